From an optimization exercise on the open Yosys and OpenROAD flow, aimed at small area, a short achievable clock period and few clock cycles per item; shortcuts taken in it are not production practice. The RTL was checked by simulation tests, not by an equivalence proof against the original design. Runs are listed by start time; runs that overlapped did not see each other's results, and the first one shown may already differ from the original design. The series may have gaps, and a smaller design here may also do less where the tests do not look.

**config.mk**
```make
export PLATFORM = sky130hd
export DESIGN_NAME = himg_qmap
export DESIGN_NICKNAME = himg_qmap
export VERILOG_FILES = /design/flow/design.v
export SDC_FILE = /design/flow/constraint.sdc
export NUM_CORES = 4
export LEC_CHECK = 0
export CAP_MARGIN = 20
export CORE_MARGIN = 2
export CORE_UTILIZATION = 30
export PLACE_DENSITY = 0.45
export SLEW_MARGIN = 20
```
**constraint.sdc**
```tcl
create_clock -name core_clock -period 14.0 [get_ports {clk}]
set_input_delay 2.8000 -clock core_clock [delete_from_list [all_inputs] [get_ports {clk}]]
set_output_delay 2.8000 -clock core_clock [all_outputs]
set_load 0.01 [all_outputs]
```
**design.v**
```verilog
module himg_qmap (
    input  wire        clk,
    input  wire        rst,         
    input  wire        in_valid,
    output wire        in_ready,
    input  wire [1:0]  in_op,
    input  wire [15:0] in_data,
    output wire        out_valid,
    input  wire        out_ready,
    output wire [15:0] out_data
);
    reg  [15:0] step;
    reg  [6:0]  dq;
    reg  [10:0] qmaxn, qmaxp;    
    reg         o1_v, o2_v;
    reg  [15:0] o1_d, o2_d;
    wire        en = ~o2_v;           
    reg         s0_v;
    reg  [1:0]  s0_op;
    reg  [15:0] s0_d;
    wire        cfg_wait;
    wire        s0_cfg = s0_v & s0_op[1];
    wire [15:0] s0_step = (s0_v & (s0_op == 2'd2)) ? s0_d : step;
    assign in_ready  = en & ~cfg_wait;
    assign out_valid = o1_v;
    assign out_data  = o1_d;
    always @(posedge clk) begin
        if (rst) begin
            s0_v <= 1'b0;
        end else if (en & ~cfg_wait) begin
            s0_v <= in_valid;
        end
        if (en & ~cfg_wait) begin
            s0_op <= in_op;
            s0_d  <= in_data;
        end
    end
    always @(posedge clk) begin
        if (rst)
            step <= 16'd1;
        else if (en & ~cfg_wait & s0_v & (s0_op == 2'd2))
            step <= s0_d;
        if (en & ~cfg_wait & s0_v & (s0_op == 2'd3))
            dq <= (s0_d > 16'd100) ? 7'd0 : 7'd100 - s0_d[6:0];
    end
    wire [0:0] dec_vo;
    wire [1:0] dec_ko;
    wire [0:0] dec_nego;
    wire [16:0] dec_Ro;
    wire [0:0] dec_ovfo;
    wire [6:0] dec_didxo;
    wire [0:0] dec_dnego;
    wire [16:0] d10_Ro;
    wire [10:0] d10_qo;
    wire [16:0] d9_Ro;
    wire [10:0] d9_qo;
    reg  [16:0] p1_R;
    reg  [6:0] p1_didx;
    reg  [0:0] p1_dneg;
    reg  [1:0] p1_k;
    reg  [0:0] p1_neg;
    reg  [0:0] p1_ovf;
    reg  [10:0] p1_q;
    reg  [0:0] p1_v;
    wire [16:0] d8_Ro;
    wire [10:0] d8_qo;
    wire [16:0] d7_Ro;
    wire [10:0] d7_qo;
    wire [16:0] d6_Ro;
    wire [10:0] d6_qo;
    reg  [16:0] p2_R;
    reg  [6:0] p2_didx;
    reg  [0:0] p2_dneg;
    reg  [1:0] p2_k;
    reg  [0:0] p2_neg;
    reg  [0:0] p2_ovf;
    reg  [10:0] p2_q;
    reg  [0:0] p2_v;
    wire [16:0] d5_Ro;
    wire [10:0] d5_qo;
    wire [16:0] d4_Ro;
    wire [10:0] d4_qo;
    wire [16:0] d3_Ro;
    wire [10:0] d3_qo;
    reg  [16:0] p3_R;
    reg  [6:0] p3_didx;
    reg  [0:0] p3_dneg;
    reg  [1:0] p3_k;
    reg  [0:0] p3_neg;
    reg  [0:0] p3_ovf;
    reg  [10:0] p3_q;
    reg  [0:0] p3_v;
    wire [16:0] d2_Ro;
    wire [10:0] d2_qo;
    wire [16:0] d1_Ro;
    wire [10:0] d1_qo;
    wire [16:0] d0_Ro;
    wire [10:0] d0_qo;
    reg  [16:0] p4_R;
    reg  [6:0] p4_didx;
    reg  [0:0] p4_dneg;
    reg  [1:0] p4_k;
    reg  [0:0] p4_neg;
    reg  [0:0] p4_ovf;
    reg  [10:0] p4_q;
    reg  [0:0] p4_v;
    wire [10:0] rnd_mo;
    wire [21:0] s6_Do;
    wire [13:0] s6_Qo;
    wire [6:0] s6_io;
    reg  [21:0] p5_D;
    reg  [13:0] p5_Q;
    reg  [6:0] p5_didx;
    reg  [0:0] p5_dneg;
    reg  [6:0] p5_i;
    reg  [1:0] p5_k;
    reg  [0:0] p5_neg;
    reg  [0:0] p5_v;
    wire [21:0] s5_Do;
    wire [13:0] s5_Qo;
    wire [6:0] s5_io;
    wire [21:0] s4_Do;
    wire [13:0] s4_Qo;
    wire [6:0] s4_io;
    wire [20:0] dP_Po;
    reg  [21:0] p6_D;
    reg  [20:0] p6_P;
    reg  [13:0] p6_Q;
    reg  [6:0] p6_didx;
    reg  [0:0] p6_dneg;
    reg  [6:0] p6_i;
    reg  [1:0] p6_k;
    reg  [0:0] p6_neg;
    reg  [0:0] p6_v;
    wire [21:0] s3_Do;
    wire [13:0] s3_Qo;
    wire [6:0] s3_io;
    wire [21:0] s2_Do;
    wire [13:0] s2_Qo;
    wire [6:0] s2_io;
    wire [10:0] dT_To;
    reg  [21:0] p7_D;
    reg  [13:0] p7_Q;
    reg  [10:0] p7_T;
    reg  [0:0] p7_dneg;
    reg  [6:0] p7_i;
    reg  [1:0] p7_k;
    reg  [0:0] p7_neg;
    reg  [0:0] p7_v;
    wire [21:0] s1_Do;
    wire [13:0] s1_Qo;
    wire [6:0] s1_io;
    wire [21:0] s0_Do;
    wire [13:0] s0_Qo;
    wire [6:0] s0_io;
    wire [15:0] dM_po;
    wire [0:0] dM_psato;
    reg  [21:0] p8_D;
    reg  [13:0] p8_Q;
    reg  [0:0] p8_dneg;
    reg  [6:0] p8_i;
    reg  [1:0] p8_k;
    reg  [0:0] p8_neg;
    reg  [15:0] p8_p;
    reg  [0:0] p8_psat;
    reg  [0:0] p8_v;
    wire [7:0] pick_codeo;
    wire [15:0] dR_dreso;
    wire [16:0] dec_a = (s0_op == 2'd2) ? 17'h08000 :
                       (s0_d[15] ? (17'd0 - {1'b1, s0_d}) : {1'b0, s0_d});
    assign dec_vo    = s0_v & ~cfg_wait & (s0_op != 2'd3);
    assign dec_ko    = s0_op;
    assign dec_nego  = s0_d[15];
    assign dec_Ro    = dec_a;
    assign dec_ovfo  = (s0_step[15:5] == 11'd0) & (dec_a[16:11] >= {1'b0, s0_step[4:0]});
    assign dec_dnego = s0_d[7];
    wire [7:0] dec_c = 8'd0 - s0_d[7:0];
    assign dec_didxo = s0_d[7] ? ((s0_d[7:0] == 8'h80) ? 7'd127 : dec_c[6:0]) : s0_d[6:0];
    wire [16:0] d10_hi = dec_Ro >> 10;
    wire        d10_ge = d10_hi >= {1'b0, s0_step};
    wire [16:0] d10_sb = d10_hi - {1'b0, s0_step};
    assign d10_Ro = d10_ge ? (d10_sb << 10) | (dec_Ro & 17'd1023) : dec_Ro;
    assign d10_qo = {10'd0, d10_ge};
    wire [16:0] d9_hi = d10_Ro >> 9;
    wire        d9_ge = d9_hi >= {1'b0, s0_step};
    wire [16:0] d9_sb = d9_hi - {1'b0, s0_step};
    assign d9_Ro = d9_ge ? (d9_sb << 9) | (d10_Ro & 17'd511) : d10_Ro;
    assign d9_qo = {d10_qo, d9_ge};
    always @(posedge clk) if (en) p1_R <= d9_Ro;
    always @(posedge clk) if (en) p1_didx <= dec_didxo;
    always @(posedge clk) if (en) p1_dneg <= dec_dnego;
    always @(posedge clk) if (en) p1_k <= dec_ko;
    always @(posedge clk) if (en) p1_neg <= dec_nego;
    always @(posedge clk) if (en) p1_ovf <= dec_ovfo;
    always @(posedge clk) if (en) p1_q <= d9_qo;
    always @(posedge clk) if (rst) p1_v <= 1'b0; else if (en) p1_v <= dec_vo;
    wire [16:0] d8_hi = p1_R >> 8;
    wire        d8_ge = d8_hi >= {1'b0, step};
    wire [16:0] d8_sb = d8_hi - {1'b0, step};
    assign d8_Ro = d8_ge ? (d8_sb << 8) | (p1_R & 17'd255) : p1_R;
    assign d8_qo = {p1_q, d8_ge};
    wire [16:0] d7_hi = d8_Ro >> 7;
    wire        d7_ge = d7_hi >= {1'b0, step};
    wire [16:0] d7_sb = d7_hi - {1'b0, step};
    assign d7_Ro = d7_ge ? (d7_sb << 7) | (d8_Ro & 17'd127) : d8_Ro;
    assign d7_qo = {d8_qo, d7_ge};
    wire [16:0] d6_hi = d7_Ro >> 6;
    wire        d6_ge = d6_hi >= {1'b0, step};
    wire [16:0] d6_sb = d6_hi - {1'b0, step};
    assign d6_Ro = d6_ge ? (d6_sb << 6) | (d7_Ro & 17'd63) : d7_Ro;
    assign d6_qo = {d7_qo, d6_ge};
    always @(posedge clk) if (en) p2_R <= d6_Ro;
    always @(posedge clk) if (en) p2_didx <= p1_didx;
    always @(posedge clk) if (en) p2_dneg <= p1_dneg;
    always @(posedge clk) if (en) p2_k <= p1_k;
    always @(posedge clk) if (en) p2_neg <= p1_neg;
    always @(posedge clk) if (en) p2_ovf <= p1_ovf;
    always @(posedge clk) if (en) p2_q <= d6_qo;
    always @(posedge clk) if (rst) p2_v <= 1'b0; else if (en) p2_v <= p1_v;
    wire [16:0] d5_hi = p2_R >> 5;
    wire        d5_ge = d5_hi >= {1'b0, step};
    wire [16:0] d5_sb = d5_hi - {1'b0, step};
    assign d5_Ro = d5_ge ? (d5_sb << 5) | (p2_R & 17'd31) : p2_R;
    assign d5_qo = {p2_q, d5_ge};
    wire [16:0] d4_hi = d5_Ro >> 4;
    wire        d4_ge = d4_hi >= {1'b0, step};
    wire [16:0] d4_sb = d4_hi - {1'b0, step};
    assign d4_Ro = d4_ge ? (d4_sb << 4) | (d5_Ro & 17'd15) : d5_Ro;
    assign d4_qo = {d5_qo, d4_ge};
    wire [16:0] d3_hi = d4_Ro >> 3;
    wire        d3_ge = d3_hi >= {1'b0, step};
    wire [16:0] d3_sb = d3_hi - {1'b0, step};
    assign d3_Ro = d3_ge ? (d3_sb << 3) | (d4_Ro & 17'd7) : d4_Ro;
    assign d3_qo = {d4_qo, d3_ge};
    always @(posedge clk) if (en) p3_R <= d3_Ro;
    always @(posedge clk) if (en) p3_didx <= p2_didx;
    always @(posedge clk) if (en) p3_dneg <= p2_dneg;
    always @(posedge clk) if (en) p3_k <= p2_k;
    always @(posedge clk) if (en) p3_neg <= p2_neg;
    always @(posedge clk) if (en) p3_ovf <= p2_ovf;
    always @(posedge clk) if (en) p3_q <= d3_qo;
    always @(posedge clk) if (rst) p3_v <= 1'b0; else if (en) p3_v <= p2_v;
    wire [16:0] d2_hi = p3_R >> 2;
    wire        d2_ge = d2_hi >= {1'b0, step};
    wire [16:0] d2_sb = d2_hi - {1'b0, step};
    assign d2_Ro = d2_ge ? (d2_sb << 2) | (p3_R & 17'd3) : p3_R;
    assign d2_qo = {p3_q, d2_ge};
    wire [16:0] d1_hi = d2_Ro >> 1;
    wire        d1_ge = d1_hi >= {1'b0, step};
    wire [16:0] d1_sb = d1_hi - {1'b0, step};
    assign d1_Ro = d1_ge ? (d1_sb << 1) | (d2_Ro & 17'd1) : d2_Ro;
    assign d1_qo = {d2_qo, d1_ge};
    wire [16:0] d0_hi = d1_Ro >> 0;
    wire        d0_ge = d0_hi >= {1'b0, step};
    wire [16:0] d0_sb = d0_hi - {1'b0, step};
    assign d0_Ro = d0_ge ? (d0_sb << 0) | (d1_Ro & 17'd0) : d1_Ro;
    assign d0_qo = {d1_qo, d0_ge};
    always @(posedge clk) if (en) p4_R <= d0_Ro;
    always @(posedge clk) if (en) p4_didx <= p3_didx;
    always @(posedge clk) if (en) p4_dneg <= p3_dneg;
    always @(posedge clk) if (en) p4_k <= p3_k;
    always @(posedge clk) if (en) p4_neg <= p3_neg;
    always @(posedge clk) if (en) p4_ovf <= p3_ovf;
    always @(posedge clk) if (en) p4_q <= d0_qo;
    always @(posedge clk) if (rst) p4_v <= 1'b0; else if (en) p4_v <= p3_v;
    wire        rnd_up = ({p4_R[15:0], 1'b0} >= {1'b0, step}) & (p4_q != (p4_neg ? qmaxn : qmaxp));
    wire [11:0] rnd_m1 = {1'b0, p4_q} + {11'd0, rnd_up};
    assign rnd_mo = (p4_ovf | (rnd_m1 > 12'd1136)) ? 11'd1136 : rnd_m1[10:0];
    always @(posedge clk)
        if (rst) begin
            qmaxn <= 11'd2047;
            qmaxp <= 11'd2047;
        end else if (en & p4_v & (p4_k == 2'd2)) begin
            qmaxn <= p4_ovf ? 11'd2047 : p4_q;
            qmaxp <= p4_ovf ? 11'd2047 : p4_q - {10'd0, (p4_R == 17'd0)};
        end
    wire signed [21:0] s6_S = $signed({3'd0, dq, 12'd0}) + 22'sd102400
                              - $signed({1'b0, rnd_mo, 10'd0}) - $signed({2'b0, rnd_mo, 9'd0})
                              - $signed({5'b0, rnd_mo, 6'd0});
    wire s6_acc = s6_S[21];
    assign s6_Do = s6_acc ? s6_S : -$signed({1'b0, rnd_mo, 10'd0}) - $signed({2'b0, rnd_mo, 9'd0})
                              - $signed({5'b0, rnd_mo, 6'd0});
    assign s6_Qo = s6_acc ? {1'b0, dq, 6'd0} : 14'd0;
    assign s6_io = {6'd0, s6_acc};
    always @(posedge clk) if (en) p5_D <= s6_Do;
    always @(posedge clk) if (en) p5_Q <= s6_Qo;
    always @(posedge clk) if (en) p5_didx <= p4_didx;
    always @(posedge clk) if (en) p5_dneg <= p4_dneg;
    always @(posedge clk) if (en) p5_i <= s6_io;
    always @(posedge clk) if (en) p5_k <= p4_k;
    always @(posedge clk) if (en) p5_neg <= p4_neg;
    always @(posedge clk) if (rst) p5_v <= 1'b0; else if (en) p5_v <= p4_v;
    wire signed [21:0] s5_S = p5_D + $signed({2'd0, p5_Q, 6'd0})
                              + 22'sd51200 + $signed({5'd0, dq, 10'd0});
    wire s5_acc = s5_S[21];
    assign s5_Do = s5_acc ? s5_S : p5_D;
    assign s5_Qo = s5_acc ? p5_Q + {2'd0, dq, 5'd0} : p5_Q;
    assign s5_io = {p5_i[5:0], s5_acc};
    wire signed [21:0] s4_S = s5_Do + $signed({3'd0, s5_Qo, 5'd0})
                              + 22'sd25600 + $signed({7'd0, dq, 8'd0});
    wire s4_acc = s4_S[21];
    assign s4_Do = s4_acc ? s4_S : s5_Do;
    assign s4_Qo = s4_acc ? s5_Qo + {3'd0, dq, 4'd0} : s5_Qo;
    assign s4_io = {s5_io[5:0], s4_acc};
    assign dP_Po = dq * p5_didx * p5_didx;
    always @(posedge clk) if (en) p6_D <= s4_Do;
    always @(posedge clk) if (en) p6_P <= dP_Po;
    always @(posedge clk) if (en) p6_Q <= s4_Qo;
    always @(posedge clk) if (en) p6_didx <= p5_didx;
    always @(posedge clk) if (en) p6_dneg <= p5_dneg;
    always @(posedge clk) if (en) p6_i <= s4_io;
    always @(posedge clk) if (en) p6_k <= p5_k;
    always @(posedge clk) if (en) p6_neg <= p5_neg;
    always @(posedge clk) if (rst) p6_v <= 1'b0; else if (en) p6_v <= p5_v;
    wire signed [21:0] s3_S = p6_D + $signed({4'd0, p6_Q, 4'd0})
                              + 22'sd12800 + $signed({9'd0, dq, 6'd0});
    wire s3_acc = s3_S[21];
    assign s3_Do = s3_acc ? s3_S : p6_D;
    assign s3_Qo = s3_acc ? p6_Q + {4'd0, dq, 3'd0} : p6_Q;
    assign s3_io = {p6_i[5:0], s3_acc};
    wire signed [21:0] s2_S = s3_Do + $signed({5'd0, s3_Qo, 3'd0})
                              + 22'sd6400 + $signed({11'd0, dq, 4'd0});
    wire s2_acc = s2_S[21];
    assign s2_Do = s2_acc ? s2_S : s3_Do;
    assign s2_Qo = s2_acc ? s3_Qo + {5'd0, dq, 2'd0} : s3_Qo;
    assign s2_io = {s3_io[5:0], s2_acc};
    wire [14:0] dT_y = p6_P[20:6];
    wire [27:0] dT_e = dT_y * 14'd5243;
    assign dT_To = {4'd0, p6_didx} + dT_e[27:17];
    always @(posedge clk) if (en) p7_D <= s2_Do;
    always @(posedge clk) if (en) p7_Q <= s2_Qo;
    always @(posedge clk) if (en) p7_T <= dT_To;
    always @(posedge clk) if (en) p7_dneg <= p6_dneg;
    always @(posedge clk) if (en) p7_i <= s2_io;
    always @(posedge clk) if (en) p7_k <= p6_k;
    always @(posedge clk) if (en) p7_neg <= p6_neg;
    always @(posedge clk) if (rst) p7_v <= 1'b0; else if (en) p7_v <= p6_v;
    wire signed [21:0] s1_S = p7_D + $signed({6'd0, p7_Q, 2'd0})
                              + 22'sd3200 + $signed({13'd0, dq, 2'd0});
    wire s1_acc = s1_S[21];
    assign s1_Do = s1_acc ? s1_S : p7_D;
    assign s1_Qo = s1_acc ? p7_Q + {6'd0, dq, 1'd0} : p7_Q;
    assign s1_io = {p7_i[5:0], s1_acc};
    wire signed [21:0] s0_S = s1_Do + $signed({7'd0, s1_Qo, 1'd0})
                              + 22'sd1600 + $signed({15'd0, dq});
    wire s0_acc = s0_S[21];
    assign s0_Do = s0_acc ? s0_S : s1_Do;
    assign s0_Qo = s0_acc ? s1_Qo + {7'd0, dq} : s1_Qo;
    assign s0_io = {s1_io[5:0], s0_acc};
    wire [26:0] dM_pr = p7_T * step;
    assign dM_po = dM_pr[15:0];
    assign dM_psato = |dM_pr[26:15];
    always @(posedge clk) if (en) p8_D <= s0_Do;
    always @(posedge clk) if (en) p8_Q <= s0_Qo;
    always @(posedge clk) if (en) p8_dneg <= p7_dneg;
    always @(posedge clk) if (en) p8_i <= s0_io;
    always @(posedge clk) if (en) p8_k <= p7_k;
    always @(posedge clk) if (en) p8_neg <= p7_neg;
    always @(posedge clk) if (en) p8_p <= dM_po;
    always @(posedge clk) if (en) p8_psat <= dM_psato;
    always @(posedge clk) if (rst) p8_v <= 1'b0; else if (en) p8_v <= p7_v;
    wire [15:0] pick_X  = 16'd0 - p8_D[15:0];
    wire [15:0] pick_Y  = p8_D[15:0] + {1'b0, p8_Q, 1'b0} + {9'd0, dq} + 16'd1600;
    wire [15:0] pick_Xc = pick_X + 16'd1599;
    wire [9:0]  pick_x6 = pick_Xc[15:6];
    wire [9:0]  pick_y6 = pick_Y[15:6];
    wire [19:0] pick_xm = pick_x6 * 10'd41;
    wire [19:0] pick_ym = pick_y6 * 10'd41;
    wire pick_lo = pick_xm[19:10] <= pick_ym[19:10];
    wire [6:0]  pick_ip = (p8_i == 7'd127 || pick_lo) ? p8_i : p8_i + 7'd1;
    assign pick_codeo = p8_neg ? (8'd0 - {1'b0, pick_ip}) : {1'b0, pick_ip};
    assign dR_dreso = p8_dneg ? (p8_psat ? 16'h8000 : 16'd0 - p8_p) : (p8_psat ? 16'h7fff : p8_p);
    wire        fin_v = (p8_v & ~p8_k[1]);
    wire [15:0] fin_d = (p8_k[0] ? dR_dreso : {8'd0, pick_codeo});
    wire        take  = o1_v & out_ready;
    always @(posedge clk) begin
        if (rst) begin
            o1_v <= 1'b0;
            o2_v <= 1'b0;
        end else begin
            if (~o1_v | take) begin
                o1_v <= o2_v | (en & fin_v);
                o2_v <= 1'b0;
            end else if (en & fin_v) begin
                o2_v <= 1'b1;
            end
        end
        if (~o1_v | take)
            o1_d <= o2_v ? o2_d : fin_d;
        if (~o2_v)
            o2_d <= fin_d;
    end
    assign cfg_wait = s0_cfg & (p1_v | p2_v | p3_v | p4_v | p5_v | p6_v | p7_v | p8_v);
endmodule
```
**run.sh**
```bash
#!/bin/bash
# synth_recipe.tcl (not shown) runs the flow's synth.tcl, then flattens the netlist and writes it again
# the make line also repeats each setting of config.mk as NAME=value (left out here)
make -C /OpenROAD-flow-scripts/flow DESIGN_CONFIG=/design/flow/config.mk WORK_HOME=/design/flow/orfs CLKGATE_MAP_FILE= SYNTH_SCRIPT=/design/flow/synth_recipe.tcl finish
```
==> run summary, run 1 <==
area added between synthesis and finish 9.85%; Netlist Area Pre-Place around 0.050 sq mm; DR vias between 30000 and 40000; Die Area around 0.17 sq mm; syn avg cell area around 9.7 sq um; CTS tree built; CTS Hold Bufs 0; post-synthesis simple-gate area fraction 12.5%; Finish-stage setup viols 0; WHS around 410 ps; H-tree level count 2; GRT Total Usage approximately 15%; clock-pin slew on the worst setup and hold paths ~60 ps; NumNets Final 6387; fin cells 7475; placed insts between 7000 and 8000; RR Startpoint step[10]$_SDFFE_PP0P_; DP Wirelength 103000 um; overflow left after global routing 0; met3 Usage GRT around 1.5%; fin. max-slew vios 0; Post-CTS Setup Inserts 0; CTS root buf clkbuf_16; largest net degree at the start of global routing 90; CTS sink count 444; status no timing/DRC/antenna violations; initial core utilization roughly 30%; EDFF count, synth ~380; clk latency of the worst-skew pair 680 ps; initial antenna violation count 4; drt via density 4.83; hold crit path type reg2reg; # fillers about 17000; ratio of cells with drive above 1 in the final layout between 5 and 6%; GRT met1 Usage about a fifth; fin crit period around 9600 ps; Die W between 400 and 500 um; Startpoint Class flip-flop; Most used DFF post-synth edfxtp_1; Syn Nets 6359; post-synthesis adder-cell area fraction 33.7%; critical path data required time between 10000 and 15000 ps; final period utilization 68.8%; met2 Track Usage GR 27.9%; crit-path max FO 18; I/O Pins 40; most frequent cells in the layout 779 x ha_1, 722 x inv_1, 395 x nand2_1; vias in the first global route about 38000; DR iter-0 viols ~1700; most common cell after layout, fill and taps aside ha_1; post-layout util between 30% and 40%; Critical Path End Type flip-flop; setup_tns 0 ps; IO buf count 39; XOR/XNOR Fraction of Synth Area 6.14%; post-synthesis compound-gate area fraction 11.9%; post-CTS sizing 0; gr busiest metal met2; ANT nets after route 0; CP arrival about 10000 ps; main combinational cell family by area after synthesis adder cells; reg2reg setup slack around 4400 ps; chip height 414 um; worst slew pin tran around 1100 ps; cells on worst reg2reg path 32; CP max stage delay roughly 700 ps; CP max-delay cell dfxtp_1; CP startpoint step[10]$_SDFFE_PP0P_; number of cell rows 150; final hold vios 0; CTS max path bufs 3; WS Path Type reg2reg; Syn. warnings 1; GPL Wtd Cong 0.829; CTS buffer count 55; Synth cell types 95; Worst Skew approximately 25 ps; Syn Inst Count 5197; post-synthesis sequential area ratio 25.2%; multiplexer share of the synthesized area under 10%; Synth Register Bits 444; Worst setup endpoint p5_Q[6]$_SDFFCE_PN0N_; drt pass-1 iters 6; Core ar. between 0.15 and 0.2 sq mm; max capacitance violation total 0; r2r endpoint p5_Q[6]$_SDFFCE_PN0N_; fmax ~0.10 GHz; fraction of registers with async set/reset 0%; most used cell, CP ha_1; WL/cell 17.6 um; Detailed Route WL 131000 um; slew margin rel. 28.7%; DRC violations left 0; first-pass GRT wire length approximately 210000 um; RSZ-0062 raised after global routing no
synth_stat cells (13+ instances only):
cell      count  share of area, %
o21bai_1     52              0.77
and2_1      165               2.0
or3_1        13              0.16
xnor2_1     236               4.1
a21boi_0     20              0.30
nand2_1     395               2.9
buf_2        13              0.13
nor3_1       71              0.71
mux2i_1      81               1.6
xor2_1      114               2.0
or2_2        13              0.16
o22ai_1      14              0.17
o31ai_1      25              0.37
nor2b_1      60              0.75
a21oi_1     282               2.8
nor2_1      306               2.3
o211ai_1     13              0.19
a31oi_1      24              0.30
nor4_1       23              0.29
o21a_1       58              0.86
inv_1       722               5.4
a21o_1      122               1.8
nand3_1      57              0.57
o41ai_1      14              0.24
mux2_2      112               2.5
and3_1       20              0.25
o21ai_0     172               1.7
nand4_1      44              0.55
clkbuf_1     96              0.72
a211oi_1     21              0.31
dfxtp_1      65               2.6
fa_1        361                14
ha_1        779                19
nand2b_1     60              0.75
edfxtp_1    379                23
sequential cells by signal (all words and copies together), names as in the netlist, 17 cells and up:
| register | cells |
|---|---|
| p1_R | 17 |
| p2_R | 17 |
| p3_R | 17 |
| p4_R | 17 |
| p7_D | 18 |
layer usage:
metal	vias up	part of all wire [%]	wire, um
met3	127	2.5	3260
met5	-	0	0
met2	432	50	65100
li1	17966	-	-
met1	17613	46	60100
met4	0	2.2	2850
critical path: cells and delay by family (launching register included):
kind / cells / cell delay [ps]
AOI/OAI and AO/OA: 13 / 3220
adders and majority gates: 7 / 2530
buffers and inverters: 5 / 1240
and+or+nand+nor: 5 / 860
DFF: 1 / 680
muxes: 1 / 470
xor gates and xnor gates: 1 / 330
area by class of cell:
cell class                      instances  area, sq um  share of cell area, %
Antenna cell                            1         2.50                0.00452
Clock buffer                           64         1440                   2.60
Sequential cell                       444        12700                   22.9
Inverter                              726         2730                   4.94
Timing Repair Buffer                   94          798                   1.44
Tap cell                             2204         2760                   4.98
Clock inverter                         38          385                  0.696
Multi-Input combinational cell       3904        34500                   62.4
worst min path at each step:
| stage | startpoint | slack [ps] | to | cells after the start |
|---|---|---|---|---|
| final | p1_k[0]$_DFFE_PN_ | 410 | p2_k[0]$_DFFE_PN_ | 0 |
| after global routing | p1_k[0]$_DFFE_PN_ | 410 | p2_k[0]$_DFFE_PN_ | 0 |
| after CTS | p1_k[0]$_DFFE_PN_ | 410 | p2_k[0]$_DFFE_PN_ | 0 |
| after detailed placement | p2_didx[3]$_DFFE_PN_ | 400 | p3_didx[3]$_DFFE_PN_ | 0 |
| after global placement | p5_neg$_DFFE_PN_ | 400 | p6_neg$_DFFE_PN_ | 0 |
| after floorplan | p1_R[0]$_SDFFCE_PN0N_ | 400 | p2_R[0]$_DFFE_PN_ | 0 |
cell families (layout without fill, tap and decap cells):
logic type               Yosys count  after routing
AND/OR/NAND/NOR                 1288           1288
XOR/XNOR                         351            351
flip-flops                       444            444
multiplexers                     195            195
other                              1              2
buffers and inverters            849            922
adder cells (fa/ha/maj)         1140           1140
AO/OA/AOI/OAI                    929            929
stage by stage:
step                instance area [sq um]  setup slack, ps
floorplan                           50400             4350
global placement                    53500             4450
detailed placement                  53500             4410
CTS                                 55300             4310
global route                        55300             3590
finish                              55300             4360
Testbench counts, summed over its fixed seeds: cycles 3,408, items 3,072.
Power of run 1 is left out: the tool's default activity adds up to more than one toggle a clock period on the data nets, which glitch-free logic cannot reach.
==> run 2, diff against run 1 <==
==> design.v (replaced) <==
module himg_qmap (
    input  wire        clk,
    input  wire        rst,         
    input  wire        in_valid,
    output wire        in_ready,
    input  wire [1:0]  in_op,
    input  wire [15:0] in_data,
    output wire        out_valid,
    input  wire        out_ready,
    output wire [15:0] out_data
);
    reg  [15:0] step;
    reg  [6:0]  dq;
    reg  [10:0] qmaxn, qmaxp;    
    reg         o1_v, o2_v;
    reg  [15:0] o1_d, o2_d;
    wire        en = ~o2_v;           
    reg         s0_v;
    reg  [1:0]  s0_op;
    reg  [15:0] s0_d;
    wire        cfg_wait;
    wire        s0_cfg = s0_v & s0_op[1];
    wire [15:0] s0_step = (s0_v & (s0_op == 2'd2)) ? s0_d : step;
    assign in_ready  = en & ~cfg_wait;
    wire [6:0]  in_cabs = ~in_data[7] ? in_data[6:0] :
                          (in_data[6:0] == 7'd0) ? 7'd127 : 7'd0 - in_data[6:0];
    assign out_valid = o1_v;
    assign out_data  = o1_d;
    always @(posedge clk) begin
        if (rst) begin
            s0_v <= 1'b0;
        end else if (en & ~cfg_wait) begin
            s0_v <= in_valid;
        end
        if (en & ~cfg_wait) begin
            s0_op <= in_op;
            s0_d  <= {in_data[15:7], (in_op == 2'd1) ? in_cabs : in_data[6:0]};
        end
    end
    reg  [10:0] t64, t128;
    wire [19:0] dqk = {dq, 12'd0} + {dq, 10'd0} + {dq, 7'd0} - {dq, 2'd0} - {13'd0, dq};
    always @(posedge clk) begin
        t64  <= 11'd64 + {2'd0, dqk[19:11]};
        t128 <= 11'd128 + dqk[19:9];
    end
    always @(posedge clk) begin
        if (rst)
            step <= 16'd1;
        else if (en & ~cfg_wait & s0_v & (s0_op == 2'd2))
            step <= s0_d;
        if (en & ~cfg_wait & s0_v & (s0_op == 2'd3))
            dq <= (s0_d > 16'd100) ? 7'd0 : 7'd100 - s0_d[6:0];
    end
    wire [0:0] dec_vo;
    wire [1:0] dec_ko;
    wire [0:0] dec_nego;
    wire [15:0] dec_Ro;
    wire [6:0] dec_co;
    wire [15:0] d10_Ro;
    wire [10:0] d10_qo;
    wire [15:0] dC_Ro;
    reg  [15:0] p1_R;
    reg  [6:0] p1_c;
    reg  [1:0] p1_k;
    reg  [0:0] p1_neg;
    reg  [10:0] p1_q;
    reg  [0:0] p1_v;
    wire [15:0] d9_Ro;
    wire [10:0] d9_qo;
    wire [15:0] dY_Ro;
    reg  [15:0] p2_R;
    reg  [1:0] p2_k;
    reg  [0:0] p2_neg;
    reg  [10:0] p2_q;
    reg  [0:0] p2_v;
    wire [15:0] d8_Ro;
    wire [10:0] d8_qo;
    wire [15:0] dT_Ro;
    reg  [15:0] p3_R;
    reg  [1:0] p3_k;
    reg  [0:0] p3_neg;
    reg  [10:0] p3_q;
    reg  [0:0] p3_v;
    wire [15:0] d7_Ro;
    wire [10:0] d7_qo;
    reg  [15:0] p4_R;
    reg  [1:0] p4_k;
    reg  [0:0] p4_neg;
    reg  [10:0] p4_q;
    reg  [0:0] p4_v;
    wire [15:0] d6_Ro;
    wire [10:0] d6_qo;
    reg  [15:0] p5_R;
    reg  [1:0] p5_k;
    reg  [0:0] p5_neg;
    reg  [10:0] p5_q;
    reg  [0:0] p5_v;
    wire [15:0] d5_Ro;
    wire [10:0] d5_qo;
    reg  [15:0] p6_R;
    reg  [1:0] p6_k;
    reg  [0:0] p6_neg;
    reg  [10:0] p6_q;
    reg  [0:0] p6_v;
    wire [15:0] d4_Ro;
    wire [10:0] d4_qo;
    reg  [15:0] p7_R;
    reg  [1:0] p7_k;
    reg  [0:0] p7_neg;
    reg  [10:0] p7_q;
    reg  [0:0] p7_v;
    wire [15:0] d3_Ro;
    wire [10:0] d3_qo;
    reg  [15:0] p8_R;
    reg  [1:0] p8_k;
    reg  [0:0] p8_neg;
    reg  [10:0] p8_q;
    reg  [0:0] p8_v;
    wire [15:0] d2_Ro;
    wire [10:0] d2_qo;
    reg  [15:0] p9_R;
    reg  [1:0] p9_k;
    reg  [0:0] p9_neg;
    reg  [10:0] p9_q;
    reg  [0:0] p9_v;
    wire [15:0] d1_Ro;
    wire [10:0] d1_qo;
    reg  [15:0] p10_R;
    reg  [1:0] p10_k;
    reg  [0:0] p10_neg;
    reg  [10:0] p10_q;
    reg  [0:0] p10_v;
    wire [15:0] d0_Ro;
    wire [10:0] d0_qo;
    reg  [15:0] p11_R;
    reg  [1:0] p11_k;
    reg  [0:0] p11_neg;
    reg  [10:0] p11_q;
    reg  [0:0] p11_v;
    wire [10:0] rnd_mo;
    reg  [1:0] p12_k;
    reg  [10:0] p12_m;
    reg  [0:0] p12_neg;
    reg  [0:0] p12_v;
    wire [16:0] s6_Do;
    wire [13:0] s6_Qo;
    wire [6:0] s6_io;
    wire [0:0] s6_topo;
    reg  [16:0] p13_D;
    reg  [13:0] p13_Q;
    reg  [6:0] p13_i;
    reg  [1:0] p13_k;
    reg  [0:0] p13_neg;
    reg  [0:0] p13_top;
    reg  [0:0] p13_v;
    wire [16:0] s5_Do;
    wire [13:0] s5_Qo;
    wire [6:0] s5_io;
    reg  [16:0] p14_D;
    reg  [13:0] p14_Q;
    reg  [6:0] p14_i;
    reg  [1:0] p14_k;
    reg  [0:0] p14_neg;
    reg  [0:0] p14_top;
    reg  [0:0] p14_v;
    wire [16:0] s4_Do;
    wire [13:0] s4_Qo;
    wire [6:0] s4_io;
    reg  [16:0] p15_D;
    reg  [13:0] p15_Q;
    reg  [6:0] p15_i;
    reg  [1:0] p15_k;
    reg  [0:0] p15_neg;
    reg  [0:0] p15_top;
    reg  [0:0] p15_v;
    wire [16:0] s3_Do;
    wire [13:0] s3_Qo;
    wire [6:0] s3_io;
    reg  [16:0] p16_D;
    reg  [13:0] p16_Q;
    reg  [6:0] p16_i;
    reg  [1:0] p16_k;
    reg  [0:0] p16_neg;
    reg  [0:0] p16_top;
    reg  [0:0] p16_v;
    wire [16:0] s2_Do;
    wire [13:0] s2_Qo;
    wire [6:0] s2_io;
    reg  [16:0] p17_D;
    reg  [13:0] p17_Q;
    reg  [6:0] p17_i;
    reg  [1:0] p17_k;
    reg  [0:0] p17_neg;
    reg  [0:0] p17_top;
    reg  [0:0] p17_v;
    wire [16:0] s1_Do;
    wire [13:0] s1_Qo;
    wire [6:0] s1_io;
    reg  [16:0] p18_D;
    reg  [13:0] p18_Q;
    reg  [6:0] p18_i;
    reg  [1:0] p18_k;
    reg  [0:0] p18_neg;
    reg  [0:0] p18_top;
    reg  [0:0] p18_v;
    wire [15:0] fin_reso;
    wire        dec_isd = (s0_op == 2'd1);
    wire [15:0] dec_a   = (s0_op == 2'd2) ? 16'h8000 : (s0_d[15] ? 16'd0 - s0_d : s0_d);
    assign dec_vo   = s0_v & ~cfg_wait & (s0_op != 2'd3);
    assign dec_ko   = s0_op;
    assign dec_nego = dec_isd ? s0_d[7] : s0_d[15];
    assign dec_Ro   = dec_a;
    assign dec_co   = s0_d[6:0];
    wire [5:0] d10_hi = dec_Ro[15:10];
    wire        d10_ge = (s0_step[15:6] == 10'd0) & (d10_hi >= s0_step[5:0]) & (dec_ko != 2'd1);
    wire [5:0] d10_sb = d10_hi - s0_step[5:0];
    assign d10_Ro = d10_ge ? {d10_sb, dec_Ro[9:0]} : dec_Ro;
    assign d10_qo = {10'd0, d10_ge};
    wire [13:0] dC_c2 = s0_d[6:0] * s0_d[6:0];
    assign dC_Ro = (dec_ko == 2'd1) ? {2'd0, dC_c2} : d10_Ro;
    always @(posedge clk) if (en) p1_R <= dC_Ro;
    always @(posedge clk) if (en) p1_c <= dec_co;
    always @(posedge clk) if (en) p1_k <= dec_ko;
    always @(posedge clk) if (en) p1_neg <= dec_nego;
    always @(posedge clk) if (en) p1_q <= d10_qo;
    always @(posedge clk) if (rst) p1_v <= 1'b0; else if (en) p1_v <= dec_vo;
    wire [6:0] d9_hi = p1_R[15:9];
    wire        d9_ge = (step[15:7] == 9'd0) & (d9_hi >= step[6:0]) & (p1_k != 2'd1);
    wire [6:0] d9_sb = d9_hi - step[6:0];
    assign d9_Ro = d9_ge ? {d9_sb, p1_R[8:0]} : p1_R;
    assign d9_qo = {p1_q[9:0], d9_ge};
    wire [20:0] dY_p = p1_R[13:0] * dq + p1_c * 11'd1600;
    assign dY_Ro = (p1_k == 2'd1) ? {1'b0, dY_p[20:6]} : d9_Ro;
    always @(posedge clk) if (en) p2_R <= dY_Ro;
    always @(posedge clk) if (en) p2_k <= p1_k;
    always @(posedge clk) if (en) p2_neg <= p1_neg;
    always @(posedge clk) if (en) p2_q <= d9_qo;
    always @(posedge clk) if (rst) p2_v <= 1'b0; else if (en) p2_v <= p1_v;
    wire [7:0] d8_hi = p2_R[15:8];
    wire        d8_ge = (step[15:8] == 8'd0) & (d8_hi >= step[7:0]) & (p2_k != 2'd1);
    wire [7:0] d8_sb = d8_hi - step[7:0];
    assign d8_Ro = d8_ge ? {d8_sb, p2_R[7:0]} : p2_R;
    assign d8_qo = {p2_q[9:0], d8_ge};
    wire [27:0] dT_p = p2_R[14:0] * 13'd5243;
    assign dT_Ro = (p2_k == 2'd1) ? {5'd0, dT_p[27:17]} : d8_Ro;
    always @(posedge clk) if (en) p3_R <= dT_Ro;
    always @(posedge clk) if (en) p3_k <= p2_k;
    always @(posedge clk) if (en) p3_neg <= p2_neg;
    always @(posedge clk) if (en) p3_q <= d8_qo;
    always @(posedge clk) if (rst) p3_v <= 1'b0; else if (en) p3_v <= p2_v;
    wire [8:0] d7_hi = p3_R[15:7];
    wire        d7_ge = (step[15:9] == 7'd0) & (d7_hi >= step[8:0]) & (p3_k != 2'd1);
    wire [8:0] d7_sb = d7_hi - step[8:0];
    assign d7_Ro = d7_ge ? {d7_sb, p3_R[6:0]} : p3_R;
    assign d7_qo = {p3_q[9:0], d7_ge};
    always @(posedge clk) if (en) p4_R <= d7_Ro;
    always @(posedge clk) if (en) p4_k <= p3_k;
    always @(posedge clk) if (en) p4_neg <= p3_neg;
    always @(posedge clk) if (en) p4_q <= d7_qo;
    always @(posedge clk) if (rst) p4_v <= 1'b0; else if (en) p4_v <= p3_v;
    wire [9:0] d6_hi = p4_R[15:6];
    wire        d6_ge = (step[15:10] == 6'd0) & (d6_hi >= step[9:0]) & (p4_k != 2'd1);
    wire [9:0] d6_sb = d6_hi - step[9:0];
    assign d6_Ro = d6_ge ? {d6_sb, p4_R[5:0]} : p4_R;
    assign d6_qo = {p4_q[9:0], d6_ge};
    always @(posedge clk) if (en) p5_R <= d6_Ro;
    always @(posedge clk) if (en) p5_k <= p4_k;
    always @(posedge clk) if (en) p5_neg <= p4_neg;
    always @(posedge clk) if (en) p5_q <= d6_qo;
    always @(posedge clk) if (rst) p5_v <= 1'b0; else if (en) p5_v <= p4_v;
    wire [10:0] d5_hi = p5_R[15:5];
    wire        d5_ge = (step[15:11] == 5'd0) & (d5_hi >= step[10:0]) & (p5_k != 2'd1);
    wire [10:0] d5_sb = d5_hi - step[10:0];
    assign d5_Ro = d5_ge ? {d5_sb, p5_R[4:0]} : p5_R;
    assign d5_qo = {p5_q[9:0], d5_ge};
    always @(posedge clk) if (en) p6_R <= d5_Ro;
    always @(posedge clk) if (en) p6_k <= p5_k;
    always @(posedge clk) if (en) p6_neg <= p5_neg;
    always @(posedge clk) if (en) p6_q <= d5_qo;
    always @(posedge clk) if (rst) p6_v <= 1'b0; else if (en) p6_v <= p5_v;
    wire [11:0] d4_hi = p6_R[15:4];
    wire        d4_ge = (step[15:12] == 4'd0) & (d4_hi >= step[11:0]) & (p6_k != 2'd1);
    wire [11:0] d4_sb = d4_hi - step[11:0];
    assign d4_Ro = d4_ge ? {d4_sb, p6_R[3:0]} : p6_R;
    assign d4_qo = {p6_q[9:0], d4_ge};
    always @(posedge clk) if (en) p7_R <= d4_Ro;
    always @(posedge clk) if (en) p7_k <= p6_k;
    always @(posedge clk) if (en) p7_neg <= p6_neg;
    always @(posedge clk) if (en) p7_q <= d4_qo;
    always @(posedge clk) if (rst) p7_v <= 1'b0; else if (en) p7_v <= p6_v;
    wire [12:0] d3_hi = p7_R[15:3];
    wire        d3_ge = (step[15:13] == 3'd0) & (d3_hi >= step[12:0]) & (p7_k != 2'd1);
    wire [12:0] d3_sb = d3_hi - step[12:0];
    assign d3_Ro = d3_ge ? {d3_sb, p7_R[2:0]} : p7_R;
    assign d3_qo = {p7_q[9:0], d3_ge};
    always @(posedge clk) if (en) p8_R <= d3_Ro;
    always @(posedge clk) if (en) p8_k <= p7_k;
    always @(posedge clk) if (en) p8_neg <= p7_neg;
    always @(posedge clk) if (en) p8_q <= d3_qo;
    always @(posedge clk) if (rst) p8_v <= 1'b0; else if (en) p8_v <= p7_v;
    wire [13:0] d2_hi = p8_R[15:2];
    wire        d2_ge = (step[15:14] == 2'd0) & (d2_hi >= step[13:0]) & (p8_k != 2'd1);
    wire [13:0] d2_sb = d2_hi - step[13:0];
    assign d2_Ro = d2_ge ? {d2_sb, p8_R[1:0]} : p8_R;
    assign d2_qo = {p8_q[9:0], d2_ge};
    always @(posedge clk) if (en) p9_R <= d2_Ro;
    always @(posedge clk) if (en) p9_k <= p8_k;
    always @(posedge clk) if (en) p9_neg <= p8_neg;
    always @(posedge clk) if (en) p9_q <= d2_qo;
    always @(posedge clk) if (rst) p9_v <= 1'b0; else if (en) p9_v <= p8_v;
    wire [14:0] d1_hi = p9_R[15:1];
    wire        d1_ge = (step[15:15] == 1'd0) & (d1_hi >= step[14:0]) & (p9_k != 2'd1);
    wire [14:0] d1_sb = d1_hi - step[14:0];
    assign d1_Ro = d1_ge ? {d1_sb, p9_R[0:0]} : p9_R;
    assign d1_qo = {p9_q[9:0], d1_ge};
    always @(posedge clk) if (en) p10_R <= d1_Ro;
    always @(posedge clk) if (en) p10_k <= p9_k;
    always @(posedge clk) if (en) p10_neg <= p9_neg;
    always @(posedge clk) if (en) p10_q <= d1_qo;
    always @(posedge clk) if (rst) p10_v <= 1'b0; else if (en) p10_v <= p9_v;
    wire [15:0] d0_hi = p10_R[15:0];
    wire        d0_ge = (d0_hi >= step) & (p10_k != 2'd1);
    wire [15:0] d0_sb = d0_hi - step[15:0];
    assign d0_Ro = d0_ge ? d0_sb : p10_R;
    assign d0_qo = {p10_q[9:0], d0_ge};
    always @(posedge clk) if (en) p11_R <= d0_Ro;
    always @(posedge clk) if (en) p11_k <= p10_k;
    always @(posedge clk) if (en) p11_neg <= p10_neg;
    always @(posedge clk) if (en) p11_q <= d0_qo;
    always @(posedge clk) if (rst) p11_v <= 1'b0; else if (en) p11_v <= p10_v;
    wire        rnd_up = ({p11_R, 1'b0} >= {1'b0, step}) & (p11_q != (p11_neg ? qmaxn : qmaxp));
    wire [10:0] rnd_q1 = p11_q + 11'd1;
    wire [10:0] rnd_m0 = (p11_q > 11'd1136) ? 11'd1136 : p11_q;
    wire [10:0] rnd_m1 = (p11_q > 11'd1135) ? 11'd1136 : rnd_q1;
    assign rnd_mo = (p11_k == 2'd1) ? p11_R[10:0] : (rnd_up ? rnd_m1 : rnd_m0);
    always @(posedge clk)
        if (rst) begin
            qmaxn <= 11'd2047;
            qmaxp <= 11'd2047;
        end else if (en & p11_v & (p11_k == 2'd2)) begin
            qmaxn <= p11_q;
            qmaxp <= p11_q - {10'd0, (p11_R == 16'd0)};
        end
    always @(posedge clk) if (en) p12_k <= p11_k;
    always @(posedge clk) if (en) p12_m <= rnd_mo;
    always @(posedge clk) if (en) p12_neg <= p11_neg;
    always @(posedge clk) if (rst) p12_v <= 1'b0; else if (en) p12_v <= p11_v;
    wire        s6_isd = (p12_k == 2'd1);
    wire        s6_acc = (p12_m > t64) & ~s6_isd;
    wire [15:0] s6_K   = s6_acc ? {3'd0, dq + 7'd25, 6'd0} : 16'd0;
    wire [15:0] s6_S   = s6_K - {1'b0, p12_m, 4'd0} - {2'd0, p12_m, 3'd0} - {5'd0, p12_m};
    wire [15:0] s6_pl  = p12_m * step;
    wire        s6_hp  = |(p12_m & {|step[15:5], |step[15:6], |step[15:7], |step[15:8], |step[15:9], |step[15:10],
                                |step[15:11], |step[15:12], |step[15:13], |step[15:14], step[15]});
    assign s6_topo = s6_isd ? (s6_pl[15] | s6_hp) : (p12_m > t128);
    assign s6_Do = s6_isd ? {1'b0, s6_pl} : {s6_S[15], s6_S};
    assign s6_Qo = s6_acc ? {7'd0, dq} : 14'd0;
    assign s6_io = {6'd0, s6_acc};
    always @(posedge clk) if (en) p13_D <= s6_Do;
    always @(posedge clk) if (en) p13_Q <= s6_Qo;
    always @(posedge clk) if (en) p13_i <= s6_io;
    always @(posedge clk) if (en) p13_k <= p12_k;
    always @(posedge clk) if (en) p13_neg <= p12_neg;
    always @(posedge clk) if (en) p13_top <= s6_topo;
    always @(posedge clk) if (rst) p13_v <= 1'b0; else if (en) p13_v <= p12_v;
    wire [15:0] s5_Ds = p13_D[15:0];
    wire s5_as1 = s5_Ds[8] ^ p13_Q[2];
    wire s5_ac2 = s5_Ds[8] & p13_Q[2];
    wire s5_as3 = s5_Ds[9] ^ p13_Q[3] ^ dq[5];
    wire s5_ac4 = (s5_Ds[9] & p13_Q[3]) | (s5_Ds[9] & dq[5]) | (p13_Q[3] & dq[5]);
    wire s5_as5 = s5_Ds[10] ^ p13_Q[4];
    wire s5_ac6 = s5_Ds[10] & p13_Q[4];
    wire s5_as7 = s5_Ds[5] ^ dq[1];
    wire s5_ac8 = s5_Ds[5] & dq[1];
    wire s5_as9 = s5_Ds[6] ^ p13_Q[0] ^ dq[2];
    wire s5_ac10 = (s5_Ds[6] & p13_Q[0]) | (s5_Ds[6] & dq[2]) | (p13_Q[0] & dq[2]);
    wire s5_as11 = s5_Ds[7] ^ p13_Q[1] ^ dq[3];
    wire s5_ac12 = (s5_Ds[7] & p13_Q[1]) | (s5_Ds[7] & dq[3]) | (p13_Q[1] & dq[3]);
    wire s5_as13 = s5_as1 ^ dq[4] ^ 1'b1;
    wire s5_ac14 = (s5_as1 & dq[4]) | (s5_as1 & 1'b1) | (dq[4] & 1'b1);
    wire s5_as15 = s5_as3 ^ 1'b1 ^ s5_ac2;
    wire s5_ac16 = (s5_as3 & 1'b1) | (s5_as3 & s5_ac2) | (1'b1 & s5_ac2);
    wire s5_as17 = s5_as5 ^ dq[6] ^ s5_ac4;
    wire s5_ac18 = (s5_as5 & dq[6]) | (s5_as5 & s5_ac4) | (dq[6] & s5_ac4);
    wire s5_as19 = s5_Ds[11] ^ p13_Q[5] ^ s5_ac6;
    wire s5_ac20 = (s5_Ds[11] & p13_Q[5]) | (s5_Ds[11] & s5_ac6) | (p13_Q[5] & s5_ac6);
    wire s5_as21 = s5_Ds[12] ^ p13_Q[6];
    wire s5_ac22 = s5_Ds[12] & p13_Q[6];
    wire s5_ag23 = s5_Ds[4] & dq[0];
    wire s5_ap24 = s5_Ds[4] ^ dq[0];
    wire s5_ag25 = s5_as9 & s5_ac8;
    wire s5_ap26 = s5_as9 ^ s5_ac8;
    wire s5_ag27 = s5_as11 & s5_ac10;
    wire s5_ap28 = s5_as11 ^ s5_ac10;
    wire s5_ag29 = s5_as13 & s5_ac12;
    wire s5_ap30 = s5_as13 ^ s5_ac12;
    wire s5_ag31 = s5_as15 & s5_ac14;
    wire s5_ap32 = s5_as15 ^ s5_ac14;
    wire s5_ag33 = s5_as17 & s5_ac16;
    wire s5_ap34 = s5_as17 ^ s5_ac16;
    wire s5_ag35 = s5_as19 & s5_ac18;
    wire s5_ap36 = s5_as19 ^ s5_ac18;
    wire s5_ag37 = s5_as21 & s5_ac20;
    wire s5_ap38 = s5_as21 ^ s5_ac20;
    wire s5_ag39 = s5_Ds[13] & s5_ac22;
    wire s5_ap40 = s5_Ds[13] ^ s5_ac22;
    wire s5_aP41 = s5_Ds[1] & s5_Ds[0];
    wire s5_aP42 = s5_Ds[3] & s5_Ds[2];
    wire s5_aG43 = s5_as7 | (~s5_as7 & s5_ag23);
    wire s5_aP44 = ~s5_as7 & s5_ap24;
    wire s5_aG45 = s5_ag27 | (s5_ap28 & s5_ag25);
    wire s5_aP46 = s5_ap28 & s5_ap26;
    wire s5_aG47 = s5_ag31 | (s5_ap32 & s5_ag29);
    wire s5_aP48 = s5_ap32 & s5_ap30;
    wire s5_aG49 = s5_ag35 | (s5_ap36 & s5_ag33);
    wire s5_aP50 = s5_ap36 & s5_ap34;
    wire s5_aG51 = s5_ag39 | (s5_ap40 & s5_ag37);
    wire s5_aP52 = s5_ap40 & s5_ap38;
    wire s5_aP53 = s5_Ds[15] & s5_Ds[14];
    wire s5_aP54 = s5_Ds[2] & s5_aP41;
    wire s5_aP55 = s5_aP42 & s5_aP41;
    wire s5_aG56 = s5_ag25 | (s5_ap26 & s5_aG43);
    wire s5_aP57 = s5_ap26 & s5_aP44;
    wire s5_aG58 = s5_aG45 | (s5_aP46 & s5_aG43);
    wire s5_aP59 = s5_aP46 & s5_aP44;
    wire s5_aG60 = s5_ag33 | (s5_ap34 & s5_aG47);
    wire s5_aP61 = s5_ap34 & s5_aP48;
    wire s5_aG62 = s5_aG49 | (s5_aP50 & s5_aG47);
    wire s5_aP63 = s5_aP50 & s5_aP48;
    wire s5_aG64 = s5_Ds[14] & s5_aG51;
    wire s5_aP65 = s5_Ds[14] & s5_aP52;
    wire s5_aG66 = s5_aP53 & s5_aG51;
    wire s5_aP67 = s5_aP53 & s5_aP52;
    wire s5_aP68 = s5_ap24 & s5_aP55;
    wire s5_aP69 = s5_aP44 & s5_aP55;
    wire s5_aP70 = s5_aP57 & s5_aP55;
    wire s5_aP71 = s5_aP59 & s5_aP55;
    wire s5_aG72 = s5_ag37 | (s5_ap38 & s5_aG62);
    wire s5_aP73 = s5_ap38 & s5_aP63;
    wire s5_aG74 = s5_aG51 | (s5_aP52 & s5_aG62);
    wire s5_aP75 = s5_aP52 & s5_aP63;
    wire s5_aG76 = s5_aG64 | (s5_aP65 & s5_aG62);
    wire s5_aP77 = s5_aP65 & s5_aP63;
    wire s5_aG78 = s5_aG66 | (s5_aP67 & s5_aG62);
    wire s5_aP79 = s5_aP67 & s5_aP63;
    wire s5_aG80 = s5_ag29 | (s5_ap30 & s5_aG58);
    wire s5_aP81 = s5_ap30 & s5_aP71;
    wire s5_aG82 = s5_aG47 | (s5_aP48 & s5_aG58);
    wire s5_aP83 = s5_aP48 & s5_aP71;
    wire s5_aG84 = s5_aG60 | (s5_aP61 & s5_aG58);
    wire s5_aP85 = s5_aP61 & s5_aP71;
    wire s5_aG86 = s5_aG62 | (s5_aP63 & s5_aG58);
    wire s5_aP87 = s5_aP63 & s5_aP71;
    wire s5_aG88 = s5_aG72 | (s5_aP73 & s5_aG58);
    wire s5_aP89 = s5_aP73 & s5_aP71;
    wire s5_aG90 = s5_aG74 | (s5_aP75 & s5_aG58);
    wire s5_aP91 = s5_aP75 & s5_aP71;
    wire s5_aG92 = s5_aG76 | (s5_aP77 & s5_aG58);
    wire s5_aP93 = s5_aP77 & s5_aP71;
    wire s5_aG94 = s5_aG78 | (s5_aP79 & s5_aG58);
    wire s5_aP95 = s5_aP79 & s5_aP71;
    wire [15:0] s5_asum96 = {s5_Ds[15] ^ s5_aG92, s5_Ds[14] ^ s5_aG90, s5_ap40 ^ s5_aG88, s5_ap38 ^ s5_aG86, s5_ap36 ^ s5_aG84, s5_ap34 ^ s5_aG82, s5_ap32 ^ s5_aG80, s5_ap30 ^ s5_aG58, s5_ap28 ^ s5_aG56, s5_ap26 ^ s5_aG43, ~s5_as7 ^ s5_ag23, s5_ap24, s5_Ds[3], s5_Ds[2], s5_Ds[1], s5_Ds[0]};
    wire [15:0] s5_S  = s5_asum96;
    wire        s5_acc = s5_S[15] & (p13_k != 2'd1);
    assign s5_Do = (s5_acc ? {s5_S[15], s5_S} : {s5_Ds[15], s5_Ds});
    wire [13:0] s5_Q0 = ({p13_Q[6:0], 1'd0});
    wire [13:0] s5_Q1 = s5_Q0 + {7'd0, dq};
    wire [13:0] s5_Qs = s5_acc ? s5_Q1 : s5_Q0;
    assign s5_Qo = {{5{1'b0}}, s5_Qs[8:0]};
    assign s5_io = {p13_i[5:0], s5_acc};
    always @(posedge clk) if (en) p14_D <= s5_Do;
    always @(posedge clk) if (en) p14_Q <= s5_Qo;
    always @(posedge clk) if (en) p14_i <= s5_io;
    always @(posedge clk) if (en) p14_k <= p13_k;
    always @(posedge clk) if (en) p14_neg <= p13_neg;
    always @(posedge clk) if (en) p14_top <= p13_top;
    always @(posedge clk) if (rst) p14_v <= 1'b0; else if (en) p14_v <= p13_v;
    wire [15:0] s4_Ds = p14_D[15:0];
    wire s4_as1 = s4_Ds[4] ^ p14_Q[0];
    wire s4_ac2 = s4_Ds[4] & p14_Q[0];
    wire s4_as3 = s4_Ds[5] ^ p14_Q[1];
    wire s4_ac4 = s4_Ds[5] & p14_Q[1];
    wire s4_as5 = s4_Ds[6] ^ p14_Q[2];
    wire s4_ac6 = s4_Ds[6] & p14_Q[2];
    wire s4_as7 = s4_Ds[7] ^ p14_Q[3] ^ dq[5];
    wire s4_ac8 = (s4_Ds[7] & p14_Q[3]) | (s4_Ds[7] & dq[5]) | (p14_Q[3] & dq[5]);
    wire s4_as9 = s4_Ds[8] ^ p14_Q[4] ^ dq[6];
    wire s4_ac10 = (s4_Ds[8] & p14_Q[4]) | (s4_Ds[8] & dq[6]) | (p14_Q[4] & dq[6]);
    wire s4_as11 = s4_as1 ^ dq[2];
    wire s4_ac12 = s4_as1 & dq[2];
    wire s4_as13 = s4_as3 ^ dq[3] ^ s4_ac2;
    wire s4_ac14 = (s4_as3 & dq[3]) | (s4_as3 & s4_ac2) | (dq[3] & s4_ac2);
    wire s4_as15 = s4_as5 ^ dq[4] ^ s4_ac4;
    wire s4_ac16 = (s4_as5 & dq[4]) | (s4_as5 & s4_ac4) | (dq[4] & s4_ac4);
    wire s4_as17 = s4_as7 ^ 1'b1 ^ s4_ac6;
    wire s4_ac18 = (s4_as7 & 1'b1) | (s4_as7 & s4_ac6) | (1'b1 & s4_ac6);
    wire s4_as19 = s4_as9 ^ 1'b1 ^ s4_ac8;
    wire s4_ac20 = (s4_as9 & 1'b1) | (s4_as9 & s4_ac8) | (1'b1 & s4_ac8);
    wire s4_as21 = s4_Ds[9] ^ p14_Q[5] ^ s4_ac10;
    wire s4_ac22 = (s4_Ds[9] & p14_Q[5]) | (s4_Ds[9] & s4_ac10) | (p14_Q[5] & s4_ac10);
    wire s4_as23 = s4_Ds[10] ^ p14_Q[6];
    wire s4_ac24 = s4_Ds[10] & p14_Q[6];
    wire s4_as25 = s4_Ds[11] ^ p14_Q[7];
    wire s4_ac26 = s4_Ds[11] & p14_Q[7];
    wire s4_as27 = s4_Ds[12] ^ p14_Q[8];
    wire s4_ac28 = s4_Ds[12] & p14_Q[8];
    wire s4_ag29 = s4_Ds[2] & dq[0];
    wire s4_ap30 = s4_Ds[2] ^ dq[0];
    wire s4_ag31 = s4_Ds[3] & dq[1];
    wire s4_ap32 = s4_Ds[3] ^ dq[1];
    wire s4_ag33 = s4_as13 & s4_ac12;
    wire s4_ap34 = s4_as13 ^ s4_ac12;
    wire s4_ag35 = s4_as15 & s4_ac14;
    wire s4_ap36 = s4_as15 ^ s4_ac14;
    wire s4_ag37 = s4_as17 & s4_ac16;
    wire s4_ap38 = s4_as17 ^ s4_ac16;
    wire s4_ag39 = s4_as19 & s4_ac18;
    wire s4_ap40 = s4_as19 ^ s4_ac18;
    wire s4_ag41 = s4_as21 & s4_ac20;
    wire s4_ap42 = s4_as21 ^ s4_ac20;
    wire s4_ag43 = s4_as23 & s4_ac22;
    wire s4_ap44 = s4_as23 ^ s4_ac22;
    wire s4_ag45 = s4_as25 & s4_ac24;
    wire s4_ap46 = s4_as25 ^ s4_ac24;
    wire s4_ag47 = s4_as27 & s4_ac26;
    wire s4_ap48 = s4_as27 ^ s4_ac26;
    wire s4_ag49 = s4_Ds[13] & s4_ac28;
    wire s4_ap50 = s4_Ds[13] ^ s4_ac28;
    wire s4_aP51 = s4_Ds[1] & s4_Ds[0];
    wire s4_aG52 = s4_ag31 | (s4_ap32 & s4_ag29);
    wire s4_aP53 = s4_ap32 & s4_ap30;
    wire s4_aG54 = s4_ag33 | (s4_ap34 & s4_as11);
    wire s4_aP55 = s4_ap34 & ~s4_as11;
    wire s4_aG56 = s4_ag37 | (s4_ap38 & s4_ag35);
    wire s4_aP57 = s4_ap38 & s4_ap36;
    wire s4_aG58 = s4_ag41 | (s4_ap42 & s4_ag39);
    wire s4_aP59 = s4_ap42 & s4_ap40;
    wire s4_aG60 = s4_ag45 | (s4_ap46 & s4_ag43);
    wire s4_aP61 = s4_ap46 & s4_ap44;
    wire s4_aG62 = s4_ag49 | (s4_ap50 & s4_ag47);
    wire s4_aP63 = s4_ap50 & s4_ap48;
    wire s4_aP64 = s4_Ds[15] & s4_Ds[14];
    wire s4_aP65 = s4_ap30 & s4_aP51;
    wire s4_aP66 = s4_aP53 & s4_aP51;
    wire s4_aG67 = s4_ag35 | (s4_ap36 & s4_aG54);
    wire s4_aP68 = s4_ap36 & s4_aP55;
    wire s4_aG69 = s4_aG56 | (s4_aP57 & s4_aG54);
    wire s4_aP70 = s4_aP57 & s4_aP55;
    wire s4_aG71 = s4_ag43 | (s4_ap44 & s4_aG58);
    wire s4_aP72 = s4_ap44 & s4_aP59;
    wire s4_aG73 = s4_aG60 | (s4_aP61 & s4_aG58);
    wire s4_aP74 = s4_aP61 & s4_aP59;
    wire s4_aG75 = s4_Ds[14] & s4_aG62;
    wire s4_aP76 = s4_Ds[14] & s4_aP63;
    wire s4_aG77 = s4_aP64 & s4_aG62;
    wire s4_aP78 = s4_aP64 & s4_aP63;
    wire s4_aG79 = s4_as11 | (~s4_as11 & s4_aG52);
    wire s4_aP80 = ~s4_as11 & s4_aP66;
    wire s4_aG81 = s4_aG54 | (s4_aP55 & s4_aG52);
    wire s4_aP82 = s4_aP55 & s4_aP66;
    wire s4_aG83 = s4_aG67 | (s4_aP68 & s4_aG52);
    wire s4_aP84 = s4_aP68 & s4_aP66;
    wire s4_aG85 = s4_aG69 | (s4_aP70 & s4_aG52);
    wire s4_aP86 = s4_aP70 & s4_aP66;
    wire s4_aG87 = s4_ag47 | (s4_ap48 & s4_aG73);
    wire s4_aP88 = s4_ap48 & s4_aP74;
    wire s4_aG89 = s4_aG62 | (s4_aP63 & s4_aG73);
    wire s4_aP90 = s4_aP63 & s4_aP74;
    wire s4_aG91 = s4_aG75 | (s4_aP76 & s4_aG73);
    wire s4_aP92 = s4_aP76 & s4_aP74;
    wire s4_aG93 = s4_aG77 | (s4_aP78 & s4_aG73);
    wire s4_aP94 = s4_aP78 & s4_aP74;
    wire s4_aG95 = s4_ag39 | (s4_ap40 & s4_aG85);
    wire s4_aP96 = s4_ap40 & s4_aP86;
    wire s4_aG97 = s4_aG58 | (s4_aP59 & s4_aG85);
    wire s4_aP98 = s4_aP59 & s4_aP86;
    wire s4_aG99 = s4_aG71 | (s4_aP72 & s4_aG85);
    wire s4_aP100 = s4_aP72 & s4_aP86;
    wire s4_aG101 = s4_aG73 | (s4_aP74 & s4_aG85);
    wire s4_aP102 = s4_aP74 & s4_aP86;
    wire s4_aG103 = s4_aG87 | (s4_aP88 & s4_aG85);
    wire s4_aP104 = s4_aP88 & s4_aP86;
    wire s4_aG105 = s4_aG89 | (s4_aP90 & s4_aG85);
    wire s4_aP106 = s4_aP90 & s4_aP86;
    wire s4_aG107 = s4_aG91 | (s4_aP92 & s4_aG85);
    wire s4_aP108 = s4_aP92 & s4_aP86;
    wire s4_aG109 = s4_aG93 | (s4_aP94 & s4_aG85);
    wire s4_aP110 = s4_aP94 & s4_aP86;
    wire [15:0] s4_asum111 = {s4_Ds[15] ^ s4_aG107, s4_Ds[14] ^ s4_aG105, s4_ap50 ^ s4_aG103, s4_ap48 ^ s4_aG101, s4_ap46 ^ s4_aG99, s4_ap44 ^ s4_aG97, s4_ap42 ^ s4_aG95, s4_ap40 ^ s4_aG85, s4_ap38 ^ s4_aG83, s4_ap36 ^ s4_aG81, s4_ap34 ^ s4_aG79, ~s4_as11 ^ s4_aG52, s4_ap32 ^ s4_ag29, s4_ap30, s4_Ds[1], s4_Ds[0]};
    wire [15:0] s4_S  = s4_asum111;
    wire        s4_acc = s4_S[15] & (p14_k != 2'd1);
    assign s4_Do = (s4_acc ? {s4_S[15], s4_S} : {s4_Ds[15], s4_Ds});
    wire [13:0] s4_Q0 = ({p14_Q[8:0], 1'd0});
    wire [13:0] s4_Q1 = s4_Q0 + {7'd0, dq};
    wire [13:0] s4_Qs = s4_acc ? s4_Q1 : s4_Q0;
    assign s4_Qo = {{4{1'b0}}, s4_Qs[9:0]};
    assign s4_io = {p14_i[5:0], s4_acc};
    always @(posedge clk) if (en) p15_D <= s4_Do;
    always @(posedge clk) if (en) p15_Q <= s4_Qo;
    always @(posedge clk) if (en) p15_i <= s4_io;
    always @(posedge clk) if (en) p15_k <= p14_k;
    always @(posedge clk) if (en) p15_neg <= p14_neg;
    always @(posedge clk) if (en) p15_top <= p14_top;
    always @(posedge clk) if (rst) p15_v <= 1'b0; else if (en) p15_v <= p14_v;
    wire [15:0] s3_Ds = p15_D[15:0];
    wire s3_as1 = s3_Ds[3] ^ p15_Q[1];
    wire s3_ac2 = s3_Ds[3] & p15_Q[1];
    wire s3_as3 = s3_Ds[4] ^ p15_Q[2];
    wire s3_ac4 = s3_Ds[4] & p15_Q[2];
    wire s3_as5 = s3_Ds[5] ^ p15_Q[3];
    wire s3_ac6 = s3_Ds[5] & p15_Q[3];
    wire s3_as7 = s3_Ds[6] ^ p15_Q[4] ^ dq[6];
    wire s3_ac8 = (s3_Ds[6] & p15_Q[4]) | (s3_Ds[6] & dq[6]) | (p15_Q[4] & dq[6]);
    wire s3_as9 = s3_Ds[7] ^ p15_Q[5];
    wire s3_ac10 = s3_Ds[7] & p15_Q[5];
    wire s3_as11 = s3_Ds[2] ^ p15_Q[0];
    wire s3_ac12 = s3_Ds[2] & p15_Q[0];
    wire s3_as13 = s3_as1 ^ dq[3] ^ 1'b1;
    wire s3_ac14 = (s3_as1 & dq[3]) | (s3_as1 & 1'b1) | (dq[3] & 1'b1);
    wire s3_as15 = s3_as3 ^ dq[4] ^ s3_ac2;
    wire s3_ac16 = (s3_as3 & dq[4]) | (s3_as3 & s3_ac2) | (dq[4] & s3_ac2);
    wire s3_as17 = s3_as5 ^ dq[5] ^ s3_ac4;
    wire s3_ac18 = (s3_as5 & dq[5]) | (s3_as5 & s3_ac4) | (dq[5] & s3_ac4);
    wire s3_as19 = s3_as7 ^ 1'b1 ^ s3_ac6;
    wire s3_ac20 = (s3_as7 & 1'b1) | (s3_as7 & s3_ac6) | (1'b1 & s3_ac6);
    wire s3_as21 = s3_as9 ^ 1'b1 ^ s3_ac8;
    wire s3_ac22 = (s3_as9 & 1'b1) | (s3_as9 & s3_ac8) | (1'b1 & s3_ac8);
    wire s3_as23 = s3_Ds[8] ^ p15_Q[6] ^ s3_ac10;
    wire s3_ac24 = (s3_Ds[8] & p15_Q[6]) | (s3_Ds[8] & s3_ac10) | (p15_Q[6] & s3_ac10);
    wire s3_as25 = s3_Ds[9] ^ p15_Q[7];
    wire s3_ac26 = s3_Ds[9] & p15_Q[7];
    wire s3_as27 = s3_Ds[10] ^ p15_Q[8];
    wire s3_ac28 = s3_Ds[10] & p15_Q[8];
    wire s3_as29 = s3_Ds[11] ^ p15_Q[9];
    wire s3_ac30 = s3_Ds[11] & p15_Q[9];
    wire s3_ag31 = s3_Ds[0] & dq[0];
    wire s3_ap32 = s3_Ds[0] ^ dq[0];
    wire s3_ag33 = s3_Ds[1] & dq[1];
    wire s3_ap34 = s3_Ds[1] ^ dq[1];
    wire s3_ag35 = s3_as11 & dq[2];
    wire s3_ap36 = s3_as11 ^ dq[2];
    wire s3_ag37 = s3_as13 & s3_ac12;
    wire s3_ap38 = s3_as13 ^ s3_ac12;
    wire s3_ag39 = s3_as15 & s3_ac14;
    wire s3_ap40 = s3_as15 ^ s3_ac14;
    wire s3_ag41 = s3_as17 & s3_ac16;
    wire s3_ap42 = s3_as17 ^ s3_ac16;
    wire s3_ag43 = s3_as19 & s3_ac18;
    wire s3_ap44 = s3_as19 ^ s3_ac18;
    wire s3_ag45 = s3_as21 & s3_ac20;
    wire s3_ap46 = s3_as21 ^ s3_ac20;
    wire s3_ag47 = s3_as23 & s3_ac22;
    wire s3_ap48 = s3_as23 ^ s3_ac22;
    wire s3_ag49 = s3_as25 & s3_ac24;
    wire s3_ap50 = s3_as25 ^ s3_ac24;
    wire s3_ag51 = s3_as27 & s3_ac26;
    wire s3_ap52 = s3_as27 ^ s3_ac26;
    wire s3_ag53 = s3_as29 & s3_ac28;
    wire s3_ap54 = s3_as29 ^ s3_ac28;
    wire s3_ag55 = s3_Ds[12] & s3_ac30;
    wire s3_ap56 = s3_Ds[12] ^ s3_ac30;
    wire s3_aG57 = s3_ag33 | (s3_ap34 & s3_ag31);
    wire s3_aP58 = s3_ap34 & s3_ap32;
    wire s3_aG59 = s3_ag37 | (s3_ap38 & s3_ag35);
    wire s3_aP60 = s3_ap38 & s3_ap36;
    wire s3_aG61 = s3_ag41 | (s3_ap42 & s3_ag39);
    wire s3_aP62 = s3_ap42 & s3_ap40;
    wire s3_aG63 = s3_ag45 | (s3_ap46 & s3_ag43);
    wire s3_aP64 = s3_ap46 & s3_ap44;
    wire s3_aG65 = s3_ag49 | (s3_ap50 & s3_ag47);
    wire s3_aP66 = s3_ap50 & s3_ap48;
    wire s3_aG67 = s3_ag53 | (s3_ap54 & s3_ag51);
    wire s3_aP68 = s3_ap54 & s3_ap52;
    wire s3_aG69 = s3_Ds[13] & s3_ag55;
    wire s3_aP70 = s3_Ds[13] & s3_ap56;
    wire s3_aP71 = s3_Ds[15] & s3_Ds[14];
    wire s3_aG72 = s3_ag35 | (s3_ap36 & s3_aG57);
    wire s3_aP73 = s3_ap36 & s3_aP58;
    wire s3_aG74 = s3_aG59 | (s3_aP60 & s3_aG57);
    wire s3_aP75 = s3_aP60 & s3_aP58;
    wire s3_aG76 = s3_ag43 | (s3_ap44 & s3_aG61);
    wire s3_aP77 = s3_ap44 & s3_aP62;
    wire s3_aG78 = s3_aG63 | (s3_aP64 & s3_aG61);
    wire s3_aP79 = s3_aP64 & s3_aP62;
    wire s3_aG80 = s3_ag51 | (s3_ap52 & s3_aG65);
    wire s3_aP81 = s3_ap52 & s3_aP66;
    wire s3_aG82 = s3_aG67 | (s3_aP68 & s3_aG65);
    wire s3_aP83 = s3_aP68 & s3_aP66;
    wire s3_aG84 = s3_Ds[14] & s3_aG69;
    wire s3_aP85 = s3_Ds[14] & s3_aP70;
    wire s3_aG86 = s3_aP71 & s3_aG69;
    wire s3_aP87 = s3_aP71 & s3_aP70;
    wire s3_aG88 = s3_ag39 | (s3_ap40 & s3_aG74);
    wire s3_aP89 = s3_ap40 & s3_aP75;
    wire s3_aG90 = s3_aG61 | (s3_aP62 & s3_aG74);
    wire s3_aP91 = s3_aP62 & s3_aP75;
    wire s3_aG92 = s3_aG76 | (s3_aP77 & s3_aG74);
    wire s3_aP93 = s3_aP77 & s3_aP75;
    wire s3_aG94 = s3_aG78 | (s3_aP79 & s3_aG74);
    wire s3_aP95 = s3_aP79 & s3_aP75;
    wire s3_aG96 = s3_ag55 | (s3_ap56 & s3_aG82);
    wire s3_aP97 = s3_ap56 & s3_aP83;
    wire s3_aG98 = s3_aG69 | (s3_aP70 & s3_aG82);
    wire s3_aP99 = s3_aP70 & s3_aP83;
    wire s3_aG100 = s3_aG84 | (s3_aP85 & s3_aG82);
    wire s3_aP101 = s3_aP85 & s3_aP83;
    wire s3_aG102 = s3_aG86 | (s3_aP87 & s3_aG82);
    wire s3_aP103 = s3_aP87 & s3_aP83;
    wire s3_aG104 = s3_ag47 | (s3_ap48 & s3_aG94);
    wire s3_aP105 = s3_ap48 & s3_aP95;
    wire s3_aG106 = s3_aG65 | (s3_aP66 & s3_aG94);
    wire s3_aP107 = s3_aP66 & s3_aP95;
    wire s3_aG108 = s3_aG80 | (s3_aP81 & s3_aG94);
    wire s3_aP109 = s3_aP81 & s3_aP95;
    wire s3_aG110 = s3_aG82 | (s3_aP83 & s3_aG94);
    wire s3_aP111 = s3_aP83 & s3_aP95;
    wire s3_aG112 = s3_aG96 | (s3_aP97 & s3_aG94);
    wire s3_aP113 = s3_aP97 & s3_aP95;
    wire s3_aG114 = s3_aG98 | (s3_aP99 & s3_aG94);
    wire s3_aP115 = s3_aP99 & s3_aP95;
    wire s3_aG116 = s3_aG100 | (s3_aP101 & s3_aG94);
    wire s3_aP117 = s3_aP101 & s3_aP95;
    wire s3_aG118 = s3_aG102 | (s3_aP103 & s3_aG94);
    wire s3_aP119 = s3_aP103 & s3_aP95;
    wire [15:0] s3_asum120 = {s3_Ds[15] ^ s3_aG116, s3_Ds[14] ^ s3_aG114, s3_Ds[13] ^ s3_aG112, s3_ap56 ^ s3_aG110, s3_ap54 ^ s3_aG108, s3_ap52 ^ s3_aG106, s3_ap50 ^ s3_aG104, s3_ap48 ^ s3_aG94, s3_ap46 ^ s3_aG92, s3_ap44 ^ s3_aG90, s3_ap42 ^ s3_aG88, s3_ap40 ^ s3_aG74, s3_ap38 ^ s3_aG72, s3_ap36 ^ s3_aG57, s3_ap34 ^ s3_ag31, s3_ap32};
    wire [15:0] s3_S  = s3_asum120;
    wire        s3_acc = s3_S[15] & (p15_k != 2'd1);
    assign s3_Do = (s3_acc ? {s3_S[15], s3_S} : {s3_Ds[15], s3_Ds});
    wire [13:0] s3_Q0 = ({p15_Q[9:0], 1'd0});
    wire [13:0] s3_Q1 = s3_Q0 + {7'd0, dq};
    wire [13:0] s3_Qs = s3_acc ? s3_Q1 : s3_Q0;
    assign s3_Qo = {{3{1'b0}}, s3_Qs[10:0]};
    assign s3_io = {p15_i[5:0], s3_acc};
    always @(posedge clk) if (en) p16_D <= s3_Do;
    always @(posedge clk) if (en) p16_Q <= s3_Qo;
    always @(posedge clk) if (en) p16_i <= s3_io;
    always @(posedge clk) if (en) p16_k <= p15_k;
    always @(posedge clk) if (en) p16_neg <= p15_neg;
    always @(posedge clk) if (en) p16_top <= p15_top;
    always @(posedge clk) if (rst) p16_v <= 1'b0; else if (en) p16_v <= p15_v;
    wire [15:0] s2_Ds = {p16_D[13:0], 2'd0};
    wire s2_as1 = s2_Ds[4] ^ p16_Q[2];
    wire s2_ac2 = s2_Ds[4] & p16_Q[2];
    wire s2_as3 = s2_Ds[5] ^ p16_Q[3];
    wire s2_ac4 = s2_Ds[5] & p16_Q[3];
    wire s2_as5 = s2_Ds[6] ^ p16_Q[4];
    wire s2_ac6 = s2_Ds[6] & p16_Q[4];
    wire s2_as7 = s2_Ds[7] ^ p16_Q[5];
    wire s2_ac8 = s2_Ds[7] & p16_Q[5];
    wire s2_as9 = s2_Ds[8] ^ p16_Q[6];
    wire s2_ac10 = s2_Ds[8] & p16_Q[6];
    wire s2_as11 = s2_Ds[2] ^ p16_Q[0];
    wire s2_ac12 = s2_Ds[2] & p16_Q[0];
    wire s2_as13 = s2_Ds[3] ^ p16_Q[1] ^ dq[3];
    wire s2_ac14 = (s2_Ds[3] & p16_Q[1]) | (s2_Ds[3] & dq[3]) | (p16_Q[1] & dq[3]);
    wire s2_as15 = s2_as1 ^ dq[4] ^ 1'b1;
    wire s2_ac16 = (s2_as1 & dq[4]) | (s2_as1 & 1'b1) | (dq[4] & 1'b1);
    wire s2_as17 = s2_as3 ^ dq[5] ^ s2_ac2;
    wire s2_ac18 = (s2_as3 & dq[5]) | (s2_as3 & s2_ac2) | (dq[5] & s2_ac2);
    wire s2_as19 = s2_as5 ^ dq[6] ^ s2_ac4;
    wire s2_ac20 = (s2_as5 & dq[6]) | (s2_as5 & s2_ac4) | (dq[6] & s2_ac4);
    wire s2_as21 = s2_as7 ^ 1'b1 ^ s2_ac6;
    wire s2_ac22 = (s2_as7 & 1'b1) | (s2_as7 & s2_ac6) | (1'b1 & s2_ac6);
    wire s2_as23 = s2_as9 ^ 1'b1 ^ s2_ac8;
    wire s2_ac24 = (s2_as9 & 1'b1) | (s2_as9 & s2_ac8) | (1'b1 & s2_ac8);
    wire s2_as25 = s2_Ds[9] ^ p16_Q[7] ^ s2_ac10;
    wire s2_ac26 = (s2_Ds[9] & p16_Q[7]) | (s2_Ds[9] & s2_ac10) | (p16_Q[7] & s2_ac10);
    wire s2_as27 = s2_Ds[10] ^ p16_Q[8];
    wire s2_ac28 = s2_Ds[10] & p16_Q[8];
    wire s2_as29 = s2_Ds[11] ^ p16_Q[9];
    wire s2_ac30 = s2_Ds[11] & p16_Q[9];
    wire s2_as31 = s2_Ds[12] ^ p16_Q[10];
    wire s2_ac32 = s2_Ds[12] & p16_Q[10];
    wire s2_ag33 = s2_Ds[0] & dq[0];
    wire s2_ap34 = s2_Ds[0] ^ dq[0];
    wire s2_ag35 = s2_Ds[1] & dq[1];
    wire s2_ap36 = s2_Ds[1] ^ dq[1];
    wire s2_ag37 = s2_as11 & dq[2];
    wire s2_ap38 = s2_as11 ^ dq[2];
    wire s2_ag39 = s2_as13 & s2_ac12;
    wire s2_ap40 = s2_as13 ^ s2_ac12;
    wire s2_ag41 = s2_as15 & s2_ac14;
    wire s2_ap42 = s2_as15 ^ s2_ac14;
    wire s2_ag43 = s2_as17 & s2_ac16;
    wire s2_ap44 = s2_as17 ^ s2_ac16;
    wire s2_ag45 = s2_as19 & s2_ac18;
    wire s2_ap46 = s2_as19 ^ s2_ac18;
    wire s2_ag47 = s2_as21 & s2_ac20;
    wire s2_ap48 = s2_as21 ^ s2_ac20;
    wire s2_ag49 = s2_as23 & s2_ac22;
    wire s2_ap50 = s2_as23 ^ s2_ac22;
    wire s2_ag51 = s2_as25 & s2_ac24;
    wire s2_ap52 = s2_as25 ^ s2_ac24;
    wire s2_ag53 = s2_as27 & s2_ac26;
    wire s2_ap54 = s2_as27 ^ s2_ac26;
    wire s2_ag55 = s2_as29 & s2_ac28;
    wire s2_ap56 = s2_as29 ^ s2_ac28;
    wire s2_ag57 = s2_as31 & s2_ac30;
    wire s2_ap58 = s2_as31 ^ s2_ac30;
    wire s2_ag59 = s2_Ds[13] & s2_ac32;
    wire s2_ap60 = s2_Ds[13] ^ s2_ac32;
    wire s2_aG61 = s2_ag35 | (s2_ap36 & s2_ag33);
    wire s2_aP62 = s2_ap36 & s2_ap34;
    wire s2_aG63 = s2_ag39 | (s2_ap40 & s2_ag37);
    wire s2_aP64 = s2_ap40 & s2_ap38;
    wire s2_aG65 = s2_ag43 | (s2_ap44 & s2_ag41);
    wire s2_aP66 = s2_ap44 & s2_ap42;
    wire s2_aG67 = s2_ag47 | (s2_ap48 & s2_ag45);
    wire s2_aP68 = s2_ap48 & s2_ap46;
    wire s2_aG69 = s2_ag51 | (s2_ap52 & s2_ag49);
    wire s2_aP70 = s2_ap52 & s2_ap50;
    wire s2_aG71 = s2_ag55 | (s2_ap56 & s2_ag53);
    wire s2_aP72 = s2_ap56 & s2_ap54;
    wire s2_aG73 = s2_ag59 | (s2_ap60 & s2_ag57);
    wire s2_aP74 = s2_ap60 & s2_ap58;
    wire s2_aP75 = s2_Ds[15] & s2_Ds[14];
    wire s2_aG76 = s2_ag37 | (s2_ap38 & s2_aG61);
    wire s2_aP77 = s2_ap38 & s2_aP62;
    wire s2_aG78 = s2_aG63 | (s2_aP64 & s2_aG61);
    wire s2_aP79 = s2_aP64 & s2_aP62;
    wire s2_aG80 = s2_ag45 | (s2_ap46 & s2_aG65);
    wire s2_aP81 = s2_ap46 & s2_aP66;
    wire s2_aG82 = s2_aG67 | (s2_aP68 & s2_aG65);
    wire s2_aP83 = s2_aP68 & s2_aP66;
    wire s2_aG84 = s2_ag53 | (s2_ap54 & s2_aG69);
    wire s2_aP85 = s2_ap54 & s2_aP70;
    wire s2_aG86 = s2_aG71 | (s2_aP72 & s2_aG69);
    wire s2_aP87 = s2_aP72 & s2_aP70;
    wire s2_aG88 = s2_Ds[14] & s2_aG73;
    wire s2_aP89 = s2_Ds[14] & s2_aP74;
    wire s2_aG90 = s2_aP75 & s2_aG73;
    wire s2_aP91 = s2_aP75 & s2_aP74;
    wire s2_aG92 = s2_ag41 | (s2_ap42 & s2_aG78);
    wire s2_aP93 = s2_ap42 & s2_aP79;
    wire s2_aG94 = s2_aG65 | (s2_aP66 & s2_aG78);
    wire s2_aP95 = s2_aP66 & s2_aP79;
    wire s2_aG96 = s2_aG80 | (s2_aP81 & s2_aG78);
    wire s2_aP97 = s2_aP81 & s2_aP79;
    wire s2_aG98 = s2_aG82 | (s2_aP83 & s2_aG78);
    wire s2_aP99 = s2_aP83 & s2_aP79;
    wire s2_aG100 = s2_ag57 | (s2_ap58 & s2_aG86);
    wire s2_aP101 = s2_ap58 & s2_aP87;
    wire s2_aG102 = s2_aG73 | (s2_aP74 & s2_aG86);
    wire s2_aP103 = s2_aP74 & s2_aP87;
    wire s2_aG104 = s2_aG88 | (s2_aP89 & s2_aG86);
    wire s2_aP105 = s2_aP89 & s2_aP87;
    wire s2_aG106 = s2_aG90 | (s2_aP91 & s2_aG86);
    wire s2_aP107 = s2_aP91 & s2_aP87;
    wire s2_aG108 = s2_ag49 | (s2_ap50 & s2_aG98);
    wire s2_aP109 = s2_ap50 & s2_aP99;
    wire s2_aG110 = s2_aG69 | (s2_aP70 & s2_aG98);
    wire s2_aP111 = s2_aP70 & s2_aP99;
    wire s2_aG112 = s2_aG84 | (s2_aP85 & s2_aG98);
    wire s2_aP113 = s2_aP85 & s2_aP99;
    wire s2_aG114 = s2_aG86 | (s2_aP87 & s2_aG98);
    wire s2_aP115 = s2_aP87 & s2_aP99;
    wire s2_aG116 = s2_aG100 | (s2_aP101 & s2_aG98);
    wire s2_aP117 = s2_aP101 & s2_aP99;
    wire s2_aG118 = s2_aG102 | (s2_aP103 & s2_aG98);
    wire s2_aP119 = s2_aP103 & s2_aP99;
    wire s2_aG120 = s2_aG104 | (s2_aP105 & s2_aG98);
    wire s2_aP121 = s2_aP105 & s2_aP99;
    wire s2_aG122 = s2_aG106 | (s2_aP107 & s2_aG98);
    wire s2_aP123 = s2_aP107 & s2_aP99;
    wire [15:0] s2_asum124 = {s2_Ds[15] ^ s2_aG120, s2_Ds[14] ^ s2_aG118, s2_ap60 ^ s2_aG116, s2_ap58 ^ s2_aG114, s2_ap56 ^ s2_aG112, s2_ap54 ^ s2_aG110, s2_ap52 ^ s2_aG108, s2_ap50 ^ s2_aG98, s2_ap48 ^ s2_aG96, s2_ap46 ^ s2_aG94, s2_ap44 ^ s2_aG92, s2_ap42 ^ s2_aG78, s2_ap40 ^ s2_aG76, s2_ap38 ^ s2_aG61, s2_ap36 ^ s2_ag33, s2_ap34};
    wire [15:0] s2_S  = s2_asum124;
    wire        s2_acc = s2_S[15] & (p16_k != 2'd1);
    assign s2_Do = (p16_k == 2'd1) ? p16_D : (s2_acc ? {s2_S[15], s2_S} : {s2_Ds[15], s2_Ds});
    wire [13:0] s2_Q0 = ({p16_Q[10:0], 1'd0});
    wire [13:0] s2_Q1 = s2_Q0 + {7'd0, dq};
    wire [13:0] s2_Qs = s2_acc ? s2_Q1 : s2_Q0;
    assign s2_Qo = {{2{1'b0}}, s2_Qs[11:0]};
    assign s2_io = {p16_i[5:0], s2_acc};
    always @(posedge clk) if (en) p17_D <= s2_Do;
    always @(posedge clk) if (en) p17_Q <= s2_Qo;
    always @(posedge clk) if (en) p17_i <= s2_io;
    always @(posedge clk) if (en) p17_k <= p16_k;
    always @(posedge clk) if (en) p17_neg <= p16_neg;
    always @(posedge clk) if (en) p17_top <= p16_top;
    always @(posedge clk) if (rst) p17_v <= 1'b0; else if (en) p17_v <= p16_v;
    wire [15:0] s1_Ds = {p17_D[13:0], 2'd0};
    wire s1_as1 = s1_Ds[5] ^ p17_Q[3];
    wire s1_ac2 = s1_Ds[5] & p17_Q[3];
    wire s1_as3 = s1_Ds[6] ^ p17_Q[4];
    wire s1_ac4 = s1_Ds[6] & p17_Q[4];
    wire s1_as5 = s1_Ds[2] ^ p17_Q[0];
    wire s1_ac6 = s1_Ds[2] & p17_Q[0];
    wire s1_as7 = s1_Ds[3] ^ p17_Q[1] ^ dq[3];
    wire s1_ac8 = (s1_Ds[3] & p17_Q[1]) | (s1_Ds[3] & dq[3]) | (p17_Q[1] & dq[3]);
    wire s1_as9 = s1_Ds[4] ^ p17_Q[2] ^ dq[4];
    wire s1_ac10 = (s1_Ds[4] & p17_Q[2]) | (s1_Ds[4] & dq[4]) | (p17_Q[2] & dq[4]);
    wire s1_as11 = s1_as1 ^ dq[5] ^ 1'b1;
    wire s1_ac12 = (s1_as1 & dq[5]) | (s1_as1 & 1'b1) | (dq[5] & 1'b1);
    wire s1_as13 = s1_as3 ^ dq[6] ^ s1_ac2;
    wire s1_ac14 = (s1_as3 & dq[6]) | (s1_as3 & s1_ac2) | (dq[6] & s1_ac2);
    wire s1_as15 = s1_Ds[7] ^ p17_Q[5] ^ s1_ac4;
    wire s1_ac16 = (s1_Ds[7] & p17_Q[5]) | (s1_Ds[7] & s1_ac4) | (p17_Q[5] & s1_ac4);
    wire s1_as17 = s1_Ds[8] ^ p17_Q[6] ^ 1'b1;
    wire s1_ac18 = (s1_Ds[8] & p17_Q[6]) | (s1_Ds[8] & 1'b1) | (p17_Q[6] & 1'b1);
    wire s1_as19 = s1_Ds[9] ^ p17_Q[7] ^ 1'b1;
    wire s1_ac20 = (s1_Ds[9] & p17_Q[7]) | (s1_Ds[9] & 1'b1) | (p17_Q[7] & 1'b1);
    wire s1_as21 = s1_Ds[10] ^ p17_Q[8];
    wire s1_ac22 = s1_Ds[10] & p17_Q[8];
    wire s1_as23 = s1_Ds[11] ^ p17_Q[9];
    wire s1_ac24 = s1_Ds[11] & p17_Q[9];
    wire s1_as25 = s1_Ds[12] ^ p17_Q[10];
    wire s1_ac26 = s1_Ds[12] & p17_Q[10];
    wire s1_as27 = s1_Ds[13] ^ p17_Q[11];
    wire s1_ac28 = s1_Ds[13] & p17_Q[11];
    wire s1_ag29 = s1_Ds[0] & dq[0];
    wire s1_ap30 = s1_Ds[0] ^ dq[0];
    wire s1_ag31 = s1_Ds[1] & dq[1];
    wire s1_ap32 = s1_Ds[1] ^ dq[1];
    wire s1_ag33 = s1_as5 & dq[2];
    wire s1_ap34 = s1_as5 ^ dq[2];
    wire s1_ag35 = s1_as7 & s1_ac6;
    wire s1_ap36 = s1_as7 ^ s1_ac6;
    wire s1_ag37 = s1_as9 & s1_ac8;
    wire s1_ap38 = s1_as9 ^ s1_ac8;
    wire s1_ag39 = s1_as11 & s1_ac10;
    wire s1_ap40 = s1_as11 ^ s1_ac10;
    wire s1_ag41 = s1_as13 & s1_ac12;
    wire s1_ap42 = s1_as13 ^ s1_ac12;
    wire s1_ag43 = s1_as15 & s1_ac14;
    wire s1_ap44 = s1_as15 ^ s1_ac14;
    wire s1_ag45 = s1_as17 & s1_ac16;
    wire s1_ap46 = s1_as17 ^ s1_ac16;
    wire s1_ag47 = s1_as19 & s1_ac18;
    wire s1_ap48 = s1_as19 ^ s1_ac18;
    wire s1_ag49 = s1_as21 & s1_ac20;
    wire s1_ap50 = s1_as21 ^ s1_ac20;
    wire s1_ag51 = s1_as23 & s1_ac22;
    wire s1_ap52 = s1_as23 ^ s1_ac22;
    wire s1_ag53 = s1_as25 & s1_ac24;
    wire s1_ap54 = s1_as25 ^ s1_ac24;
    wire s1_ag55 = s1_as27 & s1_ac26;
    wire s1_ap56 = s1_as27 ^ s1_ac26;
    wire s1_ag57 = s1_Ds[14] & s1_ac28;
    wire s1_ap58 = s1_Ds[14] ^ s1_ac28;
    wire s1_aG59 = s1_ag31 | (s1_ap32 & s1_ag29);
    wire s1_aP60 = s1_ap32 & s1_ap30;
    wire s1_aG61 = s1_ag35 | (s1_ap36 & s1_ag33);
    wire s1_aP62 = s1_ap36 & s1_ap34;
    wire s1_aG63 = s1_ag39 | (s1_ap40 & s1_ag37);
    wire s1_aP64 = s1_ap40 & s1_ap38;
    wire s1_aG65 = s1_ag43 | (s1_ap44 & s1_ag41);
    wire s1_aP66 = s1_ap44 & s1_ap42;
    wire s1_aG67 = s1_ag47 | (s1_ap48 & s1_ag45);
    wire s1_aP68 = s1_ap48 & s1_ap46;
    wire s1_aG69 = s1_ag51 | (s1_ap52 & s1_ag49);
    wire s1_aP70 = s1_ap52 & s1_ap50;
    wire s1_aG71 = s1_ag55 | (s1_ap56 & s1_ag53);
    wire s1_aP72 = s1_ap56 & s1_ap54;
    wire s1_aG73 = s1_Ds[15] & s1_ag57;
    wire s1_aP74 = s1_Ds[15] & s1_ap58;
    wire s1_aG75 = s1_ag33 | (s1_ap34 & s1_aG59);
    wire s1_aP76 = s1_ap34 & s1_aP60;
    wire s1_aG77 = s1_aG61 | (s1_aP62 & s1_aG59);
    wire s1_aP78 = s1_aP62 & s1_aP60;
    wire s1_aG79 = s1_ag41 | (s1_ap42 & s1_aG63);
    wire s1_aP80 = s1_ap42 & s1_aP64;
    wire s1_aG81 = s1_aG65 | (s1_aP66 & s1_aG63);
    wire s1_aP82 = s1_aP66 & s1_aP64;
    wire s1_aG83 = s1_ag49 | (s1_ap50 & s1_aG67);
    wire s1_aP84 = s1_ap50 & s1_aP68;
    wire s1_aG85 = s1_aG69 | (s1_aP70 & s1_aG67);
    wire s1_aP86 = s1_aP70 & s1_aP68;
    wire s1_aG87 = s1_ag57 | (s1_ap58 & s1_aG71);
    wire s1_aP88 = s1_ap58 & s1_aP72;
    wire s1_aG89 = s1_aG73 | (s1_aP74 & s1_aG71);
    wire s1_aP90 = s1_aP74 & s1_aP72;
    wire s1_aG91 = s1_ag37 | (s1_ap38 & s1_aG77);
    wire s1_aP92 = s1_ap38 & s1_aP78;
    wire s1_aG93 = s1_aG63 | (s1_aP64 & s1_aG77);
    wire s1_aP94 = s1_aP64 & s1_aP78;
    wire s1_aG95 = s1_aG79 | (s1_aP80 & s1_aG77);
    wire s1_aP96 = s1_aP80 & s1_aP78;
    wire s1_aG97 = s1_aG81 | (s1_aP82 & s1_aG77);
    wire s1_aP98 = s1_aP82 & s1_aP78;
    wire s1_aG99 = s1_ag53 | (s1_ap54 & s1_aG85);
    wire s1_aP100 = s1_ap54 & s1_aP86;
    wire s1_aG101 = s1_aG71 | (s1_aP72 & s1_aG85);
    wire s1_aP102 = s1_aP72 & s1_aP86;
    wire s1_aG103 = s1_aG87 | (s1_aP88 & s1_aG85);
    wire s1_aP104 = s1_aP88 & s1_aP86;
    wire s1_aG105 = s1_aG89 | (s1_aP90 & s1_aG85);
    wire s1_aP106 = s1_aP90 & s1_aP86;
    wire s1_aG107 = s1_ag45 | (s1_ap46 & s1_aG97);
    wire s1_aP108 = s1_ap46 & s1_aP98;
    wire s1_aG109 = s1_aG67 | (s1_aP68 & s1_aG97);
    wire s1_aP110 = s1_aP68 & s1_aP98;
    wire s1_aG111 = s1_aG83 | (s1_aP84 & s1_aG97);
    wire s1_aP112 = s1_aP84 & s1_aP98;
    wire s1_aG113 = s1_aG85 | (s1_aP86 & s1_aG97);
    wire s1_aP114 = s1_aP86 & s1_aP98;
    wire s1_aG115 = s1_aG99 | (s1_aP100 & s1_aG97);
    wire s1_aP116 = s1_aP100 & s1_aP98;
    wire s1_aG117 = s1_aG101 | (s1_aP102 & s1_aG97);
    wire s1_aP118 = s1_aP102 & s1_aP98;
    wire s1_aG119 = s1_aG103 | (s1_aP104 & s1_aG97);
    wire s1_aP120 = s1_aP104 & s1_aP98;
    wire s1_aG121 = s1_aG105 | (s1_aP106 & s1_aG97);
    wire s1_aP122 = s1_aP106 & s1_aP98;
    wire [15:0] s1_asum123 = {s1_Ds[15] ^ s1_aG119, s1_ap58 ^ s1_aG117, s1_ap56 ^ s1_aG115, s1_ap54 ^ s1_aG113, s1_ap52 ^ s1_aG111, s1_ap50 ^ s1_aG109, s1_ap48 ^ s1_aG107, s1_ap46 ^ s1_aG97, s1_ap44 ^ s1_aG95, s1_ap42 ^ s1_aG93, s1_ap40 ^ s1_aG91, s1_ap38 ^ s1_aG77, s1_ap36 ^ s1_aG75, s1_ap34 ^ s1_aG59, s1_ap32 ^ s1_ag29, s1_ap30};
    wire [15:0] s1_S  = s1_asum123;
    wire        s1_acc = s1_S[15] & (p17_k != 2'd1);
    assign s1_Do = (p17_k == 2'd1) ? p17_D : (s1_acc ? {s1_S[15], s1_S} : {s1_Ds[15], s1_Ds});
    wire [13:0] s1_Q0 = ({p17_Q[11:0], 1'd0});
    wire [13:0] s1_Q1 = s1_Q0 + {7'd0, dq};
    wire [13:0] s1_Qs = s1_acc ? s1_Q1 : s1_Q0;
    assign s1_Qo = {{1{1'b0}}, s1_Qs[12:0]};
    assign s1_io = {p17_i[5:0], s1_acc};
    always @(posedge clk) if (en) p18_D <= s1_Do;
    always @(posedge clk) if (en) p18_Q <= s1_Qo;
    always @(posedge clk) if (en) p18_i <= s1_io;
    always @(posedge clk) if (en) p18_k <= p17_k;
    always @(posedge clk) if (en) p18_neg <= p17_neg;
    always @(posedge clk) if (en) p18_top <= p17_top;
    always @(posedge clk) if (rst) p18_v <= 1'b0; else if (en) p18_v <= p17_v;
    wire        fin_isd = (p18_k == 2'd1);
    wire [16:0] fin_D4 = {p18_D[14:0], 2'd0};
    wire [16:0] fin_S  = fin_D4 + {p18_Q[12:0], 2'd0} + {10'd0, dq} + 17'd1600;
    wire [16:0] fin_S2 = fin_D4 + {p18_Q[12:0], 3'd0} + {8'd0, dq, 2'd0} + 17'd3200;
    wire        fin_acc = fin_S[16];
    wire [16:0] fin_D0 = fin_acc ? fin_S : fin_D4;
    wire [16:0] fin_Y  = fin_acc ? fin_S2 : fin_S;
    wire        fin_lo = ($signed(fin_D0[16:6]) >= -11'sd25 && fin_Y[16:6] >= 11'd25) |
                      ($signed(fin_D0[16:6]) >= -11'sd50 && fin_Y[16:6] >= 11'd50) |
                      ($signed(fin_D0[16:6]) >= -11'sd75 && fin_Y[16:6] >= 11'd75) |
                      ($signed(fin_D0[16:6]) >= -11'sd100 && fin_Y[16:6] >= 11'd100) |
                      ($signed(fin_D0[16:6]) >= -11'sd125 && fin_Y[16:6] >= 11'd125) |
                      ($signed(fin_D0[16:6]) >= -11'sd150 && fin_Y[16:6] >= 11'd150) |
                      ($signed(fin_D0[16:6]) >= -11'sd175 && fin_Y[16:6] >= 11'd175) |
                      ($signed(fin_D0[16:6]) >= -11'sd200 && fin_Y[16:6] >= 11'd200) |
                      ($signed(fin_D0[16:6]) >= -11'sd225 && fin_Y[16:6] >= 11'd225) |
                      ($signed(fin_D0[16:6]) >= -11'sd250 && fin_Y[16:6] >= 11'd250) |
                      ($signed(fin_D0[16:6]) >= -11'sd275 && fin_Y[16:6] >= 11'd275) |
                      ($signed(fin_D0[16:6]) >= -11'sd300 && fin_Y[16:6] >= 11'd300) |
                      ($signed(fin_D0[16:6]) >= -11'sd325 && fin_Y[16:6] >= 11'd325) |
                      ($signed(fin_D0[16:6]) >= -11'sd350 && fin_Y[16:6] >= 11'd350) |
                      ($signed(fin_D0[16:6]) >= -11'sd375 && fin_Y[16:6] >= 11'd375) |
                      ($signed(fin_D0[16:6]) >= -11'sd400 && fin_Y[16:6] >= 11'd400) |
                      ($signed(fin_D0[16:6]) >= -11'sd425 && fin_Y[16:6] >= 11'd425);
    wire [6:0]  fin_i0 = {p18_i[5:0], fin_acc};
    wire [6:0]  fin_i1 = fin_i0 + 7'd1;
    wire        fin_sat = p18_top | (fin_i0 == 7'd127);    
    wire [7:0]  fin_c0 = p18_neg ? 8'd0 - {1'b0, fin_i0} : {1'b0, fin_i0};
    wire [7:0]  fin_c1 = p18_neg ? 8'd0 - {1'b0, fin_i1} : {1'b0, fin_i1};
    wire [7:0]  fin_c7 = p18_neg ? 8'd129 : 8'd127;
    wire [7:0]  fin_code = fin_sat ? fin_c7 : (fin_lo ? fin_c0 : fin_c1);
    wire [15:0] fin_res = p18_neg ? (p18_top ? 16'h8000 : 16'd0 - p18_D[15:0]) : (p18_top ? 16'h7fff : p18_D[15:0]);
    assign fin_reso = fin_isd ? fin_res : {8'd0, fin_code};
    wire        fin_v = p18_v & ~p18_k[1];
    wire [15:0] fin_d = fin_reso;
    wire        take  = o1_v & out_ready;
    always @(posedge clk) begin
        if (rst) begin
            o1_v <= 1'b0;
            o2_v <= 1'b0;
        end else begin
            if (~o1_v | take) begin
                o1_v <= o2_v | (en & fin_v);
                o2_v <= 1'b0;
            end else if (en & fin_v) begin
                o2_v <= 1'b1;
            end
        end
        if (~o1_v | take)
            o1_d <= o2_v ? o2_d : fin_d;
        if (~o2_v)
            o2_d <= fin_d;
    end
    assign cfg_wait = s0_cfg & (p1_v | p2_v | p3_v | p4_v | p5_v | p6_v | p7_v | p8_v | p9_v | p10_v | p11_v | p12_v | p13_v | p14_v | p15_v | p16_v | p17_v | p18_v);
endmodule
--- a/config.mk
+++ b/config.mk
@@ -7,6 +7,6 @@
 export LEC_CHECK = 0
 export CAP_MARGIN = 20
 export CORE_MARGIN = 2
-export CORE_UTILIZATION = 30
-export PLACE_DENSITY = 0.45
+export CORE_UTILIZATION = 45
+export PLACE_DENSITY = 0.6
 export SLEW_MARGIN = 20
==> run 2 against run 1 <==
Maximum frequency increased by 27%; critical endpoint is now o1_d[4]$_DFFE_PP_; area after synthesis increased by 5.8%; via count increased by 4.3%; still clean; routed wire length increased by 1.6%; first-iteration DRC count increased by 58%; critical path depth decreased by 9; highest routed layer is now met5; non-clock buffer count increased by 8.
==> run summary, run 2 <==
WL/cell 19.4 um (was 17.6 um); syn avg cell area 10.1 sq um (was 9.69 sq um); drt via density 5.48 (was 4.83); area leader, netlist edfxtp_1 (unchanged); design area 0.0579 sq mm (was 0.0553 sq mm); setup_tns 0 ps (unchanged); Synth area leaders edfxtp_1 30%, ha_1 15%, fa_1 12% (was edfxtp_1 23%, ha_1 19%, fa_1 14%); Synth top cells by count 661 x inv_1, 656 x ha_1, 540 x edfxtp_1 (was 779 x ha_1, 722 x inv_1, 395 x nand2_1); Startpoint Class flip-flop (unchanged); DR vias 37705 (was 36138); Detailed Route WL 133000 um (was 131000 um); RSZ-0062 raised after global routing no (unchanged); H-tree level count 3 (was 2); fin cells 6880 (was 7475); Critical Path End Type flip-flop (unchanged); chip height 348 um (was 414 um); placed insts 6737 (was 7372); fraction of registers with async set/reset 0% (unchanged); Syn. warnings 1 (unchanged); cell breakdown of the critical path buf_4 -> inv_1 -> fa_1 -> inv_1 -> fa_1 -> ha_1 -> and4_4 -> a211o_1 -> a21oi_2 -> o21ai_1 -> o21ai_1 -> nand2_2 -> buf_4 -> inv_2 -> a21oi_1 -> a311o_1 -> a21boi_0 -> o2111a_1 -> nand4_4 -> o311ai_2 -> a21oi_1 -> a2111oi_2 -> a221oi_1; fin. max-slew vios 0 (unchanged); CTS tree built (unchanged); Finish-stage setup viols 0 (unchanged); CP max stage delay 670 ps (was 680 ps); GRT Total Usage 22.2% (was 15.5%); Core ar. 0.118 sq mm (was 0.167 sq mm); gr busiest metal met2 (unchanged); clk latency of the worst-skew pair 650 ps (was 680 ps); area added between synthesis and finish 8.62% (was 9.85%); ratio of cells with drive above 1 in the final layout 6.21% (was 5.79%); CP max-delay cell o21ai_1 (was dfxtp_1); I/O Pins 40 (unchanged); ANT nets after route 0 (unchanged); post-CTS sizing 0 (unchanged); Most used DFF post-synth edfxtp_1 (unchanged); drt pass-1 iters 5 (was 6); Netlist Area Pre-Place 0.0533 sq mm (was 0.0504 sq mm); CTS max path bufs 3 (unchanged); DP Wirelength 101000 um (was 103000 um); GRT met1 Usage 29.8% (was 19.8%); met3 Usage GRT 2.99% (was 1.50%); most common cell after layout, fill and taps aside inv_1 (was ha_1); DR iter-0 viols 2613 (was 1659); NumNets Final 6268 (was 6387); DRC violations left 0 (unchanged); fin crit period 7590 ps (was 9640 ps); Synth Register Bits 631 (was 444); clock-pin slew on the worst setup and hold paths 60 ps (about the same); most frequent cells in the layout 660 x inv_1, 656 x ha_1, 540 x edfxtp_1 (was 779 x ha_1, 722 x inv_1, 395 x nand2_1); initial core utilization 45.3% (was 30.2%); final hold vios 0 (unchanged); Synth top area share 30.4% (was 22.6%); slew margin rel. 28.0% (was 28.7%); CTS Hold Bufs 0 (unchanged); Syn Nets 6271 (was 6359); CTS sink count 631 (was 444); Die Area 0.121 sq mm (was 0.171 sq mm); first-pass GRT wire length 213000 um (was 210000 um); met2 Track Usage GR 37.0% (was 27.9%); EDFF count, synth 540 (was 379); Die W 348 um (was 414 um); max capacitance violation total 0 (unchanged); crit-path max FO 44 (was 18); IO buf count 39 (unchanged); largest net degree at the start of global routing 167 (was 90); most frequent cell after synthesis inv_1 (was ha_1); final period utilization 54.2% (was 68.8%); Post-CTS Setup Inserts 0 (unchanged); overflow left after global routing 0 (unchanged); Syn Inst Count 5282 (was 5197); status no timing/DRC/antenna violations (unchanged); vias in the first global route 38022 (was 37612); CP arrival 7930 ps (was 10050 ps); CTS buffer count 76 (was 55); WS Path Type reg2reg (unchanged); post-synthesis sequential area ratio 33.8% (was 25.2%); Synth cell types 95 (unchanged); hold crit path type reg2reg (unchanged); worst slew pin tran 1080 ps (was 1070 ps); GPL Wtd Cong 0.922 (was 0.829); fmax 0.132 GHz (was 0.104 GHz); Worst Skew 22.9 ps (was 25.5 ps); initial antenna violation count 4 (unchanged); critical path data required time 14340 ps (was 14410 ps); CTS root buf clkbuf_16 (unchanged); area of placed instances 0.0555 sq mm (was 0.0535 sq mm); number of cell rows 126 (was 150)
## run 2: cell count changes in the layout (fill, tap and decap cells not counted), moves of 43 or more
cell / delta
a21oi_1: -61
and2_1: -71
edfxtp_1: +161
fa_1: -50
ha_1: -123
inv_1: -62
nand2_1: +46
o21ai_0: +73
xnor2_1: -43
## run 2: area by class of cell
cell class              instances  area [sq um]
diodes                          1          2.50
clock buffers                 104          2130
clock inverters                38           277
fillers                     10771         59900
inverters                     668          2510
multi-input cells            3800         32100
flip-flops and latches        631         18000
well taps                    1536          1920
repair buffers                102           883
## run 2: worst paths after layout
path                  startpoint                end  cells after the start  slack, ps
max          dq[5]$_SDFFCE_PN0P_  o1_d[4]$_DFFE_PP_                     23       6410
min            p8_R[0]$_DFFE_PN_  p9_R[0]$_DFFE_PN_                      0        400
max reg2reg  dq[5]$_SDFFCE_PN0P_  o1_d[4]$_DFFE_PP_                     23       6410
min reg2reg    p8_R[0]$_DFFE_PN_  p9_R[0]$_DFFE_PN_                      0        400
## run 2: layer usage
layer  share of wire, %  up-vias
met4                3.2        2
met2                 47      852
met1                 45    18295
li1                   -    18365
met5             0.0097        -
met3                4.8      191
## run 2: cells by family (layout without fill, tap and decap cells)
kind of cell,count (synthesis),in the layout,share of synthesized area [%]
and+or+nand+nor,1337,1337,11.9
AOI/OAI and AO/OA,1004,1004,12.4
adders and majority gates,967,967,27.1
buffers and inverters,851,912,6.04
DFF,631,631,33.8
xor gates and xnor gates,316,316,5.22
muxes,176,176,3.54
other,0,1,0
## run 2: metrics by stage
stage / util, % / setup WS, ps / hold slack [ps]
global placement: 47.1 / 6600 / 400
global route: 49.2 / 5760 / 404
finish: 49.2 / 6410 / 399
detailed placement: 47.1 / 6410 / 405
floorplan: - / 2170 / 400
CTS: 49.2 / 6360 / 394
## run 2: worst max-delay path: cells and delay by family (launching register included)
kind            cells  cell delay, ps
compound gates     12            3360
buf+inv             5            1710
fa+ha+maj           3            1240
simple gates        3             580
flops               1             320
Testbench counts for the RTL of run 2, summed over its fixed seeds: cycles 3,728, items 3,072.
Power of run 2 is left out for the same reason.
## Run 3: large edit since run 2, in outline
design.v: 1074 -> 2065 lines; modules unchanged: 0
  himg_qmap: edited, 1074 -> 2065 lines, shown in part
==> module himg_qmap, changes in run 3, first 51 of 2004 lines <==
@@ -10,7 +10,6 @@
     output wire [15:0] out_data
 );
     reg  [15:0] step;
-    reg  [6:0]  dq;
     reg  [10:0] qmaxn, qmaxp;    
     reg         o1_v, o2_v;
     reg  [15:0] o1_d, o2_d;
@@ -19,13 +18,13 @@
     reg  [1:0]  s0_op;
     reg  [15:0] s0_d;
     wire        cfg_wait;
-    wire        s0_cfg = s0_v & s0_op[1];
     wire [15:0] s0_step = (s0_v & (s0_op == 2'd2)) ? s0_d : step;
+    wire [6:0]  s0_dq   = (s0_d > 16'd100) ? 7'd0 : 7'd100 - s0_d[6:0];    
     assign in_ready  = en & ~cfg_wait;
-    wire [6:0]  in_cabs = ~in_data[7] ? in_data[6:0] :
-                          (in_data[6:0] == 7'd0) ? 7'd127 : 7'd0 - in_data[6:0];
     assign out_valid = o1_v;
     assign out_data  = o1_d;
+    wire [6:0]  in_cabs = ~in_data[7] ? in_data[6:0] :
+                          (in_data[6:0] == 7'd0) ? 7'd127 : 7'd0 - in_data[6:0];
     always @(posedge clk) begin
         if (rst) begin
             s0_v <= 1'b0;
@@ -37,19 +36,11 @@
             s0_d  <= {in_data[15:7], (in_op == 2'd1) ? in_cabs : in_data[6:0]};
         end
     end
-    reg  [10:0] t64, t128;
-    wire [19:0] dqk = {dq, 12'd0} + {dq, 10'd0} + {dq, 7'd0} - {dq, 2'd0} - {13'd0, dq};
-    always @(posedge clk) begin
-        t64  <= 11'd64 + {2'd0, dqk[19:11]};
-        t128 <= 11'd128 + dqk[19:9];
-    end
     always @(posedge clk) begin
         if (rst)
             step <= 16'd1;
         else if (en & ~cfg_wait & s0_v & (s0_op == 2'd2))
             step <= s0_d;
-        if (en & ~cfg_wait & s0_v & (s0_op == 2'd3))
-            dq <= (s0_d > 16'd100) ? 7'd0 : 7'd100 - s0_d[6:0];
     end
     wire [0:0] dec_vo;
     wire [1:0] dec_ko;
@@ -59,19 +50,23 @@
     wire [15:0] d10_Ro;
     wire [10:0] d10_qo;
     wire [15:0] dC_Ro;
+    reg  [6:0] dq_1;
     reg  [15:0] p1_R;
--- a/config.mk
+++ b/config.mk
@@ -7,6 +7,6 @@
 export LEC_CHECK = 0
 export CAP_MARGIN = 20
 export CORE_MARGIN = 2
-export CORE_UTILIZATION = 45
-export PLACE_DENSITY = 0.6
+export CORE_UTILIZATION = 55
+export PLACE_DENSITY = 0.65
 export SLEW_MARGIN = 20
==> run 3 against run 2 <==
Still clean on timing, DRC and antenna; routed wire length down 7.7%; utilization rose by 11 points; area after synthesis is 0.29% lower; die area decreased by 18%; cell count down 5.5%; highest routed layer is now met4.
==> run summary, run 3 <==
I/O Pins 40 (unchanged); initial antenna violation count 1 (was 4); Register Area 0.0201 sq mm (was 0.0180 sq mm); IO buf count 39 (unchanged); Core ar. 0.0963 sq mm (was 0.118 sq mm); chip height 315 um (was 348 um); WS Path Type reg2reg (unchanged); # fillers 8171 (was 10771); RSZ-0062 raised after global routing no (unchanged); ANT nets after route 0 (unchanged); final hold vios 0 (unchanged); Hold Path End p7_q[6]$_DFFE_PN_ (was p9_R[0]$_DFFE_PN_); post-synthesis sequential area ratio 37.7% (was 33.8%); NumNets Final 5995 (was 6268); Die Area 0.0992 sq mm (was 0.121 sq mm); WHS 409 ps (was 399 ps); Worst Skew 32.9 ps (was 22.9 ps); fin crit period 6300 ps (was 7590 ps); most common cell after layout, fill and taps aside edfxtp_1 (was inv_1); Synth top area share 34.9% (was 30.4%); vias in the first global route 36546 (was 38022); final period utilization 45.0% (was 54.2%); GPL Wtd Cong 0.896 (was 0.922); GRT Total Usage 25.2% (was 22.2%); CTS tree built (unchanged); fin cells 6499 (was 6880); Detailed Route WL 123000 um (was 133000 um); fin. max-slew vios 0 (unchanged); setup_tns 0 ps (unchanged); Synth top cells by count 618 x edfxtp_1, 615 x inv_1, 557 x ha_1 (was 661 x inv_1, 656 x ha_1, 540 x edfxtp_1); CTS max path bufs 3 (unchanged); clock-pin slew on the worst setup and hold paths 60 ps (about the same); CTS root buf clkbuf_16 (unchanged); DP Wirelength 90600 um (was 101000 um); Critical Path End Type flip-flop (unchanged); initial core utilization 55.2% (was 45.3%); H-tree level count 3 (unchanged); drt via density 5.69 (was 5.48); ratio of cells with drive above 1 in the final layout 6.32% (was 6.21%); CTS Hold Bufs 0 (unchanged); largest net degree at the start of global routing 185 (was 167); Synth area leaders edfxtp_1 35%, ha_1 13%, fa_1 9.8% (was edfxtp_1 30%, ha_1 15%, fa_1 12%); first-pass GRT wire length 199000 um (was 213000 um); WL/cell 18.9 um (was 19.4 um); number of cell rows 114 (was 126); hold crit path type reg2reg (unchanged); CTS sink count 693 (was 631); area leader, netlist edfxtp_1 (unchanged); DR vias 36969 (was 37705); footprint of the multi-input gates 0.0301 sq mm (was 0.0321 sq mm); Post-CTS Setup Inserts 0 (unchanged); cells on worst reg2reg path 18 (was 23); DRC violations left 0 (unchanged); Syn. warnings 1 (unchanged); CP arrival 6680 ps (was 7930 ps); syn avg cell area 10.3 sq um (was 10.1 sq um); RR Startpoint p18_D[4]$_DFFE_PN_ (was dq[5]$_SDFFCE_PN0P_); area added between synthesis and finish 8.49% (was 8.62%); Syn Inst Count 5163 (was 5282); most frequent cells in the layout 618 x edfxtp_1, 615 x inv_1, 557 x ha_1 (was 660 x inv_1, 656 x ha_1, 540 x edfxtp_1); reg2reg setup slack 7700 ps (was 6410 ps); Netlist Area Pre-Place 0.0532 sq mm (was 0.0533 sq mm); overflow left after global routing 0 (unchanged); placed insts 6348 (was 6737); EDFF count, synth 618 (was 540); fraction of registers with async set/reset 0% (unchanged); Startpoint Class flip-flop (unchanged); crit-path max FO 10 (was 44); Finish-stage setup viols 0 (unchanged); min-delay src p6_q[5]$_DFFE_PN_ (was p8_R[0]$_DFFE_PN_); Syn Nets 6003 (was 6271); max capacitance violation total 0 (unchanged); Synth cell types 97 (was 95); r2r endpoint o1_d[1]$_DFFE_PP_ (was o1_d[4]$_DFFE_PP_); Min-Delay Path Depth 0 (unchanged); clk latency of the worst-skew pair 650 ps (about the same); status no timing/DRC/antenna violations (unchanged); Most used DFF post-synth edfxtp_1 (unchanged); slew margin rel. 27.4% (was 28.0%); drt pass-1 iters 6 (was 5); DR iter-0 viols 2569 (was 2613); Die W 315 um (was 348 um); worst slew pin tran 1090 ps (was 1080 ps); CTS buffer count 79 (was 76); fmax 0.159 GHz (was 0.132 GHz); critical path data required time 14380 ps (was 14340 ps); Synth Register Bits 693 (was 631); post-CTS sizing 0 (unchanged); most frequent cell after synthesis edfxtp_1 (was inv_1)
[run 3: metrics by stage]
step / instance area, sq um / util [%] / setup WS [ps]
after detailed placement: 54900 / 57.0 / 7810
after global placement: 54800 / 57.0 / 7910
after floorplan: 53200 / - / 6540
final: 57700 / 59.9 / 7700
after CTS: 57600 / 59.9 / 7740
after global routing: 57700 / 59.9 / 7230
[run 3: final cells by class]
type                            instances  share of cell area, %
Inverter                              622                   4.08
Multi-Input combinational cell       3677                   52.3
Clock buffer                           95                   3.57
Sequential cell                       693                   34.8
Antenna cell                            2                0.00868
Clock inverter                         52                   1.26
Timing Repair Buffer                   82                   1.26
Tap cell                             1276                   2.77
[run 3: metal layers]
| layer | GRT usage [%] | up-vias | share of wire, % |
|---|---|---|---|
| met5 | 0 | - | 0 |
| met4 | 6.42 | 0 | 2.4 |
| met3 | 3.26 | 173 | 4.3 |
| met2 | 42.4 | 757 | 48 |
| met1 | 34.6 | 18038 | 45 |
| li1 | - | 18001 | - |
[run 3: how the worst max path moves through the flow]
stage          cells after the start                from  slack, ps            endpoint
2_1_floorplan                      3   o2_v$_SDFFE_PP0P_       6540  dq_13[0]$_DFFE_PP_
3_3_place_gp                      18  p18_D[4]$_DFFE_PN_       7910   o1_d[1]$_DFFE_PP_
3_5_place_dp                      18  p18_D[4]$_DFFE_PN_       7810   o1_d[1]$_DFFE_PP_
4_1_cts                            5  s0_op[1]$_DFFE_PP_       7740            in_ready
5_1_grt                           18  p18_D[4]$_DFFE_PN_       7230   o1_d[1]$_DFFE_PP_
6_report                          18  p18_D[4]$_DFFE_PN_       7700   o1_d[1]$_DFFE_PP_
[run 3: worst max-delay path, cell delays in order, from the launching register on]
cell and delay (ps):
edfxtp_1 550, inv_1 120, ha_1 290, inv_1 50, fa_1 450, ha_1 420
a21oi_1 180, o31a_1 520, o21ai_2 190, a211oi_1 430, nor2_1 240, nor4_1 370
o22ai_1 140, a2111oi_0 420, nand4b_1 420, o21ai_4 480, mux2_2 380, o311ai_1 230
nand3_1 130
[run 3: logic make-up (layout without fill, tap and decap cells)]
logic type	Yosys count	count (layout)	synth area share, %
other	2	4	0.0141
AND/OR/NAND/NOR	1318	1318	12.1
XOR/XNOR	315	315	5.22
AO/OA/AOI/OAI	1040	1040	12.6
multiplexers	183	183	3.70
buffers and inverters	793	851	5.69
adder cells (fa/ha/maj)	819	819	23.0
flip-flops	693	693	37.7
Testbench counts for the RTL of run 3, summed over its fixed seeds: cycles 3,560, items 3,072.
Power of run 3 is not shown: the default activity estimate is doubtful for this run.
==> run 4: too many edits to list; what changed since run 3 <==
design.v: 2065 -> 1379 lines; modules unchanged: 0
  himg_qmap: edited, 2065 -> 1379 lines, shown in part
==> module himg_qmap as of run 4, first 59 of 1379 lines <==
module himg_qmap (
    input  wire        clk,
    input  wire        rst,         
    input  wire        in_valid,
    output wire        in_ready,
    input  wire [1:0]  in_op,
    input  wire [15:0] in_data,
    output wire        out_valid,
    input  wire        out_ready,
    output wire [15:0] out_data
);
    reg  [15:0] step;
    reg  [10:0] qmaxn, qmaxp;    
    reg         o1_v, o2_v;
    reg  [15:0] o1_d, o2_d;
    wire        en = ~o2_v;           
    reg         s0_v;
    reg  [1:0]  s0_op;
    reg  [15:0] s0_d;
    wire        cfg_wait;
    wire [15:0] s0_step = (s0_v & (s0_op == 2'd2)) ? s0_d : step;
    wire [6:0]  s0_dq   = (s0_d > 16'd100) ? 7'd0 : 7'd100 - s0_d[6:0];    
    reg         in_ready_r;
    assign in_ready  = in_ready_r;
    assign out_valid = o1_v;
    assign out_data  = o1_d;
    wire [6:0]  in_cabs = ~in_data[7] ? in_data[6:0] :
                          (in_data[6:0] == 7'd0) ? 7'd127 : 7'd0 - in_data[6:0];
    always @(posedge clk) begin
        if (rst) begin
            s0_v <= 1'b0;
        end else if (en & ~cfg_wait) begin
            s0_v <= in_valid;
        end
        if (en & ~cfg_wait) begin
            s0_op <= in_op;
            s0_d  <= {in_data[15:7], (in_op == 2'd1) ? in_cabs : in_data[6:0]};
        end
    end
    always @(posedge clk) begin
        if (rst)
            step <= 16'd1;
        else if (en & ~cfg_wait & s0_v & (s0_op == 2'd2))
            step <= s0_d;
    end
    wire [0:0] dec_vo;
    wire [1:0] dec_ko;
    wire [0:0] dec_nego;
    wire [15:0] dec_Ro;
    wire [6:0] dec_co;
    wire [15:0] d10_Ro;
    wire [10:0] d10_qo;
    wire [15:0] dC_Ro;
    reg  [6:0] dq_1;
    reg  [15:0] p1_R;
    reg  [6:0] p1_c;
    reg  [1:0] p1_k;
    reg  [0:0] p1_neg;
    reg  [0:0] p1_q;
==> run 4 against run 3 <==
Largest cell class unchanged; non-clock buffer count is 2 lower; first-iteration DRC count is 11% higher; count of clock-buffer cells in the layout increased by 4.
==> run summary, run 4 <==
Critical Path End Type flip-flop (unchanged); worst slew pin tran 1130 ps (was 1090 ps); ant diodes 0 (was 2); critical path data required time 14400 ps (was 14380 ps); CTS max path bufs 3 (unchanged); ANT nets after route 0 (unchanged); Synth Register Bits 694 (was 693); most frequent cell after synthesis inv_1 (was edfxtp_1); Post-CTS Setup Inserts 0 (unchanged); Synth top area share 34.3% (was 34.9%); syn avg cell area 10.0 sq um (was 10.3 sq um); max capacitance violation total 0 (unchanged); Largest delay share family, worst path compound AO/OA/AOI/OAI gates (unchanged); Detailed Route WL 131000 um (was 123000 um); Startpoint Class flip-flop (unchanged); Syn Inst Count 5389 (was 5163); chip height 317 um (was 315 um); most frequent cells in the layout 619 x inv_1, 616 x edfxtp_1, 547 x ha_1 (was 618 x edfxtp_1, 615 x inv_1, 557 x ha_1); IO buf count 39 (unchanged); post-synthesis sequential area ratio 37.2% (was 37.7%); Synth area leaders edfxtp_1 34%, ha_1 13%, fa_1 9.2% (was edfxtp_1 35%, ha_1 13%, fa_1 9.8%); overflow left after global routing 0 (unchanged); Synth cell types 102 (was 97); # fillers 8303 (was 8171); CP arrival 6790 ps (was 6680 ps); area leader, netlist edfxtp_1 (unchanged); GPL Wtd Cong 0.915 (was 0.896); ratio of cells with drive above 1 in the final layout 5.16% (was 6.32%); slew margin rel. 24.9% (was 27.4%); CP max stage delay 610 ps (was 550 ps); WS Path Type reg2reg (unchanged); hold crit path type reg2reg (unchanged); H-tree level count 3 (unchanged); CTS root buf clkbuf_16 (unchanged); CTS buffer count 80 (was 79); Core ar. 0.0969 sq mm (was 0.0963 sq mm); initial antenna violation count 1 (unchanged); EDFF count, synth 616 (was 618); fin. max-slew vios 0 (unchanged); most common cell after layout, fill and taps aside inv_1 (was edfxtp_1); status no timing/DRC/antenna violations (unchanged); drt via density 5.80 (was 5.69); RSZ-0062 raised after global routing no (unchanged); DP Wirelength 96100 um (was 90600 um); CTS Hold Bufs 0 (unchanged); footprint of the multi-input gates 0.0307 sq mm (was 0.0301 sq mm); setup_tns 0 ps (unchanged); final period utilization 45.7% (was 45.0%); largest net degree at the start of global routing 174 (was 185); Synth top cells by count 619 x inv_1, 616 x edfxtp_1, 547 x ha_1 (was 618 x edfxtp_1, 615 x inv_1, 557 x ha_1); Most used DFF post-synth edfxtp_1 (unchanged); first-pass GRT wire length 210000 um (was 199000 um); DR iter-0 viols 2840 (was 2569); Die Area 0.101 sq mm (was 0.0992 sq mm); clock-pin slew on the worst setup and hold paths 60 ps (about the same); CP max-delay cell ha_1 (was edfxtp_1); area added between synthesis and finish 8.03% (was 8.49%); number of cell rows 114 (unchanged); crit-path max FO 18 (was 10); DRC violations left 0 (unchanged); Register Area 0.0201 sq mm (about the same); NumNets Final 6183 (was 5995); initial core utilization 55.7% (was 55.2%); I/O Pins 40 (unchanged); Finish-stage setup viols 0 (unchanged); vias in the first global route 38416 (was 36546); final hold vios 0 (unchanged); Worst Path Buf+Inv 2 (unchanged); CTS tree built (unchanged); CTS sink count 694 (was 693); fraction of registers with async set/reset 0% (unchanged); post-CTS sizing 0 (unchanged); Netlist Area Pre-Place 0.0539 sq mm (was 0.0532 sq mm); cell breakdown of the critical path ha_1 -> inv_1 -> fa_1 -> inv_1 -> ha_1 -> nand3_1 -> a21oi_1 -> o21ai_0 -> nand3_1 -> o21ai_0 -> o21ai_1 -> a32o_1 -> o2111ai_2 -> nor4_2 -> o2111ai_2 -> o21bai_1 -> a22oi_1 -> o31ai_1 -> a22o_1 (was inv_1 -> ha_1 -> inv_1 -> fa_1 -> ha_1 -> a21oi_1 -> o31a_1 -> o21ai_2 -> a211oi_1 -> nor2_1 -> nor4_1 -> o22ai_1 -> a2111oi_0 -> nand4b_1 -> o21ai_4 -> mux2_2 -> o311ai_1 -> nand3_1); GRT Total Usage 26.5% (was 25.2%); Syn Nets 6207 (was 6003); Die W 317 um (was 315 um); WL/cell 19.6 um (was 18.9 um); fmax 0.156 GHz (was 0.159 GHz); clk latency of the worst-skew pair 660 ps (was 650 ps); drt pass-1 iters 5 (was 6); fin crit period 6390 ps (was 6300 ps); Worst Skew 32.1 ps (was 32.9 ps); Syn. warnings 1 (unchanged); DR vias 38891 (was 36969)
==> run 4: area by class of cell <==
cell class	instances	share of cell area, %
Clock buffer	99	3.68
Multi-Input combinational cell	3883	52.8
Clock inverter	49	1.09
Tap cell	1276	2.74
Sequential cell	694	34.4
Timing Repair Buffer	80	1.24
Inverter	626	4.05
==> run 4: metal layers <==
layer,global-route usage [%],up-vias,routed length (um)
met5,0,-,0
met4,7.79,0,3610
met3,3.40,203,7320
met2,43.8,1030,61700
met1,36.7,18813,58700
li1,-,18845,-
==> run 4: cells by family (layout without fill, tap and decap cells) <==
family,after synthesis,after routing,share of synthesized area (%)
AOI/OAI and AO/OA,1198,1198,14.2
other,2,2,0.0139
buffers and inverters,812,854,5.86
DFF,694,694,37.2
xor gates and xnor gates,322,322,5.26
adders and majority gates,796,796,21.9
and+or+nand+nor,1440,1440,13.1
muxes,125,125,2.46
==> run 4: through the flow <==
| step | instance area, sq um | worst slack [ps] | hold slack (ps) | utilization [%] | cells |
|---|---|---|---|---|---|
| 6_report | 58200 | 7610 | 405 | 60.1 | 6707 |
| 5_1_grt | 58200 | 7170 | 417 | 60.1 | 6707 |
| 4_1_cts | 58200 | 7710 | 401 | 60.1 | 6707 |
| 3_5_place_dp | 55500 | 7750 | 405 | 57.3 | 6559 |
| 3_3_place_gp | 55400 | 7850 | 401 | 57.2 | 6558 |
| 2_1_floorplan | 53900 | 8880 | 400 | - | 5389 |
==> run 4: worst register-to-register path: cells and delay by family (launching register included) <==
family,cells,cell delay [ps]
flops,1,550
compound gates,11,3160
fa+ha+maj,3,1310
simple gates,3,1000
buf+inv,2,90
==> run 4: path summary, 6_finish.rpt <==
path                        endpoint  depth (start not counted)               start  slack [ps]
setup / recovery   o1_d[4]$_DFFE_PP_                         19  p18_D[4]$_DFFE_PN_        7610
hold / removal    p15_i[2]$_DFFE_PN_                          0  p14_i[1]$_DFFE_PN_         400
setup reg to reg   o1_d[4]$_DFFE_PP_                         19  p18_D[4]$_DFFE_PN_        7610
hold reg to reg   p15_i[2]$_DFFE_PN_                          0  p14_i[1]$_DFFE_PN_         400
Testbench counts for the RTL of run 4, summed over its fixed seeds: cycles 3,560, items 3,072.
Power of run 4 is not shown: the default activity estimate is doubtful for this run.
## Run 5: large edit since run 4, in outline
design.v: 1379 -> 1390 lines; modules unchanged: 0
  himg_qmap: edited, 1379 -> 1390 lines, shown in part
==> module himg_qmap, changes in run 5, first 52 of 667 lines <==
@@ -80,16 +80,18 @@
     reg  [0:0] p3_v;
     wire [15:0] d7_Ro;
     wire [10:0] d7_qo;
-    wire [15:0] dM_Ro;
-    wire [10:0] dM_qo;
+    wire [15:0] dMa_Ro;
+    wire [10:0] dMa_qo;
     reg  [15:0] p4_R;
     reg  [1:0] p4_k;
     reg  [0:0] p4_neg;
-    reg  [3:0] p4_q;
-    wire [10:0] p4_q_z = {7'd0, p4_q};
+    reg  [5:0] p4_q;
+    wire [10:0] p4_q_z = {5'd0, p4_q};
     reg  [0:0] p4_v;
     wire [15:0] d6_Ro;
     wire [10:0] d6_qo;
+    wire [15:0] dMb_Ro;
+    wire [10:0] dMb_qo;
     reg  [15:0] p5_R;
     reg  [1:0] p5_k;
     reg  [0:0] p5_neg;
@@ -238,7 +240,19 @@
     reg  [0:0] p18_neg;
     reg  [0:0] p18_top;
     reg  [0:0] p18_v;
-    wire [15:0] fin_reso;
+    wire [0:0] finA_loo;
+    wire [0:0] finA_aco;
+    reg  [15:0] p19_D;
+    wire [16:0] p19_D_z = {1'd0, p19_D};
+    reg  [0:0] p19_ac;
+    reg  [5:0] p19_i;
+    wire [6:0] p19_i_z = {1'd0, p19_i};
+    reg  [1:0] p19_k;
+    reg  [0:0] p19_lo;
+    reg  [0:0] p19_neg;
+    reg  [0:0] p19_top;
+    reg  [0:0] p19_v;
+    wire [15:0] finB_reso;
     wire        dec_isd = (s0_op == 2'd1);
     wire [15:0] dec_a   = (s0_op == 2'd2) ? 16'h8000 : (s0_d[15] ? 16'd0 - s0_d : s0_d);
     assign dec_vo   = s0_v & ~cfg_wait;
@@ -593,200 +607,187 @@
     wire [8:0] d7_sb = d7_hi - step[8:0];
     assign d7_Ro = d7_ge ? {d7_sb, p3_R[6:0]} : p3_R;
     assign d7_qo = {p3_q_z[9:0], d7_ge};
-    wire [10:0] dM_at1 = p3_R[10:0];
-    wire dM_as2 = (dM_at1[0] & step[9]) ^ (dM_at1[1] & step[8]);
-    wire dM_ac3 = (dM_at1[0] & step[9]) & (dM_at1[1] & step[8]);
-    wire dM_as4 = (dM_at1[0] & step[10]) ^ (dM_at1[1] & step[9]) ^ (dM_at1[2] & step[8]);
==> run 5 against run 4 <==
Sequential cell count is 31 higher; maximum frequency is 15% higher; first-iteration DRC count is 3.6% lower; via count is 2.0% higher; count of clock-buffer cells in the layout is 1 higher; sequential share of layout area is 0.56 points higher; die area is 2.9% higher; final area is 2.9% higher; critical path depth is 1 lower; register-to-register slack better by 850 ps; critical path type unchanged; clock skew is 7.5 ps higher; still clean.
==> run summary, run 5 <==
status no timing/DRC/antenna violations (unchanged); drt via density 5.75 (was 5.80); CP arrival 5930 ps (was 6790 ps); IO buf count 39 (unchanged); DR vias 39661 (was 38891); DRC violations left 0 (unchanged); critical path data required time 14390 ps (was 14400 ps); overflow left after global routing 0 (unchanged); most common cell after layout, fill and taps aside inv_1 (unchanged); Synth top area share 34.9% (was 34.3%); initial core utilization 55.4% (was 55.7%); number of cell rows 116 (was 114); Finish-stage setup viols 0 (unchanged); Worst Skew 39.6 ps (was 32.1 ps); drt pass-1 iters 5 (unchanged); slew margin rel. 24.5% (was 24.9%); GPL Wtd Cong 0.909 (was 0.915); WL/cell 19.0 um (was 19.6 um); Min-Delay Path Depth 0 (unchanged); Post-CTS Setup Inserts 0 (unchanged); syn avg cell area 10.0 sq um (about the same); Syn Nets 6365 (was 6207); worst slew pin tran 1130 ps (about the same); initial antenna violation count 4 (was 1); cells on worst reg2reg path 18 (was 19); Synth top cells by count 678 x inv_1, 646 x edfxtp_1, 551 x ha_1 (was 619 x inv_1, 616 x edfxtp_1, 547 x ha_1); area leader, netlist edfxtp_1 (unchanged); ANT nets after route 0 (unchanged); # fillers 8536 (was 8303); Startpoint Class flip-flop (unchanged); Syn Inst Count 5550 (was 5389); most frequent cells in the layout 677 x inv_1, 646 x edfxtp_1, 551 x ha_1 (was 619 x inv_1, 616 x edfxtp_1, 547 x ha_1); CTS sink count 725 (was 694); post-place setup slack 8520 ps (was 7750 ps); DP Wirelength 96800 um (was 96100 um); area added between synthesis and finish 7.96% (was 8.03%); CTS tree built (unchanged); Synth cell types 106 (was 102); clock-pin slew on the worst setup and hold paths 60 ps (about the same); WS Path Type reg2reg (unchanged); fin cells 6896 (was 6707); I/O Pins 40 (unchanged); fmax 0.181 GHz (was 0.156 GHz); Most used DFF post-synth edfxtp_1 (unchanged); fin crit period 5540 ps (was 6390 ps); final hold vios 0 (unchanged); fin. max-slew vios 0 (unchanged); placed insts 6739 (was 6559); hold crit path type reg2reg (unchanged); first-pass GRT wire length 211000 um (was 210000 um); crit-path max FO 14 (was 18); NumNets Final 6343 (was 6183); RSZ-0062 raised after global routing no (unchanged); largest net degree at the start of global routing 180 (was 174); CTS max path bufs 3 (unchanged); clk latency of the worst-skew pair 680 ps (was 660 ps); Core ar. 0.100 sq mm (was 0.0969 sq mm); final setup margin 8460 ps (was 7610 ps); H-tree level count 3 (unchanged); CTS root buf clkbuf_16 (unchanged); final period utilization 39.6% (was 45.7%); ratio of cells with drive above 1 in the final layout 5.74% (was 5.16%); CTS Hold Bufs 0 (unchanged); WHS 412 ps (was 405 ps); Synth area leaders edfxtp_1 35%, ha_1 12%, fa_1 8.7% (was edfxtp_1 34%, ha_1 13%, fa_1 9.2%); CTS buffer count 85 (was 80); Detailed Route WL 131000 um (about the same); Die W 322 um (was 317 um); post-synthesis sequential area ratio 37.8% (was 37.2%); post-CTS sizing 0 (unchanged); fraction of registers with async set/reset 0% (unchanged); reg2reg setup slack 8460 ps (was 7610 ps); setup_tns 0 ps (unchanged); Netlist Area Pre-Place 0.0555 sq mm (was 0.0539 sq mm); EDFF count, synth 646 (was 616); vias in the first global route 39471 (was 38416); most frequent cell after synthesis inv_1 (unchanged); DR iter-0 viols 2737 (was 2840); Synth Register Bits 725 (was 694); Syn. warnings 1 (unchanged); GRT Total Usage 25.6% (was 26.5%); Die Area 0.103 sq mm (was 0.101 sq mm); max capacitance violation total 0 (unchanged); chip height 322 um (was 317 um); Critical Path End Type flip-flop (unchanged)
## run 5: cells by family (layout without fill, tap and decap cells)
family                   count (synthesis)  in the layout  synth area share [%]
AND/OR/NAND/NOR                       1502           1502                  13.3
AO/OA/AOI/OAI                         1181           1181                  13.8
buffers and inverters                  870            914                  5.91
adder cells (fa/ha/maj)                793            793                  21.1
flip-flops                             725            725                  37.8
XOR/XNOR                               325            325                  5.20
multiplexers                           152            152                  2.92
other                                    2              6                0.0135
## run 5: critical path: stages, from the launching register on
cell and delay (ps):
edfxtp_1 550, and2_1 230, fa_1 530, inv_1 60
fa_1 530, inv_1 50, fa_1 500, fa_1 490
ha_1 350, a21o_1 180, a21o_1 180, a21oi_1 130
o31ai_1 170, a211oi_1 420, o31ai_1 180, a21oi_1 200
nor2b_1 90, o21a_1 190, o31a_1 230
## run 5: metal layers
| layer | global-route usage (%) | share of wire (%) | vias to the layer above |
|---|---|---|---|
| met5 | 0 | 0 | - |
| met4 | 9.09 | 3.2 | 0 |
| met3 | 3.84 | 5.0 | 215 |
| met2 | 41.9 | 47 | 883 |
| met1 | 34.8 | 45 | 19111 |
| li1 | - | - | 19452 |
## run 5: final cells by class
class / instances / area [sq um] / share of cell area [%]
multi-input combinational: 3955 / 31300 / 52.2
inverter: 680 / 2560 / 4.27
sequential: 725 / 21000 / 35.0
tap: 1298 / 1620 / 2.71
antenna: 4 / 10.0 / 0.0167
clock inverter: 53 / 559 / 0.933
timing repair buffer: 81 / 713 / 1.19
clock buffer: 100 / 2200 / 3.68
## run 5: path summary, 6_finish.rpt
| path | startpoint | end |
|---|---|---|
| max | dq_1[6]$_DFFE_PP_ | p2_R[14]$_DFFE_PN_ |
| min | p1_c[6]$_DFFE_PN_ | p2_c[6]$_DFFE_PN_ |
| max reg2reg | dq_1[6]$_DFFE_PP_ | p2_R[14]$_DFFE_PN_ |
| min reg2reg | p1_c[6]$_DFFE_PN_ | p2_c[6]$_DFFE_PN_ |
## run 5: metrics by stage
| step | util, % | cell area (sq um) |
|---|---|---|
| after floorplan | - | 55500 |
| after global placement | 57.1 | 57200 |
| after detailed placement | 57.1 | 57200 |
| after CTS | 59.8 | 59900 |
| after global routing | 59.8 | 59900 |
| final | 59.8 | 59900 |
Testbench counts for the RTL of run 5, summed over its fixed seeds: cycles 3,568, items 3,072.
Power of run 5 is not shown: the default activity estimate is doubtful for this run.
==> run 6, diff against run 5 <==
--- a/config.mk
+++ b/config.mk
@@ -5,8 +5,8 @@
 export SDC_FILE = /design/flow/constraint.sdc
 export NUM_CORES = 4
 export LEC_CHECK = 0
-export CAP_MARGIN = 20
+export CAP_MARGIN = 50
 export CORE_MARGIN = 2
 export CORE_UTILIZATION = 55
 export PLACE_DENSITY = 0.65
-export SLEW_MARGIN = 20
+export SLEW_MARGIN = 70
==> run 6 against run 5 <==
Via count rose by 1.3%; maximum frequency fell by 0.15%; clock skew fell by 16 ps; hold slack got worse by 4.6 ps; largest cell class unchanged; highest routed layer is now met5.
==> run summary, run 6 <==
syn avg cell area 10.0 sq um (unchanged); CP max-delay cell edfxtp_1 (unchanged); Critical Path End Type flip-flop (unchanged); setup_tns 0 ps (unchanged); hold crit path type reg2reg (unchanged); DRC violations left 0 (unchanged); Post-CTS Setup Inserts 0 (unchanged); DR vias 40192 (was 39661); post-synthesis sequential area ratio 37.8% (unchanged); max capacitance violation total 0 (unchanged); initial antenna violation count 3 (was 4); reg2reg setup slack 8450 ps (was 8460 ps); CTS root buf clkbuf_16 (unchanged); GRT Total Usage 26.0% (was 25.6%); post-synthesis compound-gate area fraction 13.8% (unchanged); CTS buffer count 84 (was 85); r2r endpoint p2_R[14]$_DFFE_PN_ (unchanged); CP Depth 18 (unchanged); Worst Skew 23.6 ps (was 39.6 ps); Synth top area share 34.9% (unchanged); Synth Register Bits 725 (unchanged); fin crit period 5550 ps (was 5540 ps); vias in the first global route 40035 (was 39471); main combinational cell family by area after synthesis adder cells (unchanged); crit-path max FO 14 (unchanged); IO buf count 39 (unchanged); ratio of cells with drive above 1 in the final layout 9.17% (was 5.74%); initial core utilization 55.4% (unchanged); Synth cell types 106 (unchanged); ANT nets after route 0 (unchanged); critical path data required time 14410 ps (was 14390 ps); final period utilization 39.6% (about the same); XOR/XNOR Fraction of Synth Area 5.20% (unchanged); Most used DFF post-synth edfxtp_1 (unchanged); CTS tree built (unchanged); drt via density 5.73 (was 5.75); most used cell, CP fa_1 (unchanged); Syn Inst Count 5550 (unchanged); Startpoint Class flip-flop (unchanged); overflow left after global routing 0 (unchanged); chip height 322 um (unchanged); clock-pin slew on the worst setup and hold paths 60 ps (about the same); CP arrival 5960 ps (was 5930 ps); fin. max-slew vios 0 (unchanged); DR iter-0 viols 2818 (was 2737); CTS Hold Bufs 0 (unchanged); Syn. warnings 1 (unchanged); area added between synthesis and finish 11.1% (was 7.96%); Syn Nets 6365 (unchanged); status no timing/DRC/antenna violations (unchanged); Die W 322 um (unchanged); cells on worst reg2reg path 18 (unchanged); Finish-stage setup viols 0 (unchanged); RSZ-0062 raised after global routing no (unchanged); CP startpoint dq_1[6]$_DFFE_PP_ (unchanged); Worst setup endpoint p2_R[14]$_DFFE_PN_ (unchanged); Largest delay share family, worst path adder cells (unchanged); CTS sink count 725 (unchanged); most frequent cells in the layout 669 x inv_1, 646 x edfxtp_1, 549 x ha_1 (was 677 x inv_1, 646 x edfxtp_1, 551 x ha_1); WS Path Type reg2reg (unchanged); number of cell rows 116 (unchanged); GPL Wtd Cong 0.909 (unchanged); CP max stage delay 560 ps (was 550 ps); fmax 0.180 GHz (was 0.181 GHz); most common cell after layout, fill and taps aside inv_1 (unchanged); CTS max path bufs 3 (unchanged); cell breakdown of the critical path and2_1 -> fa_1 -> inv_1 -> fa_1 -> inv_1 -> fa_1 -> fa_1 -> ha_1 -> a21o_1 -> a21o_1 -> a21oi_1 -> o31ai_4 -> a211oi_1 -> o31ai_1 -> a21oi_1 -> nor2b_1 -> o21a_1 -> o31a_1 (was and2_1 -> fa_1 -> inv_1 -> fa_1 -> inv_1 -> fa_1 -> fa_1 -> ha_1 -> a21o_1 -> a21o_1 -> a21oi_1 -> o31ai_1 -> a211oi_1 -> o31ai_1 -> a21oi_1 -> nor2b_1 -> o21a_1 -> o31a_1); DP Wirelength 101000 um (was 96800 um); area leader, netlist edfxtp_1 (unchanged); Synth top cells by count 678 x inv_1, 646 x edfxtp_1, 551 x ha_1 (unchanged); post-synthesis simple-gate area fraction 13.3% (unchanged); EDFF count, synth 646 (unchanged); I/O Pins 40 (unchanged); NumNets Final 6458 (was 6343); clk latency of the worst-skew pair 670 ps (was 680 ps); largest net degree at the start of global routing 61 (was 180); RR Startpoint dq_1[6]$_DFFE_PP_ (unchanged); final hold vios 0 (unchanged); Detailed Route WL 133000 um (was 131000 um); Synth area leaders edfxtp_1 35%, ha_1 12%, fa_1 8.7% (unchanged); H-tree level count 3 (unchanged); post-CTS sizing 0 (unchanged); Core ar. 0.100 sq mm (unchanged); fraction of registers with async set/reset 0% (unchanged); multiplexer share of the synthesized area 2.92% (unchanged); most frequent cell after synthesis inv_1 (unchanged); WL/cell 19.0 um (about the same); Netlist Area Pre-Place 0.0555 sq mm (unchanged); Die Area 0.103 sq mm (unchanged); first-pass GRT wire length 214000 um (was 211000 um); drt pass-1 iters 5 (unchanged); Worst Path Buf+Inv 2 (unchanged); post-synthesis adder-cell area fraction 21.1% (unchanged)
run 6: cell count changes in the layout (fill, tap and decap cells not counted), sizes merged, moves of 2 or more:
cell and change:
buf +113, bufinv +7, clkbuf +6, clkinv -5, diode -2, inv -2
run 6: layer usage:
layer	part of all wire (%)	GRT usage, %	up-vias
met5	0.0053	0	-
met4	3.6	9.28	2
met3	5.0	4.04	243
met2	46	42.4	969
met1	45	35.3	19293
li1	-	-	19685
run 6: worst min-delay path by stage:
stage	start	to	slack [ps]	cells past startpoint
3_3_place_gp	p10_q[8]$_DFFE_PN_	p11_q[9]$_DFFE_PN_	400	0
6_report	p16_neg$_DFFE_PN_	p17_neg$_DFFE_PN_	410	0
2_1_floorplan	p9_R[0]$_DFFE_PN_	p10_R[0]$_DFFE_PN_	400	0
5_1_grt	p17_i[2]$_DFFE_PN_	p18_i[3]$_DFFE_PN_	410	0
3_5_place_dp	p9_q[1]$_DFFE_PN_	p10_q[2]$_DFFE_PN_	400	0
4_1_cts	p17_top$_DFFE_PN_	p18_top$_DFFE_PN_	400	0
run 6: cell type report:
class                   count  area, sq um
clock inverters            52          724
well taps                1298         1620
fillers                  8330        38500
multi-input cells        3955        31800
repair buffers            197         1660
clock buffers             104         2240
diodes                      2         5.00
inverters                 680         2580
flip-flops and latches    725        21000
run 6: cells by family (layout without fill, tap and decap cells):
family	Yosys count	count (layout)
AND/OR/NAND/NOR	1502	1502
AO/OA/AOI/OAI	1181	1181
XOR/XNOR	325	325
other	2	4
adder cells (fa/ha/maj)	793	793
buffers and inverters	870	1033
multiplexers	152	152
flip-flops	725	725
run 6: per-stage QoR:
step	hold slack (ps)	util [%]	instance area, sq um	setup slack (ps)	cells
2_1_floorplan	400	-	55500	834	5550
3_3_place_gp	400	57.1	57200	8540	6739
3_5_place_dp	405	58.3	58300	8510	6836
4_1_cts	404	61.2	61300	8480	6992
5_1_grt	407	61.6	61700	8120	7012
6_report	408	61.6	61700	8450	7013
Power of run 6 is not shown: the default activity estimate is doubtful for this run.
==> run 7, diff against run 6 <==
--- a/design.v
+++ b/design.v
@@ -343,140 +343,193 @@
     assign d9_Ro = d9_ge ? {d9_sb, p1_R[8:0]} : p1_R;
     assign d9_qo = {p1_q_z[9:0], d9_ge};
     wire [13:0] dY_ac1 = p1_R[13:0];
-    wire dY_as2 = (dY_ac1[0] & dq_1[6]) ^ (dY_ac1[1] & dq_1[5]);
-    wire dY_ac3 = (dY_ac1[0] & dq_1[6]) & (dY_ac1[1] & dq_1[5]);
-    wire dY_as4 = (dY_ac1[1] & dq_1[6]) ^ (dY_ac1[2] & dq_1[5]) ^ (dY_ac1[3] & dq_1[4]);
-    wire dY_ac5 = ((dY_ac1[1] & dq_1[6]) & (dY_ac1[2] & dq_1[5])) | ((dY_ac1[1] & dq_1[6]) & (dY_ac1[3] & dq_1[4])) | ((dY_ac1[2] & dq_1[5]) & (dY_ac1[3] & dq_1[4]));
-    wire dY_as6 = (dY_ac1[2] & dq_1[6]) ^ (dY_ac1[3] & dq_1[5]) ^ (dY_ac1[4] & dq_1[4]);
-    wire dY_ac7 = ((dY_ac1[2] & dq_1[6]) & (dY_ac1[3] & dq_1[5])) | ((dY_ac1[2] & dq_1[6]) & (dY_ac1[4] & dq_1[4])) | ((dY_ac1[3] & dq_1[5]) & (dY_ac1[4] & dq_1[4]));
-    wire dY_as8 = (dY_ac1[3] & dq_1[6]) ^ (dY_ac1[4] & dq_1[5]) ^ (dY_ac1[5] & dq_1[4]);
-    wire dY_ac9 = ((dY_ac1[3] & dq_1[6]) & (dY_ac1[4] & dq_1[5])) | ((dY_ac1[3] & dq_1[6]) & (dY_ac1[5] & dq_1[4])) | ((dY_ac1[4] & dq_1[5]) & (dY_ac1[5] & dq_1[4]));
-    wire dY_as10 = (dY_ac1[4] & dq_1[6]) ^ (dY_ac1[5] & dq_1[5]) ^ (dY_ac1[6] & dq_1[4]);
-    wire dY_ac11 = ((dY_ac1[4] & dq_1[6]) & (dY_ac1[5] & dq_1[5])) | ((dY_ac1[4] & dq_1[6]) & (dY_ac1[6] & dq_1[4])) | ((dY_ac1[5] & dq_1[5]) & (dY_ac1[6] & dq_1[4]));
-    wire dY_as12 = (dY_ac1[5] & dq_1[6]) ^ (dY_ac1[6] & dq_1[5]) ^ (dY_ac1[7] & dq_1[4]);
-    wire dY_ac13 = ((dY_ac1[5] & dq_1[6]) & (dY_ac1[6] & dq_1[5])) | ((dY_ac1[5] & dq_1[6]) & (dY_ac1[7] & dq_1[4])) | ((dY_ac1[6] & dq_1[5]) & (dY_ac1[7] & dq_1[4]));
-    wire dY_as14 = (dY_ac1[6] & dq_1[6]) ^ (dY_ac1[7] & dq_1[5]) ^ (dY_ac1[8] & dq_1[4]);
-    wire dY_ac15 = ((dY_ac1[6] & dq_1[6]) & (dY_ac1[7] & dq_1[5])) | ((dY_ac1[6] & dq_1[6]) & (dY_ac1[8] & dq_1[4])) | ((dY_ac1[7] & dq_1[5]) & (dY_ac1[8] & dq_1[4]));
-    wire dY_as16 = (dY_ac1[7] & dq_1[6]) ^ (dY_ac1[8] & dq_1[5]) ^ (dY_ac1[9] & dq_1[4]);
-    wire dY_ac17 = ((dY_ac1[7] & dq_1[6]) & (dY_ac1[8] & dq_1[5])) | ((dY_ac1[7] & dq_1[6]) & (dY_ac1[9] & dq_1[4])) | ((dY_ac1[8] & dq_1[5]) & (dY_ac1[9] & dq_1[4]));
-    wire dY_as18 = (dY_ac1[8] & dq_1[6]) ^ (dY_ac1[9] & dq_1[5]);
-    wire dY_ac19 = (dY_ac1[8] & dq_1[6]) & (dY_ac1[9] & dq_1[5]);
-    wire dY_as20 = (dY_ac1[0] & dq_1[4]) ^ (dY_ac1[1] & dq_1[3]);
-    wire dY_ac21 = (dY_ac1[0] & dq_1[4]) & (dY_ac1[1] & dq_1[3]);
-    wire dY_as22 = (dY_ac1[0] & dq_1[5]) ^ (dY_ac1[1] & dq_1[4]) ^ (dY_ac1[2] & dq_1[3]);
-    wire dY_ac23 = ((dY_ac1[0] & dq_1[5]) & (dY_ac1[1] & dq_1[4])) | ((dY_ac1[0] & dq_1[5]) & (dY_ac1[2] & dq_1[3])) | ((dY_ac1[1] & dq_1[4]) & (dY_ac1[2] & dq_1[3]));
-    wire dY_as24 = (dY_ac1[3] & dq_1[2]) ^ (dY_ac1[4] & dq_1[1]);
-    wire dY_ac25 = (dY_ac1[3] & dq_1[2]) & (dY_ac1[4] & dq_1[1]);
-    wire dY_as26 = dY_as2 ^ (dY_ac1[2] & dq_1[4]) ^ (dY_ac1[3] & dq_1[3]);
-    wire dY_ac27 = (dY_as2 & (dY_ac1[2] & dq_1[4])) | (dY_as2 & (dY_ac1[3] & dq_1[3])) | ((dY_ac1[2] & dq_1[4]) & (dY_ac1[3] & dq_1[3]));
-    wire dY_as28 = (dY_ac1[4] & dq_1[2]) ^ (dY_ac1[5] & dq_1[1]) ^ (dY_ac1[6] & dq_1[0]);
-    wire dY_ac29 = ((dY_ac1[4] & dq_1[2]) & (dY_ac1[5] & dq_1[1])) | ((dY_ac1[4] & dq_1[2]) & (dY_ac1[6] & dq_1[0])) | ((dY_ac1[5] & dq_1[1]) & (dY_ac1[6] & dq_1[0]));
-    wire dY_as30 = dY_as4 ^ (dY_ac1[4] & dq_1[3]) ^ (dY_ac1[5] & dq_1[2]);
-    wire dY_ac31 = (dY_as4 & (dY_ac1[4] & dq_1[3])) | (dY_as4 & (dY_ac1[5] & dq_1[2])) | ((dY_ac1[4] & dq_1[3]) & (dY_ac1[5] & dq_1[2]));
-    wire dY_as32 = (dY_ac1[6] & dq_1[1]) ^ (dY_ac1[7] & dq_1[0]) ^ dY_ac3;
-    wire dY_ac33 = ((dY_ac1[6] & dq_1[1]) & (dY_ac1[7] & dq_1[0])) | ((dY_ac1[6] & dq_1[1]) & dY_ac3) | ((dY_ac1[7] & dq_1[0]) & dY_ac3);
-    wire dY_as34 = dY_as6 ^ (dY_ac1[5] & dq_1[3]) ^ (dY_ac1[6] & dq_1[2]);
-    wire dY_ac35 = (dY_as6 & (dY_ac1[5] & dq_1[3])) | (dY_as6 & (dY_ac1[6] & dq_1[2])) | ((dY_ac1[5] & dq_1[3]) & (dY_ac1[6] & dq_1[2]));
-    wire dY_as36 = (dY_ac1[7] & dq_1[1]) ^ (dY_ac1[8] & dq_1[0]) ^ dY_ac5;
-    wire dY_ac37 = ((dY_ac1[7] & dq_1[1]) & (dY_ac1[8] & dq_1[0])) | ((dY_ac1[7] & dq_1[1]) & dY_ac5) | ((dY_ac1[8] & dq_1[0]) & dY_ac5);
-    wire dY_as38 = dY_as8 ^ (dY_ac1[6] & dq_1[3]) ^ (dY_ac1[7] & dq_1[2]);
-    wire dY_ac39 = (dY_as8 & (dY_ac1[6] & dq_1[3])) | (dY_as8 & (dY_ac1[7] & dq_1[2])) | ((dY_ac1[6] & dq_1[3]) & (dY_ac1[7] & dq_1[2]));
-    wire dY_as40 = (dY_ac1[8] & dq_1[1]) ^ (dY_ac1[9] & dq_1[0]) ^ dY_ac7;
-    wire dY_ac41 = ((dY_ac1[8] & dq_1[1]) & (dY_ac1[9] & dq_1[0])) | ((dY_ac1[8] & dq_1[1]) & dY_ac7) | ((dY_ac1[9] & dq_1[0]) & dY_ac7);
-    wire dY_as42 = dY_as10 ^ (dY_ac1[7] & dq_1[3]) ^ (dY_ac1[8] & dq_1[2]);
-    wire dY_ac43 = (dY_as10 & (dY_ac1[7] & dq_1[3])) | (dY_as10 & (dY_ac1[8] & dq_1[2])) | ((dY_ac1[7] & dq_1[3]) & (dY_ac1[8] & dq_1[2]));
-    wire dY_as44 = (dY_ac1[9] & dq_1[1]) ^ (dY_ac1[10] & dq_1[0]) ^ dY_ac9;
-    wire dY_ac45 = ((dY_ac1[9] & dq_1[1]) & (dY_ac1[10] & dq_1[0])) | ((dY_ac1[9] & dq_1[1]) & dY_ac9) | ((dY_ac1[10] & dq_1[0]) & dY_ac9);
-    wire dY_as46 = dY_as12 ^ (dY_ac1[8] & dq_1[3]) ^ (dY_ac1[9] & dq_1[2]);
-    wire dY_ac47 = (dY_as12 & (dY_ac1[8] & dq_1[3])) | (dY_as12 & (dY_ac1[9] & dq_1[2])) | ((dY_ac1[8] & dq_1[3]) & (dY_ac1[9] & dq_1[2]));
-    wire dY_as48 = (dY_ac1[10] & dq_1[1]) ^ (dY_ac1[11] & dq_1[0]) ^ dY_ac11;
-    wire dY_ac49 = ((dY_ac1[10] & dq_1[1]) & (dY_ac1[11] & dq_1[0])) | ((dY_ac1[10] & dq_1[1]) & dY_ac11) | ((dY_ac1[11] & dq_1[0]) & dY_ac11);
-    wire dY_as50 = dY_as14 ^ (dY_ac1[9] & dq_1[3]) ^ (dY_ac1[10] & dq_1[2]);
-    wire dY_ac51 = (dY_as14 & (dY_ac1[9] & dq_1[3])) | (dY_as14 & (dY_ac1[10] & dq_1[2])) | ((dY_ac1[9] & dq_1[3]) & (dY_ac1[10] & dq_1[2]));
-    wire dY_as52 = (dY_ac1[11] & dq_1[1]) ^ (dY_ac1[12] & dq_1[0]) ^ dY_ac13;
-    wire dY_ac53 = ((dY_ac1[11] & dq_1[1]) & (dY_ac1[12] & dq_1[0])) | ((dY_ac1[11] & dq_1[1]) & dY_ac13) | ((dY_ac1[12] & dq_1[0]) & dY_ac13);
-    wire dY_as54 = dY_as16 ^ (dY_ac1[10] & dq_1[3]) ^ (dY_ac1[11] & dq_1[2]);
-    wire dY_ac55 = (dY_as16 & (dY_ac1[10] & dq_1[3])) | (dY_as16 & (dY_ac1[11] & dq_1[2])) | ((dY_ac1[10] & dq_1[3]) & (dY_ac1[11] & dq_1[2]));
-    wire dY_as56 = (dY_ac1[12] & dq_1[1]) ^ (dY_ac1[13] & dq_1[0]) ^ dY_ac15;
-    wire dY_ac57 = ((dY_ac1[12] & dq_1[1]) & (dY_ac1[13] & dq_1[0])) | ((dY_ac1[12] & dq_1[1]) & dY_ac15) | ((dY_ac1[13] & dq_1[0]) & dY_ac15);
-    wire dY_as58 = dY_as18 ^ (dY_ac1[10] & dq_1[4]) ^ (dY_ac1[11] & dq_1[3]);
-    wire dY_ac59 = (dY_as18 & (dY_ac1[10] & dq_1[4])) | (dY_as18 & (dY_ac1[11] & dq_1[3])) | ((dY_ac1[10] & dq_1[4]) & (dY_ac1[11] & dq_1[3]));
-    wire dY_as60 = (dY_ac1[12] & dq_1[2]) ^ (dY_ac1[13] & dq_1[1]) ^ dY_ac17;
-    wire dY_ac61 = ((dY_ac1[12] & dq_1[2]) & (dY_ac1[13] & dq_1[1])) | ((dY_ac1[12] & dq_1[2]) & dY_ac17) | ((dY_ac1[13] & dq_1[1]) & dY_ac17);
-    wire dY_as62 = (dY_ac1[9] & dq_1[6]) ^ (dY_ac1[10] & dq_1[5]) ^ (dY_ac1[11] & dq_1[4]);
-    wire dY_ac63 = ((dY_ac1[9] & dq_1[6]) & (dY_ac1[10] & dq_1[5])) | ((dY_ac1[9] & dq_1[6]) & (dY_ac1[11] & dq_1[4])) | ((dY_ac1[10] & dq_1[5]) & (dY_ac1[11] & dq_1[4]));
-    wire dY_as64 = (dY_ac1[12] & dq_1[3]) ^ (dY_ac1[13] & dq_1[2]) ^ dY_ac19;
-    wire dY_ac65 = ((dY_ac1[12] & dq_1[3]) & (dY_ac1[13] & dq_1[2])) | ((dY_ac1[12] & dq_1[3]) & dY_ac19) | ((dY_ac1[13] & dq_1[2]) & dY_ac19);
-    wire dY_as66 = (dY_ac1[10] & dq_1[6]) ^ (dY_ac1[11] & dq_1[5]) ^ (dY_ac1[12] & dq_1[4]);
-    wire dY_ac67 = ((dY_ac1[10] & dq_1[6]) & (dY_ac1[11] & dq_1[5])) | ((dY_ac1[10] & dq_1[6]) & (dY_ac1[12] & dq_1[4])) | ((dY_ac1[11] & dq_1[5]) & (dY_ac1[12] & dq_1[4]));
-    wire dY_as68 = (dY_ac1[0] & dq_1[3]) ^ (dY_ac1[1] & dq_1[2]);
-    wire dY_ac69 = (dY_ac1[0] & dq_1[3]) & (dY_ac1[1] & dq_1[2]);
-    wire dY_as70 = dY_as20 ^ (dY_ac1[2] & dq_1[2]) ^ (dY_ac1[3] & dq_1[1]);
-    wire dY_ac71 = (dY_as20 & (dY_ac1[2] & dq_1[2])) | (dY_as20 & (dY_ac1[3] & dq_1[1])) | ((dY_ac1[2] & dq_1[2]) & (dY_ac1[3] & dq_1[1]));
-    wire dY_as72 = dY_as22 ^ dY_as24 ^ (dY_ac1[5] & dq_1[0]);
-    wire dY_ac73 = (dY_as22 & dY_as24) | (dY_as22 & (dY_ac1[5] & dq_1[0])) | (dY_as24 & (dY_ac1[5] & dq_1[0]));
-    wire dY_as74 = dY_as26 ^ dY_as28 ^ dY_ac23;
-    wire dY_ac75 = (dY_as26 & dY_as28) | (dY_as26 & dY_ac23) | (dY_as28 & dY_ac23);
-    wire dY_as76 = dY_as30 ^ dY_as32 ^ dY_ac27;
-    wire dY_ac77 = (dY_as30 & dY_as32) | (dY_as30 & dY_ac27) | (dY_as32 & dY_ac27);
-    wire dY_as78 = dY_as34 ^ dY_as36 ^ dY_ac31;
-    wire dY_ac79 = (dY_as34 & dY_as36) | (dY_as34 & dY_ac31) | (dY_as36 & dY_ac31);
-    wire dY_as80 = dY_as38 ^ dY_as40 ^ dY_ac35;
-    wire dY_ac81 = (dY_as38 & dY_as40) | (dY_as38 & dY_ac35) | (dY_as40 & dY_ac35);
-    wire dY_as82 = dY_as42 ^ dY_as44 ^ dY_ac39;
-    wire dY_ac83 = (dY_as42 & dY_as44) | (dY_as42 & dY_ac39) | (dY_as44 & dY_ac39);
-    wire dY_as84 = dY_as46 ^ dY_as48 ^ dY_ac43;
-    wire dY_ac85 = (dY_as46 & dY_as48) | (dY_as46 & dY_ac43) | (dY_as48 & dY_ac43);
-    wire dY_as86 = dY_as50 ^ dY_as52 ^ dY_ac47;
-    wire dY_ac87 = (dY_as50 & dY_as52) | (dY_as50 & dY_ac47) | (dY_as52 & dY_ac47);
-    wire dY_as88 = dY_as54 ^ dY_as56 ^ dY_ac51;
-    wire dY_ac89 = (dY_as54 & dY_as56) | (dY_as54 & dY_ac51) | (dY_as56 & dY_ac51);
-    wire dY_as90 = dY_as58 ^ dY_as60 ^ dY_ac55;
-    wire dY_ac91 = (dY_as58 & dY_as60) | (dY_as58 & dY_ac55) | (dY_as60 & dY_ac55);
-    wire dY_as92 = dY_as62 ^ dY_as64 ^ dY_ac59;
-    wire dY_ac93 = (dY_as62 & dY_as64) | (dY_as62 & dY_ac59) | (dY_as64 & dY_ac59);
-    wire dY_as94 = dY_as66 ^ (dY_ac1[13] & dq_1[3]) ^ dY_ac63;
-    wire dY_ac95 = (dY_as66 & (dY_ac1[13] & dq_1[3])) | (dY_as66 & dY_ac63) | ((dY_ac1[13] & dq_1[3]) & dY_ac63);
-    wire dY_as96 = (dY_ac1[11] & dq_1[6]) ^ (dY_ac1[12] & dq_1[5]) ^ (dY_ac1[13] & dq_1[4]);
-    wire dY_ac97 = ((dY_ac1[11] & dq_1[6]) & (dY_ac1[12] & dq_1[5])) | ((dY_ac1[11] & dq_1[6]) & (dY_ac1[13] & dq_1[4])) | ((dY_ac1[12] & dq_1[5]) & (dY_ac1[13] & dq_1[4]));
-    wire dY_as98 = (dY_ac1[0] & dq_1[2]) ^ (dY_ac1[1] & dq_1[1]);
-    wire dY_ac99 = (dY_ac1[0] & dq_1[2]) & (dY_ac1[1] & dq_1[1]);
-    wire dY_as100 = dY_as68 ^ (dY_ac1[2] & dq_1[1]) ^ (dY_ac1[3] & dq_1[0]);
-    wire dY_ac101 = (dY_as68 & (dY_ac1[2] & dq_1[1])) | (dY_as68 & (dY_ac1[3] & dq_1[0])) | ((dY_ac1[2] & dq_1[1]) & (dY_ac1[3] & dq_1[0]));
-    wire dY_as102 = dY_as70 ^ (dY_ac1[4] & dq_1[0]) ^ dY_ac69;
-    wire dY_ac103 = (dY_as70 & (dY_ac1[4] & dq_1[0])) | (dY_as70 & dY_ac69) | ((dY_ac1[4] & dq_1[0]) & dY_ac69);
-    wire dY_as104 = dY_as72 ^ dY_ac21 ^ dY_ac71;
-    wire dY_ac105 = (dY_as72 & dY_ac21) | (dY_as72 & dY_ac71) | (dY_ac21 & dY_ac71);
-    wire dY_as106 = dY_as74 ^ dY_ac25 ^ dY_ac73;
-    wire dY_ac107 = (dY_as74 & dY_ac25) | (dY_as74 & dY_ac73) | (dY_ac25 & dY_ac73);
-    wire dY_as108 = dY_as76 ^ dY_ac29 ^ dY_ac75;
-    wire dY_ac109 = (dY_as76 & dY_ac29) | (dY_as76 & dY_ac75) | (dY_ac29 & dY_ac75);
-    wire dY_as110 = dY_as78 ^ dY_ac33 ^ dY_ac77;
-    wire dY_ac111 = (dY_as78 & dY_ac33) | (dY_as78 & dY_ac77) | (dY_ac33 & dY_ac77);
-    wire dY_as112 = dY_as80 ^ dY_ac37 ^ dY_ac79;
-    wire dY_ac113 = (dY_as80 & dY_ac37) | (dY_as80 & dY_ac79) | (dY_ac37 & dY_ac79);
-    wire dY_as114 = dY_as82 ^ dY_ac41 ^ dY_ac81;
-    wire dY_ac115 = (dY_as82 & dY_ac41) | (dY_as82 & dY_ac81) | (dY_ac41 & dY_ac81);
-    wire dY_as116 = dY_as84 ^ dY_ac45 ^ dY_ac83;
-    wire dY_ac117 = (dY_as84 & dY_ac45) | (dY_as84 & dY_ac83) | (dY_ac45 & dY_ac83);
-    wire dY_as118 = dY_as86 ^ dY_ac49 ^ dY_ac85;
-    wire dY_ac119 = (dY_as86 & dY_ac49) | (dY_as86 & dY_ac85) | (dY_ac49 & dY_ac85);
-    wire dY_as120 = dY_as88 ^ dY_ac53 ^ dY_ac87;
-    wire dY_ac121 = (dY_as88 & dY_ac53) | (dY_as88 & dY_ac87) | (dY_ac53 & dY_ac87);
-    wire dY_as122 = dY_as90 ^ dY_ac57 ^ dY_ac89;
-    wire dY_ac123 = (dY_as90 & dY_ac57) | (dY_as90 & dY_ac89) | (dY_ac57 & dY_ac89);
-    wire dY_as124 = dY_as92 ^ dY_ac61 ^ dY_ac91;
-    wire dY_ac125 = (dY_as92 & dY_ac61) | (dY_as92 & dY_ac91) | (dY_ac61 & dY_ac91);
-    wire dY_as126 = dY_as94 ^ dY_ac65 ^ dY_ac93;
-    wire dY_ac127 = (dY_as94 & dY_ac65) | (dY_as94 & dY_ac93) | (dY_ac65 & dY_ac93);
-    wire dY_as128 = dY_as96 ^ dY_ac67 ^ dY_ac95;
-    wire dY_ac129 = (dY_as96 & dY_ac67) | (dY_as96 & dY_ac95) | (dY_ac67 & dY_ac95);
-    wire dY_as130 = (dY_ac1[12] & dq_1[6]) ^ (dY_ac1[13] & dq_1[5]) ^ dY_ac97;
-    wire dY_ac131 = ((dY_ac1[12] & dq_1[6]) & (dY_ac1[13] & dq_1[5])) | ((dY_ac1[12] & dq_1[6]) & dY_ac97) | ((dY_ac1[13] & dq_1[5]) & dY_ac97);
-    wire [20:0] dY_ax132 = {1'b0, (dY_ac1[13] & dq_1[6]), dY_as130, dY_as128, dY_as126, dY_as124, dY_as122, dY_as120, dY_as118, dY_as116, dY_as114, dY_as112, dY_as110, dY_as108, dY_as106, dY_as104, dY_as102, dY_as100, dY_as98, (dY_ac1[0] & dq_1[1]), (dY_ac1[0] & dq_1[0])};
-    wire [20:0] dY_ay133 = {1'b0, dY_ac131, dY_ac129, dY_ac127, dY_ac125, dY_ac123, dY_ac121, dY_ac119, dY_ac117, dY_ac115, dY_ac113, dY_ac111, dY_ac109, dY_ac107, dY_ac105, dY_ac103, dY_ac101, dY_ac99, (dY_ac1[2] & dq_1[0]), (dY_ac1[1] & dq_1[0]), 1'b0};
-    wire [20:0] dY_asum134 = dY_ax132 + dY_ay133;
-    assign dY_Ro = (p1_k == 2'd1) ? {1'b0, dY_asum134[20:6]} : d9_Ro;
+    wire dY_ab2 = dq_1[0] ^ 1'b0;
+    wire dY_ab3 = (dq_1[1] & ~dq_1[0] & ~1'b0) | (~dq_1[1] & dq_1[0] & 1'b0);
+    wire dY_ab4 = dq_1[1];
+    wire dY_ab5 = ((dY_ab2 & dY_ac1[0])) ^ dY_ab4;
+    wire dY_ab6 = ((dY_ab2 & dY_ac1[1]) | (dY_ab3 & dY_ac1[0])) ^ dY_ab4;
+    wire dY_ab7 = ((dY_ab2 & dY_ac1[2]) | (dY_ab3 & dY_ac1[1])) ^ dY_ab4;
+    wire dY_ab8 = ((dY_ab2 & dY_ac1[3]) | (dY_ab3 & dY_ac1[2])) ^ dY_ab4;
+    wire dY_ab9 = ((dY_ab2 & dY_ac1[4]) | (dY_ab3 & dY_ac1[3])) ^ dY_ab4;
+    wire dY_ab10 = ((dY_ab2 & dY_ac1[5]) | (dY_ab3 & dY_ac1[4])) ^ dY_ab4;
+    wire dY_ab11 = ((dY_ab2 & dY_ac1[6]) | (dY_ab3 & dY_ac1[5])) ^ dY_ab4;
+    wire dY_ab12 = ((dY_ab2 & dY_ac1[7]) | (dY_ab3 & dY_ac1[6])) ^ dY_ab4;
+    wire dY_ab13 = ((dY_ab2 & dY_ac1[8]) | (dY_ab3 & dY_ac1[7])) ^ dY_ab4;
+    wire dY_ab14 = ((dY_ab2 & dY_ac1[9]) | (dY_ab3 & dY_ac1[8])) ^ dY_ab4;
+    wire dY_ab15 = ((dY_ab2 & dY_ac1[10]) | (dY_ab3 & dY_ac1[9])) ^ dY_ab4;
+    wire dY_ab16 = ((dY_ab2 & dY_ac1[11]) | (dY_ab3 & dY_ac1[10])) ^ dY_ab4;
+    wire dY_ab17 = ((dY_ab2 & dY_ac1[12]) | (dY_ab3 & dY_ac1[11])) ^ dY_ab4;
+    wire dY_ab18 = ((dY_ab2 & dY_ac1[13]) | (dY_ab3 & dY_ac1[12])) ^ dY_ab4;
+    wire dY_ab19 = ((dY_ab3 & dY_ac1[13])) ^ dY_ab4;
+    wire dY_ab20 = (1'b0) ^ dY_ab4;
+    wire dY_ab21 = (1'b0) ^ dY_ab4;
+    wire dY_ab22 = (1'b0) ^ dY_ab4;
+    wire dY_ab23 = (1'b0) ^ dY_ab4;
+    wire dY_ab24 = (1'b0) ^ dY_ab4;
+    wire dY_ab25 = (1'b0) ^ dY_ab4;
+    wire dY_ab26 = dq_1[2] ^ dq_1[1];
+    wire dY_ab27 = (dq_1[3] & ~dq_1[2] & ~dq_1[1]) | (~dq_1[3] & dq_1[2] & dq_1[1]);
+    wire dY_ab28 = dq_1[3];
+    wire dY_ab29 = ((dY_ab26 & dY_ac1[0])) ^ dY_ab28;
+    wire dY_ab30 = ((dY_ab26 & dY_ac1[1]) | (dY_ab27 & dY_ac1[0])) ^ dY_ab28;
+    wire dY_ab31 = ((dY_ab26 & dY_ac1[2]) | (dY_ab27 & dY_ac1[1])) ^ dY_ab28;
+    wire dY_ab32 = ((dY_ab26 & dY_ac1[3]) | (dY_ab27 & dY_ac1[2])) ^ dY_ab28;
+    wire dY_ab33 = ((dY_ab26 & dY_ac1[4]) | (dY_ab27 & dY_ac1[3])) ^ dY_ab28;
+    wire dY_ab34 = ((dY_ab26 & dY_ac1[5]) | (dY_ab27 & dY_ac1[4])) ^ dY_ab28;
+    wire dY_ab35 = ((dY_ab26 & dY_ac1[6]) | (dY_ab27 & dY_ac1[5])) ^ dY_ab28;
+    wire dY_ab36 = ((dY_ab26 & dY_ac1[7]) | (dY_ab27 & dY_ac1[6])) ^ dY_ab28;
+    wire dY_ab37 = ((dY_ab26 & dY_ac1[8]) | (dY_ab27 & dY_ac1[7])) ^ dY_ab28;
+    wire dY_ab38 = ((dY_ab26 & dY_ac1[9]) | (dY_ab27 & dY_ac1[8])) ^ dY_ab28;
+    wire dY_ab39 = ((dY_ab26 & dY_ac1[10]) | (dY_ab27 & dY_ac1[9])) ^ dY_ab28;
+    wire dY_ab40 = ((dY_ab26 & dY_ac1[11]) | (dY_ab27 & dY_ac1[10])) ^ dY_ab28;
+    wire dY_ab41 = ((dY_ab26 & dY_ac1[12]) | (dY_ab27 & dY_ac1[11])) ^ dY_ab28;
+    wire dY_ab42 = ((dY_ab26 & dY_ac1[13]) | (dY_ab27 & dY_ac1[12])) ^ dY_ab28;
+    wire dY_ab43 = ((dY_ab27 & dY_ac1[13])) ^ dY_ab28;
+    wire dY_ab44 = (1'b0) ^ dY_ab28;
+    wire dY_ab45 = (1'b0) ^ dY_ab28;
+    wire dY_ab46 = (1'b0) ^ dY_ab28;
+    wire dY_ab47 = (1'b0) ^ dY_ab28;
+    wire dY_ab48 = dq_1[4] ^ dq_1[3];
+    wire dY_ab49 = (dq_1[5] & ~dq_1[4] & ~dq_1[3]) | (~dq_1[5] & dq_1[4] & dq_1[3]);
+    wire dY_ab50 = dq_1[5];
+    wire dY_ab51 = ((dY_ab48 & dY_ac1[0])) ^ dY_ab50;
+    wire dY_ab52 = ((dY_ab48 & dY_ac1[1]) | (dY_ab49 & dY_ac1[0])) ^ dY_ab50;
+    wire dY_ab53 = ((dY_ab48 & dY_ac1[2]) | (dY_ab49 & dY_ac1[1])) ^ dY_ab50;
+    wire dY_ab54 = ((dY_ab48 & dY_ac1[3]) | (dY_ab49 & dY_ac1[2])) ^ dY_ab50;
+    wire dY_ab55 = ((dY_ab48 & dY_ac1[4]) | (dY_ab49 & dY_ac1[3])) ^ dY_ab50;
+    wire dY_ab56 = ((dY_ab48 & dY_ac1[5]) | (dY_ab49 & dY_ac1[4])) ^ dY_ab50;
+    wire dY_ab57 = ((dY_ab48 & dY_ac1[6]) | (dY_ab49 & dY_ac1[5])) ^ dY_ab50;
+    wire dY_ab58 = ((dY_ab48 & dY_ac1[7]) | (dY_ab49 & dY_ac1[6])) ^ dY_ab50;
+    wire dY_ab59 = ((dY_ab48 & dY_ac1[8]) | (dY_ab49 & dY_ac1[7])) ^ dY_ab50;
+    wire dY_ab60 = ((dY_ab48 & dY_ac1[9]) | (dY_ab49 & dY_ac1[8])) ^ dY_ab50;
+    wire dY_ab61 = ((dY_ab48 & dY_ac1[10]) | (dY_ab49 & dY_ac1[9])) ^ dY_ab50;
+    wire dY_ab62 = ((dY_ab48 & dY_ac1[11]) | (dY_ab49 & dY_ac1[10])) ^ dY_ab50;
+    wire dY_ab63 = ((dY_ab48 & dY_ac1[12]) | (dY_ab49 & dY_ac1[11])) ^ dY_ab50;
+    wire dY_ab64 = ((dY_ab48 & dY_ac1[13]) | (dY_ab49 & dY_ac1[12])) ^ dY_ab50;
+    wire dY_ab65 = ((dY_ab49 & dY_ac1[13])) ^ dY_ab50;
+    wire dY_ab66 = (1'b0) ^ dY_ab50;
+    wire dY_ab67 = (1'b0) ^ dY_ab50;
+    wire dY_ab68 = dq_1[6] ^ dq_1[5];
+    wire dY_ab69 = (1'b0 & ~dq_1[6] & ~dq_1[5]) | (~1'b0 & dq_1[6] & dq_1[5]);
+    wire dY_ab70 = 1'b0;
+    wire dY_ab71 = ((dY_ab68 & dY_ac1[0])) ^ dY_ab70;
+    wire dY_ab72 = ((dY_ab68 & dY_ac1[1]) | (dY_ab69 & dY_ac1[0])) ^ dY_ab70;
+    wire dY_ab73 = ((dY_ab68 & dY_ac1[2]) | (dY_ab69 & dY_ac1[1])) ^ dY_ab70;
+    wire dY_ab74 = ((dY_ab68 & dY_ac1[3]) | (dY_ab69 & dY_ac1[2])) ^ dY_ab70;
+    wire dY_ab75 = ((dY_ab68 & dY_ac1[4]) | (dY_ab69 & dY_ac1[3])) ^ dY_ab70;
+    wire dY_ab76 = ((dY_ab68 & dY_ac1[5]) | (dY_ab69 & dY_ac1[4])) ^ dY_ab70;
+    wire dY_ab77 = ((dY_ab68 & dY_ac1[6]) | (dY_ab69 & dY_ac1[5])) ^ dY_ab70;
+    wire dY_ab78 = ((dY_ab68 & dY_ac1[7]) | (dY_ab69 & dY_ac1[6])) ^ dY_ab70;
+    wire dY_ab79 = ((dY_ab68 & dY_ac1[8]) | (dY_ab69 & dY_ac1[7])) ^ dY_ab70;
+    wire dY_ab80 = ((dY_ab68 & dY_ac1[9]) | (dY_ab69 & dY_ac1[8])) ^ dY_ab70;
+    wire dY_ab81 = ((dY_ab68 & dY_ac1[10]) | (dY_ab69 & dY_ac1[9])) ^ dY_ab70;
+    wire dY_ab82 = ((dY_ab68 & dY_ac1[11]) | (dY_ab69 & dY_ac1[10])) ^ dY_ab70;
+    wire dY_ab83 = ((dY_ab68 & dY_ac1[12]) | (dY_ab69 & dY_ac1[11])) ^ dY_ab70;
+    wire dY_ab84 = ((dY_ab68 & dY_ac1[13]) | (dY_ab69 & dY_ac1[12])) ^ dY_ab70;
+    wire dY_ab85 = ((dY_ab69 & dY_ac1[13])) ^ dY_ab70;
+    wire dY_as86 = dY_ab11 ^ dY_ab33;
+    wire dY_ac87 = dY_ab11 & dY_ab33;
+    wire dY_as88 = dY_ab12 ^ dY_ab34;
+    wire dY_ac89 = dY_ab12 & dY_ab34;
+    wire dY_as90 = dY_ab13 ^ dY_ab35;
+    wire dY_ac91 = dY_ab13 & dY_ab35;
+    wire dY_as92 = dY_ab14 ^ dY_ab36;
+    wire dY_ac93 = dY_ab14 & dY_ab36;
+    wire dY_as94 = dY_ab15 ^ dY_ab37;
+    wire dY_ac95 = dY_ab15 & dY_ab37;
+    wire dY_as96 = dY_ab16 ^ dY_ab38;
+    wire dY_ac97 = dY_ab16 & dY_ab38;
+    wire dY_as98 = dY_ab17 ^ dY_ab39;
+    wire dY_ac99 = dY_ab17 & dY_ab39;
+    wire dY_as100 = dY_ab18 ^ dY_ab40;
+    wire dY_ac101 = dY_ab18 & dY_ab40;
+    wire dY_as102 = dY_ab19 ^ dY_ab41;
+    wire dY_ac103 = dY_ab19 & dY_ab41;
+    wire dY_as104 = dY_ab20 ^ dY_ab42;
+    wire dY_ac105 = dY_ab20 & dY_ab42;
+    wire dY_as106 = dY_ab21 ^ dY_ab43;
+    wire dY_ac107 = dY_ab21 & dY_ab43;
+    wire dY_as108 = dY_ab22 ^ dY_ab44;
+    wire dY_ac109 = dY_ab22 & dY_ab44;
+    wire dY_as110 = dY_ab23 ^ dY_ab45;
+    wire dY_ac111 = dY_ab23 & dY_ab45;
+    wire dY_as112 = dY_ab24 ^ dY_ab46;
+    wire dY_ac113 = dY_ab24 & dY_ab46;
+    wire dY_as114 = dY_ab25 ^ dY_ab47;
+    wire dY_as115 = dY_ab9 ^ dY_ab31;
+    wire dY_ac116 = dY_ab9 & dY_ab31;
+    wire dY_as117 = dY_ab10 ^ dY_ab32;
+    wire dY_ac118 = dY_ab10 & dY_ab32;
+    wire dY_as119 = dY_as86 ^ dY_ab53 ^ dY_ab71;
+    wire dY_ac120 = (dY_as86 & dY_ab53) | (dY_as86 & dY_ab71) | (dY_ab53 & dY_ab71);
+    wire dY_as121 = dY_as88 ^ dY_ab54 ^ dY_ab72;
+    wire dY_ac122 = (dY_as88 & dY_ab54) | (dY_as88 & dY_ab72) | (dY_ab54 & dY_ab72);
+    wire dY_as123 = dY_as90 ^ dY_ab55 ^ dY_ab73;
+    wire dY_ac124 = (dY_as90 & dY_ab55) | (dY_as90 & dY_ab73) | (dY_ab55 & dY_ab73);
+    wire dY_as125 = dY_as92 ^ dY_ab56 ^ dY_ab74;
+    wire dY_ac126 = (dY_as92 & dY_ab56) | (dY_as92 & dY_ab74) | (dY_ab56 & dY_ab74);
+    wire dY_as127 = dY_as94 ^ dY_ab57 ^ dY_ab75;
+    wire dY_ac128 = (dY_as94 & dY_ab57) | (dY_as94 & dY_ab75) | (dY_ab57 & dY_ab75);
+    wire dY_as129 = dY_as96 ^ dY_ab58 ^ dY_ab76;
+    wire dY_ac130 = (dY_as96 & dY_ab58) | (dY_as96 & dY_ab76) | (dY_ab58 & dY_ab76);
+    wire dY_as131 = dY_as98 ^ dY_ab59 ^ dY_ab77;
+    wire dY_ac132 = (dY_as98 & dY_ab59) | (dY_as98 & dY_ab77) | (dY_ab59 & dY_ab77);
+    wire dY_as133 = dY_as100 ^ dY_ab60 ^ dY_ab78;
+    wire dY_ac134 = (dY_as100 & dY_ab60) | (dY_as100 & dY_ab78) | (dY_ab60 & dY_ab78);
+    wire dY_as135 = dY_as102 ^ dY_ab61 ^ dY_ab79;
+    wire dY_ac136 = (dY_as102 & dY_ab61) | (dY_as102 & dY_ab79) | (dY_ab61 & dY_ab79);
+    wire dY_as137 = dY_as104 ^ dY_ab62 ^ dY_ab80;
+    wire dY_ac138 = (dY_as104 & dY_ab62) | (dY_as104 & dY_ab80) | (dY_ab62 & dY_ab80);
+    wire dY_as139 = dY_as106 ^ dY_ab63 ^ dY_ab81;
+    wire dY_ac140 = (dY_as106 & dY_ab63) | (dY_as106 & dY_ab81) | (dY_ab63 & dY_ab81);
+    wire dY_as141 = dY_as108 ^ dY_ab64 ^ dY_ab82;
+    wire dY_ac142 = (dY_as108 & dY_ab64) | (dY_as108 & dY_ab82) | (dY_ab64 & dY_ab82);
+    wire dY_as143 = dY_as110 ^ dY_ab65 ^ dY_ab83;
+    wire dY_ac144 = (dY_as110 & dY_ab65) | (dY_as110 & dY_ab83) | (dY_ab65 & dY_ab83);
+    wire dY_as145 = dY_as112 ^ dY_ab66 ^ dY_ab84;
+    wire dY_ac146 = (dY_as112 & dY_ab66) | (dY_as112 & dY_ab84) | (dY_ab66 & dY_ab84);
+    wire dY_as147 = dY_as114 ^ dY_ab67 ^ dY_ab85;
+    wire dY_as148 = dY_ab7 ^ dY_ab29;
+    wire dY_ac149 = dY_ab7 & dY_ab29;
+    wire dY_as150 = dY_ab8 ^ dY_ab30;
+    wire dY_ac151 = dY_ab8 & dY_ab30;
+    wire dY_as152 = dY_as115 ^ dY_ab51 ^ dY_ab50;
+    wire dY_ac153 = (dY_as115 & dY_ab51) | (dY_as115 & dY_ab50) | (dY_ab51 & dY_ab50);
+    wire dY_as154 = dY_as117 ^ dY_ab52 ^ dY_ac116;
+    wire dY_ac155 = (dY_as117 & dY_ab52) | (dY_as117 & dY_ac116) | (dY_ab52 & dY_ac116);
+    wire dY_as156 = dY_as119 ^ dY_ab70 ^ dY_ac118;
+    wire dY_ac157 = (dY_as119 & dY_ab70) | (dY_as119 & dY_ac118) | (dY_ab70 & dY_ac118);
+    wire dY_as158 = dY_as121 ^ dY_ac87 ^ dY_ac120;
+    wire dY_ac159 = (dY_as121 & dY_ac87) | (dY_as121 & dY_ac120) | (dY_ac87 & dY_ac120);
+    wire dY_as160 = dY_as123 ^ dY_ac89 ^ dY_ac122;
+    wire dY_ac161 = (dY_as123 & dY_ac89) | (dY_as123 & dY_ac122) | (dY_ac89 & dY_ac122);
+    wire dY_as162 = dY_as125 ^ dY_ac91 ^ dY_ac124;
+    wire dY_ac163 = (dY_as125 & dY_ac91) | (dY_as125 & dY_ac124) | (dY_ac91 & dY_ac124);
+    wire dY_as164 = dY_as127 ^ dY_ac93 ^ dY_ac126;
+    wire dY_ac165 = (dY_as127 & dY_ac93) | (dY_as127 & dY_ac126) | (dY_ac93 & dY_ac126);
+    wire dY_as166 = dY_as129 ^ dY_ac95 ^ dY_ac128;
+    wire dY_ac167 = (dY_as129 & dY_ac95) | (dY_as129 & dY_ac128) | (dY_ac95 & dY_ac128);
+    wire dY_as168 = dY_as131 ^ dY_ac97 ^ dY_ac130;
+    wire dY_ac169 = (dY_as131 & dY_ac97) | (dY_as131 & dY_ac130) | (dY_ac97 & dY_ac130);
+    wire dY_as170 = dY_as133 ^ dY_ac99 ^ dY_ac132;
+    wire dY_ac171 = (dY_as133 & dY_ac99) | (dY_as133 & dY_ac132) | (dY_ac99 & dY_ac132);
+    wire dY_as172 = dY_as135 ^ dY_ac101 ^ dY_ac134;
+    wire dY_ac173 = (dY_as135 & dY_ac101) | (dY_as135 & dY_ac134) | (dY_ac101 & dY_ac134);
+    wire dY_as174 = dY_as137 ^ dY_ac103 ^ dY_ac136;
+    wire dY_ac175 = (dY_as137 & dY_ac103) | (dY_as137 & dY_ac136) | (dY_ac103 & dY_ac136);
+    wire dY_as176 = dY_as139 ^ dY_ac105 ^ dY_ac138;
+    wire dY_ac177 = (dY_as139 & dY_ac105) | (dY_as139 & dY_ac138) | (dY_ac105 & dY_ac138);
+    wire dY_as178 = dY_as141 ^ dY_ac107 ^ dY_ac140;
+    wire dY_ac179 = (dY_as141 & dY_ac107) | (dY_as141 & dY_ac140) | (dY_ac107 & dY_ac140);
+    wire dY_as180 = dY_as143 ^ dY_ac109 ^ dY_ac142;
+    wire dY_ac181 = (dY_as143 & dY_ac109) | (dY_as143 & dY_ac142) | (dY_ac109 & dY_ac142);
+    wire dY_as182 = dY_as145 ^ dY_ac111 ^ dY_ac144;
+    wire dY_ac183 = (dY_as145 & dY_ac111) | (dY_as145 & dY_ac144) | (dY_ac111 & dY_ac144);
+    wire dY_as184 = dY_as147 ^ dY_ac113 ^ dY_ac146;
+    wire [20:0] dY_ax185 = {dY_as184, dY_as182, dY_as180, dY_as178, dY_as176, dY_as174, dY_as172, dY_as170, dY_as168, dY_as166, dY_as164, dY_as162, dY_as160, dY_as158, dY_as156, dY_as154, dY_as152, dY_as150, dY_as148, dY_ab6, dY_ab5};
+    wire [20:0] dY_ay186 = {dY_ac183, dY_ac181, dY_ac179, dY_ac177, dY_ac175, dY_ac173, dY_ac171, dY_ac169, dY_ac167, dY_ac165, dY_ac163, dY_ac161, dY_ac159, dY_ac157, dY_ac155, dY_ac153, dY_ac151, dY_ac149, dY_ab28, 1'b0, dY_ab4};
+    wire [20:0] dY_asum187 = dY_ax185 + dY_ay186;
+    assign dY_Ro = (p1_k == 2'd1) ? {1'b0, dY_asum187[20:6]} : d9_Ro;
     always @(posedge clk) if (en) p2_R <= dY_Ro;
     always @(posedge clk) if (en) p2_c <= p1_c;
     always @(posedge clk) if (en) p2_k <= p1_k;
==> run 7 against run 6 <==
First-iteration DRC count is 19% higher; critical endpoint unchanged; sequential cell count did not move; via count grew 2.6%.
==> run summary, run 7 <==
clock-pin slew on the worst setup and hold paths 70 ps (was 60 ps); most frequent cell after synthesis edfxtp_1 (was inv_1); DR iter-0 viols 3352 (was 2818); Synth Register Bits 725 (unchanged); ant diodes 0 (was 2); I/O Pins 40 (unchanged); initial antenna violation count 3 (unchanged); critical path data required time 14510 ps (was 14410 ps); post-synthesis adder-cell area fraction 20.3% (was 21.1%); Core ar. 0.100 sq mm (unchanged); Syn Inst Count 5560 (was 5550); area leader, netlist edfxtp_1 (unchanged); clk latency of the worst-skew pair 660 ps (was 670 ps); post-synthesis simple-gate area fraction 12.5% (was 13.3%); CTS max path bufs 3 (unchanged); CTS buffer count 83 (was 84); Most used DFF post-synth edfxtp_1 (unchanged); ANT nets after route 0 (unchanged); drt pass-1 iters 6 (was 5); Synth top area share 34.9% (about the same); GRT Total Usage 26.5% (was 26.0%); fraction of registers with async set/reset 0% (unchanged); fin. max-slew vios 0 (unchanged); area added between synthesis and finish 10.8% (was 11.1%); number of cell rows 116 (unchanged); Critical Path End Type flip-flop (unchanged); Syn. warnings 1 (unchanged); final period utilization 36.9% (was 39.6%); WL/cell 19.5 um (was 19.0 um); Die Area 0.104 sq mm (was 0.103 sq mm); DP Wirelength 103000 um (was 101000 um); crit-path max FO 13 (was 14); CP startpoint dq_1[2]$_DFFE_PP_ (was dq_1[6]$_DFFE_PP_); Synth cell types 105 (was 106); Netlist Area Pre-Place 0.0555 sq mm (about the same); final hold vios 0 (unchanged); EDFF count, synth 646 (unchanged); Startpoint Class flip-flop (unchanged); drt via density 5.87 (was 5.73); ratio of cells with drive above 1 in the final layout 9.98% (was 9.17%); Worst setup endpoint p2_R[14]$_DFFE_PN_ (unchanged); reg2reg setup slack 8830 ps (was 8450 ps); multiplexer share of the synthesized area 3.37% (was 2.92%); initial core utilization 55.5% (was 55.4%); DR vias 41243 (was 40192); main combinational cell family by area after synthesis adder cells (unchanged); H-tree level count 3 (unchanged); design area 0.0615 sq mm (was 0.0617 sq mm); max capacitance violation total 0 (unchanged); Synth area leaders edfxtp_1 35%, ha_1 13%, fa_1 7.6% (was edfxtp_1 35%, ha_1 12%, fa_1 8.7%); setup_tns 0 ps (unchanged); GPL Wtd Cong 0.886 (was 0.909); XOR/XNOR Fraction of Synth Area 5.10% (was 5.20%); r2r endpoint p2_R[14]$_DFFE_PN_ (unchanged); Syn Nets 6357 (was 6365); vias in the first global route 39563 (was 40035); syn avg cell area 9.99 sq um (was 10.0 sq um); most common cell after layout, fill and taps aside edfxtp_1 (was inv_1); CTS root buf clkbuf_16 (unchanged); largest net degree at the start of global routing 71 (was 61); WS Path Type reg2reg (unchanged); cells on worst reg2reg path 20 (was 18); fmax 0.194 GHz (was 0.180 GHz); CTS sink count 725 (unchanged); Post-CTS Setup Inserts 0 (unchanged); post-synthesis sequential area ratio 37.8% (about the same); hold crit path type reg2reg (unchanged); first-pass GRT wire length 217000 um (was 214000 um); Die W 322 um (about the same); post-synthesis compound-gate area fraction 15.2% (was 13.8%); WHS 404 ps (was 408 ps); CTS Hold Bufs 0 (unchanged); RR Startpoint dq_1[2]$_DFFE_PP_ (was dq_1[6]$_DFFE_PP_); NumNets Final 6462 (was 6458); area of placed instances 0.0585 sq mm (was 0.0583 sq mm); CTS tree built (unchanged); Worst Skew 25.4 ps (was 23.6 ps); most frequent cells in the layout 646 x edfxtp_1, 628 x inv_1, 561 x ha_1 (was 669 x inv_1, 646 x edfxtp_1, 549 x ha_1); Detailed Route WL 137000 um (was 133000 um); Finish-stage setup viols 0 (unchanged); post-layout util 61.5% (was 61.6%); DRC violations left 0 (unchanged); RSZ-0062 raised after global routing no (unchanged); fin crit period 5170 ps (was 5550 ps); post-CTS sizing 0 (unchanged); chip height 322 um (about the same); # fillers 8359 (was 8330); status no timing/DRC/antenna violations (unchanged); Synth top cells by count 646 x edfxtp_1, 635 x inv_1, 564 x ha_1 (was 678 x inv_1, 646 x edfxtp_1, 551 x ha_1); CP arrival 5670 ps (was 5960 ps); IO buf count 39 (unchanged); overflow left after global routing 0 (unchanged)
## run 7: how the worst min path moves through the flow
stage                          startpoint                  to  slack, ps  cells past startpoint
finish                  p4_R[2]$_DFFE_PN_   p5_R[2]$_DFFE_PN_        400                      0
global route        p5_q[4]$_SDFFCE_PP0N_   p6_q[5]$_DFFE_PN_        400                      0
CTS                     p5_k[1]$_DFFE_PN_   p6_k[1]$_DFFE_PN_        400                      0
detailed placement     p10_q[7]$_DFFE_PN_  p11_q[8]$_DFFE_PN_        400                      0
global placement        p14_neg$_DFFE_PN_   p15_neg$_DFFE_PN_        400                      0
floorplan               p9_R[0]$_DFFE_PN_  p10_R[0]$_DFFE_PN_        400                      0
## run 7: metrics by stage
stage                     setup WS (ps)  cells
final                              8830   7030
after global routing               8470   7030
after CTS                          8730   7016
after detailed placement           8760   6864
after global placement             8470   6743
after floorplan                     834   5560
## run 7: cell type report
cell class / instances / area, sq um / area share [%]
Multi-Input combinational cell: 3997 / 31900 / 51.9
Sequential cell: 725 / 21000 / 34.1
Inverter: 640 / 2420 / 3.94
Clock buffer: 103 / 2260 / 3.68
Timing Repair Buffer: 218 / 1750 / 2.85
Tap cell: 1298 / 1620 / 2.64
Clock inverter: 49 / 533 / 0.866
## run 7: routing by layer
layer  vias to the layer above  track usage [%]  wire length, um
li1                      19959                -                -
met1                     20003             39.4            65300
met2                      1106             40.6            60200
met3                       173             4.28             8990
met4                         2             5.92             2340
met5                         -                0               13
## run 7: kinds of logic (layout without fill, tap and decap cells)
| logic type | Yosys count | after routing |
|---|---|---|
| DFF | 725 | 725 |
| muxes | 175 | 175 |
| and+or+nand+nor | 1429 | 1429 |
| AOI/OAI and AO/OA | 1296 | 1296 |
| xor gates and xnor gates | 320 | 320 |
| other | 2 | 2 |
| buffers and inverters | 838 | 1010 |
| adders and majority gates | 775 | 775 |
## run 7: worst max-delay path, stage by stage, from the launching register on
cell and delay, ps:
edfxtp_1 490, buf_2 240, xor2_1 220, and2_2 330, a221oi_1 120, ha_1 300
inv_1 60, fa_1 530, inv_1 50, fa_1 460, ha_1 330, a21oi_1 150
o22ai_1 90, nor2_1 130, a21oi_1 100, o2111ai_2 250, a311oi_1 170, o21a_1 240
o21a_1 200, or4_1 470, nand3_1 100
Testbench counts for the RTL of run 7, summed over its fixed seeds: cycles 3,568, items 3,072.
Power of run 7 is not shown: the default activity estimate is doubtful for this run.
==> run 8, diff against run 7 <==
--- a/design.v
+++ b/design.v
@@ -148,8 +148,6 @@
     wire [15:0] rnd_mo;
     wire [0:0] rnd_topo;
     reg  [6:0] dq_12;
-    reg  [10:0] t64_12, t128_12;
-    wire [19:0] dqk_12 = {p11_R[6:0], 12'd0} + {p11_R[6:0], 10'd0} + {p11_R[6:0], 7'd0} - {p11_R[6:0], 2'd0} - {13'd0, p11_R[6:0]};
     reg  [1:0] p12_k;
     reg  [15:0] p12_m;
     reg  [0:0] p12_neg;
@@ -917,17 +915,12 @@
             qmaxp <= p11_q - {10'd0, (p11_R == 16'd0)};
         end
     always @(posedge clk) if (en & p11_v & (p11_k == 2'd3)) dq_12 <= p11_R[6:0];
-    always @(posedge clk) if (en & p11_v & (p11_k == 2'd3)) begin
-        t64_12  <= 11'd64 + {2'd0, dqk_12[19:11]};
-        t128_12 <= 11'd128 + dqk_12[19:9];
-    end
     always @(posedge clk) if (en) p12_k <= p11_k;
     always @(posedge clk) if (en) p12_m <= rnd_mo;
     always @(posedge clk) if (en) p12_neg <= p11_neg;
     always @(posedge clk) if (en) p12_top <= rnd_topo;
     always @(posedge clk) if (rst) p12_v <= 1'b0; else if (en) p12_v <= p11_v;
     wire        s6_isd = (p12_k == 2'd1);
-    wire        s6_acc = (p12_m[10:0] > t64_12) & ~p12_k[0];
     wire [10:0] s6_am1 = p12_m[10:0];
     wire [6:0] s6_ak2 = dq_12 + 7'd25;
     wire s6_as3 = ~s6_am1[0] ^ ~s6_am1[1];
@@ -1024,9 +1017,61 @@
     wire [15:0] s6_ax94 = {s6_ac93, s6_as92, s6_as90, s6_as88, s6_as86, s6_as84, s6_as82, s6_as80, s6_as78, s6_as76, s6_as74, s6_as72, s6_as70, ~s6_am1[2], ~s6_am1[1], ~s6_am1[0]};
     wire [15:0] s6_ay95 = {1'b0, s6_ac91, s6_ac89, s6_ac87, s6_ac85, s6_ac83, s6_ac81, s6_ac79, s6_ac77, s6_ac75, s6_ac73, s6_ac71, 1'b1, 1'b0, 1'b0, 1'b1};
     wire [15:0] s6_asum96 = s6_ax94 + s6_ay95;
+    wire s6_as97 = dq_12[2] ^ ~s6_am1[6];
+    wire s6_ac98 = dq_12[2] & ~s6_am1[6];
+    wire s6_as99 = ~s6_am1[0] ^ ~s6_am1[1];
+    wire s6_ac100 = ~s6_am1[0] & ~s6_am1[1];
+    wire s6_as101 = ~s6_am1[1] ^ ~s6_am1[2];
+    wire s6_ac102 = ~s6_am1[1] & ~s6_am1[2];
+    wire s6_as103 = ~s6_am1[2] ^ ~s6_am1[3];
+    wire s6_ac104 = ~s6_am1[2] & ~s6_am1[3];
+    wire s6_as105 = ~s6_am1[3] ^ ~s6_am1[4] ^ ~s6_am1[7];
+    wire s6_ac106 = (~s6_am1[3] & ~s6_am1[4]) | (~s6_am1[3] & ~s6_am1[7]) | (~s6_am1[4] & ~s6_am1[7]);
+    wire s6_as107 = dq_12[0] ^ ~s6_am1[4] ^ ~s6_am1[5];
+    wire s6_ac108 = (dq_12[0] & ~s6_am1[4]) | (dq_12[0] & ~s6_am1[5]) | (~s6_am1[4] & ~s6_am1[5]);
+    wire s6_as109 = dq_12[1] ^ ~s6_am1[5] ^ ~s6_am1[6];
+    wire s6_ac110 = (dq_12[1] & ~s6_am1[5]) | (dq_12[1] & ~s6_am1[6]) | (~s6_am1[5] & ~s6_am1[6]);
+    wire s6_as111 = s6_as97 ^ ~s6_am1[7] ^ ~s6_am1[10];
+    wire s6_ac112 = (s6_as97 & ~s6_am1[7]) | (s6_as97 & ~s6_am1[10]) | (~s6_am1[7] & ~s6_am1[10]);
+    wire s6_as113 = dq_12[3] ^ ~s6_am1[7] ^ ~s6_am1[8];
+    wire s6_ac114 = (dq_12[3] & ~s6_am1[7]) | (dq_12[3] & ~s6_am1[8]) | (~s6_am1[7] & ~s6_am1[8]);
+    wire s6_as115 = dq_12[4] ^ ~s6_am1[8];
+    wire s6_ac116 = dq_12[4] & ~s6_am1[8];
+    wire s6_as117 = dq_12[5] ^ ~s6_am1[9];
+    wire s6_ac118 = dq_12[5] & ~s6_am1[9];
+    wire s6_as119 = dq_12[6] ^ ~s6_am1[10];
+    wire s6_ac120 = dq_12[6] & ~s6_am1[10];
+    wire s6_as121 = ~s6_am1[0] ^ ~s6_am1[3];
+    wire s6_ac122 = ~s6_am1[0] & ~s6_am1[3];
+    wire s6_as123 = s6_as99 ^ ~s6_am1[4] ^ 1'b1;
+    wire s6_ac124 = (s6_as99 & ~s6_am1[4]) | (s6_as99 & 1'b1) | (~s6_am1[4] & 1'b1);
+    wire s6_as125 = s6_as101 ^ ~s6_am1[5] ^ s6_ac100;
+    wire s6_ac126 = (s6_as101 & ~s6_am1[5]) | (s6_as101 & s6_ac100) | (~s6_am1[5] & s6_ac100);
+    wire s6_as127 = s6_as103 ^ ~s6_am1[6] ^ s6_ac102;
+    wire s6_ac128 = (s6_as103 & ~s6_am1[6]) | (s6_as103 & s6_ac102) | (~s6_am1[6] & s6_ac102);
+    wire s6_as129 = s6_as105 ^ 1'b1 ^ s6_ac104;
+    wire s6_ac130 = (s6_as105 & 1'b1) | (s6_as105 & s6_ac104) | (1'b1 & s6_ac104);
+    wire s6_as131 = s6_as107 ^ ~s6_am1[8] ^ s6_ac106;
+    wire s6_ac132 = (s6_as107 & ~s6_am1[8]) | (s6_as107 & s6_ac106) | (~s6_am1[8] & s6_ac106);
+    wire s6_as133 = s6_as109 ^ ~s6_am1[9] ^ s6_ac108;
+    wire s6_ac134 = (s6_as109 & ~s6_am1[9]) | (s6_as109 & s6_ac108) | (~s6_am1[9] & s6_ac108);
+    wire s6_as135 = s6_as111 ^ 1'b1 ^ s6_ac110;
+    wire s6_ac136 = (s6_as111 & 1'b1) | (s6_as111 & s6_ac110) | (1'b1 & s6_ac110);
+    wire s6_as137 = s6_as113 ^ s6_ac98 ^ s6_ac112;
+    wire s6_ac138 = (s6_as113 & s6_ac98) | (s6_as113 & s6_ac112) | (s6_ac98 & s6_ac112);
+    wire s6_as139 = s6_as115 ^ ~s6_am1[9] ^ s6_ac114;
+    wire s6_ac140 = (s6_as115 & ~s6_am1[9]) | (s6_as115 & s6_ac114) | (~s6_am1[9] & s6_ac114);
+    wire s6_as141 = s6_as117 ^ ~s6_am1[10] ^ s6_ac116;
+    wire s6_ac142 = (s6_as117 & ~s6_am1[10]) | (s6_as117 & s6_ac116) | (~s6_am1[10] & s6_ac116);
+    wire s6_as143 = s6_as119 ^ 1'b1 ^ s6_ac118;
+    wire s6_ac144 = (s6_as119 & 1'b1) | (s6_as119 & s6_ac118) | (1'b1 & s6_ac118);
+    wire [16:0] s6_ax145 = {1'b1, s6_ac120, s6_as143, s6_as141, s6_as139, s6_as137, s6_as135, s6_as133, s6_as131, s6_as129, s6_as127, s6_as125, s6_as123, s6_as121, ~s6_am1[2], ~s6_am1[1], ~s6_am1[0]};
+    wire [16:0] s6_ay146 = {1'b0, s6_ac144, s6_ac142, s6_ac140, s6_ac138, s6_ac136, s6_ac134, s6_ac132, s6_ac130, s6_ac128, s6_ac126, s6_ac124, s6_ac122, 1'b1, 1'b0, 1'b0, 1'b1};
+    wire [16:0] s6_asum147 = s6_ax145 + s6_ay146;
+    wire        s6_acc = s6_asum49[15] & ~p12_k[0];
     wire [15:0] s6_S   = s6_acc ? s6_asum49 : s6_asum96;
     wire [15:0] s6_res = p12_neg ? (p12_top ? 16'h8000 : 16'd0 - p12_m) : (p12_top ? 16'h7fff : p12_m);
-    assign s6_topo = p12_m[10:0] > t128_12;
+    assign s6_topo = s6_asum147[16];
     assign s6_Do = s6_isd ? {1'b0, s6_res} : p12_k[0] ? {1'b0, p12_m} : {s6_S[15], s6_S};
     assign s6_Qo = s6_acc ? {7'd0, dq_12} : 14'd0;
     assign s6_io = {6'd0, s6_acc};
==> config.mk (replaced) <==
export PLATFORM = sky130hd
export DESIGN_NAME = himg_qmap
export DESIGN_NICKNAME = himg_qmap
export VERILOG_FILES = /design/flow/design.v
export SDC_FILE = /design/flow/constraint.sdc
export NUM_CORES = 4
export LEC_CHECK = 0
export CAP_MARGIN = 20
export CORE_MARGIN = 2
export CORE_UTILIZATION = 65
export PLACE_DENSITY = 0.75
export SLEW_MARGIN = 20
==> run 8 against run 7 <==
Critical endpoint unchanged; sequential cell count down 16; maximum frequency fell by 18%; area after synthesis is 3.1% lower; hold slack improved by 11 ps; non-clock buffer count fell by 138; count of clock-buffer cells in the layout fell by 6; still clean on timing, DRC and antenna; register-to-register slack worse by 1100 ps; largest cell class unchanged; worst setup slack worse by 1100 ps.
==> run summary, run 8 <==
Finish-stage setup viols 0 (unchanged); initial antenna violation count 1 (was 3); CTS max path bufs 3 (unchanged); Critical Path End Type flip-flop (unchanged); CTS root buf clkbuf_16 (unchanged); IO buf count 39 (unchanged); initial core utilization 65.6% (was 55.5%); Netlist Area Pre-Place 0.0538 sq mm (was 0.0555 sq mm); drt pass-1 iters 7 (was 6); most frequent cell after synthesis edfxtp_1 (unchanged); Synth top area share 35.2% (was 34.9%); Startpoint Class flip-flop (unchanged); slew margin rel. a little over a quarter; final period utilization 44.9% (was 36.9%); Post-CTS Setup Inserts 0 (unchanged); CTS buffer count 80 (was 83); number of cell rows 105 (was 116); Die W 292 um (was 322 um); status no timing/DRC/antenna violations (unchanged); ratio of cells with drive above 1 in the final layout 5.95% (was 9.98%); first-pass GRT wire length 210000 um (was 217000 um); hold crit path type reg2reg (unchanged); most common cell after layout, fill and taps aside edfxtp_1 (unchanged); Synth area leaders edfxtp_1 35%, ha_1 12%, fa_1 8.1% (was edfxtp_1 35%, ha_1 13%, fa_1 7.6%); chip height 292 um (was 322 um); fraction of registers with async set/reset 0% (unchanged); setup_tns 0 ps (unchanged); Most used DFF post-synth edfxtp_1 (unchanged); largest net degree at the start of global routing 122 (was 71); syn avg cell area 9.91 sq um (was 9.99 sq um); Die Area 0.0851 sq mm (was 0.104 sq mm); DR iter-0 viols 3503 (was 3352); WS Path Type reg2reg (unchanged); Detailed Route WL 131000 um (was 137000 um); vias in the first global route 38922 (was 39563); Largest delay share family, worst path compound AO/OA/AOI/OAI gates (was adder cells); Core ar. 0.0820 sq mm (was 0.100 sq mm); # fillers 6134 (was 8359); CTS tree built (unchanged); WL/cell 20.1 um (was 19.5 um); CP max stage delay 960 ps (was 530 ps); DR vias 39835 (was 41243); CTS Hold Bufs 0 (unchanged); post-synthesis sequential area ratio 38.1% (was 37.8%); most frequent cells in the layout 630 x edfxtp_1, 607 x inv_1, 511 x ha_1 (was 646 x edfxtp_1, 628 x inv_1, 561 x ha_1); Syn Inst Count 5429 (was 5560); crit-path max FO 26 (was 13); area added between synthesis and finish 7.47% (was 10.8%); ant diodes 0 (unchanged); critical path data required time 14370 ps (was 14510 ps); footprint of the multi-input gates 0.0303 sq mm (was 0.0319 sq mm); clock-pin slew on the worst setup and hold paths 60 ps (was 70 ps); Syn Nets 6181 (was 6357); max capacitance violation total 0 (unchanged); Synth top cells by count 630 x edfxtp_1, 608 x inv_1, 511 x ha_1 (was 646 x edfxtp_1, 635 x inv_1, 564 x ha_1); H-tree level count 3 (unchanged); CTS sink count 709 (was 725); I/O Pins 40 (unchanged); EDFF count, synth 630 (was 646); NumNets Final 6134 (was 6462); CP arrival 6650 ps (was 5670 ps); fmax 0.159 GHz (was 0.194 GHz); Syn. warnings 1 (unchanged); area leader, netlist edfxtp_1 (unchanged); ANT nets after route 0 (unchanged); post-CTS sizing 0 (unchanged); DRC violations left 0 (unchanged); fin crit period 6290 ps (was 5170 ps); overflow left after global routing 0 (unchanged); clk latency of the worst-skew pair 650 ps (was 660 ps); Worst Skew 28.6 ps (was 25.4 ps); cell breakdown of the critical path nor2_1 -> a21oi_1 -> nor2_1 -> a221oi_1 -> ha_1 -> inv_1 -> fa_1 -> inv_1 -> fa_1 -> ha_1 -> a21o_1 -> a21oi_1 -> nand2_1 -> nor3_1 -> nor3_1 -> a2111oi_0 -> a21oi_1 -> xnor2_1 -> o21ai_0 (was buf_2 -> xor2_1 -> and2_2 -> a221oi_1 -> ha_1 -> inv_1 -> fa_1 -> inv_1 -> fa_1 -> ha_1 -> a21oi_1 -> o22ai_1 -> nor2_1 -> a21oi_1 -> o2111ai_2 -> a311oi_1 -> o21a_1 -> o21a_1 -> or4_1 -> nand3_1); final hold vios 0 (unchanged); drt via density 6.11 (was 5.87); Synth cell types 102 (was 105); Register Area 0.0205 sq mm (was 0.0210 sq mm); RSZ-0062 raised after global routing no (unchanged); CP max-delay cell nor2_1 (was fa_1); most used cell, CP a21oi_1; GPL Wtd Cong 0.948 (was 0.886); Worst Path Buf+Inv 2 (was 3); DP Wirelength 96500 um (was 103000 um); GRT Total Usage 31.0% (was 26.5%); worst slew pin tran ~1100 ps; Synth Register Bits 709 (was 725); fin. max-slew vios 0 (unchanged)
[run 8: layer usage]
layer	vias to the layer above	track usage, %	routed length (um)
li1	19112	-	-
met1	19167	41.2	55300
met2	1309	52.4	63400
met3	247	4.09	8110
met4	0	10.8	4340
met5	-	0	0
[run 8: worst paths after layout]
path / from / end / slack, ps / cells after the start
worst max-delay path: dq_1[2]$_DFFE_PP_ / p2_R[14]$_DFFE_PN_ / 7710 / 19
worst max register to register: dq_1[2]$_DFFE_PP_ / p2_R[14]$_DFFE_PN_ / 7710 / 19
worst min-delay path: p8_neg$_DFFE_PN_ / p9_neg$_DFFE_PN_ / 410 / 0
worst min register to register: p8_neg$_DFFE_PN_ / p9_neg$_DFFE_PN_ / 410 / 0
[run 8: cell families (layout without fill, tap and decap cells)]
group,after synthesis,in the layout,synth area share (%)
DFF,709,709,38.1
muxes,157,157,3.11
adders and majority gates,730,730,20.0
xor gates and xnor gates,326,326,5.35
and+or+nand+nor,1444,1444,12.8
AOI/OAI and AO/OA,1240,1240,14.8
other,2,2,0.0140
buffers and inverters,821,840,5.78
[run 8: cell type report]
| type | instances | area share, % |
|---|---|---|
| multi-input combinational | 3899 | 52.3 |
| sequential | 709 | 35.4 |
| clock inverter | 51 | 1.06 |
| tap | 1070 | 2.31 |
| clock buffer | 97 | 3.66 |
| inverter | 612 | 3.98 |
| timing repair buffer | 80 | 1.23 |
[run 8: per-stage QoR]
stage	instances	area, sq um	setup slack (ps)	util [%]	hold slack (ps)
2_1_floorplan	5429	53800	1060	-	400
3_3_place_gp	6368	55100	7860	67.2	400
3_5_place_dp	6369	55100	7810	67.2	405
4_1_cts	6517	57800	7790	70.5	410
5_1_grt	6518	57800	7160	70.6	413
6_report	6518	57800	7710	70.6	415
Testbench counts for the RTL of run 8, summed over its fixed seeds: cycles 3,568, items 3,072.
Power of run 8 is not shown: the default activity estimate is doubtful for this run.
==> run 9, diff against run 8 <==
--- a/config.mk
+++ b/config.mk
@@ -5,6 +5,7 @@
 export SDC_FILE = /design/flow/constraint.sdc
 export NUM_CORES = 4
 export LEC_CHECK = 0
+export ABC_AREA = 1
 export CAP_MARGIN = 20
 export CORE_MARGIN = 2
 export CORE_UTILIZATION = 65
==> run 9 against run 8 <==
Critical path type unchanged; maximum frequency is 18% higher; count of clock-buffer cells in the layout decreased by 3; final area grew 2.2%; utilization up 0.11 points.
==> run summary, run 9 <==
status no timing/DRC/antenna violations (unchanged); IO buf count 39 (unchanged); WL/cell 18.2 um (was 20.1 um); Syn Inst Count 6424 (was 5429); GPL Wtd Cong 0.959 (was 0.948); hold crit path type reg2reg (unchanged); largest net degree at the start of global routing 176 (was 122); slew margin rel. 29.8% (was 27.4%); Most used DFF post-synth edfxtp_1 (unchanged); Detailed Route WL 138000 um (was 131000 um); drt pass-1 iters 7 (unchanged); # fillers 6528 (was 6134); Critical Path End Type flip-flop (unchanged); fraction of registers with async set/reset 0% (unchanged); max capacitance violation total 0 (unchanged); vias in the first global route 42219 (was 38922); footprint of the multi-input gates 0.0297 sq mm (was 0.0303 sq mm); Syn. warnings 1 (unchanged); overflow left after global routing 0 (unchanged); WS Path Type reg2reg (unchanged); CTS sink count 709 (unchanged); ANT nets after route 0 (unchanged); CTS Hold Bufs 0 (unchanged); DR iter-0 viols 3897 (was 3503); fin. max-slew vios 0 (unchanged); drt via density 5.76 (was 6.11); Startpoint Class flip-flop (unchanged); setup_tns 0 ps (unchanged); Register Area 0.0205 sq mm (unchanged); clk latency of the worst-skew pair 640 ps (was 650 ps); Synth top area share 34.4% (was 35.2%); initial antenna violation count 2 (was 1); most frequent cell after synthesis nand2_1 (was edfxtp_1); CTS tree built (unchanged); H-tree level count 3 (unchanged); chip height 295 um (was 292 um); Netlist Area Pre-Place 0.0549 sq mm (was 0.0538 sq mm); clock-pin slew on the worst setup and hold paths 60 ps (about the same); syn avg cell area 8.55 sq um (was 9.91 sq um); Core ar. 0.0837 sq mm (was 0.0820 sq mm); Synth Register Bits 709 (unchanged); final hold vios 0 (unchanged); CP arrival 5720 ps (was 6650 ps); I/O Pins 40 (unchanged); number of cell rows 106 (was 105); post-synthesis sequential area ratio 37.3% (was 38.1%); most common cell after layout, fill and taps aside nand2_1 (was edfxtp_1); Worst Skew 31.3 ps (was 28.6 ps); area leader, netlist edfxtp_1 (unchanged); Syn Nets 7176 (was 6181); ant diodes 0 (unchanged); DP Wirelength 105000 um (was 96500 um); ratio of cells with drive above 1 in the final layout 4.02% (was 5.95%); initial core utilization 65.7% (was 65.6%); fmax 0.187 GHz (was 0.159 GHz); first-pass GRT wire length 222000 um (was 210000 um); Die Area 0.0869 sq mm (was 0.0851 sq mm); area added between synthesis and finish 7.62% (was 7.47%); DRC violations left 0 (unchanged); EDFF count, synth 630 (unchanged); post-CTS sizing 0 (unchanged); CTS max path bufs 3 (unchanged); Post-CTS Setup Inserts 0 (unchanged); DR vias 43892 (was 39835); critical path data required time 14370 ps (about the same); NumNets Final 7178 (was 6134); CTS buffer count 79 (was 80); Finish-stage setup viols 0 (unchanged); Synth cell types 73 (was 102); crit-path max FO 21 (was 26); Synth area leaders edfxtp_1 34%, ha_1 12%, nand2_1 9.0% (was edfxtp_1 35%, ha_1 12%, fa_1 8.1%); fin crit period 5340 ps (was 6290 ps); most frequent cells in the layout 1315 x nand2_1, 1077 x inv_1, 630 x edfxtp_1 (was 630 x edfxtp_1, 607 x inv_1, 511 x ha_1); final period utilization 38.2% (was 44.9%); RSZ-0062 raised after global routing no (unchanged); GRT Total Usage 32.2% (was 31.0%); CTS root buf clkbuf_16 (unchanged); Die W 295 um (was 292 um); Synth top cells by count 1315 x nand2_1, 1078 x inv_1, 630 x edfxtp_1 (was 630 x edfxtp_1, 608 x inv_1, 511 x ha_1); worst slew pin tran 1050 ps (was 1090 ps)
==> run 9: cell types whose count changed after synthesis, sizes merged, moves of 84 or more <==
cell   before   now
o21ai     345   514
a21oi     296   408
nand2     477  1341
nand3      93   243
xor2      124   208
and2      148     6
inv       609  1092
nor2      319   430
xnor2     202   113
==> run 9: worst paths after layout <==
check | from | to | slack [ps] | cells after the start
max | dq_1[3]$_DFFE_PP_ | p2_R[14]$_DFFE_PN_ | 8660 | 19
min reg2reg | p10_q[9]$_DFFE_PN_ | p11_q[10]$_DFFE_PN_ | 410 | 0
max reg2reg | dq_1[3]$_DFFE_PP_ | p2_R[14]$_DFFE_PN_ | 8660 | 19
min | p10_q[9]$_DFFE_PN_ | p11_q[10]$_DFFE_PN_ | 410 | 0
==> run 9: area by class of cell <==
class,count,share of cell area (%)
Clock buffer,94,3.55
Clock inverter,52,1.12
Multi-Input combinational cell,4469,50.2
Tap cell,1134,2.40
Timing Repair Buffer,64,0.999
Inverter,1103,7.02
Sequential cell,709,34.7
==> run 9: kinds of logic after synthesis <==
family | share of synthesized area (%)
AOI/OAI and AO/OA | 12.4
xor gates and xnor gates | 5.13
adders and majority gates | 19.6
buffers and inverters | 8.62
DFF | 37.3
muxes | 0.0547
other | 0.0137
and+or+nand+nor | 16.8
==> run 9: critical path, stage by stage (launching register included) <==
cell and delay, ps:
edfxtp_1 1020, nor2_1 140, a21oi_2 540, o22ai_1 160, xor2_1 180, ha_1 320, inv_1 50, fa_1 520
inv_1 50, fa_1 470, ha_1 400, a21oi_1 120, o21ai_0 360, o21bai_1 130, nand2_1 120, nand2_1 80
o21ai_0 200, nand2_1 70, nand2_1 60, o21ai_0 70
==> run 9: routing by layer <==
metal | track usage, % | routed length (um)
met4 | 12.1 | 5340
met1 | 43.7 | 59000
met5 | 0 | 0
met2 | 53.1 | 64900
met3 | 4.00 | 9260
==> run 9: stage by stage <==
step / utilization [%] / setup slack, ps / hold slack, ps / area (sq um) / std cells
floorplan: - / 4710 / 400 / 55000 / 6424
global placement: 67.4 / 8370 / 400 / 56400 / 7479
detailed placement: 67.4 / 8370 / 405 / 56400 / 7479
CTS: 70.7 / 8360 / 399 / 59100 / 7625
global route: 70.7 / 8180 / 411 / 59100 / 7625
finish: 70.7 / 8660 / 408 / 59100 / 7625
Power of run 9 is not shown: the default activity estimate is doubtful for this run.
==> run 10, diff against run 9 <==
--- a/design.v
+++ b/design.v
@@ -48,17 +48,15 @@
     wire [0:0] dec_nego;
     wire [15:0] dec_Ro;
     wire [6:0] dec_co;
-    wire [15:0] d10_Ro;
-    wire [10:0] d10_qo;
     wire [15:0] dC_Ro;
     reg  [6:0] dq_1;
     reg  [15:0] p1_R;
     reg  [6:0] p1_c;
     reg  [1:0] p1_k;
     reg  [0:0] p1_neg;
-    reg  [0:0] p1_q;
-    wire [10:0] p1_q_z = {10'd0, p1_q};
     reg  [0:0] p1_v;
+    wire [15:0] d10_Ro;
+    wire [10:0] d10_qo;
     wire [15:0] d9_Ro;
     wire [10:0] d9_qo;
     wire [15:0] dY_Ro;
@@ -148,6 +146,8 @@
     wire [15:0] rnd_mo;
     wire [0:0] rnd_topo;
     reg  [6:0] dq_12;
+    reg  [10:0] t64_12, t128_12;
+    wire [19:0] dqk_12 = {p11_R[6:0], 12'd0} + {p11_R[6:0], 10'd0} + {p11_R[6:0], 7'd0} - {p11_R[6:0], 2'd0} - {13'd0, p11_R[6:0]};
     reg  [1:0] p12_k;
     reg  [15:0] p12_m;
     reg  [0:0] p12_neg;
@@ -258,11 +258,6 @@
     assign dec_nego = dec_isd ? s0_d[7] : s0_d[15];
     assign dec_Ro   = (s0_op == 2'd3) ? {9'd0, s0_dq} : dec_a;
     assign dec_co   = s0_d[6:0];
-    wire [5:0] d10_hi = dec_Ro[15:10];
-    wire        d10_ge = (s0_step[15:6] == 10'd0) & (d10_hi >= s0_step[5:0]) & ~dec_ko[0];
-    wire [5:0] d10_sb = d10_hi - s0_step[5:0];
-    assign d10_Ro = d10_ge ? {d10_sb, dec_Ro[9:0]} : dec_Ro;
-    assign d10_qo = {10'd0, d10_ge};
     wire [6:0] dC_ac1 = s0_d[6:0];
     wire dC_as2 = (dC_ac1[0] & dC_ac1[6]) ^ (dC_ac1[1] & dC_ac1[5]);
     wire dC_ac3 = (dC_ac1[0] & dC_ac1[6]) & (dC_ac1[1] & dC_ac1[5]);
@@ -327,176 +322,182 @@
     wire [13:0] dC_ax62 = {1'b0, (dC_ac1[6] & dC_ac1[6]), dC_as60, dC_as58, dC_as56, dC_as54, dC_as52, dC_as50, dC_as48, dC_as46, dC_as44, dC_as42, (dC_ac1[0] & dC_ac1[1]), (dC_ac1[0] & dC_ac1[0])};
     wire [13:0] dC_ay63 = {1'b0, dC_ac61, dC_ac59, dC_ac57, dC_ac55, dC_ac53, dC_ac51, dC_ac49, dC_ac47, dC_ac45, dC_ac43, (dC_ac1[2] & dC_ac1[0]), (dC_ac1[1] & dC_ac1[0]), 1'b0};
     wire [13:0] dC_asum64 = dC_ax62 + dC_ay63;
-    assign dC_Ro = (dec_ko == 2'd1) ? {2'd0, dC_asum64} : d10_Ro;
+    assign dC_Ro = (dec_ko == 2'd1) ? {2'd0, dC_asum64} : dec_Ro;
     always @(posedge clk) if (en & ~cfg_wait & s0_v & (s0_op == 2'd3)) dq_1 <= s0_dq[6:0];
     always @(posedge clk) if (en) p1_R <= dC_Ro;
     always @(posedge clk) if (en) p1_c <= dec_co;
     always @(posedge clk) if (en) p1_k <= dec_ko;
     always @(posedge clk) if (en) p1_neg <= dec_nego;
-    always @(posedge clk) if (en) p1_q <= d10_qo[0:0];
     always @(posedge clk) if (rst) p1_v <= 1'b0; else if (en) p1_v <= dec_vo;
-    wire [6:0] d9_hi = p1_R[15:9];
+    wire [5:0] d10_hi = p1_R[15:10];
+    wire        d10_ge = (step[15:6] == 10'd0) & (d10_hi >= step[5:0]) & ~p1_k[0];
+    wire [5:0] d10_sb = d10_hi - step[5:0];
+    assign d10_Ro = d10_ge ? {d10_sb, p1_R[9:0]} : p1_R;
+    assign d10_qo = {10'd0, d10_ge};
+    wire [6:0] d9_hi = d10_Ro[15:9];
     wire        d9_ge = (step[15:7] == 9'd0) & (d9_hi >= step[6:0]) & ~p1_k[0];
     wire [6:0] d9_sb = d9_hi - step[6:0];
-    assign d9_Ro = d9_ge ? {d9_sb, p1_R[8:0]} : p1_R;
-    assign d9_qo = {p1_q_z[9:0], d9_ge};
+    assign d9_Ro = d9_ge ? {d9_sb, d10_Ro[8:0]} : d10_Ro;
+    assign d9_qo = {d10_qo[9:0], d9_ge};
+    reg  [11:0] dY_enc;
+    always @(posedge clk) if (en & ~cfg_wait & s0_v & (s0_op == 2'd3)) dY_enc <= {1'b0, (1'b0 & ~s0_dq[6] & ~s0_dq[5]) | (~1'b0 & s0_dq[6] & s0_dq[5]), s0_dq[6] ^ s0_dq[5], s0_dq[5], (s0_dq[5] & ~s0_dq[4] & ~s0_dq[3]) | (~s0_dq[5] & s0_dq[4] & s0_dq[3]), s0_dq[4] ^ s0_dq[3], s0_dq[3], (s0_dq[3] & ~s0_dq[2] & ~s0_dq[1]) | (~s0_dq[3] & s0_dq[2] & s0_dq[1]), s0_dq[2] ^ s0_dq[1], s0_dq[1], (s0_dq[1] & ~s0_dq[0] & ~1'b0) | (~s0_dq[1] & s0_dq[0] & 1'b0), s0_dq[0] ^ 1'b0};
     wire [13:0] dY_ac1 = p1_R[13:0];
-    wire dY_ab2 = dq_1[0] ^ 1'b0;
-    wire dY_ab3 = (dq_1[1] & ~dq_1[0] & ~1'b0) | (~dq_1[1] & dq_1[0] & 1'b0);
-    wire dY_ab4 = dq_1[1];
-    wire dY_ab5 = ((dY_ab2 & dY_ac1[0])) ^ dY_ab4;
-    wire dY_ab6 = ((dY_ab2 & dY_ac1[1]) | (dY_ab3 & dY_ac1[0])) ^ dY_ab4;
-    wire dY_ab7 = ((dY_ab2 & dY_ac1[2]) | (dY_ab3 & dY_ac1[1])) ^ dY_ab4;
-    wire dY_ab8 = ((dY_ab2 & dY_ac1[3]) | (dY_ab3 & dY_ac1[2])) ^ dY_ab4;
-    wire dY_ab9 = ((dY_ab2 & dY_ac1[4]) | (dY_ab3 & dY_ac1[3])) ^ dY_ab4;
-    wire dY_ab10 = ((dY_ab2 & dY_ac1[5]) | (dY_ab3 & dY_ac1[4])) ^ dY_ab4;
-    wire dY_ab11 = ((dY_ab2 & dY_ac1[6]) | (dY_ab3 & dY_ac1[5])) ^ dY_ab4;
-    wire dY_ab12 = ((dY_ab2 & dY_ac1[7]) | (dY_ab3 & dY_ac1[6])) ^ dY_ab4;
-    wire dY_ab13 = ((dY_ab2 & dY_ac1[8]) | (dY_ab3 & dY_ac1[7])) ^ dY_ab4;
-    wire dY_ab14 = ((dY_ab2 & dY_ac1[9]) | (dY_ab3 & dY_ac1[8])) ^ dY_ab4;
-    wire dY_ab15 = ((dY_ab2 & dY_ac1[10]) | (dY_ab3 & dY_ac1[9])) ^ dY_ab4;
-    wire dY_ab16 = ((dY_ab2 & dY_ac1[11]) | (dY_ab3 & dY_ac1[10])) ^ dY_ab4;
-    wire dY_ab17 = ((dY_ab2 & dY_ac1[12]) | (dY_ab3 & dY_ac1[11])) ^ dY_ab4;
-    wire dY_ab18 = ((dY_ab2 & dY_ac1[13]) | (dY_ab3 & dY_ac1[12])) ^ dY_ab4;
-    wire dY_ab19 = ((dY_ab3 & dY_ac1[13])) ^ dY_ab4;
-    wire dY_ab20 = (1'b0) ^ dY_ab4;
-    wire dY_ab21 = (1'b0) ^ dY_ab4;
-    wire dY_ab22 = (1'b0) ^ dY_ab4;
-    wire dY_ab23 = (1'b0) ^ dY_ab4;
-    wire dY_ab24 = (1'b0) ^ dY_ab4;
-    wire dY_ab25 = (1'b0) ^ dY_ab4;
-    wire dY_ab26 = dq_1[2] ^ dq_1[1];
-    wire dY_ab27 = (dq_1[3] & ~dq_1[2] & ~dq_1[1]) | (~dq_1[3] & dq_1[2] & dq_1[1]);
-    wire dY_ab28 = dq_1[3];
-    wire dY_ab29 = ((dY_ab26 & dY_ac1[0])) ^ dY_ab28;
-    wire dY_ab30 = ((dY_ab26 & dY_ac1[1]) | (dY_ab27 & dY_ac1[0])) ^ dY_ab28;
-    wire dY_ab31 = ((dY_ab26 & dY_ac1[2]) | (dY_ab27 & dY_ac1[1])) ^ dY_ab28;
-    wire dY_ab32 = ((dY_ab26 & dY_ac1[3]) | (dY_ab27 & dY_ac1[2])) ^ dY_ab28;
-    wire dY_ab33 = ((dY_ab26 & dY_ac1[4]) | (dY_ab27 & dY_ac1[3])) ^ dY_ab28;
-    wire dY_ab34 = ((dY_ab26 & dY_ac1[5]) | (dY_ab27 & dY_ac1[4])) ^ dY_ab28;
-    wire dY_ab35 = ((dY_ab26 & dY_ac1[6]) | (dY_ab27 & dY_ac1[5])) ^ dY_ab28;
-    wire dY_ab36 = ((dY_ab26 & dY_ac1[7]) | (dY_ab27 & dY_ac1[6])) ^ dY_ab28;
-    wire dY_ab37 = ((dY_ab26 & dY_ac1[8]) | (dY_ab27 & dY_ac1[7])) ^ dY_ab28;
-    wire dY_ab38 = ((dY_ab26 & dY_ac1[9]) | (dY_ab27 & dY_ac1[8])) ^ dY_ab28;
-    wire dY_ab39 = ((dY_ab26 & dY_ac1[10]) | (dY_ab27 & dY_ac1[9])) ^ dY_ab28;
-    wire dY_ab40 = ((dY_ab26 & dY_ac1[11]) | (dY_ab27 & dY_ac1[10])) ^ dY_ab28;
-    wire dY_ab41 = ((dY_ab26 & dY_ac1[12]) | (dY_ab27 & dY_ac1[11])) ^ dY_ab28;
-    wire dY_ab42 = ((dY_ab26 & dY_ac1[13]) | (dY_ab27 & dY_ac1[12])) ^ dY_ab28;
-    wire dY_ab43 = ((dY_ab27 & dY_ac1[13])) ^ dY_ab28;
-    wire dY_ab44 = (1'b0) ^ dY_ab28;
-    wire dY_ab45 = (1'b0) ^ dY_ab28;
-    wire dY_ab46 = (1'b0) ^ dY_ab28;
-    wire dY_ab47 = (1'b0) ^ dY_ab28;
-    wire dY_ab48 = dq_1[4] ^ dq_1[3];
-    wire dY_ab49 = (dq_1[5] & ~dq_1[4] & ~dq_1[3]) | (~dq_1[5] & dq_1[4] & dq_1[3]);
-    wire dY_ab50 = dq_1[5];
-    wire dY_ab51 = ((dY_ab48 & dY_ac1[0])) ^ dY_ab50;
-    wire dY_ab52 = ((dY_ab48 & dY_ac1[1]) | (dY_ab49 & dY_ac1[0])) ^ dY_ab50;
-    wire dY_ab53 = ((dY_ab48 & dY_ac1[2]) | (dY_ab49 & dY_ac1[1])) ^ dY_ab50;
-    wire dY_ab54 = ((dY_ab48 & dY_ac1[3]) | (dY_ab49 & dY_ac1[2])) ^ dY_ab50;
-    wire dY_ab55 = ((dY_ab48 & dY_ac1[4]) | (dY_ab49 & dY_ac1[3])) ^ dY_ab50;
-    wire dY_ab56 = ((dY_ab48 & dY_ac1[5]) | (dY_ab49 & dY_ac1[4])) ^ dY_ab50;
-    wire dY_ab57 = ((dY_ab48 & dY_ac1[6]) | (dY_ab49 & dY_ac1[5])) ^ dY_ab50;
-    wire dY_ab58 = ((dY_ab48 & dY_ac1[7]) | (dY_ab49 & dY_ac1[6])) ^ dY_ab50;
-    wire dY_ab59 = ((dY_ab48 & dY_ac1[8]) | (dY_ab49 & dY_ac1[7])) ^ dY_ab50;
-    wire dY_ab60 = ((dY_ab48 & dY_ac1[9]) | (dY_ab49 & dY_ac1[8])) ^ dY_ab50;
-    wire dY_ab61 = ((dY_ab48 & dY_ac1[10]) | (dY_ab49 & dY_ac1[9])) ^ dY_ab50;
-    wire dY_ab62 = ((dY_ab48 & dY_ac1[11]) | (dY_ab49 & dY_ac1[10])) ^ dY_ab50;
-    wire dY_ab63 = ((dY_ab48 & dY_ac1[12]) | (dY_ab49 & dY_ac1[11])) ^ dY_ab50;
-    wire dY_ab64 = ((dY_ab48 & dY_ac1[13]) | (dY_ab49 & dY_ac1[12])) ^ dY_ab50;
-    wire dY_ab65 = ((dY_ab49 & dY_ac1[13])) ^ dY_ab50;
-    wire dY_ab66 = (1'b0) ^ dY_ab50;
-    wire dY_ab67 = (1'b0) ^ dY_ab50;
-    wire dY_ab68 = dq_1[6] ^ dq_1[5];
-    wire dY_ab69 = (1'b0 & ~dq_1[6] & ~dq_1[5]) | (~1'b0 & dq_1[6] & dq_1[5]);
-    wire dY_ab70 = 1'b0;
-    wire dY_ab71 = ((dY_ab68 & dY_ac1[0])) ^ dY_ab70;
-    wire dY_ab72 = ((dY_ab68 & dY_ac1[1]) | (dY_ab69 & dY_ac1[0])) ^ dY_ab70;
-    wire dY_ab73 = ((dY_ab68 & dY_ac1[2]) | (dY_ab69 & dY_ac1[1])) ^ dY_ab70;
-    wire dY_ab74 = ((dY_ab68 & dY_ac1[3]) | (dY_ab69 & dY_ac1[2])) ^ dY_ab70;
-    wire dY_ab75 = ((dY_ab68 & dY_ac1[4]) | (dY_ab69 & dY_ac1[3])) ^ dY_ab70;
-    wire dY_ab76 = ((dY_ab68 & dY_ac1[5]) | (dY_ab69 & dY_ac1[4])) ^ dY_ab70;
-    wire dY_ab77 = ((dY_ab68 & dY_ac1[6]) | (dY_ab69 & dY_ac1[5])) ^ dY_ab70;
-    wire dY_ab78 = ((dY_ab68 & dY_ac1[7]) | (dY_ab69 & dY_ac1[6])) ^ dY_ab70;
-    wire dY_ab79 = ((dY_ab68 & dY_ac1[8]) | (dY_ab69 & dY_ac1[7])) ^ dY_ab70;
-    wire dY_ab80 = ((dY_ab68 & dY_ac1[9]) | (dY_ab69 & dY_ac1[8])) ^ dY_ab70;
-    wire dY_ab81 = ((dY_ab68 & dY_ac1[10]) | (dY_ab69 & dY_ac1[9])) ^ dY_ab70;
-    wire dY_ab82 = ((dY_ab68 & dY_ac1[11]) | (dY_ab69 & dY_ac1[10])) ^ dY_ab70;
-    wire dY_ab83 = ((dY_ab68 & dY_ac1[12]) | (dY_ab69 & dY_ac1[11])) ^ dY_ab70;
-    wire dY_ab84 = ((dY_ab68 & dY_ac1[13]) | (dY_ab69 & dY_ac1[12])) ^ dY_ab70;
-    wire dY_ab85 = ((dY_ab69 & dY_ac1[13])) ^ dY_ab70;
-    wire dY_as86 = dY_ab11 ^ dY_ab33;
-    wire dY_ac87 = dY_ab11 & dY_ab33;
-    wire dY_as88 = dY_ab12 ^ dY_ab34;
-    wire dY_ac89 = dY_ab12 & dY_ab34;
-    wire dY_as90 = dY_ab13 ^ dY_ab35;
-    wire dY_ac91 = dY_ab13 & dY_ab35;
-    wire dY_as92 = dY_ab14 ^ dY_ab36;
-    wire dY_ac93 = dY_ab14 & dY_ab36;
-    wire dY_as94 = dY_ab15 ^ dY_ab37;
-    wire dY_ac95 = dY_ab15 & dY_ab37;
-    wire dY_as96 = dY_ab16 ^ dY_ab38;
-    wire dY_ac97 = dY_ab16 & dY_ab38;
-    wire dY_as98 = dY_ab17 ^ dY_ab39;
-    wire dY_ac99 = dY_ab17 & dY_ab39;
-    wire dY_as100 = dY_ab18 ^ dY_ab40;
-    wire dY_ac101 = dY_ab18 & dY_ab40;
-    wire dY_as102 = dY_ab19 ^ dY_ab41;
-    wire dY_ac103 = dY_ab19 & dY_ab41;
-    wire dY_as104 = dY_ab20 ^ dY_ab42;
-    wire dY_ac105 = dY_ab20 & dY_ab42;
-    wire dY_as106 = dY_ab21 ^ dY_ab43;
-    wire dY_ac107 = dY_ab21 & dY_ab43;
-    wire dY_as108 = dY_ab22 ^ dY_ab44;
-    wire dY_ac109 = dY_ab22 & dY_ab44;
-    wire dY_as110 = dY_ab23 ^ dY_ab45;
-    wire dY_ac111 = dY_ab23 & dY_ab45;
-    wire dY_as112 = dY_ab24 ^ dY_ab46;
-    wire dY_ac113 = dY_ab24 & dY_ab46;
-    wire dY_as114 = dY_ab25 ^ dY_ab47;
-    wire dY_as115 = dY_ab9 ^ dY_ab31;
-    wire dY_ac116 = dY_ab9 & dY_ab31;
-    wire dY_as117 = dY_ab10 ^ dY_ab32;
-    wire dY_ac118 = dY_ab10 & dY_ab32;
-    wire dY_as119 = dY_as86 ^ dY_ab53 ^ dY_ab71;
-    wire dY_ac120 = (dY_as86 & dY_ab53) | (dY_as86 & dY_ab71) | (dY_ab53 & dY_ab71);
-    wire dY_as121 = dY_as88 ^ dY_ab54 ^ dY_ab72;
-    wire dY_ac122 = (dY_as88 & dY_ab54) | (dY_as88 & dY_ab72) | (dY_ab54 & dY_ab72);
-    wire dY_as123 = dY_as90 ^ dY_ab55 ^ dY_ab73;
-    wire dY_ac124 = (dY_as90 & dY_ab55) | (dY_as90 & dY_ab73) | (dY_ab55 & dY_ab73);
-    wire dY_as125 = dY_as92 ^ dY_ab56 ^ dY_ab74;
-    wire dY_ac126 = (dY_as92 & dY_ab56) | (dY_as92 & dY_ab74) | (dY_ab56 & dY_ab74);
-    wire dY_as127 = dY_as94 ^ dY_ab57 ^ dY_ab75;
-    wire dY_ac128 = (dY_as94 & dY_ab57) | (dY_as94 & dY_ab75) | (dY_ab57 & dY_ab75);
-    wire dY_as129 = dY_as96 ^ dY_ab58 ^ dY_ab76;
-    wire dY_ac130 = (dY_as96 & dY_ab58) | (dY_as96 & dY_ab76) | (dY_ab58 & dY_ab76);
-    wire dY_as131 = dY_as98 ^ dY_ab59 ^ dY_ab77;
-    wire dY_ac132 = (dY_as98 & dY_ab59) | (dY_as98 & dY_ab77) | (dY_ab59 & dY_ab77);
-    wire dY_as133 = dY_as100 ^ dY_ab60 ^ dY_ab78;
-    wire dY_ac134 = (dY_as100 & dY_ab60) | (dY_as100 & dY_ab78) | (dY_ab60 & dY_ab78);
-    wire dY_as135 = dY_as102 ^ dY_ab61 ^ dY_ab79;
-    wire dY_ac136 = (dY_as102 & dY_ab61) | (dY_as102 & dY_ab79) | (dY_ab61 & dY_ab79);
-    wire dY_as137 = dY_as104 ^ dY_ab62 ^ dY_ab80;
-    wire dY_ac138 = (dY_as104 & dY_ab62) | (dY_as104 & dY_ab80) | (dY_ab62 & dY_ab80);
-    wire dY_as139 = dY_as106 ^ dY_ab63 ^ dY_ab81;
-    wire dY_ac140 = (dY_as106 & dY_ab63) | (dY_as106 & dY_ab81) | (dY_ab63 & dY_ab81);
-    wire dY_as141 = dY_as108 ^ dY_ab64 ^ dY_ab82;
-    wire dY_ac142 = (dY_as108 & dY_ab64) | (dY_as108 & dY_ab82) | (dY_ab64 & dY_ab82);
-    wire dY_as143 = dY_as110 ^ dY_ab65 ^ dY_ab83;
-    wire dY_ac144 = (dY_as110 & dY_ab65) | (dY_as110 & dY_ab83) | (dY_ab65 & dY_ab83);
-    wire dY_as145 = dY_as112 ^ dY_ab66 ^ dY_ab84;
-    wire dY_ac146 = (dY_as112 & dY_ab66) | (dY_as112 & dY_ab84) | (dY_ab66 & dY_ab84);
-    wire dY_as147 = dY_as114 ^ dY_ab67 ^ dY_ab85;
-    wire dY_as148 = dY_ab7 ^ dY_ab29;
-    wire dY_ac149 = dY_ab7 & dY_ab29;
-    wire dY_as150 = dY_ab8 ^ dY_ab30;
-    wire dY_ac151 = dY_ab8 & dY_ab30;
-    wire dY_as152 = dY_as115 ^ dY_ab51 ^ dY_ab50;
-    wire dY_ac153 = (dY_as115 & dY_ab51) | (dY_as115 & dY_ab50) | (dY_ab51 & dY_ab50);
-    wire dY_as154 = dY_as117 ^ dY_ab52 ^ dY_ac116;
-    wire dY_ac155 = (dY_as117 & dY_ab52) | (dY_as117 & dY_ac116) | (dY_ab52 & dY_ac116);
-    wire dY_as156 = dY_as119 ^ dY_ab70 ^ dY_ac118;
-    wire dY_ac157 = (dY_as119 & dY_ab70) | (dY_as119 & dY_ac118) | (dY_ab70 & dY_ac118);
+    wire dY_ab2 = ((dY_enc[0] & dY_ac1[0])) ^ dY_enc[2];
+    wire dY_ab3 = ((dY_enc[0] & dY_ac1[1]) | (dY_enc[1] & dY_ac1[0])) ^ dY_enc[2];
+    wire dY_ab4 = ((dY_enc[0] & dY_ac1[2]) | (dY_enc[1] & dY_ac1[1])) ^ dY_enc[2];
+    wire dY_ab5 = ((dY_enc[0] & dY_ac1[3]) | (dY_enc[1] & dY_ac1[2])) ^ dY_enc[2];
+    wire dY_ab6 = ((dY_enc[0] & dY_ac1[4]) | (dY_enc[1] & dY_ac1[3])) ^ dY_enc[2];
+    wire dY_ab7 = ((dY_enc[0] & dY_ac1[5]) | (dY_enc[1] & dY_ac1[4])) ^ dY_enc[2];
+    wire dY_ab8 = ((dY_enc[0] & dY_ac1[6]) | (dY_enc[1] & dY_ac1[5])) ^ dY_enc[2];
+    wire dY_ab9 = ((dY_enc[0] & dY_ac1[7]) | (dY_enc[1] & dY_ac1[6])) ^ dY_enc[2];
+    wire dY_ab10 = ((dY_enc[0] & dY_ac1[8]) | (dY_enc[1] & dY_ac1[7])) ^ dY_enc[2];
+    wire dY_ab11 = ((dY_enc[0] & dY_ac1[9]) | (dY_enc[1] & dY_ac1[8])) ^ dY_enc[2];
+    wire dY_ab12 = ((dY_enc[0] & dY_ac1[10]) | (dY_enc[1] & dY_ac1[9])) ^ dY_enc[2];
+    wire dY_ab13 = ((dY_enc[0] & dY_ac1[11]) | (dY_enc[1] & dY_ac1[10])) ^ dY_enc[2];
+    wire dY_ab14 = ((dY_enc[0] & dY_ac1[12]) | (dY_enc[1] & dY_ac1[11])) ^ dY_enc[2];
+    wire dY_ab15 = ((dY_enc[0] & dY_ac1[13]) | (dY_enc[1] & dY_ac1[12])) ^ dY_enc[2];
+    wire dY_ab16 = ((dY_enc[1] & dY_ac1[13])) ^ dY_enc[2];
+    wire dY_ab17 = (1'b0) ^ dY_enc[2];
+    wire dY_ab18 = (1'b0) ^ dY_enc[2];
+    wire dY_ab19 = (1'b0) ^ dY_enc[2];
+    wire dY_ab20 = (1'b0) ^ dY_enc[2];
+    wire dY_ab21 = (1'b0) ^ dY_enc[2];
+    wire dY_ab22 = (1'b0) ^ dY_enc[2];
+    wire dY_ab23 = ((dY_enc[3] & dY_ac1[0])) ^ dY_enc[5];
+    wire dY_ab24 = ((dY_enc[3] & dY_ac1[1]) | (dY_enc[4] & dY_ac1[0])) ^ dY_enc[5];
+    wire dY_ab25 = ((dY_enc[3] & dY_ac1[2]) | (dY_enc[4] & dY_ac1[1])) ^ dY_enc[5];
+    wire dY_ab26 = ((dY_enc[3] & dY_ac1[3]) | (dY_enc[4] & dY_ac1[2])) ^ dY_enc[5];
+    wire dY_ab27 = ((dY_enc[3] & dY_ac1[4]) | (dY_enc[4] & dY_ac1[3])) ^ dY_enc[5];
+    wire dY_ab28 = ((dY_enc[3] & dY_ac1[5]) | (dY_enc[4] & dY_ac1[4])) ^ dY_enc[5];
+    wire dY_ab29 = ((dY_enc[3] & dY_ac1[6]) | (dY_enc[4] & dY_ac1[5])) ^ dY_enc[5];
+    wire dY_ab30 = ((dY_enc[3] & dY_ac1[7]) | (dY_enc[4] & dY_ac1[6])) ^ dY_enc[5];
+    wire dY_ab31 = ((dY_enc[3] & dY_ac1[8]) | (dY_enc[4] & dY_ac1[7])) ^ dY_enc[5];
+    wire dY_ab32 = ((dY_enc[3] & dY_ac1[9]) | (dY_enc[4] & dY_ac1[8])) ^ dY_enc[5];
+    wire dY_ab33 = ((dY_enc[3] & dY_ac1[10]) | (dY_enc[4] & dY_ac1[9])) ^ dY_enc[5];
+    wire dY_ab34 = ((dY_enc[3] & dY_ac1[11]) | (dY_enc[4] & dY_ac1[10])) ^ dY_enc[5];
+    wire dY_ab35 = ((dY_enc[3] & dY_ac1[12]) | (dY_enc[4] & dY_ac1[11])) ^ dY_enc[5];
+    wire dY_ab36 = ((dY_enc[3] & dY_ac1[13]) | (dY_enc[4] & dY_ac1[12])) ^ dY_enc[5];
+    wire dY_ab37 = ((dY_enc[4] & dY_ac1[13])) ^ dY_enc[5];
+    wire dY_ab38 = (1'b0) ^ dY_enc[5];
+    wire dY_ab39 = (1'b0) ^ dY_enc[5];
+    wire dY_ab40 = (1'b0) ^ dY_enc[5];
+    wire dY_ab41 = (1'b0) ^ dY_enc[5];
+    wire dY_ab42 = ((dY_enc[6] & dY_ac1[0])) ^ dY_enc[8];
+    wire dY_ab43 = ((dY_enc[6] & dY_ac1[1]) | (dY_enc[7] & dY_ac1[0])) ^ dY_enc[8];
+    wire dY_ab44 = ((dY_enc[6] & dY_ac1[2]) | (dY_enc[7] & dY_ac1[1])) ^ dY_enc[8];
+    wire dY_ab45 = ((dY_enc[6] & dY_ac1[3]) | (dY_enc[7] & dY_ac1[2])) ^ dY_enc[8];
+    wire dY_ab46 = ((dY_enc[6] & dY_ac1[4]) | (dY_enc[7] & dY_ac1[3])) ^ dY_enc[8];
+    wire dY_ab47 = ((dY_enc[6] & dY_ac1[5]) | (dY_enc[7] & dY_ac1[4])) ^ dY_enc[8];
+    wire dY_ab48 = ((dY_enc[6] & dY_ac1[6]) | (dY_enc[7] & dY_ac1[5])) ^ dY_enc[8];
+    wire dY_ab49 = ((dY_enc[6] & dY_ac1[7]) | (dY_enc[7] & dY_ac1[6])) ^ dY_enc[8];
+    wire dY_ab50 = ((dY_enc[6] & dY_ac1[8]) | (dY_enc[7] & dY_ac1[7])) ^ dY_enc[8];
+    wire dY_ab51 = ((dY_enc[6] & dY_ac1[9]) | (dY_enc[7] & dY_ac1[8])) ^ dY_enc[8];
+    wire dY_ab52 = ((dY_enc[6] & dY_ac1[10]) | (dY_enc[7] & dY_ac1[9])) ^ dY_enc[8];
+    wire dY_ab53 = ((dY_enc[6] & dY_ac1[11]) | (dY_enc[7] & dY_ac1[10])) ^ dY_enc[8];
+    wire dY_ab54 = ((dY_enc[6] & dY_ac1[12]) | (dY_enc[7] & dY_ac1[11])) ^ dY_enc[8];
+    wire dY_ab55 = ((dY_enc[6] & dY_ac1[13]) | (dY_enc[7] & dY_ac1[12])) ^ dY_enc[8];
+    wire dY_ab56 = ((dY_enc[7] & dY_ac1[13])) ^ dY_enc[8];
+    wire dY_ab57 = (1'b0) ^ dY_enc[8];
+    wire dY_ab58 = (1'b0) ^ dY_enc[8];
+    wire dY_ab59 = ((dY_enc[9] & dY_ac1[0])) ^ dY_enc[11];
+    wire dY_ab60 = ((dY_enc[9] & dY_ac1[1]) | (dY_enc[10] & dY_ac1[0])) ^ dY_enc[11];
+    wire dY_ab61 = ((dY_enc[9] & dY_ac1[2]) | (dY_enc[10] & dY_ac1[1])) ^ dY_enc[11];
+    wire dY_ab62 = ((dY_enc[9] & dY_ac1[3]) | (dY_enc[10] & dY_ac1[2])) ^ dY_enc[11];
+    wire dY_ab63 = ((dY_enc[9] & dY_ac1[4]) | (dY_enc[10] & dY_ac1[3])) ^ dY_enc[11];
+    wire dY_ab64 = ((dY_enc[9] & dY_ac1[5]) | (dY_enc[10] & dY_ac1[4])) ^ dY_enc[11];
+    wire dY_ab65 = ((dY_enc[9] & dY_ac1[6]) | (dY_enc[10] & dY_ac1[5])) ^ dY_enc[11];
+    wire dY_ab66 = ((dY_enc[9] & dY_ac1[7]) | (dY_enc[10] & dY_ac1[6])) ^ dY_enc[11];
+    wire dY_ab67 = ((dY_enc[9] & dY_ac1[8]) | (dY_enc[10] & dY_ac1[7])) ^ dY_enc[11];
+    wire dY_ab68 = ((dY_enc[9] & dY_ac1[9]) | (dY_enc[10] & dY_ac1[8])) ^ dY_enc[11];
+    wire dY_ab69 = ((dY_enc[9] & dY_ac1[10]) | (dY_enc[10] & dY_ac1[9])) ^ dY_enc[11];
+    wire dY_ab70 = ((dY_enc[9] & dY_ac1[11]) | (dY_enc[10] & dY_ac1[10])) ^ dY_enc[11];
+    wire dY_ab71 = ((dY_enc[9] & dY_ac1[12]) | (dY_enc[10] & dY_ac1[11])) ^ dY_enc[11];
+    wire dY_ab72 = ((dY_enc[9] & dY_ac1[13]) | (dY_enc[10] & dY_ac1[12])) ^ dY_enc[11];
+    wire dY_ab73 = ((dY_enc[10] & dY_ac1[13])) ^ dY_enc[11];
+    wire dY_as74 = dY_ab8 ^ dY_ab27;
+    wire dY_ac75 = dY_ab8 & dY_ab27;
+    wire dY_as76 = dY_ab9 ^ dY_ab28;
+    wire dY_ac77 = dY_ab9 & dY_ab28;
+    wire dY_as78 = dY_ab10 ^ dY_ab29;
+    wire dY_ac79 = dY_ab10 & dY_ab29;
+    wire dY_as80 = dY_ab11 ^ dY_ab30;
+    wire dY_ac81 = dY_ab11 & dY_ab30;
+    wire dY_as82 = dY_ab12 ^ dY_ab31;
+    wire dY_ac83 = dY_ab12 & dY_ab31;
+    wire dY_as84 = dY_ab13 ^ dY_ab32;
+    wire dY_ac85 = dY_ab13 & dY_ab32;
+    wire dY_as86 = dY_ab14 ^ dY_ab33;
+    wire dY_ac87 = dY_ab14 & dY_ab33;
+    wire dY_as88 = dY_ab15 ^ dY_ab34;
+    wire dY_ac89 = dY_ab15 & dY_ab34;
+    wire dY_as90 = dY_ab16 ^ dY_ab35;
+    wire dY_ac91 = dY_ab16 & dY_ab35;
+    wire dY_as92 = dY_ab17 ^ dY_ab36;
+    wire dY_ac93 = dY_ab17 & dY_ab36;
+    wire dY_as94 = dY_ab18 ^ dY_ab37;
+    wire dY_ac95 = dY_ab18 & dY_ab37;
+    wire dY_as96 = dY_ab19 ^ dY_ab38;
+    wire dY_ac97 = dY_ab19 & dY_ab38;
+    wire dY_as98 = dY_ab20 ^ dY_ab39;
+    wire dY_ac99 = dY_ab20 & dY_ab39;
+    wire dY_as100 = dY_ab21 ^ dY_ab40;
+    wire dY_ac101 = dY_ab21 & dY_ab40;
+    wire dY_as102 = dY_ab22 ^ dY_ab41;
+    wire dY_as103 = dY_ab6 ^ dY_ab25;
+    wire dY_ac104 = dY_ab6 & dY_ab25;
+    wire dY_as105 = dY_ab7 ^ dY_ab26;
+    wire dY_ac106 = dY_ab7 & dY_ab26;
+    wire dY_as107 = dY_as74 ^ dY_ab44 ^ dY_ab59;
+    wire dY_ac108 = (dY_as74 & dY_ab44) | (dY_as74 & dY_ab59) | (dY_ab44 & dY_ab59);
+    wire dY_as109 = dY_as76 ^ dY_ab45 ^ dY_ab60;
+    wire dY_ac110 = (dY_as76 & dY_ab45) | (dY_as76 & dY_ab60) | (dY_ab45 & dY_ab60);
+    wire dY_as111 = dY_as78 ^ dY_ab46 ^ dY_ab61;
+    wire dY_ac112 = (dY_as78 & dY_ab46) | (dY_as78 & dY_ab61) | (dY_ab46 & dY_ab61);
+    wire dY_as113 = dY_as80 ^ dY_ab47 ^ dY_ab62;
+    wire dY_ac114 = (dY_as80 & dY_ab47) | (dY_as80 & dY_ab62) | (dY_ab47 & dY_ab62);
+    wire dY_as115 = dY_as82 ^ dY_ab48 ^ dY_ab63;
+    wire dY_ac116 = (dY_as82 & dY_ab48) | (dY_as82 & dY_ab63) | (dY_ab48 & dY_ab63);
+    wire dY_as117 = dY_as84 ^ dY_ab49 ^ dY_ab64;
+    wire dY_ac118 = (dY_as84 & dY_ab49) | (dY_as84 & dY_ab64) | (dY_ab49 & dY_ab64);
+    wire dY_as119 = dY_as86 ^ dY_ab50 ^ dY_ab65;
+    wire dY_ac120 = (dY_as86 & dY_ab50) | (dY_as86 & dY_ab65) | (dY_ab50 & dY_ab65);
+    wire dY_as121 = dY_as88 ^ dY_ab51 ^ dY_ab66;
+    wire dY_ac122 = (dY_as88 & dY_ab51) | (dY_as88 & dY_ab66) | (dY_ab51 & dY_ab66);
+    wire dY_as123 = dY_as90 ^ dY_ab52 ^ dY_ab67;
+    wire dY_ac124 = (dY_as90 & dY_ab52) | (dY_as90 & dY_ab67) | (dY_ab52 & dY_ab67);
+    wire dY_as125 = dY_as92 ^ dY_ab53 ^ dY_ab68;
+    wire dY_ac126 = (dY_as92 & dY_ab53) | (dY_as92 & dY_ab68) | (dY_ab53 & dY_ab68);
+    wire dY_as127 = dY_as94 ^ dY_ab54 ^ dY_ab69;
+    wire dY_ac128 = (dY_as94 & dY_ab54) | (dY_as94 & dY_ab69) | (dY_ab54 & dY_ab69);
+    wire dY_as129 = dY_as96 ^ dY_ab55 ^ dY_ab70;
+    wire dY_ac130 = (dY_as96 & dY_ab55) | (dY_as96 & dY_ab70) | (dY_ab55 & dY_ab70);
+    wire dY_as131 = dY_as98 ^ dY_ab56 ^ dY_ab71;
+    wire dY_ac132 = (dY_as98 & dY_ab56) | (dY_as98 & dY_ab71) | (dY_ab56 & dY_ab71);
+    wire dY_as133 = dY_as100 ^ dY_ab57 ^ dY_ab72;
+    wire dY_ac134 = (dY_as100 & dY_ab57) | (dY_as100 & dY_ab72) | (dY_ab57 & dY_ab72);
+    wire dY_as135 = dY_as102 ^ dY_ab58 ^ dY_ab73;
+    wire dY_as136 = dY_ab4 ^ dY_ab23;
+    wire dY_ac137 = dY_ab4 & dY_ab23;
+    wire dY_as138 = dY_ab5 ^ dY_ab24;
+    wire dY_ac139 = dY_ab5 & dY_ab24;
+    wire dY_as140 = dY_as103 ^ dY_ab42 ^ dY_enc[8];
+    wire dY_ac141 = (dY_as103 & dY_ab42) | (dY_as103 & dY_enc[8]) | (dY_ab42 & dY_enc[8]);
+    wire dY_as142 = dY_as105 ^ dY_ab43 ^ dY_ac104;
+    wire dY_ac143 = (dY_as105 & dY_ab43) | (dY_as105 & dY_ac104) | (dY_ab43 & dY_ac104);
+    wire dY_as144 = dY_as107 ^ dY_enc[11] ^ dY_ac106;
+    wire dY_ac145 = (dY_as107 & dY_enc[11]) | (dY_as107 & dY_ac106) | (dY_enc[11] & dY_ac106);
+    wire dY_as146 = dY_as109 ^ dY_ac75 ^ dY_ac108;
+    wire dY_ac147 = (dY_as109 & dY_ac75) | (dY_as109 & dY_ac108) | (dY_ac75 & dY_ac108);
+    wire dY_as148 = dY_as111 ^ dY_ac77 ^ dY_ac110;
+    wire dY_ac149 = (dY_as111 & dY_ac77) | (dY_as111 & dY_ac110) | (dY_ac77 & dY_ac110);
+    wire dY_as150 = dY_as113 ^ dY_ac79 ^ dY_ac112;
+    wire dY_ac151 = (dY_as113 & dY_ac79) | (dY_as113 & dY_ac112) | (dY_ac79 & dY_ac112);
+    wire dY_as152 = dY_as115 ^ dY_ac81 ^ dY_ac114;
+    wire dY_ac153 = (dY_as115 & dY_ac81) | (dY_as115 & dY_ac114) | (dY_ac81 & dY_ac114);
+    wire dY_as154 = dY_as117 ^ dY_ac83 ^ dY_ac116;
+    wire dY_ac155 = (dY_as117 & dY_ac83) | (dY_as117 & dY_ac116) | (dY_ac83 & dY_ac116);
+    wire dY_as156 = dY_as119 ^ dY_ac85 ^ dY_ac118;
+    wire dY_ac157 = (dY_as119 & dY_ac85) | (dY_as119 & dY_ac118) | (dY_ac85 & dY_ac118);
     wire dY_as158 = dY_as121 ^ dY_ac87 ^ dY_ac120;
     wire dY_ac159 = (dY_as121 & dY_ac87) | (dY_as121 & dY_ac120) | (dY_ac87 & dY_ac120);
     wire dY_as160 = dY_as123 ^ dY_ac89 ^ dY_ac122;
@@ -512,22 +513,10 @@
     wire dY_as170 = dY_as133 ^ dY_ac99 ^ dY_ac132;
     wire dY_ac171 = (dY_as133 & dY_ac99) | (dY_as133 & dY_ac132) | (dY_ac99 & dY_ac132);
     wire dY_as172 = dY_as135 ^ dY_ac101 ^ dY_ac134;
-    wire dY_ac173 = (dY_as135 & dY_ac101) | (dY_as135 & dY_ac134) | (dY_ac101 & dY_ac134);
-    wire dY_as174 = dY_as137 ^ dY_ac103 ^ dY_ac136;
-    wire dY_ac175 = (dY_as137 & dY_ac103) | (dY_as137 & dY_ac136) | (dY_ac103 & dY_ac136);
-    wire dY_as176 = dY_as139 ^ dY_ac105 ^ dY_ac138;
-    wire dY_ac177 = (dY_as139 & dY_ac105) | (dY_as139 & dY_ac138) | (dY_ac105 & dY_ac138);
-    wire dY_as178 = dY_as141 ^ dY_ac107 ^ dY_ac140;
-    wire dY_ac179 = (dY_as141 & dY_ac107) | (dY_as141 & dY_ac140) | (dY_ac107 & dY_ac140);
-    wire dY_as180 = dY_as143 ^ dY_ac109 ^ dY_ac142;
-    wire dY_ac181 = (dY_as143 & dY_ac109) | (dY_as143 & dY_ac142) | (dY_ac109 & dY_ac142);
-    wire dY_as182 = dY_as145 ^ dY_ac111 ^ dY_ac144;
-    wire dY_ac183 = (dY_as145 & dY_ac111) | (dY_as145 & dY_ac144) | (dY_ac111 & dY_ac144);
-    wire dY_as184 = dY_as147 ^ dY_ac113 ^ dY_ac146;
-    wire [20:0] dY_ax185 = {dY_as184, dY_as182, dY_as180, dY_as178, dY_as176, dY_as174, dY_as172, dY_as170, dY_as168, dY_as166, dY_as164, dY_as162, dY_as160, dY_as158, dY_as156, dY_as154, dY_as152, dY_as150, dY_as148, dY_ab6, dY_ab5};
-    wire [20:0] dY_ay186 = {dY_ac183, dY_ac181, dY_ac179, dY_ac177, dY_ac175, dY_ac173, dY_ac171, dY_ac169, dY_ac167, dY_ac165, dY_ac163, dY_ac161, dY_ac159, dY_ac157, dY_ac155, dY_ac153, dY_ac151, dY_ac149, dY_ab28, 1'b0, dY_ab4};
-    wire [20:0] dY_asum187 = dY_ax185 + dY_ay186;
-    assign dY_Ro = (p1_k == 2'd1) ? {1'b0, dY_asum187[20:6]} : d9_Ro;
+    wire [20:0] dY_ax173 = {dY_as172, dY_as170, dY_as168, dY_as166, dY_as164, dY_as162, dY_as160, dY_as158, dY_as156, dY_as154, dY_as152, dY_as150, dY_as148, dY_as146, dY_as144, dY_as142, dY_as140, dY_as138, dY_as136, dY_ab3, dY_ab2};
+    wire [20:0] dY_ay174 = {dY_ac171, dY_ac169, dY_ac167, dY_ac165, dY_ac163, dY_ac161, dY_ac159, dY_ac157, dY_ac155, dY_ac153, dY_ac151, dY_ac149, dY_ac147, dY_ac145, dY_ac143, dY_ac141, dY_ac139, dY_ac137, dY_enc[5], 1'b0, dY_enc[2]};
+    wire [20:0] dY_asum175 = dY_ax173 + dY_ay174;
+    assign dY_Ro = (p1_k == 2'd1) ? {1'b0, dY_asum175[20:6]} : d9_Ro;
     always @(posedge clk) if (en) p2_R <= dY_Ro;
     always @(posedge clk) if (en) p2_c <= p1_c;
     always @(posedge clk) if (en) p2_k <= p1_k;
@@ -915,12 +904,17 @@
             qmaxp <= p11_q - {10'd0, (p11_R == 16'd0)};
         end
     always @(posedge clk) if (en & p11_v & (p11_k == 2'd3)) dq_12 <= p11_R[6:0];
+    always @(posedge clk) if (en & p11_v & (p11_k == 2'd3)) begin
+        t64_12  <= 11'd64 + {2'd0, dqk_12[19:11]};
+        t128_12 <= 11'd128 + dqk_12[19:9];
+    end
     always @(posedge clk) if (en) p12_k <= p11_k;
     always @(posedge clk) if (en) p12_m <= rnd_mo;
     always @(posedge clk) if (en) p12_neg <= p11_neg;
     always @(posedge clk) if (en) p12_top <= rnd_topo;
     always @(posedge clk) if (rst) p12_v <= 1'b0; else if (en) p12_v <= p11_v;
     wire        s6_isd = (p12_k == 2'd1);
+    wire        s6_acc = (p12_m[10:0] > t64_12) & ~p12_k[0];
     wire [10:0] s6_am1 = p12_m[10:0];
     wire [6:0] s6_ak2 = dq_12 + 7'd25;
     wire s6_as3 = ~s6_am1[0] ^ ~s6_am1[1];
@@ -1017,61 +1011,9 @@
     wire [15:0] s6_ax94 = {s6_ac93, s6_as92, s6_as90, s6_as88, s6_as86, s6_as84, s6_as82, s6_as80, s6_as78, s6_as76, s6_as74, s6_as72, s6_as70, ~s6_am1[2], ~s6_am1[1], ~s6_am1[0]};
     wire [15:0] s6_ay95 = {1'b0, s6_ac91, s6_ac89, s6_ac87, s6_ac85, s6_ac83, s6_ac81, s6_ac79, s6_ac77, s6_ac75, s6_ac73, s6_ac71, 1'b1, 1'b0, 1'b0, 1'b1};
     wire [15:0] s6_asum96 = s6_ax94 + s6_ay95;
-    wire s6_as97 = dq_12[2] ^ ~s6_am1[6];
-    wire s6_ac98 = dq_12[2] & ~s6_am1[6];
-    wire s6_as99 = ~s6_am1[0] ^ ~s6_am1[1];
-    wire s6_ac100 = ~s6_am1[0] & ~s6_am1[1];
-    wire s6_as101 = ~s6_am1[1] ^ ~s6_am1[2];
-    wire s6_ac102 = ~s6_am1[1] & ~s6_am1[2];
-    wire s6_as103 = ~s6_am1[2] ^ ~s6_am1[3];
-    wire s6_ac104 = ~s6_am1[2] & ~s6_am1[3];
-    wire s6_as105 = ~s6_am1[3] ^ ~s6_am1[4] ^ ~s6_am1[7];
-    wire s6_ac106 = (~s6_am1[3] & ~s6_am1[4]) | (~s6_am1[3] & ~s6_am1[7]) | (~s6_am1[4] & ~s6_am1[7]);
-    wire s6_as107 = dq_12[0] ^ ~s6_am1[4] ^ ~s6_am1[5];
-    wire s6_ac108 = (dq_12[0] & ~s6_am1[4]) | (dq_12[0] & ~s6_am1[5]) | (~s6_am1[4] & ~s6_am1[5]);
-    wire s6_as109 = dq_12[1] ^ ~s6_am1[5] ^ ~s6_am1[6];
-    wire s6_ac110 = (dq_12[1] & ~s6_am1[5]) | (dq_12[1] & ~s6_am1[6]) | (~s6_am1[5] & ~s6_am1[6]);
-    wire s6_as111 = s6_as97 ^ ~s6_am1[7] ^ ~s6_am1[10];
-    wire s6_ac112 = (s6_as97 & ~s6_am1[7]) | (s6_as97 & ~s6_am1[10]) | (~s6_am1[7] & ~s6_am1[10]);
-    wire s6_as113 = dq_12[3] ^ ~s6_am1[7] ^ ~s6_am1[8];
-    wire s6_ac114 = (dq_12[3] & ~s6_am1[7]) | (dq_12[3] & ~s6_am1[8]) | (~s6_am1[7] & ~s6_am1[8]);
-    wire s6_as115 = dq_12[4] ^ ~s6_am1[8];
-    wire s6_ac116 = dq_12[4] & ~s6_am1[8];
-    wire s6_as117 = dq_12[5] ^ ~s6_am1[9];
-    wire s6_ac118 = dq_12[5] & ~s6_am1[9];
-    wire s6_as119 = dq_12[6] ^ ~s6_am1[10];
-    wire s6_ac120 = dq_12[6] & ~s6_am1[10];
-    wire s6_as121 = ~s6_am1[0] ^ ~s6_am1[3];
-    wire s6_ac122 = ~s6_am1[0] & ~s6_am1[3];
-    wire s6_as123 = s6_as99 ^ ~s6_am1[4] ^ 1'b1;
-    wire s6_ac124 = (s6_as99 & ~s6_am1[4]) | (s6_as99 & 1'b1) | (~s6_am1[4] & 1'b1);
-    wire s6_as125 = s6_as101 ^ ~s6_am1[5] ^ s6_ac100;
-    wire s6_ac126 = (s6_as101 & ~s6_am1[5]) | (s6_as101 & s6_ac100) | (~s6_am1[5] & s6_ac100);
-    wire s6_as127 = s6_as103 ^ ~s6_am1[6] ^ s6_ac102;
-    wire s6_ac128 = (s6_as103 & ~s6_am1[6]) | (s6_as103 & s6_ac102) | (~s6_am1[6] & s6_ac102);
-    wire s6_as129 = s6_as105 ^ 1'b1 ^ s6_ac104;
-    wire s6_ac130 = (s6_as105 & 1'b1) | (s6_as105 & s6_ac104) | (1'b1 & s6_ac104);
-    wire s6_as131 = s6_as107 ^ ~s6_am1[8] ^ s6_ac106;
-    wire s6_ac132 = (s6_as107 & ~s6_am1[8]) | (s6_as107 & s6_ac106) | (~s6_am1[8] & s6_ac106);
-    wire s6_as133 = s6_as109 ^ ~s6_am1[9] ^ s6_ac108;
-    wire s6_ac134 = (s6_as109 & ~s6_am1[9]) | (s6_as109 & s6_ac108) | (~s6_am1[9] & s6_ac108);
-    wire s6_as135 = s6_as111 ^ 1'b1 ^ s6_ac110;
-    wire s6_ac136 = (s6_as111 & 1'b1) | (s6_as111 & s6_ac110) | (1'b1 & s6_ac110);
-    wire s6_as137 = s6_as113 ^ s6_ac98 ^ s6_ac112;
-    wire s6_ac138 = (s6_as113 & s6_ac98) | (s6_as113 & s6_ac112) | (s6_ac98 & s6_ac112);
-    wire s6_as139 = s6_as115 ^ ~s6_am1[9] ^ s6_ac114;
-    wire s6_ac140 = (s6_as115 & ~s6_am1[9]) | (s6_as115 & s6_ac114) | (~s6_am1[9] & s6_ac114);
-    wire s6_as141 = s6_as117 ^ ~s6_am1[10] ^ s6_ac116;
-    wire s6_ac142 = (s6_as117 & ~s6_am1[10]) | (s6_as117 & s6_ac116) | (~s6_am1[10] & s6_ac116);
-    wire s6_as143 = s6_as119 ^ 1'b1 ^ s6_ac118;
-    wire s6_ac144 = (s6_as119 & 1'b1) | (s6_as119 & s6_ac118) | (1'b1 & s6_ac118);
-    wire [16:0] s6_ax145 = {1'b1, s6_ac120, s6_as143, s6_as141, s6_as139, s6_as137, s6_as135, s6_as133, s6_as131, s6_as129, s6_as127, s6_as125, s6_as123, s6_as121, ~s6_am1[2], ~s6_am1[1], ~s6_am1[0]};
-    wire [16:0] s6_ay146 = {1'b0, s6_ac144, s6_ac142, s6_ac140, s6_ac138, s6_ac136, s6_ac134, s6_ac132, s6_ac130, s6_ac128, s6_ac126, s6_ac124, s6_ac122, 1'b1, 1'b0, 1'b0, 1'b1};
-    wire [16:0] s6_asum147 = s6_ax145 + s6_ay146;
-    wire        s6_acc = s6_asum49[15] & ~p12_k[0];
     wire [15:0] s6_S   = s6_acc ? s6_asum49 : s6_asum96;
     wire [15:0] s6_res = p12_neg ? (p12_top ? 16'h8000 : 16'd0 - p12_m) : (p12_top ? 16'h7fff : p12_m);
-    assign s6_topo = s6_asum147[16];
+    assign s6_topo = p12_m[10:0] > t128_12;
     assign s6_Do = s6_isd ? {1'b0, s6_res} : p12_k[0] ? {1'b0, p12_m} : {s6_S[15], s6_S};
     assign s6_Qo = s6_acc ? {7'd0, dq_12} : 14'd0;
     assign s6_io = {6'd0, s6_acc};
==> config.mk (replaced) <==
export PLATFORM = sky130hd
export DESIGN_NAME = himg_qmap
export DESIGN_NICKNAME = himg_qmap
export VERILOG_FILES = /design/flow/design.v
export SDC_FILE = /design/flow/constraint.sdc
export NUM_CORES = 4
export LEC_CHECK = 0
export CAP_MARGIN = 50
export CORE_MARGIN = 2
export CORE_UTILIZATION = 55
export PLACE_DENSITY = 0.65
export SLEW_MARGIN = 70
==> run 10 against run 9 <==
Critical endpoint is now p2_R[13]$_DFFE_PN_; clock skew is 4.2 ps lower; global-route usage fell by 5.7 points; hold slack improved by 6.4 ps; critical path depth increased by 4; still clean on timing, DRC and antenna; utilization fell by 9.3 points; routed wire length is 2.1% lower; cell count down 8.4%; largest cell class unchanged; final area increased by 3.6%.
==> run summary, run 10 <==
status no timing/DRC/antenna violations (unchanged); clk latency of the worst-skew pair 670 ps (was 640 ps); Register Area 0.0211 sq mm (was 0.0205 sq mm); post-synthesis sequential area ratio 38.1% (was 37.3%); CP arrival 5660 ps (was 5720 ps); final period utilization 37.6% (was 38.2%); most frequent cell after synthesis edfxtp_1 (was nand2_1); Startpoint Class flip-flop (unchanged); # fillers 8309 (was 6528); final hold vios 0 (unchanged); Most used DFF post-synth edfxtp_1 (unchanged); Synth area leaders edfxtp_1 35%, ha_1 13%, fa_1 7.6% (was edfxtp_1 34%, ha_1 12%, nand2_1 9.0%); post-layout util 61.4% (was 70.7%); Syn Inst Count 5517 (was 6424); max capacitance violation total 0 (unchanged); Syn. warnings 1 (unchanged); area leader, netlist edfxtp_1 (unchanged); ratio of cells with drive above 1 in the final layout 9.42% (was 4.02%); post-CTS sizing 0 (unchanged); drt via density 5.77 (was 5.76); Critical Path End Type flip-flop (unchanged); H-tree level count 3 (unchanged); ANT nets after route 0 (unchanged); area added between synthesis and finish 10.7% (was 7.62%); DRC violations left 0 (unchanged); largest net degree at the start of global routing 60 (was 176); critical path data required time 14400 ps (was 14370 ps); Post-CTS Setup Inserts 0 (unchanged); syn avg cell area 10.0 sq um (was 8.55 sq um); setup_tns 0 ps (unchanged); Synth top cells by count 649 x edfxtp_1, 647 x inv_1, 564 x ha_1 (was 1315 x nand2_1, 1078 x inv_1, 630 x edfxtp_1); CTS buffer count 83 (was 79); DR iter-0 viols 2742 (was 3897); Core ar. 0.0999 sq mm (was 0.0837 sq mm); Detailed Route WL 135000 um (was 138000 um); WL/cell 19.4 um (was 18.2 um); IO buf count 39 (unchanged); NumNets Final 6417 (was 7178); WS Path Type reg2reg (unchanged); Syn Nets 6314 (was 7176); initial core utilization 55.4% (was 65.7%); number of cell rows 116 (was 106); cells on worst reg2reg path 23 (was 19); most common cell after layout, fill and taps aside edfxtp_1 (was nand2_1); GPL Wtd Cong 0.911 (was 0.959); CTS root buf clkbuf_16 (unchanged); DR vias 40300 (was 43892); DP Wirelength 105000 um (about the same); Finish-stage setup viols 0 (unchanged); Synth cell types 106 (was 73); CTS tree built (unchanged); post-place setup slack 8900 ps (was 8370 ps); GRT Total Usage 26.5% (was 32.2%); CTS Hold Bufs 0 (unchanged); overflow left after global routing 0 (unchanged); hold crit path type reg2reg (unchanged); CTS max path bufs 3 (unchanged); chip height 321 um (was 295 um); final setup margin 8740 ps (was 8660 ps); most frequent cells in the layout 649 x edfxtp_1, 641 x inv_1, 560 x ha_1 (was 1315 x nand2_1, 1077 x inv_1, 630 x edfxtp_1); initial antenna violation count 0 (was 2); fmax 0.190 GHz (was 0.187 GHz); Synth Register Bits 728 (was 709); Synth top area share 35.2% (was 34.4%); EDFF count, synth 649 (was 630); ant diodes 0 (unchanged); drt pass-1 iters 6 (was 7); fin crit period 5260 ps (was 5340 ps); Die Area 0.103 sq mm (was 0.0869 sq mm); Netlist Area Pre-Place 0.0553 sq mm (was 0.0549 sq mm); Min-Delay Path Depth 0 (unchanged); clock-pin slew on the worst setup and hold paths 60 ps (about the same); fin. max-slew vios 0 (unchanged); CTS sink count 728 (was 709); Worst Skew 27.1 ps (was 31.3 ps); fraction of registers with async set/reset 0% (unchanged); RSZ-0062 raised after global routing no (unchanged); Die W 321 um (was 295 um); I/O Pins 40 (unchanged); first-pass GRT wire length 216000 um (was 222000 um); vias in the first global route 40385 (was 42219); footprint of the multi-input gates 0.0317 sq mm (was 0.0297 sq mm); crit-path max FO 13 (was 21)
-- run 10: cell types whose count changed in the layout (fill, tap and decap cells not counted), sizes merged, moves of 125 or more --
cell and delta:
nand2 -902, inv -447, o21ai -178, nand3 -148, and2 +147, a21oi -143
buf +139, xnor2 +125
-- run 10: layout make-up --
| cell class | count | area share, % |
|---|---|---|
| clock inverter | 48 | 0.703 |
| multi-input combinational | 3946 | 51.7 |
| sequential | 728 | 34.4 |
| tap | 1298 | 2.65 |
| clock buffer | 106 | 3.73 |
| inverter | 650 | 4.01 |
| timing repair buffer | 211 | 2.77 |
-- run 10: cells by family (layout without fill, tap and decap cells) --
group                    count (synthesis)  after routing  synth area share, %
buffers and inverters                  843           1015                 5.78
adder cells (fa/ha/maj)                775            775                 20.4
AND/OR/NAND/NOR                       1426           1426                 12.5
multiplexers                           159            159                 3.06
XOR/XNOR                               367            367                 5.82
other                                    2              2               0.0136
AO/OA/AOI/OAI                         1217           1217                 14.3
flip-flops                             728            728                 38.1
-- run 10: per-stage QoR --
| step | hold slack, ps | cells | cell area [sq um] |
|---|---|---|---|
| 2_1_floorplan | 400 | 5517 | 55300 |
| 3_3_place_gp | 401 | 6700 | 56900 |
| 3_5_place_dp | 405 | 6817 | 58300 |
| 4_1_cts | 414 | 6971 | 61000 |
| 5_1_grt | 422 | 6987 | 61300 |
| 6_report | 415 | 6987 | 61300 |
-- run 10: critical path: stages (launching register included) --
cell      delay (ps)
dfxtp_1          570
inv_1             80
buf_4            260
ha_1             390
a21o_1           190
a21oi_1          220
nand2_1           80
a21o_1           180
a21oi_1          280
nor4_4            90
clkbuf_2         160
mux2_2           270
inv_1             50
ha_1             280
nor2b_1          120
o21ai_0           90
a21boi_0         270
o21ai_0          140
a21boi_0         260
o31ai_1          110
a211o_1          450
inv_1            170
mux2i_1          180
o21ai_0          100
-- run 10: final timing paths --
path | slack, ps | from | endpoint
setup / recovery | 8740 | step[2]$_SDFFE_PP0P_ | p2_R[13]$_DFFE_PN_
hold / removal | 410 | p7_R[2]$_DFFE_PN_ | p8_R[2]$_DFFE_PN_
setup reg to reg | 8740 | step[2]$_SDFFE_PP0P_ | p2_R[13]$_DFFE_PN_
hold reg to reg | 410 | p7_R[2]$_DFFE_PN_ | p8_R[2]$_DFFE_PN_
-- run 10: per-layer routing --
metal / part of all wire (%) / global-route usage, % / vias to the layer above
met4: 3.6 / 9.33 / 0
met3: 3.7 / 2.75 / 239
li1: - / - / 19699
met5: 0 / 0 / -
met1: 42 / 32.5 / 19491
met2: 51 / 48.2 / 871
Testbench counts for the RTL of run 10, summed over its fixed seeds: cycles 3,568, items 3,072.
Power of run 10 is not shown: the default activity estimate is doubtful for this run.
==> run 11, diff against run 10 <==
--- a/design.v
+++ b/design.v
@@ -1411,20 +1411,20 @@
             o2_d <= fin_d;
     end
     assign cfg_wait = s0_v & (s0_op == 2'd2) & (p1_v | p2_v | p3_v | p4_v | p5_v | p6_v | p7_v | p8_v | p9_v | p10_v | p11_v);
-    wire        o2_v_n = ~rst & ~(~o1_v | take) & (o2_v | (en & fin_v));
-    wire        s0_v_n = ~rst & ((en & ~cfg_wait) ? in_valid : s0_v);
+    wire        o2_v_n = ~(~o1_v | take) & (o2_v | (en & fin_v));
+    wire        s0_v_n = (en & ~cfg_wait) ? in_valid : s0_v;
     wire [1:0]  s0_op_n = (en & ~cfg_wait) ? in_op : s0_op;
-    wire        p1_v_n = ~rst & (en ? (s0_v & ~cfg_wait) : p1_v);
-    wire        p2_v_n = ~rst & (en ? p1_v : p2_v);
-    wire        p3_v_n = ~rst & (en ? p2_v : p3_v);
-    wire        p4_v_n = ~rst & (en ? p3_v : p4_v);
-    wire        p5_v_n = ~rst & (en ? p4_v : p5_v);
-    wire        p6_v_n = ~rst & (en ? p5_v : p6_v);
-    wire        p7_v_n = ~rst & (en ? p6_v : p7_v);
-    wire        p8_v_n = ~rst & (en ? p7_v : p8_v);
-    wire        p9_v_n = ~rst & (en ? p8_v : p9_v);
-    wire        p10_v_n = ~rst & (en ? p9_v : p10_v);
-    wire        p11_v_n = ~rst & (en ? p10_v : p11_v);
+    wire        p1_v_n = en ? (s0_v & ~cfg_wait) : p1_v;
+    wire        p2_v_n = en ? p1_v : p2_v;
+    wire        p3_v_n = en ? p2_v : p3_v;
+    wire        p4_v_n = en ? p3_v : p4_v;
+    wire        p5_v_n = en ? p4_v : p5_v;
+    wire        p6_v_n = en ? p5_v : p6_v;
+    wire        p7_v_n = en ? p6_v : p7_v;
+    wire        p8_v_n = en ? p7_v : p8_v;
+    wire        p9_v_n = en ? p8_v : p9_v;
+    wire        p10_v_n = en ? p9_v : p10_v;
+    wire        p11_v_n = en ? p10_v : p11_v;
     always @(posedge clk)
-        in_ready_r <= ~o2_v_n & ~(s0_v_n & (s0_op_n == 2'd2) & (p1_v_n | p2_v_n | p3_v_n | p4_v_n | p5_v_n | p6_v_n | p7_v_n | p8_v_n | p9_v_n | p10_v_n | p11_v_n));
+        in_ready_r <= rst | ~o2_v_n & ~(s0_v_n & (s0_op_n == 2'd2) & (p1_v_n | p2_v_n | p3_v_n | p4_v_n | p5_v_n | p6_v_n | p7_v_n | p8_v_n | p9_v_n | p10_v_n | p11_v_n));
 endmodule
--- a/config.mk
+++ b/config.mk
@@ -5,8 +5,9 @@
 export SDC_FILE = /design/flow/constraint.sdc
 export NUM_CORES = 4
 export LEC_CHECK = 0
-export CAP_MARGIN = 50
+export ABC_AREA = 1
+export CAP_MARGIN = 20
 export CORE_MARGIN = 2
 export CORE_UTILIZATION = 55
 export PLACE_DENSITY = 0.65
-export SLEW_MARGIN = 70
+export SLEW_MARGIN = 20
==> run 11 against run 10 <==
Final area increased by 0.56%; cell count increased by 17%; non-clock buffer count decreased by 141; utilization decreased by 1.7 points; via count increased by 13%; critical path depth increased by 1; global-route usage increased by 2.2 points; synthesized cell count increased by 22%; sequential cell count unchanged; clock skew decreased by 5.5 ps; still clean on timing, DRC and antenna; worst setup slack improved by 630 ps; critical endpoint is now p2_R[10]$_DFFE_PN_; largest cell class unchanged; critical path type unchanged; sequential share of layout area decreased by 0.20 points.
==> run summary, run 11 <==
status no timing/DRC/antenna violations (unchanged); ANT nets after route 0 (unchanged); number of cell rows 118 (was 116); Startpoint Class flip-flop (unchanged); area leader, netlist edfxtp_1 (unchanged); post-synthesis sequential area ratio 36.9% (was 38.1%); fraction of registers with async set/reset 0% (unchanged); Syn. warnings 1 (unchanged); DRC violations left 0 (unchanged); hold crit path type reg2reg (unchanged); first-pass GRT wire length 240000 um (was 216000 um); Netlist Area Pre-Place 0.0571 sq mm (was 0.0553 sq mm); Synth cell types 69 (was 106); CTS tree built (unchanged); drt pass-1 iters 6 (unchanged); largest net degree at the start of global routing 174 (was 60); critical path data required time 14410 ps (was 14400 ps); GRT Total Usage 28.7% (was 26.5%); vias in the first global route 43709 (was 40385); most frequent cells in the layout 1396 x nand2_1, 1164 x inv_1, 649 x edfxtp_1 (was 649 x edfxtp_1, 641 x inv_1, 560 x ha_1); # fillers 9181 (was 8309); I/O Pins 40 (unchanged); Die W 326 um (was 321 um); syn avg cell area 8.48 sq um (was 10.0 sq um); clock-pin slew on the worst setup and hold paths 60 ps (about the same); area of placed instances 0.0589 sq mm (was 0.0583 sq mm); GPL Wtd Cong 0.959 (was 0.911); WS Path Type reg2reg (unchanged); DR vias 45471 (was 40300); Synth top cells by count 1396 x nand2_1, 1165 x inv_1, 649 x edfxtp_1 (was 649 x edfxtp_1, 647 x inv_1, 564 x ha_1); overflow left after global routing 0 (unchanged); chip height 326 um (was 321 um); Detailed Route WL 152000 um (was 135000 um); Synth Register Bits 728 (unchanged); Synth area leaders edfxtp_1 34%, ha_1 12%, nand2_1 9.2% (was edfxtp_1 35%, ha_1 13%, fa_1 7.6%); RSZ-0062 raised after global routing no (unchanged); max capacitance violation total 0 (unchanged); most common cell after layout, fill and taps aside nand2_1 (was edfxtp_1); NumNets Final 7549 (was 6417); Critical Path End Type flip-flop (unchanged); area added between synthesis and finish 7.92% (was 10.7%); post-CTS sizing 0 (unchanged); setup_tns 0 ps (unchanged); H-tree level count 3 (unchanged); fin. max-slew vios 0 (unchanged); initial antenna violation count 3 (was 0); Die Area 0.106 sq mm (was 0.103 sq mm); slew margin rel. about 31%; CTS buffer count 81 (was 83); final hold vios 0 (unchanged); CTS root buf clkbuf_16 (unchanged); final period utilization 33.1% (was 37.6%); DR iter-0 viols 3499 (was 2742); most frequent cell after synthesis nand2_1 (was edfxtp_1); Worst Skew 21.6 ps (was 27.1 ps); fmax 0.216 GHz (was 0.190 GHz); crit-path max FO 12 (was 13); DP Wirelength 119000 um (was 105000 um); Syn Inst Count 6734 (was 5517); fin crit period 4630 ps (was 5260 ps); clk latency of the worst-skew pair 660 ps (was 670 ps); CTS max path bufs 3 (unchanged); drt via density 5.54 (was 5.77); IO buf count 39 (unchanged); ratio of cells with drive above 1 in the final layout 4.10% (was 9.42%); design area 0.0616 sq mm (was 0.0613 sq mm); Most used DFF post-synth edfxtp_1 (unchanged); Core ar. 0.103 sq mm (was 0.0999 sq mm); initial core utilization 55.3% (was 55.4%); Finish-stage setup viols 0 (unchanged); Synth top area share 34.1% (was 35.2%); Syn Nets 7531 (was 6314); EDFF count, synth 649 (unchanged); WL/cell 18.6 um (was 19.4 um); CTS Hold Bufs 0 (unchanged); CP arrival 5040 ps (was 5660 ps); worst slew pin tran between 1000 and 1500 ps; CTS sink count 728 (unchanged); Post-CTS Setup Inserts 0 (unchanged)
run 11: cell types whose count changed in the layout (fill, tap and decap cells not counted), moves of 88 or more:
cell,before,now
a21oi_1,259,431
o21ai_0,317,489
and2_1,152,8
xor2_1,121,209
xnor2_1,233,102
nand2_1,438,1396
inv_1,641,1164
nand3_1,94,252
run 11: final timing paths:
kind / startpoint / endpoint / slack [ps] / cells after the start
worst max-delay path: step[2]$_SDFFE_PP0P_ / p2_R[10]$_DFFE_PN_ / 9370 / 24
worst min-delay path: p7_q[3]$_DFFE_PN_ / p8_q[4]$_DFFE_PN_ / 410 / 0
worst max register to register: step[2]$_SDFFE_PP0P_ / p2_R[10]$_DFFE_PN_ / 9370 / 24
worst min register to register: p7_q[3]$_DFFE_PN_ / p8_q[4]$_DFFE_PN_ / 410 / 0
run 11: kinds of logic after synthesis:
group                    after synthesis  synth area share [%]
AO/OA/AOI/OAI                       1277                  12.6
XOR/XNOR                             311                  4.77
adder cells (fa/ha/maj)              775                  19.8
buffers and inverters               1325                  8.82
flip-flops                           728                  36.9
multiplexers                           8                 0.140
other                                  2                0.0132
AND/OR/NAND/NOR                     2308                  16.9
run 11: cell type report:
class                      count  area [sq um]  share of cell area, %
clock buffer                 100          2190                   3.55
multi-input combinational   4681         31000                   50.3
sequential                   728         21100                   34.2
timing repair buffer          70           636                   1.03
clock inverter                52           513                  0.833
tap                         1380          1730                   2.80
inverter                    1190          4470                   7.26
antenna                        1          2.50                0.00406
run 11: through the flow:
stage,util [%],cells,setup WS (ps),hold slack (ps)
6_report,59.7,8202,9370,411
5_1_grt,59.7,8201,8830,424
3_3_place_gp,57.1,8049,8950,401
2_1_floorplan,-,6734,4920,400
3_5_place_dp,57.1,8049,9020,405
4_1_cts,59.7,8201,9350,415
run 11: worst max-delay path, cell delays in order (launching register included):
cell      delay, ps
dfxtp_1         670
inv_1           130
ha_1            370
a21oi_1          90
nor2_1          120
nor2_1           50
nor2_1          150
nor3_1           70
o21bai_1        230
nand3_1         240
o21ai_1         260
inv_1            70
ha_1            340
a21oi_1         160
o21ai_1         110
nand2_1          70
nand2_1          50
a21oi_1         160
or2_1           140
o211ai_1         80
a21o_1          170
nand2_2         140
clkinv_1        210
o211ai_1        220
nand2_1          60
run 11: metal layers:
layer,vias up,track usage (%),wire (um)
met5,-,0,11
li1,22486,-,-
met4,2,10.6,5650
met3,255,3.40,8470
met2,1235,48.9,72800
met1,21493,37.6,65400
Testbench counts for the RTL of run 11, summed over its fixed seeds: cycles 3,568, items 3,072.
Power of run 11 is not shown: the default activity estimate is doubtful for this run.
==> run 12, diff against run 11 <==
--- a/design.v
+++ b/design.v
@@ -48,15 +48,17 @@
     wire [0:0] dec_nego;
     wire [15:0] dec_Ro;
     wire [6:0] dec_co;
+    wire [15:0] d10_Ro;
+    wire [10:0] d10_qo;
     wire [15:0] dC_Ro;
     reg  [6:0] dq_1;
     reg  [15:0] p1_R;
     reg  [6:0] p1_c;
     reg  [1:0] p1_k;
     reg  [0:0] p1_neg;
+    reg  [0:0] p1_q;
+    wire [10:0] p1_q_z = {10'd0, p1_q};
     reg  [0:0] p1_v;
-    wire [15:0] d10_Ro;
-    wire [10:0] d10_qo;
     wire [15:0] d9_Ro;
     wire [10:0] d9_qo;
     wire [15:0] dY_Ro;
@@ -258,6 +260,11 @@
     assign dec_nego = dec_isd ? s0_d[7] : s0_d[15];
     assign dec_Ro   = (s0_op == 2'd3) ? {9'd0, s0_dq} : dec_a;
     assign dec_co   = s0_d[6:0];
+    wire [5:0] d10_hi = dec_Ro[15:10];
+    wire        d10_ge = (s0_step[15:6] == 10'd0) & (d10_hi >= s0_step[5:0]) & ~dec_ko[0];
+    wire [5:0] d10_sb = d10_hi - s0_step[5:0];
+    assign d10_Ro = d10_ge ? {d10_sb, dec_Ro[9:0]} : dec_Ro;
+    assign d10_qo = {10'd0, d10_ge};
     wire [6:0] dC_ac1 = s0_d[6:0];
     wire dC_as2 = (dC_ac1[0] & dC_ac1[6]) ^ (dC_ac1[1] & dC_ac1[5]);
     wire dC_ac3 = (dC_ac1[0] & dC_ac1[6]) & (dC_ac1[1] & dC_ac1[5]);
@@ -322,23 +329,19 @@
     wire [13:0] dC_ax62 = {1'b0, (dC_ac1[6] & dC_ac1[6]), dC_as60, dC_as58, dC_as56, dC_as54, dC_as52, dC_as50, dC_as48, dC_as46, dC_as44, dC_as42, (dC_ac1[0] & dC_ac1[1]), (dC_ac1[0] & dC_ac1[0])};
     wire [13:0] dC_ay63 = {1'b0, dC_ac61, dC_ac59, dC_ac57, dC_ac55, dC_ac53, dC_ac51, dC_ac49, dC_ac47, dC_ac45, dC_ac43, (dC_ac1[2] & dC_ac1[0]), (dC_ac1[1] & dC_ac1[0]), 1'b0};
     wire [13:0] dC_asum64 = dC_ax62 + dC_ay63;
-    assign dC_Ro = (dec_ko == 2'd1) ? {2'd0, dC_asum64} : dec_Ro;
+    assign dC_Ro = (dec_ko == 2'd1) ? {2'd0, dC_asum64} : d10_Ro;
     always @(posedge clk) if (en & ~cfg_wait & s0_v & (s0_op == 2'd3)) dq_1 <= s0_dq[6:0];
-    always @(posedge clk) if (en) p1_R <= dC_Ro;
-    always @(posedge clk) if (en) p1_c <= dec_co;
-    always @(posedge clk) if (en) p1_k <= dec_ko;
-    always @(posedge clk) if (en) p1_neg <= dec_nego;
-    always @(posedge clk) if (rst) p1_v <= 1'b0; else if (en) p1_v <= dec_vo;
-    wire [5:0] d10_hi = p1_R[15:10];
-    wire        d10_ge = (step[15:6] == 10'd0) & (d10_hi >= step[5:0]) & ~p1_k[0];
-    wire [5:0] d10_sb = d10_hi - step[5:0];
-    assign d10_Ro = d10_ge ? {d10_sb, p1_R[9:0]} : p1_R;
-    assign d10_qo = {10'd0, d10_ge};
-    wire [6:0] d9_hi = d10_Ro[15:9];
+    always @(posedge clk) if (en_0) p1_R <= dC_Ro;
+    always @(posedge clk) if (en_0) p1_c <= dec_co;
+    always @(posedge clk) if (en_0) p1_k <= dec_ko;
+    always @(posedge clk) if (en_0) p1_neg <= dec_nego;
+    always @(posedge clk) if (en_0) p1_q <= d10_qo[0:0];
+    always @(posedge clk) if (rst) p1_v <= 1'b0; else if (en_0) p1_v <= dec_vo;
+    wire [6:0] d9_hi = p1_R[15:9];
     wire        d9_ge = (step[15:7] == 9'd0) & (d9_hi >= step[6:0]) & ~p1_k[0];
     wire [6:0] d9_sb = d9_hi - step[6:0];
-    assign d9_Ro = d9_ge ? {d9_sb, d10_Ro[8:0]} : d10_Ro;
-    assign d9_qo = {d10_qo[9:0], d9_ge};
+    assign d9_Ro = d9_ge ? {d9_sb, p1_R[8:0]} : p1_R;
+    assign d9_qo = {p1_q_z[9:0], d9_ge};
     reg  [11:0] dY_enc;
     always @(posedge clk) if (en & ~cfg_wait & s0_v & (s0_op == 2'd3)) dY_enc <= {1'b0, (1'b0 & ~s0_dq[6] & ~s0_dq[5]) | (~1'b0 & s0_dq[6] & s0_dq[5]), s0_dq[6] ^ s0_dq[5], s0_dq[5], (s0_dq[5] & ~s0_dq[4] & ~s0_dq[3]) | (~s0_dq[5] & s0_dq[4] & s0_dq[3]), s0_dq[4] ^ s0_dq[3], s0_dq[3], (s0_dq[3] & ~s0_dq[2] & ~s0_dq[1]) | (~s0_dq[3] & s0_dq[2] & s0_dq[1]), s0_dq[2] ^ s0_dq[1], s0_dq[1], (s0_dq[1] & ~s0_dq[0] & ~1'b0) | (~s0_dq[1] & s0_dq[0] & 1'b0), s0_dq[0] ^ 1'b0};
     wire [13:0] dY_ac1 = p1_R[13:0];
@@ -517,12 +520,12 @@
     wire [20:0] dY_ay174 = {dY_ac171, dY_ac169, dY_ac167, dY_ac165, dY_ac163, dY_ac161, dY_ac159, dY_ac157, dY_ac155, dY_ac153, dY_ac151, dY_ac149, dY_ac147, dY_ac145, dY_ac143, dY_ac141, dY_ac139, dY_ac137, dY_enc[5], 1'b0, dY_enc[2]};
     wire [20:0] dY_asum175 = dY_ax173 + dY_ay174;
     assign dY_Ro = (p1_k == 2'd1) ? {1'b0, dY_asum175[20:6]} : d9_Ro;
-    always @(posedge clk) if (en) p2_R <= dY_Ro;
-    always @(posedge clk) if (en) p2_c <= p1_c;
-    always @(posedge clk) if (en) p2_k <= p1_k;
-    always @(posedge clk) if (en) p2_neg <= p1_neg;
-    always @(posedge clk) if (en) p2_q <= d9_qo[1:0];
-    always @(posedge clk) if (rst) p2_v <= 1'b0; else if (en) p2_v <= p1_v;
+    always @(posedge clk) if (en_0) p2_R <= dY_Ro;
+    always @(posedge clk) if (en_0) p2_c <= p1_c;
+    always @(posedge clk) if (en_0) p2_k <= p1_k;
+    always @(posedge clk) if (en_0) p2_neg <= p1_neg;
+    always @(posedge clk) if (en_0) p2_q <= d9_qo[1:0];
+    always @(posedge clk) if (rst) p2_v <= 1'b0; else if (en_0) p2_v <= p1_v;
     wire [7:0] d8_hi = p2_R[15:8];
     wire        d8_ge = (step[15:8] == 8'd0) & (d8_hi >= step[7:0]) & ~p2_k[0];
     wire [7:0] d8_sb = d8_hi - step[7:0];
@@ -637,11 +640,11 @@
     wire [27:0] dT_ay107 = {dT_ac105, dT_ac103, dT_ac101, dT_ac99, dT_ac97, dT_ac95, dT_ac93, dT_ac91, dT_ac89, dT_ac87, dT_ac85, dT_ac83, dT_ac81, dT_ac79, dT_ac77, dT_ac75, dT_ac73, dT_ac71, dT_ac69, dT_ac67, dT_ac65, dT_ac63, dT_ac61, dT_ac59, dT_ac57, 1'b1, 1'b0, 1'b1};
     wire [27:0] dT_asum108 = dT_ax106 + dT_ay107;
     assign dT_Ro = (p2_k == 2'd1) ? {5'd0, dT_asum108[27:17]} : d8_Ro;
-    always @(posedge clk) if (en) p3_R <= dT_Ro;
-    always @(posedge clk) if (en) p3_k <= p2_k;
-    always @(posedge clk) if (en) p3_neg <= p2_neg;
-    always @(posedge clk) if (en) p3_q <= d8_qo[2:0];
-    always @(posedge clk) if (rst) p3_v <= 1'b0; else if (en) p3_v <= p2_v;
+    always @(posedge clk) if (en_0) p3_R <= dT_Ro;
+    always @(posedge clk) if (en_0) p3_k <= p2_k;
+    always @(posedge clk) if (en_0) p3_neg <= p2_neg;
+    always @(posedge clk) if (en_0) p3_q <= d8_qo[2:0];
+    always @(posedge clk) if (rst) p3_v <= 1'b0; else if (en_0) p3_v <= p2_v;
     wire [8:0] d7_hi = p3_R[15:7];
     wire        d7_ge = (step[15:9] == 7'd0) & (d7_hi >= step[8:0]) & ~p3_k[0];
     wire [8:0] d7_sb = d7_hi - step[8:0];
@@ -750,11 +753,11 @@
     wire        dMa_hp = |(dMa_at1 & {|step[15:10], |step[15:11], |step[15:12], |step[15:13], |step[15:14], step[15]});
     assign dMa_Ro = (p3_k == 2'd1) ? dMa_asum100 : d7_Ro;
     assign dMa_qo = (p3_k == 2'd1) ? {5'd0, p3_R[10:6], dMa_hp} : d7_qo;
-    always @(posedge clk) if (en) p4_R <= dMa_Ro;
-    always @(posedge clk) if (en) p4_k <= p3_k;
-    always @(posedge clk) if (en) p4_neg <= p3_neg;
-    always @(posedge clk) if (en) p4_q <= dMa_qo[5:0];
-    always @(posedge clk) if (rst) p4_v <= 1'b0; else if (en) p4_v <= p3_v;
+    always @(posedge clk) if (en_1) p4_R <= dMa_Ro;
+    always @(posedge clk) if (en_1) p4_k <= p3_k;
+    always @(posedge clk) if (en_1) p4_neg <= p3_neg;
+    always @(posedge clk) if (en_1) p4_q <= dMa_qo[5:0];
+    always @(posedge clk) if (rst) p4_v <= 1'b0; else if (en_1) p4_v <= p3_v;
     wire [9:0] d6_hi = p4_R[15:6];
     wire        d6_ge = (step[15:10] == 6'd0) & (d6_hi >= step[9:0]) & ~p4_k[0];
     wire [9:0] d6_sb = d6_hi - step[9:0];
@@ -824,71 +827,71 @@
     wire [15:0] dMb_pl = dMb_asum60;
     assign dMb_Ro = (p4_k == 2'd1) ? dMb_pl : d6_Ro;
     assign dMb_qo = (p4_k == 2'd1) ? {10'd0, dMb_pl[15] | dMb_hp} : d6_qo;
-    always @(posedge clk) if (en) p5_R <= dMb_Ro;
-    always @(posedge clk) if (en) p5_k <= p4_k;
-    always @(posedge clk) if (en) p5_neg <= p4_neg;
-    always @(posedge clk) if (en) p5_q <= dMb_qo[4:0];
-    always @(posedge clk) if (rst) p5_v <= 1'b0; else if (en) p5_v <= p4_v;
+    always @(posedge clk) if (en_1) p5_R <= dMb_Ro;
+    always @(posedge clk) if (en_1) p5_k <= p4_k;
+    always @(posedge clk) if (en_1) p5_neg <= p4_neg;
+    always @(posedge clk) if (en_1) p5_q <= dMb_qo[4:0];
+    always @(posedge clk) if (rst) p5_v <= 1'b0; else if (en_1) p5_v <= p4_v;
     wire [10:0] d5_hi = p5_R[15:5];
     wire        d5_ge = (step[15:11] == 5'd0) & (d5_hi >= step[10:0]) & ~p5_k[0];
     wire [10:0] d5_sb = d5_hi - step[10:0];
     assign d5_Ro = d5_ge ? {d5_sb, p5_R[4:0]} : p5_R;
     assign d5_qo = {p5_q_z[9:0], d5_ge};
-    always @(posedge clk) if (en) p6_R <= d5_Ro;
-    always @(posedge clk) if (en) p6_k <= p5_k;
-    always @(posedge clk) if (en) p6_neg <= p5_neg;
-    always @(posedge clk) if (en) p6_q <= d5_qo[5:0];
-    always @(posedge clk) if (rst) p6_v <= 1'b0; else if (en) p6_v <= p5_v;
+    always @(posedge clk) if (en_1) p6_R <= d5_Ro;
+    always @(posedge clk) if (en_1) p6_k <= p5_k;
+    always @(posedge clk) if (en_1) p6_neg <= p5_neg;
+    always @(posedge clk) if (en_1) p6_q <= d5_qo[5:0];
+    always @(posedge clk) if (rst) p6_v <= 1'b0; else if (en_1) p6_v <= p5_v;
     wire [11:0] d4_hi = p6_R[15:4];
     wire        d4_ge = (step[15:12] == 4'd0) & (d4_hi >= step[11:0]) & ~p6_k[0];
     wire [11:0] d4_sb = d4_hi - step[11:0];
     assign d4_Ro = d4_ge ? {d4_sb, p6_R[3:0]} : p6_R;
     assign d4_qo = {p6_q_z[9:0], d4_ge};
-    always @(posedge clk) if (en) p7_R <= d4_Ro;
-    always @(posedge clk) if (en) p7_k <= p6_k;
-    always @(posedge clk) if (en) p7_neg <= p6_neg;
-    always @(posedge clk) if (en) p7_q <= d4_qo[6:0];
-    always @(posedge clk) if (rst) p7_v <= 1'b0; else if (en) p7_v <= p6_v;
+    always @(posedge clk) if (en_2) p7_R <= d4_Ro;
+    always @(posedge clk) if (en_2) p7_k <= p6_k;
+    always @(posedge clk) if (en_2) p7_neg <= p6_neg;
+    always @(posedge clk) if (en_2) p7_q <= d4_qo[6:0];
+    always @(posedge clk) if (rst) p7_v <= 1'b0; else if (en_2) p7_v <= p6_v;
     wire [12:0] d3_hi = p7_R[15:3];
     wire        d3_ge = (step[15:13] == 3'd0) & (d3_hi >= step[12:0]) & ~p7_k[0];
     wire [12:0] d3_sb = d3_hi - step[12:0];
     assign d3_Ro = d3_ge ? {d3_sb, p7_R[2:0]} : p7_R;
     assign d3_qo = {p7_q_z[9:0], d3_ge};
-    always @(posedge clk) if (en) p8_R <= d3_Ro;
-    always @(posedge clk) if (en) p8_k <= p7_k;
-    always @(posedge clk) if (en) p8_neg <= p7_neg;
-    always @(posedge clk) if (en) p8_q <= d3_qo[7:0];
-    always @(posedge clk) if (rst) p8_v <= 1'b0; else if (en) p8_v <= p7_v;
+    always @(posedge clk) if (en_2) p8_R <= d3_Ro;
+    always @(posedge clk) if (en_2) p8_k <= p7_k;
+    always @(posedge clk) if (en_2) p8_neg <= p7_neg;
+    always @(posedge clk) if (en_2) p8_q <= d3_qo[7:0];
+    always @(posedge clk) if (rst) p8_v <= 1'b0; else if (en_2) p8_v <= p7_v;
     wire [13:0] d2_hi = p8_R[15:2];
     wire        d2_ge = (step[15:14] == 2'd0) & (d2_hi >= step[13:0]) & ~p8_k[0];
     wire [13:0] d2_sb = d2_hi - step[13:0];
     assign d2_Ro = d2_ge ? {d2_sb, p8_R[1:0]} : p8_R;
     assign d2_qo = {p8_q_z[9:0], d2_ge};
-    always @(posedge clk) if (en) p9_R <= d2_Ro;
-    always @(posedge clk) if (en) p9_k <= p8_k;
-    always @(posedge clk) if (en) p9_neg <= p8_neg;
-    always @(posedge clk) if (en) p9_q <= d2_qo[8:0];
-    always @(posedge clk) if (rst) p9_v <= 1'b0; else if (en) p9_v <= p8_v;
+    always @(posedge clk) if (en_2) p9_R <= d2_Ro;
+    always @(posedge clk) if (en_2) p9_k <= p8_k;
+    always @(posedge clk) if (en_2) p9_neg <= p8_neg;
+    always @(posedge clk) if (en_2) p9_q <= d2_qo[8:0];
+    always @(posedge clk) if (rst) p9_v <= 1'b0; else if (en_2) p9_v <= p8_v;
     wire [14:0] d1_hi = p9_R[15:1];
     wire        d1_ge = (step[15:15] == 1'd0) & (d1_hi >= step[14:0]) & ~p9_k[0];
     wire [14:0] d1_sb = d1_hi - step[14:0];
     assign d1_Ro = d1_ge ? {d1_sb, p9_R[0:0]} : p9_R;
     assign d1_qo = {p9_q_z[9:0], d1_ge};
-    always @(posedge clk) if (en) p10_R <= d1_Ro;
-    always @(posedge clk) if (en) p10_k <= p9_k;
-    always @(posedge clk) if (en) p10_neg <= p9_neg;
-    always @(posedge clk) if (en) p10_q <= d1_qo[9:0];
-    always @(posedge clk) if (rst) p10_v <= 1'b0; else if (en) p10_v <= p9_v;
+    always @(posedge clk) if (en_3) p10_R <= d1_Ro;
+    always @(posedge clk) if (en_3) p10_k <= p9_k;
+    always @(posedge clk) if (en_3) p10_neg <= p9_neg;
+    always @(posedge clk) if (en_3) p10_q <= d1_qo[9:0];
+    always @(posedge clk) if (rst) p10_v <= 1'b0; else if (en_3) p10_v <= p9_v;
     wire [15:0] d0_hi = p10_R[15:0];
     wire        d0_ge = (d0_hi >= step) & ~p10_k[0];
     wire [15:0] d0_sb = d0_hi - step[15:0];
     assign d0_Ro = d0_ge ? d0_sb : p10_R;
     assign d0_qo = {p10_q_z[9:0], d0_ge};
-    always @(posedge clk) if (en) p11_R <= d0_Ro;
-    always @(posedge clk) if (en) p11_k <= p10_k;
-    always @(posedge clk) if (en) p11_neg <= p10_neg;
-    always @(posedge clk) if (en) p11_q <= d0_qo;
-    always @(posedge clk) if (rst) p11_v <= 1'b0; else if (en) p11_v <= p10_v;
+    always @(posedge clk) if (en_3) p11_R <= d0_Ro;
+    always @(posedge clk) if (en_3) p11_k <= p10_k;
+    always @(posedge clk) if (en_3) p11_neg <= p10_neg;
+    always @(posedge clk) if (en_3) p11_q <= d0_qo;
+    always @(posedge clk) if (rst) p11_v <= 1'b0; else if (en_3) p11_v <= p10_v;
     wire        rnd_up = ({p11_R, 1'b0} >= {1'b0, step}) & (p11_q != (p11_neg ? qmaxn : qmaxp));
     wire [10:0] rnd_q1 = p11_q + 11'd1;
     wire [10:0] rnd_m0 = (p11_q > 11'd1136) ? 11'd1136 : p11_q;
@@ -903,16 +906,16 @@
             qmaxn <= p11_q;
             qmaxp <= p11_q - {10'd0, (p11_R == 16'd0)};
         end
-    always @(posedge clk) if (en & p11_v & (p11_k == 2'd3)) dq_12 <= p11_R[6:0];
-    always @(posedge clk) if (en & p11_v & (p11_k == 2'd3)) begin
+    always @(posedge clk) if (en_3 & p11_v & (p11_k == 2'd3)) dq_12 <= p11_R[6:0];
+    always @(posedge clk) if (en_3 & p11_v & (p11_k == 2'd3)) begin
         t64_12  <= 11'd64 + {2'd0, dqk_12[19:11]};
         t128_12 <= 11'd128 + dqk_12[19:9];
     end
-    always @(posedge clk) if (en) p12_k <= p11_k;
-    always @(posedge clk) if (en) p12_m <= rnd_mo;
-    always @(posedge clk) if (en) p12_neg <= p11_neg;
-    always @(posedge clk) if (en) p12_top <= rnd_topo;
-    always @(posedge clk) if (rst) p12_v <= 1'b0; else if (en) p12_v <= p11_v;
+    always @(posedge clk) if (en_3) p12_k <= p11_k;
+    always @(posedge clk) if (en_3) p12_m <= rnd_mo;
+    always @(posedge clk) if (en_3) p12_neg <= p11_neg;
+    always @(posedge clk) if (en_3) p12_top <= rnd_topo;
+    always @(posedge clk) if (rst) p12_v <= 1'b0; else if (en_3) p12_v <= p11_v;
     wire        s6_isd = (p12_k == 2'd1);
     wire        s6_acc = (p12_m[10:0] > t64_12) & ~p12_k[0];
     wire [10:0] s6_am1 = p12_m[10:0];
@@ -1017,14 +1020,14 @@
     assign s6_Do = s6_isd ? {1'b0, s6_res} : p12_k[0] ? {1'b0, p12_m} : {s6_S[15], s6_S};
     assign s6_Qo = s6_acc ? {7'd0, dq_12} : 14'd0;
     assign s6_io = {6'd0, s6_acc};
-    always @(posedge clk) if (en & p12_v & (p12_k == 2'd3)) dq_13 <= p12_m[6:0];
-    always @(posedge clk) if (en) p13_D <= s6_Do[15:0];
-    always @(posedge clk) if (en) p13_Q <= s6_Qo[6:0];
-    always @(posedge clk) if (en) p13_i <= s6_io[0:0];
-    always @(posedge clk) if (en) p13_k <= p12_k;
-    always @(posedge clk) if (en) p13_neg <= p12_neg;
-    always @(posedge clk) if (en) p13_top <= s6_topo;
-    always @(posedge clk) if (rst) p13_v <= 1'b0; else if (en) p13_v <= p12_v;
+    always @(posedge clk) if (en_3 & p12_v & (p12_k == 2'd3)) dq_13 <= p12_m[6:0];
+    always @(posedge clk) if (en_3) p13_D <= s6_Do[15:0];
+    always @(posedge clk) if (en_3) p13_Q <= s6_Qo[6:0];
+    always @(posedge clk) if (en_3) p13_i <= s6_io[0:0];
+    always @(posedge clk) if (en_3) p13_k <= p12_k;
+    always @(posedge clk) if (en_3) p13_neg <= p12_neg;
+    always @(posedge clk) if (en_3) p13_top <= s6_topo;
+    always @(posedge clk) if (rst) p13_v <= 1'b0; else if (en_3) p13_v <= p12_v;
     wire [15:0] s5_Ds = p13_D_z[15:0];
     wire s5_as1 = s5_Ds[8] ^ p13_Q_z[2];
     wire s5_ac2 = s5_Ds[8] & p13_Q_z[2];
@@ -1059,14 +1062,14 @@
     wire [13:0] s5_Qs = s5_acc ? s5_Q1 : s5_Q0;
     assign s5_Qo = {{5{1'b0}}, s5_Qs[8:0]};
     assign s5_io = {p13_i_z[5:0], s5_acc};
-    always @(posedge clk) if (en & p13_v & (p13_k == 2'd3)) dq_14 <= p13_D_z[6:0];
-    always @(posedge clk) if (en) p14_D <= s5_Do[15:0];
-    always @(posedge clk) if (en) p14_Q <= s5_Qo[8:0];
-    always @(posedge clk) if (en) p14_i <= s5_io[1:0];
-    always @(posedge clk) if (en) p14_k <= p13_k;
-    always @(posedge clk) if (en) p14_neg <= p13_neg;
-    always @(posedge clk) if (en) p14_top <= p13_top;
-    always @(posedge clk) if (rst) p14_v <= 1'b0; else if (en) p14_v <= p13_v;
+    always @(posedge clk) if (en_4 & p13_v & (p13_k == 2'd3)) dq_14 <= p13_D_z[6:0];
+    always @(posedge clk) if (en_4) p14_D <= s5_Do[15:0];
+    always @(posedge clk) if (en_4) p14_Q <= s5_Qo[8:0];
+    always @(posedge clk) if (en_4) p14_i <= s5_io[1:0];
+    always @(posedge clk) if (en_4) p14_k <= p13_k;
+    always @(posedge clk) if (en_4) p14_neg <= p13_neg;
+    always @(posedge clk) if (en_4) p14_top <= p13_top;
+    always @(posedge clk) if (rst) p14_v <= 1'b0; else if (en_4) p14_v <= p13_v;
     wire [15:0] s4_Ds = p14_D_z[15:0];
     wire s4_as1 = s4_Ds[4] ^ p14_Q_z[0];
     wire s4_ac2 = s4_Ds[4] & p14_Q_z[0];
@@ -1107,14 +1110,14 @@
     wire [13:0] s4_Qs = s4_acc ? s4_Q1 : s4_Q0;
     assign s4_Qo = {{4{1'b0}}, s4_Qs[9:0]};
     assign s4_io = {p14_i_z[5:0], s4_acc};
-    always @(posedge clk) if (en & p14_v & (p14_k == 2'd3)) dq_15 <= p14_D_z[6:0];
-    always @(posedge clk) if (en) p15_D <= s4_Do[15:0];
-    always @(posedge clk) if (en) p15_Q <= s4_Qo[9:0];
-    always @(posedge clk) if (en) p15_i <= s4_io[2:0];
-    always @(posedge clk) if (en) p15_k <= p14_k;
-    always @(posedge clk) if (en) p15_neg <= p14_neg;
-    always @(posedge clk) if (en) p15_top <= p14_top;
-    always @(posedge clk) if (rst) p15_v <= 1'b0; else if (en) p15_v <= p14_v;
+    always @(posedge clk) if (en_4 & p14_v & (p14_k == 2'd3)) dq_15 <= p14_D_z[6:0];
+    always @(posedge clk) if (en_4) p15_D <= s4_Do[15:0];
+    always @(posedge clk) if (en_4) p15_Q <= s4_Qo[9:0];
+    always @(posedge clk) if (en_4) p15_i <= s4_io[2:0];
+    always @(posedge clk) if (en_4) p15_k <= p14_k;
+    always @(posedge clk) if (en_4) p15_neg <= p14_neg;
+    always @(posedge clk) if (en_4) p15_top <= p14_top;
+    always @(posedge clk) if (rst) p15_v <= 1'b0; else if (en_4) p15_v <= p14_v;
     wire [15:0] s3_Ds = p15_D_z[15:0];
     wire s3_as1 = s3_Ds[3] ^ p15_Q_z[1];
     wire s3_ac2 = s3_Ds[3] & p15_Q_z[1];
@@ -1157,14 +1160,14 @@
     wire [13:0] s3_Qs = s3_acc ? s3_Q1 : s3_Q0;
     assign s3_Qo = {{3{1'b0}}, s3_Qs[10:0]};
     assign s3_io = {p15_i_z[5:0], s3_acc};
-    always @(posedge clk) if (en & p15_v & (p15_k == 2'd3)) dq_16 <= p15_D_z[6:0];
-    always @(posedge clk) if (en) p16_D <= s3_Do[15:0];
-    always @(posedge clk) if (en) p16_Q <= s3_Qo[10:0];
-    always @(posedge clk) if (en) p16_i <= s3_io[3:0];
-    always @(posedge clk) if (en) p16_k <= p15_k;
-    always @(posedge clk) if (en) p16_neg <= p15_neg;
-    always @(posedge clk) if (en) p16_top <= p15_top;
-    always @(posedge clk) if (rst) p16_v <= 1'b0; else if (en) p16_v <= p15_v;
+    always @(posedge clk) if (en_4 & p15_v & (p15_k == 2'd3)) dq_16 <= p15_D_z[6:0];
+    always @(posedge clk) if (en_4) p16_D <= s3_Do[15:0];
+    always @(posedge clk) if (en_4) p16_Q <= s3_Qo[10:0];
+    always @(posedge clk) if (en_4) p16_i <= s3_io[3:0];
+    always @(posedge clk) if (en_4) p16_k <= p15_k;
+    always @(posedge clk) if (en_4) p16_neg <= p15_neg;
+    always @(posedge clk) if (en_4) p16_top <= p15_top;
+    always @(posedge clk) if (rst) p16_v <= 1'b0; else if (en_4) p16_v <= p15_v;
     wire [15:0] s2_Ds = {p16_D_z[13:0], 2'd0};
     wire s2_as1 = s2_Ds[4] ^ p16_Q_z[2];
     wire s2_ac2 = s2_Ds[4] & p16_Q_z[2];
@@ -1209,14 +1212,14 @@
     wire [13:0] s2_Qs = s2_acc ? s2_Q1 : s2_Q0;
     assign s2_Qo = {{2{1'b0}}, s2_Qs[11:0]};
     assign s2_io = {p16_i_z[5:0], s2_acc};
-    always @(posedge clk) if (en & p16_v & (p16_k == 2'd3)) dq_17 <= p16_D_z[6:0];
-    always @(posedge clk) if (en) p17_D <= s2_Do[15:0];
-    always @(posedge clk) if (en) p17_Q <= s2_Qo[11:0];
-    always @(posedge clk) if (en) p17_i <= s2_io[4:0];
-    always @(posedge clk) if (en) p17_k <= p16_k;
-    always @(posedge clk) if (en) p17_neg <= p16_neg;
-    always @(posedge clk) if (en) p17_top <= p16_top;
-    always @(posedge clk) if (rst) p17_v <= 1'b0; else if (en) p17_v <= p16_v;
+    always @(posedge clk) if (en_5 & p16_v & (p16_k == 2'd3)) dq_17 <= p16_D_z[6:0];
+    always @(posedge clk) if (en_5) p17_D <= s2_Do[15:0];
+    always @(posedge clk) if (en_5) p17_Q <= s2_Qo[11:0];
+    always @(posedge clk) if (en_5) p17_i <= s2_io[4:0];
+    always @(posedge clk) if (en_5) p17_k <= p16_k;
+    always @(posedge clk) if (en_5) p17_neg <= p16_neg;
+    always @(posedge clk) if (en_5) p17_top <= p16_top;
+    always @(posedge clk) if (rst) p17_v <= 1'b0; else if (en_5) p17_v <= p16_v;
     wire [15:0] s1_Ds = {p17_D_z[13:0], 2'd0};
     wire s1_as1 = s1_Ds[5] ^ p17_Q_z[3];
     wire s1_ac2 = s1_Ds[5] & p17_Q_z[3];
@@ -1257,14 +1260,14 @@
     wire [13:0] s1_Qs = s1_acc ? s1_Q1 : s1_Q0;
     assign s1_Qo = {{1{1'b0}}, s1_Qs[12:0]};
     assign s1_io = {p17_i_z[5:0], s1_acc};
-    always @(posedge clk) if (en & p17_v & (p17_k == 2'd3)) dq_18 <= p17_D_z[6:0];
-    always @(posedge clk) if (en) p18_D <= s1_Do[15:0];
-    always @(posedge clk) if (en) p18_Q <= s1_Qo[12:0];
-    always @(posedge clk) if (en) p18_i <= s1_io[5:0];
-    always @(posedge clk) if (en) p18_k <= p17_k;
-    always @(posedge clk) if (en) p18_neg <= p17_neg;
-    always @(posedge clk) if (en) p18_top <= p17_top;
-    always @(posedge clk) if (rst) p18_v <= 1'b0; else if (en) p18_v <= p17_v;
+    always @(posedge clk) if (en_5 & p17_v & (p17_k == 2'd3)) dq_18 <= p17_D_z[6:0];
+    always @(posedge clk) if (en_5) p18_D <= s1_Do[15:0];
+    always @(posedge clk) if (en_5) p18_Q <= s1_Qo[12:0];
+    always @(posedge clk) if (en_5) p18_i <= s1_io[5:0];
+    always @(posedge clk) if (en_5) p18_k <= p17_k;
+    always @(posedge clk) if (en_5) p18_neg <= p17_neg;
+    always @(posedge clk) if (en_5) p18_top <= p17_top;
+    always @(posedge clk) if (rst) p18_v <= 1'b0; else if (en_5) p18_v <= p17_v;
     wire [16:0] finA_ad1 = {p18_D_z[14:0], 2'd0};
     wire [12:0] finA_aq2 = p18_Q_z[12:0];
     wire finA_as3 = finA_ad1[6] ^ finA_aq2[4];
@@ -1371,14 +1374,14 @@
                        ($signed(finA_S[16:6]) >= -11'sd425 && finA_S2[16:6] >= 11'd425);
     assign finA_aco = finA_acc;
     assign finA_loo = finA_acc ? finA_lo1 : finA_lo0;
-    always @(posedge clk) if (en) p19_D <= p18_D_z[15:0];
-    always @(posedge clk) if (en) p19_ac <= finA_aco;
-    always @(posedge clk) if (en) p19_i <= p18_i_z[5:0];
-    always @(posedge clk) if (en) p19_k <= p18_k;
-    always @(posedge clk) if (en) p19_lo <= finA_loo;
-    always @(posedge clk) if (en) p19_neg <= p18_neg;
-    always @(posedge clk) if (en) p19_top <= p18_top;
-    always @(posedge clk) if (rst) p19_v <= 1'b0; else if (en) p19_v <= p18_v;
+    always @(posedge clk) if (en_5) p19_D <= p18_D_z[15:0];
+    always @(posedge clk) if (en_5) p19_ac <= finA_aco;
+    always @(posedge clk) if (en_5) p19_i <= p18_i_z[5:0];
+    always @(posedge clk) if (en_5) p19_k <= p18_k;
+    always @(posedge clk) if (en_5) p19_lo <= finA_loo;
+    always @(posedge clk) if (en_5) p19_neg <= p18_neg;
+    always @(posedge clk) if (en_5) p19_top <= p18_top;
+    always @(posedge clk) if (rst) p19_v <= 1'b0; else if (en_5) p19_v <= p18_v;
     wire [7:0]  finB_u0 = {1'b0, p19_i_z[5:0], 1'b0};
     wire [7:0]  finB_u1 = {1'b0, p19_i_z[5:0], 1'b1};
     wire [7:0]  finB_u2 = {1'b0, p19_i_z[5:0], 1'b0} + 8'd2;
@@ -1390,6 +1393,36 @@
     wire [7:0]  finB_code = finB_sat ? finB_c7 :
                          p19_ac ? (p19_lo ? finB_c1 : finB_c2) : (p19_lo ? finB_c0 : finB_c1);
     assign finB_reso = (p19_k == 2'd1) ? p19_D_z[15:0] : {8'd0, finB_code};
+    reg         o2c_0;
+    wire        en_0 = ~o2c_0;
+    always @(posedge clk)
+        if (rst) o2c_0 <= 1'b0;
+        else o2c_0 <= ~(~o1_v | take) & (o2c_0 | (~o2c_0 & fin_v));
+    reg         o2c_1;
+    wire        en_1 = ~o2c_1;
+    always @(posedge clk)
+        if (rst) o2c_1 <= 1'b0;
+        else o2c_1 <= ~(~o1_v | take) & (o2c_1 | (~o2c_1 & fin_v));
+    reg         o2c_2;
+    wire        en_2 = ~o2c_2;
+    always @(posedge clk)
+        if (rst) o2c_2 <= 1'b0;
+        else o2c_2 <= ~(~o1_v | take) & (o2c_2 | (~o2c_2 & fin_v));
+    reg         o2c_3;
+    wire        en_3 = ~o2c_3;
+    always @(posedge clk)
+        if (rst) o2c_3 <= 1'b0;
+        else o2c_3 <= ~(~o1_v | take) & (o2c_3 | (~o2c_3 & fin_v));
+    reg         o2c_4;
+    wire        en_4 = ~o2c_4;
+    always @(posedge clk)
+        if (rst) o2c_4 <= 1'b0;
+        else o2c_4 <= ~(~o1_v | take) & (o2c_4 | (~o2c_4 & fin_v));
+    reg         o2c_5;
+    wire        en_5 = ~o2c_5;
+    always @(posedge clk)
+        if (rst) o2c_5 <= 1'b0;
+        else o2c_5 <= ~(~o1_v | take) & (o2c_5 | (~o2c_5 & fin_v));
     wire        fin_v = p19_v & ~p19_k[1];
     wire [15:0] fin_d = finB_reso;
     wire        take  = o1_v & out_ready;
--- a/config.mk
+++ b/config.mk
@@ -6,8 +6,8 @@
 export NUM_CORES = 4
 export LEC_CHECK = 0
 export ABC_AREA = 1
-export CAP_MARGIN = 20
+export CAP_MARGIN = 50
 export CORE_MARGIN = 2
 export CORE_UTILIZATION = 55
 export PLACE_DENSITY = 0.65
-export SLEW_MARGIN = 20
+export SLEW_MARGIN = 70
==> run 12 against run 11 <==
Area after synthesis is 0.13% lower; synthesized cell count decreased by 0.12%; critical path depth down 23; critical path type is now reg2out.
==> run summary, run 12 <==
status no timing/DRC/antenna violations (unchanged); cells on worst reg2reg path 20 (was 24); Startpoint Class flip-flop (unchanged); area of placed instances 0.0596 sq mm (was 0.0589 sq mm); post-CTS sizing 0 (unchanged); post-synthesis sequential area ratio 37.2% (was 36.9%); DR vias 45712 (was 45471); Netlist Area Pre-Place 0.0570 sq mm (was 0.0571 sq mm); first-pass GRT wire length 245000 um (was 240000 um); uppermost layer routed met5 (unchanged); largest net degree at the start of global routing 49 (was 174); final hold vios 0 (unchanged); Detailed Route WL 154000 um (was 152000 um); r2r endpoint p4_R[15]$_DFFE_PN_ (was p2_R[10]$_DFFE_PN_); CP arrival 1720 ps (was 5040 ps); area leader, netlist edfxtp_1 (unchanged); met1 wire length 65200 um (was 65400 um); I/O Pins 40 (unchanged); CTS tree built (unchanged); met2 wire len 75000 um (was 72800 um); cell breakdown of the critical path clkdlybuf4s50_1 (was inv_1 -> ha_1 -> a21oi_1 -> nor2_1 -> nor2_1 -> nor2_1 -> nor3_1 -> o21bai_1 -> nand3_1 -> o21ai_1 -> inv_1 -> ha_1 -> a21oi_1 -> o21ai_1 -> nand2_1 -> nand2_1 -> a21oi_1 -> or2_1 -> o211ai_1 -> a21o_1 -> nand2_2 -> clkinv_1 -> o211ai_1 -> nand2_1); max capacitance violation total 0 (unchanged); EDFF count, synth 650 (was 649); DR iter-0 viols 3314 (was 3499); fmax 0.221 GHz (was 0.216 GHz); Most used DFF post-synth edfxtp_1 (unchanged); hold crit path type reg2reg (unchanged); CTS max path bufs 3 (unchanged); placed insts 8109 (was 8049); DP Wirelength 122000 um (was 119000 um); CTS Hold Bufs 0 (unchanged); clk latency of the worst-skew pair 650 ps (was 660 ps); CTS sink count 735 (was 728); WHS 412 ps (was 411 ps); DRC violations left 0 (unchanged); Synth area leaders edfxtp_1 34%, ha_1 12%, nand2_1 9.2% (unchanged); setup_tns 0 ps (unchanged); CP startpoint in_ready_r$_DFF_P_ (was step[2]$_SDFFE_PP0P_); crit-path max FO 1 (was 12); IO buf count 39 (unchanged); CTS root buf clkbuf_16 (unchanged); vias in the first global route 44657 (was 43709); NumNets Final 7619 (was 7549); CP max-delay cell clkdlybuf4s50_1 (was dfxtp_1); post-synthesis adder-cell area fraction 19.8% (about the same); ANT nets after route 0 (unchanged); number of cell rows 118 (unchanged); Largest delay share family, worst path buffers and inverters (was compound AO/OA/AOI/OAI gates); Finish-stage setup viols 0 (unchanged); Post-CTS Setup Inserts 0 (unchanged); drt via density 5.53 (was 5.54); Syn Nets 7523 (was 7531); drt pass-1 iters 7 (was 6); Critical Path End Type output pin (was flip-flop); initial core utilization 55.2% (was 55.3%); fin. max-slew vios 0 (unchanged); final period utilization 32.3% (was 33.1%); post-synthesis simple-gate area fraction 16.8% (was 16.9%); fraction of registers with async set/reset 0% (unchanged); Core ar. 0.103 sq mm (unchanged); RR Startpoint p3_R[0]$_DFFE_PN_ (was step[2]$_SDFFE_PP0P_); reg2reg setup slack 9490 ps (was 9370 ps); Worst Skew 26.1 ps (was 21.6 ps); syn avg cell area 8.48 sq um (about the same); Synth Register Bits 735 (was 728); fin crit period 4520 ps (was 4630 ps); CP Depth 1 (was 24); WS Path Type reg2out (was reg2reg); post-synthesis compound-gate area fraction 12.1% (was 12.6%); Die W 326 um (about the same); Synth cell types 64 (was 69); RSZ-0062 raised after global routing no (unchanged); critical path data required time 11200 ps (was 14410 ps); main combinational cell family by area after synthesis adder cells (unchanged); most common cell after layout, fill and taps aside nand2_1 (unchanged); initial antenna violation count 2 (was 3); ant diodes 0 (was 1); Synth top cells by count 1396 x nand2_1, 1156 x inv_1, 650 x edfxtp_1 (was 1396 x nand2_1, 1165 x inv_1, 649 x edfxtp_1); fin cells 8266 (was 8202); Die Area 0.106 sq mm (about the same); H-tree level count 3 (unchanged); Worst setup endpoint in_ready (was p2_R[10]$_DFFE_PN_); Detail Route met3 WL 7360 um (was 8470 um); Worst Path Buf+Inv 1 (was 3); chip height 326 um (about the same); Syn Inst Count 6726 (was 6734); GRT Total Usage 29.2% (was 28.7%); ratio of cells with drive above 1 in the final layout 5.50% (was 4.10%); clock-pin slew on the worst setup and hold paths 60 ps (about the same); most frequent cells in the layout 1386 x nand2_1, 1127 x inv_1, 650 x edfxtp_1 (was 1396 x nand2_1, 1164 x inv_1, 649 x edfxtp_1); GPL Wtd Cong 0.996 (was 0.959); Synth top area share 34.2% (was 34.1%); XOR/XNOR Fraction of Synth Area 5.22% (was 4.77%); design area 0.0624 sq mm (was 0.0616 sq mm); CTS buffer count 83 (was 81); area added between synthesis and finish 9.53% (was 7.92%); overflow left after global routing 0 (unchanged); multiplexer share of the synthesized area 0.123% (was 0.140%); WL/cell 18.7 um (was 18.6 um); Syn. warnings 1 (unchanged); CP max stage delay 610 ps (was 670 ps); most frequent cell after synthesis nand2_1 (unchanged)
## run 12: cell families after synthesis
family,after synthesis
buffers and inverters,1308
flip-flops,735
multiplexers,7
adder cells (fa/ha/maj),775
other,2
AO/OA/AOI/OAI,1243
XOR/XNOR,339
AND/OR/NAND/NOR,2317
## run 12: layer usage
metal / track usage, % / vias to the layer above
met5: 0 / -
met4: 11.3 / 2
met3: 3.17 / 288
met2: 51.1 / 1264
met1: 37.3 / 21555
li1: - / 22603
## run 12: layout make-up
class | count | area (sq um)
timing repair buffer | 149 | 1220
clock inverter | 41 | 467
clock buffer | 108 | 2270
sequential | 735 | 21200
tap | 1380 | 1730
fill | 9126 | 40800
inverter | 1170 | 4430
multi-input combinational | 4683 | 31100
## run 12: per-stage QoR
step | setup WS (ps) | util (%)
global route | 8960 | 60.5
floorplan | 9780 | -
finish | 9480 | 60.5
detailed placement | 9490 | 57.7
global placement | 9550 | 57.0
CTS | 9470 | 60.4
## run 12: worst register-to-register path, delay by kind of cell, from the launching register on
kind                     cells  cell delay (ps)
buffers and inverters        4              410
AO/OA/AOI/OAI                2              350
flip-flops                   1              540
AND/OR/NAND/NOR             10             1020
adder cells (fa/ha/maj)      4             1920
## run 12: worst min-delay path by stage
stage	start	slack, ps	depth (start not counted)	end
finish	p6_q[2]$_DFFE_PN_	410	0	p7_q[3]$_DFFE_PN_
CTS	p8_R[0]$_DFFE_PN_	410	0	p9_R[0]$_DFFE_PN_
global placement	p15_i[2]$_DFFE_PN_	400	0	p16_i[3]$_DFFE_PN_
floorplan	p9_R[0]$_DFFE_PN_	400	0	p10_R[0]$_DFFE_PN_
detailed placement	p10_k[1]$_DFFE_PN_	400	0	p11_k[1]$_DFFE_PN_
global route	p5_k[1]$_DFFE_PN_	420	0	p6_k[1]$_DFFE_PN_
Testbench counts for the RTL of run 12, summed over its fixed seeds: cycles 3,568, items 3,072.
Power of run 12 is not shown: the default activity estimate is doubtful for this run.
==> run 13, diff against run 12 <==
--- a/config.mk
+++ b/config.mk
@@ -6,8 +6,8 @@
 export NUM_CORES = 4
 export LEC_CHECK = 0
 export ABC_AREA = 1
-export CAP_MARGIN = 50
+export CAP_MARGIN = 20
 export CORE_MARGIN = 2
 export CORE_UTILIZATION = 55
 export PLACE_DENSITY = 0.65
-export SLEW_MARGIN = 70
+export SLEW_MARGIN = 20
==> run 13 against run 12 <==
Still clean; global-route usage decreased by 0.20 points; hold slack gained 1.9 ps; count of clock-buffer cells in the layout decreased by 15; routed wire length decreased by 0.44%; via count is 0.73% lower; first-iteration DRC count increased by 7.5%; final area shrank 1.1%; critical path type is now reg2reg.
==> run summary, run 13 <==
fin crit period 4540 ps (was 4520 ps); DR vias 45379 (was 45712); initial antenna violation count 1 (was 2); DR iter-0 viols 3563 (was 3314); CP arrival 4940 ps (was 1720 ps); placed insts 8040 (was 8109); number of cell rows 118 (unchanged); fmax 0.220 GHz (was 0.221 GHz); overflow left after global routing 0 (unchanged); fin cells 8193 (was 8266); syn avg cell area 8.48 sq um (unchanged); WHS 413 ps (was 412 ps); final hold vios 0 (unchanged); Core ar. 0.103 sq mm (unchanged); drt pass-1 iters 7 (unchanged); CTS buffer count 83 (unchanged); fin. max-slew vios 0 (unchanged); I/O Pins 40 (unchanged); GPL Wtd Cong 0.996 (unchanged); most frequent cell after synthesis nand2_1 (unchanged); Critical Path End Type flip-flop (was output pin); max capacitance violation total 0 (unchanged); initial core utilization 55.2% (unchanged); DRC violations left 0 (unchanged); Post-CTS Setup Inserts 0 (unchanged); critical path data required time 14400 ps (was 11200 ps); Detailed Route WL 154000 um (about the same); RR Startpoint p3_R[0]$_DFFE_PN_ (unchanged); reg2reg setup slack 9460 ps (was 9490 ps); final period utilization 32.4% (was 32.3%); Synth top area share 34.2% (unchanged); Die W 326 um (unchanged); first-pass GRT wire length 242000 um (was 245000 um); CTS max path bufs 3 (unchanged); DP Wirelength 121000 um (was 122000 um); CTS sink count 735 (unchanged); area added between synthesis and finish 8.31% (was 9.53%); final setup margin 9460 ps (was 9480 ps); most common cell after layout, fill and taps aside nand2_1 (unchanged); IO buf count 39 (unchanged); vias in the first global route 44331 (was 44657); Min-Delay Path Depth 0 (unchanged); post-CTS sizing 0 (unchanged); Die Area 0.106 sq mm (unchanged); H-tree level count 3 (unchanged); drt via density 5.54 (was 5.53); Syn Nets 7523 (unchanged); Register Area 0.0212 sq mm (about the same); cells on worst reg2reg path 19 (was 20); ant diodes 0 (unchanged); WS Path Type reg2reg (was reg2out); ANT nets after route 0 (unchanged); area leader, netlist edfxtp_1 (unchanged); fraction of registers with async set/reset 0% (unchanged); GRT Total Usage 29.0% (was 29.2%); clock-pin slew on the worst setup and hold paths 70 ps (was 60 ps); Netlist Area Pre-Place 0.0570 sq mm (unchanged); RSZ-0062 raised after global routing no (unchanged); EDFF count, synth 650 (unchanged); crit-path max FO 16 (was 1); Finish-stage setup viols 0 (unchanged); post-place setup slack 9480 ps (was 9490 ps); Synth area leaders edfxtp_1 34%, ha_1 12%, nand2_1 9.2% (unchanged); ratio of cells with drive above 1 in the final layout 3.64% (was 5.50%); # fillers 9104 (was 9126); Most used DFF post-synth edfxtp_1 (unchanged); Syn Inst Count 6726 (unchanged); hold crit path type reg2reg (unchanged); Synth Register Bits 735 (unchanged); Worst Skew 28.3 ps (was 26.1 ps); WL/cell 18.7 um (about the same); r2r endpoint p4_R[15]$_DFFE_PN_ (unchanged); worst slew pin tran about 1100 ps; most frequent cells in the layout 1396 x nand2_1, 1150 x inv_1, 650 x edfxtp_1 (was 1386 x nand2_1, 1127 x inv_1, 650 x edfxtp_1); CTS tree built (unchanged); Synth top cells by count 1396 x nand2_1, 1156 x inv_1, 650 x edfxtp_1 (unchanged); min-delay src p14_top$_DFFE_PN_ (was p6_q[2]$_DFFE_PN_); largest net degree at the start of global routing 85 (was 49); Synth cell types 64 (unchanged); post-synthesis sequential area ratio 37.2% (unchanged); CTS Hold Bufs 0 (unchanged); Hold Path End p15_top$_DFFE_PN_ (was p7_q[3]$_DFFE_PN_); CTS root buf clkbuf_16 (unchanged); status no timing/DRC/antenna violations (unchanged); chip height 326 um (unchanged); NumNets Final 7542 (was 7619); Syn. warnings 1 (unchanged); slew margin rel. a little over a quarter; setup_tns 0 ps (unchanged); footprint of the multi-input gates 0.0308 sq mm (was 0.0311 sq mm); Startpoint Class flip-flop (unchanged); clk latency of the worst-skew pair 660 ps (was 650 ps)
run 13: worst max-delay path: stages (launching register included):
cell and delay, ps:
edfxtp_1 670, nand2_1 170, inv_1 70, fa_1 530, inv_1 50, fa_1 500, fa_1 550, inv_1 50
ha_1 340, nand2_1 90, nor3_1 210, nand3_1 110, nand3_1 140, nand2_1 80, o21ai_0 280, nand3_1 110
nand2_1 100, nand2_1 60, nand2_1 60, o221ai_1 90
run 13: metal layers:
layer / vias to the layer above / part of all wire [%] / GRT usage (%) / routed length, um
met2: 1240 / 49 / 50.7 / 75200
met1: 21402 / 42 / 37.1 / 64600
li1: 22449 / - / - / -
met3: 288 / 5.0 / 2.95 / 7690
met5: - / 0 / 0 / 0
met4: 0 / 3.9 / 11.4 / 6050
run 13: layout make-up:
cell class,instances,area share (%)
Multi-Input combinational cell,4683,49.9
Sequential cell,735,34.4
Inverter,1170,7.13
Clock buffer,93,3.58
Tap cell,1380,2.80
Clock inverter,60,1.14
Timing Repair Buffer,72,1.04
run 13: through the flow:
step	util, %	instance area [sq um]
global route	59.8	61700
detailed placement	57.0	58800
CTS	59.8	61700
finish	59.8	61700
global placement	57.0	58800
floorplan	-	57000
run 13: worst max-delay path by stage:
stage	endpoint	cells after the start	slack, ps	startpoint
floorplan	p2_R[14]$_DFFE_PN_	18	9780	dY_enc[5]$_DFFE_PP_
global placement	p1_R[10]$_DFFE_PN_	18	9550	s0_op[1]$_DFF_P_
detailed placement	p4_R[15]$_DFFE_PN_	19	9480	p3_R[0]$_DFFE_PN_
CTS	in_ready	1	9440	in_ready_r$_DFF_P_
global route	p4_R[15]$_DFFE_PN_	19	9050	p3_R[4]$_DFFE_PN_
finish	p4_R[15]$_DFFE_PN_	19	9460	p3_R[0]$_DFFE_PN_
run 13: cell families (layout without fill, tap and decap cells):
family,Yosys count,after routing,share of synthesized area [%]
and+or+nand+nor,2317,2317,16.8
buffers and inverters,1308,1395,8.69
AOI/OAI and AO/OA,1243,1243,12.1
adders and majority gates,775,775,19.8
DFF,735,735,37.2
xor gates and xnor gates,339,339,5.22
muxes,7,7,0.123
other,2,2,0.0132
Power of run 13 is not shown: the default activity estimate is doubtful for this run.
==> run 14, diff against run 13 <==
--- a/config.mk
+++ b/config.mk
@@ -8,6 +8,6 @@
 export ABC_AREA = 1
 export CAP_MARGIN = 20
 export CORE_MARGIN = 2
-export CORE_UTILIZATION = 55
-export PLACE_DENSITY = 0.65
+export CORE_UTILIZATION = 65
+export PLACE_DENSITY = 0.75
 export SLEW_MARGIN = 20
==> run 14 against run 13 <==
Count of clock-buffer cells in the layout is 6 higher; worst setup slack worse by 41 ps; routed wire length hardly changed; sequential share of layout area is 0.31 points higher; largest cell class unchanged; die area is 15% lower.
==> run summary, run 14 <==
status no timing/DRC/antenna violations (unchanged); WS Path Type reg2reg (unchanged); CTS buffer count 81 (was 83); number of cell rows 108 (was 118); Synth cell types 64 (unchanged); CTS tree built (unchanged); CTS max path bufs 3 (unchanged); DR vias 46508 (was 45379); WL/cell 19.3 um (was 18.7 um); Synth top cells by count 1396 x nand2_1, 1156 x inv_1, 650 x edfxtp_1 (unchanged); IO buf count 39 (unchanged); CP startpoint p3_R[0]$_DFFE_PN_ (unchanged); DRC violations left 0 (unchanged); setup_tns 0 ps (unchanged); GRT met1 Usage 43.2% (was 37.1%); placed insts 7814 (was 8040); Detailed Route WL 154000 um (about the same); Synth area leaders edfxtp_1 34%, ha_1 12%, nand2_1 9.2% (unchanged); Synth Register Bits 735 (unchanged); ANT nets after route 0 (unchanged); Synth top area share 34.2% (unchanged); most frequent cell after synthesis nand2_1 (unchanged); fin cells 7962 (was 8193); Syn. warnings 1 (unchanged); NumNets Final 7539 (was 7542); met3 Usage GRT 4.80% (was 2.95%); CTS sink count 735 (unchanged); area of placed instances 0.0585 sq mm (was 0.0588 sq mm); GRT Total Usage 34.5% (was 29.0%); final period utilization 32.7% (was 32.4%); RR Startpoint p3_R[0]$_DFFE_PN_ (unchanged); ratio of cells with drive above 1 in the final layout 3.45% (was 3.64%); reg2reg setup slack 9420 ps (was 9460 ps); Critical Path End Type flip-flop (unchanged); most common cell after layout, fill and taps aside nand2_1 (unchanged); first-pass GRT wire length 243000 um (was 242000 um); DP Wirelength 118000 um (was 121000 um); slew margin rel. 26.2% (was 27.0%); RSZ-0062 raised after global routing no (unchanged); chip height 300 um (was 326 um); fmax 0.218 GHz (was 0.220 GHz); initial core utilization 65.6% (was 55.2%); met2 Track Usage GR 58.0% (was 50.7%); Finish-stage setup viols 0 (unchanged); post-CTS sizing 0 (unchanged); post-synthesis sequential area ratio 37.2% (unchanged); critical path data required time 14360 ps (was 14400 ps); hold crit path type reg2reg (unchanged); CTS Hold Bufs 0 (unchanged); area added between synthesis and finish 7.35% (was 8.31%); Core ar. 0.0869 sq mm (was 0.103 sq mm); Syn Nets 7523 (unchanged); design area 0.0612 sq mm (was 0.0617 sq mm); Die Area 0.0901 sq mm (was 0.106 sq mm); crit-path max FO 16 (unchanged); Post-CTS Setup Inserts 0 (unchanged); Netlist Area Pre-Place 0.0570 sq mm (unchanged); syn avg cell area 8.48 sq um (unchanged); Startpoint Class flip-flop (unchanged); CP arrival 4950 ps (was 4940 ps); worst slew pin tran 1110 ps (was 1090 ps); gr busiest metal met2 (unchanged); vias in the first global route 45347 (was 44331); area leader, netlist edfxtp_1 (unchanged); Most used DFF post-synth edfxtp_1 (unchanged); largest net degree at the start of global routing 77 (was 85); WHS 413 ps (about the same); H-tree level count 3 (unchanged); drt pass-1 iters 6 (was 7); CTS root buf clkbuf_16 (unchanged); most frequent cells in the layout 1396 x nand2_1, 1150 x inv_1, 650 x edfxtp_1 (unchanged); clock-pin slew on the worst setup and hold paths 60 ps (was 70 ps); overflow left after global routing 0 (unchanged); fraction of registers with async set/reset 0% (unchanged); Worst Skew 30.3 ps (was 28.3 ps); cells on worst reg2reg path 19 (unchanged); fin crit period 4580 ps (was 4540 ps); Worst setup endpoint p4_R[15]$_DFFE_PN_ (unchanged); initial antenna violation count 3 (was 1); GPL Wtd Cong 0.992 (was 0.996); max capacitance violation total 0 (unchanged); Syn Inst Count 6726 (unchanged); fin. max-slew vios 0 (unchanged); drt via density 5.84 (was 5.54); EDFF count, synth 650 (unchanged); final hold vios 0 (unchanged); clk latency of the worst-skew pair 660 ps (about the same); I/O Pins 40 (unchanged); DR iter-0 viols 4100 (was 3563); r2r endpoint p4_R[15]$_DFFE_PN_ (unchanged); Die W 300 um (was 326 um)
## run 14: layout make-up
class / instances / area (sq um)
Antenna cell: 1 / 2.50
Clock buffer: 99 / 2180
Clock inverter: 48 / 475
Fill cell: 6833 / 25700
Inverter: 1170 / 4400
Multi-Input combinational cell: 4683 / 30800
Sequential cell: 735 / 21200
Tap cell: 1155 / 1450
Timing Repair Buffer: 71 / 631
## run 14: logic make-up after synthesis
family                   count (synthesis)  share of synthesized area [%]
AND/OR/NAND/NOR                       2317                           16.8
buffers and inverters                 1308                           8.69
AO/OA/AOI/OAI                         1243                           12.1
adder cells (fa/ha/maj)                775                           19.8
flip-flops                             735                           37.2
XOR/XNOR                               339                           5.22
multiplexers                             7                          0.123
other                                    2                         0.0132
## run 14: critical path: stages, from the launching register on
cell and delay [ps]:
edfxtp_1 630, nand2_1 170, inv_1 70, fa_1 540, inv_1 70, fa_1 530
fa_1 550, inv_1 50, ha_1 340, nand2_1 90, nor3_1 220, nand3_1 110
nand3_1 110, nand2_1 80, o21ai_0 310, nand3_1 120, nand2_1 100, nand2_1 50
nand2_1 60, o221ai_1 100
## run 14: worst min path at each step
stage	start	to	cells past startpoint
global placement	p16_i[3]$_DFFE_PN_	p17_i[4]$_DFFE_PN_	0
detailed placement	p9_k[1]$_DFFE_PN_	p10_k[1]$_DFFE_PN_	0
global route	p1_neg$_DFFE_PN_	p2_neg$_DFFE_PN_	0
floorplan	p9_R[0]$_DFFE_PN_	p10_R[0]$_DFFE_PN_	0
finish	p10_q[2]$_DFFE_PN_	p11_q[3]$_DFFE_PN_	0
CTS	p1_neg$_DFFE_PN_	p2_neg$_DFFE_PN_	0
## run 14: metal layers
metal | wire, um | vias up
met3 | 11000 | 426
met4 | 8990 | 6
li1 | - | 22409
met5 | 57 | -
met1 | 61200 | 21895
met2 | 72200 | 1772
## run 14: per-stage QoR
stage	util (%)	setup WS, ps
after floorplan	-	9780
after global placement	67.4	9220
after detailed placement	67.4	9180
after CTS	70.4	9460
after global routing	70.4	9030
final	70.4	9420
Power of run 14 is left out: the tool's default activity adds up to more than one toggle a clock period on the data nets, which glitch-free logic cannot reach.
==> run 15, diff against run 14 <==
--- a/config.mk
+++ b/config.mk
@@ -8,6 +8,6 @@
 export ABC_AREA = 1
 export CAP_MARGIN = 20
 export CORE_MARGIN = 2
-export CORE_UTILIZATION = 65
-export PLACE_DENSITY = 0.75
+export CORE_UTILIZATION = 45
+export PLACE_DENSITY = 0.6
 export SLEW_MARGIN = 20
==> run 15 against run 14 <==
Final area grew 1.5%; via count shrank 3.4%; sequential cell count is the same; critical path depth shrank 4; routed wire length shrank 2.6%; cell count grew 6.4%; global-route usage shrank 11 points; highest routed layer is now met4.
==> run summary, run 15 <==
Largest delay share family, worst path adder cells (unchanged); I/O Pins 40 (unchanged); crit-path max FO 14 (was 16); Synth cell types 64 (unchanged); ANT nets after route 0 (unchanged); CTS max path bufs 3 (unchanged); Synth top cells by count 1396 x nand2_1, 1156 x inv_1, 650 x edfxtp_1 (unchanged); r2r endpoint p1_R[12]$_DFFE_PN_ (was p4_R[15]$_DFFE_PN_); ant diodes 0 (was 1); Syn. warnings 1 (unchanged); IO buf count 39 (unchanged); DR vias 44945 (was 46508); CP Depth 15 (was 19); GRT Total Usage 23.1% (was 34.5%); WHS 413 ps (about the same); clk latency of the worst-skew pair 690 ps (was 660 ps); Worst Skew 39.8 ps (was 30.3 ps); Worst Path Buf+Inv 3 (unchanged); post-synthesis sequential area ratio 37.2% (unchanged); Syn Inst Count 6726 (unchanged); chip height 360 um (was 300 um); Post-CTS Setup Inserts 0 (unchanged); number of cell rows 130 (was 108); first-pass GRT wire length 239000 um (was 243000 um); most frequent cells in the layout 1396 x nand2_1, 1150 x inv_1, 650 x edfxtp_1 (unchanged); Core ar. 0.126 sq mm (was 0.0869 sq mm); min-delay src p10_k[1]$_DFFE_PN_ (was p10_q[2]$_DFFE_PN_); Synth Register Bits 735 (unchanged); max capacitance violation total 0 (unchanged); Min-Delay Path Depth 0 (unchanged); fin crit period 4630 ps (was 4580 ps); fmax 0.216 GHz (was 0.218 GHz); Synth top area share 34.2% (unchanged); final hold vios 0 (unchanged); # fillers 12027 (was 6833); drt via density 5.31 (was 5.84); reg2reg setup slack 9370 ps (was 9420 ps); area leader, netlist edfxtp_1 (unchanged); Die W 360 um (was 300 um); Critical Path End Type flip-flop (unchanged); cells on worst reg2reg path 15 (was 19); DRC violations left 0 (unchanged); final period utilization 33.1% (was 32.7%); cell breakdown of the critical path nand2_1 -> inv_1 -> ha_1 -> inv_1 -> fa_1 -> fa_1 -> inv_1 -> fa_1 -> ha_1 -> nand2_1 -> o21a_1 -> o21ai_0 -> nand3_1 -> a21boi_0 -> o21ai_0 (was nand2_1 -> inv_1 -> fa_1 -> inv_1 -> fa_1 -> fa_1 -> inv_1 -> ha_1 -> nand2_1 -> nor3_1 -> nand3_1 -> nand3_1 -> nand2_1 -> o21ai_0 -> nand3_1 -> nand2_1 -> nand2_1 -> nand2_1 -> o221ai_1); drt pass-1 iters 6 (unchanged); CTS Hold Bufs 0 (unchanged); Startpoint Class flip-flop (unchanged); CP max-delay cell edfxtp_1 (unchanged); WL/cell 17.7 um (was 19.3 um); CTS buffer count 86 (was 81); fraction of registers with async set/reset 0% (unchanged); area added between synthesis and finish 8.97% (was 7.35%); EDFF count, synth 650 (unchanged); Netlist Area Pre-Place 0.0570 sq mm (unchanged); most common cell after layout, fill and taps aside nand2_1 (unchanged); overflow left after global routing 0 (unchanged); initial antenna violation count 2 (was 3); Die Area 0.130 sq mm (was 0.0901 sq mm); hold crit path type reg2reg (unchanged); DP Wirelength 116000 um (was 118000 um); Syn Nets 7523 (unchanged); vias in the first global route 44238 (was 45347); RR Startpoint s0_d[1]$_DFFE_PP_ (was p3_R[0]$_DFFE_PN_); Most used DFF post-synth edfxtp_1 (unchanged); CTS sink count 735 (unchanged); Detailed Route WL 150000 um (was 154000 um); CTS root buf clkbuf_16 (unchanged); slew margin rel. 24.1% (was 26.2%); syn avg cell area 8.48 sq um (unchanged); fin. max-slew vios 0 (unchanged); status no timing/DRC/antenna violations (unchanged); Synth area leaders edfxtp_1 34%, ha_1 12%, nand2_1 9.2% (unchanged); ratio of cells with drive above 1 in the final layout 3.62% (was 3.45%); critical path data required time 14410 ps (was 14360 ps); DR iter-0 viols 3340 (was 4100); largest net degree at the start of global routing 86 (was 77); clock-pin slew on the worst setup and hold paths 60 ps (about the same); Hold Path End p11_k[1]$_DFFE_PN_ (was p11_q[3]$_DFFE_PN_); initial core utilization 45.3% (was 65.6%); GPL Wtd Cong 0.911 (was 0.992); CP arrival 5040 ps (was 4950 ps); NumNets Final 7543 (was 7539); most frequent cell after synthesis nand2_1 (unchanged); post-CTS sizing 0 (unchanged); WS Path Type reg2reg (unchanged); H-tree level count 3 (unchanged); setup_tns 0 ps (unchanged); CTS tree built (unchanged); CP max stage delay 810 ps (was 630 ps); Finish-stage setup viols 0 (unchanged); worst slew pin tran 1130 ps (was 1110 ps); RSZ-0062 raised after global routing no (unchanged)
[run 15: cell counts after synthesis]
Identical to the previous run, type by type.
[run 15: layer usage]
metal	track usage (%)	share of wire, %	up-vias
met5	0	0	-
met3	2.88	4.5	237
li1	-	-	22416
met4	7.15	3.1	0
met2	40.4	49	1073
met1	29.6	44	21219
[run 15: layout make-up]
class / instances / area [sq um] / share of cell area [%]
Tap cell: 1650 / 2060 / 3.32
Multi-Input combinational cell: 4683 / 30800 / 49.6
Timing Repair Buffer: 70 / 627 / 1.01
Clock buffer: 98 / 2250 / 3.62
Inverter: 1170 / 4400 / 7.09
Clock inverter: 62 / 721 / 1.16
Sequential cell: 735 / 21200 / 34.2
[run 15: worst reg2reg max path, cell delays in order (launching register included)]
cell and delay, ps:
edfxtp_1 810, nand2_1 110, inv_1 130, ha_1 230, inv_1 70, fa_1 460, fa_1 560, inv_1 50
fa_1 440, ha_1 360, nand2_1 70, o21a_1 210, o21ai_0 410, nand3_1 160, a21boi_0 180, o21ai_0 110
[run 15: kinds of logic after synthesis]
| family | synth area share (%) |
|---|---|
| adders and majority gates | 19.8 |
| other | 0.0132 |
| DFF | 37.2 |
| AOI/OAI and AO/OA | 12.1 |
| xor gates and xnor gates | 5.22 |
| muxes | 0.123 |
| buffers and inverters | 8.69 |
| and+or+nand+nor | 16.8 |
[run 15: worst max-delay path by stage]
stage                              from                    to  slack (ps)
CTS                   o1_v$_SDFFE_PP0N_             out_valid        9370
floorplan           dY_enc[5]$_DFFE_PP_    p2_R[14]$_DFFE_PN_        9780
detailed placement                  rst  step[1]$_SDFFE_PP0P_        9180
finish                s0_d[1]$_DFFE_PP_    p1_R[12]$_DFFE_PN_        9370
global route          s0_d[1]$_DFFE_PP_    p1_R[12]$_DFFE_PN_        9060
global placement                    rst  step[5]$_SDFFE_PP0P_        9210
[run 15: through the flow]
stage               utilization [%]  instance area, sq um  cells  worst slack, ps
finish                         49.4                 62100   8468             9370
global route                   49.4                 62100   8468             9060
CTS                            49.4                 62100   8468             9370
detailed placement             47.0                 59100   8308             9180
global placement               47.0                 59100   8308             9210
floorplan                         -                 57000   6726             9780
Power of run 15 is not shown: the default activity estimate is doubtful for this run.
==> run 16, diff against run 15 <==
--- a/design.v
+++ b/design.v
@@ -51,6 +51,7 @@
     wire [15:0] d10_Ro;
     wire [10:0] d10_qo;
     wire [15:0] dC_Ro;
+    reg  [15:0] step_g0;
     reg  [6:0] dq_1;
     reg  [15:0] p1_R;
     reg  [6:0] p1_c;
@@ -82,6 +83,7 @@
     wire [10:0] d7_qo;
     wire [15:0] dMa_Ro;
     wire [10:0] dMa_qo;
+    reg  [15:0] step_g1;
     reg  [15:0] p4_R;
     reg  [1:0] p4_k;
     reg  [0:0] p4_neg;
@@ -108,6 +110,7 @@
     reg  [0:0] p6_v;
     wire [15:0] d4_Ro;
     wire [10:0] d4_qo;
+    reg  [15:0] step_g2;
     reg  [15:0] p7_R;
     reg  [1:0] p7_k;
     reg  [0:0] p7_neg;
@@ -132,6 +135,7 @@
     reg  [0:0] p9_v;
     wire [15:0] d1_Ro;
     wire [10:0] d1_qo;
+    reg  [15:0] step_g3;
     reg  [15:0] p10_R;
     reg  [1:0] p10_k;
     reg  [0:0] p10_neg;
@@ -330,6 +334,7 @@
     wire [13:0] dC_ay63 = {1'b0, dC_ac61, dC_ac59, dC_ac57, dC_ac55, dC_ac53, dC_ac51, dC_ac49, dC_ac47, dC_ac45, dC_ac43, (dC_ac1[2] & dC_ac1[0]), (dC_ac1[1] & dC_ac1[0]), 1'b0};
     wire [13:0] dC_asum64 = dC_ax62 + dC_ay63;
     assign dC_Ro = (dec_ko == 2'd1) ? {2'd0, dC_asum64} : d10_Ro;
+    always @(posedge clk) if (rst) step_g0 <= 16'd1; else if (en & ~cfg_wait & s0_v & (s0_op == 2'd2)) step_g0 <= s0_d;
     always @(posedge clk) if (en & ~cfg_wait & s0_v & (s0_op == 2'd3)) dq_1 <= s0_dq[6:0];
     always @(posedge clk) if (en_0) p1_R <= dC_Ro;
     always @(posedge clk) if (en_0) p1_c <= dec_co;
@@ -338,8 +343,8 @@
     always @(posedge clk) if (en_0) p1_q <= d10_qo[0:0];
     always @(posedge clk) if (rst) p1_v <= 1'b0; else if (en_0) p1_v <= dec_vo;
     wire [6:0] d9_hi = p1_R[15:9];
-    wire        d9_ge = (step[15:7] == 9'd0) & (d9_hi >= step[6:0]) & ~p1_k[0];
-    wire [6:0] d9_sb = d9_hi - step[6:0];
+    wire        d9_ge = (step_g0[15:7] == 9'd0) & (d9_hi >= step_g0[6:0]) & ~p1_k[0];
+    wire [6:0] d9_sb = d9_hi - step_g0[6:0];
     assign d9_Ro = d9_ge ? {d9_sb, p1_R[8:0]} : p1_R;
     assign d9_qo = {p1_q_z[9:0], d9_ge};
     reg  [11:0] dY_enc;
@@ -527,8 +532,8 @@
     always @(posedge clk) if (en_0) p2_q <= d9_qo[1:0];
     always @(posedge clk) if (rst) p2_v <= 1'b0; else if (en_0) p2_v <= p1_v;
     wire [7:0] d8_hi = p2_R[15:8];
-    wire        d8_ge = (step[15:8] == 8'd0) & (d8_hi >= step[7:0]) & ~p2_k[0];
-    wire [7:0] d8_sb = d8_hi - step[7:0];
+    wire        d8_ge = (step_g0[15:8] == 8'd0) & (d8_hi >= step_g0[7:0]) & ~p2_k[0];
+    wire [7:0] d8_sb = d8_hi - step_g0[7:0];
     assign d8_Ro = d8_ge ? {d8_sb, p2_R[7:0]} : p2_R;
     assign d8_qo = {p2_q_z[9:0], d8_ge};
     wire [14:0] dT_ay1 = p2_R[14:0];
@@ -646,61 +651,61 @@
     always @(posedge clk) if (en_0) p3_q <= d8_qo[2:0];
     always @(posedge clk) if (rst) p3_v <= 1'b0; else if (en_0) p3_v <= p2_v;
     wire [8:0] d7_hi = p3_R[15:7];
-    wire        d7_ge = (step[15:9] == 7'd0) & (d7_hi >= step[8:0]) & ~p3_k[0];
-    wire [8:0] d7_sb = d7_hi - step[8:0];
+    wire        d7_ge = (step_g0[15:9] == 7'd0) & (d7_hi >= step_g0[8:0]) & ~p3_k[0];
+    wire [8:0] d7_sb = d7_hi - step_g0[8:0];
     assign d7_Ro = d7_ge ? {d7_sb, p3_R[6:0]} : p3_R;
     assign d7_qo = {p3_q_z[9:0], d7_ge};
     wire [5:0] dMa_at1 = p3_R[5:0];
-    wire dMa_as2 = (dMa_at1[0] & step[4]) ^ (dMa_at1[1] & step[3]);
-    wire dMa_ac3 = (dMa_at1[0] & step[4]) & (dMa_at1[1] & step[3]);
-    wire dMa_as4 = (dMa_at1[0] & step[5]) ^ (dMa_at1[1] & step[4]) ^ (dMa_at1[2] & step[3]);
-    wire dMa_ac5 = ((dMa_at1[0] & step[5]) & (dMa_at1[1] & step[4])) | ((dMa_at1[0] & step[5]) & (dMa_at1[2] & step[3])) | ((dMa_at1[1] & step[4]) & (dMa_at1[2] & step[3]));
-    wire dMa_as6 = (dMa_at1[3] & step[2]) ^ (dMa_at1[4] & step[1]);
-    wire dMa_ac7 = (dMa_at1[3] & step[2]) & (dMa_at1[4] & step[1]);
-    wire dMa_as8 = (dMa_at1[0] & step[6]) ^ (dMa_at1[1] & step[5]) ^ (dMa_at1[2] & step[4]);
-    wire dMa_ac9 = ((dMa_at1[0] & step[6]) & (dMa_at1[1] & step[5])) | ((dMa_at1[0] & step[6]) & (dMa_at1[2] & step[4])) | ((dMa_at1[1] & step[5]) & (dMa_at1[2] & step[4]));
-    wire dMa_as10 = (dMa_at1[3] & step[3]) ^ (dMa_at1[4] & step[2]) ^ (dMa_at1[5] & step[1]);
-    wire dMa_ac11 = ((dMa_at1[3] & step[3]) & (dMa_at1[4] & step[2])) | ((dMa_at1[3] & step[3]) & (dMa_at1[5] & step[1])) | ((dMa_at1[4] & step[2]) & (dMa_at1[5] & step[1]));
-    wire dMa_as12 = (dMa_at1[0] & step[7]) ^ (dMa_at1[1] & step[6]) ^ (dMa_at1[2] & step[5]);
-    wire dMa_ac13 = ((dMa_at1[0] & step[7]) & (dMa_at1[1] & step[6])) | ((dMa_at1[0] & step[7]) & (dMa_at1[2] & step[5])) | ((dMa_at1[1] & step[6]) & (dMa_at1[2] & step[5]));
-    wire dMa_as14 = (dMa_at1[3] & step[4]) ^ (dMa_at1[4] & step[3]) ^ (dMa_at1[5] & step[2]);
-    wire dMa_ac15 = ((dMa_at1[3] & step[4]) & (dMa_at1[4] & step[3])) | ((dMa_at1[3] & step[4]) & (dMa_at1[5] & step[2])) | ((dMa_at1[4] & step[3]) & (dMa_at1[5] & step[2]));
-    wire dMa_as16 = (dMa_at1[0] & step[8]) ^ (dMa_at1[1] & step[7]) ^ (dMa_at1[2] & step[6]);
-    wire dMa_ac17 = ((dMa_at1[0] & step[8]) & (dMa_at1[1] & step[7])) | ((dMa_at1[0] & step[8]) & (dMa_at1[2] & step[6])) | ((dMa_at1[1] & step[7]) & (dMa_at1[2] & step[6]));
-    wire dMa_as18 = (dMa_at1[3] & step[5]) ^ (dMa_at1[4] & step[4]) ^ (dMa_at1[5] & step[3]);
-    wire dMa_ac19 = ((dMa_at1[3] & step[5]) & (dMa_at1[4] & step[4])) | ((dMa_at1[3] & step[5]) & (dMa_at1[5] & step[3])) | ((dMa_at1[4] & step[4]) & (dMa_at1[5] & step[3]));
-    wire dMa_as20 = (dMa_at1[0] & step[9]) ^ (dMa_at1[1] & step[8]) ^ (dMa_at1[2] & step[7]);
-    wire dMa_ac21 = ((dMa_at1[0] & step[9]) & (dMa_at1[1] & step[8])) | ((dMa_at1[0] & step[9]) & (dMa_at1[2] & step[7])) | ((dMa_at1[1] & step[8]) & (dMa_at1[2] & step[7]));
-    wire dMa_as22 = (dMa_at1[3] & step[6]) ^ (dMa_at1[4] & step[5]) ^ (dMa_at1[5] & step[4]);
-    wire dMa_ac23 = ((dMa_at1[3] & step[6]) & (dMa_at1[4] & step[5])) | ((dMa_at1[3] & step[6]) & (dMa_at1[5] & step[4])) | ((dMa_at1[4] & step[5]) & (dMa_at1[5] & step[4]));
-    wire dMa_as24 = (dMa_at1[0] & step[10]) ^ (dMa_at1[1] & step[9]) ^ (dMa_at1[2] & step[8]);
-    wire dMa_ac25 = ((dMa_at1[0] & step[10]) & (dMa_at1[1] & step[9])) | ((dMa_at1[0] & step[10]) & (dMa_at1[2] & step[8])) | ((dMa_at1[1] & step[9]) & (dMa_at1[2] & step[8]));
-    wire dMa_as26 = (dMa_at1[3] & step[7]) ^ (dMa_at1[4] & step[6]) ^ (dMa_at1[5] & step[5]);
-    wire dMa_ac27 = ((dMa_at1[3] & step[7]) & (dMa_at1[4] & step[6])) | ((dMa_at1[3] & step[7]) & (dMa_at1[5] & step[5])) | ((dMa_at1[4] & step[6]) & (dMa_at1[5] & step[5]));
-    wire dMa_as28 = (dMa_at1[0] & step[11]) ^ (dMa_at1[1] & step[10]) ^ (dMa_at1[2] & step[9]);
-    wire dMa_ac29 = ((dMa_at1[0] & step[11]) & (dMa_at1[1] & step[10])) | ((dMa_at1[0] & step[11]) & (dMa_at1[2] & step[9])) | ((dMa_at1[1] & step[10]) & (dMa_at1[2] & step[9]));
-    wire dMa_as30 = (dMa_at1[3] & step[8]) ^ (dMa_at1[4] & step[7]) ^ (dMa_at1[5] & step[6]);
-    wire dMa_ac31 = ((dMa_at1[3] & step[8]) & (dMa_at1[4] & step[7])) | ((dMa_at1[3] & step[8]) & (dMa_at1[5] & step[6])) | ((dMa_at1[4] & step[7]) & (dMa_at1[5] & step[6]));
-    wire dMa_as32 = (dMa_at1[0] & step[12]) ^ (dMa_at1[1] & step[11]) ^ (dMa_at1[2] & step[10]);
-    wire dMa_ac33 = ((dMa_at1[0] & step[12]) & (dMa_at1[1] & step[11])) | ((dMa_at1[0] & step[12]) & (dMa_at1[2] & step[10])) | ((dMa_at1[1] & step[11]) & (dMa_at1[2] & step[10]));
-    wire dMa_as34 = (dMa_at1[3] & step[9]) ^ (dMa_at1[4] & step[8]) ^ (dMa_at1[5] & step[7]);
-    wire dMa_ac35 = ((dMa_at1[3] & step[9]) & (dMa_at1[4] & step[8])) | ((dMa_at1[3] & step[9]) & (dMa_at1[5] & step[7])) | ((dMa_at1[4] & step[8]) & (dMa_at1[5] & step[7]));
-    wire dMa_as36 = (dMa_at1[0] & step[13]) ^ (dMa_at1[1] & step[12]) ^ (dMa_at1[2] & step[11]);
-    wire dMa_ac37 = ((dMa_at1[0] & step[13]) & (dMa_at1[1] & step[12])) | ((dMa_at1[0] & step[13]) & (dMa_at1[2] & step[11])) | ((dMa_at1[1] & step[12]) & (dMa_at1[2] & step[11]));
-    wire dMa_as38 = (dMa_at1[3] & step[10]) ^ (dMa_at1[4] & step[9]) ^ (dMa_at1[5] & step[8]);
-    wire dMa_ac39 = ((dMa_at1[3] & step[10]) & (dMa_at1[4] & step[9])) | ((dMa_at1[3] & step[10]) & (dMa_at1[5] & step[8])) | ((dMa_at1[4] & step[9]) & (dMa_at1[5] & step[8]));
-    wire dMa_as40 = (dMa_at1[0] & step[14]) ^ (dMa_at1[1] & step[13]) ^ (dMa_at1[2] & step[12]);
-    wire dMa_ac41 = ((dMa_at1[0] & step[14]) & (dMa_at1[1] & step[13])) | ((dMa_at1[0] & step[14]) & (dMa_at1[2] & step[12])) | ((dMa_at1[1] & step[13]) & (dMa_at1[2] & step[12]));
-    wire dMa_as42 = (dMa_at1[3] & step[11]) ^ (dMa_at1[4] & step[10]) ^ (dMa_at1[5] & step[9]);
-    wire dMa_ac43 = ((dMa_at1[3] & step[11]) & (dMa_at1[4] & step[10])) | ((dMa_at1[3] & step[11]) & (dMa_at1[5] & step[9])) | ((dMa_at1[4] & step[10]) & (dMa_at1[5] & step[9]));
-    wire dMa_as44 = (dMa_at1[0] & step[15]) ^ (dMa_at1[1] & step[14]) ^ (dMa_at1[2] & step[13]);
-    wire dMa_as45 = (dMa_at1[3] & step[12]) ^ (dMa_at1[4] & step[11]) ^ (dMa_at1[5] & step[10]);
-    wire dMa_as46 = (dMa_at1[0] & step[3]) ^ (dMa_at1[1] & step[2]);
-    wire dMa_ac47 = (dMa_at1[0] & step[3]) & (dMa_at1[1] & step[2]);
-    wire dMa_as48 = dMa_as2 ^ (dMa_at1[2] & step[2]) ^ (dMa_at1[3] & step[1]);
-    wire dMa_ac49 = (dMa_as2 & (dMa_at1[2] & step[2])) | (dMa_as2 & (dMa_at1[3] & step[1])) | ((dMa_at1[2] & step[2]) & (dMa_at1[3] & step[1]));
-    wire dMa_as50 = dMa_as4 ^ dMa_as6 ^ (dMa_at1[5] & step[0]);
-    wire dMa_ac51 = (dMa_as4 & dMa_as6) | (dMa_as4 & (dMa_at1[5] & step[0])) | (dMa_as6 & (dMa_at1[5] & step[0]));
+    wire dMa_as2 = (dMa_at1[0] & step_g0[4]) ^ (dMa_at1[1] & step_g0[3]);
+    wire dMa_ac3 = (dMa_at1[0] & step_g0[4]) & (dMa_at1[1] & step_g0[3]);
+    wire dMa_as4 = (dMa_at1[0] & step_g0[5]) ^ (dMa_at1[1] & step_g0[4]) ^ (dMa_at1[2] & step_g0[3]);
+    wire dMa_ac5 = ((dMa_at1[0] & step_g0[5]) & (dMa_at1[1] & step_g0[4])) | ((dMa_at1[0] & step_g0[5]) & (dMa_at1[2] & step_g0[3])) | ((dMa_at1[1] & step_g0[4]) & (dMa_at1[2] & step_g0[3]));
+    wire dMa_as6 = (dMa_at1[3] & step_g0[2]) ^ (dMa_at1[4] & step_g0[1]);
+    wire dMa_ac7 = (dMa_at1[3] & step_g0[2]) & (dMa_at1[4] & step_g0[1]);
+    wire dMa_as8 = (dMa_at1[0] & step_g0[6]) ^ (dMa_at1[1] & step_g0[5]) ^ (dMa_at1[2] & step_g0[4]);
+    wire dMa_ac9 = ((dMa_at1[0] & step_g0[6]) & (dMa_at1[1] & step_g0[5])) | ((dMa_at1[0] & step_g0[6]) & (dMa_at1[2] & step_g0[4])) | ((dMa_at1[1] & step_g0[5]) & (dMa_at1[2] & step_g0[4]));
+    wire dMa_as10 = (dMa_at1[3] & step_g0[3]) ^ (dMa_at1[4] & step_g0[2]) ^ (dMa_at1[5] & step_g0[1]);
+    wire dMa_ac11 = ((dMa_at1[3] & step_g0[3]) & (dMa_at1[4] & step_g0[2])) | ((dMa_at1[3] & step_g0[3]) & (dMa_at1[5] & step_g0[1])) | ((dMa_at1[4] & step_g0[2]) & (dMa_at1[5] & step_g0[1]));
+    wire dMa_as12 = (dMa_at1[0] & step_g0[7]) ^ (dMa_at1[1] & step_g0[6]) ^ (dMa_at1[2] & step_g0[5]);
+    wire dMa_ac13 = ((dMa_at1[0] & step_g0[7]) & (dMa_at1[1] & step_g0[6])) | ((dMa_at1[0] & step_g0[7]) & (dMa_at1[2] & step_g0[5])) | ((dMa_at1[1] & step_g0[6]) & (dMa_at1[2] & step_g0[5]));
+    wire dMa_as14 = (dMa_at1[3] & step_g0[4]) ^ (dMa_at1[4] & step_g0[3]) ^ (dMa_at1[5] & step_g0[2]);
+    wire dMa_ac15 = ((dMa_at1[3] & step_g0[4]) & (dMa_at1[4] & step_g0[3])) | ((dMa_at1[3] & step_g0[4]) & (dMa_at1[5] & step_g0[2])) | ((dMa_at1[4] & step_g0[3]) & (dMa_at1[5] & step_g0[2]));
+    wire dMa_as16 = (dMa_at1[0] & step_g0[8]) ^ (dMa_at1[1] & step_g0[7]) ^ (dMa_at1[2] & step_g0[6]);
+    wire dMa_ac17 = ((dMa_at1[0] & step_g0[8]) & (dMa_at1[1] & step_g0[7])) | ((dMa_at1[0] & step_g0[8]) & (dMa_at1[2] & step_g0[6])) | ((dMa_at1[1] & step_g0[7]) & (dMa_at1[2] & step_g0[6]));
+    wire dMa_as18 = (dMa_at1[3] & step_g0[5]) ^ (dMa_at1[4] & step_g0[4]) ^ (dMa_at1[5] & step_g0[3]);
+    wire dMa_ac19 = ((dMa_at1[3] & step_g0[5]) & (dMa_at1[4] & step_g0[4])) | ((dMa_at1[3] & step_g0[5]) & (dMa_at1[5] & step_g0[3])) | ((dMa_at1[4] & step_g0[4]) & (dMa_at1[5] & step_g0[3]));
+    wire dMa_as20 = (dMa_at1[0] & step_g0[9]) ^ (dMa_at1[1] & step_g0[8]) ^ (dMa_at1[2] & step_g0[7]);
+    wire dMa_ac21 = ((dMa_at1[0] & step_g0[9]) & (dMa_at1[1] & step_g0[8])) | ((dMa_at1[0] & step_g0[9]) & (dMa_at1[2] & step_g0[7])) | ((dMa_at1[1] & step_g0[8]) & (dMa_at1[2] & step_g0[7]));
+    wire dMa_as22 = (dMa_at1[3] & step_g0[6]) ^ (dMa_at1[4] & step_g0[5]) ^ (dMa_at1[5] & step_g0[4]);
+    wire dMa_ac23 = ((dMa_at1[3] & step_g0[6]) & (dMa_at1[4] & step_g0[5])) | ((dMa_at1[3] & step_g0[6]) & (dMa_at1[5] & step_g0[4])) | ((dMa_at1[4] & step_g0[5]) & (dMa_at1[5] & step_g0[4]));
+    wire dMa_as24 = (dMa_at1[0] & step_g0[10]) ^ (dMa_at1[1] & step_g0[9]) ^ (dMa_at1[2] & step_g0[8]);
+    wire dMa_ac25 = ((dMa_at1[0] & step_g0[10]) & (dMa_at1[1] & step_g0[9])) | ((dMa_at1[0] & step_g0[10]) & (dMa_at1[2] & step_g0[8])) | ((dMa_at1[1] & step_g0[9]) & (dMa_at1[2] & step_g0[8]));
+    wire dMa_as26 = (dMa_at1[3] & step_g0[7]) ^ (dMa_at1[4] & step_g0[6]) ^ (dMa_at1[5] & step_g0[5]);
+    wire dMa_ac27 = ((dMa_at1[3] & step_g0[7]) & (dMa_at1[4] & step_g0[6])) | ((dMa_at1[3] & step_g0[7]) & (dMa_at1[5] & step_g0[5])) | ((dMa_at1[4] & step_g0[6]) & (dMa_at1[5] & step_g0[5]));
+    wire dMa_as28 = (dMa_at1[0] & step_g0[11]) ^ (dMa_at1[1] & step_g0[10]) ^ (dMa_at1[2] & step_g0[9]);
+    wire dMa_ac29 = ((dMa_at1[0] & step_g0[11]) & (dMa_at1[1] & step_g0[10])) | ((dMa_at1[0] & step_g0[11]) & (dMa_at1[2] & step_g0[9])) | ((dMa_at1[1] & step_g0[10]) & (dMa_at1[2] & step_g0[9]));
+    wire dMa_as30 = (dMa_at1[3] & step_g0[8]) ^ (dMa_at1[4] & step_g0[7]) ^ (dMa_at1[5] & step_g0[6]);
+    wire dMa_ac31 = ((dMa_at1[3] & step_g0[8]) & (dMa_at1[4] & step_g0[7])) | ((dMa_at1[3] & step_g0[8]) & (dMa_at1[5] & step_g0[6])) | ((dMa_at1[4] & step_g0[7]) & (dMa_at1[5] & step_g0[6]));
+    wire dMa_as32 = (dMa_at1[0] & step_g0[12]) ^ (dMa_at1[1] & step_g0[11]) ^ (dMa_at1[2] & step_g0[10]);
+    wire dMa_ac33 = ((dMa_at1[0] & step_g0[12]) & (dMa_at1[1] & step_g0[11])) | ((dMa_at1[0] & step_g0[12]) & (dMa_at1[2] & step_g0[10])) | ((dMa_at1[1] & step_g0[11]) & (dMa_at1[2] & step_g0[10]));
+    wire dMa_as34 = (dMa_at1[3] & step_g0[9]) ^ (dMa_at1[4] & step_g0[8]) ^ (dMa_at1[5] & step_g0[7]);
+    wire dMa_ac35 = ((dMa_at1[3] & step_g0[9]) & (dMa_at1[4] & step_g0[8])) | ((dMa_at1[3] & step_g0[9]) & (dMa_at1[5] & step_g0[7])) | ((dMa_at1[4] & step_g0[8]) & (dMa_at1[5] & step_g0[7]));
+    wire dMa_as36 = (dMa_at1[0] & step_g0[13]) ^ (dMa_at1[1] & step_g0[12]) ^ (dMa_at1[2] & step_g0[11]);
+    wire dMa_ac37 = ((dMa_at1[0] & step_g0[13]) & (dMa_at1[1] & step_g0[12])) | ((dMa_at1[0] & step_g0[13]) & (dMa_at1[2] & step_g0[11])) | ((dMa_at1[1] & step_g0[12]) & (dMa_at1[2] & step_g0[11]));
+    wire dMa_as38 = (dMa_at1[3] & step_g0[10]) ^ (dMa_at1[4] & step_g0[9]) ^ (dMa_at1[5] & step_g0[8]);
+    wire dMa_ac39 = ((dMa_at1[3] & step_g0[10]) & (dMa_at1[4] & step_g0[9])) | ((dMa_at1[3] & step_g0[10]) & (dMa_at1[5] & step_g0[8])) | ((dMa_at1[4] & step_g0[9]) & (dMa_at1[5] & step_g0[8]));
+    wire dMa_as40 = (dMa_at1[0] & step_g0[14]) ^ (dMa_at1[1] & step_g0[13]) ^ (dMa_at1[2] & step_g0[12]);
+    wire dMa_ac41 = ((dMa_at1[0] & step_g0[14]) & (dMa_at1[1] & step_g0[13])) | ((dMa_at1[0] & step_g0[14]) & (dMa_at1[2] & step_g0[12])) | ((dMa_at1[1] & step_g0[13]) & (dMa_at1[2] & step_g0[12]));
+    wire dMa_as42 = (dMa_at1[3] & step_g0[11]) ^ (dMa_at1[4] & step_g0[10]) ^ (dMa_at1[5] & step_g0[9]);
+    wire dMa_ac43 = ((dMa_at1[3] & step_g0[11]) & (dMa_at1[4] & step_g0[10])) | ((dMa_at1[3] & step_g0[11]) & (dMa_at1[5] & step_g0[9])) | ((dMa_at1[4] & step_g0[10]) & (dMa_at1[5] & step_g0[9]));
+    wire dMa_as44 = (dMa_at1[0] & step_g0[15]) ^ (dMa_at1[1] & step_g0[14]) ^ (dMa_at1[2] & step_g0[13]);
+    wire dMa_as45 = (dMa_at1[3] & step_g0[12]) ^ (dMa_at1[4] & step_g0[11]) ^ (dMa_at1[5] & step_g0[10]);
+    wire dMa_as46 = (dMa_at1[0] & step_g0[3]) ^ (dMa_at1[1] & step_g0[2]);
+    wire dMa_ac47 = (dMa_at1[0] & step_g0[3]) & (dMa_at1[1] & step_g0[2]);
+    wire dMa_as48 = dMa_as2 ^ (dMa_at1[2] & step_g0[2]) ^ (dMa_at1[3] & step_g0[1]);
+    wire dMa_ac49 = (dMa_as2 & (dMa_at1[2] & step_g0[2])) | (dMa_as2 & (dMa_at1[3] & step_g0[1])) | ((dMa_at1[2] & step_g0[2]) & (dMa_at1[3] & step_g0[1]));
+    wire dMa_as50 = dMa_as4 ^ dMa_as6 ^ (dMa_at1[5] & step_g0[0]);
+    wire dMa_ac51 = (dMa_as4 & dMa_as6) | (dMa_as4 & (dMa_at1[5] & step_g0[0])) | (dMa_as6 & (dMa_at1[5] & step_g0[0]));
     wire dMa_as52 = dMa_as8 ^ dMa_as10 ^ dMa_ac5;
     wire dMa_ac53 = (dMa_as8 & dMa_as10) | (dMa_as8 & dMa_ac5) | (dMa_as10 & dMa_ac5);
     wire dMa_as54 = dMa_as12 ^ dMa_as14 ^ dMa_ac9;
@@ -720,12 +725,12 @@
     wire dMa_as68 = dMa_as40 ^ dMa_as42 ^ dMa_ac37;
     wire dMa_ac69 = (dMa_as40 & dMa_as42) | (dMa_as40 & dMa_ac37) | (dMa_as42 & dMa_ac37);
     wire dMa_as70 = dMa_as44 ^ dMa_as45 ^ dMa_ac41;
-    wire dMa_as71 = (dMa_at1[0] & step[2]) ^ (dMa_at1[1] & step[1]);
-    wire dMa_ac72 = (dMa_at1[0] & step[2]) & (dMa_at1[1] & step[1]);
-    wire dMa_as73 = dMa_as46 ^ (dMa_at1[2] & step[1]) ^ (dMa_at1[3] & step[0]);
-    wire dMa_ac74 = (dMa_as46 & (dMa_at1[2] & step[1])) | (dMa_as46 & (dMa_at1[3] & step[0])) | ((dMa_at1[2] & step[1]) & (dMa_at1[3] & step[0]));
-    wire dMa_as75 = dMa_as48 ^ (dMa_at1[4] & step[0]) ^ dMa_ac47;
-    wire dMa_ac76 = (dMa_as48 & (dMa_at1[4] & step[0])) | (dMa_as48 & dMa_ac47) | ((dMa_at1[4] & step[0]) & dMa_ac47);
+    wire dMa_as71 = (dMa_at1[0] & step_g0[2]) ^ (dMa_at1[1] & step_g0[1]);
+    wire dMa_ac72 = (dMa_at1[0] & step_g0[2]) & (dMa_at1[1] & step_g0[1]);
+    wire dMa_as73 = dMa_as46 ^ (dMa_at1[2] & step_g0[1]) ^ (dMa_at1[3] & step_g0[0]);
+    wire dMa_ac74 = (dMa_as46 & (dMa_at1[2] & step_g0[1])) | (dMa_as46 & (dMa_at1[3] & step_g0[0])) | ((dMa_at1[2] & step_g0[1]) & (dMa_at1[3] & step_g0[0]));
+    wire dMa_as75 = dMa_as48 ^ (dMa_at1[4] & step_g0[0]) ^ dMa_ac47;
+    wire dMa_ac76 = (dMa_as48 & (dMa_at1[4] & step_g0[0])) | (dMa_as48 & dMa_ac47) | ((dMa_at1[4] & step_g0[0]) & dMa_ac47);
     wire dMa_as77 = dMa_as50 ^ dMa_ac3 ^ dMa_ac49;
     wire dMa_ac78 = (dMa_as50 & dMa_ac3) | (dMa_as50 & dMa_ac49) | (dMa_ac3 & dMa_ac49);
     wire dMa_as79 = dMa_as52 ^ dMa_ac7 ^ dMa_ac51;
@@ -747,51 +752,52 @@
     wire dMa_as95 = dMa_as68 ^ dMa_ac39 ^ dMa_ac67;
     wire dMa_ac96 = (dMa_as68 & dMa_ac39) | (dMa_as68 & dMa_ac67) | (dMa_ac39 & dMa_ac67);
     wire dMa_as97 = dMa_as70 ^ dMa_ac43 ^ dMa_ac69;
-    wire [15:0] dMa_ax98 = {dMa_as97, dMa_as95, dMa_as93, dMa_as91, dMa_as89, dMa_as87, dMa_as85, dMa_as83, dMa_as81, dMa_as79, dMa_as77, dMa_as75, dMa_as73, dMa_as71, (dMa_at1[0] & step[1]), (dMa_at1[0] & step[0])};
-    wire [15:0] dMa_ay99 = {dMa_ac96, dMa_ac94, dMa_ac92, dMa_ac90, dMa_ac88, dMa_ac86, dMa_ac84, dMa_ac82, dMa_ac80, dMa_ac78, dMa_ac76, dMa_ac74, dMa_ac72, (dMa_at1[2] & step[0]), (dMa_at1[1] & step[0]), 1'b0};
+    wire [15:0] dMa_ax98 = {dMa_as97, dMa_as95, dMa_as93, dMa_as91, dMa_as89, dMa_as87, dMa_as85, dMa_as83, dMa_as81, dMa_as79, dMa_as77, dMa_as75, dMa_as73, dMa_as71, (dMa_at1[0] & step_g0[1]), (dMa_at1[0] & step_g0[0])};
+    wire [15:0] dMa_ay99 = {dMa_ac96, dMa_ac94, dMa_ac92, dMa_ac90, dMa_ac88, dMa_ac86, dMa_ac84, dMa_ac82, dMa_ac80, dMa_ac78, dMa_ac76, dMa_ac74, dMa_ac72, (dMa_at1[2] & step_g0[0]), (dMa_at1[1] & step_g0[0]), 1'b0};
     wire [15:0] dMa_asum100 = dMa_ax98 + dMa_ay99;
-    wire        dMa_hp = |(dMa_at1 & {|step[15:10], |step[15:11], |step[15:12], |step[15:13], |step[15:14], step[15]});
+    wire        dMa_hp = |(dMa_at1 & {|step_g0[15:10], |step_g0[15:11], |step_g0[15:12], |step_g0[15:13], |step_g0[15:14], step_g0[15]});
     assign dMa_Ro = (p3_k == 2'd1) ? dMa_asum100 : d7_Ro;
     assign dMa_qo = (p3_k == 2'd1) ? {5'd0, p3_R[10:6], dMa_hp} : d7_qo;
+    always @(posedge clk) if (rst) step_g1 <= 16'd1; else if (en_1 & p3_v & (p3_k == 2'd2)) step_g1 <= step_g0;
     always @(posedge clk) if (en_1) p4_R <= dMa_Ro;
     always @(posedge clk) if (en_1) p4_k <= p3_k;
     always @(posedge clk) if (en_1) p4_neg <= p3_neg;
     always @(posedge clk) if (en_1) p4_q <= dMa_qo[5:0];
     always @(posedge clk) if (rst) p4_v <= 1'b0; else if (en_1) p4_v <= p3_v;
     wire [9:0] d6_hi = p4_R[15:6];
-    wire        d6_ge = (step[15:10] == 6'd0) & (d6_hi >= step[9:0]) & ~p4_k[0];
-    wire [9:0] d6_sb = d6_hi - step[9:0];
+    wire        d6_ge = (step_g1[15:10] == 6'd0) & (d6_hi >= step_g1[9:0]) & ~p4_k[0];
+    wire [9:0] d6_sb = d6_hi - step_g1[9:0];
     assign d6_Ro = d6_ge ? {d6_sb, p4_R[5:0]} : p4_R;
     assign d6_qo = {p4_q_z[9:0], d6_ge};
     wire [4:0] dMb_at1 = p4_q_z[5:1];
-    wire dMb_as2 = (dMb_at1[0] & step[3]) ^ (dMb_at1[1] & step[2]);
-    wire dMb_ac3 = (dMb_at1[0] & step[3]) & (dMb_at1[1] & step[2]);
-    wire dMb_as4 = (dMb_at1[0] & step[4]) ^ (dMb_at1[1] & step[3]) ^ (dMb_at1[2] & step[2]);
-    wire dMb_ac5 = ((dMb_at1[0] & step[4]) & (dMb_at1[1] & step[3])) | ((dMb_at1[0] & step[4]) & (dMb_at1[2] & step[2])) | ((dMb_at1[1] & step[3]) & (dMb_at1[2] & step[2]));
-    wire dMb_as6 = (dMb_at1[3] & step[1]) ^ (dMb_at1[4] & step[0]);
-    wire dMb_ac7 = (dMb_at1[3] & step[1]) & (dMb_at1[4] & step[0]);
-    wire dMb_as8 = (dMb_at1[0] & step[5]) ^ (dMb_at1[1] & step[4]) ^ (dMb_at1[2] & step[3]);
-    wire dMb_ac9 = ((dMb_at1[0] & step[5]) & (dMb_at1[1] & step[4])) | ((dMb_at1[0] & step[5]) & (dMb_at1[2] & step[3])) | ((dMb_at1[1] & step[4]) & (dMb_at1[2] & step[3]));
-    wire dMb_as10 = (dMb_at1[3] & step[2]) ^ (dMb_at1[4] & step[1]) ^ p4_R[11];
-    wire dMb_ac11 = ((dMb_at1[3] & step[2]) & (dMb_at1[4] & step[1])) | ((dMb_at1[3] & step[2]) & p4_R[11]) | ((dMb_at1[4] & step[1]) & p4_R[11]);
-    wire dMb_as12 = (dMb_at1[0] & step[6]) ^ (dMb_at1[1] & step[5]) ^ (dMb_at1[2] & step[4]);
-    wire dMb_ac13 = ((dMb_at1[0] & step[6]) & (dMb_at1[1] & step[5])) | ((dMb_at1[0] & step[6]) & (dMb_at1[2] & step[4])) | ((dMb_at1[1] & step[5]) & (dMb_at1[2] & step[4]));
-    wire dMb_as14 = (dMb_at1[3] & step[3]) ^ (dMb_at1[4] & step[2]) ^ p4_R[12];
-    wire dMb_ac15 = ((dMb_at1[3] & step[3]) & (dMb_at1[4] & step[2])) | ((dMb_at1[3] & step[3]) & p4_R[12]) | ((dMb_at1[4] & step[2]) & p4_R[12]);
-    wire dMb_as16 = (dMb_at1[0] & step[7]) ^ (dMb_at1[1] & step[6]) ^ (dMb_at1[2] & step[5]);
-    wire dMb_ac17 = ((dMb_at1[0] & step[7]) & (dMb_at1[1] & step[6])) | ((dMb_at1[0] & step[7]) & (dMb_at1[2] & step[5])) | ((dMb_at1[1] & step[6]) & (dMb_at1[2] & step[5]));
-    wire dMb_as18 = (dMb_at1[3] & step[4]) ^ (dMb_at1[4] & step[3]) ^ p4_R[13];
-    wire dMb_ac19 = ((dMb_at1[3] & step[4]) & (dMb_at1[4] & step[3])) | ((dMb_at1[3] & step[4]) & p4_R[13]) | ((dMb_at1[4] & step[3]) & p4_R[13]);
-    wire dMb_as20 = (dMb_at1[0] & step[8]) ^ (dMb_at1[1] & step[7]) ^ (dMb_at1[2] & step[6]);
-    wire dMb_ac21 = ((dMb_at1[0] & step[8]) & (dMb_at1[1] & step[7])) | ((dMb_at1[0] & step[8]) & (dMb_at1[2] & step[6])) | ((dMb_at1[1] & step[7]) & (dMb_at1[2] & step[6]));
-    wire dMb_as22 = (dMb_at1[3] & step[5]) ^ (dMb_at1[4] & step[4]) ^ p4_R[14];
-    wire dMb_ac23 = ((dMb_at1[3] & step[5]) & (dMb_at1[4] & step[4])) | ((dMb_at1[3] & step[5]) & p4_R[14]) | ((dMb_at1[4] & step[4]) & p4_R[14]);
-    wire dMb_as24 = (dMb_at1[0] & step[9]) ^ (dMb_at1[1] & step[8]) ^ (dMb_at1[2] & step[7]);
-    wire dMb_as25 = (dMb_at1[3] & step[6]) ^ (dMb_at1[4] & step[5]) ^ p4_R[15];
-    wire dMb_as26 = (dMb_at1[0] & step[2]) ^ (dMb_at1[1] & step[1]);
-    wire dMb_ac27 = (dMb_at1[0] & step[2]) & (dMb_at1[1] & step[1]);
-    wire dMb_as28 = dMb_as2 ^ (dMb_at1[2] & step[1]) ^ (dMb_at1[3] & step[0]);
-    wire dMb_ac29 = (dMb_as2 & (dMb_at1[2] & step[1])) | (dMb_as2 & (dMb_at1[3] & step[0])) | ((dMb_at1[2] & step[1]) & (dMb_at1[3] & step[0]));
+    wire dMb_as2 = (dMb_at1[0] & step_g1[3]) ^ (dMb_at1[1] & step_g1[2]);
+    wire dMb_ac3 = (dMb_at1[0] & step_g1[3]) & (dMb_at1[1] & step_g1[2]);
+    wire dMb_as4 = (dMb_at1[0] & step_g1[4]) ^ (dMb_at1[1] & step_g1[3]) ^ (dMb_at1[2] & step_g1[2]);
+    wire dMb_ac5 = ((dMb_at1[0] & step_g1[4]) & (dMb_at1[1] & step_g1[3])) | ((dMb_at1[0] & step_g1[4]) & (dMb_at1[2] & step_g1[2])) | ((dMb_at1[1] & step_g1[3]) & (dMb_at1[2] & step_g1[2]));
+    wire dMb_as6 = (dMb_at1[3] & step_g1[1]) ^ (dMb_at1[4] & step_g1[0]);
+    wire dMb_ac7 = (dMb_at1[3] & step_g1[1]) & (dMb_at1[4] & step_g1[0]);
+    wire dMb_as8 = (dMb_at1[0] & step_g1[5]) ^ (dMb_at1[1] & step_g1[4]) ^ (dMb_at1[2] & step_g1[3]);
+    wire dMb_ac9 = ((dMb_at1[0] & step_g1[5]) & (dMb_at1[1] & step_g1[4])) | ((dMb_at1[0] & step_g1[5]) & (dMb_at1[2] & step_g1[3])) | ((dMb_at1[1] & step_g1[4]) & (dMb_at1[2] & step_g1[3]));
+    wire dMb_as10 = (dMb_at1[3] & step_g1[2]) ^ (dMb_at1[4] & step_g1[1]) ^ p4_R[11];
+    wire dMb_ac11 = ((dMb_at1[3] & step_g1[2]) & (dMb_at1[4] & step_g1[1])) | ((dMb_at1[3] & step_g1[2]) & p4_R[11]) | ((dMb_at1[4] & step_g1[1]) & p4_R[11]);
+    wire dMb_as12 = (dMb_at1[0] & step_g1[6]) ^ (dMb_at1[1] & step_g1[5]) ^ (dMb_at1[2] & step_g1[4]);
+    wire dMb_ac13 = ((dMb_at1[0] & step_g1[6]) & (dMb_at1[1] & step_g1[5])) | ((dMb_at1[0] & step_g1[6]) & (dMb_at1[2] & step_g1[4])) | ((dMb_at1[1] & step_g1[5]) & (dMb_at1[2] & step_g1[4]));
+    wire dMb_as14 = (dMb_at1[3] & step_g1[3]) ^ (dMb_at1[4] & step_g1[2]) ^ p4_R[12];
+    wire dMb_ac15 = ((dMb_at1[3] & step_g1[3]) & (dMb_at1[4] & step_g1[2])) | ((dMb_at1[3] & step_g1[3]) & p4_R[12]) | ((dMb_at1[4] & step_g1[2]) & p4_R[12]);
+    wire dMb_as16 = (dMb_at1[0] & step_g1[7]) ^ (dMb_at1[1] & step_g1[6]) ^ (dMb_at1[2] & step_g1[5]);
+    wire dMb_ac17 = ((dMb_at1[0] & step_g1[7]) & (dMb_at1[1] & step_g1[6])) | ((dMb_at1[0] & step_g1[7]) & (dMb_at1[2] & step_g1[5])) | ((dMb_at1[1] & step_g1[6]) & (dMb_at1[2] & step_g1[5]));
+    wire dMb_as18 = (dMb_at1[3] & step_g1[4]) ^ (dMb_at1[4] & step_g1[3]) ^ p4_R[13];
+    wire dMb_ac19 = ((dMb_at1[3] & step_g1[4]) & (dMb_at1[4] & step_g1[3])) | ((dMb_at1[3] & step_g1[4]) & p4_R[13]) | ((dMb_at1[4] & step_g1[3]) & p4_R[13]);
+    wire dMb_as20 = (dMb_at1[0] & step_g1[8]) ^ (dMb_at1[1] & step_g1[7]) ^ (dMb_at1[2] & step_g1[6]);
+    wire dMb_ac21 = ((dMb_at1[0] & step_g1[8]) & (dMb_at1[1] & step_g1[7])) | ((dMb_at1[0] & step_g1[8]) & (dMb_at1[2] & step_g1[6])) | ((dMb_at1[1] & step_g1[7]) & (dMb_at1[2] & step_g1[6]));
+    wire dMb_as22 = (dMb_at1[3] & step_g1[5]) ^ (dMb_at1[4] & step_g1[4]) ^ p4_R[14];
+    wire dMb_ac23 = ((dMb_at1[3] & step_g1[5]) & (dMb_at1[4] & step_g1[4])) | ((dMb_at1[3] & step_g1[5]) & p4_R[14]) | ((dMb_at1[4] & step_g1[4]) & p4_R[14]);
+    wire dMb_as24 = (dMb_at1[0] & step_g1[9]) ^ (dMb_at1[1] & step_g1[8]) ^ (dMb_at1[2] & step_g1[7]);
+    wire dMb_as25 = (dMb_at1[3] & step_g1[6]) ^ (dMb_at1[4] & step_g1[5]) ^ p4_R[15];
+    wire dMb_as26 = (dMb_at1[0] & step_g1[2]) ^ (dMb_at1[1] & step_g1[1]);
+    wire dMb_ac27 = (dMb_at1[0] & step_g1[2]) & (dMb_at1[1] & step_g1[1]);
+    wire dMb_as28 = dMb_as2 ^ (dMb_at1[2] & step_g1[1]) ^ (dMb_at1[3] & step_g1[0]);
+    wire dMb_ac29 = (dMb_as2 & (dMb_at1[2] & step_g1[1])) | (dMb_as2 & (dMb_at1[3] & step_g1[0])) | ((dMb_at1[2] & step_g1[1]) & (dMb_at1[3] & step_g1[0]));
     wire dMb_as30 = dMb_as4 ^ dMb_as6 ^ p4_R[10];
     wire dMb_ac31 = (dMb_as4 & dMb_as6) | (dMb_as4 & p4_R[10]) | (dMb_as6 & p4_R[10]);
     wire dMb_as32 = dMb_as8 ^ dMb_as10 ^ dMb_ac5;
@@ -803,10 +809,10 @@
     wire dMb_as38 = dMb_as20 ^ dMb_as22 ^ dMb_ac17;
     wire dMb_ac39 = (dMb_as20 & dMb_as22) | (dMb_as20 & dMb_ac17) | (dMb_as22 & dMb_ac17);
     wire dMb_as40 = dMb_as24 ^ dMb_as25 ^ dMb_ac21;
-    wire dMb_as41 = (dMb_at1[0] & step[1]) ^ (dMb_at1[1] & step[0]);
-    wire dMb_ac42 = (dMb_at1[0] & step[1]) & (dMb_at1[1] & step[0]);
-    wire dMb_as43 = dMb_as26 ^ (dMb_at1[2] & step[0]) ^ p4_R[8];
-    wire dMb_ac44 = (dMb_as26 & (dMb_at1[2] & step[0])) | (dMb_as26 & p4_R[8]) | ((dMb_at1[2] & step[0]) & p4_R[8]);
+    wire dMb_as41 = (dMb_at1[0] & step_g1[1]) ^ (dMb_at1[1] & step_g1[0]);
+    wire dMb_ac42 = (dMb_at1[0] & step_g1[1]) & (dMb_at1[1] & step_g1[0]);
+    wire dMb_as43 = dMb_as26 ^ (dMb_at1[2] & step_g1[0]) ^ p4_R[8];
+    wire dMb_ac44 = (dMb_as26 & (dMb_at1[2] & step_g1[0])) | (dMb_as26 & p4_R[8]) | ((dMb_at1[2] & step_g1[0]) & p4_R[8]);
     wire dMb_as45 = dMb_as28 ^ p4_R[9] ^ dMb_ac27;
     wire dMb_ac46 = (dMb_as28 & p4_R[9]) | (dMb_as28 & dMb_ac27) | (p4_R[9] & dMb_ac27);
     wire dMb_as47 = dMb_as30 ^ dMb_ac3 ^ dMb_ac29;
@@ -820,10 +826,10 @@
     wire dMb_as55 = dMb_as38 ^ dMb_ac19 ^ dMb_ac37;
     wire dMb_ac56 = (dMb_as38 & dMb_ac19) | (dMb_as38 & dMb_ac37) | (dMb_ac19 & dMb_ac37);
     wire dMb_as57 = dMb_as40 ^ dMb_ac23 ^ dMb_ac39;
-    wire [15:0] dMb_ax58 = {dMb_as57, dMb_as55, dMb_as53, dMb_as51, dMb_as49, dMb_as47, dMb_as45, dMb_as43, dMb_as41, (dMb_at1[0] & step[0]), p4_R[5], p4_R[4], p4_R[3], p4_R[2], p4_R[1], p4_R[0]};
+    wire [15:0] dMb_ax58 = {dMb_as57, dMb_as55, dMb_as53, dMb_as51, dMb_as49, dMb_as47, dMb_as45, dMb_as43, dMb_as41, (dMb_at1[0] & step_g1[0]), p4_R[5], p4_R[4], p4_R[3], p4_R[2], p4_R[1], p4_R[0]};
     wire [15:0] dMb_ay59 = {dMb_ac56, dMb_ac54, dMb_ac52, dMb_ac50, dMb_ac48, dMb_ac46, dMb_ac44, dMb_ac42, p4_R[7], p4_R[6], 1'b0, 1'b0, 1'b0, 1'b0, 1'b0, 1'b0};
     wire [15:0] dMb_asum60 = dMb_ax58 + dMb_ay59;
-    wire        dMb_hp = p4_q_z[0] | |(dMb_at1 & {|step[15:5], |step[15:6], |step[15:7], |step[15:8], |step[15:9]});
+    wire        dMb_hp = p4_q_z[0] | |(dMb_at1 & {|step_g1[15:5], |step_g1[15:6], |step_g1[15:7], |step_g1[15:8], |step_g1[15:9]});
     wire [15:0] dMb_pl = dMb_asum60;
     assign dMb_Ro = (p4_k == 2'd1) ? dMb_pl : d6_Ro;
     assign dMb_qo = (p4_k == 2'd1) ? {10'd0, dMb_pl[15] | dMb_hp} : d6_qo;
@@ -833,8 +839,8 @@
     always @(posedge clk) if (en_1) p5_q <= dMb_qo[4:0];
     always @(posedge clk) if (rst) p5_v <= 1'b0; else if (en_1) p5_v <= p4_v;
     wire [10:0] d5_hi = p5_R[15:5];
-    wire        d5_ge = (step[15:11] == 5'd0) & (d5_hi >= step[10:0]) & ~p5_k[0];
-    wire [10:0] d5_sb = d5_hi - step[10:0];
+    wire        d5_ge = (step_g1[15:11] == 5'd0) & (d5_hi >= step_g1[10:0]) & ~p5_k[0];
+    wire [10:0] d5_sb = d5_hi - step_g1[10:0];
     assign d5_Ro = d5_ge ? {d5_sb, p5_R[4:0]} : p5_R;
     assign d5_qo = {p5_q_z[9:0], d5_ge};
     always @(posedge clk) if (en_1) p6_R <= d5_Ro;
@@ -843,18 +849,19 @@
     always @(posedge clk) if (en_1) p6_q <= d5_qo[5:0];
     always @(posedge clk) if (rst) p6_v <= 1'b0; else if (en_1) p6_v <= p5_v;
     wire [11:0] d4_hi = p6_R[15:4];
-    wire        d4_ge = (step[15:12] == 4'd0) & (d4_hi >= step[11:0]) & ~p6_k[0];
-    wire [11:0] d4_sb = d4_hi - step[11:0];
+    wire        d4_ge = (step_g1[15:12] == 4'd0) & (d4_hi >= step_g1[11:0]) & ~p6_k[0];
+    wire [11:0] d4_sb = d4_hi - step_g1[11:0];
     assign d4_Ro = d4_ge ? {d4_sb, p6_R[3:0]} : p6_R;
     assign d4_qo = {p6_q_z[9:0], d4_ge};
+    always @(posedge clk) if (rst) step_g2 <= 16'd1; else if (en_2 & p6_v & (p6_k == 2'd2)) step_g2 <= step_g1;
     always @(posedge clk) if (en_2) p7_R <= d4_Ro;
     always @(posedge clk) if (en_2) p7_k <= p6_k;
     always @(posedge clk) if (en_2) p7_neg <= p6_neg;
     always @(posedge clk) if (en_2) p7_q <= d4_qo[6:0];
     always @(posedge clk) if (rst) p7_v <= 1'b0; else if (en_2) p7_v <= p6_v;
     wire [12:0] d3_hi = p7_R[15:3];
-    wire        d3_ge = (step[15:13] == 3'd0) & (d3_hi >= step[12:0]) & ~p7_k[0];
-    wire [12:0] d3_sb = d3_hi - step[12:0];
+    wire        d3_ge = (step_g2[15:13] == 3'd0) & (d3_hi >= step_g2[12:0]) & ~p7_k[0];
+    wire [12:0] d3_sb = d3_hi - step_g2[12:0];
     assign d3_Ro = d3_ge ? {d3_sb, p7_R[2:0]} : p7_R;
     assign d3_qo = {p7_q_z[9:0], d3_ge};
     always @(posedge clk) if (en_2) p8_R <= d3_Ro;
@@ -863,8 +870,8 @@
     always @(posedge clk) if (en_2) p8_q <= d3_qo[7:0];
     always @(posedge clk) if (rst) p8_v <= 1'b0; else if (en_2) p8_v <= p7_v;
     wire [13:0] d2_hi = p8_R[15:2];
-    wire        d2_ge = (step[15:14] == 2'd0) & (d2_hi >= step[13:0]) & ~p8_k[0];
-    wire [13:0] d2_sb = d2_hi - step[13:0];
+    wire        d2_ge = (step_g2[15:14] == 2'd0) & (d2_hi >= step_g2[13:0]) & ~p8_k[0];
+    wire [13:0] d2_sb = d2_hi - step_g2[13:0];
     assign d2_Ro = d2_ge ? {d2_sb, p8_R[1:0]} : p8_R;
     assign d2_qo = {p8_q_z[9:0], d2_ge};
     always @(posedge clk) if (en_2) p9_R <= d2_Ro;
@@ -873,18 +880,19 @@
     always @(posedge clk) if (en_2) p9_q <= d2_qo[8:0];
     always @(posedge clk) if (rst) p9_v <= 1'b0; else if (en_2) p9_v <= p8_v;
     wire [14:0] d1_hi = p9_R[15:1];
-    wire        d1_ge = (step[15:15] == 1'd0) & (d1_hi >= step[14:0]) & ~p9_k[0];
-    wire [14:0] d1_sb = d1_hi - step[14:0];
+    wire        d1_ge = (step_g2[15:15] == 1'd0) & (d1_hi >= step_g2[14:0]) & ~p9_k[0];
+    wire [14:0] d1_sb = d1_hi - step_g2[14:0];
     assign d1_Ro = d1_ge ? {d1_sb, p9_R[0:0]} : p9_R;
     assign d1_qo = {p9_q_z[9:0], d1_ge};
+    always @(posedge clk) if (rst) step_g3 <= 16'd1; else if (en_3 & p9_v & (p9_k == 2'd2)) step_g3 <= step_g2;
     always @(posedge clk) if (en_3) p10_R <= d1_Ro;
     always @(posedge clk) if (en_3) p10_k <= p9_k;
     always @(posedge clk) if (en_3) p10_neg <= p9_neg;
     always @(posedge clk) if (en_3) p10_q <= d1_qo[9:0];
     always @(posedge clk) if (rst) p10_v <= 1'b0; else if (en_3) p10_v <= p9_v;
     wire [15:0] d0_hi = p10_R[15:0];
-    wire        d0_ge = (d0_hi >= step) & ~p10_k[0];
-    wire [15:0] d0_sb = d0_hi - step[15:0];
+    wire        d0_ge = (d0_hi >= step_g3) & ~p10_k[0];
+    wire [15:0] d0_sb = d0_hi - step_g3[15:0];
     assign d0_Ro = d0_ge ? d0_sb : p10_R;
     assign d0_qo = {p10_q_z[9:0], d0_ge};
     always @(posedge clk) if (en_3) p11_R <= d0_Ro;
@@ -892,7 +900,7 @@
     always @(posedge clk) if (en_3) p11_neg <= p10_neg;
     always @(posedge clk) if (en_3) p11_q <= d0_qo;
     always @(posedge clk) if (rst) p11_v <= 1'b0; else if (en_3) p11_v <= p10_v;
-    wire        rnd_up = ({p11_R, 1'b0} >= {1'b0, step}) & (p11_q != (p11_neg ? qmaxn : qmaxp));
+    wire        rnd_up = ({p11_R, 1'b0} >= {1'b0, step_g3}) & (p11_q != (p11_neg ? qmaxn : qmaxp));
     wire [10:0] rnd_q1 = p11_q + 11'd1;
     wire [10:0] rnd_m0 = (p11_q > 11'd1136) ? 11'd1136 : p11_q;
     wire [10:0] rnd_m1 = (p11_q > 11'd1135) ? 11'd1136 : rnd_q1;
@@ -1443,21 +1451,13 @@
         if (~o2_v)
             o2_d <= fin_d;
     end
-    assign cfg_wait = s0_v & (s0_op == 2'd2) & (p1_v | p2_v | p3_v | p4_v | p5_v | p6_v | p7_v | p8_v | p9_v | p10_v | p11_v);
+    assign cfg_wait = s0_v & (s0_op == 2'd2) & (p1_v | p2_v | p3_v);
     wire        o2_v_n = ~(~o1_v | take) & (o2_v | (en & fin_v));
     wire        s0_v_n = (en & ~cfg_wait) ? in_valid : s0_v;
     wire [1:0]  s0_op_n = (en & ~cfg_wait) ? in_op : s0_op;
     wire        p1_v_n = en ? (s0_v & ~cfg_wait) : p1_v;
     wire        p2_v_n = en ? p1_v : p2_v;
     wire        p3_v_n = en ? p2_v : p3_v;
-    wire        p4_v_n = en ? p3_v : p4_v;
-    wire        p5_v_n = en ? p4_v : p5_v;
-    wire        p6_v_n = en ? p5_v : p6_v;
-    wire        p7_v_n = en ? p6_v : p7_v;
-    wire        p8_v_n = en ? p7_v : p8_v;
-    wire        p9_v_n = en ? p8_v : p9_v;
-    wire        p10_v_n = en ? p9_v : p10_v;
-    wire        p11_v_n = en ? p10_v : p11_v;
     always @(posedge clk)
-        in_ready_r <= rst | ~o2_v_n & ~(s0_v_n & (s0_op_n == 2'd2) & (p1_v_n | p2_v_n | p3_v_n | p4_v_n | p5_v_n | p6_v_n | p7_v_n | p8_v_n | p9_v_n | p10_v_n | p11_v_n));
+        in_ready_r <= rst | ~o2_v_n & ~(s0_v_n & (s0_op_n == 2'd2) & (p1_v_n | p2_v_n | p3_v_n));
 endmodule
--- a/config.mk
+++ b/config.mk
@@ -8,6 +8,6 @@
 export ABC_AREA = 1
 export CAP_MARGIN = 20
 export CORE_MARGIN = 2
-export CORE_UTILIZATION = 45
-export PLACE_DENSITY = 0.6
+export CORE_UTILIZATION = 55
+export PLACE_DENSITY = 0.65
 export SLEW_MARGIN = 20
==> run 16 against run 15 <==
Still clean on timing, DRC and antenna; via count grew 4.4%; register-to-register slack is essentially flat; global-route usage grew 4.9 points; clock skew grew 4.1 ps; worst setup slack gained 14 ps; count of clock-buffer cells in the layout grew 20; final area grew 2.5%; first-iteration DRC count grew 3.7%; cell count shrank 0.78%; utilization grew 11 points; synthesized cell count grew 3.1%; largest cell class unchanged; highest routed layer unchanged.
==> run summary, run 16 <==
status no timing/DRC/antenna violations (unchanged); Core ar. 0.106 sq mm (was 0.126 sq mm); clk latency of the worst-skew pair 680 ps (was 690 ps); ANT nets after route 0 (unchanged); number of cell rows 119 (was 130); max capacitance violation total 0 (unchanged); syn avg cell area 8.48 sq um (about the same); Largest delay share family, worst path compound AO/OA/AOI/OAI gates (was adder cells); IO buf count 39 (unchanged); Worst Skew 43.9 ps (was 39.8 ps); area added between synthesis and finish 8.29% (was 8.97%); post-synthesis simple-gate area fraction 16.3% (was 16.8%); post-synthesis adder-cell area fraction 19.2% (was 19.8%); Syn Inst Count 6934 (was 6726); Detailed Route WL 152000 um (was 150000 um); DR vias 46914 (was 44945); CTS max path bufs 3 (unchanged); GRT Total Usage 28.0% (was 23.1%); drt via density 5.58 (was 5.31); crit-path max FO 10 (was 14); Finish-stage setup viols 0 (unchanged); reg2reg setup slack 9380 ps (was 9370 ps); design area 0.0637 sq mm (was 0.0621 sq mm); largest net degree at the start of global routing 88 (was 86); most used cell, CP inv_1; Startpoint Class flip-flop (unchanged); first-pass GRT wire length 242000 um (was 239000 um); initial antenna violation count 0 (was 2); area of placed instances 0.0605 sq mm (was 0.0591 sq mm); Hold Path End p6_R[1]$_DFFE_PN_ (was p11_k[1]$_DFFE_PN_); ant diodes 0 (unchanged); cells on worst reg2reg path 23 (was 15); WL/cell 18.1 um (was 17.7 um); min-delay src p5_R[1]$_DFFE_PN_ (was p10_k[1]$_DFFE_PN_); fin. max-slew vios 0 (unchanged); H-tree level count 3 (unchanged); GPL Wtd Cong 0.930 (was 0.911); fmax 0.217 GHz (was 0.216 GHz); drt pass-1 iters 5 (was 6); Synth top cells by count 1388 x nand2_1, 1198 x inv_1, 650 x edfxtp_1 (was 1396 x nand2_1, 1156 x inv_1, 650 x edfxtp_1); fraction of registers with async set/reset 0% (unchanged); CTS sink count 783 (was 735); post-synthesis compound-gate area fraction 13.0% (was 12.1%); Synth Register Bits 783 (was 735); post-synthesis sequential area ratio 37.7% (was 37.2%); WS Path Type reg2reg (unchanged); post-CTS sizing 0 (unchanged); initial core utilization 55.6% (was 45.3%); setup_tns 0 ps (unchanged); CTS root buf clkbuf_16 (unchanged); Die W 331 um (was 360 um); Critical Path End Type flip-flop (unchanged); Min-Delay Path Depth 0 (unchanged); Synth top area share 33.2% (was 34.2%); most frequent cell after synthesis nand2_1 (unchanged); hold crit path type reg2reg (unchanged); CTS tree built (unchanged); Worst Path Buf+Inv 5 (was 3); CTS buffer count 88 (was 86); RR Startpoint s0_d[0]$_DFFE_PP_ (was s0_d[1]$_DFFE_PP_); overflow left after global routing 0 (unchanged); Synth area leaders edfxtp_1 33%, ha_1 12%, nand2_1 8.9% (was edfxtp_1 34%, ha_1 12%, nand2_1 9.2%); Synth cell types 66 (was 64); slew margin rel. 28.5% (was 24.1%); ratio of cells with drive above 1 in the final layout 3.57% (was 3.62%); multiplexer share of the synthesized area 0.0851% (was 0.123%); fin crit period 4620 ps (was 4630 ps); NumNets Final 7732 (was 7543); Post-CTS Setup Inserts 0 (unchanged); Netlist Area Pre-Place 0.0588 sq mm (was 0.0570 sq mm); CP arrival 5020 ps (was 5040 ps); chip height 331 um (was 360 um); r2r endpoint p1_R[12]$_DFFE_PN_ (unchanged); XOR/XNOR Fraction of Synth Area 4.89% (was 5.22%); final hold vios 0 (unchanged); EDFF count, synth 650 (unchanged); final period utilization 33.0% (was 33.1%); Syn Nets 7731 (was 7523); critical path data required time 14400 ps (was 14410 ps); most common cell after layout, fill and taps aside nand2_1 (unchanged); CTS Hold Bufs 0 (unchanged); main combinational cell family by area after synthesis adder cells (unchanged); worst slew pin tran 1070 ps (was 1130 ps); Die Area 0.110 sq mm (was 0.130 sq mm); CP max stage delay 680 ps (was 810 ps); Syn. warnings 1 (unchanged); post-layout util 60.2% (was 49.4%); area leader, netlist edfxtp_1 (unchanged); cell breakdown of the critical path inv_1 -> ha_1 -> inv_1 -> nor2_1 -> inv_1 -> nor2_1 -> nand2_1 -> inv_1 -> a21oi_1 -> or2_2 -> nand2_1 -> a21oi_1 -> ha_1 -> nand2_1 -> nor2_1 -> a211oi_1 -> o21ai_0 -> a21oi_1 -> o21bai_1 -> nand3_1 -> clkinv_1 -> o21bai_1 -> o21ai_0 (was nand2_1 -> inv_1 -> ha_1 -> inv_1 -> fa_1 -> fa_1 -> inv_1 -> fa_1 -> ha_1 -> nand2_1 -> o21a_1 -> o21ai_0 -> nand3_1 -> a21boi_0 -> o21ai_0); Most used DFF post-synth edfxtp_1 (unchanged); RSZ-0062 raised after global routing no (unchanged); clock-pin slew on the worst setup and hold paths 60 ps (about the same); most frequent cells in the layout 1388 x nand2_1, 1191 x inv_1, 650 x edfxtp_1 (was 1396 x nand2_1, 1150 x inv_1, 650 x edfxtp_1); DR iter-0 viols 3465 (was 3340); DRC violations left 0 (unchanged); CP max-delay cell edfxtp_1 (unchanged); vias in the first global route 45145 (was 44238); DP Wirelength 119000 um (was 116000 um); I/O Pins 40 (unchanged)
-- run 16: per-layer routing --
layer | GRT usage (%) | wire length (um) | up-vias | part of all wire [%]
met5 | 0 | 0 | - | 0
met1 | 37.8 | 66900 | 22228 | 44
met4 | 7.22 | 3470 | 0 | 2.3
met3 | 4.42 | 9970 | 243 | 6.5
met2 | 47.2 | 71900 | 1325 | 47
li1 | - | - | 23118 | -
-- run 16: area by class of cell --
class | count | area [sq um]
Clock buffer | 118 | 2470
Clock inverter | 48 | 671
Fill cell | 9423 | 42000
Inverter | 1215 | 4570
Multi-Input combinational cell | 4784 | 31500
Sequential cell | 783 | 22200
Tap cell | 1391 | 1740
Timing Repair Buffer | 63 | 591
-- run 16: metrics by stage --
step / instances / setup WS [ps] / hold WS [ps]
6_report: 8402 / 9380 / 403
3_3_place_gp: 8235 / 9260 / 400
2_1_floorplan: 6934 / 9700 / 400
3_5_place_dp: 8236 / 9340 / 405
4_1_cts: 8402 / 9440 / 403
5_1_grt: 8402 / 9070 / 392
-- run 16: cells by family (layout without fill, tap and decap cells) --
group / count (synthesis) / in the layout
AND/OR/NAND/NOR: 2296 / 2296
AO/OA/AOI/OAI: 1378 / 1378
buffers and inverters: 1367 / 1444
flip-flops: 783 / 783
adder cells (fa/ha/maj): 775 / 775
XOR/XNOR: 328 / 328
multiplexers: 5 / 5
other: 2 / 2
-- run 16: worst max path at each step --
stage                              from                       end  slack [ps]  cells past startpoint
floorplan           dY_enc[5]$_DFFE_PP_        p2_R[11]$_DFFE_PN_        9700                     18
global placement              out_ready        in_ready_r$_DFF_P_        9260                      7
detailed placement                  rst  step_g1[11]$_SDFFE_PP0P_        9340                      6
CTS                  in_ready_r$_DFF_P_                  in_ready        9440                      1
global route          s0_d[5]$_DFFE_PP_        p1_R[13]$_DFFE_PN_        9070                     17
finish                s0_d[0]$_DFFE_PP_        p1_R[12]$_DFFE_PN_        9380                     23
Testbench counts for the RTL of run 16, summed over its fixed seeds: cycles 3,376, items 3,072.
Power of run 16 is not shown: the default activity estimate is doubtful for this run.
==> run 17, diff against run 16 <==
--- a/config.mk
+++ b/config.mk
@@ -8,6 +8,6 @@
 export ABC_AREA = 1
 export CAP_MARGIN = 20
 export CORE_MARGIN = 2
-export CORE_UTILIZATION = 55
-export PLACE_DENSITY = 0.65
+export CORE_UTILIZATION = 65
+export PLACE_DENSITY = 0.75
 export SLEW_MARGIN = 20
==> run 17 against run 16 <==
Still clean on timing, DRC and antenna; maximum frequency rose by 0.96%; via count up 0.94%; clock skew shrank 22 ps; highest routed layer unchanged; global-route usage grew 4.3 points; count of clock-buffer cells in the layout shrank 3; routed wire length down 1.9%; sequential share of layout area rose by 0.30 points.
==> run summary, run 17 <==
setup_tns 0 ps (unchanged); cell breakdown of the critical path nand2_1 -> inv_1 -> ha_1 -> inv_1 -> fa_1 -> fa_1 -> inv_1 -> fa_1 -> ha_1 -> a21oi_1 -> o221ai_1 -> a21oi_1 -> o21bai_1 -> nand2_1 -> inv_1 -> o211ai_1 -> o21ai_0 (was inv_1 -> ha_1 -> inv_1 -> nor2_1 -> inv_1 -> nor2_1 -> nand2_1 -> inv_1 -> a21oi_1 -> or2_2 -> nand2_1 -> a21oi_1 -> ha_1 -> nand2_1 -> nor2_1 -> a211oi_1 -> o21ai_0 -> a21oi_1 -> o21bai_1 -> nand3_1 -> clkinv_1 -> o21bai_1 -> o21ai_0); initial core utilization 65.4% (was 55.6%); clk latency of the worst-skew pair 660 ps (was 680 ps); GRT Total Usage 32.3% (was 28.0%); Worst Skew 21.9 ps (was 43.9 ps); DR iter-0 viols 4383 (was 3465); CTS tree built (unchanged); Core ar. 0.0899 sq mm (was 0.106 sq mm); EDFF count, synth 650 (unchanged); Syn Inst Count 6934 (unchanged); post-synthesis sequential area ratio 37.7% (unchanged); DP Wirelength 115000 um (was 119000 um); status no timing/DRC/antenna violations (unchanged); Detailed Route WL 149000 um (was 152000 um); most frequent cells in the layout 1388 x nand2_1, 1191 x inv_1, 650 x edfxtp_1 (unchanged); number of cell rows 110 (was 119); critical path data required time 14380 ps (was 14400 ps); CTS Hold Bufs 0 (unchanged); DR vias 47356 (was 46914); fmax 0.219 GHz (was 0.217 GHz); Post-CTS Setup Inserts 0 (unchanged); first-pass GRT wire length 241000 um (was 242000 um); Startpoint Class flip-flop (unchanged); Die Area 0.0929 sq mm (was 0.110 sq mm); Synth top cells by count 1388 x nand2_1, 1198 x inv_1, 650 x edfxtp_1 (unchanged); DRC violations left 0 (unchanged); ratio of cells with drive above 1 in the final layout 3.47% (was 3.57%); final period utilization 32.7% (was 33.0%); WS Path Type reg2reg (unchanged); fraction of registers with async set/reset 0% (unchanged); fin crit period 4570 ps (was 4620 ps); Synth Register Bits 783 (unchanged); final hold vios 0 (unchanged); most frequent cell after synthesis nand2_1 (unchanged); clock-pin slew on the worst setup and hold paths 60 ps (about the same); Netlist Area Pre-Place 0.0588 sq mm (unchanged); overflow left after global routing 0 (unchanged); slew margin rel. 22.4% (was 28.5%); CP max stage delay 820 ps (was 680 ps); NumNets Final 7730 (was 7732); RSZ-0062 raised after global routing no (unchanged); Syn Nets 7731 (unchanged); drt via density 5.79 (was 5.58); Critical Path End Type flip-flop (unchanged); vias in the first global route 46337 (was 45145); max capacitance violation total 0 (unchanged); Synth top area share 33.2% (unchanged); largest net degree at the start of global routing 88 (unchanged); I/O Pins 40 (unchanged); Detail Route met3 WL 11200 um (was 9970 um); CTS buffer count 87 (was 88); Syn. warnings 1 (unchanged); area leader, netlist edfxtp_1 (unchanged); CP max-delay cell edfxtp_1 (unchanged); syn avg cell area 8.48 sq um (unchanged); CTS root buf clkbuf_16 (unchanged); Finish-stage setup viols 0 (unchanged); IO buf count 39 (unchanged); Die W 305 um (was 331 um); Most used DFF post-synth edfxtp_1 (unchanged); initial antenna violation count 1 (was 0); most common cell after layout, fill and taps aside nand2_1 (unchanged); Synth area leaders edfxtp_1 33%, ha_1 12%, nand2_1 8.9% (unchanged); ANT nets after route 0 (unchanged); CTS max path bufs 3 (unchanged); most used cell, CP inv_1 (unchanged); CP arrival 4950 ps (was 5020 ps); hold crit path type reg2reg (unchanged); CTS sink count 783 (unchanged); GPL Wtd Cong 0.955 (was 0.930); fin. max-slew vios 0 (unchanged); # fillers 7159 (was 9423); post-CTS sizing 0 (unchanged); chip height 305 um (was 331 um); crit-path max FO 15 (was 10); worst slew pin tran 1160 ps (was 1070 ps); met2 wire len 70700 um (was 71900 um); area added between synthesis and finish 7.36% (was 8.29%); WL/cell 18.2 um (was 18.1 um); H-tree level count 3 (unchanged); drt pass-1 iters 6 (was 5); met1 wire length 63200 um (was 66900 um); Synth cell types 66 (unchanged); uppermost layer routed met4 (unchanged)
## run 17: cell counts after synthesis
No cell type changed its count.
## run 17: critical path: cells and delay by family, from the launching register on
kind / cells / cell delay [ps]
compound gates: 6 / 1000
flops: 1 / 820
fa+ha+maj: 5 / 2010
simple gates: 2 / 170
buf+inv: 4 / 300
## run 17: per-layer routing
layer	GRT usage, %	vias up
li1	-	23112
met1	43.8	22260
met2	54.8	1711
met3	3.90	273
met4	9.57	0
met5	0	-
## run 17: final cells by class
| cell class | count | area, sq um | area share, % |
|---|---|---|---|
| Antenna cell | 1 | 2.50 | 0.00396 |
| Inverter | 1215 | 4570 | 7.24 |
| Timing Repair Buffer | 62 | 563 | 0.892 |
| Sequential cell | 783 | 22200 | 35.1 |
| Clock buffer | 115 | 2390 | 3.79 |
| Clock inverter | 48 | 492 | 0.779 |
| Multi-Input combinational cell | 4784 | 31500 | 49.8 |
| Tap cell | 1176 | 1470 | 2.33 |
## run 17: through the flow
stage	hold WS (ps)	cells	worst slack [ps]	instance area, sq um	utilization, %
3_5_place_dp	405	8020	9260	60200	67.0
3_3_place_gp	400	8020	9260	60200	67.0
4_1_cts	412	8183	9460	63100	70.2
5_1_grt	412	8183	9120	63100	70.2
2_1_floorplan	400	6934	9700	58800	-
6_report	412	8184	9430	63100	70.2
## run 17: logic make-up after synthesis
group | share of synthesized area [%]
AND/OR/NAND/NOR | 16.3
AO/OA/AOI/OAI | 13.0
buffers and inverters | 8.83
flip-flops | 37.7
adder cells (fa/ha/maj) | 19.2
XOR/XNOR | 4.89
multiplexers | 0.0851
other | 0.0128
## run 17: path summary, 6_finish.rpt
path | startpoint | to | slack, ps | depth (start not counted)
max | s0_d[5]$_DFFE_PP_ | p1_R[13]$_DFFE_PN_ | 9430 | 17
min | p2_q[1]$_DFFE_PN_ | p3_q[2]$_DFFE_PN_ | 410 | 0
max reg2reg | s0_d[5]$_DFFE_PP_ | p1_R[13]$_DFFE_PN_ | 9430 | 17
min reg2reg | p2_q[1]$_DFFE_PN_ | p3_q[2]$_DFFE_PN_ | 410 | 0
Power of run 17 is not shown: the default activity estimate is doubtful for this run.
==> run 18: too many edits to list; what changed since run 17 <==
design.v: 1463 -> 1413 lines; modules unchanged: 0
  himg_qmap: edited, 1463 -> 1413 lines, shown in part
==> module himg_qmap, changes in run 18, first 36 of 463 lines <==
@@ -87,8 +87,8 @@
     reg  [15:0] p4_R;
     reg  [1:0] p4_k;
     reg  [0:0] p4_neg;
-    reg  [5:0] p4_q;
-    wire [10:0] p4_q_z = {5'd0, p4_q};
+    reg  [7:0] p4_q;
+    wire [10:0] p4_q_z = {3'd0, p4_q};
     reg  [0:0] p4_v;
     wire [15:0] d6_Ro;
     wire [10:0] d6_qo;
@@ -102,6 +102,8 @@
     reg  [0:0] p5_v;
     wire [15:0] d5_Ro;
     wire [10:0] d5_qo;
+    wire [15:0] dMc_Ro;
+    wire [10:0] dMc_qo;
     reg  [15:0] p6_R;
     reg  [1:0] p6_k;
     reg  [0:0] p6_neg;
@@ -270,70 +272,30 @@
     assign d10_Ro = d10_ge ? {d10_sb, dec_Ro[9:0]} : dec_Ro;
     assign d10_qo = {10'd0, d10_ge};
     wire [6:0] dC_ac1 = s0_d[6:0];
-    wire dC_as2 = (dC_ac1[0] & dC_ac1[6]) ^ (dC_ac1[1] & dC_ac1[5]);
-    wire dC_ac3 = (dC_ac1[0] & dC_ac1[6]) & (dC_ac1[1] & dC_ac1[5]);
-    wire dC_as4 = (dC_ac1[1] & dC_ac1[6]) ^ (dC_ac1[2] & dC_ac1[5]);
-    wire dC_ac5 = (dC_ac1[1] & dC_ac1[6]) & (dC_ac1[2] & dC_ac1[5]);
-    wire dC_as6 = (dC_ac1[0] & dC_ac1[4]) ^ (dC_ac1[1] & dC_ac1[3]);
-    wire dC_ac7 = (dC_ac1[0] & dC_ac1[4]) & (dC_ac1[1] & dC_ac1[3]);
-    wire dC_as8 = (dC_ac1[0] & dC_ac1[5]) ^ (dC_ac1[1] & dC_ac1[4]) ^ (dC_ac1[2] & dC_ac1[3]);
-    wire dC_ac9 = ((dC_ac1[0] & dC_ac1[5]) & (dC_ac1[1] & dC_ac1[4])) | ((dC_ac1[0] & dC_ac1[5]) & (dC_ac1[2] & dC_ac1[3])) | ((dC_ac1[1] & dC_ac1[4]) & (dC_ac1[2] & dC_ac1[3]));
-    wire dC_as10 = (dC_ac1[3] & dC_ac1[2]) ^ (dC_ac1[4] & dC_ac1[1]);
-    wire dC_ac11 = (dC_ac1[3] & dC_ac1[2]) & (dC_ac1[4] & dC_ac1[1]);
-    wire dC_as12 = dC_as2 ^ (dC_ac1[2] & dC_ac1[4]) ^ (dC_ac1[3] & dC_ac1[3]);
-    wire dC_ac13 = (dC_as2 & (dC_ac1[2] & dC_ac1[4])) | (dC_as2 & (dC_ac1[3] & dC_ac1[3])) | ((dC_ac1[2] & dC_ac1[4]) & (dC_ac1[3] & dC_ac1[3]));
==> run 18 against run 17 <==
Critical path depth grew 7; worst setup slack lost 95 ps; global-route usage grew 1.9 points; maximum frequency shrank 2.0%; via count grew 2.1%; non-clock buffer count grew 6; critical path type unchanged; clock skew grew 3.8 ps.
==> run summary, run 18 <==
status no timing/DRC/antenna violations (unchanged); ratio of cells with drive above 1 in the final layout 4.00% (was 3.47%); Syn Inst Count 6947 (was 6934); fin cells 8197 (was 8184); post-synthesis sequential area ratio 37.8% (was 37.7%); Die Area 0.0929 sq mm (about the same); NumNets Final 7743 (was 7730); fraction of registers with async set/reset 0% (unchanged); Syn Nets 7735 (was 7731); DR vias 48374 (was 47356); Finish-stage setup viols 0 (unchanged); ant diodes 0 (was 1); Netlist Area Pre-Place 0.0588 sq mm (about the same); drt pass-1 iters 6 (unchanged); crit-path max FO 10 (was 15); Core ar. 0.0899 sq mm (unchanged); CTS sink count 785 (was 783); Synth cell types 69 (was 66); IO buf count 39 (unchanged); RSZ-0062 raised after global routing no (unchanged); vias in the first global route 46796 (was 46337); DP Wirelength 124000 um (was 115000 um); fmax 0.214 GHz (was 0.219 GHz); CTS root buf clkbuf_16 (unchanged); ANT nets after route 0 (unchanged); Worst Skew 25.7 ps (was 21.9 ps); CTS Hold Bufs 0 (unchanged); overflow left after global routing 0 (unchanged); syn avg cell area 8.47 sq um (was 8.48 sq um); GPL Wtd Cong 0.993 (was 0.955); reg2reg setup slack 9330 ps (was 9430 ps); WL/cell 19.4 um (was 18.2 um); hold crit path type reg2reg (unchanged); GRT Total Usage 34.3% (was 32.3%); most used cell, CP inv_1 (unchanged); Synth top cells by count 1419 x nand2_1, 1146 x inv_1, 652 x edfxtp_1 (was 1388 x nand2_1, 1198 x inv_1, 650 x edfxtp_1); cell breakdown of the critical path inv_1 -> ha_1 -> inv_1 -> nor2_1 -> inv_1 -> nor2_1 -> inv_1 -> nor3_1 -> nand2_1 -> inv_1 -> nand2_1 -> nand2_1 -> o21ai_0 -> ha_1 -> fa_1 -> o21ai_0 -> a21oi_1 -> o21ai_0 -> a21oi_1 -> o21bai_1 -> nand3_1 -> o21ai_0 -> a21oi_1 -> a21oi_1 (was nand2_1 -> inv_1 -> ha_1 -> inv_1 -> fa_1 -> fa_1 -> inv_1 -> fa_1 -> ha_1 -> a21oi_1 -> o221ai_1 -> a21oi_1 -> o21bai_1 -> nand2_1 -> inv_1 -> o211ai_1 -> o21ai_0); most frequent cell after synthesis nand2_1 (unchanged); min-delay src p7_q[3]$_DFFE_PN_ (was p2_q[1]$_DFFE_PN_); DRC violations left 0 (unchanged); fin crit period 4670 ps (was 4570 ps); setup_tns 0 ps (unchanged); CP startpoint s0_d[0]$_DFFE_PP_ (was s0_d[5]$_DFFE_PP_); DR iter-0 viols 4942 (was 4383); RR Startpoint s0_d[0]$_DFFE_PP_ (was s0_d[5]$_DFFE_PP_); chip height 305 um (about the same); Synth area leaders edfxtp_1 33%, ha_1 12%, nand2_1 9.1% (was edfxtp_1 33%, ha_1 12%, nand2_1 8.9%); most frequent cells in the layout 1419 x nand2_1, 1139 x inv_1, 652 x edfxtp_1 (was 1388 x nand2_1, 1191 x inv_1, 650 x edfxtp_1); WS Path Type reg2reg (unchanged); placed insts 8045 (was 8020); max capacitance violation total 0 (unchanged); Largest delay share family, worst path compound AO/OA/AOI/OAI gates (was adder cells); fin. max-slew vios 0 (unchanged); CP arrival 5120 ps (was 4950 ps); CP max-delay cell edfxtp_1 (unchanged); clk latency of the worst-skew pair 660 ps (about the same); post-layout util 70.4% (was 70.2%); area leader, netlist edfxtp_1 (unchanged); clock-pin slew on the worst setup and hold paths 70 ps (was 60 ps); area added between synthesis and finish 7.53% (was 7.36%); critical path data required time 14460 ps (was 14380 ps); Critical Path End Type flip-flop (unchanged); Min-Delay Path Depth 0 (unchanged); Worst Path Buf+Inv 5 (was 4); Most used DFF post-synth edfxtp_1 (unchanged); CTS buffer count 84 (was 87); Die W 305 um (about the same); Hold Path End p8_q[4]$_DFFE_PN_ (was p3_q[2]$_DFFE_PN_); r2r endpoint p1_R[11]$_DFFE_PN_ (was p1_R[13]$_DFFE_PN_); Synth top area share 33.3% (was 33.2%); WHS 413 ps (was 412 ps); slew margin rel. 24.1% (was 22.4%); post-CTS sizing 0 (unchanged); Syn. warnings 1 (unchanged); CTS max path bufs 3 (unchanged); Synth Register Bits 785 (was 783); Startpoint Class flip-flop (unchanged); CTS tree built (unchanged); number of cell rows 110 (unchanged); final period utilization 33.3% (was 32.7%); drt via density 5.90 (was 5.79); worst slew pin tran 1130 ps (was 1160 ps); EDFF count, synth 652 (was 650); Detailed Route WL 159000 um (was 149000 um); initial antenna violation count 4 (was 1); CP max stage delay 590 ps (was 820 ps); cells on worst reg2reg path 24 (was 17); initial core utilization 65.4% (about the same); final hold vios 0 (unchanged); first-pass GRT wire length 251000 um (was 241000 um); most common cell after layout, fill and taps aside nand2_1 (unchanged); largest net degree at the start of global routing 78 (was 88); I/O Pins 40 (unchanged); H-tree level count 3 (unchanged); Post-CTS Setup Inserts 0 (unchanged)
-- run 18: changes by cell type after synthesis, sizes merged, moves of 6 or more --
cell / before / now
o211ai: 53 / 61
nand4: 66 / 57
xnor2: 112 / 118
ha: 564 / 570
nand2: 1409 / 1454
nor2: 421 / 456
o311ai: 5 / 11
o21bai: 28 / 21
xor2: 216 / 207
a21oi: 478 / 489
fa: 211 / 196
nand3: 270 / 253
inv: 1205 / 1156
-- run 18: how the worst max path moves through the flow --
stage	slack, ps	end	depth (start not counted)
6_report	9330	p1_R[11]$_DFFE_PN_	24
5_1_grt	8970	p1_R[11]$_DFFE_PN_	24
4_1_cts	9480	p2_R[13]$_DFFE_PN_	18
3_5_place_dp	9160	step_g2[11]$_SDFFE_PP0P_	6
3_3_place_gp	9240	step_g0[10]$_SDFFE_PP0P_	6
2_1_floorplan	9810	dq_12[0]$_DFFE_PP_	3
-- run 18: per-stage QoR --
stage / setup WS (ps) / instance area [sq um]
global route: 8970 / 63200
detailed placement: 9160 / 60300
global placement: 9240 / 60300
CTS: 9480 / 63200
finish: 9330 / 63200
floorplan: 9810 / 58800
-- run 18: worst reg2reg max path: cells and delay by family, from the launching register on --
kind	cells	cell delay [ps]
buf+inv	5	600
simple gates	7	1070
fa+ha+maj	3	890
compound gates	9	1330
flops	1	590
-- run 18: cell type report --
cell class,count,area (sq um)
repair buffers,68,608
clock inverters,40,564
multi-input cells,4846,31600
well taps,1176,1470
clock buffers,112,2350
inverters,1170,4400
fillers,7034,26600
flip-flops and latches,785,22200
-- run 18: kinds of logic (layout without fill, tap and decap cells) --
group | after synthesis | in the layout | share of synthesized area [%]
AOI/OAI and AO/OA | 1399 | 1399 | 13.3
xor gates and xnor gates | 325 | 325 | 4.84
adders and majority gates | 766 | 766 | 18.8
buffers and inverters | 1316 | 1390 | 8.50
DFF | 785 | 785 | 37.8
muxes | 3 | 3 | 0.0511
and+or+nand+nor | 2353 | 2353 | 16.7
-- run 18: layer usage --
layer | vias up | global-route usage, % | wire length, um
met5 | - | 0 | 13
met4 | 2 | 10.9 | 5310
met3 | 314 | 6.31 | 14900
met2 | 2059 | 55.8 | 72300
met1 | 22776 | 46.6 | 66800
li1 | 23223 | - | -
Testbench counts for the RTL of run 18, summed over its fixed seeds: cycles 3,376, items 3,072.
Power of run 18 is not shown: the default activity estimate is doubtful for this run.
==> run 19, diff against run 18 <==
--- a/config.mk
+++ b/config.mk
@@ -8,6 +8,6 @@
 export ABC_AREA = 1
 export CAP_MARGIN = 20
 export CORE_MARGIN = 2
-export CORE_UTILIZATION = 65
-export PLACE_DENSITY = 0.75
+export CORE_UTILIZATION = 55
+export PLACE_DENSITY = 0.65
 export SLEW_MARGIN = 20
==> run 19 against run 18 <==
Critical path depth decreased by 10; sequential share of layout area shrank 0.15 points; first-iteration DRC count decreased by 23%; cell count is 2.7% higher; utilization decreased by 10 points; synthesized cell count unchanged; critical endpoint is now p2_R[12]$_DFFE_PN_; non-clock buffer count is 1 lower; largest cell class unchanged; highest routed layer is now met4.
==> run summary, run 19 <==
clock-pin slew on the worst setup and hold paths 60 ps (was 70 ps); crit-path max FO 18 (was 10); post-synthesis sequential area ratio 37.8% (unchanged); status no timing/DRC/antenna violations (unchanged); worst slew pin tran 1160 ps (was 1130 ps); CP arrival 5050 ps (was 5120 ps); CTS root buf clkbuf_16 (unchanged); final period utilization 33.1% (was 33.3%); fin. max-slew vios 0 (unchanged); drt pass-1 iters 6 (unchanged); max capacitance violation total 0 (unchanged); Finish-stage setup viols 0 (unchanged); initial core utilization 55.6% (was 65.4%); DP Wirelength 118000 um (was 124000 um); Die Area 0.110 sq mm (was 0.0929 sq mm); IO buf count 39 (unchanged); CTS buffer count 86 (was 84); clk latency of the worst-skew pair 690 ps (was 660 ps); first-pass GRT wire length 242000 um (was 251000 um); CTS tree built (unchanged); Worst Skew 54.5 ps (was 25.7 ps); most common cell after layout, fill and taps aside nand2_1 (unchanged); Most used DFF post-synth edfxtp_1 (unchanged); largest net degree at the start of global routing 86 (was 78); fraction of registers with async set/reset 0% (unchanged); post-CTS sizing 0 (unchanged); Syn. warnings 1 (unchanged); ratio of cells with drive above 1 in the final layout 4.01% (was 4.00%); Syn Nets 7735 (unchanged); post-layout util 60.1% (was 70.4%); CTS sink count 785 (unchanged); Synth top cells by count 1419 x nand2_1, 1146 x inv_1, 652 x edfxtp_1 (unchanged); Core ar. 0.106 sq mm (was 0.0899 sq mm); EDFF count, synth 652 (unchanged); CTS Hold Bufs 0 (unchanged); Synth top area share 33.3% (unchanged); Startpoint Class flip-flop (unchanged); hold crit path type reg2reg (unchanged); GRT Total Usage 27.9% (was 34.3%); Netlist Area Pre-Place 0.0588 sq mm (unchanged); Die W 331 um (was 305 um); RSZ-0062 raised after global routing no (unchanged); ant diodes 0 (unchanged); area added between synthesis and finish 7.98% (was 7.53%); most frequent cells in the layout 1419 x nand2_1, 1139 x inv_1, 652 x edfxtp_1 (unchanged); Critical Path End Type flip-flop (unchanged); final hold vios 0 (unchanged); H-tree level count 3 (unchanged); syn avg cell area 8.47 sq um (unchanged); drt via density 5.57 (was 5.90); Syn Inst Count 6947 (unchanged); GPL Wtd Cong 0.937 (was 0.993); vias in the first global route 45253 (was 46796); ANT nets after route 0 (unchanged); Synth Register Bits 785 (unchanged); WL/cell 18.0 um (was 19.4 um); critical path data required time 14410 ps (was 14460 ps); Detailed Route WL 151000 um (was 159000 um); most frequent cell after synthesis nand2_1 (unchanged); number of cell rows 119 (was 110); fmax 0.216 GHz (was 0.214 GHz); DR vias 46860 (was 48374); chip height 331 um (was 305 um); overflow left after global routing 0 (unchanged); fin crit period 4640 ps (was 4670 ps); Synth area leaders edfxtp_1 33%, ha_1 12%, nand2_1 9.1% (unchanged); final setup margin 9360 ps (was 9330 ps); # fillers 9363 (was 7034); DR iter-0 viols 3810 (was 4942); slew margin rel. 21.9% (was 24.1%); I/O Pins 40 (unchanged); Synth cell types 69 (unchanged); area leader, netlist edfxtp_1 (unchanged); post-place setup slack 9090 ps (was 9160 ps); initial antenna violation count 1 (was 4); Post-CTS Setup Inserts 0 (unchanged); DRC violations left 0 (unchanged); setup_tns 0 ps (unchanged); WS Path Type reg2reg (unchanged); NumNets Final 7744 (was 7743); CTS max path bufs 3 (unchanged)
run 19: changes by cell type in the layout (fill, tap and decap cells not counted), sizes merged:
cell	delta
clkinv	+6
inv	+4
bufinv	-2
buf	-1
run 19: worst paths after layout:
| check | startpoint | end | slack (ps) | cells after the start |
|---|---|---|---|---|
| max | dY_enc[2]$_DFFE_PP_ | p2_R[12]$_DFFE_PN_ | 9360 | 14 |
| min | p7_q[2]$_DFFE_PN_ | p8_q[3]$_DFFE_PN_ | 410 | 0 |
| max reg2reg | dY_enc[2]$_DFFE_PP_ | p2_R[12]$_DFFE_PN_ | 9360 | 14 |
| min reg2reg | p7_q[2]$_DFFE_PN_ | p8_q[3]$_DFFE_PN_ | 410 | 0 |
run 19: area by class of cell:
type                       count  area (sq um)  share of cell area [%]
clock buffer                 112          2350                    3.71
clock inverter                48           576                   0.906
inverter                    1170          4400                    6.93
multi-input combinational   4846         31600                    49.7
sequential                   785         22200                    35.0
tap                         1391          1740                    2.74
timing repair buffer          67           601                   0.946
run 19: routing by layer:
layer | share of wire, % | vias up | track usage [%] | routed length, um
li1 | - | 23261 | - | -
met1 | 45 | 22128 | 38.5 | 68400
met2 | 47 | 1239 | 46.7 | 70600
met3 | 5.5 | 232 | 3.57 | 8290
met4 | 2.6 | 0 | 7.23 | 3890
met5 | 0 | - | 0 | 0
run 19: cells by family after synthesis:
kind of cell    count (synthesis)  share of synthesized area, %
compound gates               1399                          13.3
xor+xnor                      325                          4.84
fa+ha+maj                     766                          18.8
buf+inv                      1316                          8.50
flops                         785                          37.8
mux                             3                        0.0511
simple gates                 2353                          16.7
run 19: metrics by stage:
stage	instance area (sq um)	hold slack, ps	instances
after CTS	63500	401	8419
after floorplan	58800	400	6947
after global placement	60600	400	8259
after detailed placement	60600	405	8259
final	63500	410	8419
after global routing	63500	411	8419
run 19: worst max-delay path, cell delays in order (launching register included):
cell and delay (ps):
edfxtp_1 950, xor2_1 160, ha_1 320, inv_1 50
fa_1 520, inv_1 50, fa_1 470, ha_1 370
nand2_1 130, nor4_1 260, a21boi_0 260, o41ai_1 520
a21oi_1 110, o21ai_0 90, o21ai_0 110
Power of run 19 is not shown: the default activity estimate is doubtful for this run.

-- separate check: timing with driven ports --
In the flow no input, the clock included, has a driving cell. The finished layouts below were timed again as built, in two steps.
Step 1 (the two cells are an assumption about what drives the block):
set clk [get_ports {clk}]
set_driving_cell -lib_cell sky130_fd_sc_hd__clkbuf_16 $clk
set_driving_cell -lib_cell sky130_fd_sc_hd__buf_2 [delete_from_list [all_inputs] $clk]
Step 2 adds t to the input delays and takes it off the output delays; t is the mean of the earliest and latest rising clock arrival at the registers after step 1. Input paths then give back, and output paths get back, about the clock's delay inside the block.
Slacks: ideal / step 1 / step 2; pairs: ideal / step 1.
| run | t (ns) | slack for setup (ns) | worst setup path after step 2 | worst slew at a driven data input, ns | pins driven straight from the clock port |
|---|---|---|---|---|---|
| run 1 | 0.742 | 4.363 / 4.363 / 4.363 | register to register | 0.10 | 1 |
| run 2 | 0.708 | 6.407 / 6.407 / 6.407 | register to register | 0.05 | 1 |
| run 3 | 0.710 | 7.699 / 7.699 / 7.699 | register to register | 0.09 | 1 |
| run 4 | 0.714 | 7.608 / 7.608 / 7.608 | register to register | 0.04 | 1 |
| run 5 | 0.724 | 8.463 / 8.463 / 8.463 | register to register | 0.10 | 1 |
| run 6 | 0.725 | 8.455 / 8.455 / 8.455 | register to register | 0.10 | 1 |
| run 7 | 0.721 | 8.834 / 8.834 / 8.834 | register to register | 0.07 | 1 |
| run 8 | 0.708 | 7.712 / 7.712 / 7.712 | register to register | 0.04 | 1 |
| run 9 | 0.693 | 8.655 / 8.655 / 8.369 | input to register | 0.09 | 1 |
| run 10 | 0.725 | 8.740 / 8.740 / 8.740 | register to register | 0.04 | 1 |
| run 11 | 0.729 | 9.372 / 9.372 / 8.977 | input to register | 0.04 | 1 |
| run 12 | 0.710 | 9.478 / 9.407 / 9.491 | register to register | 0.05 | 1 |
| run 13 | 0.727 | 9.458 / 9.387 / 9.458 | register to register | 0.05 | 1 |
| run 14 | 0.713 | 9.417 / 9.417 / 9.118 | input to register | 0.04 | 1 |
| run 15 | 0.748 | 9.370 / 9.326 / 9.119 | input to register | 0.06 | 1 |
| run 16 | 0.734 | 9.383 / 9.383 / 9.309 | input to register | 0.11 | 1 |
| run 17 | 0.716 | 9.427 / 9.427 / 9.191 | input to register | 0.07 | 1 |
| run 18 | 0.726 | 9.332 / 9.332 / 9.076 | input to register | 0.08 | 1 |
| run 19 | 0.735 | 9.361 / 9.361 / 9.101 | input to register | 0.10 | 1 |
After both steps setup and hold are still met in every run listed. The setup slack of run 11, which loses most, moves by 0.000 ns with the drivers and by -0.395 ns with both steps.
